Background: an optimization exercise with open tools, aiming at small area, a short achievable clock period and few clock cycles per item. Do not read the settings as production practice.
Where RTL was checked, it was by simulation tests only, not by an equivalence proof against the original.
Order is by start time. A run may have started before the one above it ended, and the first run may already hold edits.
The series may have gaps, and a smaller design here may also do less where the tests do not look.
For runs 2 to 6, 9 to 18, 22, 24 and 25, only the layout was checked, not whether the RTL still works.

`design/flow/run.sh`:
```
#!/bin/bash
# synth_recipe.tcl (not shown) runs the flow's synth.tcl, then flattens the netlist and writes it again
# the make line also repeats each setting of config.mk as NAME=value (left out here)
make -C /OpenROAD-flow-scripts/flow DESIGN_CONFIG=/design/flow/config.mk WORK_HOME=/design/flow/orfs CLKGATE_MAP_FILE= SYNTH_SCRIPT=/design/flow/synth_recipe.tcl finish
```
`design/flow/config.mk`:
```
export PLATFORM = sky130hd
export DESIGN_NAME = cbc_aes_dec
export DESIGN_NICKNAME = cbc_aes_dec
export VERILOG_FILES = /design/flow/design.v
export SDC_FILE = /design/flow/constraint.sdc
export NUM_CORES = 8
export LEC_CHECK = 0
export CAP_MARGIN = 20
export CORE_MARGIN = 2
export CORE_UTILIZATION = 25
export SLEW_MARGIN = 20
```
`design/flow/constraint.sdc`:
```
create_clock -name core_clock -period 10.0 [get_ports {clk}]
set_input_delay 2.0000 -clock core_clock [delete_from_list [all_inputs] [get_ports {clk}]]
set_output_delay 2.0000 -clock core_clock [all_outputs]
set_load 0.01 [all_outputs]
```
`design/flow/design.v`:
```
module aes_sbox (
    input  wire [7:0] a,
    output reg  [7:0] y
);
    always @(*) begin
        case (a)
            8'h00: y = 8'h63;
            8'h01: y = 8'h7c;
            8'h02: y = 8'h77;
            8'h03: y = 8'h7b;
            8'h04: y = 8'hf2;
            8'h05: y = 8'h6b;
            8'h06: y = 8'h6f;
            8'h07: y = 8'hc5;
            8'h08: y = 8'h30;
            8'h09: y = 8'h01;
            8'h0a: y = 8'h67;
            8'h0b: y = 8'h2b;
            8'h0c: y = 8'hfe;
            8'h0d: y = 8'hd7;
            8'h0e: y = 8'hab;
            8'h0f: y = 8'h76;
            8'h10: y = 8'hca;
            8'h11: y = 8'h82;
            8'h12: y = 8'hc9;
            8'h13: y = 8'h7d;
            8'h14: y = 8'hfa;
            8'h15: y = 8'h59;
            8'h16: y = 8'h47;
            8'h17: y = 8'hf0;
            8'h18: y = 8'had;
            8'h19: y = 8'hd4;
            8'h1a: y = 8'ha2;
            8'h1b: y = 8'haf;
            8'h1c: y = 8'h9c;
            8'h1d: y = 8'ha4;
            8'h1e: y = 8'h72;
            8'h1f: y = 8'hc0;
            8'h20: y = 8'hb7;
            8'h21: y = 8'hfd;
            8'h22: y = 8'h93;
            8'h23: y = 8'h26;
            8'h24: y = 8'h36;
            8'h25: y = 8'h3f;
            8'h26: y = 8'hf7;
            8'h27: y = 8'hcc;
            8'h28: y = 8'h34;
            8'h29: y = 8'ha5;
            8'h2a: y = 8'he5;
            8'h2b: y = 8'hf1;
            8'h2c: y = 8'h71;
            8'h2d: y = 8'hd8;
            8'h2e: y = 8'h31;
            8'h2f: y = 8'h15;
            8'h30: y = 8'h04;
            8'h31: y = 8'hc7;
            8'h32: y = 8'h23;
            8'h33: y = 8'hc3;
            8'h34: y = 8'h18;
            8'h35: y = 8'h96;
            8'h36: y = 8'h05;
            8'h37: y = 8'h9a;
            8'h38: y = 8'h07;
            8'h39: y = 8'h12;
            8'h3a: y = 8'h80;
            8'h3b: y = 8'he2;
            8'h3c: y = 8'heb;
            8'h3d: y = 8'h27;
            8'h3e: y = 8'hb2;
            8'h3f: y = 8'h75;
            8'h40: y = 8'h09;
            8'h41: y = 8'h83;
            8'h42: y = 8'h2c;
            8'h43: y = 8'h1a;
            8'h44: y = 8'h1b;
            8'h45: y = 8'h6e;
            8'h46: y = 8'h5a;
            8'h47: y = 8'ha0;
            8'h48: y = 8'h52;
            8'h49: y = 8'h3b;
            8'h4a: y = 8'hd6;
            8'h4b: y = 8'hb3;
            8'h4c: y = 8'h29;
            8'h4d: y = 8'he3;
            8'h4e: y = 8'h2f;
            8'h4f: y = 8'h84;
            8'h50: y = 8'h53;
            8'h51: y = 8'hd1;
            8'h52: y = 8'h00;
            8'h53: y = 8'hed;
            8'h54: y = 8'h20;
            8'h55: y = 8'hfc;
            8'h56: y = 8'hb1;
            8'h57: y = 8'h5b;
            8'h58: y = 8'h6a;
            8'h59: y = 8'hcb;
            8'h5a: y = 8'hbe;
            8'h5b: y = 8'h39;
            8'h5c: y = 8'h4a;
            8'h5d: y = 8'h4c;
            8'h5e: y = 8'h58;
            8'h5f: y = 8'hcf;
            8'h60: y = 8'hd0;
            8'h61: y = 8'hef;
            8'h62: y = 8'haa;
            8'h63: y = 8'hfb;
            8'h64: y = 8'h43;
            8'h65: y = 8'h4d;
            8'h66: y = 8'h33;
            8'h67: y = 8'h85;
            8'h68: y = 8'h45;
            8'h69: y = 8'hf9;
            8'h6a: y = 8'h02;
            8'h6b: y = 8'h7f;
            8'h6c: y = 8'h50;
            8'h6d: y = 8'h3c;
            8'h6e: y = 8'h9f;
            8'h6f: y = 8'ha8;
            8'h70: y = 8'h51;
            8'h71: y = 8'ha3;
            8'h72: y = 8'h40;
            8'h73: y = 8'h8f;
            8'h74: y = 8'h92;
            8'h75: y = 8'h9d;
            8'h76: y = 8'h38;
            8'h77: y = 8'hf5;
            8'h78: y = 8'hbc;
            8'h79: y = 8'hb6;
            8'h7a: y = 8'hda;
            8'h7b: y = 8'h21;
            8'h7c: y = 8'h10;
            8'h7d: y = 8'hff;
            8'h7e: y = 8'hf3;
            8'h7f: y = 8'hd2;
            8'h80: y = 8'hcd;
            8'h81: y = 8'h0c;
            8'h82: y = 8'h13;
            8'h83: y = 8'hec;
            8'h84: y = 8'h5f;
            8'h85: y = 8'h97;
            8'h86: y = 8'h44;
            8'h87: y = 8'h17;
            8'h88: y = 8'hc4;
            8'h89: y = 8'ha7;
            8'h8a: y = 8'h7e;
            8'h8b: y = 8'h3d;
            8'h8c: y = 8'h64;
            8'h8d: y = 8'h5d;
            8'h8e: y = 8'h19;
            8'h8f: y = 8'h73;
            8'h90: y = 8'h60;
            8'h91: y = 8'h81;
            8'h92: y = 8'h4f;
            8'h93: y = 8'hdc;
            8'h94: y = 8'h22;
            8'h95: y = 8'h2a;
            8'h96: y = 8'h90;
            8'h97: y = 8'h88;
            8'h98: y = 8'h46;
            8'h99: y = 8'hee;
            8'h9a: y = 8'hb8;
            8'h9b: y = 8'h14;
            8'h9c: y = 8'hde;
            8'h9d: y = 8'h5e;
            8'h9e: y = 8'h0b;
            8'h9f: y = 8'hdb;
            8'ha0: y = 8'he0;
            8'ha1: y = 8'h32;
            8'ha2: y = 8'h3a;
            8'ha3: y = 8'h0a;
            8'ha4: y = 8'h49;
            8'ha5: y = 8'h06;
            8'ha6: y = 8'h24;
            8'ha7: y = 8'h5c;
            8'ha8: y = 8'hc2;
            8'ha9: y = 8'hd3;
            8'haa: y = 8'hac;
            8'hab: y = 8'h62;
            8'hac: y = 8'h91;
            8'had: y = 8'h95;
            8'hae: y = 8'he4;
            8'haf: y = 8'h79;
            8'hb0: y = 8'he7;
            8'hb1: y = 8'hc8;
            8'hb2: y = 8'h37;
            8'hb3: y = 8'h6d;
            8'hb4: y = 8'h8d;
            8'hb5: y = 8'hd5;
            8'hb6: y = 8'h4e;
            8'hb7: y = 8'ha9;
            8'hb8: y = 8'h6c;
            8'hb9: y = 8'h56;
            8'hba: y = 8'hf4;
            8'hbb: y = 8'hea;
            8'hbc: y = 8'h65;
            8'hbd: y = 8'h7a;
            8'hbe: y = 8'hae;
            8'hbf: y = 8'h08;
            8'hc0: y = 8'hba;
            8'hc1: y = 8'h78;
            8'hc2: y = 8'h25;
            8'hc3: y = 8'h2e;
            8'hc4: y = 8'h1c;
            8'hc5: y = 8'ha6;
            8'hc6: y = 8'hb4;
            8'hc7: y = 8'hc6;
            8'hc8: y = 8'he8;
            8'hc9: y = 8'hdd;
            8'hca: y = 8'h74;
            8'hcb: y = 8'h1f;
            8'hcc: y = 8'h4b;
            8'hcd: y = 8'hbd;
            8'hce: y = 8'h8b;
            8'hcf: y = 8'h8a;
            8'hd0: y = 8'h70;
            8'hd1: y = 8'h3e;
            8'hd2: y = 8'hb5;
            8'hd3: y = 8'h66;
            8'hd4: y = 8'h48;
            8'hd5: y = 8'h03;
            8'hd6: y = 8'hf6;
            8'hd7: y = 8'h0e;
            8'hd8: y = 8'h61;
            8'hd9: y = 8'h35;
            8'hda: y = 8'h57;
            8'hdb: y = 8'hb9;
            8'hdc: y = 8'h86;
            8'hdd: y = 8'hc1;
            8'hde: y = 8'h1d;
            8'hdf: y = 8'h9e;
            8'he0: y = 8'he1;
            8'he1: y = 8'hf8;
            8'he2: y = 8'h98;
            8'he3: y = 8'h11;
            8'he4: y = 8'h69;
            8'he5: y = 8'hd9;
            8'he6: y = 8'h8e;
            8'he7: y = 8'h94;
            8'he8: y = 8'h9b;
            8'he9: y = 8'h1e;
            8'hea: y = 8'h87;
            8'heb: y = 8'he9;
            8'hec: y = 8'hce;
            8'hed: y = 8'h55;
            8'hee: y = 8'h28;
            8'hef: y = 8'hdf;
            8'hf0: y = 8'h8c;
            8'hf1: y = 8'ha1;
            8'hf2: y = 8'h89;
            8'hf3: y = 8'h0d;
            8'hf4: y = 8'hbf;
            8'hf5: y = 8'he6;
            8'hf6: y = 8'h42;
            8'hf7: y = 8'h68;
            8'hf8: y = 8'h41;
            8'hf9: y = 8'h99;
            8'hfa: y = 8'h2d;
            8'hfb: y = 8'h0f;
            8'hfc: y = 8'hb0;
            8'hfd: y = 8'h54;
            8'hfe: y = 8'hbb;
            8'hff: y = 8'h16;
            default: y = 8'h00;
        endcase
    end
endmodule
module aes_inv_sbox (
    input  wire [7:0] a,
    output reg  [7:0] y
);
    always @(*) begin
        case (a)
            8'h00: y = 8'h52;
            8'h01: y = 8'h09;
            8'h02: y = 8'h6a;
            8'h03: y = 8'hd5;
            8'h04: y = 8'h30;
            8'h05: y = 8'h36;
            8'h06: y = 8'ha5;
            8'h07: y = 8'h38;
            8'h08: y = 8'hbf;
            8'h09: y = 8'h40;
            8'h0a: y = 8'ha3;
            8'h0b: y = 8'h9e;
            8'h0c: y = 8'h81;
            8'h0d: y = 8'hf3;
            8'h0e: y = 8'hd7;
            8'h0f: y = 8'hfb;
            8'h10: y = 8'h7c;
            8'h11: y = 8'he3;
            8'h12: y = 8'h39;
            8'h13: y = 8'h82;
            8'h14: y = 8'h9b;
            8'h15: y = 8'h2f;
            8'h16: y = 8'hff;
            8'h17: y = 8'h87;
            8'h18: y = 8'h34;
            8'h19: y = 8'h8e;
            8'h1a: y = 8'h43;
            8'h1b: y = 8'h44;
            8'h1c: y = 8'hc4;
            8'h1d: y = 8'hde;
            8'h1e: y = 8'he9;
            8'h1f: y = 8'hcb;
            8'h20: y = 8'h54;
            8'h21: y = 8'h7b;
            8'h22: y = 8'h94;
            8'h23: y = 8'h32;
            8'h24: y = 8'ha6;
            8'h25: y = 8'hc2;
            8'h26: y = 8'h23;
            8'h27: y = 8'h3d;
            8'h28: y = 8'hee;
            8'h29: y = 8'h4c;
            8'h2a: y = 8'h95;
            8'h2b: y = 8'h0b;
            8'h2c: y = 8'h42;
            8'h2d: y = 8'hfa;
            8'h2e: y = 8'hc3;
            8'h2f: y = 8'h4e;
            8'h30: y = 8'h08;
            8'h31: y = 8'h2e;
            8'h32: y = 8'ha1;
            8'h33: y = 8'h66;
            8'h34: y = 8'h28;
            8'h35: y = 8'hd9;
            8'h36: y = 8'h24;
            8'h37: y = 8'hb2;
            8'h38: y = 8'h76;
            8'h39: y = 8'h5b;
            8'h3a: y = 8'ha2;
            8'h3b: y = 8'h49;
            8'h3c: y = 8'h6d;
            8'h3d: y = 8'h8b;
            8'h3e: y = 8'hd1;
            8'h3f: y = 8'h25;
            8'h40: y = 8'h72;
            8'h41: y = 8'hf8;
            8'h42: y = 8'hf6;
            8'h43: y = 8'h64;
            8'h44: y = 8'h86;
            8'h45: y = 8'h68;
            8'h46: y = 8'h98;
            8'h47: y = 8'h16;
            8'h48: y = 8'hd4;
            8'h49: y = 8'ha4;
            8'h4a: y = 8'h5c;
            8'h4b: y = 8'hcc;
            8'h4c: y = 8'h5d;
            8'h4d: y = 8'h65;
            8'h4e: y = 8'hb6;
            8'h4f: y = 8'h92;
            8'h50: y = 8'h6c;
            8'h51: y = 8'h70;
            8'h52: y = 8'h48;
            8'h53: y = 8'h50;
            8'h54: y = 8'hfd;
            8'h55: y = 8'hed;
            8'h56: y = 8'hb9;
            8'h57: y = 8'hda;
            8'h58: y = 8'h5e;
            8'h59: y = 8'h15;
            8'h5a: y = 8'h46;
            8'h5b: y = 8'h57;
            8'h5c: y = 8'ha7;
            8'h5d: y = 8'h8d;
            8'h5e: y = 8'h9d;
            8'h5f: y = 8'h84;
            8'h60: y = 8'h90;
            8'h61: y = 8'hd8;
            8'h62: y = 8'hab;
            8'h63: y = 8'h00;
            8'h64: y = 8'h8c;
            8'h65: y = 8'hbc;
            8'h66: y = 8'hd3;
            8'h67: y = 8'h0a;
            8'h68: y = 8'hf7;
            8'h69: y = 8'he4;
            8'h6a: y = 8'h58;
            8'h6b: y = 8'h05;
            8'h6c: y = 8'hb8;
            8'h6d: y = 8'hb3;
            8'h6e: y = 8'h45;
            8'h6f: y = 8'h06;
            8'h70: y = 8'hd0;
            8'h71: y = 8'h2c;
            8'h72: y = 8'h1e;
            8'h73: y = 8'h8f;
            8'h74: y = 8'hca;
            8'h75: y = 8'h3f;
            8'h76: y = 8'h0f;
            8'h77: y = 8'h02;
            8'h78: y = 8'hc1;
            8'h79: y = 8'haf;
            8'h7a: y = 8'hbd;
            8'h7b: y = 8'h03;
            8'h7c: y = 8'h01;
            8'h7d: y = 8'h13;
            8'h7e: y = 8'h8a;
            8'h7f: y = 8'h6b;
            8'h80: y = 8'h3a;
            8'h81: y = 8'h91;
            8'h82: y = 8'h11;
            8'h83: y = 8'h41;
            8'h84: y = 8'h4f;
            8'h85: y = 8'h67;
            8'h86: y = 8'hdc;
            8'h87: y = 8'hea;
            8'h88: y = 8'h97;
            8'h89: y = 8'hf2;
            8'h8a: y = 8'hcf;
            8'h8b: y = 8'hce;
            8'h8c: y = 8'hf0;
            8'h8d: y = 8'hb4;
            8'h8e: y = 8'he6;
            8'h8f: y = 8'h73;
            8'h90: y = 8'h96;
            8'h91: y = 8'hac;
            8'h92: y = 8'h74;
            8'h93: y = 8'h22;
            8'h94: y = 8'he7;
            8'h95: y = 8'had;
            8'h96: y = 8'h35;
            8'h97: y = 8'h85;
            8'h98: y = 8'he2;
            8'h99: y = 8'hf9;
            8'h9a: y = 8'h37;
            8'h9b: y = 8'he8;
            8'h9c: y = 8'h1c;
            8'h9d: y = 8'h75;
            8'h9e: y = 8'hdf;
            8'h9f: y = 8'h6e;
            8'ha0: y = 8'h47;
            8'ha1: y = 8'hf1;
            8'ha2: y = 8'h1a;
            8'ha3: y = 8'h71;
            8'ha4: y = 8'h1d;
            8'ha5: y = 8'h29;
            8'ha6: y = 8'hc5;
            8'ha7: y = 8'h89;
            8'ha8: y = 8'h6f;
            8'ha9: y = 8'hb7;
            8'haa: y = 8'h62;
            8'hab: y = 8'h0e;
            8'hac: y = 8'haa;
            8'had: y = 8'h18;
            8'hae: y = 8'hbe;
            8'haf: y = 8'h1b;
            8'hb0: y = 8'hfc;
            8'hb1: y = 8'h56;
            8'hb2: y = 8'h3e;
            8'hb3: y = 8'h4b;
            8'hb4: y = 8'hc6;
            8'hb5: y = 8'hd2;
            8'hb6: y = 8'h79;
            8'hb7: y = 8'h20;
            8'hb8: y = 8'h9a;
            8'hb9: y = 8'hdb;
            8'hba: y = 8'hc0;
            8'hbb: y = 8'hfe;
            8'hbc: y = 8'h78;
            8'hbd: y = 8'hcd;
            8'hbe: y = 8'h5a;
            8'hbf: y = 8'hf4;
            8'hc0: y = 8'h1f;
            8'hc1: y = 8'hdd;
            8'hc2: y = 8'ha8;
            8'hc3: y = 8'h33;
            8'hc4: y = 8'h88;
            8'hc5: y = 8'h07;
            8'hc6: y = 8'hc7;
            8'hc7: y = 8'h31;
            8'hc8: y = 8'hb1;
            8'hc9: y = 8'h12;
            8'hca: y = 8'h10;
            8'hcb: y = 8'h59;
            8'hcc: y = 8'h27;
            8'hcd: y = 8'h80;
            8'hce: y = 8'hec;
            8'hcf: y = 8'h5f;
            8'hd0: y = 8'h60;
            8'hd1: y = 8'h51;
            8'hd2: y = 8'h7f;
            8'hd3: y = 8'ha9;
            8'hd4: y = 8'h19;
            8'hd5: y = 8'hb5;
            8'hd6: y = 8'h4a;
            8'hd7: y = 8'h0d;
            8'hd8: y = 8'h2d;
            8'hd9: y = 8'he5;
            8'hda: y = 8'h7a;
            8'hdb: y = 8'h9f;
            8'hdc: y = 8'h93;
            8'hdd: y = 8'hc9;
            8'hde: y = 8'h9c;
            8'hdf: y = 8'hef;
            8'he0: y = 8'ha0;
            8'he1: y = 8'he0;
            8'he2: y = 8'h3b;
            8'he3: y = 8'h4d;
            8'he4: y = 8'hae;
            8'he5: y = 8'h2a;
            8'he6: y = 8'hf5;
            8'he7: y = 8'hb0;
            8'he8: y = 8'hc8;
            8'he9: y = 8'heb;
            8'hea: y = 8'hbb;
            8'heb: y = 8'h3c;
            8'hec: y = 8'h83;
            8'hed: y = 8'h53;
            8'hee: y = 8'h99;
            8'hef: y = 8'h61;
            8'hf0: y = 8'h17;
            8'hf1: y = 8'h2b;
            8'hf2: y = 8'h04;
            8'hf3: y = 8'h7e;
            8'hf4: y = 8'hba;
            8'hf5: y = 8'h77;
            8'hf6: y = 8'hd6;
            8'hf7: y = 8'h26;
            8'hf8: y = 8'he1;
            8'hf9: y = 8'h69;
            8'hfa: y = 8'h14;
            8'hfb: y = 8'h63;
            8'hfc: y = 8'h55;
            8'hfd: y = 8'h21;
            8'hfe: y = 8'h0c;
            8'hff: y = 8'h7d;
            default: y = 8'h00;
        endcase
    end
endmodule
module aes_inv_mix_col (
    input  wire [31:0] col_in,
    output wire [31:0] col_out
);
    wire [7:0] a0 = col_in[31:24];
    wire [7:0] a1 = col_in[23:16];
    wire [7:0] a2 = col_in[15:8];
    wire [7:0] a3 = col_in[7:0];
    wire [7:0] a0x2 = {a0[6:0], 1'b0} ^ (a0[7] ? 8'h1b : 8'h00);
    wire [7:0] a1x2 = {a1[6:0], 1'b0} ^ (a1[7] ? 8'h1b : 8'h00);
    wire [7:0] a2x2 = {a2[6:0], 1'b0} ^ (a2[7] ? 8'h1b : 8'h00);
    wire [7:0] a3x2 = {a3[6:0], 1'b0} ^ (a3[7] ? 8'h1b : 8'h00);
    wire [7:0] a0x4 = {a0x2[6:0], 1'b0} ^ (a0x2[7] ? 8'h1b : 8'h00);
    wire [7:0] a1x4 = {a1x2[6:0], 1'b0} ^ (a1x2[7] ? 8'h1b : 8'h00);
    wire [7:0] a2x4 = {a2x2[6:0], 1'b0} ^ (a2x2[7] ? 8'h1b : 8'h00);
    wire [7:0] a3x4 = {a3x2[6:0], 1'b0} ^ (a3x2[7] ? 8'h1b : 8'h00);
    wire [7:0] a0x8 = {a0x4[6:0], 1'b0} ^ (a0x4[7] ? 8'h1b : 8'h00);
    wire [7:0] a1x8 = {a1x4[6:0], 1'b0} ^ (a1x4[7] ? 8'h1b : 8'h00);
    wire [7:0] a2x8 = {a2x4[6:0], 1'b0} ^ (a2x4[7] ? 8'h1b : 8'h00);
    wire [7:0] a3x8 = {a3x4[6:0], 1'b0} ^ (a3x4[7] ? 8'h1b : 8'h00);
    wire [7:0] a0x9  = a0x8 ^ a0;
    wire [7:0] a1x9  = a1x8 ^ a1;
    wire [7:0] a2x9  = a2x8 ^ a2;
    wire [7:0] a3x9  = a3x8 ^ a3;
    wire [7:0] a0x11 = a0x8 ^ a0x2 ^ a0;
    wire [7:0] a1x11 = a1x8 ^ a1x2 ^ a1;
    wire [7:0] a2x11 = a2x8 ^ a2x2 ^ a2;
    wire [7:0] a3x11 = a3x8 ^ a3x2 ^ a3;
    wire [7:0] a0x13 = a0x8 ^ a0x4 ^ a0;
    wire [7:0] a1x13 = a1x8 ^ a1x4 ^ a1;
    wire [7:0] a2x13 = a2x8 ^ a2x4 ^ a2;
    wire [7:0] a3x13 = a3x8 ^ a3x4 ^ a3;
    wire [7:0] a0x14 = a0x8 ^ a0x4 ^ a0x2;
    wire [7:0] a1x14 = a1x8 ^ a1x4 ^ a1x2;
    wire [7:0] a2x14 = a2x8 ^ a2x4 ^ a2x2;
    wire [7:0] a3x14 = a3x8 ^ a3x4 ^ a3x2;
    assign col_out[31:24] = a0x14 ^ a1x11 ^ a2x13 ^ a3x9;
    assign col_out[23:16] = a0x9  ^ a1x14 ^ a2x11 ^ a3x13;
    assign col_out[15:8]  = a0x13 ^ a1x9  ^ a2x14 ^ a3x11;
    assign col_out[7:0]   = a0x11 ^ a1x13 ^ a2x9  ^ a3x14;
endmodule
module cbc_aes_dec (
    input  wire         clk,
    input  wire         rst,         
    input  wire         key_load,    
    input  wire [127:0] key_in,
    input  wire         iv_load,     
    input  wire [127:0] iv_in,
    input  wire         blk_valid,   
    input  wire [127:0] blk_in,
    output wire         ready,
    output reg          out_valid,   
    output reg  [127:0] out_data
);
    localparam [1:0] S_IDLE = 2'd0,
                     S_KEXP = 2'd1,
                     S_DEC  = 2'd2;
    reg [1:0]   fsm;
    reg [3:0]   rnd;      
    reg [127:0] rk;       
    reg [127:0] dk;       
    reg [127:0] state;    
    reg [127:0] iv;       
    reg [127:0] cblk;     
    assign ready = (fsm == S_IDLE);
    wire [31:0] w0 = rk[127:96];
    wire [31:0] w1 = rk[95:64];
    wire [31:0] w2 = rk[63:32];
    wire [31:0] w3 = rk[31:0];
    reg [7:0] rcon;
    always @(*) begin
        case (rnd)
            4'd1:    rcon = 8'h01;
            4'd2:    rcon = 8'h02;
            4'd3:    rcon = 8'h04;
            4'd4:    rcon = 8'h08;
            4'd5:    rcon = 8'h10;
            4'd6:    rcon = 8'h20;
            4'd7:    rcon = 8'h40;
            4'd8:    rcon = 8'h80;
            4'd9:    rcon = 8'h1b;
            4'd10:   rcon = 8'h36;
            default: rcon = 8'h00;
        endcase
    end
    wire [31:0] prev_w3 = w3 ^ w2;
    wire [31:0] sw_in   = (fsm == S_KEXP) ? w3 : prev_w3;
    wire [31:0] sw_out;
    aes_sbox u_ks_sbox0 (.a(sw_in[23:16]), .y(sw_out[31:24]));
    aes_sbox u_ks_sbox1 (.a(sw_in[15:8]),  .y(sw_out[23:16]));
    aes_sbox u_ks_sbox2 (.a(sw_in[7:0]),   .y(sw_out[15:8]));
    aes_sbox u_ks_sbox3 (.a(sw_in[31:24]), .y(sw_out[7:0]));
    wire [31:0] ks_t = sw_out ^ {rcon, 24'h000000};
    wire [31:0] nk0 = w0 ^ ks_t;
    wire [31:0] nk1 = w1 ^ nk0;
    wire [31:0] nk2 = w2 ^ nk1;
    wire [31:0] nk3 = w3 ^ nk2;
    wire [127:0] rk_next = {nk0, nk1, nk2, nk3};
    wire [31:0] pk1 = w1 ^ w0;
    wire [31:0] pk2 = w2 ^ w1;
    wire [31:0] pk0 = w0 ^ ks_t;
    wire [127:0] rk_prev = {pk0, pk1, pk2, prev_w3};
    wire [127:0] isr;
    wire [127:0] isb;
    wire [127:0] ark;
    wire [127:0] imc;
    genvar r, c;
    generate
        for (c = 0; c < 4; c = c + 1) begin : g_col
            for (r = 0; r < 4; r = r + 1) begin : g_row
                assign isr[127 - 8*(r + 4*c) -: 8] = state[127 - 8*(r + 4*((c + 4 - r) % 4)) -: 8];
                aes_inv_sbox u_sbox (
                    .a(isr[127 - 8*(r + 4*c) -: 8]),
                    .y(isb[127 - 8*(r + 4*c) -: 8])
                );
            end
            aes_inv_mix_col u_mix (
                .col_in (ark[127 - 32*c -: 32]),
                .col_out(imc[127 - 32*c -: 32])
            );
        end
    endgenerate
    assign ark = isb ^ rk_prev;
    always @(posedge clk) begin
        if (rst) begin
            fsm       <= S_IDLE;
            rnd       <= 4'd0;
            iv        <= 128'd0;
            out_valid <= 1'b0;
        end else begin
            out_valid <= 1'b0;
            case (fsm)
                S_IDLE: begin
                    if (key_load) begin
                        rk  <= key_in;
                        rnd <= 4'd1;
                        fsm <= S_KEXP;
                    end else if (iv_load) begin
                        iv <= iv_in;
                    end else if (blk_valid) begin
                        state <= blk_in ^ dk;
                        rk    <= dk;
                        cblk  <= blk_in;
                        rnd   <= 4'd10;
                        fsm   <= S_DEC;
                    end
                end
                S_KEXP: begin
                    rk  <= rk_next;
                    rnd <= rnd + 4'd1;
                    if (rnd == 4'd10) begin
                        dk  <= rk_next;
                        fsm <= S_IDLE;
                    end
                end
                S_DEC: begin
                    rk  <= rk_prev;
                    rnd <= rnd - 4'd1;
                    if (rnd == 4'd1) begin
                        out_data  <= ark ^ iv;
                        out_valid <= 1'b1;
                        iv        <= cblk;
                        fsm       <= S_IDLE;
                    end else begin
                        state <= imc;
                    end
                end
                default: fsm <= S_IDLE;
            endcase
        end
    end
endmodule
```
==> results of run 1 <==
stage by stage:
step	cells	setup slack (ns)	utilization (%)	instance area (um2)
floorplan	16300	0.234	-	121000
CTS	23400	0.409	30.2	146000
global placement	23200	0.0973	29.3	141000
detailed placement	23200	0.451	29.3	141000
finish	23400	0.135	30.2	146000
global route	23400	0.0672	30.2	146000
final timing paths:
| path | endpoint | slack (ns) |
|---|---|---|
| worst max-delay path | g_col[3].g_row[3].u_sbox.y[1]$_DFF_P_ | 0.13 |
| worst min-delay path | iv[13]$_SDFFE_PP0P_ | 0.51 |
| worst max register to register | g_col[3].g_row[3].u_sbox.y[1]$_DFF_P_ | 0.13 |
| worst min register to register | iv[13]$_SDFFE_PP0P_ | 0.51 |
synth_stat cells (all sizes together) (194+ instances only):
| cell type | n | area, um2 |
|---|---|---|
| a21oi | 1444 | 7260 |
| o211ai | 432 | 3240 |
| a221oi | 227 | 2000 |
| mux2i | 428 | 4310 |
| dfxtp | 271 | 5430 |
| clkbuf | 1126 | 4230 |
| nand3 | 472 | 2360 |
| o22ai | 198 | 1240 |
| edfxtp | 640 | 19200 |
| nor3 | 380 | 1930 |
| xnor2 | 975 | 8870 |
| o311ai | 194 | 1700 |
| nor2 | 1557 | 5860 |
| a31oi | 273 | 1720 |
| nand2 | 1706 | 6420 |
| buf | 479 | 2440 |
| a211oi | 491 | 3720 |
| xor2 | 508 | 4480 |
| ha | 399 | 4990 |
| o21ai | 1457 | 7310 |
flip-flops by register name (all words and copies together), names as in the netlist:
signal and count:
out_data 128, g_col.g_row.u_sbox.y 128, iv 128, state 128
rk 128, fsm 2, out_valid 1, dk 128
cblk 128, rcon 8, rnd 4
routing by layer:
layer,share of wire (%),track usage (%),vias up
li1,-,-,62600
met1,38,38.3,71700
met2,40,43.3,11900
met3,14,10.9,2430
met4,8.3,19.8,32
met5,0.027,0,-
critical path, delay by kind of cell (launching register included):
kind	cells	cell delay, ns
flip-flops	1	0.42
AO/OA/AOI/OAI	6	1.64
XOR/XNOR	5	1.91
AND/OR/NAND/NOR	5	2.04
buffers and inverters	13	2.54
multiplexers	1	0.57
adder cells (fa/ha/maj)	2	0.62
cell families (layout without fill, tap and decap cells):
kind of cell	Yosys count	in the layout	share of synthesized area (%)
AO/OA/AOI/OAI	6168	6168	33.8
AND/OR/NAND/NOR	4963	4963	18.5
buffers and inverters	1800	2504	6.12
XOR/XNOR	1542	1542	12.2
flip-flops	911	911	20.4
multiplexers	517	517	4.84
adder cells (fa/ha/maj)	399	399	4.13
other	0	19	0
cell type report:
type,count,area (um2)
tap,6425,8040
timing repair buffer,2076,17600
clock buffer,157,3370
antenna,19,47.5
inverter,195,752
sequential,911,24600
multi-input combinational,13600,90400
fill,52200,336000
clock inverter,76,873
==> impl_metrics.yaml, run 1 <==
status:
  status: "finished clean"
yosys:
  yosysWarnings: 3
  syn_inst: 16300
  synth_area_per_cell_um2: 7.42
  synthArstFlopShare_pct: 0
  yosys_most_used_dff: "edfxtp_1"
  ys_seq_elements: 911
  syn_area_um2: 121000
  synth_edf_count: 640
  ys_seq_area_share_pct: 20.4
  synth_nets: 17100
  synth_cell_types: 129
cts:
  cts_root_buf: "clkbuf_16"
  clk_pin_slew_ns: 0.06
  cts_tree: "built"
  cts_buffers: 125
  cts_sinks: 911
  clk_latency_ns: 0.97
  clock_path_buffers: 4
  ctsResizeCount: 0
  ctsHoldBuffers: 0
  htree_num_levels: 3
  postCtsSetupRepairBufs: 0
final_layout:
  synthToLayoutAreaGrowth_pct: 20.5
  final_common_cell: "nand2_1"
  final_cell_mix: "1699 x nand2_1, 1547 x nor2_1, 1501 x buf_4"
  nets: 17700
  drive_above_1_share_pct: 13.0
placement:
  portBuffers: 518
  hpwl_um: 596000
  place.gp.congestion: 1.08
floorplanning:
  die-area_um2: 489000
  boundaryPins: 519
  die_h_um: 699
  fp.dieW_um: 699
  start_util_pct: 25.1
  core_um2: 482000
  rows: 255
global_routing:
  grt_usage_pct: 30.4
  grt.overflow.total: 0
  first_global_vias: 135000
  grt_max_degree: 156
  antenna_found_initial: 59
  grt_pass1_wl_um: 1090000
critical_path:
  ff2ff_path_depth: 32
  start_kind: "flop"
  cpMaxStageDelayCell: "nor2b_1"
  crit_path_end_kind: "flop"
  crit_path_start: "fsm[1]$_SDFFE_PP0P_"
  critPathRequiredTime_ns: 10.85
  arrival_ns: 10.71
  rr_startpoint: "fsm[1]$_SDFFE_PP0P_"
  path_class: "reg2reg"
  cp_max_fo: 60
  max_stage_delay_ns: 0.97
  cpMostUsedCell: "buf_4"
job:
  cap_violations: 0
sta:
  max_slew_margin_pct: 11.7
  setup-violations-final: 0
  period_share_pct: 98.7
  final.setup.tns_ns: 0
  holdWs_ns: 0.510
  worst_pin_slew_ns: 1.32
  clock_skew_ns: 0.0945
  final_hold_viol_count: 0
  slew_viol_final: 0
  rsz0062_at_grt: "no"
  timing.fmax_mhz: 101
  fin_crit_ns: 9.87
drt:
  ant_nets: 0
  drt_iter0_drc: 28100
  wl_per_cell_um: 33.6
  drc_errors: 0
  vias: 149000
  routed_wl_um: 787000
  firstDrtPassIters: 10
  viasPerCell: 6.34
hold_path:
  min_path_cells: 2
  hp-class: "reg2reg"
  hp-start: "iv[13]$_SDFFE_PP0P_"
Testbench counts, summed over its fixed seeds: cycles 29,155, blocks 2,457.
Power of run 1 is not shown: the default activity estimate is doubtful for this run.
==> run 2: changes to the inputs <==
==> design/flow/design.v (replaced) <==
module aes_sbox (
    input  wire [7:0] a,
    output wire [7:0] y
);
    wire w1;
    wire w2;
    wire w3;
    wire w4;
    wire w5;
    wire w6;
    wire w7;
    wire w8;
    wire w9;
    wire w10;
    wire w11;
    wire w12;
    wire w13;
    wire w14;
    wire w15;
    wire w16;
    wire w17;
    wire w18;
    wire w19;
    wire w20;
    wire w21;
    wire w22;
    wire w23;
    wire w24;
    wire w25;
    wire w26;
    wire w27;
    wire w28;
    wire w29;
    wire w30;
    wire w31;
    wire w32;
    wire w33;
    wire w34;
    wire w35;
    wire w36;
    wire w37;
    wire w38;
    wire w39;
    wire w40;
    wire w41;
    wire w42;
    wire w43;
    wire w44;
    wire w45;
    wire w46;
    wire w47;
    wire w48;
    wire w49;
    wire w50;
    wire w51;
    wire w52;
    wire w53;
    wire w54;
    wire w55;
    wire w56;
    wire w57;
    wire w58;
    wire w59;
    wire w60;
    wire w61;
    wire w62;
    wire w63;
    wire w64;
    wire w65;
    wire w66;
    wire w67;
    wire w68;
    wire w69;
    wire w70;
    wire w71;
    wire w72;
    wire w73;
    wire w74;
    wire w75;
    wire w76;
    wire w77;
    wire w78;
    wire w79;
    wire w80;
    wire w81;
    wire w82;
    wire w83;
    wire w84;
    wire w85;
    wire w86;
    wire w87;
    wire w88;
    wire w89;
    wire w90;
    wire w91;
    wire w92;
    wire w93;
    wire w94;
    wire w95;
    wire w96;
    wire w97;
    wire w98;
    wire w99;
    wire w100;
    wire w101;
    wire w102;
    wire w103;
    wire w104;
    wire w105;
    wire w106;
    wire w107;
    wire w108;
    wire w109;
    wire w110;
    wire w111;
    wire w112;
    wire w113;
    wire w114;
    wire w115;
    wire w116;
    wire w117;
    wire w118;
    wire w119;
    wire w120;
    wire w121;
    wire w122;
    wire w123;
    wire w124;
    wire w125;
    wire w126;
    wire w127;
    wire w128;
    wire w129;
    wire w130;
    wire w131;
    wire w132;
    wire w133;
    wire w134;
    wire w135;
    wire w136;
    wire w137;
    wire w138;
    wire w139;
    wire w140;
    wire w141;
    wire w142;
    wire w143;
    wire w144;
    wire w145;
    wire w146;
    wire w147;
    wire w148;
    wire w149;
    sb_xor2 u_w1 (.a(a[2]), .b(a[7]), .y(w1));
    sb_xor2 u_w2 (.a(a[4]), .b(a[6]), .y(w2));
    sb_xor2 u_w3 (.a(a[3]), .b(a[5]), .y(w3));
    sb_xor2 u_w4 (.a(a[0]), .b(a[1]), .y(w4));
    sb_xor2 u_w5 (.a(w1), .b(w3), .y(w5));
    sb_xor2 u_w6 (.a(a[2]), .b(a[5]), .y(w6));
    sb_xor2 u_w7 (.a(a[1]), .b(w2), .y(w7));
    sb_xor2 u_w8 (.a(a[1]), .b(a[6]), .y(w8));
    sb_xor2 u_w9 (.a(a[3]), .b(w1), .y(w9));
    sb_xor2 u_w10 (.a(a[7]), .b(w2), .y(w10));
    sb_xor2 u_w11 (.a(a[0]), .b(a[6]), .y(w11));
    sb_xor2 u_w12 (.a(a[2]), .b(a[3]), .y(w12));
    sb_xor2 u_w13 (.a(w2), .b(w4), .y(w13));
    sb_xor2 u_w14 (.a(a[7]), .b(w3), .y(w14));
    sb_xor2 u_w15 (.a(a[4]), .b(w5), .y(w15));
    sb_xor2 u_w16 (.a(a[3]), .b(a[7]), .y(w16));
    sb_xor2 u_w17 (.a(a[5]), .b(a[7]), .y(w17));
    sb_xor2 u_w18 (.a(a[0]), .b(a[4]), .y(w18));
    sb_xor2 u_w19 (.a(a[0]), .b(w2), .y(w19));
    sb_xor2 u_w20 (.a(w6), .b(w8), .y(w20));
    sb_xor2 u_w21 (.a(a[2]), .b(w3), .y(w21));
    sb_xor2 u_w22 (.a(w11), .b(w12), .y(w22));
    sb_xor2 u_w23 (.a(a[2]), .b(w4), .y(w23));
    sb_xor2 u_w24 (.a(a[6]), .b(w1), .y(w24));
    sb_xor2 u_w25 (.a(w4), .b(w6), .y(w25));
    sb_xor2 u_w26 (.a(w5), .b(w7), .y(w26));
    sb_xor2 u_w27 (.a(w8), .b(w14), .y(w27));
    sb_xor2 u_w28 (.a(a[0]), .b(w10), .y(w28));
    sb_xor2 u_w29 (.a(w4), .b(w9), .y(w29));
    sb_xor2 u_w30 (.a(w19), .b(w9), .y(w30));
    sb_xor2 u_w31 (.a(a[0]), .b(w5), .y(w31));
    sb_xor2 u_w32 (.a(a[3]), .b(a[6]), .y(w32));
    sb_xor2 u_w33 (.a(w1), .b(w32), .y(w33));
    sb_xor2 u_w34 (.a(a[1]), .b(a[4]), .y(w34));
    sb_xor2 u_w35 (.a(w34), .b(w5), .y(w35));
    sb_xor2 u_w36 (.a(w1), .b(w8), .y(w36));
    sb_xor2 u_w37 (.a(a[1]), .b(a[3]), .y(w37));
    sb_xor2 u_w38 (.a(w16), .b(w2), .y(w38));
    sb_xor2 u_w39 (.a(a[6]), .b(w4), .y(w39));
    sb_xor2 u_w40 (.a(w11), .b(w5), .y(w40));
    sb_xor2 u_w41 (.a(a[4]), .b(w1), .y(w41));
    sb_xor2 u_w42 (.a(a[4]), .b(w16), .y(w42));
    sb_xor2 u_w43 (.a(w1), .b(w13), .y(w43));
    sb_xor2 u_w44 (.a(w6), .b(w19), .y(w44));
    sb_xor2 u_w45 (.a(a[1]), .b(w5), .y(w45));
    sb_xor2 u_w46 (.a(w2), .b(w9), .y(w46));
    sb_xor2 u_w47 (.a(a[0]), .b(w21), .y(w47));
    sb_xor2 u_w48 (.a(a[4]), .b(w23), .y(w48));
    sb_xor2 u_w49 (.a(w12), .b(w18), .y(w49));
    sb_xor2 u_w50 (.a(a[6]), .b(w17), .y(w50));
    sb_xor2 u_w51 (.a(w2), .b(w21), .y(w51));
    sb_xor2 u_w52 (.a(a[1]), .b(w1), .y(w52));
    sb_xor2 u_w53 (.a(w4), .b(w10), .y(w53));
    sb_xor2 u_w54 (.a(w18), .b(w14), .y(w54));
    sb_xor2 u_w55 (.a(a[7]), .b(w7), .y(w55));
    sb_xor2 u_w56 (.a(a[1]), .b(w15), .y(w56));
    sb_xor2 u_w57 (.a(a[5]), .b(w28), .y(w57));
    sb_xor2 u_w58 (.a(w7), .b(w9), .y(w58));
    sb_xor2 u_w59 (.a(w4), .b(w15), .y(w59));
    sb_xor2 u_w60 (.a(a[1]), .b(w9), .y(w60));
    sb_xor2 u_w61 (.a(a[3]), .b(w7), .y(w61));
    sb_xor2 u_w62 (.a(a[6]), .b(w6), .y(w62));
    sb_xor2 u_w63 (.a(a[5]), .b(w24), .y(w63));
    sb_nand2 u_w64 (.a(w29), .b(w13), .y(w64));
    sb_nand2 u_w65 (.a(w7), .b(w26), .y(w65));
    sb_nand2 u_w66 (.a(w30), .b(w31), .y(w66));
    sb_nand2 u_w67 (.a(w33), .b(w35), .y(w67));
    sb_nand2 u_w68 (.a(w36), .b(w20), .y(w68));
    sb_nand2 u_w69 (.a(w37), .b(w38), .y(w69));
    sb_nand2 u_w70 (.a(w39), .b(w40), .y(w70));
    sb_nand2 u_w71 (.a(w41), .b(w42), .y(w71));
    sb_nand2 u_w72 (.a(w43), .b(w44), .y(w72));
    sb_xor2 u_w73 (.a(w10), .b(w64), .y(w73));
    sb_xor2 u_w74 (.a(w65), .b(w67), .y(w74));
    sb_xor2 u_w75 (.a(w68), .b(w71), .y(w75));
    sb_xor2 u_w76 (.a(w73), .b(w74), .y(w76));
    sb_xnor2 u_w77 (.a(w75), .b(w76), .y(w77));
    sb_xor2 u_w78 (.a(w17), .b(w64), .y(w78));
    sb_xor2 u_w79 (.a(w66), .b(w69), .y(w79));
    sb_xor2 u_w80 (.a(w71), .b(w78), .y(w80));
    sb_xor2 u_w81 (.a(w79), .b(w80), .y(w81));
    sb_xor2 u_w82 (.a(w45), .b(w64), .y(w82));
    sb_xor2 u_w83 (.a(w65), .b(w69), .y(w83));
    sb_xor2 u_w84 (.a(w70), .b(w82), .y(w84));
    sb_xor2 u_w85 (.a(w83), .b(w84), .y(w85));
    sb_xor2 u_w86 (.a(w46), .b(w64), .y(w86));
    sb_xor2 u_w87 (.a(w65), .b(w66), .y(w87));
    sb_xor2 u_w88 (.a(w67), .b(w69), .y(w88));
    sb_xor2 u_w89 (.a(w70), .b(w71), .y(w89));
    sb_xor2 u_w90 (.a(w72), .b(w86), .y(w90));
    sb_xor2 u_w91 (.a(w87), .b(w88), .y(w91));
    sb_xor2 u_w92 (.a(w89), .b(w90), .y(w92));
    sb_xor2 u_w93 (.a(w91), .b(w92), .y(w93));
    wire [3:0] n = {w93, w85, w81, w77};
    wire [3:0] ni;
    sbox_inv16 u_inv (.n(n), .ni(ni));
    sb_nand2 u_w94 (.a(ni[0]), .b(w47), .y(w94));
    sb_nand2 u_w95 (.a(ni[1]), .b(w24), .y(w95));
    sb_nand2 u_w96 (.a(ni[2]), .b(w15), .y(w96));
    sb_nand2 u_w97 (.a(ni[3]), .b(w60), .y(w97));
    sb_xor2 u_w98 (.a(w94), .b(w95), .y(w98));
    sb_xor2 u_w99 (.a(w96), .b(w97), .y(w99));
    sb_xnor2 u_w100 (.a(w98), .b(w99), .y(w100));
    assign y[0] = w100;
    sb_nand2 u_w101 (.a(ni[0]), .b(w22), .y(w101));
    sb_nand2 u_w102 (.a(ni[1]), .b(w27), .y(w102));
    sb_nand2 u_w103 (.a(ni[2]), .b(w25), .y(w103));
    sb_nand2 u_w104 (.a(ni[3]), .b(w61), .y(w104));
    sb_xor2 u_w105 (.a(w101), .b(w102), .y(w105));
    sb_xor2 u_w106 (.a(w103), .b(w104), .y(w106));
    sb_xnor2 u_w107 (.a(w105), .b(w106), .y(w107));
    assign y[1] = w107;
    sb_nand2 u_w108 (.a(ni[0]), .b(w48), .y(w108));
    sb_nand2 u_w109 (.a(ni[1]), .b(w22), .y(w109));
    sb_nand2 u_w110 (.a(ni[2]), .b(w27), .y(w110));
    sb_nand2 u_w111 (.a(ni[3]), .b(w25), .y(w111));
    sb_xor2 u_w112 (.a(w108), .b(w109), .y(w112));
    sb_xor2 u_w113 (.a(w110), .b(w111), .y(w113));
    sb_xor2 u_w114 (.a(w112), .b(w113), .y(w114));
    assign y[2] = w114;
    sb_nand2 u_w115 (.a(ni[0]), .b(w13), .y(w115));
    sb_nand2 u_w116 (.a(ni[1]), .b(w20), .y(w116));
    sb_nand2 u_w117 (.a(ni[2]), .b(w56), .y(w117));
    sb_nand2 u_w118 (.a(ni[3]), .b(w26), .y(w118));
    sb_xor2 u_w119 (.a(w115), .b(w116), .y(w119));
    sb_xor2 u_w120 (.a(w117), .b(w118), .y(w120));
    sb_xor2 u_w121 (.a(w119), .b(w120), .y(w121));
    assign y[3] = w121;
    sb_nand2 u_w122 (.a(ni[0]), .b(w49), .y(w122));
    sb_nand2 u_w123 (.a(ni[1]), .b(w53), .y(w123));
    sb_nand2 u_w124 (.a(ni[2]), .b(w57), .y(w124));
    sb_nand2 u_w125 (.a(ni[3]), .b(w62), .y(w125));
    sb_xor2 u_w126 (.a(w122), .b(w123), .y(w126));
    sb_xor2 u_w127 (.a(w124), .b(w125), .y(w127));
    sb_xor2 u_w128 (.a(w126), .b(w127), .y(w128));
    assign y[4] = w128;
    sb_nand2 u_w129 (.a(ni[0]), .b(w50), .y(w129));
    sb_nand2 u_w130 (.a(ni[1]), .b(w54), .y(w130));
    sb_nand2 u_w131 (.a(ni[2]), .b(w11), .y(w131));
    sb_nand2 u_w132 (.a(ni[3]), .b(w63), .y(w132));
    sb_xor2 u_w133 (.a(w129), .b(w130), .y(w133));
    sb_xor2 u_w134 (.a(w131), .b(w132), .y(w134));
    sb_xnor2 u_w135 (.a(w133), .b(w134), .y(w135));
    assign y[5] = w135;
    sb_nand2 u_w136 (.a(ni[0]), .b(w51), .y(w136));
    sb_nand2 u_w137 (.a(ni[1]), .b(w55), .y(w137));
    sb_nand2 u_w138 (.a(ni[2]), .b(w58), .y(w138));
    sb_nand2 u_w139 (.a(ni[3]), .b(w10), .y(w139));
    sb_xor2 u_w140 (.a(w136), .b(w137), .y(w140));
    sb_xor2 u_w141 (.a(w138), .b(w139), .y(w141));
    sb_xnor2 u_w142 (.a(w140), .b(w141), .y(w142));
    assign y[6] = w142;
    sb_nand2 u_w143 (.a(ni[0]), .b(w52), .y(w143));
    sb_nand2 u_w144 (.a(ni[1]), .b(w23), .y(w144));
    sb_nand2 u_w145 (.a(ni[2]), .b(w59), .y(w145));
    sb_nand2 u_w146 (.a(ni[3]), .b(w28), .y(w146));
    sb_xor2 u_w147 (.a(w143), .b(w144), .y(w147));
    sb_xor2 u_w148 (.a(w145), .b(w146), .y(w148));
    sb_xor2 u_w149 (.a(w147), .b(w148), .y(w149));
    assign y[7] = w149;
endmodule
module aes_inv_sbox (
    input  wire [7:0] a,
    output wire [7:0] y
);
    wire w1;
    wire w2;
    wire w3;
    wire w4;
    wire w5;
    wire w6;
    wire w7;
    wire w8;
    wire w9;
    wire w10;
    wire w11;
    wire w12;
    wire w13;
    wire w14;
    wire w15;
    wire w16;
    wire w17;
    wire w18;
    wire w19;
    wire w20;
    wire w21;
    wire w22;
    wire w23;
    wire w24;
    wire w25;
    wire w26;
    wire w27;
    wire w28;
    wire w29;
    wire w30;
    wire w31;
    wire w32;
    wire w33;
    wire w34;
    wire w35;
    wire w36;
    wire w37;
    wire w38;
    wire w39;
    wire w40;
    wire w41;
    wire w42;
    wire w43;
    wire w44;
    wire w45;
    wire w46;
    wire w47;
    wire w48;
    wire w49;
    wire w50;
    wire w51;
    wire w52;
    wire w53;
    wire w54;
    wire w55;
    wire w56;
    wire w57;
    wire w58;
    wire w59;
    wire w60;
    wire w61;
    wire w62;
    wire w63;
    wire w64;
    wire w65;
    wire w66;
    wire w67;
    wire w68;
    wire w69;
    wire w70;
    wire w71;
    wire w72;
    wire w73;
    wire w74;
    wire w75;
    wire w76;
    wire w77;
    wire w78;
    wire w79;
    wire w80;
    wire w81;
    wire w82;
    wire w83;
    wire w84;
    wire w85;
    wire w86;
    wire w87;
    wire w88;
    wire w89;
    wire w90;
    wire w91;
    wire w92;
    wire w93;
    wire w94;
    wire w95;
    wire w96;
    wire w97;
    wire w98;
    wire w99;
    wire w100;
    wire w101;
    wire w102;
    wire w103;
    wire w104;
    wire w105;
    wire w106;
    wire w107;
    wire w108;
    wire w109;
    wire w110;
    wire w111;
    wire w112;
    wire w113;
    wire w114;
    wire w115;
    wire w116;
    wire w117;
    wire w118;
    wire w119;
    wire w120;
    wire w121;
    wire w122;
    wire w123;
    wire w124;
    wire w125;
    wire w126;
    wire w127;
    wire w128;
    wire w129;
    wire w130;
    wire w131;
    wire w132;
    wire w133;
    wire w134;
    wire w135;
    wire w136;
    wire w137;
    wire w138;
    wire w139;
    wire w140;
    wire w141;
    wire w142;
    wire w143;
    wire w144;
    wire w145;
    wire w146;
    wire w147;
    wire w148;
    wire w149;
    wire w150;
    wire w151;
    wire w152;
    wire w153;
    wire w154;
    wire w155;
    wire w156;
    wire w157;
    wire w158;
    wire w159;
    wire w160;
    wire w161;
    wire w162;
    wire w163;
    sb_xor2 u_w1 (.a(a[2]), .b(a[6]), .y(w1));
    sb_xor2 u_w2 (.a(a[0]), .b(a[4]), .y(w2));
    sb_xor2 u_w3 (.a(a[1]), .b(a[7]), .y(w3));
    sb_xor2 u_w4 (.a(a[3]), .b(a[5]), .y(w4));
    sb_xor2 u_w5 (.a(a[7]), .b(w1), .y(w5));
    sb_xor2 u_w6 (.a(a[1]), .b(a[5]), .y(w6));
    sb_xor2 u_w7 (.a(w1), .b(w3), .y(w7));
    sb_xor2 u_w8 (.a(a[3]), .b(a[6]), .y(w8));
    sb_xor2 u_w9 (.a(a[4]), .b(w4), .y(w9));
    sb_xor2 u_w10 (.a(a[2]), .b(w2), .y(w10));
    sb_xor2 u_w11 (.a(a[3]), .b(a[7]), .y(w11));
    sb_xor2 u_w12 (.a(a[0]), .b(a[5]), .y(w12));
    sb_xor2 u_w13 (.a(a[5]), .b(a[7]), .y(w13));
    sb_xor2 u_w14 (.a(a[1]), .b(w2), .y(w14));
    sb_xor2 u_w15 (.a(a[3]), .b(w3), .y(w15));
    sb_xor2 u_w16 (.a(a[5]), .b(w2), .y(w16));
    sb_xor2 u_w17 (.a(a[2]), .b(w3), .y(w17));
    sb_xor2 u_w18 (.a(a[0]), .b(w6), .y(w18));
    sb_xor2 u_w19 (.a(a[4]), .b(w1), .y(w19));
    sb_xor2 u_w20 (.a(a[2]), .b(a[3]), .y(w20));
    sb_xnor2 u_w21 (.a(w20), .b(w3), .y(w21));
    sb_xor2 u_w22 (.a(a[1]), .b(w4), .y(w22));
    sb_xnor2 u_w23 (.a(w8), .b(w14), .y(w23));
    sb_xor2 u_w24 (.a(w2), .b(w5), .y(w24));
    sb_xnor2 u_w25 (.a(w1), .b(w11), .y(w25));
    sb_xor2 u_w26 (.a(a[4]), .b(a[6]), .y(w26));
    sb_xnor2 u_w27 (.a(w26), .b(w6), .y(w27));
    sb_inv u_w28 (.a(w13), .y(w28));
    sb_xnor2 u_w29 (.a(w1), .b(w6), .y(w29));
    sb_xor2 u_w30 (.a(w1), .b(w4), .y(w30));
    sb_xor2 u_w31 (.a(a[2]), .b(a[4]), .y(w31));
    sb_inv u_w32 (.a(w5), .y(w32));
    sb_xor2 u_w33 (.a(w5), .b(w9), .y(w33));
    sb_inv u_w34 (.a(w15), .y(w34));
    sb_xor2 u_w35 (.a(w4), .b(w10), .y(w35));
    sb_xor2 u_w36 (.a(a[1]), .b(a[3]), .y(w36));
    sb_xor2 u_w37 (.a(w1), .b(w36), .y(w37));
    sb_xor2 u_w38 (.a(a[0]), .b(a[6]), .y(w38));
    sb_xor2 u_w39 (.a(a[7]), .b(w38), .y(w39));
    sb_inv u_w40 (.a(w9), .y(w40));
    sb_inv u_w41 (.a(w17), .y(w41));
    sb_xnor2 u_w42 (.a(a[6]), .b(w14), .y(w42));
    sb_xor2 u_w43 (.a(a[0]), .b(w8), .y(w43));
    sb_xor2 u_w44 (.a(a[6]), .b(w3), .y(w44));
    sb_xnor2 u_w45 (.a(w4), .b(w44), .y(w45));
    sb_xor2 u_w46 (.a(a[3]), .b(w1), .y(w46));
    sb_xor2 u_w47 (.a(w2), .b(w46), .y(w47));
    sb_xor2 u_w48 (.a(a[4]), .b(a[5]), .y(w48));
    sb_xor2 u_w49 (.a(w48), .b(w5), .y(w49));
    sb_xnor2 u_w50 (.a(w12), .b(w5), .y(w50));
    sb_xnor2 u_w51 (.a(a[5]), .b(w7), .y(w51));
    sb_inv u_w52 (.a(w18), .y(w52));
    sb_inv u_w53 (.a(w8), .y(w53));
    sb_xor2 u_w54 (.a(w16), .b(w7), .y(w54));
    sb_inv u_w55 (.a(a[5]), .y(w55));
    sb_xor2 u_w56 (.a(a[3]), .b(a[4]), .y(w56));
    sb_xor2 u_w57 (.a(w56), .b(w7), .y(w57));
    sb_xnor2 u_w58 (.a(w11), .b(w10), .y(w58));
    sb_xnor2 u_w59 (.a(w11), .b(w2), .y(w59));
    sb_inv u_w60 (.a(w3), .y(w60));
    sb_xnor2 u_w61 (.a(a[2]), .b(w18), .y(w61));
    sb_xor2 u_w62 (.a(a[4]), .b(a[7]), .y(w62));
    sb_xnor2 u_w63 (.a(w62), .b(w8), .y(w63));
    sb_inv u_w64 (.a(w17), .y(w64));
    sb_xnor2 u_w65 (.a(a[2]), .b(w9), .y(w65));
    sb_xor2 u_w66 (.a(a[5]), .b(w10), .y(w66));
    sb_xor2 u_w67 (.a(a[1]), .b(w19), .y(w67));
    sb_inv u_w68 (.a(w19), .y(w68));
    sb_inv u_w69 (.a(w5), .y(w69));
    sb_xor2 u_w70 (.a(a[2]), .b(w12), .y(w70));
    sb_xor2 u_w71 (.a(a[0]), .b(a[1]), .y(w71));
    sb_xor2 u_w72 (.a(w13), .b(w10), .y(w72));
    sb_xor2 u_w73 (.a(a[1]), .b(w9), .y(w73));
    sb_xnor2 u_w74 (.a(w1), .b(w12), .y(w74));
    sb_xor2 u_w75 (.a(a[6]), .b(w2), .y(w75));
    sb_inv u_w76 (.a(w15), .y(w76));
    sb_inv u_w77 (.a(w2), .y(w77));
    sb_nand2 u_w78 (.a(a[3]), .b(w21), .y(w78));
    sb_nand2 u_w79 (.a(w22), .b(w23), .y(w79));
    sb_nand2 u_w80 (.a(w6), .b(w24), .y(w80));
    sb_nand2 u_w81 (.a(w25), .b(w27), .y(w81));
    sb_nand2 u_w82 (.a(w28), .b(w29), .y(w82));
    sb_nand2 u_w83 (.a(w30), .b(w31), .y(w83));
    sb_nand2 u_w84 (.a(w32), .b(w33), .y(w84));
    sb_nand2 u_w85 (.a(w34), .b(w35), .y(w85));
    sb_nand2 u_w86 (.a(w37), .b(w39), .y(w86));
    sb_xor2 u_w87 (.a(w16), .b(w78), .y(w87));
    sb_xor2 u_w88 (.a(w79), .b(w81), .y(w88));
    sb_xor2 u_w89 (.a(w82), .b(w85), .y(w89));
    sb_xor2 u_w90 (.a(w87), .b(w88), .y(w90));
    sb_xnor2 u_w91 (.a(w89), .b(w90), .y(w91));
    sb_xor2 u_w92 (.a(w7), .b(w78), .y(w92));
    sb_xor2 u_w93 (.a(w80), .b(w83), .y(w93));
    sb_xor2 u_w94 (.a(w85), .b(w92), .y(w94));
    sb_xor2 u_w95 (.a(w93), .b(w94), .y(w95));
    sb_xor2 u_w96 (.a(w40), .b(w78), .y(w96));
    sb_xor2 u_w97 (.a(w79), .b(w83), .y(w97));
    sb_xor2 u_w98 (.a(w84), .b(w96), .y(w98));
    sb_xor2 u_w99 (.a(w97), .b(w98), .y(w99));
    sb_xor2 u_w100 (.a(w41), .b(w78), .y(w100));
    sb_xor2 u_w101 (.a(w79), .b(w80), .y(w101));
    sb_xor2 u_w102 (.a(w81), .b(w83), .y(w102));
    sb_xor2 u_w103 (.a(w84), .b(w85), .y(w103));
    sb_xor2 u_w104 (.a(w86), .b(w100), .y(w104));
    sb_xor2 u_w105 (.a(w101), .b(w102), .y(w105));
    sb_xor2 u_w106 (.a(w103), .b(w104), .y(w106));
    sb_xor2 u_w107 (.a(w105), .b(w106), .y(w107));
    wire [3:0] n = {w107, w99, w95, w91};
    wire [3:0] ni;
    sbox_inv16 u_inv (.n(n), .ni(ni));
    sb_nand2 u_w108 (.a(ni[0]), .b(w42), .y(w108));
    sb_nand2 u_w109 (.a(ni[1]), .b(w53), .y(w109));
    sb_nand2 u_w110 (.a(ni[2]), .b(w63), .y(w110));
    sb_nand2 u_w111 (.a(ni[3]), .b(w71), .y(w111));
    sb_xor2 u_w112 (.a(w108), .b(w109), .y(w112));
    sb_xor2 u_w113 (.a(w110), .b(w111), .y(w113));
    sb_xor2 u_w114 (.a(w112), .b(w113), .y(w114));
    assign y[0] = w114;
    sb_nand2 u_w115 (.a(ni[0]), .b(w43), .y(w115));
    sb_nand2 u_w116 (.a(ni[1]), .b(w54), .y(w116));
    sb_nand2 u_w117 (.a(ni[2]), .b(w64), .y(w117));
    sb_nand2 u_w118 (.a(ni[3]), .b(w7), .y(w118));
    sb_xor2 u_w119 (.a(w115), .b(w116), .y(w119));
    sb_xor2 u_w120 (.a(w117), .b(w118), .y(w120));
    sb_xor2 u_w121 (.a(w119), .b(w120), .y(w121));
    assign y[1] = w121;
    sb_nand2 u_w122 (.a(ni[0]), .b(w45), .y(w122));
    sb_nand2 u_w123 (.a(ni[1]), .b(w55), .y(w123));
    sb_nand2 u_w124 (.a(ni[2]), .b(w65), .y(w124));
    sb_nand2 u_w125 (.a(ni[3]), .b(w72), .y(w125));
    sb_xor2 u_w126 (.a(w122), .b(w123), .y(w126));
    sb_xor2 u_w127 (.a(w124), .b(w125), .y(w127));
    sb_xor2 u_w128 (.a(w126), .b(w127), .y(w128));
    assign y[2] = w128;
    sb_nand2 u_w129 (.a(ni[0]), .b(w47), .y(w129));
    sb_nand2 u_w130 (.a(ni[1]), .b(w57), .y(w130));
    sb_nand2 u_w131 (.a(ni[2]), .b(w66), .y(w131));
    sb_nand2 u_w132 (.a(ni[3]), .b(w73), .y(w132));
    sb_xor2 u_w133 (.a(w129), .b(w130), .y(w133));
    sb_xor2 u_w134 (.a(w131), .b(w132), .y(w134));
    sb_xor2 u_w135 (.a(w133), .b(w134), .y(w135));
    assign y[3] = w135;
    sb_nand2 u_w136 (.a(ni[0]), .b(w49), .y(w136));
    sb_nand2 u_w137 (.a(ni[1]), .b(w58), .y(w137));
    sb_nand2 u_w138 (.a(ni[2]), .b(w67), .y(w138));
    sb_nand2 u_w139 (.a(ni[3]), .b(w74), .y(w139));
    sb_xor2 u_w140 (.a(w136), .b(w137), .y(w140));
    sb_xor2 u_w141 (.a(w138), .b(w139), .y(w141));
    sb_xor2 u_w142 (.a(w140), .b(w141), .y(w142));
    assign y[4] = w142;
    sb_nand2 u_w143 (.a(ni[0]), .b(w50), .y(w143));
    sb_nand2 u_w144 (.a(ni[1]), .b(w59), .y(w144));
    sb_nand2 u_w145 (.a(ni[2]), .b(w68), .y(w145));
    sb_nand2 u_w146 (.a(ni[3]), .b(w75), .y(w146));
    sb_xor2 u_w147 (.a(w143), .b(w144), .y(w147));
    sb_xor2 u_w148 (.a(w145), .b(w146), .y(w148));
    sb_xor2 u_w149 (.a(w147), .b(w148), .y(w149));
    assign y[5] = w149;
    sb_nand2 u_w150 (.a(ni[0]), .b(w51), .y(w150));
    sb_nand2 u_w151 (.a(ni[1]), .b(w60), .y(w151));
    sb_nand2 u_w152 (.a(ni[2]), .b(w69), .y(w152));
    sb_nand2 u_w153 (.a(ni[3]), .b(w76), .y(w153));
    sb_xor2 u_w154 (.a(w150), .b(w151), .y(w154));
    sb_xor2 u_w155 (.a(w152), .b(w153), .y(w155));
    sb_xor2 u_w156 (.a(w154), .b(w155), .y(w156));
    assign y[6] = w156;
    sb_nand2 u_w157 (.a(ni[0]), .b(w52), .y(w157));
    sb_nand2 u_w158 (.a(ni[1]), .b(w61), .y(w158));
    sb_nand2 u_w159 (.a(ni[2]), .b(w70), .y(w159));
    sb_nand2 u_w160 (.a(ni[3]), .b(w77), .y(w160));
    sb_xor2 u_w161 (.a(w157), .b(w158), .y(w161));
    sb_xor2 u_w162 (.a(w159), .b(w160), .y(w162));
    sb_xor2 u_w163 (.a(w161), .b(w162), .y(w163));
    assign y[7] = w163;
endmodule
module sb_xor2 (input wire a, input wire b, output wire y); assign y = a ^ b; endmodule
module sb_xnor2 (input wire a, input wire b, output wire y); assign y = ~(a ^ b); endmodule
module sb_nand2 (input wire a, input wire b, output wire y); assign y = ~(a & b); endmodule
module sb_inv (input wire a, output wire y); assign y = ~a; endmodule
module sbox_inv16 (
    input  wire [3:0] n,
    output reg  [3:0] ni
);
    always @(*) begin
        case (n)
            4'h0: ni = 4'h0;
            4'h1: ni = 4'h1;
            4'h2: ni = 4'h9;
            4'h3: ni = 4'he;
            4'h4: ni = 4'hd;
            4'h5: ni = 4'hb;
            4'h6: ni = 4'h7;
            4'h7: ni = 4'h6;
            4'h8: ni = 4'hf;
            4'h9: ni = 4'h2;
            4'ha: ni = 4'hc;
            4'hb: ni = 4'h5;
            4'hc: ni = 4'ha;
            4'hd: ni = 4'h4;
            4'he: ni = 4'h3;
            4'hf: ni = 4'h8;
        endcase
    end
endmodule
module aes_inv_mix_col (
    input  wire [31:0] col_in,
    output wire [31:0] col_out
);
    wire w1;
    wire w2;
    wire w3;
    wire w4;
    wire w5;
    wire w6;
    wire w7;
    wire w8;
    wire w9;
    wire w10;
    wire w11;
    wire w12;
    wire w13;
    wire w14;
    wire w15;
    wire w16;
    wire w17;
    wire w18;
    wire w19;
    wire w20;
    wire w21;
    wire w22;
    wire w23;
    wire w24;
    wire w25;
    wire w26;
    wire w27;
    wire w28;
    wire w29;
    wire w30;
    wire w31;
    wire w32;
    wire w33;
    wire w34;
    wire w35;
    wire w36;
    wire w37;
    wire w38;
    wire w39;
    wire w40;
    wire w41;
    wire w42;
    wire w43;
    wire w44;
    wire w45;
    wire w46;
    wire w47;
    wire w48;
    wire w49;
    wire w50;
    wire w51;
    wire w52;
    wire w53;
    wire w54;
    wire w55;
    wire w56;
    wire w57;
    wire w58;
    wire w59;
    wire w60;
    wire w61;
    wire w62;
    wire w63;
    wire w64;
    wire w65;
    wire w66;
    wire w67;
    wire w68;
    wire w69;
    wire w70;
    wire w71;
    wire w72;
    wire w73;
    wire w74;
    wire w75;
    wire w76;
    wire w77;
    wire w78;
    wire w79;
    wire w80;
    wire w81;
    wire w82;
    wire w83;
    wire w84;
    wire w85;
    wire w86;
    wire w87;
    wire w88;
    wire w89;
    wire w90;
    wire w91;
    wire w92;
    wire w93;
    wire w94;
    wire w95;
    wire w96;
    wire w97;
    wire w98;
    wire w99;
    wire w100;
    wire w101;
    wire w102;
    wire w103;
    wire w104;
    wire w105;
    wire w106;
    wire w107;
    wire w108;
    wire w109;
    wire w110;
    wire w111;
    wire w112;
    wire w113;
    wire w114;
    wire w115;
    wire w116;
    wire w117;
    wire w118;
    wire w119;
    wire w120;
    wire w121;
    wire w122;
    wire w123;
    wire w124;
    wire w125;
    wire w126;
    wire w127;
    wire w128;
    wire w129;
    wire w130;
    wire w131;
    wire w132;
    wire w133;
    wire w134;
    wire w135;
    wire w136;
    wire w137;
    wire w138;
    wire w139;
    wire w140;
    wire w141;
    wire w142;
    wire w143;
    wire w144;
    wire w145;
    wire w146;
    wire w147;
    wire w148;
    wire w149;
    wire w150;
    wire w151;
    wire w152;
    wire w153;
    wire w154;
    wire w155;
    wire w156;
    wire w157;
    wire w158;
    wire w159;
    wire w160;
    wire w161;
    wire w162;
    wire w163;
    wire w164;
    wire w165;
    wire w166;
    wire w167;
    wire w168;
    wire w169;
    wire w170;
    wire w171;
    wire w172;
    wire w173;
    wire w174;
    wire w175;
    wire w176;
    wire w177;
    wire w178;
    wire w179;
    wire w180;
    wire w181;
    wire w182;
    sb_xor2 u_w1 (.a(col_in[29]), .b(col_in[13]), .y(w1));
    sb_xor2 u_w2 (.a(col_in[21]), .b(col_in[5]), .y(w2));
    sb_xor2 u_w3 (.a(col_in[30]), .b(col_in[14]), .y(w3));
    sb_xor2 u_w4 (.a(col_in[22]), .b(col_in[6]), .y(w4));
    sb_xor2 u_w5 (.a(w1), .b(w2), .y(w5));
    sb_xor2 u_w6 (.a(col_in[31]), .b(col_in[23]), .y(w6));
    sb_xor2 u_w7 (.a(col_in[19]), .b(col_in[15]), .y(w7));
    sb_xor2 u_w8 (.a(col_in[11]), .b(col_in[7]), .y(w8));
    sb_xor2 u_w9 (.a(col_in[18]), .b(w3), .y(w9));
    sb_xor2 u_w10 (.a(col_in[10]), .b(w4), .y(w10));
    sb_xor2 u_w11 (.a(col_in[16]), .b(w5), .y(w11));
    sb_xor2 u_w12 (.a(col_in[17]), .b(col_in[1]), .y(w12));
    sb_xor2 u_w13 (.a(col_in[24]), .b(col_in[8]), .y(w13));
    sb_xor2 u_w14 (.a(col_in[25]), .b(col_in[9]), .y(w14));
    sb_xor2 u_w15 (.a(col_in[20]), .b(col_in[4]), .y(w15));
    sb_xor2 u_w16 (.a(col_in[28]), .b(col_in[12]), .y(w16));
    sb_xor2 u_w17 (.a(col_in[26]), .b(col_in[2]), .y(w17));
    sb_xor2 u_w18 (.a(col_in[27]), .b(col_in[3]), .y(w18));
    sb_xor2 u_w19 (.a(w7), .b(w8), .y(w19));
    sb_xor2 u_w20 (.a(w6), .b(w18), .y(w20));
    sb_xor2 u_w21 (.a(w9), .b(w10), .y(w21));
    sb_xor2 u_w22 (.a(col_in[0]), .b(w3), .y(w22));
    sb_xor2 u_w23 (.a(w5), .b(w12), .y(w23));
    sb_xor2 u_w24 (.a(col_in[27]), .b(col_in[23]), .y(w24));
    sb_xor2 u_w25 (.a(col_in[15]), .b(col_in[7]), .y(w25));
    sb_xor2 u_w26 (.a(col_in[0]), .b(w13), .y(w26));
    sb_xor2 u_w27 (.a(w15), .b(w16), .y(w27));
    sb_xor2 u_w28 (.a(w19), .b(w20), .y(w28));
    sb_xor2 u_w29 (.a(w14), .b(w23), .y(w29));
    sb_xor2 u_w30 (.a(w17), .b(w21), .y(w30));
    sb_xor2 u_w31 (.a(col_in[31]), .b(col_in[3]), .y(w31));
    sb_xor2 u_w32 (.a(col_in[7]), .b(w13), .y(w32));
    sb_xor2 u_w33 (.a(w11), .b(w26), .y(w33));
    sb_xor2 u_w34 (.a(col_in[23]), .b(col_in[9]), .y(w34));
    sb_xor2 u_w35 (.a(col_in[31]), .b(col_in[16]), .y(w35));
    sb_xor2 u_w36 (.a(col_in[25]), .b(col_in[0]), .y(w36));
    sb_xor2 u_w37 (.a(w4), .b(w12), .y(w37));
    sb_xor2 u_w38 (.a(col_in[26]), .b(w15), .y(w38));
    sb_xor2 u_w39 (.a(col_in[12]), .b(w7), .y(w39));
    sb_xor2 u_w40 (.a(col_in[28]), .b(w8), .y(w40));
    sb_xor2 u_w41 (.a(w2), .b(w24), .y(w41));
    sb_xor2 u_w42 (.a(w4), .b(w16), .y(w42));
    sb_xor2 u_w43 (.a(col_in[22]), .b(w25), .y(w43));
    sb_xor2 u_w44 (.a(col_in[15]), .b(w35), .y(w44));
    sb_xor2 u_w45 (.a(col_in[2]), .b(w16), .y(w45));
    sb_xor2 u_w46 (.a(w1), .b(w31), .y(w46));
    sb_xor2 u_w47 (.a(w3), .b(w15), .y(w47));
    sb_xor2 u_w48 (.a(col_in[31]), .b(w4), .y(w48));
    sb_xor2 u_w49 (.a(col_in[6]), .b(w6), .y(w49));
    sb_xor2 u_w50 (.a(w9), .b(w19), .y(w50));
    sb_xor2 u_w51 (.a(w10), .b(w38), .y(w51));
    sb_xor2 u_w52 (.a(col_in[30]), .b(w27), .y(w52));
    sb_xor2 u_w53 (.a(col_in[14]), .b(w27), .y(w53));
    sb_xor2 u_w54 (.a(w14), .b(w22), .y(w54));
    sb_xor2 u_w55 (.a(col_in[8]), .b(w6), .y(w55));
    sb_xor2 u_w56 (.a(w22), .b(w55), .y(w56));
    sb_xor2 u_w57 (.a(w11), .b(w56), .y(w57));
    sb_xor2 u_w58 (.a(col_in[15]), .b(col_in[24]), .y(w58));
    sb_xor2 u_w59 (.a(w34), .b(w58), .y(w59));
    sb_xor2 u_w60 (.a(w37), .b(w59), .y(w60));
    sb_xor2 u_w61 (.a(w11), .b(w60), .y(w61));
    sb_xor2 u_w62 (.a(col_in[17]), .b(col_in[23]), .y(w62));
    sb_xor2 u_w63 (.a(col_in[25]), .b(col_in[2]), .y(w63));
    sb_xor2 u_w64 (.a(w62), .b(w63), .y(w64));
    sb_xor2 u_w65 (.a(w32), .b(w64), .y(w65));
    sb_xor2 u_w66 (.a(w21), .b(w65), .y(w66));
    sb_xor2 u_w67 (.a(col_in[26]), .b(col_in[3]), .y(w67));
    sb_xor2 u_w68 (.a(w14), .b(w67), .y(w68));
    sb_xor2 u_w69 (.a(w68), .b(w50), .y(w69));
    sb_xor2 u_w70 (.a(w33), .b(w69), .y(w70));
    sb_xor2 u_w71 (.a(w24), .b(w39), .y(w71));
    sb_xor2 u_w72 (.a(w51), .b(w71), .y(w72));
    sb_xor2 u_w73 (.a(w29), .b(w72), .y(w73));
    sb_xor2 u_w74 (.a(col_in[13]), .b(col_in[20]), .y(w74));
    sb_xor2 u_w75 (.a(w74), .b(w40), .y(w75));
    sb_xor2 u_w76 (.a(w41), .b(w75), .y(w76));
    sb_xor2 u_w77 (.a(w30), .b(w76), .y(w77));
    sb_xor2 u_w78 (.a(col_in[14]), .b(col_in[21]), .y(w78));
    sb_xor2 u_w79 (.a(col_in[29]), .b(w78), .y(w79));
    sb_xor2 u_w80 (.a(w42), .b(w79), .y(w80));
    sb_xor2 u_w81 (.a(w28), .b(w80), .y(w81));
    sb_xor2 u_w82 (.a(col_in[23]), .b(w1), .y(w82));
    sb_xor2 u_w83 (.a(w43), .b(w82), .y(w83));
    sb_xor2 u_w84 (.a(w52), .b(w83), .y(w84));
    sb_xor2 u_w85 (.a(col_in[15]), .b(col_in[23]), .y(w85));
    sb_xor2 u_w86 (.a(w4), .b(w85), .y(w86));
    sb_xor2 u_w87 (.a(w26), .b(w5), .y(w87));
    sb_xor2 u_w88 (.a(w86), .b(w87), .y(w88));
    sb_xor2 u_w89 (.a(col_in[1]), .b(col_in[8]), .y(w89));
    sb_xor2 u_w90 (.a(w14), .b(w25), .y(w90));
    sb_xor2 u_w91 (.a(w3), .b(w89), .y(w91));
    sb_xor2 u_w92 (.a(w90), .b(w91), .y(w92));
    sb_xor2 u_w93 (.a(w11), .b(w92), .y(w93));
    sb_xor2 u_w94 (.a(col_in[17]), .b(col_in[9]), .y(w94));
    sb_xor2 u_w95 (.a(w17), .b(w94), .y(w95));
    sb_xor2 u_w96 (.a(w10), .b(w22), .y(w96));
    sb_xor2 u_w97 (.a(w44), .b(w95), .y(w97));
    sb_xor2 u_w98 (.a(w96), .b(w97), .y(w98));
    sb_xor2 u_w99 (.a(col_in[18]), .b(col_in[31]), .y(w99));
    sb_xor2 u_w100 (.a(w12), .b(w18), .y(w100));
    sb_xor2 u_w101 (.a(w8), .b(w99), .y(w101));
    sb_xor2 u_w102 (.a(w10), .b(w100), .y(w102));
    sb_xor2 u_w103 (.a(w101), .b(w102), .y(w103));
    sb_xor2 u_w104 (.a(w103), .b(w33), .y(w104));
    sb_xor2 u_w105 (.a(col_in[4]), .b(w45), .y(w105));
    sb_xor2 u_w106 (.a(w105), .b(w50), .y(w106));
    sb_xor2 u_w107 (.a(w106), .b(w29), .y(w107));
    sb_xor2 u_w108 (.a(col_in[20]), .b(col_in[5]), .y(w108));
    sb_xor2 u_w109 (.a(w108), .b(w39), .y(w109));
    sb_xor2 u_w110 (.a(w46), .b(w109), .y(w110));
    sb_xor2 u_w111 (.a(w110), .b(w30), .y(w111));
    sb_xor2 u_w112 (.a(col_in[13]), .b(col_in[21]), .y(w112));
    sb_xor2 u_w113 (.a(col_in[6]), .b(w112), .y(w113));
    sb_xor2 u_w114 (.a(w113), .b(w47), .y(w114));
    sb_xor2 u_w115 (.a(w114), .b(w28), .y(w115));
    sb_xor2 u_w116 (.a(col_in[31]), .b(w2), .y(w116));
    sb_xor2 u_w117 (.a(w116), .b(w43), .y(w117));
    sb_xor2 u_w118 (.a(w117), .b(w53), .y(w118));
    sb_xor2 u_w119 (.a(col_in[24]), .b(w25), .y(w119));
    sb_xor2 u_w120 (.a(w119), .b(w22), .y(w120));
    sb_xor2 u_w121 (.a(w11), .b(w120), .y(w121));
    sb_xor2 u_w122 (.a(col_in[7]), .b(col_in[8]), .y(w122));
    sb_xor2 u_w123 (.a(w122), .b(w36), .y(w123));
    sb_xor2 u_w124 (.a(w123), .b(w48), .y(w124));
    sb_xor2 u_w125 (.a(w124), .b(w23), .y(w125));
    sb_xor2 u_w126 (.a(col_in[1]), .b(w17), .y(w126));
    sb_xor2 u_w127 (.a(w34), .b(w4), .y(w127));
    sb_xor2 u_w128 (.a(w126), .b(w127), .y(w128));
    sb_xor2 u_w129 (.a(w32), .b(w9), .y(w129));
    sb_xor2 u_w130 (.a(w128), .b(w129), .y(w130));
    sb_xor2 u_w131 (.a(col_in[10]), .b(col_in[19]), .y(w131));
    sb_xor2 u_w132 (.a(col_in[2]), .b(w13), .y(w132));
    sb_xor2 u_w133 (.a(w131), .b(w132), .y(w133));
    sb_xor2 u_w134 (.a(w20), .b(w11), .y(w134));
    sb_xor2 u_w135 (.a(w133), .b(w54), .y(w135));
    sb_xor2 u_w136 (.a(w134), .b(w135), .y(w136));
    sb_xor2 u_w137 (.a(w31), .b(w40), .y(w137));
    sb_xor2 u_w138 (.a(w137), .b(w51), .y(w138));
    sb_xor2 u_w139 (.a(w138), .b(w29), .y(w139));
    sb_xor2 u_w140 (.a(col_in[12]), .b(col_in[29]), .y(w140));
    sb_xor2 u_w141 (.a(col_in[4]), .b(w140), .y(w141));
    sb_xor2 u_w142 (.a(w8), .b(w141), .y(w142));
    sb_xor2 u_w143 (.a(w41), .b(w142), .y(w143));
    sb_xor2 u_w144 (.a(w143), .b(w30), .y(w144));
    sb_xor2 u_w145 (.a(col_in[13]), .b(col_in[30]), .y(w145));
    sb_xor2 u_w146 (.a(col_in[5]), .b(w145), .y(w146));
    sb_xor2 u_w147 (.a(w146), .b(w42), .y(w147));
    sb_xor2 u_w148 (.a(w147), .b(w28), .y(w148));
    sb_xor2 u_w149 (.a(col_in[7]), .b(w1), .y(w149));
    sb_xor2 u_w150 (.a(w149), .b(w49), .y(w150));
    sb_xor2 u_w151 (.a(w150), .b(w53), .y(w151));
    sb_xor2 u_w152 (.a(w32), .b(w48), .y(w152));
    sb_xor2 u_w153 (.a(w11), .b(w152), .y(w153));
    sb_xor2 u_w154 (.a(col_in[17]), .b(col_in[24]), .y(w154));
    sb_xor2 u_w155 (.a(w154), .b(w6), .y(w155));
    sb_xor2 u_w156 (.a(w155), .b(w5), .y(w156));
    sb_xor2 u_w157 (.a(w156), .b(w54), .y(w157));
    sb_xor2 u_w158 (.a(col_in[1]), .b(col_in[26]), .y(w158));
    sb_xor2 u_w159 (.a(w158), .b(w36), .y(w159));
    sb_xor2 u_w160 (.a(w159), .b(w44), .y(w160));
    sb_xor2 u_w161 (.a(w160), .b(w21), .y(w161));
    sb_xor2 u_w162 (.a(col_in[11]), .b(w17), .y(w162));
    sb_xor2 u_w163 (.a(w24), .b(w7), .y(w163));
    sb_xor2 u_w164 (.a(w162), .b(w163), .y(w164));
    sb_xor2 u_w165 (.a(w37), .b(w164), .y(w165));
    sb_xor2 u_w166 (.a(w165), .b(w33), .y(w166));
    sb_xor2 u_w167 (.a(col_in[20]), .b(w20), .y(w167));
    sb_xor2 u_w168 (.a(w45), .b(w9), .y(w168));
    sb_xor2 u_w169 (.a(w167), .b(w168), .y(w169));
    sb_xor2 u_w170 (.a(w169), .b(w29), .y(w170));
    sb_xor2 u_w171 (.a(col_in[21]), .b(col_in[28]), .y(w171));
    sb_xor2 u_w172 (.a(col_in[4]), .b(w171), .y(w172));
    sb_xor2 u_w173 (.a(w7), .b(w172), .y(w173));
    sb_xor2 u_w174 (.a(w46), .b(w173), .y(w174));
    sb_xor2 u_w175 (.a(w174), .b(w30), .y(w175));
    sb_xor2 u_w176 (.a(col_in[22]), .b(col_in[29]), .y(w176));
    sb_xor2 u_w177 (.a(col_in[5]), .b(w176), .y(w177));
    sb_xor2 u_w178 (.a(w177), .b(w47), .y(w178));
    sb_xor2 u_w179 (.a(w178), .b(w28), .y(w179));
    sb_xor2 u_w180 (.a(col_in[15]), .b(w2), .y(w180));
    sb_xor2 u_w181 (.a(w180), .b(w49), .y(w181));
    sb_xor2 u_w182 (.a(w181), .b(w52), .y(w182));
    assign col_out[24] = w57;
    assign col_out[25] = w61;
    assign col_out[26] = w66;
    assign col_out[27] = w70;
    assign col_out[28] = w73;
    assign col_out[29] = w77;
    assign col_out[30] = w81;
    assign col_out[31] = w84;
    assign col_out[16] = w88;
    assign col_out[17] = w93;
    assign col_out[18] = w98;
    assign col_out[19] = w104;
    assign col_out[20] = w107;
    assign col_out[21] = w111;
    assign col_out[22] = w115;
    assign col_out[23] = w118;
    assign col_out[8] = w121;
    assign col_out[9] = w125;
    assign col_out[10] = w130;
    assign col_out[11] = w136;
    assign col_out[12] = w139;
    assign col_out[13] = w144;
    assign col_out[14] = w148;
    assign col_out[15] = w151;
    assign col_out[0] = w153;
    assign col_out[1] = w157;
    assign col_out[2] = w161;
    assign col_out[3] = w166;
    assign col_out[4] = w170;
    assign col_out[5] = w175;
    assign col_out[6] = w179;
    assign col_out[7] = w182;
endmodule
module cbc_aes_dec (
    input  wire         clk,
    input  wire         rst,         
    input  wire         key_load,    
    input  wire [127:0] key_in,
    input  wire         iv_load,     
    input  wire [127:0] iv_in,
    input  wire         blk_valid,   
    input  wire [127:0] blk_in,
    output wire         ready,
    output reg          out_valid,   
    output reg  [127:0] out_data
);
    localparam [1:0] S_IDLE = 2'd0,    
                     S_KCHK = 2'd1,    
                     S_KEXP = 2'd2,    
                     S_DEC  = 2'd3;    
    reg [1:0]   fsm;
    reg [3:0]   rnd;
    reg         kvalid;   
    reg         match;    
    reg         ks_rk;    
    reg         ks_fwd;   
    reg  [7:0]  rcon;     
    reg [127:0] rk;       
    reg [127:0] dk;       
    reg [127:0] state;    
    reg [127:0] iv;       
    reg [127:0] cblk;     
    wire last = (fsm == S_DEC) && (rnd == 4'd0);
    assign ready = (fsm == S_IDLE) || ((fsm == S_KCHK) && match) || last;
    wire take     = ready && !rst;
    wire take_key = take && key_load;
    wire take_iv  = take && !key_load && iv_load;
    wire take_blk = take && !key_load && !iv_load && blk_valid;
    wire [31:0] r0 = rk[127:96], r1 = rk[95:64], r2 = rk[63:32], r3 = rk[31:0];
    wire [31:0] d0 = dk[127:96], d1 = dk[95:64], d2 = dk[63:32], d3 = dk[31:0];
    wire [31:0] sw_in = ks_rk  ? (r3 ^ r2) :
                        ks_fwd ? d3 : (d3 ^ d2);
    wire [31:0] sw_out;
    aes_sbox u_ks_sbox0 (.a(sw_in[23:16]), .y(sw_out[31:24]));
    aes_sbox u_ks_sbox1 (.a(sw_in[15:8]),  .y(sw_out[23:16]));
    aes_sbox u_ks_sbox2 (.a(sw_in[7:0]),   .y(sw_out[15:8]));
    aes_sbox u_ks_sbox3 (.a(sw_in[31:24]), .y(sw_out[7:0]));
    wire [31:0] rc32 = {rcon, 24'h000000};
    wire [31:0] r0c  = r0 ^ rc32;
    wire [31:0] d0c  = d0 ^ rc32;
    wire [31:0] d01c = d0c ^ d1;
    wire [31:0] d012c = d01c ^ d2;
    wire [127:0] rk_prev = {r0c ^ sw_out, r1 ^ r0, r2 ^ r1, r3 ^ r2};
    wire [127:0] dk_prev = {d0c ^ sw_out, d1 ^ d0, d2 ^ d1, d3 ^ d2};
    wire [127:0] dk_next = {d0c ^ sw_out, d01c ^ sw_out, d012c ^ sw_out, (d012c ^ d3) ^ sw_out};
    wire [127:0] isr;
    wire [127:0] isb;
    wire [127:0] ark = isb ^ rk;
    wire [127:0] imc;
    genvar r, c;
    generate
        for (c = 0; c < 4; c = c + 1) begin : g_col
            for (r = 0; r < 4; r = r + 1) begin : g_row
                assign isr[127 - 8*(r + 4*c) -: 8] = state[127 - 8*(r + 4*((c + 4 - r) % 4)) -: 8];
                aes_inv_sbox u_sbox (
                    .a(isr[127 - 8*(r + 4*c) -: 8]),
                    .y(isb[127 - 8*(r + 4*c) -: 8])
                );
            end
            aes_inv_mix_col u_mix (
                .col_in (ark[127 - 32*c -: 32]),
                .col_out(imc[127 - 32*c -: 32])
            );
        end
    endgenerate
    always @(posedge clk) begin
        state    <= take_blk ? (blk_in ^ dk) : imc;
        out_data <= ark ^ iv;
        match    <= kvalid && (key_in == rk);
        if (take_key)
            rk <= key_in;
        else if (take_blk)
            rk <= dk_prev;
        else if (ks_rk)
            rk <= rk_prev;
        if (fsm == S_KCHK && !match)
            dk <= rk;
        else if (ks_fwd)
            dk <= dk_next;
        if (take_blk)
            cblk <= blk_in;
    end
    reg [1:0] fsm_n;
    reg [3:0] rnd_n;
    reg       kvalid_n;
    always @(*) begin
        fsm_n    = fsm;
        rnd_n    = rnd;
        kvalid_n = kvalid;
        if (take_key) begin
            fsm_n = S_KCHK;
        end else if (take_blk) begin
            rnd_n = 4'd9;
            fsm_n = S_DEC;
        end else begin
            case (fsm)
                S_KCHK: begin
                    if (!match) begin
                        kvalid_n = 1'b0;
                        rnd_n    = 4'd1;
                        fsm_n    = S_KEXP;
                    end else begin
                        fsm_n = S_IDLE;
                    end
                end
                S_KEXP: begin
                    rnd_n = rnd + 4'd1;
                    if (rnd == 4'd10) begin
                        kvalid_n = 1'b1;
                        fsm_n    = S_IDLE;
                    end
                end
                S_DEC: begin
                    rnd_n = rnd - 4'd1;
                    if (last)
                        fsm_n = S_IDLE;
                end
                default: ;
            endcase
        end
    end
    wire ks_rk_n  = (fsm_n == S_DEC) && (rnd_n != 4'd0);
    wire ks_fwd_n = (fsm_n == S_KEXP);
    wire [3:0] rc_idx_n = (ks_rk_n || ks_fwd_n) ? rnd_n : 4'd10;
    reg  [7:0] rcon_n;
    always @(*) begin
        case (rc_idx_n)
            4'd1:    rcon_n = 8'h01;
            4'd2:    rcon_n = 8'h02;
            4'd3:    rcon_n = 8'h04;
            4'd4:    rcon_n = 8'h08;
            4'd5:    rcon_n = 8'h10;
            4'd6:    rcon_n = 8'h20;
            4'd7:    rcon_n = 8'h40;
            4'd8:    rcon_n = 8'h80;
            4'd9:    rcon_n = 8'h1b;
            4'd10:   rcon_n = 8'h36;
            default: rcon_n = 8'h00;
        endcase
    end
    always @(posedge clk) begin
        if (rst) begin
            fsm       <= S_IDLE;
            rnd       <= 4'd0;
            kvalid    <= 1'b0;
            ks_rk     <= 1'b0;
            ks_fwd    <= 1'b0;
            iv        <= 128'd0;
            out_valid <= 1'b0;
        end else begin
            fsm       <= fsm_n;
            rnd       <= rnd_n;
            kvalid    <= kvalid_n;
            ks_rk     <= ks_rk_n;
            ks_fwd    <= ks_fwd_n;
            out_valid <= last;
            if (take_iv)
                iv <= iv_in;
            else if (last)
                iv <= cblk;
        end
        rcon <= rcon_n;
    end
endmodule
--- a/design/flow/config.mk
+++ b/design/flow/config.mk
@@ -7,5 +7,6 @@
 export LEC_CHECK = 0
 export CAP_MARGIN = 20
 export CORE_MARGIN = 2
-export CORE_UTILIZATION = 25
+export CORE_UTILIZATION = 40
 export SLEW_MARGIN = 20
+export SYNTH_HIERARCHICAL = 1
==> run 2 against run 1 <==
Still clean on timing, DRC and antenna. Critical path depth is 10 lower. Synthesized cell count fell by 47%. Worst setup slack better by 0.81 ns. Clock-buffer cell count is 19 lower. Utilization grew 15 points. Final area is 43% lower. Sequential share of layout area rose by 6.8 points.
==> impl_metrics.yaml, run 2 <==
cts:
  htree_num_levels: 3
  cts_tree: "built"
  cts_buffers: 97
  ctsHoldBuffers: 0
  postCtsSetupRepairBufs: 0
  cts_sinks: 787
  clk_pin_slew_ns: 0.07
  cts_root_buf: "clkbuf_16"
  clk_latency_ns: 0.78
  ctsResizeCount: 0
  clock_path_buffers: 3
critical_path:
  cpMostUsedCell: "xor2_1"
  critPathRequiredTime_ns: 10.51
  crit_family: "XOR/XNOR gates"
  cpMaxStageDelayCell: "dfxtp_1"
  path_class: "reg2reg"
  arrival_ns: 9.56
  cp_num_buf_inv: 1
  max_stage_delay_ns: 1.01
  worstPathCellList: "xor2_1 -> xor2_1 -> xor2_1 -> nand2_1 -> xor2_1 -> xnor2_1 -> inv_1 -> ha_1 -> nor2b_1 -> nor3_1 -> a21oi_1 -> nand2_1 -> xor2_1 -> xor2_1 -> xor2_1 -> xor2_1 -> xor2_1 -> xor2_1 -> xor2_1 -> xor2_1 -> nand2_1 -> o21ai_0"
  crit_path_end_kind: "flop"
  cp_max_fo: 8
  start_kind: "flop"
yosys:
  ys_seq_elements: 787
  synthArstFlopShare_pct: 0
  syn_area_um2: 73400
  yosysWarnings: 8
  yosys-top-cells-area: "xor2_1 37%, edfxtp_1 16%, dfxtp_1 11%"
  synth_cell_types: 71
  synth_commonest_cells: "3132 x xor2_1, 1389 x nand2_1, 620 x xnor2_1, 403 x dfxtp_1, 393 x nor2_1"
  yosys_most_used_dff: "dfxtp_1"
  synth_area_per_cell_um2: 8.55
  yosysTopAreaCellShare_pct: 37.4
  syn_inst: 8580
  ys_seq_area_share_pct: 26.7
  synth_nets: 9114
  synth_edf_count: 384
  synth.most_common_cell: "xor2_1"
  yosysTopAreaCell: "xor2_1"
drt:
  routed_wl_um: 285000
  viasPerCell: 5.19
  vias: 58200
  wl_per_cell_um: 25.4
  firstDrtPassIters: 5
  ant_nets: 0
  drc_errors: 0
  drt_iter0_drc: 5126
final_layout:
  final_cell_mix: "3126 x xor2_1, 1388 x nand2_1, 620 x xnor2_1"
  final_core_util_pct: 45.3
  final_common_cell: "xor2_1"
  nets: 9282
  drive_above_1_share_pct: 4.36
  synthToLayoutAreaGrowth_pct: 12.8
  fin_cells: 11200
global_routing:
  grt_pass1_wl_um: 401000
  antenna_found_initial: 22
  grt.overflow.total: 0
  first_global_vias: 56100
  grt_usage_pct: 29.6
  grt_max_degree: 111
placement:
  hpwl_um: 227000
  portBuffers: 518
  place.gp.congestion: 1.02
  place_inst: 11000
floorplanning:
  start_util_pct: 40.2
  rows: 157
  die-area_um2: 187000
  fp.dieW_um: 432
  core_um2: 183000
  die_h_um: 432
  boundaryPins: 519
sta:
  final_hold_viol_count: 0
  clock_skew_ns: 0.0530
  final.setup.tns_ns: 0
  rsz0062_at_grt: "no"
  slew_viol_final: 0
  period_share_pct: 90.5
  holdWs_ns: 0.419
  timing.fmax_mhz: 110
  worst_pin_slew_ns: 1.17
  setup-violations-final: 0
  max_slew_margin_pct: 22.3
  fin_crit_ns: 9.05
status:
  status: "finished clean"
hold_path:
  hp-class: "reg2reg"
job:
  cap_violations: 0
[run 2: cell count changes in the layout (fill, tap and decap cells not counted), sizes merged, moves of 355 or more]
| cell | previous run | this run |
|---|---|---|
| nand3 | 472 | 5 |
| a21oi | 1444 | 256 |
| buf | 1559 | 164 |
| xnor2 | 975 | 620 |
| o21ai | 1457 | 336 |
| mux2i | 428 | 21 |
| a211oi | 491 | 2 |
| o211ai | 432 | 12 |
| xor2 | 508 | 3132 |
| nor2 | 1557 | 393 |
[run 2: layout make-up]
type | instances | area [um2]
Fill cell | 17900 | 99900
Clock inverter | 45 | 494
Multi-Input combinational cell | 6830 | 49000
Sequential cell | 787 | 19600
Inverter | 349 | 1320
Tap cell | 2385 | 2980
Antenna cell | 13 | 32.5
Clock buffer | 138 | 2900
Timing Repair Buffer | 683 | 6420
[run 2: logic make-up (layout without fill, tap and decap cells)]
logic type | count (synthesis) | after routing | share of synthesized area [%]
simple gates | 2056 | 2056 | 11.5
compound gates | 834 | 834 | 6.88
fa+ha+maj | 145 | 145 | 2.47
flops | 787 | 787 | 26.7
xor+xnor | 3752 | 3752 | 44.8
mux | 43 | 43 | 0.931
buf+inv | 963 | 1215 | 6.70
other cells | 0 | 13 | 0
[run 2: layer usage]
metal  track usage [%]  part of all wire [%]
met1              37.6                    41
met2              46.5                    45
met3              4.04                   6.3
met4              20.5                   7.7
met5                 0                 0.011
[run 2: metrics by stage]
step / setup WS [ns] / instance area (um2)
2_1_floorplan: 3.35 / 73400
3_3_place_gp: 1.17 / 79300
3_5_place_dp: 1.18 / 79300
4_1_cts: 1.13 / 82700
5_1_grt: 0.592 / 82800
6_report: 0.948 / 82800
[run 2: path summary, 6_finish.rpt]
path	end	slack [ns]	cells after the start	startpoint
min reg2reg	out_data[24]$_DFF_P_	0.42	1	iv[24]$_SDFFE_PP0P_
min	out_data[24]$_DFF_P_	0.42	1	iv[24]$_SDFFE_PP0P_
max reg2reg	state[45]$_DFF_P_	0.95	22	state[108]$_DFF_P_
max	state[45]$_DFF_P_	0.95	22	state[108]$_DFF_P_
[run 2: modules after synthesis (local to each module, per instance), a selection]
module,cell area (um2),flops+latches
cbc_aes_dec,37500,787
aes_inv_mix_col,240,0
aes_sbox,60.1,0
aes_inv_sbox,60.1,0
sb_xnor2,8.76,0
sb_xor2,8.76,0
sb_nand2,3.75,0
sb_inv,3.75,0
Power of run 2 is not shown: default switching activity piles up to over one toggle a cycle in this logic, so the estimate is an artifact.
==> run 3: changes to the inputs <==
--- a/design/flow/design.v
+++ b/design/flow/design.v
@@ -1097,161 +1097,171 @@
     output reg          out_valid,   
     output reg  [127:0] out_data
 );
-    localparam [1:0] S_IDLE = 2'd0,    
-                     S_KCHK = 2'd1,    
-                     S_KEXP = 2'd2,    
-                     S_DEC  = 2'd3;    
+    localparam [1:0] S_RUN   = 2'd0,   
+                     S_KCHK  = 2'd1,   
+                     S_DRAIN = 2'd2,   
+                     S_EXP   = 2'd3;   
     reg [1:0]   fsm;
-    reg [3:0]   rnd;
     reg         kvalid;   
     reg         match;    
-    reg         ks_rk;    
-    reg         ks_fwd;   
-    reg  [7:0]  rcon;     
-    reg [127:0] rk;       
+    reg [127:0] key;      
     reg [127:0] dk;       
-    reg [127:0] state;    
-    reg [127:0] iv;       
-    reg [127:0] cblk;     
-    wire last = (fsm == S_DEC) && (rnd == 4'd0);
-    assign ready = (fsm == S_IDLE) || ((fsm == S_KCHK) && match) || last;
+    reg [31:0]  dkt;      
+    reg [4:0]   ecnt;     
+    reg [127:0] civ;      
+    reg         a0;       
+    reg [3:0]   r0;
+    reg [127:0] st0;      
+    reg [127:0] k0;       
+    reg [31:0]  u0;       
+    reg [127:0] iv0;      
+    reg         a1;
+    reg [3:0]   r1;
+    reg [127:0] st1;
+    reg [127:0] k1;       
+    reg [31:0]  t1;       
+    reg [127:0] iv1;
+    wire free1 = !a1 || (r1 == 4'd0);    
+    assign ready = ((fsm == S_RUN) || ((fsm == S_KCHK) && match)) && free1;
     wire take     = ready && !rst;
     wire take_key = take && key_load;
     wire take_iv  = take && !key_load && iv_load;
     wire take_blk = take && !key_load && !iv_load && blk_valid;
-    wire [31:0] r0 = rk[127:96], r1 = rk[95:64], r2 = rk[63:32], r3 = rk[31:0];
-    wire [31:0] d0 = dk[127:96], d1 = dk[95:64], d2 = dk[63:32], d3 = dk[31:0];
-    wire [31:0] sw_in = ks_rk  ? (r3 ^ r2) :
-                        ks_fwd ? d3 : (d3 ^ d2);
-    wire [31:0] sw_out;
-    aes_sbox u_ks_sbox0 (.a(sw_in[23:16]), .y(sw_out[31:24]));
-    aes_sbox u_ks_sbox1 (.a(sw_in[15:8]),  .y(sw_out[23:16]));
-    aes_sbox u_ks_sbox2 (.a(sw_in[7:0]),   .y(sw_out[15:8]));
-    aes_sbox u_ks_sbox3 (.a(sw_in[31:24]), .y(sw_out[7:0]));
-    wire [31:0] rc32 = {rcon, 24'h000000};
-    wire [31:0] r0c  = r0 ^ rc32;
-    wire [31:0] d0c  = d0 ^ rc32;
-    wire [31:0] d01c = d0c ^ d1;
-    wire [31:0] d012c = d01c ^ d2;
-    wire [127:0] rk_prev = {r0c ^ sw_out, r1 ^ r0, r2 ^ r1, r3 ^ r2};
-    wire [127:0] dk_prev = {d0c ^ sw_out, d1 ^ d0, d2 ^ d1, d3 ^ d2};
-    wire [127:0] dk_next = {d0c ^ sw_out, d01c ^ sw_out, d012c ^ sw_out, (d012c ^ d3) ^ sw_out};
     wire [127:0] isr;
     wire [127:0] isb;
-    wire [127:0] ark = isb ^ rk;
-    wire [127:0] imc;
     genvar r, c;
     generate
         for (c = 0; c < 4; c = c + 1) begin : g_col
             for (r = 0; r < 4; r = r + 1) begin : g_row
-                assign isr[127 - 8*(r + 4*c) -: 8] = state[127 - 8*(r + 4*((c + 4 - r) % 4)) -: 8];
+                assign isr[127 - 8*(r + 4*c) -: 8] = st0[127 - 8*(r + 4*((c + 4 - r) % 4)) -: 8];
                 aes_inv_sbox u_sbox (
                     .a(isr[127 - 8*(r + 4*c) -: 8]),
                     .y(isb[127 - 8*(r + 4*c) -: 8])
                 );
             end
+        end
+    endgenerate
+    wire [31:0] sw_out;
+    aes_sbox u_ks_sbox0 (.a(u0[23:16]), .y(sw_out[31:24]));
+    aes_sbox u_ks_sbox1 (.a(u0[15:8]),  .y(sw_out[23:16]));
+    aes_sbox u_ks_sbox2 (.a(u0[7:0]),   .y(sw_out[15:8]));
+    aes_sbox u_ks_sbox3 (.a(u0[31:24]), .y(sw_out[7:0]));
+    wire [127:0] ark = st1 ^ k1;
+    wire [127:0] imc;
+    generate
+        for (c = 0; c < 4; c = c + 1) begin : g_mix
             aes_inv_mix_col u_mix (
                 .col_in (ark[127 - 32*c -: 32]),
                 .col_out(imc[127 - 32*c -: 32])
             );
         end
     endgenerate
+    function [7:0] rcon_of(input [3:0] i);
+        case (i)
+            4'd1:    rcon_of = 8'h01;
+            4'd2:    rcon_of = 8'h02;
+            4'd3:    rcon_of = 8'h04;
+            4'd4:    rcon_of = 8'h08;
+            4'd5:    rcon_of = 8'h10;
+            4'd6:    rcon_of = 8'h20;
+            4'd7:    rcon_of = 8'h40;
+            4'd8:    rcon_of = 8'h80;
+            4'd9:    rcon_of = 8'h1b;
+            4'd10:   rcon_of = 8'h36;
+            default: rcon_of = 8'h00;
+        endcase
+    endfunction
+    wire [31:0] q0 = k1[127:96], q1 = k1[95:64], q2 = k1[63:32], q3 = k1[31:0];
+    wire [127:0] k1_prev = {q0 ^ {rcon_of(r1), 24'h000000} ^ t1, q1 ^ q0, q2 ^ q1, q3 ^ q2};
+    wire [31:0]  u1_prev = q3 ^ q1;      
+    wire [31:0] d0 = dk[127:96], d1 = dk[95:64], d2 = dk[63:32], d3 = dk[31:0];
+    wire [127:0] dk_prev = {d0 ^ 32'h36000000 ^ dkt, d1 ^ d0, d2 ^ d1, d3 ^ d2};
+    wire [31:0]  udk     = d3 ^ d1;
+    wire [31:0] e0 = d0 ^ {rcon_of(ecnt[4:1]), 24'h000000} ^ t1;
+    wire [31:0] e1 = e0 ^ d1;
+    wire [31:0] e2 = e1 ^ d2;
+    wire [31:0] e3 = e2 ^ d3;
     always @(posedge clk) begin
-        state    <= take_blk ? (blk_in ^ dk) : imc;
-        out_data <= ark ^ iv;
-        match    <= kvalid && (key_in == rk);
-        if (take_key)
-            rk <= key_in;
+        st1 <= isb;
+        k1  <= k0;
+        t1  <= sw_out;
+        iv1 <= iv0;
+        if (take_blk) begin
+            st0 <= blk_in ^ dk;
+            k0  <= dk_prev;
+            iv0 <= civ;
+        end else begin
+            st0 <= imc;
+            k0  <= k1_prev;
+            iv0 <= iv1;
+        end
+        if (fsm == S_DRAIN && !a0 && !a1)
+            u0 <= key[31:0];
+        else if (fsm == S_EXP)
+            u0 <= ecnt[0] ? e3 : d3;
         else if (take_blk)
-            rk <= dk_prev;
-        else if (ks_rk)
-            rk <= rk_prev;
-        if (fsm == S_KCHK && !match)
-            dk <= rk;
-        else if (ks_fwd)
-            dk <= dk_next;
-        if (take_blk)
-            cblk <= blk_in;
+            u0 <= udk;
+        else
+            u0 <= u1_prev;
+        out_data <= ark ^ iv1;
+        match <= kvalid && (key_in == key);
+        if (take_key)
+            key <= key_in;
+        if (fsm == S_DRAIN)
+            dk <= key;           
+        else if (fsm == S_EXP && ecnt[0])
+            dk <= {e0, e1, e2, e3};
+        if (fsm == S_EXP && ecnt == 5'd21)
+            dkt <= t1;
     end
-    reg [1:0] fsm_n;
-    reg [3:0] rnd_n;
-    reg       kvalid_n;
-    always @(*) begin
-        fsm_n    = fsm;
-        rnd_n    = rnd;
-        kvalid_n = kvalid;
-        if (take_key) begin
-            fsm_n = S_KCHK;
-        end else if (take_blk) begin
-            rnd_n = 4'd9;
-            fsm_n = S_DEC;
+    always @(posedge clk) begin
+        if (rst) begin
+            fsm       <= S_RUN;
+            kvalid    <= 1'b0;
+            a0        <= 1'b0;
+            a1        <= 1'b0;
+            out_valid <= 1'b0;
+            civ       <= 128'd0;
         end else begin
+            a1        <= a0;
+            r1        <= r0;
+            a0        <= take_blk || (a1 && (r1 != 4'd0));
+            r0        <= take_blk ? 4'd9 : r1 - 4'd1;
+            out_valid <= a1 && (r1 == 4'd0);
+            if (take_iv)
+                civ <= iv_in;
+            else if (take_blk)
+                civ <= blk_in;
             case (fsm)
+                S_RUN: begin
+                    if (take_key)
+                        fsm <= S_KCHK;
+                end
                 S_KCHK: begin
                     if (!match) begin
-                        kvalid_n = 1'b0;
-                        rnd_n    = 4'd1;
-                        fsm_n    = S_KEXP;
+                        kvalid <= 1'b0;
+                        fsm    <= S_DRAIN;
+                    end else if (take_key) begin
+                        fsm <= S_KCHK;
                     end else begin
-                        fsm_n = S_IDLE;
+                        fsm <= S_RUN;
                     end
                 end
-                S_KEXP: begin
-                    rnd_n = rnd + 4'd1;
-                    if (rnd == 4'd10) begin
-                        kvalid_n = 1'b1;
-                        fsm_n    = S_IDLE;
+                S_DRAIN: begin
+                    if (!a0 && !a1) begin
+                        ecnt <= 5'd2;
+                        fsm  <= S_EXP;
                     end
                 end
-                S_DEC: begin
-                    rnd_n = rnd - 4'd1;
-                    if (last)
-                        fsm_n = S_IDLE;
+                S_EXP: begin
+                    ecnt <= ecnt + 5'd1;
+                    if (ecnt == 5'd21) begin
+                        kvalid <= 1'b1;
+                        fsm    <= S_RUN;
+                    end
                 end
-                default: ;
+                default: fsm <= S_RUN;
             endcase
         end
     end
-    wire ks_rk_n  = (fsm_n == S_DEC) && (rnd_n != 4'd0);
-    wire ks_fwd_n = (fsm_n == S_KEXP);
-    wire [3:0] rc_idx_n = (ks_rk_n || ks_fwd_n) ? rnd_n : 4'd10;
-    reg  [7:0] rcon_n;
-    always @(*) begin
-        case (rc_idx_n)
-            4'd1:    rcon_n = 8'h01;
-            4'd2:    rcon_n = 8'h02;
-            4'd3:    rcon_n = 8'h04;
-            4'd4:    rcon_n = 8'h08;
-            4'd5:    rcon_n = 8'h10;
-            4'd6:    rcon_n = 8'h20;
-            4'd7:    rcon_n = 8'h40;
-            4'd8:    rcon_n = 8'h80;
-            4'd9:    rcon_n = 8'h1b;
-            4'd10:   rcon_n = 8'h36;
-            default: rcon_n = 8'h00;
-        endcase
-    end
-    always @(posedge clk) begin
-        if (rst) begin
-            fsm       <= S_IDLE;
-            rnd       <= 4'd0;
-            kvalid    <= 1'b0;
-            ks_rk     <= 1'b0;
-            ks_fwd    <= 1'b0;
-            iv        <= 128'd0;
-            out_valid <= 1'b0;
-        end else begin
-            fsm       <= fsm_n;
-            rnd       <= rnd_n;
-            kvalid    <= kvalid_n;
-            ks_rk     <= ks_rk_n;
-            ks_fwd    <= ks_fwd_n;
-            out_valid <= last;
-            if (take_iv)
-                iv <= iv_in;
-            else if (last)
-                iv <= cblk;
-        end
-        rcon <= rcon_n;
-    end
 endmodule
--- a/design/flow/config.mk
+++ b/design/flow/config.mk
@@ -7,6 +7,6 @@
 export LEC_CHECK = 0
 export CAP_MARGIN = 20
 export CORE_MARGIN = 2
-export CORE_UTILIZATION = 40
+export CORE_UTILIZATION = 50
 export SLEW_MARGIN = 20
 export SYNTH_HIERARCHICAL = 1
==> run 3 against run 2 <==
Routed wire length increased by 8.9%. Final area increased by 18%. Clock-buffer cell count increased by 94. Clock skew shrank 0.013 ns. First-iteration DRC count grew 22%. Highest routed layer unchanged. Synthesized cell count grew 10%. Synthesized area up 18%. Critical path type is now in2reg. Critical endpoint is now st0[27]$_DFF_P_. Final cell count up 7.8%. Still clean on timing, DRC and antenna. Register-to-register slack gained 3.5 ns.
==> impl_metrics.yaml, run 3 <==
yosys:
  ys_seq_area_share_pct: 36.1
  synth_mux_area_share_pct: 0.916
  synthAdderAreaFrac_pct: 2.18
  synth_simple_gate_area_share_pct: 10.1
  yosys-top-cells-area: "xor2_1 31%, dfxtp_1 26%, edfxtp_1 10%"
  synth_xor_area_share_pct: 39.1
  synth.most_common_cell: "xor2_1"
  synth_edf_count: 301
  yosysTopAreaCell: "xor2_1"
  yosysWarnings: 8
  yosysTopAreaCellShare_pct: 31.2
  yosys_most_used_dff: "dfxtp_1"
  ys_seq_elements: 1412
  syn_inst: 9451
  synthArstFlopShare_pct: 0
  syn_area_um2: 86600
  synth_cell_types: 55
  synth_commonest_cells: "3088 x xor2_1, 1394 x nand2_1, 1111 x dfxtp_1, 696 x xnor2_1, 530 x nor2_1"
  synth_comb_area_leader: "XOR/XNOR gates"
  synth_nets: 9991
  synth_area_per_cell_um2: 9.17
  synth_compound_area_share_pct: 5.99
critical_path:
  cpMaxStageDelayCell: "buf_4"
  arrival_ns: 6.17
  max_stage_delay_ns: 0.89
  worstPathCellList: "clkdlybuf4s50_1 -> or4b_4 -> a2111oi_4 -> buf_4 -> buf_12 -> buf_4 -> a21oi_1"
  start_kind: "input port"
  path_class: "in2reg"
  cp_max_fo: 188
  ff2ff_path_depth: 15
  critPathRequiredTime_ns: 10.63
  crit_path_end_kind: "flop"
  cpMostUsedCell: "buf_4"
cts:
  cts_tree: "built"
  clk_latency_ns: 0.83
  cts_root_buf: "clkbuf_16"
  clock_path_buffers: 3
  htree_num_levels: 4
  ctsHoldBuffers: 0
  cts_buffers: 158
  ctsResizeCount: 0
  clk_pin_slew_ns: 0.06
  postCtsSetupRepairBufs: 0
  cts_sinks: 1412
global_routing:
  grt_pass1_wl_um: 436000
  grt_usage_pct: 34.3
  grt_max_degree: 231
  grt.overflow.total: 0
  first_global_vias: 61300
  antenna_found_initial: 13
sta:
  clock_skew_ns: 0.0401
  max_slew_margin_pct: 18.2
  final.setup.tns_ns: 0
  fin_crit_ns: 5.54
  rsz0062_at_grt: "no"
  worst_pin_slew_ns: 1.22
  setup-violations-final: 0
  timing.fmax_mhz: 180
  period_share_pct: 55.4
  slew_viol_final: 0
  final_hold_viol_count: 0
floorplanning:
  core_um2: 172000
  die_h_um: 420
  boundaryPins: 519
  rows: 152
  fp.dieW_um: 420
  die-area_um2: 177000
  start_util_pct: 50.4
final_layout:
  final_cell_mix: "3077 x xor2_1, 1392 x nand2_1, 1110 x dfxtp_1"
  drive_above_1_share_pct: 4.43
  nets: 10200
  synthToLayoutAreaGrowth_pct: 12.8
  final_common_cell: "xor2_1"
drt:
  routed_wl_um: 310000
  viasPerCell: 5.25
  drt_iter0_drc: 6245
  firstDrtPassIters: 6
  drc_errors: 0
  ant_nets: 0
  wl_per_cell_um: 25.6
  vias: 63500
placement:
  hpwl_um: 243000
  place.gp.congestion: 0.968
  portBuffers: 518
hold_path:
  hp-class: "reg2reg"
  min_path_cells: 0
job:
  cap_violations: 0
status:
  status: "finished clean"
run 3: stage by stage:
stage / instance area [um2] / utilization [%] / cells / worst slack (ns) / hold WS (ns)
final: 97700 / 56.8 / 12100 / 4.46 / 0.311
after global routing: 97700 / 56.8 / 12100 / 4.03 / 0.312
after detailed placement: 92400 / 53.7 / 11800 / 3.75 / 0.312
after floorplan: 86600 / - / 9451 / 1.65 / 0.310
after CTS: 97700 / 56.8 / 12100 / 4.47 / 0.316
after global placement: 92300 / 53.7 / 11800 / 3.84 / 0.310
run 3: layout make-up:
class                           instances  area [um2]
Clock inverter                         54         706
Sequential cell                      1412       31300
Antenna cell                            2        5.00
Timing Repair Buffer                  643        6160
Multi-Input combinational cell       7089       50700
Clock buffer                          232        4620
Fill cell                           15600       74200
Tap cell                             2310        2890
Inverter                              367        1380
run 3: modules after synthesis (local to each module, per instance):
| module | cells inside | times used | area (um2) |
|---|---|---|---|
| aes_inv_sbox | 8 | 16 | 60.1 |
| sb_nand2 | 1 | 820 | 3.75 |
| aes_sbox | 8 | 4 | 60.1 |
| sb_xor2 | 1 | 2612 | 8.76 |
| aes_inv_mix_col | 32 | 4 | 240 |
| sb_inv | 1 | 224 | 3.75 |
| sbox_inv16 | 29 | 20 | 218 |
| cbc_aes_dec | 4651 | 1 | 50900 |
| sb_xnor2 | 1 | 276 | 8.76 |
run 3: kinds of logic after synthesis:
| family | after synthesis |
|---|---|
| xor+xnor | 3815 |
| simple gates | 2168 |
| flops | 1412 |
| buf+inv | 950 |
| compound gates | 901 |
| fa+ha+maj | 151 |
| mux | 54 |
run 3: path summary, 6_finish.rpt:
path,startpoint,slack [ns],to
worst min-delay path,k0[69]$_DFF_P_,0.31,k1[69]$_DFF_P_
worst min register to register,k0[69]$_DFF_P_,0.31,k1[69]$_DFF_P_
worst max-delay path,rst,4.46,st0[27]$_DFF_P_
worst max register to register,u0[31]$_DFF_P_,4.48,t1[7]$_DFF_P_
run 3: worst max-delay path: cells and delay by family:
family	cells	cell delay, ns
AOI/OAI and AO/OA	2	0.45
buffers and inverters	4	2.64
and+or+nand+nor	1	0.72
run 3: layer usage:
layer,routed length [um],vias up,global-route usage [%]
li1,-,30000,-
met1,133000,30800,46.0
met2,140000,2260,54.4
met3,22500,457,6.00
met4,14500,6,14.5
met5,37,-,0
Power of run 3 is left out for the same reason.
==> run 4: changes to the inputs <==
--- a/design/flow/config.mk
+++ b/design/flow/config.mk
@@ -8,5 +8,6 @@
 export CAP_MARGIN = 20
 export CORE_MARGIN = 2
 export CORE_UTILIZATION = 50
+export SETUP_SLACK_MARGIN = 5
 export SLEW_MARGIN = 20
 export SYNTH_HIERARCHICAL = 1
==> run 4 against run 3 <==
Largest cell class unchanged. Still clean on timing, DRC and antenna. Routed wire length fell by 1.1%. Utilization is 0.48 points higher. Die area is the same. Highest routed layer unchanged. Flip-flop and latch count did not move. Critical path type is now reg2out.
==> impl_metrics.yaml, run 4 <==
status:
  status: "finished clean"
yosys:
  yosysTopAreaCell: "xor2_1"
  yosys_most_used_dff: "dfxtp_1"
  synthAdderAreaFrac_pct: 2.18
  synth_mux_area_share_pct: 0.916
  synth_edf_count: 301
  yosysWarnings: 8
  synth.most_common_cell: "xor2_1"
  synthArstFlopShare_pct: 0
  synth_compound_area_share_pct: 5.99
  yosysTopAreaCellShare_pct: 31.2
  synth_nets: 9991
  synth_commonest_cells: "3088 x xor2_1, 1394 x nand2_1, 1111 x dfxtp_1, 696 x xnor2_1, 530 x nor2_1"
  synth_cell_types: 55
  synth_xor_area_share_pct: 39.1
  synth_area_per_cell_um2: 9.17
  synth_comb_area_leader: "XOR/XNOR gates"
  syn_inst: 9451
  synth_simple_gate_area_share_pct: 10.1
  ys_seq_elements: 1412
  ys_seq_area_share_pct: 36.1
  yosys-top-cells-area: "xor2_1 31%, dfxtp_1 26%, edfxtp_1 10%"
  syn_area_um2: 86600
critical_path:
  path_class: "reg2out"
  reg2reg_slack_ns: 5.19
  rr_startpoint: "st0[12]$_DFF_P_"
  r2r_end: "st1[72]$_DFF_P_"
  critPathRequiredTime_ns: 8.00
  ff2ff_path_depth: 14
  cp_max_fo: 5
  start_kind: "flop"
  arrival_ns: 2.84
  crit_path_end_kind: "primary output"
sta:
  timing.fmax_mhz: 206
  final.setup.tns_ns: 0
  final_hold_viol_count: 0
  max_slew_margin_pct: 23.7
  setup-violations-final: 0
  slew_viol_final: 0
  period_share_pct: 48.4
  rsz0062_at_grt: "yes"
  clock_skew_ns: 0.0309
  worst_pin_slew_ns: 1.14
  fin_crit_ns: 4.84
global_routing:
  grt_use_met3_pct: 4.69
  grt_most_used_layer: "met2"
  antenna_found_initial: 7
  grt.overflow.total: 0
  first_global_vias: 61000
  met1_usage_pct: 46.6
  grt_max_degree: 221
  grt_usage_pct: 33.7
  use_met2_pct: 51.5
  grt_pass1_wl_um: 429000
placement:
  hpwl_um: 238000
  place.gp.congestion: 0.945
  portBuffers: 518
final_layout:
  final_common_cell: "xor2_1"
  final_cell_mix: "3033 x xor2_1, 1392 x nand2_1, 1104 x dfxtp_1"
  nets: 10200
  synthToLayoutAreaGrowth_pct: 13.7
  drive_above_1_share_pct: 5.47
cts:
  clock_path_buffers: 3
  clk_latency_ns: 0.83
  clk_pin_slew_ns: 0.06
  htree_num_levels: 4
  cts_buffers: 157
  cts_sinks: 1412
  ctsHoldBuffers: 0
  cts_tree: "built"
  cts_root_buf: "clkbuf_16"
drt:
  wl_per_cell_um: 25.3
  viasPerCell: 5.26
  routed_wl_um: 307000
  drt_iter0_drc: 6268
  drc_errors: 0
  vias: 63800
  firstDrtPassIters: 6
  ant_nets: 0
floorplanning:
  fp.dieW_um: 420
  boundaryPins: 519
  die_h_um: 420
  start_util_pct: 50.4
  rows: 152
  core_um2: 172000
  die-area_um2: 177000
hold_path:
  worstHoldEndpoint: "k1[8]$_DFF_P_"
  min_path_cells: 0
  hp-start: "k0[8]$_DFF_P_"
  hp-class: "reg2reg"
job:
  cap_violations: 0
-- run 4: cell counts after synthesis --
Identical to the previous run, type by type.
-- run 4: how the worst max path moves through the flow --
stage / slack (ns) / from / end / cells past startpoint
4_1_cts: 5.00 / u0[7]$_DFF_P_ / t1[11]$_DFF_P_ / 15
6_report: 5.16 / r1[0]$_DFFE_PN_ / ready / 5
3_3_place_gp: 3.85 / rst / k0[27]$_DFF_P_ / 6
2_1_floorplan: 5.24 / rst / key[0]$_DFFE_PP_ / 3
3_5_place_dp: 3.76 / rst / k0[27]$_DFF_P_ / 6
5_1_grt: 4.96 / u0[6]$_DFF_P_ / t1[11]$_DFF_P_ / 15
-- run 4: repair_timing --
item,in CTS,in global routing
cloned,0,1
hold endpoints to repair,0,0
endpoints found under the setup margin,151,203
pin swaps,2,1
setup buffers,7,3
resized for setup,35,68
-- run 4: cell families after synthesis --
logic type                 after synthesis
buffers and inverters                  950
muxes                                   54
AOI/OAI and AO/OA                      901
DFF                                   1412
and+or+nand+nor                       2168
adders and majority gates              151
xor gates and xnor gates              3815
-- run 4: worst max-delay path, cell delays in order, from the launching register on --
cell	delay, ns
edfxtp_1	0.44
inv_1	0.09
ha_1	0.18
or3b_4	0.45
a211oi_2	0.28
clkdlybuf4s50_1	0.58
-- run 4: Yosys stat by module (local to each module, per instance), excerpt --
module	flops+latches	cell area, um2	cells inside	times used
aes_inv_sbox	0	60.1	8	16
sbox_inv16	0	218	29	20
aes_sbox	0	60.1	8	4
aes_inv_mix_col	0	240	32	4
sb_inv	0	3.75	1	224
sb_nand2	0	3.75	1	820
sb_xnor2	0	8.76	1	276
sb_xor2	0	8.76	1	2612
-- run 4: area by class of cell --
cell class,instances,area [um2]
Inverter,367,1380
Fill cell,15500,73400
Antenna cell,2,5.00
Clock inverter,77,986
Tap cell,2310,2890
Multi-Input combinational cell,7090,51300
Clock buffer,214,4350
Timing Repair Buffer,663,6330
Sequential cell,1412,31300
-- run 4: stage by stage --
step / setup WS [ns] / hold WS (ns) / cell area (um2) / utilization (%) / cells
6_report: 5.16 / 0.312 / 98500 / 57.3 / 12100
5_1_grt: 4.96 / 0.318 / 98500 / 57.3 / 12100
4_1_cts: 5.00 / 0.310 / 98000 / 57.0 / 12100
3_5_place_dp: 3.76 / 0.312 / 92400 / 53.7 / 11800
3_3_place_gp: 3.85 / 0.310 / 92400 / 53.7 / 11800
2_1_floorplan: 5.24 / 0.310 / 86600 / - / 9451
-- run 4: metal layers --
| layer | up-vias | part of all wire, % |
|---|---|---|
| li1 | 30000 | - |
| met1 | 31000 | 44 |
| met2 | 2291 | 44 |
| met3 | 486 | 6.7 |
| met4 | 6 | 5.4 |
| met5 | - | 0.013 |
Power of run 4 is left out for the same reason.
==> run 5: changes to the inputs <==
--- a/design/flow/design.v
+++ b/design/flow/design.v
@@ -1093,7 +1093,7 @@
     input  wire [127:0] iv_in,
     input  wire         blk_valid,   
     input  wire [127:0] blk_in,
-    output wire         ready,
+    output reg          ready,
     output reg          out_valid,   
     output reg  [127:0] out_data
 );
@@ -1121,8 +1121,6 @@
     reg [127:0] k1;       
     reg [31:0]  t1;       
     reg [127:0] iv1;
-    wire free1 = !a1 || (r1 == 4'd0);    
-    assign ready = ((fsm == S_RUN) || ((fsm == S_KCHK) && match)) && free1;
     wire take     = ready && !rst;
     wire take_key = take && key_load;
     wire take_iv  = take && !key_load && iv_load;
@@ -1204,7 +1202,6 @@
         else
             u0 <= u1_prev;
         out_data <= ark ^ iv1;
-        match <= kvalid && (key_in == key);
         if (take_key)
             key <= key_in;
         if (fsm == S_DRAIN)
@@ -1214,15 +1211,55 @@
         if (fsm == S_EXP && ecnt == 5'd21)
             dkt <= t1;
     end
+    reg  [1:0] fsm_n;
+    reg        kvalid_n;
+    wire       match_n = kvalid && (key_in == key);
+    always @(*) begin
+        fsm_n    = fsm;
+        kvalid_n = kvalid;
+        case (fsm)
+            S_RUN: begin
+                if (take_key)
+                    fsm_n = S_KCHK;
+            end
+            S_KCHK: begin
+                if (!match) begin
+                    kvalid_n = 1'b0;
+                    fsm_n    = S_DRAIN;
+                end else if (take_key) begin
+                    fsm_n = S_KCHK;
+                end else begin
+                    fsm_n = S_RUN;
+                end
+            end
+            S_DRAIN: begin
+                if (!a0 && !a1)
+                    fsm_n = S_EXP;
+            end
+            S_EXP: begin
+                if (ecnt == 5'd21) begin
+                    kvalid_n = 1'b1;
+                    fsm_n    = S_RUN;
+                end
+            end
+            default: fsm_n = S_RUN;
+        endcase
+    end
+    wire free1_n = !a0 || (r0 == 4'd0);
     always @(posedge clk) begin
+        match <= match_n;
         if (rst) begin
             fsm       <= S_RUN;
             kvalid    <= 1'b0;
+            ready     <= 1'b1;
             a0        <= 1'b0;
             a1        <= 1'b0;
             out_valid <= 1'b0;
             civ       <= 128'd0;
         end else begin
+            fsm       <= fsm_n;
+            kvalid    <= kvalid_n;
+            ready     <= ((fsm_n == S_RUN) || ((fsm_n == S_KCHK) && match_n)) && free1_n;
             a1        <= a0;
             r1        <= r0;
             a0        <= take_blk || (a1 && (r1 != 4'd0));
@@ -1232,36 +1269,10 @@
                 civ <= iv_in;
             else if (take_blk)
                 civ <= blk_in;
-            case (fsm)
-                S_RUN: begin
-                    if (take_key)
-                        fsm <= S_KCHK;
-                end
-                S_KCHK: begin
-                    if (!match) begin
-                        kvalid <= 1'b0;
-                        fsm    <= S_DRAIN;
-                    end else if (take_key) begin
-                        fsm <= S_KCHK;
-                    end else begin
-                        fsm <= S_RUN;
-                    end
-                end
-                S_DRAIN: begin
-                    if (!a0 && !a1) begin
-                        ecnt <= 5'd2;
-                        fsm  <= S_EXP;
-                    end
-                end
-                S_EXP: begin
-                    ecnt <= ecnt + 5'd1;
-                    if (ecnt == 5'd21) begin
-                        kvalid <= 1'b1;
-                        fsm    <= S_RUN;
-                    end
-                end
-                default: fsm <= S_RUN;
-            endcase
+            if (fsm == S_DRAIN)
+                ecnt <= 5'd2;
+            else
+                ecnt <= ecnt + 5'd1;
         end
     end
 endmodule
==> design/flow/flow/run.sh (new file) <==
#!/bin/bash
export SETUP_SLACK_MARGIN=6.6
bash standard.sh > standard.log 2>&1
==> design/flow/standard.sh (new file) <==
#!/bin/bash
# synth_recipe.tcl (not shown) runs the flow's synth.tcl, then flattens the netlist and writes it again
# the make line also repeats each setting of config.mk as NAME=value (left out here)
make -C /OpenROAD-flow-scripts/flow DESIGN_CONFIG=/design/flow/config.mk WORK_HOME=/design/flow/orfs CLKGATE_MAP_FILE= SYNTH_SCRIPT=/design/flow/synth_recipe.tcl "${@:-finish}"
--- a/design/flow/config.mk
+++ b/design/flow/config.mk
@@ -8,6 +8,5 @@
 export CAP_MARGIN = 20
 export CORE_MARGIN = 2
 export CORE_UTILIZATION = 50
-export SETUP_SLACK_MARGIN = 5
 export SLEW_MARGIN = 20
 export SYNTH_HIERARCHICAL = 1
removed: design/flow/run.sh
==> run 5 against run 4 <==
Critical path depth is 8 higher. Routed wire length is 9.6% higher. Final cell count is 6.0% higher. Worst setup slack better by 1.1 ns. Die area is 1.2% lower. Final area is 19% higher. First-iteration DRC count is 9.4% higher. Clock-buffer cell count is 14 higher. Synthesized cell count is 2.5% lower. Utilization is 12 points higher. Via count is 6.8% higher. Critical endpoint is now t1[16]$_DFF_P_. Largest cell class unchanged.
==> impl_metrics.yaml, run 5 <==
status:
  status: "finished clean"
yosys:
  synthArstFlopShare_pct: 0
  yosysTopAreaCell: "xor2_1"
  ys_seq_elements: 1413
  synthAdderAreaFrac_pct: 2.21
  syn_area_um2: 85600
  synth.most_common_cell: "xor2_1"
  synth_simple_gate_area_share_pct: 10.3
  synth_mux_area_share_pct: 0.703
  syn_inst: 9213
  synth_xor_area_share_pct: 39.4
  synth_nets: 9753
  synth_commonest_cells: "3146 x xor2_1, 1598 x nand2_1, 1112 x dfxtp_1, 697 x xnor2_1, 355 x o21ai_0"
  synth_edf_count: 301
  synth_comb_area_leader: "XOR/XNOR gates"
  yosysTopAreaCellShare_pct: 32.2
  yosys-top-cells-area: "xor2_1 32%, dfxtp_1 26%, edfxtp_1 11%"
  synth_area_per_cell_um2: 9.29
  ys_seq_area_share_pct: 36.6
  synth_compound_area_share_pct: 5.44
  yosysWarnings: 8
  synth_cell_types: 55
  yosys_most_used_dff: "dfxtp_1"
cts:
  cts_tree: "built"
  cts_buffers: 158
  clk_pin_slew_ns: 0.06
  cts_sinks: 1413
  clock_path_buffers: 3
  cts_root_buf: "clkbuf_16"
  clk_latency_ns: 0.84
  ctsHoldBuffers: 0
  htree_num_levels: 4
final_layout:
  nets: 11000
  final_cell_mix: "2541 x xor2_1, 1368 x nand2_1, 921 x dfxtp_1"
  drive_above_1_share_pct: 27.6
  final_core_util_pct: 69.0
  fillers: 13000
  regArea_um2: 31900
  multi_input_comb_area_um2: 59900
  final_common_cell: "xor2_1"
  synthToLayoutAreaGrowth_pct: 36.6
critical_path:
  cpMaxStageDelayCell: "mux4_2"
  critPathRequiredTime_ns: 10.72
  path_class: "reg2reg"
  max_stage_delay_ns: 0.65
  arrival_ns: 4.43
  cp_max_fo: 8
  start_kind: "flop"
  crit_path_end_kind: "flop"
  worstPathCellList: "xor2_4 -> xor2_2 -> nand2_2 -> xor2_1 -> xor2_1 -> xor2_1 -> xor2_2 -> buf_6 -> mux4_2 -> buf_6 -> nand2_4 -> xor2_2 -> xnor2_2"
global_routing:
  grt_usage_pct: 36.1
  grt_max_degree: 118
  antenna_found_initial: 21
  first_global_vias: 64400
  grt_pass1_wl_um: 457000
  grt.overflow.total: 0
drt:
  wl_per_cell_um: 26.2
  vias: 68200
  routed_wl_um: 337000
  firstDrtPassIters: 11
  viasPerCell: 5.30
  ant_nets: 0
  drt_iter0_drc: 6857
  drc_errors: 0
floorplanning:
  start_util_pct: 50.5
  die_h_um: 418
  core_um2: 170000
  rows: 151
  boundaryPins: 519
  die-area_um2: 175000
  fp.dieW_um: 418
placement:
  hpwl_um: 233000
  place.gp.congestion: 0.970
  portBuffers: 518
sta:
  period_share_pct: 37.0
  final.setup.tns_ns: 0
  final_hold_viol_count: 0
  fin_crit_ns: 3.70
  setup-violations-final: 0
  timing.fmax_mhz: 270
  clock_skew_ns: 0.0435
  rsz0062_at_grt: "yes"
  slew_viol_final: 0
  worst_pin_slew_ns: 1.16
  max_slew_margin_pct: 22.3
hold_path:
  hp-class: "reg2reg"
job:
  cap_violations: 0
## run 5: cell count changes after synthesis, moves of 28 or more
cell	delta
nor2_1	-218
nand2_1	+204
a21oi_1	-181
o22ai_1	-145
a222oi_1	+129
xor2_1	+58
nand2b_1	-46
a31oi_1	-44
o21ai_0	+43
nor3_1	+39
inv_1	-38
nor2b_1	+35
xnor3_1	-31
a221oi_1	+28
## run 5: modules after synthesis (local to each module, per instance), a selection
module | cell area (um2) | flip-flops and latches
sb_xor2 | 8.76 | 0
sb_nand2 | 3.75 | 0
sb_inv | 3.75 | 0
cbc_aes_dec | 49800 | 1413
aes_inv_mix_col | 240 | 0
sbox_inv16 | 221 | 0
aes_sbox | 60.1 | 0
sb_xnor2 | 8.76 | 0
## run 5: final cells by class
class                           count  share of cell area [%]
Clock inverter                     65                   0.622
Timing Repair Buffer             1666                    13.5
Sequential cell                  1413                    27.3
Tap cell                         2218                    2.37
Inverter                          329                    1.06
Antenna cell                       16                  0.0342
Multi-Input combinational cell   6925                    51.2
Clock buffer                      228                    3.92
## run 5: timing repair
action	in CTS	in global routing
gates resized for setup	1218	824
endpoints found under the setup margin	931	565
cloned	16	11
setup buffers	582	430
pin swaps	316	587
## run 5: worst paths after layout
check	start	endpoint	slack, ns	cells after the start
setup / recovery	u0[8]$_DFF_P_	t1[16]$_DFF_P_	6.30	13
setup reg to reg	u0[8]$_DFF_P_	t1[16]$_DFF_P_	6.30	13
hold reg to reg	k0[85]$_DFF_P_	k1[85]$_DFF_P_	0.30	0
hold / removal	k0[85]$_DFF_P_	k1[85]$_DFF_P_	0.30	0
## run 5: cells by family after synthesis
group           after synthesis
xor+xnor                   3850
fa+ha+maj                   151
buf+inv                     876
simple gates               2166
mux                          35
flops                      1413
compound gates              722
## run 5: metal layers
layer	global-route usage [%]	wire length, um	vias to the layer above
met4	19.6	21600	2
li1	-	-	31100
met2	57.7	156000	2792
met1	46.7	134000	33600
met3	6.03	24400	697
met5	0	13	-
## run 5: critical path, delay by kind of cell, from the launching register on
kind / cells / cell delay [ns]
simple gates: 2 / 0.21
xor+xnor: 8 / 1.86
mux: 1 / 0.65
buf+inv: 2 / 0.34
flops: 1 / 0.51
## run 5: through the flow
stage	std cells	area (um2)	setup slack, ns	hold slack [ns]
finish	12900	117000	6.30	0.300
global route	12900	117000	6.26	0.304
CTS	12400	109000	6.45	0.294
detailed placement	11500	94100	4.43	0.312
global placement	11500	94100	4.51	0.310
floorplan	9213	88600	6.15	0.310
Power of run 5 is left out for the same reason.
==> run 6: changes to the inputs <==
==> design/flow/design.v (replaced) <==
module aes_sbox (
    input  wire [7:0] t,
    output wire [7:0] y
);
    wire w1;
    wire w2;
    wire w3;
    wire w4;
    wire w5;
    wire w6;
    wire w7;
    wire w8;
    wire w9;
    wire w10;
    wire w11;
    wire w12;
    wire w13;
    wire w14;
    wire w15;
    wire w16;
    wire w17;
    wire w18;
    wire w19;
    wire w20;
    wire w21;
    wire w22;
    wire w23;
    wire w24;
    wire w25;
    wire w26;
    wire w27;
    wire w28;
    wire w29;
    wire w30;
    wire w31;
    wire w32;
    wire w33;
    wire w34;
    wire w35;
    wire w36;
    wire w37;
    wire w38;
    wire w39;
    wire w40;
    wire w41;
    wire w42;
    wire w43;
    wire w44;
    wire w45;
    wire w46;
    wire w47;
    wire w48;
    wire w49;
    wire w50;
    wire w51;
    wire w52;
    wire w53;
    wire w54;
    wire w55;
    wire w56;
    wire w57;
    wire w58;
    wire w59;
    wire w60;
    wire w61;
    wire w62;
    wire w63;
    wire w64;
    wire w65;
    wire w66;
    wire w67;
    wire w68;
    wire w69;
    wire w70;
    wire w71;
    wire w72;
    wire w73;
    wire w74;
    wire w75;
    wire w76;
    wire w77;
    wire w79;
    wire w80;
    wire w81;
    wire w82;
    wire w83;
    wire w84;
    wire w86;
    wire w87;
    wire w88;
    wire w89;
    wire w90;
    wire w91;
    wire w93;
    wire w94;
    wire w95;
    wire w96;
    wire w97;
    wire w98;
    wire w100;
    wire w101;
    wire w102;
    wire w103;
    wire w104;
    wire w105;
    wire w107;
    wire w108;
    wire w109;
    wire w110;
    wire w111;
    wire w112;
    wire w114;
    wire w115;
    wire w116;
    wire w117;
    wire w118;
    wire w119;
    wire w121;
    wire w122;
    wire w123;
    wire w124;
    wire w125;
    wire w126;
    sb_xor2 u_w1 (.a(t[5]), .b(t[6]), .y(w1));
    sb_xor2 u_w2 (.a(t[0]), .b(t[7]), .y(w2));
    sb_xor2 u_w3 (.a(t[2]), .b(t[4]), .y(w3));
    sb_xor2 u_w4 (.a(t[3]), .b(w1), .y(w4));
    sb_xor2 u_w5 (.a(t[1]), .b(t[5]), .y(w5));
    sb_xor2 u_w6 (.a(w2), .b(w3), .y(w6));
    sb_xor2 u_w7 (.a(t[1]), .b(t[2]), .y(w7));
    sb_xor2 u_w8 (.a(t[4]), .b(t[7]), .y(w8));
    sb_xor2 u_w9 (.a(t[1]), .b(t[4]), .y(w9));
    sb_xor2 u_w10 (.a(t[3]), .b(w5), .y(w10));
    sb_xor2 u_w11 (.a(t[1]), .b(t[7]), .y(w11));
    sb_xor2 u_w12 (.a(w1), .b(w2), .y(w12));
    sb_xor2 u_w13 (.a(w2), .b(w5), .y(w13));
    sb_xor2 u_w14 (.a(w2), .b(w9), .y(w14));
    sb_xor2 u_w15 (.a(t[0]), .b(w3), .y(w15));
    sb_xor2 u_w16 (.a(t[6]), .b(w6), .y(w16));
    sb_xor2 u_w17 (.a(w4), .b(w11), .y(w17));
    sb_xor2 u_w18 (.a(w4), .b(w6), .y(w18));
    sb_xor2 u_w19 (.a(t[0]), .b(t[3]), .y(w19));
    sb_xor2 u_w20 (.a(t[2]), .b(t[3]), .y(w20));
    sb_xor2 u_w21 (.a(t[4]), .b(w12), .y(w21));
    sb_xor2 u_w22 (.a(w2), .b(w10), .y(w22));
    sb_xor2 u_w23 (.a(t[0]), .b(t[4]), .y(w23));
    sb_xor2 u_w24 (.a(t[2]), .b(w13), .y(w24));
    sb_xor2 u_w25 (.a(t[7]), .b(w1), .y(w25));
    sb_xor2 u_w26 (.a(w7), .b(w25), .y(w26));
    sb_xor2 u_w27 (.a(w7), .b(w4), .y(w27));
    sb_xor2 u_w28 (.a(t[4]), .b(w4), .y(w28));
    sb_xor2 u_w29 (.a(t[3]), .b(t[7]), .y(w29));
    sb_xor2 u_w30 (.a(t[6]), .b(w14), .y(w30));
    sb_xor2 u_w31 (.a(w14), .b(w4), .y(w31));
    sb_xor2 u_w32 (.a(t[6]), .b(t[7]), .y(w32));
    sb_xor2 u_w33 (.a(w10), .b(w6), .y(w33));
    sb_xor2 u_w34 (.a(t[5]), .b(w3), .y(w34));
    sb_xor2 u_w35 (.a(t[2]), .b(t[6]), .y(w35));
    sb_xor2 u_w36 (.a(w1), .b(w15), .y(w36));
    sb_xor2 u_w37 (.a(t[1]), .b(t[6]), .y(w37));
    sb_xor2 u_w38 (.a(w37), .b(w15), .y(w38));
    sb_xor2 u_w39 (.a(t[1]), .b(w3), .y(w39));
    sb_xor2 u_w40 (.a(w39), .b(w4), .y(w40));
    sb_xor2 u_w41 (.a(w8), .b(w4), .y(w41));
    sb_xor2 u_w42 (.a(t[4]), .b(w10), .y(w42));
    sb_xor2 u_w43 (.a(t[5]), .b(w8), .y(w43));
    sb_nor2 u_w44 (.a(t[4]), .b(t[0]), .y(w44));
    sb_nandn u_w45 (.a(t[5]), .b(t[3]), .y(w45));
    sb_nandn u_w46 (.a(t[2]), .b(t[6]), .y(w46));
    sb_nandn u_w47 (.a(t[7]), .b(t[1]), .y(w47));
    sb_xor2 u_w48 (.a(w44), .b(w45), .y(w48));
    sb_xor2 u_w49 (.a(w46), .b(w47), .y(w49));
    sb_xor2 u_w50 (.a(w48), .b(w49), .y(w50));
    sb_nandn u_w51 (.a(t[1]), .b(t[4]), .y(w51));
    sb_nand2 u_w52 (.a(t[5]), .b(w19), .y(w52));
    sb_nand2 u_w53 (.a(t[6]), .b(w20), .y(w53));
    sb_nor2 u_w54 (.a(t[7]), .b(w7), .y(w54));
    sb_xor2 u_w55 (.a(w51), .b(w52), .y(w55));
    sb_xor2 u_w56 (.a(w53), .b(w54), .y(w56));
    sb_xor2 u_w57 (.a(w55), .b(w56), .y(w57));
    sb_nor2 u_w58 (.a(t[4]), .b(t[2]), .y(w58));
    sb_nandn u_w59 (.a(t[1]), .b(t[5]), .y(w59));
    sb_nandn u_w60 (.a(t[6]), .b(w19), .y(w60));
    sb_nandn u_w61 (.a(w20), .b(t[7]), .y(w61));
    sb_xor2 u_w62 (.a(w58), .b(w59), .y(w62));
    sb_xor2 u_w63 (.a(w60), .b(w61), .y(w63));
    sb_xor2 u_w64 (.a(w62), .b(w63), .y(w64));
    sb_nor2 u_w65 (.a(t[4]), .b(t[3]), .y(w65));
    sb_nand2 u_w66 (.a(t[5]), .b(t[2]), .y(w66));
    sb_nand2 u_w67 (.a(t[6]), .b(t[1]), .y(w67));
    sb_nand2 u_w68 (.a(t[7]), .b(w19), .y(w68));
    sb_xor2 u_w69 (.a(w65), .b(w66), .y(w69));
    sb_xor2 u_w70 (.a(w67), .b(w68), .y(w70));
    sb_xor2 u_w71 (.a(w69), .b(w70), .y(w71));
    wire [3:0] n = {w71, w64, w57, w50};
    wire [3:0] ni;
    sbox_inv16 u_inv (.n(n), .ni(ni));
    sb_nand2 u_w72 (.a(ni[0]), .b(w21), .y(w72));
    sb_nand2 u_w73 (.a(ni[1]), .b(w28), .y(w73));
    sb_nand2 u_w74 (.a(ni[2]), .b(w34), .y(w74));
    sb_nand2 u_w75 (.a(ni[3]), .b(w9), .y(w75));
    sb_xor2 u_w76 (.a(w72), .b(w73), .y(w76));
    sb_xor2 u_w77 (.a(w74), .b(w75), .y(w77));
    sb_xnor2 u_w78 (.a(w76), .b(w77), .y(y[0]));
    sb_nand2 u_w79 (.a(ni[0]), .b(w16), .y(w79));
    sb_nand2 u_w80 (.a(ni[1]), .b(w17), .y(w80));
    sb_nand2 u_w81 (.a(ni[2]), .b(w18), .y(w81));
    sb_nand2 u_w82 (.a(ni[3]), .b(w40), .y(w82));
    sb_xor2 u_w83 (.a(w79), .b(w80), .y(w83));
    sb_xor2 u_w84 (.a(w81), .b(w82), .y(w84));
    sb_xnor2 u_w85 (.a(w83), .b(w84), .y(y[1]));
    sb_nand2 u_w86 (.a(ni[0]), .b(w22), .y(w86));
    sb_nand2 u_w87 (.a(ni[1]), .b(w16), .y(w87));
    sb_nand2 u_w88 (.a(ni[2]), .b(w17), .y(w88));
    sb_nand2 u_w89 (.a(ni[3]), .b(w18), .y(w89));
    sb_xor2 u_w90 (.a(w86), .b(w87), .y(w90));
    sb_xor2 u_w91 (.a(w88), .b(w89), .y(w91));
    sb_xor2 u_w92 (.a(w90), .b(w91), .y(y[2]));
    sb_nand2 u_w93 (.a(ni[0]), .b(w23), .y(w93));
    sb_nand2 u_w94 (.a(ni[1]), .b(w29), .y(w94));
    sb_nand2 u_w95 (.a(ni[2]), .b(w35), .y(w95));
    sb_nand2 u_w96 (.a(ni[3]), .b(w5), .y(w96));
    sb_xor2 u_w97 (.a(w93), .b(w94), .y(w97));
    sb_xor2 u_w98 (.a(w95), .b(w96), .y(w98));
    sb_xor2 u_w99 (.a(w97), .b(w98), .y(y[3]));
    sb_nand2 u_w100 (.a(ni[0]), .b(w24), .y(w100));
    sb_nand2 u_w101 (.a(ni[1]), .b(w30), .y(w101));
    sb_nand2 u_w102 (.a(ni[2]), .b(w12), .y(w102));
    sb_nand2 u_w103 (.a(ni[3]), .b(w41), .y(w103));
    sb_xor2 u_w104 (.a(w100), .b(w101), .y(w104));
    sb_xor2 u_w105 (.a(w102), .b(w103), .y(w105));
    sb_xor2 u_w106 (.a(w104), .b(w105), .y(y[4]));
    sb_nand2 u_w107 (.a(ni[0]), .b(w26), .y(w107));
    sb_nand2 u_w108 (.a(ni[1]), .b(w31), .y(w108));
    sb_nand2 u_w109 (.a(ni[2]), .b(w36), .y(w109));
    sb_nand2 u_w110 (.a(ni[3]), .b(w42), .y(w110));
    sb_xor2 u_w111 (.a(w107), .b(w108), .y(w111));
    sb_xor2 u_w112 (.a(w109), .b(w110), .y(w112));
    sb_xnor2 u_w113 (.a(w111), .b(w112), .y(y[5]));
    sb_nand2 u_w114 (.a(ni[0]), .b(w8), .y(w114));
    sb_nand2 u_w115 (.a(ni[1]), .b(w32), .y(w115));
    sb_nand2 u_w116 (.a(ni[2]), .b(w1), .y(w116));
    sb_nand2 u_w117 (.a(ni[3]), .b(w43), .y(w117));
    sb_xor2 u_w118 (.a(w114), .b(w115), .y(w118));
    sb_xor2 u_w119 (.a(w116), .b(w117), .y(w119));
    sb_xnor2 u_w120 (.a(w118), .b(w119), .y(y[6]));
    sb_nand2 u_w121 (.a(ni[0]), .b(w27), .y(w121));
    sb_nand2 u_w122 (.a(ni[1]), .b(w33), .y(w122));
    sb_nand2 u_w123 (.a(ni[2]), .b(w38), .y(w123));
    sb_nand2 u_w124 (.a(ni[3]), .b(w13), .y(w124));
    sb_xor2 u_w125 (.a(w121), .b(w122), .y(w125));
    sb_xor2 u_w126 (.a(w123), .b(w124), .y(w126));
    sb_xor2 u_w127 (.a(w125), .b(w126), .y(y[7]));
endmodule
module aes_fwd_tmap (
    input  wire [7:0] a,
    output wire [7:0] t
);
    wire w1;
    wire w2;
    wire w3;
    wire w5;
    wire w9;
    sb_xor2 u_w1 (.a(a[2]), .b(a[7]), .y(w1));
    sb_xor2 u_w2 (.a(a[3]), .b(w1), .y(w2));
    sb_xor2 u_w3 (.a(a[1]), .b(a[6]), .y(w3));
    sb_xor2 u_w4 (.a(a[4]), .b(w3), .y(t[1]));
    sb_xor2 u_w5 (.a(a[0]), .b(a[1]), .y(w5));
    sb_xor2 u_w6 (.a(w5), .b(w2), .y(t[0]));
    sb_xor2 u_w7 (.a(a[6]), .b(w2), .y(t[2]));
    sb_xor2 u_w8 (.a(w1), .b(w3), .y(t[3]));
    sb_xor2 u_w9 (.a(a[4]), .b(a[6]), .y(w9));
    sb_xor2 u_w10 (.a(w9), .b(w2), .y(t[4]));
    sb_xor2 u_w11 (.a(a[5]), .b(w2), .y(t[5]));
    sb_xor2 u_w12 (.a(a[5]), .b(t[1]), .y(t[6]));
    sb_xor2 u_w13 (.a(a[5]), .b(a[7]), .y(t[7]));
endmodule
module aes_inv_sbox (
    input  wire [7:0] t,
    output wire [7:0] y
);
    wire w1;
    wire w2;
    wire w3;
    wire w4;
    wire w5;
    wire w6;
    wire w7;
    wire w8;
    wire w9;
    wire w10;
    wire w11;
    wire w12;
    wire w13;
    wire w14;
    wire w15;
    wire w16;
    wire w17;
    wire w18;
    wire w19;
    wire w20;
    wire w21;
    wire w22;
    wire w23;
    wire w24;
    wire w25;
    wire w26;
    wire w27;
    wire w28;
    wire w29;
    wire w30;
    wire w31;
    wire w32;
    wire w33;
    wire w34;
    wire w35;
    wire w36;
    wire w37;
    wire w38;
    wire w39;
    wire w40;
    wire w41;
    wire w42;
    wire w43;
    wire w44;
    wire w45;
    wire w46;
    wire w47;
    wire w48;
    wire w49;
    wire w50;
    wire w51;
    wire w52;
    wire w53;
    wire w54;
    wire w55;
    wire w56;
    wire w57;
    wire w58;
    wire w59;
    wire w60;
    wire w61;
    wire w62;
    wire w63;
    wire w64;
    wire w65;
    wire w66;
    wire w67;
    wire w68;
    wire w69;
    wire w70;
    wire w71;
    wire w72;
    wire w73;
    wire w74;
    wire w75;
    wire w76;
    wire w78;
    wire w79;
    wire w80;
    wire w81;
    wire w82;
    wire w83;
    wire w85;
    wire w86;
    wire w87;
    wire w88;
    wire w89;
    wire w90;
    wire w92;
    wire w93;
    wire w94;
    wire w95;
    wire w96;
    wire w97;
    wire w99;
    wire w100;
    wire w101;
    wire w102;
    wire w103;
    wire w104;
    wire w106;
    wire w107;
    wire w108;
    wire w109;
    wire w110;
    wire w111;
    wire w113;
    wire w114;
    wire w115;
    wire w116;
    wire w117;
    wire w118;
    wire w120;
    wire w121;
    wire w122;
    wire w123;
    wire w124;
    wire w125;
    sb_xor2 u_w1 (.a(t[4]), .b(t[6]), .y(w1));
    sb_xor2 u_w2 (.a(t[5]), .b(t[7]), .y(w2));
    sb_xor2 u_w3 (.a(t[0]), .b(t[3]), .y(w3));
    sb_xor2 u_w4 (.a(t[1]), .b(t[2]), .y(w4));
    sb_xor2 u_w5 (.a(t[2]), .b(t[3]), .y(w5));
    sb_xor2 u_w6 (.a(t[1]), .b(t[6]), .y(w6));
    sb_xor2 u_w7 (.a(t[0]), .b(t[2]), .y(w7));
    sb_xor2 u_w8 (.a(w2), .b(w3), .y(w8));
    sb_xor2 u_w9 (.a(t[4]), .b(t[5]), .y(w9));
    sb_xor2 u_w10 (.a(t[5]), .b(w1), .y(w10));
    sb_xor2 u_w11 (.a(t[4]), .b(w5), .y(w11));
    sb_xor2 u_w12 (.a(t[7]), .b(w1), .y(w12));
    sb_xor2 u_w13 (.a(t[0]), .b(t[1]), .y(w13));
    sb_xor2 u_w14 (.a(t[5]), .b(w13), .y(w14));
    sb_xor2 u_w15 (.a(w2), .b(w11), .y(w15));
    sb_xor2 u_w16 (.a(t[2]), .b(w1), .y(w16));
    sb_xor2 u_w17 (.a(t[5]), .b(w6), .y(w17));
    sb_xor2 u_w18 (.a(w2), .b(w6), .y(w18));
    sb_xor2 u_w19 (.a(t[0]), .b(t[4]), .y(w19));
    sb_xor2 u_w20 (.a(t[7]), .b(w19), .y(w20));
    sb_xor2 u_w21 (.a(t[7]), .b(w4), .y(w21));
    sb_xor2 u_w22 (.a(w1), .b(w4), .y(w22));
    sb_xor2 u_w23 (.a(t[1]), .b(w2), .y(w23));
    sb_xor2 u_w24 (.a(t[4]), .b(w8), .y(w24));
    sb_xor2 u_w25 (.a(t[1]), .b(w3), .y(w25));
    sb_xor2 u_w26 (.a(w1), .b(w8), .y(w26));
    sb_xor2 u_w27 (.a(t[3]), .b(t[6]), .y(w27));
    sb_xor2 u_w28 (.a(t[7]), .b(w27), .y(w28));
    sb_xor2 u_w29 (.a(w3), .b(w6), .y(w29));
    sb_xor2 u_w30 (.a(t[1]), .b(w8), .y(w30));
    sb_xor2 u_w31 (.a(w3), .b(w12), .y(w31));
    sb_xor2 u_w32 (.a(w1), .b(w5), .y(w32));
    sb_xor2 u_w33 (.a(w5), .b(w10), .y(w33));
    sb_xor2 u_w34 (.a(t[2]), .b(t[5]), .y(w34));
    sb_xor2 u_w35 (.a(t[6]), .b(w34), .y(w35));
    sb_xor2 u_w36 (.a(t[5]), .b(w7), .y(w36));
    sb_xor2 u_w37 (.a(w7), .b(w12), .y(w37));
    sb_xor2 u_w38 (.a(t[6]), .b(w2), .y(w38));
    sb_xor2 u_w39 (.a(w5), .b(w38), .y(w39));
    sb_xor2 u_w40 (.a(w2), .b(w4), .y(w40));
    sb_xor2 u_w41 (.a(t[1]), .b(t[3]), .y(w41));
    sb_xor2 u_w42 (.a(w4), .b(w9), .y(w42));
    sb_nor2 u_w43 (.a(t[4]), .b(t[0]), .y(w43));
    sb_nandn u_w44 (.a(t[5]), .b(t[3]), .y(w44));
    sb_nandn u_w45 (.a(t[2]), .b(t[6]), .y(w45));
    sb_nandn u_w46 (.a(t[7]), .b(t[1]), .y(w46));
    sb_xor2 u_w47 (.a(w43), .b(w44), .y(w47));
    sb_xor2 u_w48 (.a(w45), .b(w46), .y(w48));
    sb_xor2 u_w49 (.a(w47), .b(w48), .y(w49));
    sb_nandn u_w50 (.a(t[1]), .b(t[4]), .y(w50));
    sb_nand2 u_w51 (.a(t[5]), .b(w3), .y(w51));
    sb_nand2 u_w52 (.a(t[6]), .b(w5), .y(w52));
    sb_nor2 u_w53 (.a(t[7]), .b(w4), .y(w53));
    sb_xor2 u_w54 (.a(w50), .b(w51), .y(w54));
    sb_xor2 u_w55 (.a(w52), .b(w53), .y(w55));
    sb_xor2 u_w56 (.a(w54), .b(w55), .y(w56));
    sb_nor2 u_w57 (.a(t[4]), .b(t[2]), .y(w57));
    sb_nandn u_w58 (.a(t[1]), .b(t[5]), .y(w58));
    sb_nandn u_w59 (.a(t[6]), .b(w3), .y(w59));
    sb_nandn u_w60 (.a(w5), .b(t[7]), .y(w60));
    sb_xor2 u_w61 (.a(w57), .b(w58), .y(w61));
    sb_xor2 u_w62 (.a(w59), .b(w60), .y(w62));
    sb_xor2 u_w63 (.a(w61), .b(w62), .y(w63));
    sb_nor2 u_w64 (.a(t[4]), .b(t[3]), .y(w64));
    sb_nand2 u_w65 (.a(t[5]), .b(t[2]), .y(w65));
    sb_nand2 u_w66 (.a(t[6]), .b(t[1]), .y(w66));
    sb_nand2 u_w67 (.a(t[7]), .b(w3), .y(w67));
    sb_xor2 u_w68 (.a(w64), .b(w65), .y(w68));
    sb_xor2 u_w69 (.a(w66), .b(w67), .y(w69));
    sb_xor2 u_w70 (.a(w68), .b(w69), .y(w70));
    wire [3:0] n = {w70, w63, w56, w49};
    wire [3:0] ni;
    sbox_inv16 u_inv (.n(n), .ni(ni));
    sb_nand2 u_w71 (.a(ni[0]), .b(w14), .y(w71));
    sb_nand2 u_w72 (.a(ni[1]), .b(w20), .y(w72));
    sb_nand2 u_w73 (.a(ni[2]), .b(w28), .y(w73));
    sb_nand2 u_w74 (.a(ni[3]), .b(w35), .y(w74));
    sb_xor2 u_w75 (.a(w71), .b(w72), .y(w75));
    sb_xor2 u_w76 (.a(w73), .b(w74), .y(w76));
    sb_xor2 u_w77 (.a(w75), .b(w76), .y(y[0]));
    sb_nand2 u_w78 (.a(ni[0]), .b(w10), .y(w78));
    sb_nand2 u_w79 (.a(ni[1]), .b(w9), .y(w79));
    sb_nand2 u_w80 (.a(ni[2]), .b(t[4]), .y(w80));
    sb_nand2 u_w81 (.a(ni[3]), .b(t[7]), .y(w81));
    sb_xor2 u_w82 (.a(w78), .b(w79), .y(w82));
    sb_xor2 u_w83 (.a(w80), .b(w81), .y(w83));
    sb_xor2 u_w84 (.a(w82), .b(w83), .y(y[1]));
    sb_nand2 u_w85 (.a(ni[0]), .b(w11), .y(w85));
    sb_nand2 u_w86 (.a(ni[1]), .b(w21), .y(w86));
    sb_nand2 u_w87 (.a(ni[2]), .b(w29), .y(w87));
    sb_nand2 u_w88 (.a(ni[3]), .b(w36), .y(w88));
    sb_xor2 u_w89 (.a(w85), .b(w86), .y(w89));
    sb_xor2 u_w90 (.a(w87), .b(w88), .y(w90));
    sb_xor2 u_w91 (.a(w89), .b(w90), .y(y[2]));
    sb_nand2 u_w92 (.a(ni[0]), .b(w15), .y(w92));
    sb_nand2 u_w93 (.a(ni[1]), .b(w22), .y(w93));
    sb_nand2 u_w94 (.a(ni[2]), .b(w30), .y(w94));
    sb_nand2 u_w95 (.a(ni[3]), .b(w37), .y(w95));
    sb_xor2 u_w96 (.a(w92), .b(w93), .y(w96));
    sb_xor2 u_w97 (.a(w94), .b(w95), .y(w97));
    sb_xor2 u_w98 (.a(w96), .b(w97), .y(y[3]));
    sb_nand2 u_w99 (.a(ni[0]), .b(w16), .y(w99));
    sb_nand2 u_w100 (.a(ni[1]), .b(w23), .y(w100));
    sb_nand2 u_w101 (.a(ni[2]), .b(w31), .y(w101));
    sb_nand2 u_w102 (.a(ni[3]), .b(w39), .y(w102));
    sb_xor2 u_w103 (.a(w99), .b(w100), .y(w103));
    sb_xor2 u_w104 (.a(w101), .b(w102), .y(w104));
    sb_xor2 u_w105 (.a(w103), .b(w104), .y(y[4]));
    sb_nand2 u_w106 (.a(ni[0]), .b(w17), .y(w106));
    sb_nand2 u_w107 (.a(ni[1]), .b(w24), .y(w107));
    sb_nand2 u_w108 (.a(ni[2]), .b(w32), .y(w108));
    sb_nand2 u_w109 (.a(ni[3]), .b(w40), .y(w109));
    sb_xor2 u_w110 (.a(w106), .b(w107), .y(w110));
    sb_xor2 u_w111 (.a(w108), .b(w109), .y(w111));
    sb_xor2 u_w112 (.a(w110), .b(w111), .y(y[5]));
    sb_nand2 u_w113 (.a(ni[0]), .b(w4), .y(w113));
    sb_nand2 u_w114 (.a(ni[1]), .b(w25), .y(w114));
    sb_nand2 u_w115 (.a(ni[2]), .b(w7), .y(w115));
    sb_nand2 u_w116 (.a(ni[3]), .b(w41), .y(w116));
    sb_xor2 u_w117 (.a(w113), .b(w114), .y(w117));
    sb_xor2 u_w118 (.a(w115), .b(w116), .y(w118));
    sb_xor2 u_w119 (.a(w117), .b(w118), .y(y[6]));
    sb_nand2 u_w120 (.a(ni[0]), .b(w18), .y(w120));
    sb_nand2 u_w121 (.a(ni[1]), .b(w26), .y(w121));
    sb_nand2 u_w122 (.a(ni[2]), .b(w33), .y(w122));
    sb_nand2 u_w123 (.a(ni[3]), .b(w42), .y(w123));
    sb_xor2 u_w124 (.a(w120), .b(w121), .y(w124));
    sb_xor2 u_w125 (.a(w122), .b(w123), .y(w125));
    sb_xor2 u_w126 (.a(w124), .b(w125), .y(y[7]));
endmodule
module aes_inv_tmap (
    input  wire [7:0] a,
    output wire [7:0] t
);
    wire w1;
    wire w2;
    wire w3;
    wire w5;
    wire w9;
    wire w10;
    wire w12;
    sb_xor2 u_w1 (.a(a[2]), .b(a[7]), .y(w1));
    sb_xor2 u_w2 (.a(a[1]), .b(w1), .y(w2));
    sb_xor2 u_w3 (.a(a[3]), .b(a[5]), .y(w3));
    sb_xor2 u_w4 (.a(a[1]), .b(w3), .y(t[1]));
    sb_xor2 u_w5 (.a(a[3]), .b(a[6]), .y(w5));
    sb_xnor2 u_w6 (.a(w1), .b(w5), .y(t[2]));
    sb_xnor2 u_w7 (.a(a[5]), .b(a[7]), .y(t[3]));
    sb_inv u_w8 (.a(w2), .y(t[4]));
    sb_xor2 u_w9 (.a(a[0]), .b(a[4]), .y(w9));
    sb_xor2 u_w10 (.a(a[5]), .b(a[6]), .y(w10));
    sb_xnor2 u_w11 (.a(w10), .b(w9), .y(t[5]));
    sb_xor2 u_w12 (.a(a[4]), .b(w3), .y(w12));
    sb_xor2 u_w13 (.a(w12), .b(w2), .y(t[6]));
    sb_xor2 u_w14 (.a(a[6]), .b(w2), .y(t[7]));
    assign t[0] = a[3];
endmodule
module sbox_inv16 (
    input  wire [3:0] n,
    output wire [3:0] ni
);
    sbox_inv16_b0 u_b0 (.n(n), .y(ni[0]));
    sbox_inv16_b1 u_b1 (.n(n), .y(ni[1]));
    sbox_inv16_b2 u_b2 (.n(n), .y(ni[2]));
    sbox_inv16_b3 u_b3 (.n(n), .y(ni[3]));
endmodule
module sbox_inv16_b0 (input wire [3:0] n, output wire y);
    assign y = (~n[3] & ~n[2] & ~n[1] & n[0]) |
               (~n[3] & ~n[2] & n[1] & ~n[0]) |
               (~n[3] & n[2] & ~n[1] & ~n[0]) |
               (~n[3] & n[2] & ~n[1] & n[0]) |
               (~n[3] & n[2] & n[1] & ~n[0]) |
               (n[3] & ~n[2] & ~n[1] & ~n[0]) |
               (n[3] & ~n[2] & n[1] & n[0]) |
               (n[3] & n[2] & n[1] & ~n[0]);
endmodule
module sbox_inv16_b1 (input wire [3:0] n, output wire y);
    assign y = (~n[3] & ~n[2] & n[1] & n[0]) |
               (~n[3] & n[2] & ~n[1] & n[0]) |
               (~n[3] & n[2] & n[1] & ~n[0]) |
               (~n[3] & n[2] & n[1] & n[0]) |
               (n[3] & ~n[2] & ~n[1] & ~n[0]) |
               (n[3] & ~n[2] & ~n[1] & n[0]) |
               (n[3] & n[2] & ~n[1] & ~n[0]) |
               (n[3] & n[2] & n[1] & ~n[0]);
endmodule
module sbox_inv16_b2 (input wire [3:0] n, output wire y);
    assign y = (~n[3] & ~n[2] & n[1] & n[0]) |
               (~n[3] & n[2] & ~n[1] & ~n[0]) |
               (~n[3] & n[2] & n[1] & ~n[0]) |
               (~n[3] & n[2] & n[1] & n[0]) |
               (n[3] & ~n[2] & ~n[1] & ~n[0]) |
               (n[3] & ~n[2] & n[1] & ~n[0]) |
               (n[3] & ~n[2] & n[1] & n[0]) |
               (n[3] & n[2] & ~n[1] & n[0]);
endmodule
module sbox_inv16_b3 (input wire [3:0] n, output wire y);
    assign y = (~n[3] & ~n[2] & n[1] & ~n[0]) |
               (~n[3] & ~n[2] & n[1] & n[0]) |
               (~n[3] & n[2] & ~n[1] & ~n[0]) |
               (~n[3] & n[2] & ~n[1] & n[0]) |
               (n[3] & ~n[2] & ~n[1] & ~n[0]) |
               (n[3] & ~n[2] & n[1] & ~n[0]) |
               (n[3] & n[2] & ~n[1] & ~n[0]) |
               (n[3] & n[2] & n[1] & n[0]);
endmodule
module sb_xor2 (input wire a, input wire b, output wire y); assign y = a ^ b; endmodule
module sb_xnor2 (input wire a, input wire b, output wire y); assign y = ~(a ^ b); endmodule
module sb_nand2 (input wire a, input wire b, output wire y); assign y = ~(a & b); endmodule
module sb_nandn (input wire a, input wire b, output wire y); assign y = ~(a & ~b); endmodule
module sb_nor2 (input wire a, input wire b, output wire y); assign y = ~(a | b); endmodule
module sb_inv (input wire a, output wire y); assign y = ~a; endmodule
module aes_inv_mix_col (
    input  wire [31:0] col_in,
    output wire [31:0] col_out
);
    wire w1;
    wire w2;
    wire w3;
    wire w4;
    wire w5;
    wire w6;
    wire w7;
    wire w8;
    wire w9;
    wire w10;
    wire w11;
    wire w12;
    wire w13;
    wire w14;
    wire w15;
    wire w16;
    wire w17;
    wire w18;
    wire w19;
    wire w20;
    wire w21;
    wire w22;
    wire w23;
    wire w24;
    wire w25;
    wire w26;
    wire w27;
    wire w28;
    wire w29;
    wire w30;
    wire w31;
    wire w32;
    wire w33;
    wire w34;
    wire w35;
    wire w36;
    wire w37;
    wire w38;
    wire w39;
    wire w40;
    wire w41;
    wire w42;
    wire w43;
    wire w44;
    wire w45;
    wire w46;
    wire w47;
    wire w48;
    wire w49;
    wire w50;
    wire w51;
    wire w52;
    wire w53;
    wire w54;
    wire w55;
    wire w56;
    wire w57;
    wire w58;
    wire w59;
    wire w60;
    wire w61;
    wire w62;
    wire w63;
    wire w64;
    wire w65;
    wire w66;
    wire w67;
    wire w68;
    wire w69;
    wire w70;
    wire w71;
    wire w72;
    wire w73;
    wire w74;
    wire w75;
    wire w76;
    wire w77;
    wire w78;
    wire w79;
    wire w80;
    wire w81;
    wire w83;
    wire w85;
    wire w86;
    wire w87;
    wire w89;
    wire w91;
    wire w92;
    wire w93;
    wire w95;
    wire w96;
    wire w97;
    wire w98;
    wire w99;
    wire w100;
    wire w102;
    wire w103;
    wire w104;
    wire w106;
    wire w107;
    wire w108;
    wire w110;
    wire w111;
    wire w112;
    wire w113;
    wire w115;
    wire w116;
    wire w117;
    wire w118;
    wire w119;
    wire w120;
    wire w122;
    wire w123;
    wire w124;
    wire w126;
    wire w127;
    wire w128;
    wire w130;
    wire w131;
    wire w132;
    wire w134;
    wire w135;
    wire w136;
    wire w137;
    wire w138;
    wire w140;
    wire w141;
    wire w142;
    wire w144;
    wire w145;
    wire w146;
    wire w147;
    wire w148;
    wire w149;
    wire w151;
    wire w152;
    wire w153;
    wire w154;
    wire w156;
    wire w157;
    wire w158;
    wire w160;
    wire w161;
    wire w162;
    wire w163;
    wire w164;
    wire w165;
    wire w167;
    wire w168;
    wire w169;
    wire w171;
    wire w172;
    wire w173;
    wire w175;
    wire w176;
    wire w177;
    wire w178;
    wire w179;
    wire w181;
    wire w182;
    wire w184;
    wire w185;
    wire w186;
    wire w187;
    wire w188;
    wire w190;
    wire w191;
    wire w192;
    wire w193;
    wire w194;
    wire w196;
    wire w197;
    wire w198;
    wire w199;
    wire w200;
    wire w202;
    wire w203;
    wire w204;
    wire w205;
    wire w207;
    wire w208;
    wire w209;
    wire w210;
    wire w212;
    wire w213;
    wire w214;
    wire w216;
    wire w217;
    wire w218;
    wire w219;
    wire w221;
    wire w222;
    wire w223;
    wire w224;
    wire w225;
    wire w227;
    wire w228;
    wire w229;
    wire w230;
    wire w231;
    sb_xor2 u_w1 (.a(col_in[24]), .b(col_in[9]), .y(w1));
    sb_xor2 u_w2 (.a(col_in[25]), .b(col_in[8]), .y(w2));
    sb_xor2 u_w3 (.a(col_in[26]), .b(col_in[29]), .y(w3));
    sb_xor2 u_w4 (.a(col_in[18]), .b(col_in[21]), .y(w4));
    sb_xor2 u_w5 (.a(col_in[17]), .b(col_in[0]), .y(w5));
    sb_xor2 u_w6 (.a(col_in[10]), .b(col_in[13]), .y(w6));
    sb_xor2 u_w7 (.a(col_in[2]), .b(col_in[5]), .y(w7));
    sb_xor2 u_w8 (.a(col_in[16]), .b(col_in[1]), .y(w8));
    sb_xor2 u_w9 (.a(col_in[19]), .b(col_in[3]), .y(w9));
    sb_xor2 u_w10 (.a(col_in[27]), .b(col_in[11]), .y(w10));
    sb_xor2 u_w11 (.a(col_in[14]), .b(col_in[15]), .y(w11));
    sb_xor2 u_w12 (.a(col_in[30]), .b(col_in[31]), .y(w12));
    sb_xor2 u_w13 (.a(col_in[20]), .b(col_in[22]), .y(w13));
    sb_xor2 u_w14 (.a(col_in[4]), .b(col_in[6]), .y(w14));
    sb_xor2 u_w15 (.a(col_in[28]), .b(col_in[12]), .y(w15));
    sb_xor2 u_w16 (.a(col_in[7]), .b(w4), .y(w16));
    sb_xor2 u_w17 (.a(w1), .b(w3), .y(w17));
    sb_xor2 u_w18 (.a(w2), .b(w5), .y(w18));
    sb_xor2 u_w19 (.a(col_in[23]), .b(w7), .y(w19));
    sb_xor2 u_w20 (.a(w6), .b(w8), .y(w20));
    sb_xor2 u_w21 (.a(col_in[25]), .b(w5), .y(w21));
    sb_xor2 u_w22 (.a(col_in[26]), .b(w1), .y(w22));
    sb_xor2 u_w23 (.a(col_in[9]), .b(col_in[10]), .y(w23));
    sb_xor2 u_w24 (.a(col_in[22]), .b(col_in[3]), .y(w24));
    sb_xor2 u_w25 (.a(col_in[19]), .b(col_in[6]), .y(w25));
    sb_xor2 u_w26 (.a(col_in[1]), .b(col_in[2]), .y(w26));
    sb_xor2 u_w27 (.a(col_in[17]), .b(col_in[18]), .y(w27));
    sb_xor2 u_w28 (.a(w6), .b(w9), .y(w28));
    sb_xor2 u_w29 (.a(col_in[4]), .b(w13), .y(w29));
    sb_xor2 u_w30 (.a(w3), .b(w14), .y(w30));
    sb_xor2 u_w31 (.a(w4), .b(w10), .y(w31));
    sb_xor2 u_w32 (.a(col_in[30]), .b(col_in[11]), .y(w32));
    sb_xor2 u_w33 (.a(col_in[27]), .b(col_in[21]), .y(w33));
    sb_xor2 u_w34 (.a(col_in[18]), .b(col_in[14]), .y(w34));
    sb_xor2 u_w35 (.a(col_in[5]), .b(w9), .y(w35));
    sb_xor2 u_w36 (.a(col_in[20]), .b(w7), .y(w36));
    sb_xor2 u_w37 (.a(col_in[14]), .b(w2), .y(w37));
    sb_xor2 u_w38 (.a(w4), .b(w8), .y(w38));
    sb_xor2 u_w39 (.a(col_in[7]), .b(w2), .y(w39));
    sb_xor2 u_w40 (.a(col_in[23]), .b(w15), .y(w40));
    sb_xor2 u_w41 (.a(col_in[26]), .b(w12), .y(w41));
    sb_xor2 u_w42 (.a(w11), .b(w16), .y(w42));
    sb_xor2 u_w43 (.a(w12), .b(w19), .y(w43));
    sb_xor2 u_w44 (.a(w21), .b(w22), .y(w44));
    sb_xor2 u_w45 (.a(col_in[16]), .b(col_in[0]), .y(w45));
    sb_xor2 u_w46 (.a(col_in[28]), .b(col_in[1]), .y(w46));
    sb_xor2 u_w47 (.a(col_in[10]), .b(col_in[12]), .y(w47));
    sb_xor2 u_w48 (.a(col_in[29]), .b(col_in[9]), .y(w48));
    sb_xor2 u_w49 (.a(col_in[29]), .b(col_in[31]), .y(w49));
    sb_xor2 u_w50 (.a(col_in[24]), .b(col_in[8]), .y(w50));
    sb_xor2 u_w51 (.a(col_in[30]), .b(col_in[2]), .y(w51));
    sb_xor2 u_w52 (.a(col_in[17]), .b(col_in[12]), .y(w52));
    sb_xor2 u_w53 (.a(col_in[13]), .b(col_in[2]), .y(w53));
    sb_xor2 u_w54 (.a(w33), .b(w46), .y(w54));
    sb_xor2 u_w55 (.a(col_in[27]), .b(w11), .y(w55));
    sb_xor2 u_w56 (.a(w3), .b(w5), .y(w56));
    sb_xor2 u_w57 (.a(w7), .b(w47), .y(w57));
    sb_xor2 u_w58 (.a(col_in[13]), .b(w8), .y(w58));
    sb_xor2 u_w59 (.a(w6), .b(w13), .y(w59));
    sb_xor2 u_w60 (.a(col_in[15]), .b(w9), .y(w60));
    sb_xor2 u_w61 (.a(w8), .b(w23), .y(w61));
    sb_xor2 u_w62 (.a(w10), .b(w49), .y(w62));
    sb_xor2 u_w63 (.a(col_in[5]), .b(w24), .y(w63));
    sb_xor2 u_w64 (.a(col_in[22]), .b(w25), .y(w64));
    sb_xor2 u_w65 (.a(w6), .b(w15), .y(w65));
    sb_xor2 u_w66 (.a(col_in[6]), .b(w27), .y(w66));
    sb_xor2 u_w67 (.a(col_in[21]), .b(w10), .y(w67));
    sb_xor2 u_w68 (.a(col_in[29]), .b(w1), .y(w68));
    sb_xor2 u_w69 (.a(w17), .b(w35), .y(w69));
    sb_xor2 u_w70 (.a(w18), .b(w54), .y(w70));
    sb_xor2 u_w71 (.a(w23), .b(w29), .y(w71));
    sb_xor2 u_w72 (.a(w11), .b(w30), .y(w72));
    sb_xor2 u_w73 (.a(w14), .b(w36), .y(w73));
    sb_xor2 u_w74 (.a(w39), .b(w61), .y(w74));
    sb_xor2 u_w75 (.a(w20), .b(w63), .y(w75));
    sb_xor2 u_w76 (.a(w26), .b(w40), .y(w76));
    sb_xor2 u_w77 (.a(w20), .b(w27), .y(w77));
    sb_xor2 u_w78 (.a(col_in[13]), .b(w2), .y(w78));
    sb_xor2 u_w79 (.a(w32), .b(w45), .y(w79));
    sb_xor2 u_w80 (.a(w78), .b(w79), .y(w80));
    sb_xor2 u_w81 (.a(w42), .b(w69), .y(w81));
    sb_xor2 u_w82 (.a(w80), .b(w81), .y(col_out[24]));
    sb_xor2 u_w83 (.a(w28), .b(w36), .y(w83));
    sb_xor2 u_w84 (.a(w70), .b(w83), .y(col_out[25]));
    sb_xor2 u_w85 (.a(col_in[16]), .b(w55), .y(w85));
    sb_xor2 u_w86 (.a(w56), .b(w43), .y(w86));
    sb_xor2 u_w87 (.a(w71), .b(w85), .y(w87));
    sb_xnor2 u_w88 (.a(w86), .b(w87), .y(col_out[26]));
    sb_xor2 u_w89 (.a(w31), .b(w57), .y(w89));
    sb_xnor2 u_w90 (.a(w72), .b(w89), .y(col_out[27]));
    sb_xor2 u_w91 (.a(w15), .b(w19), .y(w91));
    sb_xor2 u_w92 (.a(w37), .b(w38), .y(w92));
    sb_xor2 u_w93 (.a(w71), .b(w91), .y(w93));
    sb_xnor2 u_w94 (.a(w92), .b(w93), .y(col_out[28]));
    sb_xor2 u_w95 (.a(col_in[27]), .b(w14), .y(w95));
    sb_xor2 u_w96 (.a(w24), .b(w34), .y(w96));
    sb_xor2 u_w97 (.a(w48), .b(w7), .y(w97));
    sb_xor2 u_w98 (.a(w18), .b(w58), .y(w98));
    sb_xor2 u_w99 (.a(w95), .b(w96), .y(w99));
    sb_xor2 u_w100 (.a(w97), .b(w98), .y(w100));
    sb_xnor2 u_w101 (.a(w99), .b(w100), .y(col_out[29]));
    sb_xor2 u_w102 (.a(col_in[23]), .b(col_in[3]), .y(w102));
    sb_xor2 u_w103 (.a(w102), .b(w34), .y(w103));
    sb_xor2 u_w104 (.a(w103), .b(w59), .y(w104));
    sb_xor2 u_w105 (.a(w104), .b(w44), .y(col_out[30]));
    sb_xor2 u_w106 (.a(col_in[18]), .b(w60), .y(w106));
    sb_xor2 u_w107 (.a(w62), .b(w106), .y(w107));
    sb_xor2 u_w108 (.a(w73), .b(w74), .y(w108));
    sb_xor2 u_w109 (.a(w107), .b(w108), .y(col_out[31]));
    sb_xor2 u_w110 (.a(col_in[6]), .b(w5), .y(w110));
    sb_xor2 u_w111 (.a(w50), .b(w110), .y(w111));
    sb_xor2 u_w112 (.a(w16), .b(w62), .y(w112));
    sb_xor2 u_w113 (.a(w111), .b(w112), .y(w113));
    sb_xor2 u_w114 (.a(w75), .b(w113), .y(col_out[16]));
    sb_xor2 u_w115 (.a(col_in[12]), .b(col_in[13]), .y(w115));
    sb_xor2 u_w116 (.a(col_in[19]), .b(col_in[20]), .y(w116));
    sb_xor2 u_w117 (.a(w10), .b(w115), .y(w117));
    sb_xor2 u_w118 (.a(w116), .b(w7), .y(w118));
    sb_xor2 u_w119 (.a(w117), .b(w118), .y(w119));
    sb_xor2 u_w120 (.a(w17), .b(w21), .y(w120));
    sb_xor2 u_w121 (.a(w119), .b(w120), .y(col_out[17]));
    sb_xor2 u_w122 (.a(col_in[8]), .b(w17), .y(w122));
    sb_xor2 u_w123 (.a(w64), .b(w122), .y(w123));
    sb_xor2 u_w124 (.a(w42), .b(w76), .y(w124));
    sb_xnor2 u_w125 (.a(w123), .b(w124), .y(col_out[18]));
    sb_xor2 u_w126 (.a(col_in[28]), .b(w51), .y(w126));
    sb_xor2 u_w127 (.a(w126), .b(w16), .y(w127));
    sb_xor2 u_w128 (.a(w28), .b(w30), .y(w128));
    sb_xnor2 u_w129 (.a(w127), .b(w128), .y(col_out[19]));
    sb_xor2 u_w130 (.a(col_in[20]), .b(w26), .y(w130));
    sb_xor2 u_w131 (.a(w130), .b(w18), .y(w131));
    sb_xor2 u_w132 (.a(w65), .b(w131), .y(w132));
    sb_xnor2 u_w133 (.a(w72), .b(w132), .y(col_out[20]));
    sb_xor2 u_w134 (.a(col_in[10]), .b(col_in[14]), .y(w134));
    sb_xor2 u_w135 (.a(col_in[30]), .b(col_in[5]), .y(w135));
    sb_xor2 u_w136 (.a(w134), .b(w135), .y(w136));
    sb_xor2 u_w137 (.a(w25), .b(w136), .y(w137));
    sb_xor2 u_w138 (.a(w17), .b(w137), .y(w138));
    sb_xnor2 u_w139 (.a(w70), .b(w138), .y(col_out[21]));
    sb_xor2 u_w140 (.a(w1), .b(w8), .y(w140));
    sb_xor2 u_w141 (.a(w140), .b(w55), .y(w141));
    sb_xor2 u_w142 (.a(w57), .b(w66), .y(w142));
    sb_xor2 u_w143 (.a(w141), .b(w142), .y(col_out[22]));
    sb_xor2 u_w144 (.a(col_in[10]), .b(col_in[7]), .y(w144));
    sb_xor2 u_w145 (.a(w12), .b(w144), .y(w145));
    sb_xor2 u_w146 (.a(w3), .b(w9), .y(w146));
    sb_xor2 u_w147 (.a(w145), .b(w146), .y(w147));
    sb_xor2 u_w148 (.a(w18), .b(w67), .y(w148));
    sb_xor2 u_w149 (.a(w147), .b(w148), .y(w149));
    sb_xor2 u_w150 (.a(w76), .b(w149), .y(col_out[23]));
    sb_xor2 u_w151 (.a(w33), .b(w45), .y(w151));
    sb_xor2 u_w152 (.a(w151), .b(w28), .y(w152));
    sb_xor2 u_w153 (.a(w37), .b(w68), .y(w153));
    sb_xor2 u_w154 (.a(w152), .b(w153), .y(w154));
    sb_xor2 u_w155 (.a(w43), .b(w154), .y(col_out[8]));
    sb_xor2 u_w156 (.a(col_in[11]), .b(col_in[4]), .y(w156));
    sb_xor2 u_w157 (.a(w156), .b(w52), .y(w157));
    sb_xor2 u_w158 (.a(w157), .b(w38), .y(w158));
    sb_xor2 u_w159 (.a(w158), .b(w69), .y(col_out[9]));
    sb_xor2 u_w160 (.a(col_in[0]), .b(col_in[11]), .y(w160));
    sb_xor2 u_w161 (.a(col_in[20]), .b(col_in[25]), .y(w161));
    sb_xor2 u_w162 (.a(w14), .b(w160), .y(w162));
    sb_xor2 u_w163 (.a(w161), .b(w162), .y(w163));
    sb_xor2 u_w164 (.a(w20), .b(w41), .y(w164));
    sb_xor2 u_w165 (.a(w163), .b(w164), .y(w165));
    sb_xnor2 u_w166 (.a(w42), .b(w165), .y(col_out[10]));
    sb_xor2 u_w167 (.a(col_in[28]), .b(w7), .y(w167));
    sb_xor2 u_w168 (.a(w167), .b(w31), .y(w168));
    sb_xor2 u_w169 (.a(w41), .b(w59), .y(w169));
    sb_xnor2 u_w170 (.a(w168), .b(w169), .y(col_out[11]));
    sb_xor2 u_w171 (.a(col_in[30]), .b(w15), .y(w171));
    sb_xor2 u_w172 (.a(w16), .b(w171), .y(w172));
    sb_xor2 u_w173 (.a(w172), .b(w44), .y(w173));
    sb_xnor2 u_w174 (.a(w73), .b(w173), .y(col_out[12]));
    sb_xor2 u_w175 (.a(w13), .b(w25), .y(w175));
    sb_xor2 u_w176 (.a(w32), .b(w53), .y(w176));
    sb_xor2 u_w177 (.a(w175), .b(w176), .y(w177));
    sb_xor2 u_w178 (.a(w21), .b(w38), .y(w178));
    sb_xor2 u_w179 (.a(w68), .b(w177), .y(w179));
    sb_xnor2 u_w180 (.a(w178), .b(w179), .y(col_out[13]));
    sb_xor2 u_w181 (.a(col_in[19]), .b(w51), .y(w181));
    sb_xor2 u_w182 (.a(w181), .b(w30), .y(w182));
    sb_xor2 u_w183 (.a(w182), .b(w74), .y(col_out[14]));
    sb_xor2 u_w184 (.a(col_in[23]), .b(col_in[31]), .y(w184));
    sb_xor2 u_w185 (.a(w184), .b(w53), .y(w185));
    sb_xor2 u_w186 (.a(w185), .b(w29), .y(w186));
    sb_xor2 u_w187 (.a(w31), .b(w60), .y(w187));
    sb_xor2 u_w188 (.a(w186), .b(w187), .y(w188));
    sb_xor2 u_w189 (.a(w44), .b(w188), .y(col_out[15]));
    sb_xor2 u_w190 (.a(col_in[15]), .b(w50), .y(w190));
    sb_xor2 u_w191 (.a(w19), .b(w190), .y(w191));
    sb_xor2 u_w192 (.a(w56), .b(w58), .y(w192));
    sb_xor2 u_w193 (.a(w64), .b(w67), .y(w193));
    sb_xor2 u_w194 (.a(w191), .b(w192), .y(w194));
    sb_xor2 u_w195 (.a(w193), .b(w194), .y(col_out[0]));
    sb_xor2 u_w196 (.a(col_in[28]), .b(col_in[3]), .y(w196));
    sb_xor2 u_w197 (.a(col_in[4]), .b(w196), .y(w197));
    sb_xor2 u_w198 (.a(w2), .b(w48), .y(w198));
    sb_xor2 u_w199 (.a(w197), .b(w198), .y(w199));
    sb_xor2 u_w200 (.a(w20), .b(w31), .y(w200));
    sb_xor2 u_w201 (.a(w199), .b(w200), .y(col_out[1]));
    sb_xor2 u_w202 (.a(col_in[24]), .b(w24), .y(w202));
    sb_xor2 u_w203 (.a(w202), .b(w39), .y(w203));
    sb_xor2 u_w204 (.a(w65), .b(w66), .y(w204));
    sb_xor2 u_w205 (.a(w203), .b(w204), .y(w205));
    sb_xnor2 u_w206 (.a(w43), .b(w205), .y(col_out[2]));
    sb_xor2 u_w207 (.a(col_in[12]), .b(w13), .y(w207));
    sb_xor2 u_w208 (.a(w3), .b(w34), .y(w208));
    sb_xor2 u_w209 (.a(w19), .b(w207), .y(w209));
    sb_xor2 u_w210 (.a(w208), .b(w28), .y(w210));
    sb_xnor2 u_w211 (.a(w209), .b(w210), .y(col_out[3]));
    sb_xor2 u_w212 (.a(w12), .b(w15), .y(w212));
    sb_xor2 u_w213 (.a(w17), .b(w212), .y(w213));
    sb_xor2 u_w214 (.a(w29), .b(w213), .y(w214));
    sb_xnor2 u_w215 (.a(w77), .b(w214), .y(col_out[4]));
    sb_xor2 u_w216 (.a(col_in[21]), .b(w32), .y(w216));
    sb_xor2 u_w217 (.a(w52), .b(w216), .y(w217));
    sb_xor2 u_w218 (.a(w22), .b(w37), .y(w218));
    sb_xor2 u_w219 (.a(w217), .b(w218), .y(w219));
    sb_xnor2 u_w220 (.a(w75), .b(w219), .y(col_out[5]));
    sb_xor2 u_w221 (.a(col_in[11]), .b(col_in[22]), .y(w221));
    sb_xor2 u_w222 (.a(col_in[28]), .b(w221), .y(w222));
    sb_xor2 u_w223 (.a(w26), .b(w4), .y(w223));
    sb_xor2 u_w224 (.a(w18), .b(w222), .y(w224));
    sb_xor2 u_w225 (.a(w223), .b(w41), .y(w225));
    sb_xor2 u_w226 (.a(w224), .b(w225), .y(col_out[6]));
    sb_xor2 u_w227 (.a(col_in[7]), .b(w10), .y(w227));
    sb_xor2 u_w228 (.a(w11), .b(w22), .y(w228));
    sb_xor2 u_w229 (.a(w227), .b(w35), .y(w229));
    sb_xor2 u_w230 (.a(w40), .b(w228), .y(w230));
    sb_xor2 u_w231 (.a(w229), .b(w77), .y(w231));
    sb_xor2 u_w232 (.a(w230), .b(w231), .y(col_out[7]));
endmodule
module cbc_aes_dec (
    input  wire         clk,
    input  wire         rst,         
    input  wire         key_load,    
    input  wire [127:0] key_in,
    input  wire         iv_load,     
    input  wire [127:0] iv_in,
    input  wire         blk_valid,   
    input  wire [127:0] blk_in,
    output reg          ready,
    output reg          out_valid,   
    output reg  [127:0] out_data
);
    localparam [1:0] S_RUN   = 2'd0,   
                     S_KCHK  = 2'd1,   
                     S_DRAIN = 2'd2,   
                     S_EXP   = 2'd3;   
    reg [1:0]   fsm;
    reg         kvalid;   
    reg         match;    
    reg [127:0] key;      
    reg [127:0] dk;       
    reg [31:0]  dkt;      
    reg [4:0]   ecnt;     
    reg [127:0] civ;      
    reg         ent;      
    reg         a0;       
    reg [3:0]   r0;
    reg [127:0] st0;      
    reg [127:0] k0;       
    reg [31:0]  u0;       
    reg [127:0] iv0;      
    reg         a1;
    reg [3:0]   r1;
    reg [127:0] st1;
    reg [127:0] k1;       
    reg [31:0]  t1;       
    reg [127:0] iv1;
    wire take     = ready && !rst;
    wire take_key = take && key_load;
    wire take_iv  = take && !key_load && iv_load;
    wire take_blk = take && !key_load && !iv_load && blk_valid;
    wire [127:0] isr;
    wire [127:0] isb;
    genvar r, c;
    generate
        for (c = 0; c < 4; c = c + 1) begin : g_col
            for (r = 0; r < 4; r = r + 1) begin : g_row
                assign isr[127 - 8*(r + 4*c) -: 8] = st0[127 - 8*(r + 4*((c + 4 - r) % 4)) -: 8];
                aes_inv_sbox u_sbox (
                    .t(isr[127 - 8*(r + 4*c) -: 8]),
                    .y(isb[127 - 8*(r + 4*c) -: 8])
                );
            end
        end
    endgenerate
    wire [31:0] sw_out;
    aes_sbox u_ks_sbox0 (.t(u0[23:16]), .y(sw_out[31:24]));
    aes_sbox u_ks_sbox1 (.t(u0[15:8]),  .y(sw_out[23:16]));
    aes_sbox u_ks_sbox2 (.t(u0[7:0]),   .y(sw_out[15:8]));
    aes_sbox u_ks_sbox3 (.t(u0[31:24]), .y(sw_out[7:0]));
    wire [127:0] ark = st1 ^ k1;
    wire [127:0] imc;     
    generate
        for (c = 0; c < 4; c = c + 1) begin : g_mix
            aes_inv_mix_col u_mix (
                .col_in (ark[127 - 32*c -: 32]),
                .col_out(imc[127 - 32*c -: 32])
            );
        end
    endgenerate
    function [7:0] rcon_of(input [3:0] i);
        case (i)
            4'd1:    rcon_of = 8'h01;
            4'd2:    rcon_of = 8'h02;
            4'd3:    rcon_of = 8'h04;
            4'd4:    rcon_of = 8'h08;
            4'd5:    rcon_of = 8'h10;
            4'd6:    rcon_of = 8'h20;
            4'd7:    rcon_of = 8'h40;
            4'd8:    rcon_of = 8'h80;
            4'd9:    rcon_of = 8'h1b;
            4'd10:   rcon_of = 8'h36;
            default: rcon_of = 8'h00;
        endcase
    endfunction
    wire [31:0] q0 = k1[127:96], q1 = k1[95:64], q2 = k1[63:32], q3 = k1[31:0];
    wire [127:0] k1_prev = {q0 ^ {rcon_of(r1), 24'h000000} ^ t1, q1 ^ q0, q2 ^ q1, q3 ^ q2};
    wire [31:0]  u1_prev = q3 ^ q1;      
    wire [31:0] d0 = dk[127:96], d1 = dk[95:64], d2 = dk[63:32], d3 = dk[31:0];
    wire [127:0] dk_prev = {d0 ^ 32'h36000000 ^ dkt, d1 ^ d0, d2 ^ d1, d3 ^ d2};
    wire [31:0]  udk     = d3 ^ d1;
    wire [31:0] e0 = d0 ^ {rcon_of(ecnt[4:1]), 24'h000000} ^ t1;
    wire [31:0] e1 = e0 ^ d1;
    wire [31:0] e2 = e1 ^ d2;
    wire [31:0] e3 = e2 ^ d3;
    wire [127:0] blk_x = blk_in ^ dk;
    wire [127:0] blk_t;
    generate
        for (c = 0; c < 16; c = c + 1) begin : g_in
            aes_inv_tmap u_tmap (.a(blk_x[8*c +: 8]), .t(blk_t[8*c +: 8]));
        end
    endgenerate
    wire [31:0] u0_x = (fsm == S_DRAIN && !a0 && !a1) ? key[31:0] :
                       (fsm == S_EXP)   ? (ecnt[0] ? e3 : d3) :
                       ent              ? udk : u1_prev;
    wire [31:0] u0_t;
    generate
        for (c = 0; c < 4; c = c + 1) begin : g_u
            aes_fwd_tmap u_tmap (.a(u0_x[8*c +: 8]), .t(u0_t[8*c +: 8]));
        end
    endgenerate
    always @(posedge clk) begin
        st1 <= isb;
        k1  <= k0;
        t1  <= sw_out;
        iv1 <= iv0;
        if (ent) begin
            st0 <= blk_t;
            k0  <= dk_prev;
            iv0 <= civ;
        end else begin
            st0 <= imc;
            k0  <= k1_prev;
            iv0 <= iv1;
        end
        u0 <= u0_t;
        out_data <= ark ^ iv1;
        if (take_key)
            key <= key_in;
        if (fsm == S_DRAIN)
            dk <= key;           
        else if (fsm == S_EXP && ecnt[0])
            dk <= {e0, e1, e2, e3};
        if (fsm == S_EXP && ecnt == 5'd21)
            dkt <= t1;
    end
    reg  [1:0] fsm_n;
    reg        kvalid_n;
    wire       match_n = kvalid && (key_in == key);
    always @(*) begin
        fsm_n    = fsm;
        kvalid_n = kvalid;
        case (fsm)
            S_RUN: begin
                if (take_key)
                    fsm_n = S_KCHK;
            end
            S_KCHK: begin
                if (!match) begin
                    kvalid_n = 1'b0;
                    fsm_n    = S_DRAIN;
                end else if (take_key) begin
                    fsm_n = S_KCHK;
                end else begin
                    fsm_n = S_RUN;
                end
            end
            S_DRAIN: begin
                if (!a0 && !a1)
                    fsm_n = S_EXP;
            end
            S_EXP: begin
                if (ecnt == 5'd21) begin
                    kvalid_n = 1'b1;
                    fsm_n    = S_RUN;
                end
            end
            default: fsm_n = S_RUN;
        endcase
    end
    wire free1_n = !a0 || (r0 == 4'd0);
    always @(posedge clk) begin
        match <= match_n;
        if (rst) begin
            fsm       <= S_RUN;
            kvalid    <= 1'b0;
            ready     <= 1'b1;
            ent       <= 1'b1;
            a0        <= 1'b0;
            a1        <= 1'b0;
            out_valid <= 1'b0;
            civ       <= 128'd0;
        end else begin
            fsm       <= fsm_n;
            kvalid    <= kvalid_n;
            ready     <= ((fsm_n == S_RUN) || ((fsm_n == S_KCHK) && match_n)) && free1_n;
            ent       <= free1_n;
            a1        <= a0;
            r1        <= r0;
            a0        <= take_blk || (a1 && (r1 != 4'd0));
            r0        <= take_blk ? 4'd9 : r1 - 4'd1;
            out_valid <= a1 && (r1 == 4'd0);
            if (take_iv)
                civ <= iv_in;
            else if (take_blk)
                civ <= blk_in;
            if (fsm == S_DRAIN)
                ecnt <= 5'd2;
            else
                ecnt <= ecnt + 5'd1;
        end
    end
endmodule
==> run 6 against run 5 <==
Routed wire length decreased by 8.7%. Still clean. Die area decreased by 4.5%. Flip-flop and latch count increased by 1. Critical path depth decreased by 8. Largest cell class unchanged. Synthesized cell count decreased by 9.7%. Worst setup slack improved by 0.15 ns. Synthesized area decreased by 4.5%. First-iteration DRC count decreased by 2.2%. Register-to-register slack improved by 0.29 ns.
==> impl_metrics.yaml, run 6 <==
status:
  status: "finished clean"
sta:
  max_slew_margin_pct: 18.4
  holdWs_ns: 0.311
  slew_viol_final: 0
  rsz0062_at_grt: "yes"
  setup-violations-final: 0
  final.setup.tns_ns: 0
  fin_crit_ns: 3.55
  timing.fmax_mhz: 282
  clock_skew_ns: 0.0200
  period_share_pct: 35.5
  final_hold_viol_count: 0
  worst_pin_slew_ns: 1.22
cts:
  htree_num_levels: 4
  clk_latency_ns: 0.81
  cts_buffers: 154
  cts_sinks: 1414
  ctsHoldBuffers: 0
  cts_root_buf: "clkbuf_16"
  cts_tree: "built"
  clock_path_buffers: 3
  clk_pin_slew_ns: 0.06
critical_path:
  crit_path_end_kind: "flop"
  path_class: "in2reg"
  cpMaxStageDelayCell: "o22ai_1"
  start_kind: "input port"
  arrival_ns: 4.21
  crit_family: "buffers and inverters"
  worstPathCellList: "clkdlybuf4s15_2 -> inv_4 -> clkbuf_8 -> o22ai_1 -> a21oi_1"
  critPathRequiredTime_ns: 10.66
  cp_max_fo: 57
  cp_num_buf_inv: 3
  max_stage_delay_ns: 0.68
yosys:
  yosys-top-cells-area: "xor2_1 36%, dfxtp_1 27%, edfxtp_1 11%"
  yosysTopAreaCellShare_pct: 36.0
  ys_seq_area_share_pct: 38.3
  synth_cell_types: 62
  synth_nets: 8723
  yosys_most_used_dff: "dfxtp_1"
  synth.most_common_cell: "xor2_1"
  synth_area_per_cell_um2: 9.82
  yosysWarnings: 7
  syn_area_um2: 81800
  yosysTopAreaCell: "xor2_1"
  syn_inst: 8323
  synthArstFlopShare_pct: 0
  ys_seq_elements: 1414
  synth_commonest_cells: "3358 x xor2_1, 1113 x dfxtp_1, 1000 x nand2_1, 383 x xnor2_1, 354 x o21ai_0"
  synth_edf_count: 301
placement:
  portBuffers: 518
  place_inst: 10900
  place.gp.congestion: 0.993
  hpwl_um: 231000
final_layout:
  nets: 9368
  final_cell_mix: "3182 x xor2_1, 1065 x dfxtp_1, 997 x nand2_1"
  drive_above_1_share_pct: 12.0
  final_common_cell: "xor2_1"
  fin_cells: 11300
  final_core_util_pct: 59.9
  synthToLayoutAreaGrowth_pct: 19.1
floorplanning:
  core_um2: 163000
  rows: 148
  fp.dieW_um: 408
  die_h_um: 408
  start_util_pct: 50.3
  boundaryPins: 519
  die-area_um2: 167000
global_routing:
  antenna_found_initial: 19
  grt_max_degree: 131
  grt_pass1_wl_um: 427000
  first_global_vias: 58100
  grt_usage_pct: 35.5
  grt.overflow.total: 0
job:
  cap_violations: 0
drt:
  viasPerCell: 5.42
  drc_errors: 0
  wl_per_cell_um: 27.2
  vias: 61100
  routed_wl_um: 307000
  firstDrtPassIters: 6
  ant_nets: 0
  drt_iter0_drc: 6703
hold_path:
  hp-class: "reg2reg"
[run 6: changes by cell type after synthesis, moves of 140 or more]
cell	change
xnor2_1	-314
nand2_1	-598
mux2_2	+257
ha_1	-140
inv_1	-246
nand2b_1	+163
xor2_1	+212
buf_4	-272
[run 6: metal layers]
layer | up-vias | track usage (%) | share of wire, %
met1 | 29800 | 49.3 | 43
li1 | 28200 | - | -
met5 | - | 0 | 0
met4 | 0 | 15.7 | 4.8
met2 | 2591 | 53.6 | 44
met3 | 462 | 6.47 | 8.0
[run 6: worst paths after layout]
check,from,endpoint,slack (ns),depth (start not counted)
worst min register to register,k0[102]$_DFF_P_,k1[102]$_DFF_P_,0.31,0
worst max register to register,k1[83]$_DFF_P_,st0[72]$_DFF_P_,6.59,7
worst max-delay path,iv_load,civ[2]$_SDFFE_PP0P_,6.45,5
worst min-delay path,k0[102]$_DFF_P_,k1[102]$_DFF_P_,0.31,0
[run 6: repair_timing]
action | 4_1_cts | 5_1_grt
endpoints found under the setup margin | 518 | 322
pin swaps | 5 | 31
hold endpoints to repair | 0 | 0
cloned | 6 | 10
gates resized for setup | 616 | 148
setup buffers | 6 | 16
[run 6: layout make-up]
class | instances | area, um2
Multi-Input combinational cell | 6623 | 51400
Timing Repair Buffer | 692 | 6480
Clock buffer | 229 | 4490
Antenna cell | 10 | 25.0
Sequential cell | 1414 | 31400
Inverter | 83 | 327
Fill cell | 14200 | 65200
Tap cell | 2175 | 2720
Clock inverter | 56 | 571
[run 6: kinds of logic after synthesis]
logic type	synth area share (%)
mux	3.91
xor+xnor	40.6
fa+ha+maj	0.168
compound gates	6.62
buf+inv	1.60
flops	38.3
simple gates	8.83
[run 6: per-stage QoR]
stage          area (um2)  worst slack, ns
2_1_floorplan       81800             6.31
3_3_place_gp        90000             4.96
3_5_place_dp        90000             4.91
4_1_cts             96200             6.60
5_1_grt             97300             6.51
6_report            97400             6.45
[run 6: worst register-to-register path: stages, from the launching register on]
cell     delay, ns
dfxtp_1       0.79
xor2_4        0.40
xor2_1        0.53
xor2_1        0.54
xor2_1        0.28
xor2_1        0.21
xor2_1        0.37
mux2_2        0.23
[run 6: modules after synthesis, one instance, submodules excluded, a selection]
module | cells inside | flops+latches
sbox_inv16_b2 | 5 | 0
sbox_inv16_b0 | 7 | 0
sbox_inv16_b3 | 5 | 0
sbox_inv16_b1 | 5 | 0
sb_xnor2 | 1 | 0
sb_xor2 | 1 | 0
aes_inv_tmap | 1 | 0
sb_nandn | 1 | 0
sb_nand2 | 1 | 0
Power of run 6 is left out for the same reason.
==> run 7: changes to the inputs <==
--- a/design/flow/design.v
+++ b/design/flow/design.v
@@ -1066,7 +1066,6 @@
     reg [1:0]   fsm;
     reg         kvalid;   
     reg         match;    
-    reg [127:0] key;      
     reg [127:0] dk;       
     reg [31:0]  dkt;      
     reg [4:0]   ecnt;     
@@ -1076,12 +1075,14 @@
     reg [3:0]   r0;
     reg [127:0] st0;      
     reg [127:0] k0;       
+    reg         kok0;
     reg [31:0]  u0;       
     reg [127:0] iv0;      
     reg         a1;
     reg [3:0]   r1;
     reg [127:0] st1;
     reg [127:0] k1;       
+    reg         kok1;
     reg [31:0]  t1;       
     reg [127:0] iv1;
     wire take     = ready && !rst;
@@ -1118,19 +1119,10 @@
         end
     endgenerate
     function [7:0] rcon_of(input [3:0] i);
-        case (i)
-            4'd1:    rcon_of = 8'h01;
-            4'd2:    rcon_of = 8'h02;
-            4'd3:    rcon_of = 8'h04;
-            4'd4:    rcon_of = 8'h08;
-            4'd5:    rcon_of = 8'h10;
-            4'd6:    rcon_of = 8'h20;
-            4'd7:    rcon_of = 8'h40;
-            4'd8:    rcon_of = 8'h80;
-            4'd9:    rcon_of = 8'h1b;
-            4'd10:   rcon_of = 8'h36;
-            default: rcon_of = 8'h00;
-        endcase
+        rcon_of = {i == 4'd8, i == 4'd7, i == 4'd6 || i == 4'd10,
+                   i == 4'd5 || i == 4'd9 || i == 4'd10, i == 4'd4 || i == 4'd9,
+                   i == 4'd3 || i == 4'd10, i == 4'd2 || i == 4'd9 || i == 4'd10,
+                   i == 4'd1 || i == 4'd9};
     endfunction
     wire [31:0] q0 = k1[127:96], q1 = k1[95:64], q2 = k1[63:32], q3 = k1[31:0];
     wire [127:0] k1_prev = {q0 ^ {rcon_of(r1), 24'h000000} ^ t1, q1 ^ q0, q2 ^ q1, q3 ^ q2};
@@ -1149,7 +1141,7 @@
             aes_inv_tmap u_tmap (.a(blk_x[8*c +: 8]), .t(blk_t[8*c +: 8]));
         end
     endgenerate
-    wire [31:0] u0_x = (fsm == S_DRAIN && !a0 && !a1) ? key[31:0] :
+    wire [31:0] u0_x = (fsm == S_DRAIN && !a0 && !a1) ? d3 :
                        (fsm == S_EXP)   ? (ecnt[0] ? e3 : d3) :
                        ent              ? udk : u1_prev;
     wire [31:0] u0_t;
@@ -1164,8 +1156,8 @@
         t1  <= sw_out;
         iv1 <= iv0;
         if (ent) begin
-            st0 <= blk_t;
-            k0  <= dk_prev;
+            st0 <= take_key ? key_in : blk_t;
+            k0  <= take_blk ? dk_prev : k1;
             iv0 <= civ;
         end else begin
             st0 <= imc;
@@ -1174,10 +1166,8 @@
         end
         u0 <= u0_t;
         out_data <= ark ^ iv1;
-        if (take_key)
-            key <= key_in;
-        if (fsm == S_DRAIN)
-            dk <= key;           
+        if (fsm == S_KCHK && !match)
+            dk <= st0;           
         else if (fsm == S_EXP && ecnt[0])
             dk <= {e0, e1, e2, e3};
         if (fsm == S_EXP && ecnt == 5'd21)
@@ -1185,7 +1175,7 @@
     end
     reg  [1:0] fsm_n;
     reg        kvalid_n;
-    wire       match_n = kvalid && (key_in == key);
+    wire       match_n = kvalid && kok1 && (key_in == k1);
     always @(*) begin
         fsm_n    = fsm;
         kvalid_n = kvalid;
@@ -1227,6 +1217,8 @@
             ent       <= 1'b1;
             a0        <= 1'b0;
             a1        <= 1'b0;
+            kok0      <= 1'b0;
+            kok1      <= 1'b0;
             out_valid <= 1'b0;
             civ       <= 128'd0;
         end else begin
@@ -1236,6 +1228,8 @@
             ent       <= free1_n;
             a1        <= a0;
             r1        <= r0;
+            kok1      <= kok0 && !(fsm == S_KCHK && !match);
+            kok0      <= (take_blk || kok1) && !(fsm == S_KCHK && !match);
             a0        <= take_blk || (a1 && (r1 != 4'd0));
             r0        <= take_blk ? 4'd9 : r1 - 4'd1;
             out_valid <= a1 && (r1 == 4'd0);
==> design/flow/flow/run.sh (replaced) <==
#!/bin/bash
# The standard layout (standard.sh, unchanged synthesis), with
#  - the port buffers made with the smallest buffer cell (every port still gets one).
export SETUP_SLACK_MARGIN=6.6
export BUFFER_PORTS_ARGS="-buffer_cell sky130_fd_sc_hd__buf_1"
bash standard.sh > standard.log 2>&1
==> run 7 against run 6 <==
Still clean. Register-to-register slack got worse by 0.07 ns. Worst setup slack lost 0.032 ns. Flip-flop and latch count decreased by 142. Routed wire length grew 6.5%. First-iteration DRC count up 21%.
==> impl_metrics.yaml, run 7 <==
critical_path:
  rr_startpoint: "k1[57]$_DFF_P_"
  cp_max_fo: 2
  r2r_end: "st0[52]$_DFF_P_"
  ff2ff_path_depth: 8
  start_kind: "input port"
  crit_path_end_kind: "flop"
  arrival_ns: 4.33
  reg2reg_slack_ns: 6.52
  path_class: "in2reg"
  crit_path_start: "key_in[75]"
  critPathRequiredTime_ns: 10.75
sta:
  max_slew_margin_pct: 17.0
  final.setup.tns_ns: 0
  rsz0062_at_grt: "yes"
  fin_crit_ns: 3.58
  slew_viol_final: 0
  final_hold_viol_count: 0
  timing.fmax_mhz: 279
  setup-violations-final: 0
  period_share_pct: 35.8
  clock_skew_ns: 0.0508
  worst_pin_slew_ns: 1.23
cts:
  ctsHoldBuffers: 0
  cts_tree: "built"
  clk_latency_ns: 0.83
  cts_buffers: 145
  clk_pin_slew_ns: 0.06
  htree_num_levels: 4
  cts_sinks: 1272
  cts_root_buf: "clkbuf_16"
  clock_path_buffers: 3
final_layout:
  final_common_cell: "xor2_1"
  drive_above_1_share_pct: 10.5
  fillers: 14200
  final_cell_mix: "3041 x xor2_1, 1324 x nand2_1, 1034 x dfxtp_1"
  synthToLayoutAreaGrowth_pct: 15.6
  nets: 9718
yosys:
  synth_nets: 9232
  yosysWarnings: 7
  synthArstFlopShare_pct: 0
  syn_inst: 8837
  synth_cell_types: 66
  syn_area_um2: 79800
  synth_area_per_cell_um2: 9.03
  synthAdderAreaFrac_pct: 0.0940
  ys_seq_area_share_pct: 34.1
  synth_mux_area_share_pct: 2.10
  yosys-top-cells-area: "xor2_1 35%, dfxtp_1 28%, edfxtp_1 6.5%"
  ys_seq_elements: 1272
  synth.most_common_cell: "xor2_1"
  synth_commonest_cells: "3230 x xor2_1, 1325 x nand2_1, 1099 x dfxtp_1, 542 x nor2_1, 490 x xnor2_1"
  yosysTopAreaCell: "xor2_1"
  yosys_most_used_dff: "dfxtp_1"
  synth_xor_area_share_pct: 40.9
  yosysTopAreaCellShare_pct: 35.4
  synth_comb_area_leader: "XOR/XNOR gates"
  synth_compound_area_share_pct: 8.00
  synth_edf_count: 173
  synth_simple_gate_area_share_pct: 12.2
placement:
  place.gp.congestion: 1.05
  hpwl_um: 247000
  portBuffers: 518
hold_path:
  min_path_cells: 0
  worstHoldEndpoint: "k1[43]$_DFF_P_"
  hp-start: "k0[43]$_DFF_P_"
  hp-class: "reg2reg"
drt:
  drc_errors: 0
  firstDrtPassIters: 10
  drt_iter0_drc: 8089
  wl_per_cell_um: 28.4
  routed_wl_um: 327000
  vias: 65500
  viasPerCell: 5.68
  ant_nets: 0
global_routing:
  first_global_vias: 61200
  grt.overflow.total: 0
  antenna_found_initial: 24
  grt_pass1_wl_um: 453000
  grt_max_degree: 86
  grt_usage_pct: 38.7
floorplanning:
  fp.dieW_um: 404
  core_um2: 159000
  start_util_pct: 50.4
  die_h_um: 404
  die-area_um2: 163000
  rows: 146
  boundaryPins: 519
job:
  cap_violations: 0
status:
  status: "finished clean"
-- run 7: changes by cell type in the layout (fill, tap and decap cells not counted), moves of 130 or more --
cell | previous run | this run
o22ai_1 | 136 | 6
clkdlybuf4s50_1 | 383 | 0
a21oi_1 | 229 | 79
xor2_1 | 3182 | 3041
buf_1 | 0 | 505
nand2_1 | 997 | 1324
a31oi_1 | 21 | 166
nor2_1 | 241 | 521
-- run 7: through the flow --
step | setup slack (ns) | area [um2] | cells | utilization, % | hold slack (ns)
CTS | 6.48 | 91000 | 11500 | 57.4 | 0.308
floorplan | 6.52 | 79900 | 8837 | - | 0.310
global placement | 4.76 | 84300 | 11200 | 53.1 | 0.310
detailed placement | 4.70 | 84300 | 11200 | 53.1 | 0.312
finish | 6.42 | 92300 | 11500 | 58.2 | 0.304
global route | 6.48 | 92300 | 11500 | 58.2 | 0.319
-- run 7: area by class of cell --
class / instances / area, um2 / area share [%]
inverter: 71 / 275 / 0.298
clock buffer: 196 / 4120 / 4.46
timing repair buffer: 765 / 4180 / 4.53
multi-input combinational: 7068 / 52800 / 57.2
clock inverter: 73 / 970 / 1.05
antenna: 16 / 40.0 / 0.0434
tap: 2072 / 2590 / 2.81
sequential: 1272 / 27300 / 29.6
-- run 7: Yosys stat by module (local to each module, per instance), a selection --
module / flip-flops and latches / area (um2) / times used
sb_xnor2: 0 / 8.76 / 128
sbox_inv16_b2: 0 / 41.3 / 20
sb_nor2: 0 / 3.75 / 80
sb_nand2: 0 / 3.75 / 740
sbox_inv16_b0: 0 / 40.0 / 20
sbox_inv16_b1: 0 / 33.8 / 20
sbox_inv16_b3: 0 / 38.8 / 20
sb_xor2: 0 / 8.76 / 2624
sb_inv: 0 / 3.75 / 16
cbc_aes_dec: 1272 / 48500 / 1
sb_nandn: 0 / 6.26 / 140
aes_inv_tmap: 0 / 7.51 / 16
-- run 7: timing repair --
| action | 4_1_cts | 5_1_grt |
|---|---|---|
| resized for setup | 241 | 163 |
| setup buffers | 11 | 32 |
| cloned | 8 | 3 |
| pin swaps | 7 | 24 |
| hold endpoints to repair | 0 | 0 |
| setup endpoints to repair | 575 | 432 |
-- run 7: how the worst max path moves through the flow --
stage | endpoint | cells after the start
after floorplan | ready$_SDFF_PP1_ | 6
after global placement | civ[29]$_SDFFE_PP0P_ | 7
after detailed placement | civ[47]$_SDFFE_PP0P_ | 7
after CTS | u0[24]$_DFF_P_ | 8
after global routing | st1[25]$_DFF_P_ | 10
final | ready$_SDFF_PP1_ | 7
-- run 7: critical path, stage by stage --
cell and delay, ns:
buf_1 0.42, xor2_1 0.16, nor4_1 0.75, nand3_1 0.13, or4_4 0.49, nor4_4 0.20, o31a_1 0.17
-- run 7: metal layers --
metal  vias to the layer above  GRT usage, %  wire length, um  share of wire, %
met5                         -             0               72             0.022
met4                        10          20.3            19900               6.1
met3                       708          9.22            33200                10
met2                      3305          58.3           141000                43
met1                     32000          51.2           133000                41
li1                      29500             -                -                 -
-- run 7: kinds of logic (layout without fill, tap and decap cells) --
family	Yosys count	after routing
xor gates and xnor gates	3725	3727
and+or+nand+nor	2274	2278
DFF	1272	1272
AOI/OAI and AO/OA	908	908
buffers and inverters	503	1105
muxes	149	149
adders and majority gates	6	6
other	0	16
Testbench counts for the RTL of run 7, summed over its fixed seeds: cycles 25,049, blocks 2,457.
Power of run 7 is left out for the same reason.
==> run 8: changes to the inputs <==
==> design/flow/flow/run.sh (replaced) <==
#!/bin/bash
export SETUP_SLACK_MARGIN=6.6
bash standard.sh > standard.log 2>&1
==> run 8 against run 7 <==
Global-route usage increased by 0.42 points. Sequential share of layout area decreased by 0.96 points. Die area unchanged. Utilization increased by 1.9 points. First-iteration DRC count decreased by 1.2%. Register-to-register slack improved by 0.05 ns. Critical path depth unchanged. Non-clock buffer count decreased by 12. Synthesized cell count unchanged.
==> impl_metrics.yaml, run 8 <==
status:
  status: "finished clean"
floorplanning:
  start_util_pct: 50.4
  die-area_um2: 163000
  die_h_um: 404
  boundaryPins: 519
  rows: 146
  core_um2: 159000
  fp.dieW_um: 404
placement:
  dp_slack_ns: 4.84
  hpwl_um: 249000
  portBuffers: 518
  place_inst: 11200
  place.gp.congestion: 1.07
sta:
  final.setup.tns_ns: 0
  period_share_pct: 35.4
  worst_pin_slew_ns: 1.17
  setup-violations-final: 0
  layout_setup_ws_ns: 6.46
  clock_skew_ns: 0.0237
  slew_viol_final: 0
  rsz0062_at_grt: "yes"
  timing.fmax_mhz: 283
  max_slew_margin_pct: 21.6
  final_hold_viol_count: 0
  fin_crit_ns: 3.54
yosys:
  synth_mux_area_share_pct: 2.10
  synth_nets: 9232
  yosys_most_used_dff: "dfxtp_1"
  syn_area_um2: 79800
  synth_commonest_cells: "3230 x xor2_1, 1325 x nand2_1, 1099 x dfxtp_1, 542 x nor2_1, 490 x xnor2_1"
  yosysWarnings: 7
  synth.most_common_cell: "xor2_1"
  yosys-top-cells-area: "xor2_1 35%, dfxtp_1 28%, edfxtp_1 6.5%"
  synthArstFlopShare_pct: 0
  synth_compound_area_share_pct: 8.00
  synth_cell_types: 66
  synth_comb_area_leader: "XOR/XNOR gates"
  synth_edf_count: 173
  yosysTopAreaCellShare_pct: 35.4
  synthAdderAreaFrac_pct: 0.0940
  synth_xor_area_share_pct: 40.9
  synth_simple_gate_area_share_pct: 12.2
  syn_inst: 8837
  ys_seq_elements: 1272
  synth_area_per_cell_um2: 9.03
  ys_seq_area_share_pct: 34.1
  yosysTopAreaCell: "xor2_1"
hold_path:
  min_path_cells: 0
  hp-class: "reg2reg"
  hp-start: "k0[126]$_DFF_P_"
cts:
  cts_sinks: 1272
  htree_num_levels: 4
  cts_root_buf: "clkbuf_16"
  cts_buffers: 144
  clk_pin_slew_ns: 0.06
  clk_latency_ns: 0.80
  cts_tree: "built"
  clock_path_buffers: 3
critical_path:
  crit_path_start: "key_in[2]"
  path_class: "in2reg"
  critPathRequiredTime_ns: 10.72
  cp_num_buf_inv: 1
  cp_max_fo: 2
  cpMaxStageDelayCell: "or4_4"
  cp.depth: 7
  arrival_ns: 4.26
  crit_family: "simple AND/OR/NAND/NOR gates"
  ff2ff_path_depth: 8
  crit_path_end_kind: "flop"
  rr_startpoint: "k1[29]$_DFF_P_"
  start_kind: "input port"
  worstPathCellList: "dlygate4sd2_1 -> xor2_1 -> nor4_2 -> nand4_1 -> or4_4 -> nor4_4 -> o31a_1"
  max_stage_delay_ns: 0.56
global_routing:
  grt_usage_pct: 39.1
  grt_max_degree: 129
  antenna_found_initial: 9
  met1_usage_pct: 52.3
  first_global_vias: 61900
  grt_use_met3_pct: 8.00
  grt_most_used_layer: "met2"
  grt_pass1_wl_um: 458000
  use_met2_pct: 59.8
  grt.overflow.total: 0
final_layout:
  final_cell_mix: "3026 x xor2_1, 1324 x nand2_1, 1038 x dfxtp_1"
  fillers: 14000
  synthToLayoutAreaGrowth_pct: 19.4
  fin_cells: 11500
  nets: 9703
  final_common_cell: "xor2_1"
  drive_above_1_share_pct: 11.2
drt:
  drt_iter0_drc: 7993
  routed_wl_um: 330000
  viasPerCell: 5.69
  ant_nets: 0
  wl_per_cell_um: 28.7
  vias: 65400
  firstDrtPassIters: 9
  drc_errors: 0
job:
  cap_violations: 0
==> run 8: changes by cell type in the layout (fill, tap and decap cells not counted), moves of 7 or more <==
cell / previous run / this run
buf_1: 505 / 0
buf_4: 219 / 211
clkbuf_1: 26 / 33
clkdlybuf4s15_1: 0 / 57
clkdlybuf4s15_2: 2 / 50
clkdlybuf4s50_1: 0 / 286
diode_2: 16 / 1
dlygate4sd2_1: 0 / 104
xor2_1: 3041 / 3026
xor2_2: 167 / 187
==> run 8: layout make-up <==
cell class | count | area, um2 | share of cell area (%)
Inverter | 71 | 273 | 0.286
Multi-Input combinational cell | 7066 | 53100 | 55.6
Antenna cell | 1 | 2.50 | 0.00262
Timing Repair Buffer | 753 | 7170 | 7.52
Sequential cell | 1272 | 27300 | 28.6
Clock buffer | 211 | 4290 | 4.49
Clock inverter | 54 | 687 | 0.720
Tap cell | 2072 | 2590 | 2.72
==> run 8: final timing paths <==
| kind | slack, ns | end |
|---|---|---|
| setup / recovery | 6.46 | ready$_SDFF_PP1_ |
| hold / removal | 0.31 | k1[126]$_DFF_P_ |
| setup reg to reg | 6.57 | st0[24]$_DFF_P_ |
| hold reg to reg | 0.31 | k1[126]$_DFF_P_ |
==> run 8: layer usage <==
| metal | part of all wire (%) | vias up |
|---|---|---|
| li1 | - | 29400 |
| met1 | 41 | 32000 |
| met2 | 43 | 3306 |
| met3 | 9.5 | 675 |
| met4 | 5.8 | 14 |
| met5 | 0.055 | - |
==> run 8: per-module statistics from Yosys, one instance, submodules excluded, excerpt <==
| module | flip-flops and latches | times used | area [um2] | cells |
|---|---|---|---|---|
| sb_xnor2 | 0 | 128 | 8.76 | 1 |
| sbox_inv16_b3 | 0 | 20 | 38.8 | 5 |
| sb_nandn | 0 | 140 | 6.26 | 1 |
| sb_nor2 | 0 | 80 | 3.75 | 1 |
| sb_inv | 0 | 16 | 3.75 | 1 |
| sbox_inv16_b1 | 0 | 20 | 33.8 | 5 |
| aes_inv_tmap | 0 | 16 | 7.51 | 1 |
| cbc_aes_dec | 1272 | 1 | 48500 | 4653 |
==> run 8: per-stage QoR <==
stage	area [um2]	hold slack, ns	util [%]
2_1_floorplan	79900	0.310	-
3_3_place_gp	87600	0.310	55.2
3_5_place_dp	87600	0.312	55.3
4_1_cts	94500	0.309	59.6
5_1_grt	95300	0.316	60.1
6_report	95300	0.313	60.1
==> run 8: repair_timing <==
| action | CTS | global route |
|---|---|---|
| hold buffers | 0 | 0 |
| setup buffers | 11 | 12 |
| pin swaps | 28 | 13 |
| setup endpoints to repair | 676 | 298 |
| resized for setup | 682 | 165 |
| cloned | 7 | 3 |
==> run 8: cell families (layout without fill, tap and decap cells) <==
logic type,Yosys count,in the layout
AOI/OAI and AO/OA,908,908
xor gates and xnor gates,3725,3727
adders and majority gates,6,6
buffers and inverters,503,1089
DFF,1272,1272
muxes,149,149
other,0,1
and+or+nand+nor,2274,2276
==> run 8: worst register-to-register path, cell delays in order (launching register included) <==
cell     delay (ns)
dfxtp_1        0.82
xor2_2         0.51
xor2_2         0.45
xor2_2         0.44
xor2_1         0.31
xor2_1         0.30
xor2_1         0.30
nor2_1         0.08
a31oi_1        0.14
Power of run 8 is left out for the same reason.
==> run 9: changes to the inputs <==
--- a/design/flow/design.v
+++ b/design/flow/design.v
@@ -1188,8 +1188,6 @@
                 if (!match) begin
                     kvalid_n = 1'b0;
                     fsm_n    = S_DRAIN;
-                end else if (take_key) begin
-                    fsm_n = S_KCHK;
                 end else begin
                     fsm_n = S_RUN;
                 end
@@ -1224,7 +1222,7 @@
         end else begin
             fsm       <= fsm_n;
             kvalid    <= kvalid_n;
-            ready     <= ((fsm_n == S_RUN) || ((fsm_n == S_KCHK) && match_n)) && free1_n;
+            ready     <= (fsm_n == S_RUN) && free1_n;
             ent       <= free1_n;
             a1        <= a0;
             r1        <= r0;
==> design/flow/flow/run.sh (replaced) <==
#!/bin/bash
# The standard layout (standard.sh, unchanged synthesis), with
#  - the port buffers made with the smallest buffer cell (every port still gets one).
export SETUP_SLACK_MARGIN=6.6
export BUFFER_PORTS_ARGS="-buffer_cell sky130_fd_sc_hd__buf_1"
bash standard.sh > standard.log 2>&1
==> run 9 against run 8 <==
Still clean on timing, DRC and antenna. Routed wire length shrank 2.5%. Synthesized area rose by 0.34%. Critical path depth down 1. Utilization down 2.6 points. Sequential share of layout area up 1.3 points. Largest cell class unchanged.
==> impl_metrics.yaml, run 9 <==
sta:
  final.setup.tns_ns: 0
  rsz0062_at_grt: "yes"
  max_slew_margin_pct: 26.5
  final_hold_viol_count: 0
  timing.fmax_mhz: 281
  worst_pin_slew_ns: 1.10
  slew_viol_final: 0
  clock_skew_ns: 0.0390
  fin_crit_ns: 3.56
  period_share_pct: 35.6
  layout_setup_ws_ns: 6.44
  setup-violations-final: 0
global_routing:
  first_global_vias: 59800
  grt.overflow.total: 0
  grt_usage_pct: 37.8
  grt_max_degree: 170
  antenna_found_initial: 17
  grt_pass1_wl_um: 444000
floorplanning:
  fp.dieW_um: 404
  boundaryPins: 519
  start_util_pct: 50.5
  rows: 146
  core_um2: 159000
  die_h_um: 404
  die-area_um2: 163000
cts:
  cts_root_buf: "clkbuf_16"
  ctsHoldBuffers: 0
  clock_path_buffers: 3
  cts_buffers: 144
  cts_tree: "built"
  clk_latency_ns: 0.84
  cts_sinks: 1272
  clk_pin_slew_ns: 0.06
  htree_num_levels: 4
placement:
  dp_slack_ns: 4.68
  dpl_cell_area_um2: 84200
  hpwl_um: 245000
  portBuffers: 518
  place.gp.congestion: 1.07
  place_inst: 11000
yosys:
  synth.most_common_cell: "xor2_1"
  yosysWarnings: 7
  synth_area_per_cell_um2: 9.20
  synth_edf_count: 173
  syn_inst: 8705
  ys_seq_elements: 1272
  yosys_most_used_dff: "dfxtp_1"
  synthArstFlopShare_pct: 0
  yosysTopAreaCellShare_pct: 34.7
  synth_commonest_cells: "3172 x xor2_1, 1099 x dfxtp_1, 1053 x nand2_1, 560 x nor2_1, 536 x xnor2_1"
  yosysTopAreaCell: "xor2_1"
  syn_area_um2: 80100
  synth_nets: 9100
  yosys-top-cells-area: "xor2_1 35%, dfxtp_1 27%, edfxtp_1 6.5%"
  synth_cell_types: 74
  ys_seq_area_share_pct: 33.9
hold_path:
  hp-start: "k0[78]$_DFF_P_"
  hp-class: "reg2reg"
  min_path_cells: 0
  worstHoldEndpoint: "k1[78]$_DFF_P_"
critical_path:
  crit_path_end_kind: "flop"
  start_kind: "flop"
  r2r_end: "u0[23]$_DFF_P_"
  rr_startpoint: "dk[117]$_DFFE_PP_"
  cpMostUsedCell: "xor2_1"
  cpMaxStageDelayCell: "xnor2_1"
  critPathRequiredTime_ns: 10.65
  cp_max_fo: 4
  ff2ff_path_depth: 6
  path_class: "reg2reg"
  reg2reg_slack_ns: 6.44
  worstPathCellList: "xor2_1 -> xnor2_1 -> xor2_1 -> a22oi_1 -> o22a_1 -> xor2_1"
  max_stage_delay_ns: 0.71
  arrival_ns: 4.21
drt:
  wl_per_cell_um: 28.4
  viasPerCell: 5.68
  drt_iter0_drc: 7774
  firstDrtPassIters: 10
  routed_wl_um: 322000
  ant_nets: 0
  drc_errors: 0
  vias: 64400
final_layout:
  synthToLayoutAreaGrowth_pct: 13.9
  finalInstanceArea_um2: 91300
  fin_cells: 11300
  final_cell_mix: "3000 x xor2_1, 1053 x nand2_1, 1038 x dfxtp_1"
  nets: 9547
  final_common_cell: "xor2_1"
  fillers: 14400
  drive_above_1_share_pct: 9.50
job:
  cap_violations: 0
status:
  status: "finished clean"
-- run 9: per-module statistics from Yosys, one instance, submodules excluded, a selection --
| module | cell area (um2) | cells inside | times used |
|---|---|---|---|
| sb_nandn | 6.26 | 1 | 140 |
| sbox_inv16_b0 | 40.0 | 7 | 20 |
| sb_xor2 | 8.76 | 1 | 2624 |
| sb_inv | 3.75 | 1 | 16 |
| aes_inv_tmap | 7.51 | 1 | 16 |
| sb_xnor2 | 8.76 | 1 | 128 |
| sb_nor2 | 3.75 | 1 | 80 |
| sbox_inv16_b3 | 38.8 | 5 | 20 |
| sbox_inv16_b1 | 33.8 | 5 | 20 |
| sb_nand2 | 3.75 | 1 | 740 |
| cbc_aes_dec | 48800 | 4521 | 1 |
| sbox_inv16_b2 | 41.3 | 5 | 20 |
-- run 9: final cells by class --
cell class | count | area, um2 | share of cell area [%]
multi-input combinational | 6945 | 52700 | 57.8
timing repair buffer | 713 | 3620 | 3.97
inverter | 76 | 285 | 0.313
sequential | 1272 | 27300 | 29.9
clock inverter | 66 | 732 | 0.802
antenna | 5 | 12.5 | 0.0137
clock buffer | 193 | 4030 | 4.42
tap | 2072 | 2590 | 2.84
-- run 9: timing repair --
action	CTS	global route
setup buffers	9	16
pin swaps	4	19
setup endpoints to repair	607	446
cloned	4	8
resized for setup	208	125
-- run 9: cell families (layout without fill, tap and decap cells) --
logic type	after synthesis	after routing	synth area share, %
DFF	1272	1272	33.9
adders and majority gates	6	6	0.0937
and+or+nand+nor	2044	2048	11.2
xor gates and xnor gates	3714	3720	40.7
muxes	262	262	3.51
buffers and inverters	498	1048	2.67
other	0	5	0
AOI/OAI and AO/OA	909	909	7.89
-- run 9: how the worst max path moves through the flow --
stage,startpoint,end,slack [ns],cells after the start
detailed placement,rst,k0[95]$_DFF_P_,4.68,7
global placement,rst,k0[119]$_DFF_P_,4.73,7
global route,k1[89]$_DFF_P_,st0[93]$_DFF_P_,6.58,8
floorplan,rst,k0[41]$_DFF_P_,6.70,8
CTS,st0[104]$_DFF_P_,st1[41]$_DFF_P_,6.60,9
finish,dk[117]$_DFFE_PP_,u0[23]$_DFF_P_,6.44,6
-- run 9: layer usage --
metal / GRT usage, % / up-vias / part of all wire [%]
met5: 0 / - / 0.015
met4: 23.2 / 8 / 6.9
met3: 7.52 / 694 / 8.7
met2: 56.1 / 3094 / 43
met1: 50.4 / 31600 / 41
li1: - / 29000 / -
-- run 9: critical path, delay by kind of cell, from the launching register on --
kind | cells | cell delay (ns)
DFF | 1 | 0.59
AOI/OAI and AO/OA | 2 | 0.59
xor gates and xnor gates | 4 | 2.19
-- run 9: through the flow --
| stage | hold WS, ns | util (%) |
|---|---|---|
| 5_1_grt | 0.320 | 57.5 |
| 4_1_cts | 0.320 | 57.0 |
| 2_1_floorplan | 0.310 | - |
| 6_report | 0.317 | 57.5 |
| 3_3_place_gp | 0.310 | 53.1 |
| 3_5_place_dp | 0.312 | 53.1 |
Power of run 9 is left out for the same reason.
==> run 10: changes to the inputs <==
--- a/design/flow/config.mk
+++ b/design/flow/config.mk
@@ -8,5 +8,7 @@
 export CAP_MARGIN = 20
 export CORE_MARGIN = 2
 export CORE_UTILIZATION = 50
+export CTS_CLUSTER_DIAMETER = 80
+export CTS_CLUSTER_SIZE = 24
 export SLEW_MARGIN = 20
 export SYNTH_HIERARCHICAL = 1
==> run 10 against run 9 <==
Clock skew rose by 0.0062 ns. Worst setup slack improved by 0.081 ns. Non-clock buffer count fell by 2. Global-route usage fell by 0.21 points. Die area did not move. Worst hold slack improved by 0.0025 ns. Via count fell by 0.94%. Final cell count fell by 0.86%. Final area fell by 1.6%. Critical path type unchanged. Highest routed layer unchanged.
==> impl_metrics.yaml, run 10 <==
status:
  status: "finished clean"
floorplanning:
  rows: 146
  fp.dieW_um: 404
  start_util_pct: 50.5
  die_h_um: 404
  boundaryPins: 519
  core_um2: 159000
  die-area_um2: 163000
yosys:
  synth_comb_area_leader: "XOR/XNOR gates"
  yosysWarnings: 7
  yosysTopAreaCell: "xor2_1"
  syn_inst: 8705
  synth_edf_count: 173
  synth_simple_gate_area_share_pct: 11.2
  syn_area_um2: 80100
  synth_commonest_cells: "3172 x xor2_1, 1099 x dfxtp_1, 1053 x nand2_1, 560 x nor2_1, 536 x xnor2_1"
  ys_seq_elements: 1272
  synth.most_common_cell: "xor2_1"
  ys_seq_area_share_pct: 33.9
  synth_mux_area_share_pct: 3.51
  synth_cell_types: 74
  synth_compound_area_share_pct: 7.89
  yosys-top-cells-area: "xor2_1 35%, dfxtp_1 27%, edfxtp_1 6.5%"
  synth_nets: 9100
  synthArstFlopShare_pct: 0
  synth_xor_area_share_pct: 40.7
  synthAdderAreaFrac_pct: 0.0937
  synth_area_per_cell_um2: 9.20
  yosys_most_used_dff: "dfxtp_1"
  yosysTopAreaCellShare_pct: 34.7
drt:
  routed_wl_um: 319000
  firstDrtPassIters: 10
  wl_per_cell_um: 28.4
  viasPerCell: 5.67
  vias: 63800
  drt_iter0_drc: 7552
  ant_nets: 0
  drc_errors: 0
final_layout:
  finalInstanceArea_um2: 89800
  final_cell_mix: "2994 x xor2_1, 1053 x nand2_1, 1036 x dfxtp_1"
  nets: 9490
  drive_above_1_share_pct: 8.92
  fillers: 14500
  synthToLayoutAreaGrowth_pct: 12.1
  final_common_cell: "xor2_1"
  final_core_util_pct: 56.6
hold_path:
  hp-start: "k0[17]$_DFF_P_"
  hp-class: "reg2reg"
critical_path:
  cpMaxStageDelayCell: "nor2_1"
  cpMostUsedCell: "buf_4"
  path_class: "reg2reg"
  worstPathCellList: "nand2b_1 -> nor3_4 -> buf_4 -> nor2_1 -> buf_4 -> o22a_1 -> xor2_1 -> xor2_4 -> xor2_2"
  r2r_end: "u0[16]$_DFF_P_"
  crit_family: "XOR/XNOR gates"
  critPathRequiredTime_ns: 10.64
  cp_num_buf_inv: 2
  start_kind: "flop"
  cp_max_fo: 7
  cp.depth: 9
  crit_path_start: "fsm[0]$_SDFF_PP0_"
  arrival_ns: 4.12
  max_stage_delay_ns: 0.77
  rr_startpoint: "fsm[0]$_SDFF_PP0_"
  endpoint: "u0[16]$_DFF_P_"
  reg2reg_slack_ns: 6.52
  ff2ff_path_depth: 9
  crit_path_end_kind: "flop"
placement:
  dpl_cell_area_um2: 84200
  place.gp.congestion: 1.07
  dp_slack_ns: 4.68
  hpwl_um: 245000
  portBuffers: 518
sta:
  final.setup.tns_ns: 0
  setup-violations-final: 0
  worst_pin_slew_ns: 1.10
  rsz0062_at_grt: "yes"
  timing.fmax_mhz: 288
  slew_viol_final: 0
  final_hold_viol_count: 0
  period_share_pct: 34.8
  layout_setup_ws_ns: 6.52
  max_slew_margin_pct: 26.7
  fin_crit_ns: 3.48
  clock_skew_ns: 0.0453
cts:
  htree_num_levels: 3
  cts_buffers: 90
  cts_tree: "built"
  cts_root_buf: "clkbuf_16"
  clk_latency_ns: 0.79
  cts_sinks: 1272
  clk_pin_slew_ns: 0.11
  clock_path_buffers: 3
global_routing:
  grt_max_degree: 170
  grt_usage_pct: 37.6
  antenna_found_initial: 19
  first_global_vias: 59200
  grt.overflow.total: 0
  grt_pass1_wl_um: 441000
job:
  cap_violations: 0
## run 10: cell counts after synthesis
No cell type changed its count.
## run 10: worst min-delay path by stage
stage | to | depth (start not counted)
floorplan | iv1[0]$_DFF_P_ | 0
global placement | iv1[114]$_DFF_P_ | 0
detailed placement | iv1[107]$_DFF_P_ | 0
CTS | k1[2]$_DFF_P_ | 0
global route | k1[50]$_DFF_P_ | 0
finish | k1[17]$_DFF_P_ | 0
## run 10: metrics by stage
stage	hold WS, ns	cells
3_5_place_dp	0.312	11000
3_3_place_gp	0.310	11000
4_1_cts	0.309	11200
5_1_grt	0.308	11200
2_1_floorplan	0.310	8705
6_report	0.320	11200
## run 10: final cells by class
cell class / count / area, um2 / share of cell area (%)
flip-flops and latches: 1272 / 27300 / 30.4
clock inverters: 59 / 893 / 0.995
well taps: 2072 / 2590 / 2.89
diodes: 5 / 12.5 / 0.0139
repair buffers: 711 / 3600 / 4.01
inverters: 76 / 285 / 0.318
clock buffers: 106 / 2380 / 2.66
multi-input cells: 6944 / 52800 / 58.7
## run 10: timing repair
| action | 4_1_cts | 5_1_grt |
|---|---|---|
| setup endpoints to repair | 617 | 433 |
| pin swaps | 5 | 14 |
| hold buffers | 0 | 0 |
| gates cloned | 5 | 6 |
| setup buffers | 11 | 12 |
| gates resized for setup | 212 | 127 |
## run 10: kinds of logic after synthesis
family / Yosys count
AOI/OAI and AO/OA: 909
xor gates and xnor gates: 3714
adders and majority gates: 6
buffers and inverters: 498
DFF: 1272
muxes: 262
and+or+nand+nor: 2044
## run 10: layer usage
metal,vias up,global-route usage (%),share of wire (%)
li1,28900,-,-
met2,3044,56.3,43
met3,667,6.71,8.4
met1,31200,50.4,42
met4,6,22.6,7.0
met5,-,0,0.011
## run 10: worst register-to-register path, delay by kind of cell, from the launching register on
kind            cells  cell delay [ns]
compound gates      1             0.21
xor+xnor            3             1.16
buf+inv             2             0.48
flops               1             0.44
simple gates        3             1.06
## run 10: Yosys stat by module (local to each module, per instance), a selection
module / cell area (um2) / times used / flip-flops and latches / cells
cbc_aes_dec: 48800 / 1 / 1272 / 4521
sb_nandn: 6.26 / 140 / 0 / 1
sb_xnor2: 8.76 / 128 / 0 / 1
sb_nand2: 3.75 / 740 / 0 / 1
sbox_inv16_b3: 38.8 / 20 / 0 / 5
sb_inv: 3.75 / 16 / 0 / 1
sbox_inv16_b1: 33.8 / 20 / 0 / 5
Power of run 10 is left out for the same reason.
==> run 11: changes to the inputs <==
--- a/design/flow/design.v
+++ b/design/flow/design.v
@@ -1068,7 +1068,8 @@
     reg         match;    
     reg [127:0] dk;       
     reg [31:0]  dkt;      
-    reg [4:0]   ecnt;     
+    reg [3:0]   estep;    
+    reg [1:0]   ephase;   
     reg [127:0] civ;      
     reg         ent;      
     reg         a0;       
@@ -1130,7 +1131,7 @@
     wire [31:0] d0 = dk[127:96], d1 = dk[95:64], d2 = dk[63:32], d3 = dk[31:0];
     wire [127:0] dk_prev = {d0 ^ 32'h36000000 ^ dkt, d1 ^ d0, d2 ^ d1, d3 ^ d2};
     wire [31:0]  udk     = d3 ^ d1;
-    wire [31:0] e0 = d0 ^ {rcon_of(ecnt[4:1]), 24'h000000} ^ t1;
+    wire [31:0] e0 = d0 ^ {rcon_of(estep), 24'h000000} ^ t1;
     wire [31:0] e1 = e0 ^ d1;
     wire [31:0] e2 = e1 ^ d2;
     wire [31:0] e3 = e2 ^ d3;
@@ -1142,7 +1143,7 @@
         end
     endgenerate
     wire [31:0] u0_x = (fsm == S_DRAIN && !a0 && !a1) ? d3 :
-                       (fsm == S_EXP)   ? (ecnt[0] ? e3 : d3) :
+                       (fsm == S_EXP)   ? d3 :
                        ent              ? udk : u1_prev;
     wire [31:0] u0_t;
     generate
@@ -1168,9 +1169,9 @@
         out_data <= ark ^ iv1;
         if (fsm == S_KCHK && !match)
             dk <= st0;           
-        else if (fsm == S_EXP && ecnt[0])
+        else if (fsm == S_EXP && ephase == 2'd1)
             dk <= {e0, e1, e2, e3};
-        if (fsm == S_EXP && ecnt == 5'd21)
+        if (fsm == S_EXP && ephase == 2'd1 && estep == 4'd10)
             dkt <= t1;
     end
     reg  [1:0] fsm_n;
@@ -1197,7 +1198,7 @@
                     fsm_n = S_EXP;
             end
             S_EXP: begin
-                if (ecnt == 5'd21) begin
+                if (ephase == 2'd1 && estep == 4'd10) begin
                     kvalid_n = 1'b1;
                     fsm_n    = S_RUN;
                 end
@@ -1235,10 +1236,14 @@
                 civ <= iv_in;
             else if (take_blk)
                 civ <= blk_in;
-            if (fsm == S_DRAIN)
-                ecnt <= 5'd2;
-            else
-                ecnt <= ecnt + 5'd1;
+            if (fsm == S_DRAIN) begin
+                estep  <= 4'd1;
+                ephase <= 2'd0;
+            end else begin
+                ephase <= (ephase == 2'd2) ? 2'd0 : ephase + 2'd1;
+                if (ephase == 2'd1)
+                    estep <= estep + 4'd1;
+            end
         end
     end
 endmodule
--- a/design/flow/config.mk
+++ b/design/flow/config.mk
@@ -8,7 +8,5 @@
 export CAP_MARGIN = 20
 export CORE_MARGIN = 2
 export CORE_UTILIZATION = 50
-export CTS_CLUSTER_DIAMETER = 80
-export CTS_CLUSTER_SIZE = 24
 export SLEW_MARGIN = 20
 export SYNTH_HIERARCHICAL = 1
==> run 11 against run 10 <==
Via count about the same. Worst hold slack got worse by 0.0068 ns. Clock skew decreased by 0.0021 ns. Worst setup slack improved by 0.040 ns. Flip-flop and latch count increased by 1. Final area increased by 1.4%. Critical endpoint is now st0[4]$_DFF_P_. Still clean on timing, DRC and antenna. Fmax increased by 1.2%. Critical path type unchanged. Synthesized area decreased by 0.84%. Sequential share of layout area decreased by 0.39 points. Critical path depth decreased by 1. Final cell count about the same.
==> impl_metrics.yaml, run 11 <==
status:
  status: "finished clean"
placement:
  place.gp.congestion: 1.04
  portBuffers: 518
  hpwl_um: 236000
yosys:
  synth_comb_area_leader: "XOR/XNOR gates"
  synth_commonest_cells: "3172 x xor2_1, 1099 x dfxtp_1, 1059 x nand2_1, 501 x xnor2_1, 453 x nor2_1"
  syn_area_um2: 79400
  yosysWarnings: 7
  synth_simple_gate_area_share_pct: 11.0
  synth_compound_area_share_pct: 7.71
  ys_seq_elements: 1273
  synth.most_common_cell: "xor2_1"
  yosysTopAreaCellShare_pct: 35.0
  yosys-top-cells-area: "xor2_1 35%, dfxtp_1 28%, edfxtp_1 6.6%"
  synth_area_per_cell_um2: 9.25
  ys_seq_area_share_pct: 34.3
  synthArstFlopShare_pct: 0
  synth_nets: 8989
  synthAdderAreaFrac_pct: 0.173
  yosys_most_used_dff: "dfxtp_1"
  synth_xor_area_share_pct: 40.8
  synth_mux_area_share_pct: 3.52
  syn_inst: 8589
  yosysTopAreaCell: "xor2_1"
  synth_cell_types: 64
  synth_edf_count: 174
critical_path:
  ff2ff_path_depth: 8
  path_class: "reg2reg"
  cpMaxStageDelayCell: "dfxtp_1"
  critPathRequiredTime_ns: 10.67
  arrival_ns: 4.11
  cpMostUsedCell: "xor2_2"
  max_stage_delay_ns: 0.70
  reg2reg_slack_ns: 6.56
  endpoint: "st0[4]$_DFF_P_"
  crit_path_start: "k1[29]$_DFF_P_"
  crit_path_end_kind: "flop"
  rr_startpoint: "k1[29]$_DFF_P_"
  start_kind: "flop"
  cp_max_fo: 5
  worstPathCellList: "xor2_2 -> xor2_2 -> xor2_2 -> xor2_1 -> xor2_1 -> xnor2_1 -> nor2_1 -> a21oi_1"
  r2r_end: "st0[4]$_DFF_P_"
drt:
  firstDrtPassIters: 9
  vias: 63700
  viasPerCell: 5.67
  routed_wl_um: 311000
  wl_per_cell_um: 27.6
  ant_nets: 0
  drt_iter0_drc: 7647
  drc_errors: 0
sta:
  rsz0062_at_grt: "yes"
  fin_crit_ns: 3.44
  slew_viol_final: 0
  period_share_pct: 34.4
  final_hold_viol_count: 0
  max_slew_margin_pct: 11.0
  timing.fmax_mhz: 291
  worst_pin_slew_ns: 1.32
  clock_skew_ns: 0.0432
  final.setup.tns_ns: 0
  setup-violations-final: 0
global_routing:
  grt_pass1_wl_um: 432000
  grt.overflow.total: 0
  grt_usage_pct: 36.8
  first_global_vias: 59700
  antenna_found_initial: 18
  grt_max_degree: 154
final_layout:
  final_common_cell: "xor2_1"
  nets: 9446
  synthToLayoutAreaGrowth_pct: 14.6
  final_cell_mix: "2989 x xor2_1, 1058 x nand2_1, 1039 x dfxtp_1"
  drive_above_1_share_pct: 9.58
floorplanning:
  start_util_pct: 50.3
  rows: 146
  die-area_um2: 162000
  fp.dieW_um: 403
  die_h_um: 403
  boundaryPins: 519
  core_um2: 158000
cts:
  clk_pin_slew_ns: 0.06
  cts_buffers: 144
  clk_latency_ns: 0.82
  htree_num_levels: 4
  cts_tree: "built"
  cts_root_buf: "clkbuf_16"
  cts_sinks: 1273
  clock_path_buffers: 3
  ctsHoldBuffers: 0
hold_path:
  hp-class: "reg2reg"
job:
  cap_violations: 0
run 11: metrics by stage:
stage / setup slack [ns] / instances / hold WS, ns / util, % / instance area, um2
detailed placement: 4.48 / 10900 / 0.312 / 52.8 / 83400
global route: 6.55 / 11200 / 0.320 / 57.6 / 91100
global placement: 4.60 / 10900 / 0.310 / 52.8 / 83400
CTS: 6.52 / 11200 / 0.312 / 57.0 / 90000
finish: 6.56 / 11200 / 0.313 / 57.6 / 91100
floorplan: 6.64 / 8589 / 0.310 / - / 79400
run 11: timing repair:
action	4_1_cts	5_1_grt
endpoints found under the setup margin	550	316
setup buffers	9	12
resized for setup	218	145
pin swaps	2	21
gates cloned	9	6
run 11: cells by family after synthesis:
| kind of cell | Yosys count |
|---|---|
| fa+ha+maj | 11 |
| xor+xnor | 3684 |
| simple gates | 1982 |
| compound gates | 921 |
| buf+inv | 457 |
| flops | 1273 |
| mux | 261 |
run 11: worst max-delay path, delay by kind of cell, from the launching register on:
kind	cells	cell delay [ns]
AO/OA/AOI/OAI	1	0.08
XOR/XNOR	6	2.09
flip-flops	1	0.70
AND/OR/NAND/NOR	1	0.45
run 11: layout make-up:
type	count	area [um2]
diodes	8	20.0
clock buffers	193	4140
clock inverters	74	797
fillers	14200	66900
inverters	78	297
multi-input cells	6863	52200
flip-flops and latches	1273	27300
well taps	2072	2590
repair buffers	686	3690
run 11: worst min path at each step:
stage | depth (start not counted) | endpoint | slack, ns | startpoint
6_report | 0 | k1[99]$_DFF_P_ | 0.31 | k0[99]$_DFF_P_
5_1_grt | 0 | k1[125]$_DFF_P_ | 0.32 | k0[125]$_DFF_P_
4_1_cts | 0 | k1[95]$_DFF_P_ | 0.31 | k0[95]$_DFF_P_
3_5_place_dp | 0 | iv1[25]$_DFF_P_ | 0.31 | iv0[25]$_DFF_P_
3_3_place_gp | 0 | k1[123]$_DFF_P_ | 0.31 | k0[123]$_DFF_P_
2_1_floorplan | 0 | iv1[0]$_DFF_P_ | 0.31 | iv0[0]$_DFF_P_
run 11: Yosys stat by module, one instance, submodules excluded, a selection:
module	cells inside	flops+latches	cell area [um2]	copies in the design
aes_inv_tmap	1	0	7.51	16
cbc_aes_dec	4405	1273	48100	1
sb_inv	1	0	3.75	16
sb_nand2	1	0	3.75	740
sb_nandn	1	0	6.26	140
sb_nor2	1	0	3.75	80
sb_xnor2	1	0	8.76	128
sb_xor2	1	0	8.76	2624
sbox_inv16_b0	7	0	40.0	20
sbox_inv16_b1	5	0	33.8	20
sbox_inv16_b2	5	0	41.3	20
sbox_inv16_b3	5	0	38.8	20
run 11: routing by layer:
metal | vias up | track usage [%] | part of all wire [%]
met2 | 3198 | 55.7 | 43
met4 | 14 | 18.3 | 5.7
li1 | 28700 | - | -
met1 | 31200 | 50.0 | 42
met3 | 616 | 7.17 | 9.4
met5 | - | 0 | 0.030
Power of run 11 is left out for the same reason.
==> run 12: changes to the inputs <==
--- a/design/flow/design.v
+++ b/design/flow/design.v
@@ -1065,9 +1065,7 @@
                      S_EXP   = 2'd3;   
     reg [1:0]   fsm;
     reg         kvalid;   
-    reg         match;    
     reg [127:0] dk;       
-    reg [31:0]  dkt;      
     reg [3:0]   estep;    
     reg [1:0]   ephase;   
     reg [127:0] civ;      
@@ -1109,7 +1107,16 @@
     aes_sbox u_ks_sbox1 (.t(u0[15:8]),  .y(sw_out[23:16]));
     aes_sbox u_ks_sbox2 (.t(u0[7:0]),   .y(sw_out[15:8]));
     aes_sbox u_ks_sbox3 (.t(u0[31:24]), .y(sw_out[7:0]));
-    wire [127:0] ark = st1 ^ k1;
+    function [7:0] rcon_of(input [3:0] i);
+        rcon_of = {i == 4'd8, i == 4'd7, i == 4'd6 || i == 4'd10,
+                   i == 4'd5 || i == 4'd9 || i == 4'd10, i == 4'd4 || i == 4'd9,
+                   i == 4'd3 || i == 4'd10, i == 4'd2 || i == 4'd9 || i == 4'd10,
+                   i == 4'd1 || i == 4'd9};
+    endfunction
+    wire [31:0] q0 = k1[127:96], q1 = k1[95:64], q2 = k1[63:32], q3 = k1[31:0];
+    wire [127:0] k1_prev = {q0 ^ {rcon_of(r1 + 4'd1), 24'h000000} ^ t1, q1 ^ q0, q2 ^ q1, q3 ^ q2};
+    wire [31:0]  u1_prev = q3 ^ q1;      
+    wire [127:0] ark = st1 ^ k1_prev;     
     wire [127:0] imc;     
     generate
         for (c = 0; c < 4; c = c + 1) begin : g_mix
@@ -1119,18 +1126,8 @@
             );
         end
     endgenerate
-    function [7:0] rcon_of(input [3:0] i);
-        rcon_of = {i == 4'd8, i == 4'd7, i == 4'd6 || i == 4'd10,
-                   i == 4'd5 || i == 4'd9 || i == 4'd10, i == 4'd4 || i == 4'd9,
-                   i == 4'd3 || i == 4'd10, i == 4'd2 || i == 4'd9 || i == 4'd10,
-                   i == 4'd1 || i == 4'd9};
-    endfunction
-    wire [31:0] q0 = k1[127:96], q1 = k1[95:64], q2 = k1[63:32], q3 = k1[31:0];
-    wire [127:0] k1_prev = {q0 ^ {rcon_of(r1), 24'h000000} ^ t1, q1 ^ q0, q2 ^ q1, q3 ^ q2};
-    wire [31:0]  u1_prev = q3 ^ q1;      
     wire [31:0] d0 = dk[127:96], d1 = dk[95:64], d2 = dk[63:32], d3 = dk[31:0];
-    wire [127:0] dk_prev = {d0 ^ 32'h36000000 ^ dkt, d1 ^ d0, d2 ^ d1, d3 ^ d2};
-    wire [31:0]  udk     = d3 ^ d1;
+    wire [31:0] udk = d3 ^ d2;      
     wire [31:0] e0 = d0 ^ {rcon_of(estep), 24'h000000} ^ t1;
     wire [31:0] e1 = e0 ^ d1;
     wire [31:0] e2 = e1 ^ d2;
@@ -1158,7 +1155,7 @@
         iv1 <= iv0;
         if (ent) begin
             st0 <= take_key ? key_in : blk_t;
-            k0  <= take_blk ? dk_prev : k1;
+            k0  <= take_blk ? dk : (a1 ? k1_prev : k1);
             iv0 <= civ;
         end else begin
             st0 <= imc;
@@ -1171,12 +1168,10 @@
             dk <= st0;           
         else if (fsm == S_EXP && ephase == 2'd1)
             dk <= {e0, e1, e2, e3};
-        if (fsm == S_EXP && ephase == 2'd1 && estep == 4'd10)
-            dkt <= t1;
     end
     reg  [1:0] fsm_n;
     reg        kvalid_n;
-    wire       match_n = kvalid && kok1 && (key_in == k1);
+    wire       match = kvalid && kok0 && (st0 == k0);
     always @(*) begin
         fsm_n    = fsm;
         kvalid_n = kvalid;
@@ -1208,7 +1203,6 @@
     end
     wire free1_n = !a0 || (r0 == 4'd0);
     always @(posedge clk) begin
-        match <= match_n;
         if (rst) begin
             fsm       <= S_RUN;
             kvalid    <= 1'b0;
--- a/design/flow/config.mk
+++ b/design/flow/config.mk
@@ -8,5 +8,7 @@
 export CAP_MARGIN = 20
 export CORE_MARGIN = 2
 export CORE_UTILIZATION = 50
+export CTS_CLUSTER_DIAMETER = 80
+export CTS_CLUSTER_SIZE = 24
 export SLEW_MARGIN = 20
 export SYNTH_HIERARCHICAL = 1
==> run 12 against run 11 <==
Non-clock buffer count grew 125. Clock skew grew 0.0021 ns. Final cell count grew 0.20%. First-iteration DRC count grew 5.3%. Fmax shrank 6.0%. Critical endpoint is now st0[100]$_DFF_P_. Highest routed layer unchanged.
==> impl_metrics.yaml, run 12 <==
status:
  status: "finished clean"
sta:
  worst_pin_slew_ns: 1.42
  period_share_pct: 36.6
  timing.fmax_mhz: 273
  max_slew_margin_pct: 4.78
  rsz0062_at_grt: "yes"
  setup-violations-final: 0
  final.setup.tns_ns: 0
  fin_crit_ns: 3.66
  final_hold_viol_count: 0
  clock_skew_ns: 0.0452
  slew_viol_final: 0
cts:
  cts_tree: "built"
  clock_path_buffers: 3
  cts_buffers: 86
  cts_root_buf: "clkbuf_16"
  clk_pin_slew_ns: 0.10
  clk_latency_ns: 0.76
  htree_num_levels: 3
  ctsHoldBuffers: 0
  cts_sinks: 1240
critical_path:
  cp_max_fo: 5
  cpMaxStageDelayCell: "edfxtp_1"
  worstPathCellList: "ha_4 -> xor2_4 -> buf_4 -> nor2_2 -> o21ai_2 -> xnor2_2 -> buf_4 -> xnor2_4 -> buf_12 -> xor2_4 -> buf_6 -> xor2_4 -> buf_6 -> xor2_1 -> xor2_1 -> xnor2_1 -> nor2_1 -> a21oi_2"
  cp_num_buf_inv: 5
  cp.depth: 18
  start_kind: "flop"
  arrival_ns: 4.29
  max_stage_delay_ns: 0.52
  crit_path_end_kind: "flop"
  path_class: "reg2reg"
  ff2ff_path_depth: 18
  crit_family: "XOR/XNOR gates"
  cpMostUsedCell: "xor2_4"
  critPathRequiredTime_ns: 10.64
final_layout:
  synthToLayoutAreaGrowth_pct: 17.0
  final_cell_mix: "2940 x xor2_1, 989 x dfxtp_1, 910 x nand2_1"
  multi_input_comb_area_um2: 54500
  drive_above_1_share_pct: 12.7
  nets: 9538
  regArea_um2: 26400
  fillers: 13700
  final_common_cell: "xor2_1"
drt:
  viasPerCell: 5.69
  drc_errors: 0
  routed_wl_um: 306000
  wl_per_cell_um: 27.1
  firstDrtPassIters: 10
  drt_iter0_drc: 8050
  ant_nets: 0
  vias: 64100
yosys:
  synth_area_per_cell_um2: 9.20
  yosysWarnings: 7
  ys_seq_area_share_pct: 33.4
  synth_commonest_cells: "3240 x xor2_1, 1098 x dfxtp_1, 913 x nand2_1, 379 x nor2_1, 323 x xnor2_1"
  syn_area_um2: 78600
  syn_inst: 8536
  yosys_most_used_dff: "dfxtp_1"
  synth_cell_types: 55
  synth.most_common_cell: "xor2_1"
  ys_seq_elements: 1240
  yosysTopAreaCellShare_pct: 36.1
  yosys-top-cells-area: "xor2_1 36%, dfxtp_1 28%, edfxtp_1 5.4%"
  synthArstFlopShare_pct: 0
  synth_nets: 8936
  synth_edf_count: 142
  yosysTopAreaCell: "xor2_1"
floorplanning:
  start_util_pct: 50.3
  rows: 145
  die-area_um2: 160000
  die_h_um: 400
  boundaryPins: 519
  core_um2: 156000
  fp.dieW_um: 400
placement:
  hpwl_um: 230000
  place.gp.congestion: 1.02
  portBuffers: 518
job:
  cap_violations: 0
global_routing:
  grt_max_degree: 179
  antenna_found_initial: 13
  grt_usage_pct: 36.4
  grt.overflow.total: 0
  first_global_vias: 59800
  grt_pass1_wl_um: 429000
hold_path:
  hp-class: "reg2reg"
  min_path_cells: 0
[run 12: Yosys stat by module (local to each module, per instance), excerpt]
module,cell area (um2),flip-flops and latches
sb_nand2,3.75,0
sb_xnor2,8.76,0
cbc_aes_dec,47300,1240
sbox_inv16_b1,33.8,0
aes_inv_tmap,7.51,0
sbox_inv16_b2,41.3,0
sb_nandn,6.26,0
sb_nor2,3.75,0
sb_inv,3.75,0
sbox_inv16_b0,40.0,0
sbox_inv16_b3,38.8,0
sb_xor2,8.76,0
[run 12: worst paths after layout]
kind                        start  slack (ns)               end
hold reg to reg    iv0[4]$_DFF_P_        0.32    iv1[4]$_DFF_P_
hold / removal     iv0[4]$_DFF_P_        0.32    iv1[4]$_DFF_P_
setup / recovery  r1[1]$_DFFE_PN_        6.34  st0[100]$_DFF_P_
setup reg to reg  r1[1]$_DFFE_PN_        6.34  st0[100]$_DFF_P_
[run 12: stage by stage]
stage | utilization, % | instance area [um2] | setup slack (ns) | hold slack [ns] | instances
finish | 58.9 | 91900 | 6.34 | 0.320 | 11300
global route | 58.8 | 91900 | 6.26 | 0.322 | 11300
CTS | 57.4 | 89600 | 6.57 | 0.318 | 11200
detailed placement | 53.4 | 83500 | 4.81 | 0.312 | 11000
global placement | 53.4 | 83500 | 4.80 | 0.310 | 11000
floorplan | - | 78800 | 6.42 | 0.310 | 8536
[run 12: logic make-up (layout without fill, tap and decap cells)]
group | after synthesis | after routing | synth area share (%)
AND/OR/NAND/NOR | 1832 | 1835 | 10.4
AO/OA/AOI/OAI | 1037 | 1039 | 8.37
adder cells (fa/ha/maj) | 11 | 11 | 0.175
buffers and inverters | 448 | 1110 | 2.38
XOR/XNOR | 3563 | 3565 | 39.7
other | 0 | 7 | 0
flip-flops | 1240 | 1240 | 33.4
multiplexers | 405 | 405 | 5.54
[run 12: routing by layer]
metal	part of all wire (%)	track usage (%)	wire length, um	vias up
li1	-	-	-	29100
met1	42	50.1	129000	31300
met2	44	55.6	134000	3106
met3	9.1	6.76	27700	590
met4	4.8	15.8	14700	2
met5	0.0023	0	7	-
[run 12: layout make-up]
| class | instances | area share, % |
|---|---|---|
| diodes | 7 | 0.0191 |
| clock buffers | 96 | 2.47 |
| clock inverters | 59 | 1.02 |
| inverters | 144 | 0.596 |
| multi-input cells | 6855 | 59.3 |
| flip-flops and latches | 1240 | 28.8 |
| well taps | 2058 | 2.80 |
| repair buffers | 811 | 5.04 |
[run 12: what timing repair did]
action	4_1_cts	5_1_grt
pin swaps	16	76
setup buffers	42	84
hold endpoints to repair	0	0
gates resized for setup	366	225
endpoints found under the setup margin	804	568
cloned	7	4
Power of run 12 is left out for the same reason.
==> run 13: changes to the inputs <==
==> design/flow/design.v: back to that of run 11 <==
--- a/design/flow/config.mk
+++ b/design/flow/config.mk
@@ -7,7 +7,7 @@
 export LEC_CHECK = 0
 export CAP_MARGIN = 20
 export CORE_MARGIN = 2
-export CORE_UTILIZATION = 50
+export CORE_UTILIZATION = 60
 export CTS_CLUSTER_DIAMETER = 80
 export CTS_CLUSTER_SIZE = 24
 export SLEW_MARGIN = 20
==> run 13 against run 12 <==
Synthesized area up 1.1%. Critical path depth is 10 lower. Routed wire length rose by 1.0%. Largest cell class unchanged.
==> impl_metrics.yaml, run 13 <==
global_routing:
  grt.overflow.total: 0
  use_met2_pct: 64.6
  grt_usage_pct: 43.8
  first_global_vias: 60300
  grt_max_degree: 96
  met1_usage_pct: 57.2
  grt_pass1_wl_um: 431000
  antenna_found_initial: 11
  grt_use_met3_pct: 10.1
  grt_most_used_layer: "met2"
floorplanning:
  die-area_um2: 135000
  boundaryPins: 519
  die_h_um: 368
  fp.dieW_um: 368
  rows: 133
  core_um2: 131000
  start_util_pct: 60.4
status:
  status: "finished clean"
final_layout:
  regArea_um2: 27300
  multi_input_comb_area_um2: 52100
  fillers: 10800
  final_cell_mix: "2999 x xor2_1, 1058 x nand2_1, 1032 x dfxtp_1"
  drive_above_1_share_pct: 8.71
  fin_cells: 10800
  nets: 9406
  synthToLayoutAreaGrowth_pct: 11.5
  finalInstanceArea_um2: 88500
  final_common_cell: "xor2_1"
cts:
  cts_tree: "built"
  cts_sinks: 1273
  cts_buffers: 79
  clock_path_buffers: 3
  htree_num_levels: 3
  cts_root_buf: "clkbuf_16"
  clk_pin_slew_ns: 0.09
  clk_latency_ns: 0.77
drt:
  ant_nets: 0
  routed_wl_um: 309000
  vias: 64500
  wl_per_cell_um: 28.5
  drt_iter0_drc: 8659
  drc_errors: 0
  firstDrtPassIters: 7
  viasPerCell: 5.96
yosys:
  yosysWarnings: 7
  synth_nets: 8989
  yosysTopAreaCellShare_pct: 35.0
  ys_seq_elements: 1273
  yosysTopAreaCell: "xor2_1"
  ys_seq_area_share_pct: 34.3
  yosys-top-cells-area: "xor2_1 35%, dfxtp_1 28%, edfxtp_1 6.6%"
  yosys_most_used_dff: "dfxtp_1"
  synth_edf_count: 174
  syn_inst: 8589
  syn_area_um2: 79400
  synth_cell_types: 64
  synth_area_per_cell_um2: 9.25
  synthArstFlopShare_pct: 0
  synth_commonest_cells: "3172 x xor2_1, 1099 x dfxtp_1, 1059 x nand2_1, 501 x xnor2_1, 453 x nor2_1"
  synth.most_common_cell: "xor2_1"
critical_path:
  start_kind: "flop"
  path_class: "reg2reg"
  crit_path_end_kind: "flop"
  reg2reg_slack_ns: 6.54
  critPathRequiredTime_ns: 10.63
  cp_max_fo: 5
  arrival_ns: 4.09
sta:
  slew_viol_final: 0
  rsz0062_at_grt: "yes"
  worst_pin_slew_ns: 1.27
  clock_skew_ns: 0.0587
  layout_setup_ws_ns: 6.54
  timing.fmax_mhz: 289
  final_hold_viol_count: 0
  period_share_pct: 34.6
  final.setup.tns_ns: 0
  fin_crit_ns: 3.46
  max_slew_margin_pct: 14.9
  setup-violations-final: 0
job:
  cap_violations: 0
placement:
  dpl_cell_area_um2: 83100
  place_inst: 10600
  dp_slack_ns: 4.22
  hpwl_um: 233000
  place.gp.congestion: 1.07
  portBuffers: 518
hold_path:
  hp-class: "reg2reg"
run 13: critical path, cell delays in order, from the launching register on:
cell and delay [ns]:
dfxtp_1 0.82, xor2_1 0.28, buf_4 0.23, xor2_2 0.44
xor2_1 0.66, xor2_1 0.23, xor2_1 0.21, nor2_1 0.40
a21oi_1 0.09
run 13: layer usage:
layer  part of all wire (%)  wire [um]  vias to the layer above
li1                       -          -                    28600
met2                     42     130000                     3734
met5                  0.021         64                        -
met1                     38     118000                    31400
met4                    8.2      25500                       10
met3                     11      34400                      832
run 13: area by class of cell:
| class | count | area share, % |
|---|---|---|
| tap | 1755 | 2.48 |
| antenna | 7 | 0.0198 |
| sequential | 1273 | 30.9 |
| clock inverter | 42 | 0.658 |
| inverter | 78 | 0.335 |
| timing repair buffer | 706 | 4.37 |
| clock buffer | 96 | 2.44 |
| multi-input combinational | 6868 | 58.8 |
run 13: worst paths after layout:
check	start	depth (start not counted)	endpoint
worst min-delay path	iv0[85]$_DFF_P_	0	iv1[85]$_DFF_P_
worst max register to register	k1[27]$_DFF_P_	8	st0[1]$_DFF_P_
worst min register to register	iv0[85]$_DFF_P_	0	iv1[85]$_DFF_P_
worst max-delay path	k1[27]$_DFF_P_	8	st0[1]$_DFF_P_
run 13: Yosys stat by module (local to each module, per instance), a selection:
module         cells  cell area [um2]  flops+latches
sb_xnor2           1             8.76              0
sbox_inv16_b2      5             41.3              0
sbox_inv16_b3      5             38.8              0
sbox_inv16_b1      5             33.8              0
aes_inv_tmap       1             7.51              0
sb_nand2           1             3.75              0
sbox_inv16_b0      7             40.0              0
sb_xor2            1             8.76              0
sb_nor2            1             3.75              0
sb_nandn           1             6.26              0
sb_inv             1             3.75              0
cbc_aes_dec     4405            48100           1273
run 13: through the flow:
step                      utilization [%]  hold slack [ns]
after detailed placement             63.2            0.312
after CTS                            66.6            0.307
after global placement               63.2            0.310
final                                67.4            0.306
after global routing                 67.3            0.302
after floorplan                         -            0.310
run 13: kinds of logic after synthesis:
family | synth area share [%]
xor gates and xnor gates | 40.8
and+or+nand+nor | 11.0
DFF | 34.3
AOI/OAI and AO/OA | 7.71
buffers and inverters | 2.54
muxes | 3.52
adders and majority gates | 0.173
run 13: what timing repair did:
item | CTS | global route
gates resized for setup | 223 | 135
gates cloned | 13 | 6
hold buffers | 0 | 0
setup endpoints to repair | 552 | 271
setup buffers | 14 | 19
pin swaps | 5 | 21
Power of run 13 is left out for the same reason.
==> run 14: changes to the inputs <==
--- a/design/flow/config.mk
+++ b/design/flow/config.mk
@@ -7,7 +7,7 @@
 export LEC_CHECK = 0
 export CAP_MARGIN = 20
 export CORE_MARGIN = 2
-export CORE_UTILIZATION = 60
+export CORE_UTILIZATION = 50
 export CTS_CLUSTER_DIAMETER = 80
 export CTS_CLUSTER_SIZE = 24
 export SLEW_MARGIN = 20
==> run 14 against run 13 <==
Final area increased by 0.96%. Synthesized cell count unchanged. Routed wire length increased by 0.32%. Worst hold slack got worse by 0.017 ns. Final cell count increased by 2.9%. Synthesized area unchanged. Sequential share of layout area decreased by 0.31 points. Largest cell class unchanged.
==> impl_metrics.yaml, run 14 <==
critical_path:
  arrival_ns: 4.12
  cp_max_fo: 2
  reg2reg_slack_ns: 6.58
  path_class: "in2reg"
  rr_startpoint: "fsm[0]$_SDFF_PP0_"
  crit_path_end_kind: "flop"
  critPathRequiredTime_ns: 10.67
  start_kind: "input port"
  crit_path_start: "key_in[41]"
  ff2ff_path_depth: 7
  r2r_end: "u0[16]$_DFF_P_"
  endpoint: "match$_DFF_P_"
global_routing:
  grt_usage_pct: 36.7
  grt.overflow.total: 0
  grt_max_degree: 154
  grt_pass1_wl_um: 431000
  antenna_found_initial: 17
  first_global_vias: 59200
drt:
  ant_nets: 0
  firstDrtPassIters: 9
  drc_errors: 0
  wl_per_cell_um: 27.8
  vias: 63300
  viasPerCell: 5.68
  drt_iter0_drc: 7665
  routed_wl_um: 310000
cts:
  clock_path_buffers: 3
  cts_root_buf: "clkbuf_16"
  cts_tree: "built"
  ctsHoldBuffers: 0
  cts_sinks: 1273
  clk_latency_ns: 0.77
  htree_num_levels: 3
  cts_buffers: 89
  clk_pin_slew_ns: 0.09
status:
  status: "finished clean"
final_layout:
  final_core_util_pct: 56.6
  nets: 9391
  finalInstanceArea_um2: 89400
  synthToLayoutAreaGrowth_pct: 12.5
  drive_above_1_share_pct: 8.77
  final_common_cell: "xor2_1"
  final_cell_mix: "2989 x xor2_1, 1058 x nand2_1, 1036 x dfxtp_1"
placement:
  hpwl_um: 236000
  place.gp.congestion: 1.04
  portBuffers: 518
  dpl_cell_area_um2: 83400
floorplanning:
  fp.dieW_um: 403
  boundaryPins: 519
  rows: 146
  core_um2: 158000
  start_util_pct: 50.3
  die_h_um: 403
  die-area_um2: 162000
sta:
  setup-violations-final: 0
  final_hold_viol_count: 0
  period_share_pct: 34.4
  worst_pin_slew_ns: 1.29
  slew_viol_final: 0
  timing.fmax_mhz: 290
  max_slew_margin_pct: 13.2
  fin_crit_ns: 3.44
  clock_skew_ns: 0.0521
  final.setup.tns_ns: 0
  rsz0062_at_grt: "yes"
hold_path:
  hp-class: "reg2reg"
  hp-start: "iv0[41]$_DFF_P_"
yosys:
  synth_commonest_cells: "3172 x xor2_1, 1099 x dfxtp_1, 1059 x nand2_1, 501 x xnor2_1, 453 x nor2_1"
  synth.most_common_cell: "xor2_1"
  synth_cell_types: 64
  yosys_most_used_dff: "dfxtp_1"
  ys_seq_elements: 1273
  yosysTopAreaCell: "xor2_1"
  synth_nets: 8989
  yosysTopAreaCellShare_pct: 35.0
  syn_area_um2: 79400
  syn_inst: 8589
  yosysWarnings: 7
  synthArstFlopShare_pct: 0
  synth_area_per_cell_um2: 9.25
  synth_edf_count: 174
  ys_seq_area_share_pct: 34.3
  yosys-top-cells-area: "xor2_1 35%, dfxtp_1 28%, edfxtp_1 6.6%"
job:
  cap_violations: 0
[run 14: changes by cell type in the layout (fill, tap and decap cells not counted), sizes merged, moves of 2 or more]
cell,before,now
and2,25,22
buf,696,678
clkbuf,99,104
clkdlybuf4s15,2,0
clkinv,14,25
diode,7,3
inv,102,114
[run 14: cells by family after synthesis]
family,count (synthesis),synth area share (%)
AO/OA/AOI/OAI,921,7.71
XOR/XNOR,3684,40.8
adder cells (fa/ha/maj),11,0.173
buffers and inverters,457,2.54
flip-flops,1273,34.3
multiplexers,261,3.52
AND/OR/NAND/NOR,1982,11.0
[run 14: per-layer routing]
metal  up-vias  track usage (%)  share of wire, %
met4        18             18.2               5.7
li1      28500                -                 -
met3       602             6.90               9.3
met5         -                0             0.041
met2      3015             55.8                43
met1     31100             49.7                42
[run 14: worst min path at each step]
stage | depth (start not counted) | endpoint | slack, ns
finish | 0 | iv1[41]$_DFF_P_ | 0.29
global route | 0 | k1[95]$_DFF_P_ | 0.31
CTS | 0 | iv1[112]$_DFF_P_ | 0.29
detailed placement | 0 | iv1[25]$_DFF_P_ | 0.31
global placement | 0 | k1[123]$_DFF_P_ | 0.31
floorplan | 0 | iv1[0]$_DFF_P_ | 0.31
[run 14: timing repair]
action,in CTS,in global routing
resized for setup,230,141
pin swaps,3,21
setup buffers,7,13
endpoints found under the setup margin,556,386
gates cloned,10,6
[run 14: per-module statistics from Yosys, one instance, submodules excluded, a selection]
module | flops+latches | copies in the design | cells inside | cell area, um2
sb_xnor2 | 0 | 128 | 1 | 8.76
sbox_inv16_b0 | 0 | 20 | 7 | 40.0
sbox_inv16_b1 | 0 | 20 | 5 | 33.8
aes_inv_tmap | 0 | 16 | 1 | 7.51
sb_nor2 | 0 | 80 | 1 | 3.75
sb_nandn | 0 | 140 | 1 | 6.26
cbc_aes_dec | 1273 | 1 | 4405 | 48100
sbox_inv16_b3 | 0 | 20 | 5 | 38.8
sbox_inv16_b2 | 0 | 20 | 5 | 41.3
sb_inv | 0 | 16 | 1 | 3.75
sb_xor2 | 0 | 2624 | 1 | 8.76
sb_nand2 | 0 | 740 | 1 | 3.75
[run 14: layout make-up]
cell class	instances	area [um2]
Clock inverter	63	833
Sequential cell	1273	27300
Tap cell	2072	2590
Multi-Input combinational cell	6863	52300
Antenna cell	3	7.51
Clock buffer	101	2330
Inverter	78	293
Fill cell	14300	68600
Timing Repair Buffer	686	3740
[run 14: critical path: stages]
cell,delay [ns]
buf_1,0.23
xnor2_1,0.71
nand4_1,0.43
nor4_2,0.31
nand4_1,0.15
nor4_2,0.27
[run 14: metrics by stage]
step           hold WS (ns)  instances  worst slack (ns)
6_report              0.289      11100              6.56
5_1_grt               0.306      11100              6.55
4_1_cts               0.293      11100              6.58
3_5_place_dp          0.312      10900              4.48
3_3_place_gp          0.310      10900              4.60
2_1_floorplan         0.310       8589              6.64
Power of run 14 is left out for the same reason.
==> run 15: changes to the inputs <==
==> design/flow/flow/run.sh (replaced) <==
#!/bin/bash
# The standard layout (standard.sh, unchanged synthesis), with
#  - the port buffers made with the smallest buffer cell (every port still gets one).
export SETUP_SLACK_MARGIN=6.4
export BUFFER_PORTS_ARGS="-buffer_cell sky130_fd_sc_hd__buf_1"
bash standard.sh > standard.log 2>&1
--- a/design/flow/config.mk
+++ b/design/flow/config.mk
@@ -7,7 +7,7 @@
 export LEC_CHECK = 0
 export CAP_MARGIN = 20
 export CORE_MARGIN = 2
-export CORE_UTILIZATION = 50
+export CORE_UTILIZATION = 60
 export CTS_CLUSTER_DIAMETER = 80
 export CTS_CLUSTER_SIZE = 24
 export SLEW_MARGIN = 20
==> run 15 against run 14 <==
Flip-flop and latch count stayed put. Clock-buffer cell count is 5 lower. Synthesized cell count stayed put. Non-clock buffer count is 3 lower. Critical path type is now reg2reg. Highest routed layer unchanged.
==> impl_metrics.yaml, run 15 <==
status:
  status: "finished clean"
final_layout:
  fin_cells: 10800
  multi_input_comb_area_um2: 51600
  drive_above_1_share_pct: 7.46
  finalInstanceArea_um2: 87600
  synthToLayoutAreaGrowth_pct: 10.3
  fillers: 10900
  final_common_cell: "xor2_1"
  final_cell_mix: "3033 x xor2_1, 1073 x dfxtp_1, 1058 x nand2_1"
  regArea_um2: 27300
  nets: 9378
critical_path:
  arrival_ns: 4.37
  crit_path_end_kind: "flop"
  critPathRequiredTime_ns: 10.69
  path_class: "reg2reg"
  start_kind: "flop"
  cp_max_fo: 5
  ff2ff_path_depth: 8
drt:
  ant_nets: 0
  drc_errors: 0
  routed_wl_um: 305000
  wl_per_cell_um: 28.3
  firstDrtPassIters: 10
  vias: 64100
  viasPerCell: 5.93
  drt_iter0_drc: 7988
yosys:
  ys_seq_elements: 1273
  yosys-top-cells-area: "xor2_1 35%, dfxtp_1 28%, edfxtp_1 6.6%"
  synth.most_common_cell: "xor2_1"
  yosys_most_used_dff: "dfxtp_1"
  syn_area_um2: 79400
  synth_edf_count: 174
  synth_nets: 8989
  synth_area_per_cell_um2: 9.25
  syn_inst: 8589
  ys_seq_area_share_pct: 34.3
  yosysWarnings: 7
  yosysTopAreaCellShare_pct: 35.0
  synthArstFlopShare_pct: 0
  synth_commonest_cells: "3172 x xor2_1, 1099 x dfxtp_1, 1059 x nand2_1, 501 x xnor2_1, 453 x nor2_1"
  synth_cell_types: 64
  yosysTopAreaCell: "xor2_1"
sta:
  max_slew_margin_pct: 17.7
  fin_crit_ns: 3.68
  clock_skew_ns: 0.0599
  slew_viol_final: 0
  final_hold_viol_count: 0
  rsz0062_at_grt: "yes"
  final.setup.tns_ns: 0
  worst_pin_slew_ns: 1.23
  setup-violations-final: 0
  layout_setup_ws_ns: 6.32
  period_share_pct: 36.8
  timing.fmax_mhz: 271
placement:
  dpl_cell_area_um2: 83100
  portBuffers: 518
  dp_slack_ns: 4.22
  hpwl_um: 233000
  place_inst: 10600
  place.gp.congestion: 1.07
cts:
  clock_path_buffers: 3
  cts_sinks: 1273
  clk_pin_slew_ns: 0.10
  cts_root_buf: "clkbuf_16"
  cts_tree: "built"
  clk_latency_ns: 0.76
  htree_num_levels: 3
  cts_buffers: 79
job:
  cap_violations: 0
floorplanning:
  die-area_um2: 135000
  start_util_pct: 60.4
  die_h_um: 368
  rows: 133
  core_um2: 131000
  fp.dieW_um: 368
  boundaryPins: 519
global_routing:
  grt_max_degree: 96
  grt_usage_pct: 43.6
  grt_pass1_wl_um: 428000
  first_global_vias: 60000
  grt.overflow.total: 0
  antenna_found_initial: 15
hold_path:
  min_path_cells: 0
  hp-class: "reg2reg"
run 15: cell counts after synthesis:
Identical to the previous run, type by type.
run 15: kinds of logic after synthesis:
logic type	Yosys count	synth area share (%)
compound gates	921	7.71
xor+xnor	3684	40.8
fa+ha+maj	11	0.173
buf+inv	457	2.54
flops	1273	34.3
mux	261	3.52
simple gates	1982	11.0
run 15: cell type report:
| class | count | area share (%) |
|---|---|---|
| Antenna cell | 7 | 0.0200 |
| Clock buffer | 96 | 2.46 |
| Clock inverter | 42 | 0.666 |
| Inverter | 78 | 0.339 |
| Multi-Input combinational cell | 6863 | 58.9 |
| Sequential cell | 1273 | 31.1 |
| Tap cell | 1755 | 2.51 |
| Timing Repair Buffer | 683 | 4.03 |
run 15: critical path: stages (launching register included):
cell     delay, ns
dfxtp_1       0.65
xor2_1        0.77
xor2_2        0.53
xor2_1        0.50
xor2_1        0.16
xor2_1        0.20
xnor2_1       0.55
nor2_1        0.10
a21oi_1       0.15
run 15: stage by stage:
| stage | util, % | hold WS [ns] |
|---|---|---|
| after global routing | 66.6 | 0.301 |
| after detailed placement | 63.2 | 0.312 |
| after floorplan | - | 0.310 |
| final | 66.6 | 0.306 |
| after global placement | 63.2 | 0.310 |
| after CTS | 66.1 | 0.307 |
run 15: final timing paths:
kind,slack (ns),startpoint,end
setup / recovery,6.32,k1[33]$_DFF_P_,st0[42]$_DFF_P_
hold / removal,0.31,iv0[85]$_DFF_P_,iv1[85]$_DFF_P_
setup reg to reg,6.32,k1[33]$_DFF_P_,st0[42]$_DFF_P_
hold reg to reg,0.31,iv0[85]$_DFF_P_,iv1[85]$_DFF_P_
run 15: metal layers:
layer	track usage [%]	up-vias	part of all wire [%]
met5	0	-	0.035
met1	56.6	31100	39
met3	10.5	803	11
li1	-	28500	-
met4	28.8	18	8.2
met2	64.3	3627	42
run 15: repair_timing:
| item | in CTS | in global routing |
|---|---|---|
| pin swaps | 3 | 3 |
| hold buffers | 0 | 0 |
| gates cloned | 10 | 0 |
| setup endpoints to repair | 524 | 306 |
| setup buffers | 7 | 7 |
| resized for setup | 131 | 103 |
run 15: modules after synthesis, one instance, submodules excluded, a selection:
module         times used  flops+latches
sb_xnor2              128              0
sb_nand2              740              0
sbox_inv16_b0          20              0
sb_xor2              2624              0
sb_inv                 16              0
aes_inv_tmap           16              0
sbox_inv16_b3          20              0
cbc_aes_dec             1           1273
sbox_inv16_b2          20              0
sb_nandn              140              0
sbox_inv16_b1          20              0
sb_nor2                80              0
Power of run 15 is left out for the same reason.
==> run 16: changes to the inputs <==
==> design/flow/flow/run.sh (replaced) <==
#!/bin/bash
# The standard layout (standard.sh, unchanged synthesis), with
#  - the port buffers made with the smallest buffer cell (every port still gets one).
export SETUP_SLACK_MARGIN=6.8
export BUFFER_PORTS_ARGS="-buffer_cell sky130_fd_sc_hd__buf_1"
bash standard.sh > standard.log 2>&1
==> run 16 against run 15 <==
Global-route usage fell by 0.73 points. Non-clock buffer count grew 39. Via count increased by 1.1%. Die area unchanged. Worst setup slack improved by 0.36 ns. Final cell count up 0.47%. Flip-flop and latch count unchanged. Sequential share of layout area shrank 0.60 points. Highest routed layer unchanged.
==> impl_metrics.yaml, run 16 <==
floorplanning:
  boundaryPins: 519
  core_um2: 131000
  die_h_um: 368
  start_util_pct: 60.4
  die-area_um2: 135000
  rows: 133
  fp.dieW_um: 368
final_layout:
  synthToLayoutAreaGrowth_pct: 13.2
  final_cell_mix: "2953 x xor2_1, 1058 x nand2_1, 948 x dfxtp_1"
  fillers: 10700
  multi_input_comb_area_um2: 53200
  drive_above_1_share_pct: 11.9
  final_common_cell: "xor2_1"
  regArea_um2: 27400
  nets: 9436
  finalInstanceArea_um2: 89900
yosys:
  synthArstFlopShare_pct: 0
  synth_nets: 8989
  syn_inst: 8589
  yosys_most_used_dff: "dfxtp_1"
  synth_area_per_cell_um2: 9.25
  yosysTopAreaCellShare_pct: 35.0
  yosysWarnings: 7
  synth_commonest_cells: "3172 x xor2_1, 1099 x dfxtp_1, 1059 x nand2_1, 501 x xnor2_1, 453 x nor2_1"
  yosys-top-cells-area: "xor2_1 35%, dfxtp_1 28%, edfxtp_1 6.6%"
  yosysTopAreaCell: "xor2_1"
  syn_area_um2: 79400
  synth.most_common_cell: "xor2_1"
  ys_seq_elements: 1273
  synth_cell_types: 64
  ys_seq_area_share_pct: 34.3
  synth_edf_count: 174
placement:
  place.gp.congestion: 1.08
  hpwl_um: 228000
  dpl_cell_area_um2: 83100
  portBuffers: 518
global_routing:
  met1_usage_pct: 57.5
  grt_pass1_wl_um: 423000
  use_met2_pct: 62.5
  grt_use_met3_pct: 9.63
  grt_usage_pct: 42.9
  grt_most_used_layer: "met2"
  first_global_vias: 59900
  grt.overflow.total: 0
  grt_max_degree: 182
  antenna_found_initial: 8
drt:
  ant_nets: 0
  wl_per_cell_um: 28.2
  viasPerCell: 5.97
  routed_wl_um: 305000
  drt_iter0_drc: 8801
  vias: 64800
  firstDrtPassIters: 10
  drc_errors: 0
critical_path:
  critPathRequiredTime_ns: 10.66
  crit_family: "XOR/XNOR gates"
  max_stage_delay_ns: 0.62
  path_class: "reg2reg"
  cp_max_fo: 6
  cp_num_buf_inv: 1
  crit_path_end_kind: "flop"
  start_kind: "flop"
  worstPathCellList: "xor2_1 -> buf_4 -> xor2_2 -> xor2_2 -> xor2_1 -> xor2_1 -> xor2_1 -> nor2_1 -> a21oi_1"
  arrival_ns: 3.98
  cpMaxStageDelayCell: "dfxtp_1"
  cpMostUsedCell: "xor2_1"
sta:
  final.setup.tns_ns: 0
  setup-violations-final: 0
  max_slew_margin_pct: 7.81
  worst_pin_slew_ns: 1.37
  fin_crit_ns: 3.32
  period_share_pct: 33.2
  clock_skew_ns: 0.0400
  timing.fmax_mhz: 301
  final_hold_viol_count: 0
  rsz0062_at_grt: "yes"
  slew_viol_final: 0
cts:
  cts_tree: "built"
  clk_latency_ns: 0.74
  htree_num_levels: 3
  clock_path_buffers: 3
  cts_sinks: 1273
  clk_pin_slew_ns: 0.10
  cts_root_buf: "clkbuf_16"
  cts_buffers: 76
hold_path:
  hp-class: "reg2reg"
job:
  cap_violations: 0
status:
  status: "finished clean"
[run 16: path summary, 6_finish.rpt]
| path | startpoint | end | slack (ns) | cells past startpoint |
|---|---|---|---|---|
| setup / recovery | k1[77]$_DFF_P_ | st0[71]$_DFF_P_ | 6.68 | 9 |
| hold / removal | iv0[9]$_DFF_P_ | iv1[9]$_DFF_P_ | 0.31 | 0 |
| setup reg to reg | k1[77]$_DFF_P_ | st0[71]$_DFF_P_ | 6.68 | 9 |
| hold reg to reg | iv0[9]$_DFF_P_ | iv1[9]$_DFF_P_ | 0.31 | 0 |
[run 16: cell families after synthesis]
logic type	synth area share, %
xor+xnor	40.8
simple gates	11.0
flops	34.3
compound gates	7.71
buf+inv	2.54
mux	3.52
fa+ha+maj	0.173
[run 16: modules after synthesis (local to each module, per instance), a selection]
module         flops+latches  cell area (um2)
sb_inv                     0             3.75
sb_nor2                    0             3.75
sb_nandn                   0             6.26
aes_inv_tmap               0             7.51
sbox_inv16_b2              0             41.3
sbox_inv16_b0              0             40.0
sbox_inv16_b1              0             33.8
sbox_inv16_b3              0             38.8
sb_xor2                    0             8.76
sb_xnor2                   0             8.76
sb_nand2                   0             3.75
cbc_aes_dec             1273            48100
[run 16: final cells by class]
cell class                 instances  share of cell area [%]
multi-input combinational       6885                    59.2
sequential                      1273                    30.5
timing repair buffer             722                    4.70
tap                             1755                    2.44
clock buffer                      92                    2.26
clock inverter                    42                   0.540
inverter                          78                   0.330
antenna                            1                 0.00278
[run 16: layer usage]
metal / part of all wire, % / routed length (um)
met5: 0.023 / 71
met3: 11 / 34600
met1: 39 / 120000
met2: 42 / 129000
met4: 7.1 / 21700
[run 16: per-stage QoR]
| step | std cells | hold slack, ns | utilization (%) | setup WS (ns) |
|---|---|---|---|---|
| 2_1_floorplan | 8589 | 0.310 | - | 6.74 |
| 3_5_place_dp | 10600 | 0.312 | 63.2 | 5.24 |
| 4_1_cts | 10800 | 0.319 | 67.0 | 6.75 |
| 3_3_place_gp | 10600 | 0.310 | 63.2 | 5.31 |
| 6_report | 10800 | 0.310 | 68.4 | 6.68 |
| 5_1_grt | 10800 | 0.324 | 68.4 | 6.67 |
[run 16: worst reg2reg max path: cells and delay by family (launching register included)]
| kind | cells | cell delay, ns |
|---|---|---|
| buffers and inverters | 1 | 0.24 |
| and+or+nand+nor | 1 | 0.08 |
| DFF | 1 | 0.62 |
| xor gates and xnor gates | 6 | 2.17 |
| AOI/OAI and AO/OA | 1 | 0.16 |
[run 16: timing repair]
action                                  4_1_cts  5_1_grt
setup buffers                                22       39
pin swaps                                     9       48
hold endpoints to repair                      0        0
endpoints found under the setup margin      652      349
gates cloned                                  9       22
resized for setup                           497      216
hold buffers                                  0        0
Power of run 16 is left out for the same reason.
==> run 17: changes to the inputs <==
==> design/flow/flow/run.sh (replaced) <==
#!/bin/bash
# The standard layout (standard.sh, unchanged synthesis), with
#  - the port buffers made with the smallest buffer cell (every port still gets one).
export SETUP_SLACK_MARGIN=7.0
export BUFFER_PORTS_ARGS="-buffer_cell sky130_fd_sc_hd__buf_1"
bash standard.sh > standard.log 2>&1
==> run 17 against run 16 <==
Still clean on timing, DRC and antenna. Sequential share of layout area down 1.3 points. Clock skew down 0.0088 ns. Register-to-register slack better by 0.21 ns. Critical path type is now reg2out.
==> impl_metrics.yaml, run 17 <==
status:
  status: "finished clean"
final_layout:
  fillers: 10100
  drive_above_1_share_pct: 16.9
  final_common_cell: "xor2_1"
  synthToLayoutAreaGrowth_pct: 19.0
  final_cell_mix: "2836 x xor2_1, 1057 x nand2_1, 844 x dfxtp_1"
  fin_cells: 11100
  final_core_util_pct: 71.9
  nets: 9639
global_routing:
  first_global_vias: 61300
  grt_max_degree: 81
  grt.overflow.total: 0
  grt_pass1_wl_um: 438000
  antenna_found_initial: 16
  grt_usage_pct: 44.6
critical_path:
  crit_path_start: "ready$_SDFF_PP1_"
  worstPathCellList: "buf_6"
  cp_max_fo: 2
  max_stage_delay_ns: 0.40
  cpMaxStageDelayCell: "dfxtp_4"
  arrival_ns: 1.25
  crit_family: "flip-flops"
  start_kind: "flop"
  path_class: "reg2out"
  rr_startpoint: "fsm[0]$_SDFF_PP0_"
  cp_num_buf_inv: 1
  crit_path_end_kind: "primary output"
  critPathRequiredTime_ns: 8.00
placement:
  hpwl_um: 235000
  place_inst: 10600
  portBuffers: 518
  place.gp.congestion: 1.06
sta:
  period_share_pct: 32.5
  worst_pin_slew_ns: 1.17
  clock_skew_ns: 0.0312
  fin_crit_ns: 3.25
  max_slew_margin_pct: 21.4
  slew_viol_final: 0
  final.setup.tns_ns: 0
  final_hold_viol_count: 0
  rsz0062_at_grt: "yes"
  setup-violations-final: 0
  timing.fmax_mhz: 308
cts:
  htree_num_levels: 3
  clk_latency_ns: 0.75
  cts_root_buf: "clkbuf_16"
  cts_sinks: 1273
  clock_path_buffers: 3
  cts_buffers: 79
  clk_pin_slew_ns: 0.10
  cts_tree: "built"
floorplanning:
  core_um2: 131000
  fp.dieW_um: 368
  start_util_pct: 60.4
  die_h_um: 368
  boundaryPins: 519
  die-area_um2: 135000
  rows: 133
job:
  cap_violations: 0
drt:
  wl_per_cell_um: 29.7
  ant_nets: 0
  vias: 67200
  viasPerCell: 6.07
  drt_iter0_drc: 9737
  firstDrtPassIters: 10
  drc_errors: 0
  routed_wl_um: 328000
hold_path:
  hp-class: "reg2reg"
  hp-start: "k0[123]$_DFF_P_"
yosys:
  synth_nets: 8989
  synth.most_common_cell: "xor2_1"
  synth_area_per_cell_um2: 9.25
  synth_cell_types: 64
  syn_area_um2: 79400
  synthArstFlopShare_pct: 0
  yosysTopAreaCell: "xor2_1"
  yosysTopAreaCellShare_pct: 35.0
  yosysWarnings: 7
  ys_seq_elements: 1273
  yosys_most_used_dff: "dfxtp_1"
  synth_edf_count: 174
  ys_seq_area_share_pct: 34.3
  yosys-top-cells-area: "xor2_1 35%, dfxtp_1 28%, edfxtp_1 6.6%"
  synth_commonest_cells: "3172 x xor2_1, 1099 x dfxtp_1, 1059 x nand2_1, 501 x xnor2_1, 453 x nor2_1"
  syn_inst: 8589
==> run 17: layout make-up <==
| type | count | area (um2) | share of cell area (%) |
|---|---|---|---|
| repair buffers | 925 | 6660 | 7.05 |
| inverters | 78 | 297 | 0.314 |
| well taps | 1755 | 2200 | 2.32 |
| clock buffers | 100 | 2230 | 2.36 |
| multi-input cells | 6882 | 54900 | 58.1 |
| diodes | 12 | 30.0 | 0.0318 |
| flip-flops and latches | 1273 | 27700 | 29.3 |
| clock inverters | 41 | 533 | 0.564 |
==> run 17: metrics by stage <==
stage | area, um2 | hold WS [ns] | worst slack [ns]
final | 94500 | 0.316 | 6.75
after global routing | 94500 | 0.319 | 6.74
after CTS | 90700 | 0.314 | 6.73
after detailed placement | 83400 | 0.312 | 4.50
after global placement | 83400 | 0.309 | 4.59
after floorplan | 79900 | 0.310 | 6.78
==> run 17: per-module statistics from Yosys (local to each module, per instance), a selection <==
| module | flops+latches | cells | cell area, um2 | copies in the design |
|---|---|---|---|---|
| cbc_aes_dec | 1273 | 4405 | 48100 | 1 |
| sb_nand2 | 0 | 1 | 3.75 | 740 |
| sb_nandn | 0 | 1 | 6.26 | 140 |
| sb_xor2 | 0 | 1 | 8.76 | 2624 |
| sbox_inv16_b0 | 0 | 7 | 40.0 | 20 |
| sbox_inv16_b1 | 0 | 5 | 33.8 | 20 |
| sbox_inv16_b2 | 0 | 5 | 41.3 | 20 |
==> run 17: routing by layer <==
layer	routed length [um]	vias up	track usage (%)	share of wire [%]
met1	123000	32700	59.4	38
li1	-	29000	-	-
met2	136000	4482	64.3	41
met4	27100	8	29.1	8.3
met3	41700	999	10.9	13
met5	56	-	0	0.017
==> run 17: what timing repair did <==
item,4_1_cts,5_1_grt
setup endpoints to repair,795,667
hold buffers,0,0
gates cloned,19,36
resized for setup,736,424
pin swaps,53,69
setup buffers,101,118
==> run 17: cell families (layout without fill, tap and decap cells) <==
group	Yosys count	in the layout	synth area share, %
XOR/XNOR	3684	3700	40.8
AND/OR/NAND/NOR	1982	1989	11.0
AO/OA/AOI/OAI	921	921	7.71
adder cells (fa/ha/maj)	11	11	0.173
buffers and inverters	457	1144	2.54
flip-flops	1273	1273	34.3
multiplexers	261	261	3.52
other	0	12	0
==> run 17: worst paths after layout <==
kind,end,slack (ns),cells past startpoint
setup / recovery,ready,6.75,1
hold / removal,k1[123]$_DFF_P_,0.32,0
setup reg to reg,u0[24]$_DFF_P_,6.89,7
hold reg to reg,k1[123]$_DFF_P_,0.32,0
Power of run 17 is left out for the same reason.
==> run 18: changes to the inputs <==
--- a/design/flow/design.v
+++ b/design/flow/design.v
@@ -121,49 +121,49 @@
     wire w124;
     wire w125;
     wire w126;
-    sb_xor2 u_w1 (.a(t[5]), .b(t[6]), .y(w1));
-    sb_xor2 u_w2 (.a(t[0]), .b(t[7]), .y(w2));
-    sb_xor2 u_w3 (.a(t[2]), .b(t[4]), .y(w3));
-    sb_xor2 u_w4 (.a(t[3]), .b(w1), .y(w4));
-    sb_xor2 u_w5 (.a(t[1]), .b(t[5]), .y(w5));
-    sb_xor2 u_w6 (.a(w2), .b(w3), .y(w6));
-    sb_xor2 u_w7 (.a(t[1]), .b(t[2]), .y(w7));
-    sb_xor2 u_w8 (.a(t[4]), .b(t[7]), .y(w8));
-    sb_xor2 u_w9 (.a(t[1]), .b(t[4]), .y(w9));
-    sb_xor2 u_w10 (.a(t[3]), .b(w5), .y(w10));
-    sb_xor2 u_w11 (.a(t[1]), .b(t[7]), .y(w11));
-    sb_xor2 u_w12 (.a(w1), .b(w2), .y(w12));
-    sb_xor2 u_w13 (.a(w2), .b(w5), .y(w13));
-    sb_xor2 u_w14 (.a(w2), .b(w9), .y(w14));
-    sb_xor2 u_w15 (.a(t[0]), .b(w3), .y(w15));
-    sb_xor2 u_w16 (.a(t[6]), .b(w6), .y(w16));
-    sb_xor2 u_w17 (.a(w4), .b(w11), .y(w17));
-    sb_xor2 u_w18 (.a(w4), .b(w6), .y(w18));
-    sb_xor2 u_w19 (.a(t[0]), .b(t[3]), .y(w19));
-    sb_xor2 u_w20 (.a(t[2]), .b(t[3]), .y(w20));
-    sb_xor2 u_w21 (.a(t[4]), .b(w12), .y(w21));
-    sb_xor2 u_w22 (.a(w2), .b(w10), .y(w22));
-    sb_xor2 u_w23 (.a(t[0]), .b(t[4]), .y(w23));
-    sb_xor2 u_w24 (.a(t[2]), .b(w13), .y(w24));
-    sb_xor2 u_w25 (.a(t[7]), .b(w1), .y(w25));
-    sb_xor2 u_w26 (.a(w7), .b(w25), .y(w26));
-    sb_xor2 u_w27 (.a(w7), .b(w4), .y(w27));
-    sb_xor2 u_w28 (.a(t[4]), .b(w4), .y(w28));
-    sb_xor2 u_w29 (.a(t[3]), .b(t[7]), .y(w29));
-    sb_xor2 u_w30 (.a(t[6]), .b(w14), .y(w30));
-    sb_xor2 u_w31 (.a(w14), .b(w4), .y(w31));
-    sb_xor2 u_w32 (.a(t[6]), .b(t[7]), .y(w32));
-    sb_xor2 u_w33 (.a(w10), .b(w6), .y(w33));
-    sb_xor2 u_w34 (.a(t[5]), .b(w3), .y(w34));
-    sb_xor2 u_w35 (.a(t[2]), .b(t[6]), .y(w35));
-    sb_xor2 u_w36 (.a(w1), .b(w15), .y(w36));
-    sb_xor2 u_w37 (.a(t[1]), .b(t[6]), .y(w37));
-    sb_xor2 u_w38 (.a(w37), .b(w15), .y(w38));
-    sb_xor2 u_w39 (.a(t[1]), .b(w3), .y(w39));
-    sb_xor2 u_w40 (.a(w39), .b(w4), .y(w40));
-    sb_xor2 u_w41 (.a(w8), .b(w4), .y(w41));
-    sb_xor2 u_w42 (.a(t[4]), .b(w10), .y(w42));
-    sb_xor2 u_w43 (.a(t[5]), .b(w8), .y(w43));
+    sb_xor2 u_w1 (.a(t[3]), .b(t[5]), .y(w1));
+    sb_xor2 u_w2 (.a(t[1]), .b(t[2]), .y(w2));
+    sb_xor2 u_w3 (.a(t[4]), .b(t[7]), .y(w3));
+    sb_xor2 u_w4 (.a(t[0]), .b(t[6]), .y(w4));
+    sb_xor2 u_w5 (.a(t[0]), .b(t[7]), .y(w5));
+    sb_xor2 u_w6 (.a(w3), .b(w4), .y(w6));
+    sb_xor2 u_w7 (.a(t[1]), .b(w1), .y(w7));
+    sb_xor2 u_w8 (.a(w1), .b(w2), .y(w8));
+    sb_xor2 u_w9 (.a(t[4]), .b(t[6]), .y(w9));
+    sb_xor2 u_w10 (.a(t[5]), .b(w2), .y(w10));
+    sb_xor2 u_w11 (.a(t[2]), .b(w3), .y(w11));
+    sb_xor2 u_w12 (.a(t[2]), .b(t[3]), .y(w12));
+    sb_xor2 u_w13 (.a(w1), .b(w4), .y(w13));
+    sb_xor2 u_w14 (.a(w1), .b(w11), .y(w14));
+    sb_xor2 u_w15 (.a(t[0]), .b(t[3]), .y(w15));
+    sb_xor2 u_w16 (.a(t[5]), .b(w6), .y(w16));
+    sb_xor2 u_w17 (.a(t[2]), .b(w6), .y(w17));
+    sb_xor2 u_w18 (.a(w5), .b(w7), .y(w18));
+    sb_xor2 u_w19 (.a(t[0]), .b(t[4]), .y(w19));
+    sb_xor2 u_w20 (.a(w5), .b(w10), .y(w20));
+    sb_xor2 u_w21 (.a(t[6]), .b(t[7]), .y(w21));
+    sb_xor2 u_w22 (.a(w21), .b(w10), .y(w22));
+    sb_xor2 u_w23 (.a(t[6]), .b(w8), .y(w23));
+    sb_xor2 u_w24 (.a(t[6]), .b(w7), .y(w24));
+    sb_xor2 u_w25 (.a(t[7]), .b(w7), .y(w25));
+    sb_xor2 u_w26 (.a(t[0]), .b(w7), .y(w26));
+    sb_xor2 u_w27 (.a(t[7]), .b(w4), .y(w27));
+    sb_xor2 u_w28 (.a(t[5]), .b(w9), .y(w28));
+    sb_xor2 u_w29 (.a(t[4]), .b(w12), .y(w29));
+    sb_xor2 u_w30 (.a(w5), .b(w8), .y(w30));
+    sb_xor2 u_w31 (.a(w6), .b(w8), .y(w31));
+    sb_xor2 u_w32 (.a(t[2]), .b(w13), .y(w32));
+    sb_xor2 u_w33 (.a(t[1]), .b(w9), .y(w33));
+    sb_xor2 u_w34 (.a(t[0]), .b(t[2]), .y(w34));
+    sb_xor2 u_w35 (.a(t[5]), .b(w34), .y(w35));
+    sb_xor2 u_w36 (.a(w2), .b(w6), .y(w36));
+    sb_xor2 u_w37 (.a(w2), .b(w9), .y(w37));
+    sb_xor2 u_w38 (.a(t[4]), .b(w4), .y(w38));
+    sb_xor2 u_w39 (.a(w10), .b(w38), .y(w39));
+    sb_xor2 u_w40 (.a(w3), .b(w8), .y(w40));
+    sb_xor2 u_w41 (.a(w1), .b(w5), .y(w41));
+    sb_xor2 u_w42 (.a(t[1]), .b(t[3]), .y(w42));
+    sb_xor2 u_w43 (.a(w3), .b(w42), .y(w43));
     sb_nor2 u_w44 (.a(t[4]), .b(t[0]), .y(w44));
     sb_nandn u_w45 (.a(t[5]), .b(t[3]), .y(w45));
     sb_nandn u_w46 (.a(t[2]), .b(t[6]), .y(w46));
@@ -172,82 +172,82 @@
     sb_xor2 u_w49 (.a(w46), .b(w47), .y(w49));
     sb_xor2 u_w50 (.a(w48), .b(w49), .y(w50));
     sb_nandn u_w51 (.a(t[1]), .b(t[4]), .y(w51));
-    sb_nand2 u_w52 (.a(t[5]), .b(w19), .y(w52));
-    sb_nand2 u_w53 (.a(t[6]), .b(w20), .y(w53));
-    sb_nor2 u_w54 (.a(t[7]), .b(w7), .y(w54));
+    sb_nand2 u_w52 (.a(t[5]), .b(w15), .y(w52));
+    sb_nand2 u_w53 (.a(t[6]), .b(w12), .y(w53));
+    sb_nor2 u_w54 (.a(t[7]), .b(w2), .y(w54));
     sb_xor2 u_w55 (.a(w51), .b(w52), .y(w55));
     sb_xor2 u_w56 (.a(w53), .b(w54), .y(w56));
     sb_xor2 u_w57 (.a(w55), .b(w56), .y(w57));
     sb_nor2 u_w58 (.a(t[4]), .b(t[2]), .y(w58));
     sb_nandn u_w59 (.a(t[1]), .b(t[5]), .y(w59));
-    sb_nandn u_w60 (.a(t[6]), .b(w19), .y(w60));
-    sb_nandn u_w61 (.a(w20), .b(t[7]), .y(w61));
+    sb_nandn u_w60 (.a(t[6]), .b(w15), .y(w60));
+    sb_nandn u_w61 (.a(w12), .b(t[7]), .y(w61));
     sb_xor2 u_w62 (.a(w58), .b(w59), .y(w62));
     sb_xor2 u_w63 (.a(w60), .b(w61), .y(w63));
     sb_xor2 u_w64 (.a(w62), .b(w63), .y(w64));
     sb_nor2 u_w65 (.a(t[4]), .b(t[3]), .y(w65));
     sb_nand2 u_w66 (.a(t[5]), .b(t[2]), .y(w66));
     sb_nand2 u_w67 (.a(t[6]), .b(t[1]), .y(w67));
-    sb_nand2 u_w68 (.a(t[7]), .b(w19), .y(w68));
+    sb_nand2 u_w68 (.a(t[7]), .b(w15), .y(w68));
     sb_xor2 u_w69 (.a(w65), .b(w66), .y(w69));
     sb_xor2 u_w70 (.a(w67), .b(w68), .y(w70));
     sb_xor2 u_w71 (.a(w69), .b(w70), .y(w71));
     wire [3:0] n = {w71, w64, w57, w50};
     wire [3:0] ni;
     sbox_inv16 u_inv (.n(n), .ni(ni));
-    sb_nand2 u_w72 (.a(ni[0]), .b(w21), .y(w72));
-    sb_nand2 u_w73 (.a(ni[1]), .b(w28), .y(w73));
-    sb_nand2 u_w74 (.a(ni[2]), .b(w34), .y(w74));
-    sb_nand2 u_w75 (.a(ni[3]), .b(w9), .y(w75));
+    sb_nand2 u_w72 (.a(ni[0]), .b(w16), .y(w72));
+    sb_nand2 u_w73 (.a(ni[1]), .b(w24), .y(w73));
+    sb_nand2 u_w74 (.a(ni[2]), .b(w30), .y(w74));
+    sb_nand2 u_w75 (.a(ni[3]), .b(w36), .y(w75));
     sb_xor2 u_w76 (.a(w72), .b(w73), .y(w76));
     sb_xor2 u_w77 (.a(w74), .b(w75), .y(w77));
     sb_xnor2 u_w78 (.a(w76), .b(w77), .y(y[0]));
-    sb_nand2 u_w79 (.a(ni[0]), .b(w16), .y(w79));
-    sb_nand2 u_w80 (.a(ni[1]), .b(w17), .y(w80));
-    sb_nand2 u_w81 (.a(ni[2]), .b(w18), .y(w81));
-    sb_nand2 u_w82 (.a(ni[3]), .b(w40), .y(w82));
+    sb_nand2 u_w79 (.a(ni[0]), .b(w17), .y(w79));
+    sb_nand2 u_w80 (.a(ni[1]), .b(w11), .y(w80));
+    sb_nand2 u_w81 (.a(ni[2]), .b(w14), .y(w81));
+    sb_nand2 u_w82 (.a(ni[3]), .b(w37), .y(w82));
     sb_xor2 u_w83 (.a(w79), .b(w80), .y(w83));
     sb_xor2 u_w84 (.a(w81), .b(w82), .y(w84));
     sb_xnor2 u_w85 (.a(w83), .b(w84), .y(y[1]));
-    sb_nand2 u_w86 (.a(ni[0]), .b(w22), .y(w86));
-    sb_nand2 u_w87 (.a(ni[1]), .b(w16), .y(w87));
-    sb_nand2 u_w88 (.a(ni[2]), .b(w17), .y(w88));
-    sb_nand2 u_w89 (.a(ni[3]), .b(w18), .y(w89));
+    sb_nand2 u_w86 (.a(ni[0]), .b(w18), .y(w86));
+    sb_nand2 u_w87 (.a(ni[1]), .b(w1), .y(w87));
+    sb_nand2 u_w88 (.a(ni[2]), .b(w13), .y(w88));
+    sb_nand2 u_w89 (.a(ni[3]), .b(w14), .y(w89));
     sb_xor2 u_w90 (.a(w86), .b(w87), .y(w90));
     sb_xor2 u_w91 (.a(w88), .b(w89), .y(w91));
     sb_xor2 u_w92 (.a(w90), .b(w91), .y(y[2]));
-    sb_nand2 u_w93 (.a(ni[0]), .b(w23), .y(w93));
-    sb_nand2 u_w94 (.a(ni[1]), .b(w29), .y(w94));
-    sb_nand2 u_w95 (.a(ni[2]), .b(w35), .y(w95));
-    sb_nand2 u_w96 (.a(ni[3]), .b(w5), .y(w96));
+    sb_nand2 u_w93 (.a(ni[0]), .b(w19), .y(w93));
+    sb_nand2 u_w94 (.a(ni[1]), .b(w25), .y(w94));
+    sb_nand2 u_w95 (.a(ni[2]), .b(w31), .y(w95));
+    sb_nand2 u_w96 (.a(ni[3]), .b(w39), .y(w96));
     sb_xor2 u_w97 (.a(w93), .b(w94), .y(w97));
     sb_xor2 u_w98 (.a(w95), .b(w96), .y(w98));
     sb_xor2 u_w99 (.a(w97), .b(w98), .y(y[3]));
-    sb_nand2 u_w100 (.a(ni[0]), .b(w24), .y(w100));
-    sb_nand2 u_w101 (.a(ni[1]), .b(w30), .y(w101));
-    sb_nand2 u_w102 (.a(ni[2]), .b(w12), .y(w102));
-    sb_nand2 u_w103 (.a(ni[3]), .b(w41), .y(w103));
+    sb_nand2 u_w100 (.a(ni[0]), .b(w20), .y(w100));
+    sb_nand2 u_w101 (.a(ni[1]), .b(w26), .y(w101));
+    sb_nand2 u_w102 (.a(ni[2]), .b(w32), .y(w102));
+    sb_nand2 u_w103 (.a(ni[3]), .b(w40), .y(w103));
     sb_xor2 u_w104 (.a(w100), .b(w101), .y(w104));
     sb_xor2 u_w105 (.a(w102), .b(w103), .y(w105));
     sb_xor2 u_w106 (.a(w104), .b(w105), .y(y[4]));
-    sb_nand2 u_w107 (.a(ni[0]), .b(w26), .y(w107));
-    sb_nand2 u_w108 (.a(ni[1]), .b(w31), .y(w108));
-    sb_nand2 u_w109 (.a(ni[2]), .b(w36), .y(w109));
-    sb_nand2 u_w110 (.a(ni[3]), .b(w42), .y(w110));
+    sb_nand2 u_w107 (.a(ni[0]), .b(w22), .y(w107));
+    sb_nand2 u_w108 (.a(ni[1]), .b(w27), .y(w108));
+    sb_nand2 u_w109 (.a(ni[2]), .b(w33), .y(w109));
+    sb_nand2 u_w110 (.a(ni[3]), .b(w41), .y(w110));
     sb_xor2 u_w111 (.a(w107), .b(w108), .y(w111));
     sb_xor2 u_w112 (.a(w109), .b(w110), .y(w112));
     sb_xnor2 u_w113 (.a(w111), .b(w112), .y(y[5]));
-    sb_nand2 u_w114 (.a(ni[0]), .b(w8), .y(w114));
-    sb_nand2 u_w115 (.a(ni[1]), .b(w32), .y(w115));
-    sb_nand2 u_w116 (.a(ni[2]), .b(w1), .y(w116));
-    sb_nand2 u_w117 (.a(ni[3]), .b(w43), .y(w117));
+    sb_nand2 u_w114 (.a(ni[0]), .b(w3), .y(w114));
+    sb_nand2 u_w115 (.a(ni[1]), .b(w28), .y(w115));
+    sb_nand2 u_w116 (.a(ni[2]), .b(t[7]), .y(w116));
+    sb_nand2 u_w117 (.a(ni[3]), .b(t[6]), .y(w117));
     sb_xor2 u_w118 (.a(w114), .b(w115), .y(w118));
     sb_xor2 u_w119 (.a(w116), .b(w117), .y(w119));
     sb_xnor2 u_w120 (.a(w118), .b(w119), .y(y[6]));
-    sb_nand2 u_w121 (.a(ni[0]), .b(w27), .y(w121));
-    sb_nand2 u_w122 (.a(ni[1]), .b(w33), .y(w122));
-    sb_nand2 u_w123 (.a(ni[2]), .b(w38), .y(w123));
-    sb_nand2 u_w124 (.a(ni[3]), .b(w13), .y(w124));
+    sb_nand2 u_w121 (.a(ni[0]), .b(w23), .y(w121));
+    sb_nand2 u_w122 (.a(ni[1]), .b(w29), .y(w122));
+    sb_nand2 u_w123 (.a(ni[2]), .b(w35), .y(w123));
+    sb_nand2 u_w124 (.a(ni[3]), .b(w43), .y(w124));
     sb_xor2 u_w125 (.a(w121), .b(w122), .y(w125));
     sb_xor2 u_w126 (.a(w123), .b(w124), .y(w126));
     sb_xor2 u_w127 (.a(w125), .b(w126), .y(y[7]));
@@ -351,181 +351,173 @@
     wire w70;
     wire w71;
     wire w72;
-    wire w73;
     wire w74;
     wire w75;
     wire w76;
+    wire w77;
     wire w78;
     wire w79;
-    wire w80;
     wire w81;
     wire w82;
     wire w83;
+    wire w84;
     wire w85;
     wire w86;
-    wire w87;
     wire w88;
     wire w89;
     wire w90;
+    wire w91;
     wire w92;
     wire w93;
-    wire w94;
     wire w95;
     wire w96;
     wire w97;
+    wire w98;
     wire w99;
     wire w100;
-    wire w101;
     wire w102;
     wire w103;
     wire w104;
+    wire w105;
     wire w106;
     wire w107;
-    wire w108;
     wire w109;
     wire w110;
     wire w111;
+    wire w112;
     wire w113;
     wire w114;
-    wire w115;
     wire w116;
     wire w117;
     wire w118;
+    wire w119;
     wire w120;
     wire w121;
-    wire w122;
-    wire w123;
-    wire w124;
-    wire w125;
-    sb_xor2 u_w1 (.a(t[4]), .b(t[6]), .y(w1));
-    sb_xor2 u_w2 (.a(t[5]), .b(t[7]), .y(w2));
-    sb_xor2 u_w3 (.a(t[0]), .b(t[3]), .y(w3));
-    sb_xor2 u_w4 (.a(t[1]), .b(t[2]), .y(w4));
-    sb_xor2 u_w5 (.a(t[2]), .b(t[3]), .y(w5));
-    sb_xor2 u_w6 (.a(t[1]), .b(t[6]), .y(w6));
-    sb_xor2 u_w7 (.a(t[0]), .b(t[2]), .y(w7));
-    sb_xor2 u_w8 (.a(w2), .b(w3), .y(w8));
-    sb_xor2 u_w9 (.a(t[4]), .b(t[5]), .y(w9));
-    sb_xor2 u_w10 (.a(t[5]), .b(w1), .y(w10));
-    sb_xor2 u_w11 (.a(t[4]), .b(w5), .y(w11));
-    sb_xor2 u_w12 (.a(t[7]), .b(w1), .y(w12));
-    sb_xor2 u_w13 (.a(t[0]), .b(t[1]), .y(w13));
-    sb_xor2 u_w14 (.a(t[5]), .b(w13), .y(w14));
-    sb_xor2 u_w15 (.a(w2), .b(w11), .y(w15));
-    sb_xor2 u_w16 (.a(t[2]), .b(w1), .y(w16));
-    sb_xor2 u_w17 (.a(t[5]), .b(w6), .y(w17));
-    sb_xor2 u_w18 (.a(w2), .b(w6), .y(w18));
-    sb_xor2 u_w19 (.a(t[0]), .b(t[4]), .y(w19));
-    sb_xor2 u_w20 (.a(t[7]), .b(w19), .y(w20));
-    sb_xor2 u_w21 (.a(t[7]), .b(w4), .y(w21));
-    sb_xor2 u_w22 (.a(w1), .b(w4), .y(w22));
-    sb_xor2 u_w23 (.a(t[1]), .b(w2), .y(w23));
-    sb_xor2 u_w24 (.a(t[4]), .b(w8), .y(w24));
-    sb_xor2 u_w25 (.a(t[1]), .b(w3), .y(w25));
-    sb_xor2 u_w26 (.a(w1), .b(w8), .y(w26));
-    sb_xor2 u_w27 (.a(t[3]), .b(t[6]), .y(w27));
-    sb_xor2 u_w28 (.a(t[7]), .b(w27), .y(w28));
-    sb_xor2 u_w29 (.a(w3), .b(w6), .y(w29));
-    sb_xor2 u_w30 (.a(t[1]), .b(w8), .y(w30));
-    sb_xor2 u_w31 (.a(w3), .b(w12), .y(w31));
+    sb_xor2 u_w1 (.a(t[2]), .b(t[3]), .y(w1));
+    sb_xor2 u_w2 (.a(t[5]), .b(t[6]), .y(w2));
+    sb_xor2 u_w3 (.a(t[0]), .b(t[1]), .y(w3));
+    sb_xor2 u_w4 (.a(t[4]), .b(t[7]), .y(w4));
+    sb_xor2 u_w5 (.a(t[7]), .b(w3), .y(w5));
+    sb_xor2 u_w6 (.a(t[4]), .b(w1), .y(w6));
+    sb_xor2 u_w7 (.a(t[1]), .b(w2), .y(w7));
+    sb_xor2 u_w8 (.a(t[2]), .b(w4), .y(w8));
+    sb_xor2 u_w9 (.a(t[1]), .b(t[2]), .y(w9));
+    sb_xor2 u_w10 (.a(t[0]), .b(t[3]), .y(w10));
+    sb_xor2 u_w11 (.a(t[4]), .b(t[6]), .y(w11));
+    sb_xor2 u_w12 (.a(t[1]), .b(t[6]), .y(w12));
+    sb_xor2 u_w13 (.a(t[5]), .b(w4), .y(w13));
+    sb_xor2 u_w14 (.a(t[0]), .b(w2), .y(w14));
+    sb_xor2 u_w15 (.a(t[5]), .b(w3), .y(w15));
+    sb_xor2 u_w16 (.a(t[4]), .b(w2), .y(w16));
+    sb_xor2 u_w17 (.a(w1), .b(w13), .y(w17));
+    sb_xor2 u_w18 (.a(t[2]), .b(w11), .y(w18));
+    sb_xor2 u_w19 (.a(t[7]), .b(w7), .y(w19));
+    sb_xor2 u_w20 (.a(w14), .b(w8), .y(w20));
+    sb_xor2 u_w21 (.a(t[5]), .b(w5), .y(w21));
+    sb_xor2 u_w22 (.a(w1), .b(w12), .y(w22));
+    sb_xor2 u_w23 (.a(w3), .b(w6), .y(w23));
+    sb_xor2 u_w24 (.a(t[6]), .b(w1), .y(w24));
+    sb_xor2 u_w25 (.a(w24), .b(w5), .y(w25));
+    sb_xor2 u_w26 (.a(t[1]), .b(w6), .y(w26));
+    sb_xor2 u_w27 (.a(t[6]), .b(w4), .y(w27));
+    sb_xor2 u_w28 (.a(w2), .b(w8), .y(w28));
+    sb_xor2 u_w29 (.a(t[6]), .b(w5), .y(w29));
+    sb_xor2 u_w30 (.a(t[0]), .b(t[5]), .y(w30));
+    sb_xor2 u_w31 (.a(t[0]), .b(w11), .y(w31));
     sb_xor2 u_w32 (.a(w1), .b(w5), .y(w32));
-    sb_xor2 u_w33 (.a(w5), .b(w10), .y(w33));
-    sb_xor2 u_w34 (.a(t[2]), .b(t[5]), .y(w34));
-    sb_xor2 u_w35 (.a(t[6]), .b(w34), .y(w35));
-    sb_xor2 u_w36 (.a(t[5]), .b(w7), .y(w36));
-    sb_xor2 u_w37 (.a(w7), .b(w12), .y(w37));
-    sb_xor2 u_w38 (.a(t[6]), .b(w2), .y(w38));
-    sb_xor2 u_w39 (.a(w5), .b(w38), .y(w39));
-    sb_xor2 u_w40 (.a(w2), .b(w4), .y(w40));
-    sb_xor2 u_w41 (.a(t[1]), .b(t[3]), .y(w41));
-    sb_xor2 u_w42 (.a(w4), .b(w9), .y(w42));
-    sb_nor2 u_w43 (.a(t[4]), .b(t[0]), .y(w43));
-    sb_nandn u_w44 (.a(t[5]), .b(t[3]), .y(w44));
-    sb_nandn u_w45 (.a(t[2]), .b(t[6]), .y(w45));
-    sb_nandn u_w46 (.a(t[7]), .b(t[1]), .y(w46));
-    sb_xor2 u_w47 (.a(w43), .b(w44), .y(w47));
-    sb_xor2 u_w48 (.a(w45), .b(w46), .y(w48));
-    sb_xor2 u_w49 (.a(w47), .b(w48), .y(w49));
-    sb_nandn u_w50 (.a(t[1]), .b(t[4]), .y(w50));
-    sb_nand2 u_w51 (.a(t[5]), .b(w3), .y(w51));
-    sb_nand2 u_w52 (.a(t[6]), .b(w5), .y(w52));
-    sb_nor2 u_w53 (.a(t[7]), .b(w4), .y(w53));
-    sb_xor2 u_w54 (.a(w50), .b(w51), .y(w54));
-    sb_xor2 u_w55 (.a(w52), .b(w53), .y(w55));
-    sb_xor2 u_w56 (.a(w54), .b(w55), .y(w56));
-    sb_nor2 u_w57 (.a(t[4]), .b(t[2]), .y(w57));
-    sb_nandn u_w58 (.a(t[1]), .b(t[5]), .y(w58));
-    sb_nandn u_w59 (.a(t[6]), .b(w3), .y(w59));
-    sb_nandn u_w60 (.a(w5), .b(t[7]), .y(w60));
-    sb_xor2 u_w61 (.a(w57), .b(w58), .y(w61));
-    sb_xor2 u_w62 (.a(w59), .b(w60), .y(w62));
-    sb_xor2 u_w63 (.a(w61), .b(w62), .y(w63));
-    sb_nor2 u_w64 (.a(t[4]), .b(t[3]), .y(w64));
-    sb_nand2 u_w65 (.a(t[5]), .b(t[2]), .y(w65));
-    sb_nand2 u_w66 (.a(t[6]), .b(t[1]), .y(w66));
-    sb_nand2 u_w67 (.a(t[7]), .b(w3), .y(w67));
-    sb_xor2 u_w68 (.a(w64), .b(w65), .y(w68));
-    sb_xor2 u_w69 (.a(w66), .b(w67), .y(w69));
-    sb_xor2 u_w70 (.a(w68), .b(w69), .y(w70));
-    wire [3:0] n = {w70, w63, w56, w49};
+    sb_xor2 u_w33 (.a(t[7]), .b(w2), .y(w33));
+    sb_xor2 u_w34 (.a(t[4]), .b(w7), .y(w34));
+    sb_xor2 u_w35 (.a(t[7]), .b(w12), .y(w35));
+    sb_xor2 u_w36 (.a(t[3]), .b(w4), .y(w36));
+    sb_xor2 u_w37 (.a(t[3]), .b(t[5]), .y(w37));
+    sb_xor2 u_w38 (.a(t[7]), .b(w37), .y(w38));
+    sb_nor2 u_w39 (.a(t[4]), .b(t[0]), .y(w39));
+    sb_nandn u_w40 (.a(t[5]), .b(t[3]), .y(w40));
+    sb_nandn u_w41 (.a(t[2]), .b(t[6]), .y(w41));
+    sb_nandn u_w42 (.a(t[7]), .b(t[1]), .y(w42));
+    sb_xor2 u_w43 (.a(w39), .b(w40), .y(w43));
+    sb_xor2 u_w44 (.a(w41), .b(w42), .y(w44));
+    sb_xor2 u_w45 (.a(w43), .b(w44), .y(w45));
+    sb_nandn u_w46 (.a(t[1]), .b(t[4]), .y(w46));
+    sb_nand2 u_w47 (.a(t[5]), .b(w10), .y(w47));
+    sb_nand2 u_w48 (.a(t[6]), .b(w1), .y(w48));
+    sb_nor2 u_w49 (.a(t[7]), .b(w9), .y(w49));
+    sb_xor2 u_w50 (.a(w46), .b(w47), .y(w50));
+    sb_xor2 u_w51 (.a(w48), .b(w49), .y(w51));
+    sb_xor2 u_w52 (.a(w50), .b(w51), .y(w52));
+    sb_nor2 u_w53 (.a(t[4]), .b(t[2]), .y(w53));
+    sb_nandn u_w54 (.a(t[1]), .b(t[5]), .y(w54));
+    sb_nandn u_w55 (.a(t[6]), .b(w10), .y(w55));
+    sb_nandn u_w56 (.a(w1), .b(t[7]), .y(w56));
+    sb_xor2 u_w57 (.a(w53), .b(w54), .y(w57));
+    sb_xor2 u_w58 (.a(w55), .b(w56), .y(w58));
+    sb_xor2 u_w59 (.a(w57), .b(w58), .y(w59));
+    sb_nor2 u_w60 (.a(t[4]), .b(t[3]), .y(w60));
+    sb_nand2 u_w61 (.a(t[5]), .b(t[2]), .y(w61));
+    sb_nand2 u_w62 (.a(t[6]), .b(t[1]), .y(w62));
+    sb_nand2 u_w63 (.a(t[7]), .b(w10), .y(w63));
+    sb_xor2 u_w64 (.a(w60), .b(w61), .y(w64));
+    sb_xor2 u_w65 (.a(w62), .b(w63), .y(w65));
+    sb_xor2 u_w66 (.a(w64), .b(w65), .y(w66));
+    wire [3:0] n = {w66, w59, w52, w45};
     wire [3:0] ni;
     sbox_inv16 u_inv (.n(n), .ni(ni));
-    sb_nand2 u_w71 (.a(ni[0]), .b(w14), .y(w71));
-    sb_nand2 u_w72 (.a(ni[1]), .b(w20), .y(w72));
-    sb_nand2 u_w73 (.a(ni[2]), .b(w28), .y(w73));
-    sb_nand2 u_w74 (.a(ni[3]), .b(w35), .y(w74));
-    sb_xor2 u_w75 (.a(w71), .b(w72), .y(w75));
-    sb_xor2 u_w76 (.a(w73), .b(w74), .y(w76));
-    sb_xor2 u_w77 (.a(w75), .b(w76), .y(y[0]));
-    sb_nand2 u_w78 (.a(ni[0]), .b(w10), .y(w78));
-    sb_nand2 u_w79 (.a(ni[1]), .b(w9), .y(w79));
-    sb_nand2 u_w80 (.a(ni[2]), .b(t[4]), .y(w80));
-    sb_nand2 u_w81 (.a(ni[3]), .b(t[7]), .y(w81));
-    sb_xor2 u_w82 (.a(w78), .b(w79), .y(w82));
-    sb_xor2 u_w83 (.a(w80), .b(w81), .y(w83));
-    sb_xor2 u_w84 (.a(w82), .b(w83), .y(y[1]));
-    sb_nand2 u_w85 (.a(ni[0]), .b(w11), .y(w85));
-    sb_nand2 u_w86 (.a(ni[1]), .b(w21), .y(w86));
-    sb_nand2 u_w87 (.a(ni[2]), .b(w29), .y(w87));
-    sb_nand2 u_w88 (.a(ni[3]), .b(w36), .y(w88));
-    sb_xor2 u_w89 (.a(w85), .b(w86), .y(w89));
-    sb_xor2 u_w90 (.a(w87), .b(w88), .y(w90));
-    sb_xor2 u_w91 (.a(w89), .b(w90), .y(y[2]));
-    sb_nand2 u_w92 (.a(ni[0]), .b(w15), .y(w92));
-    sb_nand2 u_w93 (.a(ni[1]), .b(w22), .y(w93));
-    sb_nand2 u_w94 (.a(ni[2]), .b(w30), .y(w94));
-    sb_nand2 u_w95 (.a(ni[3]), .b(w37), .y(w95));
-    sb_xor2 u_w96 (.a(w92), .b(w93), .y(w96));
-    sb_xor2 u_w97 (.a(w94), .b(w95), .y(w97));
-    sb_xor2 u_w98 (.a(w96), .b(w97), .y(y[3]));
-    sb_nand2 u_w99 (.a(ni[0]), .b(w16), .y(w99));
-    sb_nand2 u_w100 (.a(ni[1]), .b(w23), .y(w100));
-    sb_nand2 u_w101 (.a(ni[2]), .b(w31), .y(w101));
-    sb_nand2 u_w102 (.a(ni[3]), .b(w39), .y(w102));
-    sb_xor2 u_w103 (.a(w99), .b(w100), .y(w103));
-    sb_xor2 u_w104 (.a(w101), .b(w102), .y(w104));
-    sb_xor2 u_w105 (.a(w103), .b(w104), .y(y[4]));
-    sb_nand2 u_w106 (.a(ni[0]), .b(w17), .y(w106));
-    sb_nand2 u_w107 (.a(ni[1]), .b(w24), .y(w107));
-    sb_nand2 u_w108 (.a(ni[2]), .b(w32), .y(w108));
-    sb_nand2 u_w109 (.a(ni[3]), .b(w40), .y(w109));
-    sb_xor2 u_w110 (.a(w106), .b(w107), .y(w110));
-    sb_xor2 u_w111 (.a(w108), .b(w109), .y(w111));
-    sb_xor2 u_w112 (.a(w110), .b(w111), .y(y[5]));
-    sb_nand2 u_w113 (.a(ni[0]), .b(w4), .y(w113));
-    sb_nand2 u_w114 (.a(ni[1]), .b(w25), .y(w114));
-    sb_nand2 u_w115 (.a(ni[2]), .b(w7), .y(w115));
-    sb_nand2 u_w116 (.a(ni[3]), .b(w41), .y(w116));
-    sb_xor2 u_w117 (.a(w113), .b(w114), .y(w117));
-    sb_xor2 u_w118 (.a(w115), .b(w116), .y(w118));
-    sb_xor2 u_w119 (.a(w117), .b(w118), .y(y[6]));
-    sb_nand2 u_w120 (.a(ni[0]), .b(w18), .y(w120));
-    sb_nand2 u_w121 (.a(ni[1]), .b(w26), .y(w121));
-    sb_nand2 u_w122 (.a(ni[2]), .b(w33), .y(w122));
-    sb_nand2 u_w123 (.a(ni[3]), .b(w42), .y(w123));
-    sb_xor2 u_w124 (.a(w120), .b(w121), .y(w124));
-    sb_xor2 u_w125 (.a(w122), .b(w123), .y(w125));
-    sb_xor2 u_w126 (.a(w124), .b(w125), .y(y[7]));
+    sb_nand2 u_w67 (.a(ni[0]), .b(w15), .y(w67));
+    sb_nand2 u_w68 (.a(ni[1]), .b(w20), .y(w68));
+    sb_nand2 u_w69 (.a(ni[2]), .b(w26), .y(w69));
+    sb_nand2 u_w70 (.a(ni[3]), .b(w32), .y(w70));
+    sb_xor2 u_w71 (.a(w67), .b(w68), .y(w71));
+    sb_xor2 u_w72 (.a(w69), .b(w70), .y(w72));
+    sb_xor2 u_w73 (.a(w71), .b(w72), .y(y[0]));
+    sb_nand2 u_w74 (.a(ni[0]), .b(w16), .y(w74));
+    sb_nand2 u_w75 (.a(ni[1]), .b(w13), .y(w75));
+    sb_nand2 u_w76 (.a(ni[2]), .b(w27), .y(w76));
+    sb_nand2 u_w77 (.a(ni[3]), .b(w33), .y(w77));
+    sb_xor2 u_w78 (.a(w74), .b(w75), .y(w78));
+    sb_xor2 u_w79 (.a(w76), .b(w77), .y(w79));
+    sb_xor2 u_w80 (.a(w78), .b(w79), .y(y[1]));
+    sb_nand2 u_w81 (.a(ni[0]), .b(w6), .y(w81));
+    sb_nand2 u_w82 (.a(ni[1]), .b(w21), .y(w82));
+    sb_nand2 u_w83 (.a(ni[2]), .b(w28), .y(w83));
+    sb_nand2 u_w84 (.a(ni[3]), .b(w34), .y(w84));
+    sb_xor2 u_w85 (.a(w81), .b(w82), .y(w85));
+    sb_xor2 u_w86 (.a(w83), .b(w84), .y(w86));
+    sb_xor2 u_w87 (.a(w85), .b(w86), .y(y[2]));
+    sb_nand2 u_w88 (.a(ni[0]), .b(w17), .y(w88));
+    sb_nand2 u_w89 (.a(ni[1]), .b(w5), .y(w89));
+    sb_nand2 u_w90 (.a(ni[2]), .b(w8), .y(w90));
+    sb_nand2 u_w91 (.a(ni[3]), .b(w35), .y(w91));
+    sb_xor2 u_w92 (.a(w88), .b(w89), .y(w92));
+    sb_xor2 u_w93 (.a(w90), .b(w91), .y(w93));
+    sb_xor2 u_w94 (.a(w92), .b(w93), .y(y[3]));
+    sb_nand2 u_w95 (.a(ni[0]), .b(w18), .y(w95));
+    sb_nand2 u_w96 (.a(ni[1]), .b(w22), .y(w96));
+    sb_nand2 u_w97 (.a(ni[2]), .b(w29), .y(w97));
+    sb_nand2 u_w98 (.a(ni[3]), .b(w14), .y(w98));
+    sb_xor2 u_w99 (.a(w95), .b(w96), .y(w99));
+    sb_xor2 u_w100 (.a(w97), .b(w98), .y(w100));
+    sb_xor2 u_w101 (.a(w99), .b(w100), .y(y[4]));
+    sb_nand2 u_w102 (.a(ni[0]), .b(w7), .y(w102));
+    sb_nand2 u_w103 (.a(ni[1]), .b(w23), .y(w103));
+    sb_nand2 u_w104 (.a(ni[2]), .b(w30), .y(w104));
+    sb_nand2 u_w105 (.a(ni[3]), .b(w36), .y(w105));
+    sb_xor2 u_w106 (.a(w102), .b(w103), .y(w106));
+    sb_xor2 u_w107 (.a(w104), .b(w105), .y(w107));
+    sb_xor2 u_w108 (.a(w106), .b(w107), .y(y[5]));
+    sb_nand2 u_w109 (.a(ni[0]), .b(w9), .y(w109));
+    sb_nand2 u_w110 (.a(ni[1]), .b(t[0]), .y(w110));
+    sb_nand2 u_w111 (.a(ni[2]), .b(t[1]), .y(w111));
+    sb_nand2 u_w112 (.a(ni[3]), .b(w10), .y(w112));
+    sb_xor2 u_w113 (.a(w109), .b(w110), .y(w113));
+    sb_xor2 u_w114 (.a(w111), .b(w112), .y(w114));
+    sb_xor2 u_w115 (.a(w113), .b(w114), .y(y[6]));
+    sb_nand2 u_w116 (.a(ni[0]), .b(w19), .y(w116));
+    sb_nand2 u_w117 (.a(ni[1]), .b(w25), .y(w117));
+    sb_nand2 u_w118 (.a(ni[2]), .b(w31), .y(w118));
+    sb_nand2 u_w119 (.a(ni[3]), .b(w38), .y(w119));
+    sb_xor2 u_w120 (.a(w116), .b(w117), .y(w120));
+    sb_xor2 u_w121 (.a(w118), .b(w119), .y(w121));
+    sb_xor2 u_w122 (.a(w120), .b(w121), .y(y[7]));
 endmodule
 module aes_inv_tmap (
     input  wire [7:0] a,
@@ -566,41 +558,41 @@
 module sbox_inv16_b0 (input wire [3:0] n, output wire y);
     assign y = (~n[3] & ~n[2] & ~n[1] & n[0]) |
                (~n[3] & ~n[2] & n[1] & ~n[0]) |
-               (~n[3] & n[2] & ~n[1] & ~n[0]) |
+               (~n[3] & ~n[2] & n[1] & n[0]) |
                (~n[3] & n[2] & ~n[1] & n[0]) |
-               (~n[3] & n[2] & n[1] & ~n[0]) |
-               (n[3] & ~n[2] & ~n[1] & ~n[0]) |
-               (n[3] & ~n[2] & n[1] & n[0]) |
+               (~n[3] & n[2] & n[1] & n[0]) |
+               (n[3] & ~n[2] & n[1] & ~n[0]) |
+               (n[3] & n[2] & ~n[1] & n[0]) |
                (n[3] & n[2] & n[1] & ~n[0]);
 endmodule
 module sbox_inv16_b1 (input wire [3:0] n, output wire y);
-    assign y = (~n[3] & ~n[2] & n[1] & n[0]) |
+    assign y = (~n[3] & ~n[2] & n[1] & ~n[0]) |
                (~n[3] & n[2] & ~n[1] & n[0]) |
                (~n[3] & n[2] & n[1] & ~n[0]) |
                (~n[3] & n[2] & n[1] & n[0]) |
-               (n[3] & ~n[2] & ~n[1] & ~n[0]) |
-               (n[3] & ~n[2] & ~n[1] & n[0]) |
+               (n[3] & ~n[2] & n[1] & n[0]) |
                (n[3] & n[2] & ~n[1] & ~n[0]) |
-               (n[3] & n[2] & n[1] & ~n[0]);
+               (n[3] & n[2] & ~n[1] & n[0]) |
+               (n[3] & n[2] & n[1] & n[0]);
 endmodule
 module sbox_inv16_b2 (input wire [3:0] n, output wire y);
-    assign y = (~n[3] & ~n[2] & n[1] & n[0]) |
-               (~n[3] & n[2] & ~n[1] & ~n[0]) |
-               (~n[3] & n[2] & n[1] & ~n[0]) |
-               (~n[3] & n[2] & n[1] & n[0]) |
+    assign y = (~n[3] & ~n[2] & n[1] & ~n[0]) |
+               (~n[3] & ~n[2] & n[1] & n[0]) |
                (n[3] & ~n[2] & ~n[1] & ~n[0]) |
-               (n[3] & ~n[2] & n[1] & ~n[0]) |
+               (n[3] & ~n[2] & ~n[1] & n[0]) |
                (n[3] & ~n[2] & n[1] & n[0]) |
-               (n[3] & n[2] & ~n[1] & n[0]);
+               (n[3] & n[2] & ~n[1] & n[0]) |
+               (n[3] & n[2] & n[1] & ~n[0]) |
+               (n[3] & n[2] & n[1] & n[0]);
 endmodule
 module sbox_inv16_b3 (input wire [3:0] n, output wire y);
     assign y = (~n[3] & ~n[2] & n[1] & ~n[0]) |
-               (~n[3] & ~n[2] & n[1] & n[0]) |
                (~n[3] & n[2] & ~n[1] & ~n[0]) |
-               (~n[3] & n[2] & ~n[1] & n[0]) |
-               (n[3] & ~n[2] & ~n[1] & ~n[0]) |
+               (~n[3] & n[2] & n[1] & ~n[0]) |
+               (~n[3] & n[2] & n[1] & n[0]) |
+               (n[3] & ~n[2] & ~n[1] & n[0]) |
                (n[3] & ~n[2] & n[1] & ~n[0]) |
-               (n[3] & n[2] & ~n[1] & ~n[0]) |
+               (n[3] & n[2] & n[1] & ~n[0]) |
                (n[3] & n[2] & n[1] & n[0]);
 endmodule
 module sb_xor2 (input wire a, input wire b, output wire y); assign y = a ^ b; endmodule
==> design/flow/flow/run.sh (replaced) <==
#!/bin/bash
# The standard layout (standard.sh, unchanged synthesis), with
#  - the port buffers made with the smallest buffer cell (every port still gets one).
export SETUP_SLACK_MARGIN=6.8
export BUFFER_PORTS_ARGS="-buffer_cell sky130_fd_sc_hd__buf_1"
bash standard.sh > standard.log 2>&1
==> run 18 against run 17 <==
Still clean. Clock-buffer cell count fell by 6. Worst setup slack got worse by 0.16 ns. First-iteration DRC count fell by 5.2%. Critical path depth rose by 5. Via count fell by 4.2%. Critical endpoint is now match$_DFF_P_.
==> impl_metrics.yaml, run 18 <==
critical_path:
  cpMaxStageDelayCell: "a2111o_1"
  crit_path_start: "key_in[127]"
  rr_startpoint: "k1[94]$_DFF_P_"
  arrival_ns: 4.00
  max_stage_delay_ns: 0.47
  critPathRequiredTime_ns: 10.59
  cp_max_fo: 3
  ff2ff_path_depth: 9
  worstPathCellList: "buf_1 -> nor2b_1 -> a2111o_1 -> nor4_1 -> nand4_1 -> nor4_2"
  start_kind: "input port"
  crit_path_end_kind: "flop"
  path_class: "in2reg"
hold_path:
  hp-start: "k0[54]$_DFF_P_"
  min_path_cells: 0
  hp-class: "reg2reg"
yosys:
  synth_area_per_cell_um2: 9.25
  yosysTopAreaCellShare_pct: 34.4
  synth_edf_count: 174
  syn_inst: 8484
  ys_seq_elements: 1273
  synth_nets: 8884
  synth_cell_types: 60
  yosysTopAreaCell: "xor2_1"
  yosys-top-cells-area: "xor2_1 34%, dfxtp_1 28%, edfxtp_1 6.7%"
  ys_seq_area_share_pct: 34.7
  synth.most_common_cell: "xor2_1"
  synthArstFlopShare_pct: 0
  yosysWarnings: 7
  synth_commonest_cells: "3078 x xor2_1, 1099 x dfxtp_1, 1022 x nand2_1, 483 x xnor2_1, 444 x nor2_1"
  yosys_most_used_dff: "dfxtp_1"
  syn_area_um2: 78500
cts:
  clk_pin_slew_ns: 0.10
  clk_latency_ns: 0.74
  cts_root_buf: "clkbuf_16"
  cts_buffers: 78
  htree_num_levels: 3
  ctsHoldBuffers: 0
  cts_tree: "built"
  cts_sinks: 1273
  clock_path_buffers: 3
global_routing:
  grt_max_degree: 197
  antenna_found_initial: 21
  grt.overflow.total: 0
  grt_usage_pct: 44.4
  grt_pass1_wl_um: 425000
  first_global_vias: 59200
sta:
  fin_crit_ns: 3.41
  max_slew_margin_pct: 17.4
  worst_pin_slew_ns: 1.24
  slew_viol_final: 0
  final.setup.tns_ns: 0
  period_share_pct: 34.1
  clock_skew_ns: 0.0353
  final_hold_viol_count: 0
  rsz0062_at_grt: "yes"
  setup-violations-final: 0
  holdWs_ns: 0.318
  timing.fmax_mhz: 293
floorplanning:
  die_h_um: 366
  fp.dieW_um: 366
  die-area_um2: 134000
  core_um2: 130000
  start_util_pct: 60.5
  boundaryPins: 519
  rows: 132
drt:
  wl_per_cell_um: 28.8
  ant_nets: 0
  vias: 64400
  drt_iter0_drc: 9226
  firstDrtPassIters: 11
  drc_errors: 0
  routed_wl_um: 311000
  viasPerCell: 5.97
final_layout:
  fillers: 10400
  multi_input_comb_area_um2: 51900
  synthToLayoutAreaGrowth_pct: 14.3
  regArea_um2: 27400
  final_common_cell: "xor2_1"
  nets: 9378
  drive_above_1_share_pct: 12.8
  final_cell_mix: "2859 x xor2_1, 1021 x nand2_1, 930 x dfxtp_1"
placement:
  portBuffers: 518
  place.gp.congestion: 1.05
  hpwl_um: 229000
job:
  cap_violations: 0
status:
  status: "finished clean"
-- run 18: changes by cell type in the layout (fill, tap and decap cells not counted), moves of 39 or more --
cell,change
nor3b_1,+40
o21ai_0,+75
dfxtp_2,-40
dfxtp_4,-46
buf_4,-108
xor2_4,-77
o21ai_1,-93
o211ai_1,+39
inv_1,+39
a21oi_1,+54
xor2_2,-56
dfxtp_1,+86
-- run 18: modules after synthesis (local to each module, per instance), a selection --
module	cell area (um2)	copies in the design
sbox_inv16_b0	27.5	20
sbox_inv16_b2	42.5	20
cbc_aes_dec	48200	1
sb_inv	3.75	16
aes_inv_tmap	7.51	16
sb_xnor2	8.76	128
sbox_inv16_b1	32.5	20
-- run 18: path summary, 6_finish.rpt --
| path | to | slack, ns |
|---|---|---|
| max reg2reg | st0[74]$_DFF_P_ | 6.73 |
| min reg2reg | k1[54]$_DFF_P_ | 0.32 |
| max | match$_DFF_P_ | 6.59 |
| min | k1[54]$_DFF_P_ | 0.32 |
-- run 18: what timing repair did --
| item | in CTS | in global routing |
|---|---|---|
| setup endpoints to repair | 756 | 466 |
| setup buffers | 52 | 59 |
| resized for setup | 503 | 245 |
| pin swaps | 34 | 57 |
| gates cloned | 12 | 8 |
-- run 18: kinds of logic (layout without fill, tap and decap cells) --
group           after synthesis  after routing  share of synthesized area (%)
xor+xnor                   3571           3572                           40.0
simple gates               1968           1972                           11.3
flops                      1273           1273                           34.7
compound gates              919            921                           7.68
buf+inv                     495           1034                           2.76
mux                         247            247                           3.36
fa+ha+maj                    11             11                          0.175
other cells                   0             17                              0
-- run 18: layer usage --
layer  wire length, um  part of all wire (%)  vias up  global-route usage, %
met5               126                 0.040        -                      0
met4             26200                   8.4       20                   31.7
met3             36000                    12      959                   10.8
met2            130000                    42     3992                   64.5
met1            119000                    38    31100                   57.6
li1                  -                     -    28300                      -
-- run 18: final cells by class --
type,instances,share of cell area (%)
Antenna cell,17,0.0474
Clock buffer,94,2.30
Tap cell,1742,2.43
Multi-Input combinational cell,6723,57.8
Sequential cell,1273,30.6
Clock inverter,38,0.590
Timing Repair Buffer,785,5.74
Inverter,117,0.494
-- run 18: per-stage QoR --
step / instances / setup slack, ns / cell area, um2 / util [%]
after floorplan: 8484 / 6.73 / 78600 / -
after global placement: 10500 / 4.65 / 82100 / 63.4
after detailed placement: 10500 / 4.52 / 82200 / 63.4
after CTS: 10700 / 6.69 / 87800 / 67.7
after global routing: 10800 / 6.70 / 89700 / 69.2
final: 10800 / 6.59 / 89700 / 69.2
-- run 18: critical path: cells and delay by family --
family	cells	cell delay, ns
buffers and inverters	1	0.42
AOI/OAI and AO/OA	1	0.47
and+or+nand+nor	4	1.09
Power of run 18 is left out for the same reason.
==> run 19: changes to the inputs <==
--- a/design/flow/design.v
+++ b/design/flow/design.v
@@ -1057,7 +1057,6 @@
                      S_EXP   = 2'd3;   
     reg [1:0]   fsm;
     reg         kvalid;   
-    reg         match;    
     reg [127:0] dk;       
     reg [31:0]  dkt;      
     reg [3:0]   estep;    
@@ -1168,7 +1167,7 @@
     end
     reg  [1:0] fsm_n;
     reg        kvalid_n;
-    wire       match_n = kvalid && kok1 && (key_in == k1);
+    wire       match = kvalid && kok0 && (st0 == k0);
     always @(*) begin
         fsm_n    = fsm;
         kvalid_n = kvalid;
@@ -1200,7 +1199,6 @@
     end
     wire free1_n = !a0 || (r0 == 4'd0);
     always @(posedge clk) begin
-        match <= match_n;
         if (rst) begin
             fsm       <= S_RUN;
             kvalid    <= 1'b0;
--- a/design/flow/config.mk
+++ b/design/flow/config.mk
@@ -10,5 +10,6 @@
 export CORE_UTILIZATION = 60
 export CTS_CLUSTER_DIAMETER = 80
 export CTS_CLUSTER_SIZE = 24
+export PLACE_DENSITY = 0.7
 export SLEW_MARGIN = 20
 export SYNTH_HIERARCHICAL = 1
==> run 19 against run 18 <==
Synthesized cell count is 2.6% lower. Flip-flop and latch count is 1 lower. Final area is 0.53% higher. Routed wire length is 5.5% lower. Register-to-register slack hardly changed. Sequential share of layout area hardly changed. Final cell count is 0.60% lower. Clock skew is 0.016 ns higher. Worst hold slack worse by 0.0077 ns. Worst setup slack better by 0.14 ns. Die area is 0.58% lower. Critical path depth is 1 higher. Critical path type is now reg2reg.
==> impl_metrics.yaml, run 19 <==
critical_path:
  worstPathCellList: "xor2_1 -> nor4_1 -> nand4_1 -> nor4_4 -> buf_4 -> a211o_2 -> mux2_1"
  max_stage_delay_ns: 0.58
  arrival_ns: 3.75
  r2r_end: "dk[95]$_DFFE_PP_"
  cpMaxStageDelayCell: "nor4_1"
  cp.depth: 7
  reg2reg_slack_ns: 6.73
  endpoint: "dk[95]$_DFFE_PP_"
  cp_num_buf_inv: 1
  ff2ff_path_depth: 7
  cp_max_fo: 12
  start_kind: "flop"
  crit_family: "simple AND/OR/NAND/NOR gates"
  path_class: "reg2reg"
  crit_path_end_kind: "flop"
  rr_startpoint: "st0[126]$_DFF_P_"
  critPathRequiredTime_ns: 10.49
  crit_path_start: "st0[126]$_DFF_P_"
yosys:
  yosys_most_used_dff: "dfxtp_1"
  yosysTopAreaCellShare_pct: 35.9
  synth_comb_area_leader: "XOR/XNOR gates"
  synth_commonest_cells: "3202 x xor2_1, 1098 x dfxtp_1, 944 x nand2_1, 420 x nor2_1, 382 x xnor2_1"
  synth_mux_area_share_pct: 5.31
  ys_seq_area_share_pct: 34.9
  synth_cell_types: 54
  syn_inst: 8260
  synth_nets: 8659
  yosys-top-cells-area: "xor2_1 36%, dfxtp_1 28%, edfxtp_1 6.7%"
  syn_area_um2: 78000
  synth_xor_area_share_pct: 40.2
  synthArstFlopShare_pct: 0
  synth_edf_count: 174
  synth_compound_area_share_pct: 6.66
  yosysTopAreaCell: "xor2_1"
  synth_simple_gate_area_share_pct: 10.6
  ys_seq_elements: 1272
  yosysWarnings: 7
  synth.most_common_cell: "xor2_1"
  synth_area_per_cell_um2: 9.45
  synthAdderAreaFrac_pct: 0.160
drt:
  wl_met3_um: 31300
  ant_nets: 0
  routed_wl_um: 294000
  drt_iter0_drc: 8083
  drc_errors: 0
  firstDrtPassIters: 10
  wl_per_cell_um: 27.4
  top_layer_used: "met5"
  vias: 62800
  viasPerCell: 5.86
  dr_wl_met2_um: 126000
  wl_met1_um: 115000
final_layout:
  drive_above_1_share_pct: 13.8
  nets: 9318
  fillers: 10400
  synthToLayoutAreaGrowth_pct: 15.6
  final_common_cell: "xor2_1"
  final_cell_mix: "3003 x xor2_1, 944 x nand2_1, 894 x dfxtp_1"
sta:
  period_share_pct: 32.7
  final.setup.tns_ns: 0
  slew_viol_final: 0
  worst_pin_slew_ns: 1.24
  clock_skew_ns: 0.0511
  timing.fmax_mhz: 306
  setup-violations-final: 0
  fin_crit_ns: 3.27
  rsz0062_at_grt: "yes"
  max_slew_margin_pct: 17.2
  final_hold_viol_count: 0
cts:
  cts_sinks: 1272
  cts_tree: "built"
  clk_latency_ns: 0.77
  cts_root_buf: "clkbuf_16"
  clock_path_buffers: 3
  clk_pin_slew_ns: 0.10
  cts_buffers: 80
  htree_num_levels: 3
global_routing:
  grt_pass1_wl_um: 412000
  grt_usage_pct: 42.7
  grt_max_degree: 93
  antenna_found_initial: 16
  grt.overflow.total: 0
  first_global_vias: 58800
floorplanning:
  rows: 132
  die-area_um2: 133000
  fp.dieW_um: 365
  boundaryPins: 519
  die_h_um: 365
  start_util_pct: 60.3
  core_um2: 129000
placement:
  place.gp.congestion: 1.03
  portBuffers: 518
  hpwl_um: 218000
job:
  cap_violations: 0
status:
  status: "finished clean"
hold_path:
  hp-start: "iv0[11]$_DFF_P_"
  hp-class: "reg2reg"
[run 19: changes by cell type in the layout (fill, tap and decap cells not counted), sizes merged, moves of 16 or more]
| cell | previous run | this run |
|---|---|---|
| mux2 | 131 | 224 |
| nor2b | 45 | 29 |
| nor2 | 444 | 420 |
| o21ai | 233 | 119 |
| o211ai | 140 | 116 |
| xnor2 | 488 | 382 |
| a31oi | 24 | 50 |
| buf | 767 | 837 |
| inv | 135 | 164 |
| xor2 | 3079 | 3203 |
| mux2i | 116 | 162 |
| a21oi | 311 | 264 |
| nand2 | 1022 | 944 |
[run 19: metal layers]
metal	global-route usage (%)	up-vias
met5	0	-
met4	26.1	14
met3	9.84	775
met2	63.6	3462
met1	56.1	30500
li1	-	28100
[run 19: area by class of cell]
cell class	instances	area (um2)	share of cell area [%]
inverter	142	537	0.595
clock inverter	45	622	0.689
timing repair buffer	840	5460	6.06
sequential	1272	27600	30.5
multi-input combinational	6583	51700	57.3
antenna	2	5.00	0.00555
tap	1742	2180	2.42
clock buffer	98	2180	2.42
[run 19: timing repair]
item,4_1_cts,5_1_grt
setup buffers,76,85
endpoints found under the setup margin,864,709
hold buffers,0,0
pin swaps,40,66
gates cloned,11,2
resized for setup,467,208
[run 19: metrics by stage]
step	worst slack (ns)	utilization (%)	instances	hold WS (ns)	area (um2)
floorplan	6.46	-	8260	0.310	78700
global placement	4.98	63.8	10400	0.310	82500
detailed placement	4.94	63.8	10400	0.312	82600
CTS	6.75	68.3	10600	0.319	88300
global route	6.74	69.8	10700	0.321	90200
finish	6.73	69.8	10700	0.310	90200
[run 19: cell families after synthesis]
group | count (synthesis)
flops | 1272
xor+xnor | 3584
buf+inv | 413
mux | 386
compound gates | 764
fa+ha+maj | 10
simple gates | 1831
[run 19: worst min-delay path by stage]
stage	end	slack, ns	cells after the start
finish	iv1[11]$_DFF_P_	0.31	0
global route	iv1[16]$_DFF_P_	0.32	0
CTS	iv1[11]$_DFF_P_	0.32	0
detailed placement	iv1[25]$_DFF_P_	0.31	0
global placement	iv1[93]$_DFF_P_	0.31	0
floorplan	iv1[0]$_DFF_P_	0.31	0
[run 19: Yosys stat by module (local to each module, per instance), a selection]
module	cell area, um2	cells	times used	flops+latches
sbox_inv16_b3	28.8	6	20	0
sb_xnor2	8.76	1	128	0
sb_nor2	3.75	1	80	0
sbox_inv16_b0	27.5	4	20	0
cbc_aes_dec	47700	4180	1	1272
sb_nandn	6.26	1	140	0
sb_xor2	8.76	1	2560	0
sb_nand2	3.75	1	740	0
aes_inv_tmap	7.51	1	16	0
sb_inv	3.75	1	16	0
sbox_inv16_b2	42.5	5	20	0
sbox_inv16_b1	32.5	5	20	0
Testbench counts for the RTL of run 19, summed over its fixed seeds: cycles 25,142, blocks 2,457.
Power of run 19 is left out for the same reason.
==> run 20: changes to the inputs <==
--- a/design/flow/config.mk
+++ b/design/flow/config.mk
@@ -10,6 +10,5 @@
 export CORE_UTILIZATION = 60
 export CTS_CLUSTER_DIAMETER = 80
 export CTS_CLUSTER_SIZE = 24
-export PLACE_DENSITY = 0.7
 export SLEW_MARGIN = 20
 export SYNTH_HIERARCHICAL = 1
==> run 20 against run 19 <==
Utilization up 0.40 points. Critical path type unchanged. Global-route usage up 0.065 points. Clock-buffer cell count unchanged. Register-to-register slack worse by 0.02 ns. Routed wire length up 0.89%. Still clean. Highest routed layer unchanged. Flip-flop and latch count unchanged. Synthesized area unchanged.
==> impl_metrics.yaml, run 20 <==
hold_path:
  hp-start: "iv0[30]$_DFF_P_"
  hp-class: "reg2reg"
  worstHoldEndpoint: "iv1[30]$_DFF_P_"
  min_path_cells: 0
sta:
  period_share_pct: 32.8
  rsz0062_at_grt: "yes"
  final.setup.tns_ns: 0
  slew_viol_final: 0
  clock_skew_ns: 0.0403
  worst_pin_slew_ns: 1.04
  holdWs_ns: 0.316
  fin_crit_ns: 3.28
  layout_setup_ws_ns: 6.72
  max_slew_margin_pct: 30.7
  timing.fmax_mhz: 304
  final_hold_viol_count: 0
  setup-violations-final: 0
final_layout:
  final_cell_mix: "3006 x xor2_1, 944 x nand2_1, 896 x dfxtp_1"
  synthToLayoutAreaGrowth_pct: 16.3
  nets: 9356
  final_common_cell: "xor2_1"
  final_core_util_pct: 70.2
  drive_above_1_share_pct: 14.1
drt:
  vias: 63300
  drt_iter0_drc: 7849
  drc_errors: 0
  ant_nets: 0
  routed_wl_um: 297000
  viasPerCell: 5.88
  firstDrtPassIters: 10
  wl_per_cell_um: 27.6
floorplanning:
  die-area_um2: 133000
  die_h_um: 365
  rows: 132
  fp.dieW_um: 365
  core_um2: 129000
  start_util_pct: 60.3
  boundaryPins: 519
global_routing:
  antenna_found_initial: 15
  grt_max_degree: 89
  grt.overflow.total: 0
  first_global_vias: 58800
  grt_usage_pct: 42.7
  grt_pass1_wl_um: 412000
yosys:
  synth_area_per_cell_um2: 9.45
  synth_compound_area_share_pct: 6.66
  syn_inst: 8260
  yosysWarnings: 7
  yosysTopAreaCell: "xor2_1"
  synth_nets: 8659
  yosys-top-cells-area: "xor2_1 36%, dfxtp_1 28%, edfxtp_1 6.7%"
  yosys_most_used_dff: "dfxtp_1"
  synth_commonest_cells: "3202 x xor2_1, 1098 x dfxtp_1, 944 x nand2_1, 420 x nor2_1, 382 x xnor2_1"
  syn_area_um2: 78000
  synthArstFlopShare_pct: 0
  ys_seq_area_share_pct: 34.9
  synth_mux_area_share_pct: 5.31
  ys_seq_elements: 1272
  synth_comb_area_leader: "XOR/XNOR gates"
  yosysTopAreaCellShare_pct: 35.9
  synthAdderAreaFrac_pct: 0.160
  synth_edf_count: 174
  synth.most_common_cell: "xor2_1"
  synth_simple_gate_area_share_pct: 10.6
  synth_cell_types: 54
  synth_xor_area_share_pct: 40.2
cts:
  cts_sinks: 1272
  clk_latency_ns: 0.73
  clk_pin_slew_ns: 0.09
  cts_tree: "built"
  ctsHoldBuffers: 0
  clock_path_buffers: 3
  cts_root_buf: "clkbuf_16"
  cts_buffers: 79
  htree_num_levels: 3
placement:
  place.gp.congestion: 1.05
  dp_slack_ns: 4.62
  hpwl_um: 216000
  portBuffers: 518
job:
  cap_violations: 0
critical_path:
  crit_path_end_kind: "flop"
  ff2ff_path_depth: 9
  critPathRequiredTime_ns: 10.36
  arrival_ns: 3.65
  reg2reg_slack_ns: 6.72
  path_class: "reg2reg"
  r2r_end: "dk[40]$_DFFE_PP_"
  start_kind: "flop"
  rr_startpoint: "st0[79]$_DFF_P_"
  cp_max_fo: 43
status:
  status: "finished clean"
-- run 20: changes by cell type in the layout (fill, tap and decap cells not counted), moves of 5 or more --
cell / previous run / this run
mux2_2: 169 / 154
nor4_2: 5 / 10
clkbuf_2: 0 / 6
dfxtp_4: 37 / 54
buf_4: 283 / 305
dfxtp_2: 167 / 148
nor4_1: 20 / 12
mux2_4: 0 / 18
buf_6: 81 / 76
-- run 20: logic make-up after synthesis --
logic type / count (synthesis)
xor gates and xnor gates: 3584
buffers and inverters: 413
muxes: 386
AOI/OAI and AO/OA: 764
and+or+nand+nor: 1831
DFF: 1272
adders and majority gates: 10
-- run 20: cell type report --
cell class	count	area (um2)
Sequential cell	1272	27600
Inverter	142	544
Timing Repair Buffer	873	5820
Multi-Input combinational cell	6589	51900
Clock buffer	98	2180
Clock inverter	38	524
Tap cell	1742	2180
Fill cell	10300	38600
Antenna cell	5	12.5
-- run 20: how the worst max path moves through the flow --
stage                            to             from  slack (ns)
6_report           dk[40]$_DFFE_PP_  st0[79]$_DFF_P_        6.72
3_5_place_dp   civ[50]$_SDFFE_PP0P_              rst        4.62
4_1_cts            dk[19]$_DFFE_PP_  st0[89]$_DFF_P_        6.73
2_1_floorplan       dk[0]$_DFFE_PP_  st0[13]$_DFF_P_        6.46
3_3_place_gp   civ[41]$_SDFFE_PP0P_              rst        4.70
5_1_grt             st1[10]$_DFF_P_  st0[75]$_DFF_P_        6.70
-- run 20: through the flow --
stage	instances	area (um2)
6_report	10800	90700
4_1_cts	10600	88400
3_5_place_dp	10400	82500
2_1_floorplan	8260	78700
3_3_place_gp	10400	82500
5_1_grt	10800	90700
-- run 20: modules after synthesis (local to each module, per instance), excerpt --
module         copies in the design  cells inside
sb_inv                           16             1
sb_xnor2                        128             1
sb_xor2                        2560             1
sbox_inv16_b3                    20             6
sbox_inv16_b0                    20             4
sbox_inv16_b2                    20             5
sb_nor2                          80             1
sbox_inv16_b1                    20             5
-- run 20: per-layer routing --
layer / wire length (um) / up-vias / GRT usage (%)
met5: 63 / - / 0
met4: 21600 / 10 / 26.1
met3: 32400 / 820 / 10.1
met2: 128000 / 3559 / 64.1
met1: 115000 / 30800 / 55.7
li1: - / 28100 / -
-- run 20: repair_timing --
action / CTS / global route
gates cloned: 18 / 5
endpoints found under the setup margin: 948 / 632
resized for setup: 468 / 286
pin swaps: 43 / 71
setup buffers: 82 / 106
-- run 20: critical path, stage by stage (launching register included) --
cell     delay, ns
dfxtp_4       0.57
xor2_1        0.52
nor4_1        0.13
nand3_1       0.19
nor4_4        0.06
buf_4         0.17
buf_4         0.17
a31oi_4       0.26
buf_12        0.30
buf_8         0.43
Power of run 20 is left out for the same reason.
==> run 21: changes to the inputs <==
==> design/flow/flow/run.sh (replaced) <==
#!/bin/bash
# The standard layout (standard.sh, unchanged synthesis), with
#  - the port buffers made with the smallest buffer cell (every port still gets one).
export SETUP_SLACK_MARGIN=6.9
export BUFFER_PORTS_ARGS="-buffer_cell sky130_fd_sc_hd__buf_1"
bash standard.sh > standard.log 2>&1
--- a/design/flow/config.mk
+++ b/design/flow/config.mk
@@ -10,5 +10,6 @@
 export CORE_UTILIZATION = 60
 export CTS_CLUSTER_DIAMETER = 80
 export CTS_CLUSTER_SIZE = 24
+export PLACE_DENSITY = 0.7
 export SLEW_MARGIN = 20
 export SYNTH_HIERARCHICAL = 1
==> run 21 against run 20 <==
Non-clock buffer count grew 67. Via count up 1.5%. Utilization up 1.3 points. Critical path depth shrank 8. Clock-buffer cell count grew 4. Sequential share of layout area shrank 0.54 points. First-iteration DRC count rose by 5.4%. Die area unchanged. Worst setup slack improved by 0.076 ns. Routed wire length is 2.2% higher. Largest cell class unchanged. Fmax rose by 2.4%. Final cell count up 0.67%.
==> impl_metrics.yaml, run 21 <==
drt:
  top_layer_used: "met5"
  wl_per_cell_um: 28.0
  ant_nets: 0
  wl_met3_um: 35500
  routed_wl_um: 303000
  drt_iter0_drc: 8272
  drc_errors: 0
  viasPerCell: 5.93
  firstDrtPassIters: 14
  vias: 64300
  dr_wl_met2_um: 129000
  wl_met1_um: 117000
yosys:
  ys_seq_elements: 1272
  synth_edf_count: 174
  yosysTopAreaCellShare_pct: 35.9
  ys_seq_area_share_pct: 34.9
  syn_area_um2: 78000
  synth.most_common_cell: "xor2_1"
  yosys_most_used_dff: "dfxtp_1"
  synthArstFlopShare_pct: 0
  synth_commonest_cells: "3202 x xor2_1, 1098 x dfxtp_1, 944 x nand2_1, 420 x nor2_1, 382 x xnor2_1"
  yosysWarnings: 7
  synth_cell_types: 54
  synth_nets: 8659
  synth_area_per_cell_um2: 9.45
  syn_inst: 8260
  yosys-top-cells-area: "xor2_1 36%, dfxtp_1 28%, edfxtp_1 6.7%"
  yosysTopAreaCell: "xor2_1"
final_layout:
  drive_above_1_share_pct: 15.7
  fillers: 10000
  finalInstanceArea_um2: 92400
  final_cell_mix: "2957 x xor2_1, 939 x nand2_1, 873 x dfxtp_1"
  final_common_cell: "xor2_1"
  synthToLayoutAreaGrowth_pct: 18.5
  nets: 9423
cts:
  htree_num_levels: 3
  clk_pin_slew_ns: 0.10
  clk_latency_ns: 0.74
  clock_path_buffers: 3
  cts_tree: "built"
  cts_root_buf: "clkbuf_16"
  cts_sinks: 1272
  cts_buffers: 81
  ctsHoldBuffers: 0
sta:
  rsz0062_at_grt: "yes"
  timing.fmax_mhz: 312
  slew_viol_final: 0
  worst_pin_slew_ns: 1.23
  fin_crit_ns: 3.21
  final.setup.tns_ns: 0
  clock_skew_ns: 0.0395
  final_hold_viol_count: 0
  holdWs_ns: 0.314
  layout_setup_ws_ns: 6.79
  max_slew_margin_pct: 17.1
  period_share_pct: 32.1
  setup-violations-final: 0
placement:
  hpwl_um: 216000
  dpl_cell_area_um2: 82600
  dp_slack_ns: 4.93
  place.gp.congestion: 1.05
  portBuffers: 518
global_routing:
  grt_max_degree: 88
  first_global_vias: 59400
  grt_pass1_wl_um: 417000
  grt_usage_pct: 43.3
  antenna_found_initial: 19
  grt.overflow.total: 0
critical_path:
  crit_family: "flip-flops"
  arrival_ns: 1.21
  crit_path_end_kind: "primary output"
  cpMaxStageDelayCell: "dfxtp_4"
  cp_max_fo: 2
  start_kind: "flop"
  worstPathCellList: "buf_6"
  max_stage_delay_ns: 0.36
  critPathRequiredTime_ns: 8.00
  path_class: "reg2out"
  cp_num_buf_inv: 1
floorplanning:
  die-area_um2: 133000
  rows: 132
  fp.dieW_um: 365
  start_util_pct: 60.3
  die_h_um: 365
  boundaryPins: 519
  core_um2: 129000
status:
  status: "finished clean"
job:
  cap_violations: 0
hold_path:
  hp-class: "reg2reg"
==> run 21: cell counts after synthesis <==
Identical to the previous run, type by type.
==> run 21: per-layer routing <==
| metal | GRT usage (%) | up-vias |
|---|---|---|
| li1 | - | 28200 |
| met1 | 56.8 | 31100 |
| met2 | 64.8 | 3998 |
| met3 | 10.9 | 897 |
| met4 | 25.2 | 12 |
| met5 | 0 | - |
==> run 21: layout make-up <==
cell class | instances | area (um2) | share of cell area [%]
Clock buffer | 102 | 2220 | 2.40
Inverter | 142 | 548 | 0.593
Sequential cell | 1272 | 27600 | 29.9
Multi-Input combinational cell | 6587 | 52400 | 56.6
Tap cell | 1742 | 2180 | 2.36
Timing Repair Buffer | 940 | 6930 | 7.50
Antenna cell | 6 | 15.0 | 0.0162
Clock inverter | 40 | 579 | 0.627
==> run 21: final timing paths <==
path | startpoint | end | slack, ns | cells after the start
worst min-delay path | iv0[17]$_DFF_P_ | iv1[17]$_DFF_P_ | 0.31 | 0
worst min register to register | iv0[17]$_DFF_P_ | iv1[17]$_DFF_P_ | 0.31 | 0
worst max register to register | st0[24]$_DFF_P_ | dk[12]$_DFFE_PP_ | 6.84 | 9
worst max-delay path | ready$_SDFF_PP1_ | ready | 6.79 | 1
==> run 21: metrics by stage <==
step                utilization, %  cells
CTS                           69.2  10700
detailed placement            63.9  10400
finish                        71.5  10800
global route                  71.5  10800
floorplan                        -   8260
global placement              63.9  10400
==> run 21: repair_timing <==
action                     CTS  global route
setup buffers              100           145
setup endpoints to repair  985           634
gates resized for setup    582           234
pin swaps                   58            85
cloned                      23            20
==> run 21: kinds of logic after synthesis <==
family          count (synthesis)  synth area share (%)
buf+inv                       413                  2.20
mux                           386                  5.31
simple gates                 1831                  10.6
xor+xnor                     3584                  40.2
flops                        1272                  34.9
fa+ha+maj                      10                 0.160
compound gates                764                  6.66
==> run 21: per-module statistics from Yosys, one instance, submodules excluded, excerpt <==
module	cells inside	area (um2)	flip-flops and latches	times used
sb_xor2	1	8.76	0	2560
sb_nand2	1	3.75	0	740
cbc_aes_dec	4180	47700	1272	1
sb_nor2	1	3.75	0	80
aes_inv_tmap	1	7.51	0	16
sbox_inv16_b0	4	27.5	0	20
sbox_inv16_b2	5	42.5	0	20
sb_inv	1	3.75	0	16
sb_nandn	1	6.26	0	140
sb_xnor2	1	8.76	0	128
Power of run 21 is left out for the same reason.
==> run 22: changes to the inputs <==
--- a/design/flow/design.v
+++ b/design/flow/design.v
@@ -1122,10 +1122,14 @@
     wire [31:0] d0 = dk[127:96], d1 = dk[95:64], d2 = dk[63:32], d3 = dk[31:0];
     wire [127:0] dk_prev = {d0 ^ 32'h36000000 ^ dkt, d1 ^ d0, d2 ^ d1, d3 ^ d2};
     wire [31:0]  udk     = d3 ^ d1;
-    wire [31:0] e0 = d0 ^ {rcon_of(estep), 24'h000000} ^ t1;
-    wire [31:0] e1 = e0 ^ d1;
-    wire [31:0] e2 = e1 ^ d2;
-    wire [31:0] e3 = e2 ^ d3;
+    wire [31:0] s0 = d0 ^ {rcon_of(estep), 24'h000000};
+    wire [31:0] s1 = s0 ^ d1;
+    wire [31:0] s2 = s1 ^ d2;
+    wire [31:0] s3 = s2 ^ d3;
+    wire [31:0] e0 = s0 ^ t1;
+    wire [31:0] e1 = s1 ^ t1;
+    wire [31:0] e2 = s2 ^ t1;
+    wire [31:0] e3 = s3 ^ t1;
     wire [127:0] blk_x = blk_in ^ dk;
     wire [127:0] blk_t;
     generate
==> design/flow/flow/run.sh (replaced) <==
#!/bin/bash
# The standard layout (standard.sh, unchanged synthesis), with
#  - the port buffers made with the smallest buffer cell (every port still gets one).
export SETUP_SLACK_MARGIN=6.8
export BUFFER_PORTS_ARGS="-buffer_cell sky130_fd_sc_hd__buf_1"
bash standard.sh > standard.log 2>&1
==> run 22 against run 21 <==
Register-to-register slack worse by 0.12 ns. First-iteration DRC count down 0.33%. Global-route usage up 0.33 points. Flip-flop and latch count unchanged. Die area down 0.12%. Largest cell class unchanged. Non-clock buffer count down 28.
==> impl_metrics.yaml, run 22 <==
status:
  status: "finished clean"
global_routing:
  grt_pass1_wl_um: 418000
  grt_max_degree: 179
  grt.overflow.total: 0
  antenna_found_initial: 15
  first_global_vias: 58800
  grt_usage_pct: 43.7
yosys:
  synth_edf_count: 174
  synth.most_common_cell: "xor2_1"
  ys_seq_elements: 1272
  yosys_most_used_dff: "dfxtp_1"
  synth_commonest_cells: "3198 x xor2_1, 1098 x dfxtp_1, 951 x nand2_1, 433 x nor2_1, 380 x xnor2_1"
  syn_area_um2: 77900
  synthArstFlopShare_pct: 0
  synth_xor_area_share_pct: 40.2
  synthAdderAreaFrac_pct: 0.161
  synth_nets: 8668
  yosysTopAreaCellShare_pct: 35.9
  yosysWarnings: 7
  synth_simple_gate_area_share_pct: 10.6
  synth_comb_area_leader: "XOR/XNOR gates"
  synth_area_per_cell_um2: 9.42
  yosysTopAreaCell: "xor2_1"
  synth_cell_types: 52
  synth_mux_area_share_pct: 5.31
  yosys-top-cells-area: "xor2_1 36%, dfxtp_1 28%, edfxtp_1 6.7%"
  synth_compound_area_share_pct: 6.66
  syn_inst: 8269
  ys_seq_area_share_pct: 34.9
sta:
  worst_pin_slew_ns: 1.37
  final_hold_viol_count: 0
  fin_crit_ns: 3.28
  clock_skew_ns: 0.0591
  setup-violations-final: 0
  slew_viol_final: 0
  period_share_pct: 32.8
  timing.fmax_mhz: 305
  final.setup.tns_ns: 0
  rsz0062_at_grt: "yes"
  max_slew_margin_pct: 8.23
floorplanning:
  start_util_pct: 60.3
  boundaryPins: 519
  rows: 132
  fp.dieW_um: 364
  die_h_um: 364
  core_um2: 129000
  die-area_um2: 133000
hold_path:
  hp-class: "reg2reg"
  min_path_cells: 0
  hp-start: "iv0[45]$_DFF_P_"
  worstHoldEndpoint: "iv1[45]$_DFF_P_"
cts:
  cts_sinks: 1272
  ctsHoldBuffers: 0
  cts_root_buf: "clkbuf_16"
  htree_num_levels: 3
  clock_path_buffers: 3
  clk_latency_ns: 0.74
  cts_buffers: 73
  clk_pin_slew_ns: 0.10
  cts_tree: "built"
final_layout:
  final_common_cell: "xor2_1"
  nets: 9400
  synthToLayoutAreaGrowth_pct: 16.8
  fillers: 10200
  drive_above_1_share_pct: 14.3
  final_cell_mix: "3010 x xor2_1, 951 x nand2_1, 916 x dfxtp_1"
job:
  cap_violations: 0
critical_path:
  ff2ff_path_depth: 11
  crit_path_end_kind: "flop"
  r2r_end: "dk[102]$_DFFE_PP_"
  critPathRequiredTime_ns: 10.47
  arrival_ns: 3.75
  start_kind: "flop"
  cp_max_fo: 11
  path_class: "reg2reg"
  rr_startpoint: "st0[13]$_DFF_P_"
  reg2reg_slack_ns: 6.72
placement:
  place.gp.congestion: 1.05
  portBuffers: 518
  hpwl_um: 222000
drt:
  firstDrtPassIters: 12
  routed_wl_um: 307000
  viasPerCell: 5.93
  drc_errors: 0
  ant_nets: 0
  vias: 64200
  wl_per_cell_um: 28.4
  drt_iter0_drc: 8245
==> run 22: changes by cell type after synthesis, moves of 10 or more <==
cell,change
clkbuf_1,-13
inv_1,+10
mux2_2,-10
nand2b_1,-12
nor2_1,+13
==> run 22: critical path: stages (launching register included) <==
cell and delay [ns]:
dfxtp_2 0.34, buf_12 0.15, nor2b_4 0.14, a2111oi_4 0.43, nand4_1 0.22, nor4_4 0.36
nand4_1 0.17, buf_6 0.17, o21ai_4 0.21, buf_12 0.24, buf_8 0.22, mux2_1 0.35
==> run 22: worst max-delay path by stage <==
stage / from / endpoint / slack (ns) / cells past startpoint
6_report: st0[13]$_DFF_P_ / dk[102]$_DFFE_PP_ / 6.72 / 11
5_1_grt: st0[13]$_DFF_P_ / dk[7]$_DFFE_PP_ / 6.74 / 11
4_1_cts: k1[49]$_DFF_P_ / st0[44]$_DFF_P_ / 6.67 / 8
3_5_place_dp: rst / st0[77]$_DFF_P_ / 4.24 / 7
3_3_place_gp: rst / st0[76]$_DFF_P_ / 4.36 / 7
2_1_floorplan: st0[55]$_DFF_P_ / dk[0]$_DFFE_PP_ / 6.70 / 7
==> run 22: what timing repair did <==
action	4_1_cts	5_1_grt
setup endpoints to repair	984	603
resized for setup	491	269
pin swaps	41	84
gates cloned	16	12
setup buffers	79	136
==> run 22: layout make-up <==
cell class | count | area [um2] | area share [%]
Multi-Input combinational cell | 6590 | 51900 | 57.1
Clock inverter | 30 | 339 | 0.373
Tap cell | 1742 | 2180 | 2.40
Clock buffer | 101 | 2100 | 2.31
Timing Repair Buffer | 912 | 6190 | 6.80
Inverter | 152 | 587 | 0.645
Sequential cell | 1272 | 27600 | 30.4
Antenna cell | 11 | 27.5 | 0.0302
==> run 22: layer usage <==
metal / vias to the layer above / track usage [%] / wire length (um)
met3: 853 / 9.94 / 35700
met2: 3810 / 65.1 / 130000
li1: 28200 / - / -
met1: 31300 / 57.6 / 118000
met4: 6 / 26.4 / 23000
met5: - / 0 / 63
==> run 22: through the flow <==
step / cell area (um2) / hold slack (ns) / utilization, % / std cells / setup slack (ns)
2_1_floorplan: 78400 / 0.310 / - / 8269 / 6.70
3_3_place_gp: 82500 / 0.310 / 63.9 / 10400 / 4.36
3_5_place_dp: 82500 / 0.312 / 63.9 / 10400 / 4.24
4_1_cts: 88300 / 0.323 / 68.3 / 10700 / 6.67
5_1_grt: 91000 / 0.317 / 70.4 / 10800 / 6.74
6_report: 91000 / 0.319 / 70.5 / 10800 / 6.72
==> run 22: cell families after synthesis <==
family | count (synthesis)
mux | 386
simple gates | 1844
xor+xnor | 3578
fa+ha+maj | 10
buf+inv | 413
flops | 1272
compound gates | 766
==> run 22: per-module statistics from Yosys, one instance, submodules excluded, excerpt <==
module / cells / flops+latches
sbox_inv16_b2: 5 / 0
sbox_inv16_b0: 4 / 0
sbox_inv16_b3: 6 / 0
sb_inv: 1 / 0
sb_xor2: 1 / 0
sb_nandn: 1 / 0
aes_inv_tmap: 1 / 0
sb_nand2: 1 / 0
sbox_inv16_b1: 5 / 0
cbc_aes_dec: 4189 / 1272
sb_xnor2: 1 / 0
sb_nor2: 1 / 0
Power of run 22 is left out for the same reason.
==> run 23: changes to the inputs <==
--- a/design/flow/design.v
+++ b/design/flow/design.v
@@ -1122,14 +1122,10 @@
     wire [31:0] d0 = dk[127:96], d1 = dk[95:64], d2 = dk[63:32], d3 = dk[31:0];
     wire [127:0] dk_prev = {d0 ^ 32'h36000000 ^ dkt, d1 ^ d0, d2 ^ d1, d3 ^ d2};
     wire [31:0]  udk     = d3 ^ d1;
-    wire [31:0] s0 = d0 ^ {rcon_of(estep), 24'h000000};
-    wire [31:0] s1 = s0 ^ d1;
-    wire [31:0] s2 = s1 ^ d2;
-    wire [31:0] s3 = s2 ^ d3;
-    wire [31:0] e0 = s0 ^ t1;
-    wire [31:0] e1 = s1 ^ t1;
-    wire [31:0] e2 = s2 ^ t1;
-    wire [31:0] e3 = s3 ^ t1;
+    wire [31:0] e0 = d0 ^ {rcon_of(estep), 24'h000000} ^ t1;
+    wire [31:0] e1 = e0 ^ d1;
+    wire [31:0] e2 = e1 ^ d2;
+    wire [31:0] e3 = e2 ^ d3;
     wire [127:0] blk_x = blk_in ^ dk;
     wire [127:0] blk_t;
     generate
--- a/design/flow/config.mk
+++ b/design/flow/config.mk
@@ -8,8 +8,8 @@
 export CAP_MARGIN = 20
 export CORE_MARGIN = 2
 export CORE_UTILIZATION = 60
-export CTS_CLUSTER_DIAMETER = 80
-export CTS_CLUSTER_SIZE = 24
+export CTS_CLUSTER_DIAMETER = 75
+export CTS_CLUSTER_SIZE = 28
 export PLACE_DENSITY = 0.7
 export SLEW_MARGIN = 20
 export SYNTH_HIERARCHICAL = 1
==> run 23 against run 22 <==
Still clean on timing, DRC and antenna. First-iteration DRC count shrank 1.3%. Worst setup slack lost 0.075 ns. Die area grew 0.12%. Largest cell class unchanged.
==> impl_metrics.yaml, run 23 <==
global_routing:
  antenna_found_initial: 13
  grt_use_met3_pct: 8.80
  grt_pass1_wl_um: 412000
  grt_max_degree: 93
  grt_most_used_layer: "met2"
  first_global_vias: 58700
  grt.overflow.total: 0
  grt_usage_pct: 42.7
  use_met2_pct: 64.3
  met1_usage_pct: 56.7
cts:
  clk_pin_slew_ns: 0.11
  clk_latency_ns: 0.78
  cts_tree: "built"
  clock_path_buffers: 3
  htree_num_levels: 3
  cts_root_buf: "clkbuf_16"
  cts_buffers: 84
  cts_sinks: 1272
final_layout:
  final_core_util_pct: 70.5
  final_cell_mix: "3001 x xor2_1, 944 x nand2_1, 897 x dfxtp_1"
  fillers: 10200
  drive_above_1_share_pct: 14.5
  synthToLayoutAreaGrowth_pct: 16.9
  final_common_cell: "xor2_1"
  nets: 9370
  fin_cells: 10800
yosys:
  syn_inst: 8260
  synth_nets: 8659
  yosys_most_used_dff: "dfxtp_1"
  synth_compound_area_share_pct: 6.66
  synth_comb_area_leader: "XOR/XNOR gates"
  synth_cell_types: 54
  ys_seq_area_share_pct: 34.9
  synthAdderAreaFrac_pct: 0.160
  synth_commonest_cells: "3202 x xor2_1, 1098 x dfxtp_1, 944 x nand2_1, 420 x nor2_1, 382 x xnor2_1"
  synth_xor_area_share_pct: 40.2
  synth_simple_gate_area_share_pct: 10.6
  yosysTopAreaCellShare_pct: 35.9
  yosys-top-cells-area: "xor2_1 36%, dfxtp_1 28%, edfxtp_1 6.7%"
  synth_edf_count: 174
  yosysTopAreaCell: "xor2_1"
  ys_seq_elements: 1272
  syn_area_um2: 78000
  synth_mux_area_share_pct: 5.31
  synthArstFlopShare_pct: 0
  yosysWarnings: 7
  synth.most_common_cell: "xor2_1"
  synth_area_per_cell_um2: 9.45
drt:
  ant_nets: 0
  drc_errors: 0
  firstDrtPassIters: 10
  routed_wl_um: 295000
  viasPerCell: 5.86
  wl_per_cell_um: 27.4
  vias: 63200
  drt_iter0_drc: 8135
critical_path:
  path_class: "reg2reg"
  start_kind: "flop"
  arrival_ns: 3.85
  cp_max_fo: 13
  critPathRequiredTime_ns: 10.50
  crit_path_end_kind: "flop"
placement:
  place.gp.congestion: 1.03
  place_inst: 10400
  portBuffers: 518
  hpwl_um: 218000
sta:
  slew_viol_final: 0
  timing.fmax_mhz: 298
  clock_skew_ns: 0.0531
  worst_pin_slew_ns: 1.16
  fin_crit_ns: 3.35
  setup-violations-final: 0
  final.setup.tns_ns: 0
  rsz0062_at_grt: "yes"
  max_slew_margin_pct: 22.0
  final_hold_viol_count: 0
  period_share_pct: 33.5
floorplanning:
  core_um2: 129000
  fp.dieW_um: 365
  boundaryPins: 519
  die_h_um: 365
  start_util_pct: 60.3
  die-area_um2: 133000
  rows: 132
status:
  status: "finished clean"
hold_path:
  hp-class: "reg2reg"
job:
  cap_violations: 0
-- run 23: cell count changes after synthesis, moves of 7 or more --
cell | before | now
nor2b_1 | 36 | 29
nand2_1 | 951 | 944
o211ai_1 | 109 | 116
o21ai_0 | 112 | 119
nor2_1 | 433 | 420
nand2b_1 | 218 | 230
mux2i_1 | 169 | 162
clkbuf_1 | 196 | 209
inv_1 | 152 | 142
mux2_2 | 159 | 169
-- run 23: worst max-delay path: stages (launching register included) --
cell and delay [ns]:
dfxtp_4 0.57, xor2_1 0.16, nor4_1 0.61, nand4_1 0.26, nor4_4 0.29, buf_4 0.19
buf_4 0.11, a211o_4 0.17, buf_12 0.16, buf_16 0.19, mux2_1 0.35
-- run 23: kinds of logic after synthesis --
kind of cell    Yosys count
compound gates          764
xor+xnor               3584
flops                  1272
simple gates           1831
mux                     386
buf+inv                 413
fa+ha+maj                10
-- run 23: final timing paths --
kind | from | end | slack (ns) | cells past startpoint
max | st0[77]$_DFF_P_ | dk[96]$_DFFE_PP_ | 6.65 | 10
min | iv0[6]$_DFF_P_ | iv1[6]$_DFF_P_ | 0.31 | 0
max reg2reg | st0[77]$_DFF_P_ | dk[96]$_DFFE_PP_ | 6.65 | 10
min reg2reg | iv0[6]$_DFF_P_ | iv1[6]$_DFF_P_ | 0.31 | 0
-- run 23: timing repair --
| item | CTS | global route |
|---|---|---|
| endpoints found under the setup margin | 864 | 679 |
| setup buffers | 73 | 129 |
| gates cloned | 12 | 8 |
| hold buffers | 0 | 0 |
| pin swaps | 42 | 73 |
| gates resized for setup | 475 | 210 |
-- run 23: final cells by class --
type / instances / area [um2] / area share, %
antenna: 3 / 7.51 / 0.00823
clock buffer: 93 / 2190 / 2.40
clock inverter: 63 / 1120 / 1.23
inverter: 142 / 552 / 0.605
multi-input combinational: 6586 / 51800 / 56.7
sequential: 1272 / 27600 / 30.2
tap: 1742 / 2180 / 2.39
timing repair buffer: 885 / 5850 / 6.41
-- run 23: stage by stage --
step                      hold WS, ns  setup WS (ns)  area (um2)
final                           0.312           6.65       91200
after global routing            0.316           6.71       91200
after CTS                       0.311           6.75       88900
after detailed placement        0.312           4.94       82600
after global placement          0.310           4.98       82500
after floorplan                 0.310           6.46       78700
-- run 23: per-layer routing --
layer	up-vias	wire length [um]
met3	758	31400
met5	-	75
met2	3568	127000
li1	28200	-
met4	12	20700
met1	30700	116000
-- run 23: Yosys stat by module (local to each module, per instance), excerpt --
module,cells inside,flops+latches,area (um2)
sbox_inv16_b3,6,0,28.8
sbox_inv16_b0,4,0,27.5
sbox_inv16_b1,5,0,32.5
sb_nor2,1,0,3.75
aes_inv_tmap,1,0,7.51
sb_xor2,1,0,8.76
sbox_inv16_b2,5,0,42.5
sb_nandn,1,0,6.26
sb_xnor2,1,0,8.76
sb_nand2,1,0,3.75
sb_inv,1,0,3.75
cbc_aes_dec,4180,1272,47700
Testbench counts for the RTL of run 23, summed over its fixed seeds: cycles 25,142, blocks 2,457.
Power of run 23 is left out for the same reason.
==> run 24: changes to the inputs <==
--- a/design/flow/design.v
+++ b/design/flow/design.v
@@ -1060,7 +1060,7 @@
     reg [127:0] dk;       
     reg [31:0]  dkt;      
     reg [3:0]   estep;    
-    reg [1:0]   ephase;   
+    reg         ephase;   
     reg [127:0] civ;      
     reg         ent;      
     reg         a0;       
@@ -1122,10 +1122,14 @@
     wire [31:0] d0 = dk[127:96], d1 = dk[95:64], d2 = dk[63:32], d3 = dk[31:0];
     wire [127:0] dk_prev = {d0 ^ 32'h36000000 ^ dkt, d1 ^ d0, d2 ^ d1, d3 ^ d2};
     wire [31:0]  udk     = d3 ^ d1;
-    wire [31:0] e0 = d0 ^ {rcon_of(estep), 24'h000000} ^ t1;
-    wire [31:0] e1 = e0 ^ d1;
-    wire [31:0] e2 = e1 ^ d2;
-    wire [31:0] e3 = e2 ^ d3;
+    wire [31:0] s0 = d0 ^ {rcon_of(estep), 24'h000000};
+    wire [31:0] s1 = s0 ^ d1;
+    wire [31:0] s2 = s1 ^ d2;
+    wire [31:0] s3 = s2 ^ d3;
+    wire [31:0] e0 = s0 ^ t1;
+    wire [31:0] e1 = s1 ^ t1;
+    wire [31:0] e2 = s2 ^ t1;
+    wire [31:0] e3 = s3 ^ t1;
     wire [127:0] blk_x = blk_in ^ dk;
     wire [127:0] blk_t;
     generate
@@ -1134,7 +1138,7 @@
         end
     endgenerate
     wire [31:0] u0_x = (fsm == S_DRAIN && !a0 && !a1) ? d3 :
-                       (fsm == S_EXP)   ? d3 :
+                       (fsm == S_EXP)   ? (ephase ? e3 : d3) :
                        ent              ? udk : u1_prev;
     wire [31:0] u0_t;
     generate
@@ -1160,9 +1164,9 @@
         out_data <= ark ^ iv1;
         if (fsm == S_KCHK && !match)
             dk <= st0;           
-        else if (fsm == S_EXP && ephase == 2'd1)
+        else if (fsm == S_EXP && ephase)
             dk <= {e0, e1, e2, e3};
-        if (fsm == S_EXP && ephase == 2'd1 && estep == 4'd10)
+        if (fsm == S_EXP && ephase && estep == 4'd10)
             dkt <= t1;
     end
     reg  [1:0] fsm_n;
@@ -1189,7 +1193,7 @@
                     fsm_n = S_EXP;
             end
             S_EXP: begin
-                if (ephase == 2'd1 && estep == 4'd10) begin
+                if (ephase && estep == 4'd10) begin
                     kvalid_n = 1'b1;
                     fsm_n    = S_RUN;
                 end
@@ -1228,10 +1232,10 @@
                 civ <= blk_in;
             if (fsm == S_DRAIN) begin
                 estep  <= 4'd1;
-                ephase <= 2'd0;
+                ephase <= 1'b0;
             end else begin
-                ephase <= (ephase == 2'd2) ? 2'd0 : ephase + 2'd1;
-                if (ephase == 2'd1)
+                ephase <= !ephase;
+                if (ephase)
                     estep <= estep + 4'd1;
             end
         end
--- a/design/flow/config.mk
+++ b/design/flow/config.mk
@@ -8,8 +8,8 @@
 export CAP_MARGIN = 20
 export CORE_MARGIN = 2
 export CORE_UTILIZATION = 60
-export CTS_CLUSTER_DIAMETER = 75
-export CTS_CLUSTER_SIZE = 28
+export CTS_CLUSTER_DIAMETER = 80
+export CTS_CLUSTER_SIZE = 24
 export PLACE_DENSITY = 0.7
 export SLEW_MARGIN = 20
 export SYNTH_HIERARCHICAL = 1
==> run 24 against run 23 <==
Flip-flop and latch count shrank 1. Fmax decreased by 0.83%. Critical path depth fell by 1. First-iteration DRC count increased by 11%. Non-clock buffer count up 64. Via count increased by 3.4%. Worst setup slack got worse by 0.028 ns. Worst hold slack improved by 0.0068 ns. Utilization is 0.30 points higher. Routed wire length rose by 5.8%. Largest cell class unchanged.
==> impl_metrics.yaml, run 24 <==
status:
  status: "finished clean"
global_routing:
  grt_max_degree: 179
  grt_pass1_wl_um: 430000
  grt.overflow.total: 0
  antenna_found_initial: 17
  first_global_vias: 61200
  grt_usage_pct: 43.9
floorplanning:
  start_util_pct: 60.5
  core_um2: 130000
  rows: 132
  fp.dieW_um: 366
  die-area_um2: 134000
  boundaryPins: 519
  die_h_um: 366
sta:
  max_slew_margin_pct: 19.3
  rsz0062_at_grt: "yes"
  period_share_pct: 33.8
  timing.fmax_mhz: 296
  slew_viol_final: 0
  clock_skew_ns: 0.0439
  fin_crit_ns: 3.38
  setup-violations-final: 0
  final_hold_viol_count: 0
  worst_pin_slew_ns: 1.21
  final.setup.tns_ns: 0
critical_path:
  max_stage_delay_ns: 0.52
  arrival_ns: 3.84
  crit_path_end_kind: "flop"
  cpMostUsedCell: "nand4_1"
  worstPathCellList: "xnor2_1 -> nand4_1 -> nor2_1 -> nand4_1 -> nor4_4 -> nand2b_4 -> buf_12 -> buf_8 -> mux2_1"
  ff2ff_path_depth: 9
  critPathRequiredTime_ns: 10.46
  cp_max_fo: 15
  reg2reg_slack_ns: 6.62
  start_kind: "flop"
  r2r_end: "dk[117]$_DFFE_PP_"
  cpMaxStageDelayCell: "xnor2_1"
  cp_num_buf_inv: 2
  crit_family: "simple AND/OR/NAND/NOR gates"
  rr_startpoint: "st0[38]$_DFF_P_"
  path_class: "reg2reg"
hold_path:
  worstHoldEndpoint: "iv1[17]$_DFF_P_"
  hp-start: "iv0[17]$_DFF_P_"
  min_path_cells: 0
  hp-class: "reg2reg"
yosys:
  synth_nets: 8753
  yosys_most_used_dff: "dfxtp_1"
  syn_area_um2: 78600
  synth_commonest_cells: "3049 x xor2_1, 1098 x dfxtp_1, 962 x nand2_1, 563 x xnor2_1, 410 x nor2_1"
  synth.most_common_cell: "xor2_1"
  syn_inst: 8356
  yosys-top-cells-area: "xor2_1 34%, dfxtp_1 28%, edfxtp_1 6.6%"
  ys_seq_elements: 1271
  synth_edf_count: 173
  yosysWarnings: 7
  synthArstFlopShare_pct: 0
  synth_cell_types: 57
  synth_area_per_cell_um2: 9.40
  yosysTopAreaCellShare_pct: 34.0
  yosysTopAreaCell: "xor2_1"
  ys_seq_area_share_pct: 34.6
drt:
  firstDrtPassIters: 10
  ant_nets: 0
  drt_iter0_drc: 9026
  vias: 65400
  viasPerCell: 6.02
  routed_wl_um: 313000
  drc_errors: 0
  wl_per_cell_um: 28.8
cts:
  clock_path_buffers: 3
  cts_root_buf: "clkbuf_16"
  clk_pin_slew_ns: 0.09
  clk_latency_ns: 0.73
  cts_buffers: 75
  ctsHoldBuffers: 0
  htree_num_levels: 3
  cts_tree: "built"
  cts_sinks: 1271
final_layout:
  drive_above_1_share_pct: 14.6
  nets: 9458
  final_cell_mix: "2842 x xor2_1, 961 x nand2_1, 933 x dfxtp_1"
  synthToLayoutAreaGrowth_pct: 17.0
  final_common_cell: "xor2_1"
  fillers: 10200
placement:
  place.gp.congestion: 1.07
  portBuffers: 518
  hpwl_um: 221000
job:
  cap_violations: 0
-- run 24: what timing repair did --
| item | 4_1_cts | 5_1_grt |
|---|---|---|
| cloned | 19 | 19 |
| pin swaps | 53 | 92 |
| resized for setup | 466 | 240 |
| setup endpoints to repair | 925 | 717 |
| setup buffers | 96 | 148 |
-- run 24: per-layer routing --
metal	vias to the layer above	share of wire, %	track usage [%]
met2	4332	42	65.4
li1	28600	-	-
met4	8	7.7	27.1
met1	31500	37	56.0
met5	-	0.015	0
met3	1020	13	12.7
-- run 24: per-module statistics from Yosys (local to each module, per instance), excerpt --
module | cell area, um2 | flip-flops and latches | cells inside | times used
sb_xnor2 | 8.76 | 0 | 1 | 128
aes_inv_tmap | 7.51 | 0 | 1 | 16
sb_xor2 | 8.76 | 0 | 1 | 2560
sbox_inv16_b0 | 27.5 | 0 | 4 | 20
sbox_inv16_b2 | 42.5 | 0 | 5 | 20
sb_nor2 | 3.75 | 0 | 1 | 80
sb_inv | 3.75 | 0 | 1 | 16
sb_nandn | 6.26 | 0 | 1 | 140
cbc_aes_dec | 48300 | 1271 | 4276 | 1
sbox_inv16_b3 | 28.8 | 0 | 6 | 20
sbox_inv16_b1 | 32.5 | 0 | 5 | 20
sb_nand2 | 3.75 | 0 | 1 | 740
-- run 24: worst max path at each step --
stage	from	slack, ns	endpoint	cells past startpoint
2_1_floorplan	st0[13]$_DFF_P_	6.31	dk[0]$_DFFE_PP_	7
4_1_cts	st0[120]$_DFF_P_	6.67	dk[116]$_DFFE_PP_	9
3_5_place_dp	rst	4.67	k0[116]$_DFF_P_	8
6_report	st0[38]$_DFF_P_	6.62	dk[117]$_DFFE_PP_	9
3_3_place_gp	rst	4.74	st0[41]$_DFF_P_	6
5_1_grt	st0[2]$_DFF_P_	6.68	dk[117]$_DFFE_PP_	9
-- run 24: kinds of logic (layout without fill, tap and decap cells) --
kind of cell | after synthesis | after routing | synth area share [%]
AND/OR/NAND/NOR | 1789 | 1794 | 10.2
multiplexers | 349 | 349 | 4.77
AO/OA/AOI/OAI | 874 | 874 | 7.69
flip-flops | 1271 | 1271 | 34.6
buffers and inverters | 449 | 1200 | 2.28
XOR/XNOR | 3616 | 3620 | 40.4
other | 0 | 9 | 0
adder cells (fa/ha/maj) | 8 | 8 | 0.127
-- run 24: area by class of cell --
class / count / area, um2 / area share (%)
antenna: 9 / 22.5 / 0.0245
clock buffer: 100 / 2050 / 2.23
clock inverter: 32 / 475 / 0.517
inverter: 119 / 460 / 0.501
multi-input combinational: 6645 / 52800 / 57.4
sequential: 1271 / 27500 / 29.9
tap: 1742 / 2180 / 2.37
timing repair buffer: 949 / 6470 / 7.03
-- run 24: worst register-to-register path, cell delays in order, from the launching register on --
cell and delay, ns:
dfxtp_2 0.44, xnor2_1 0.53, nand4_1 0.33, nor2_1 0.20, nand4_1 0.22, nor4_4 0.41
nand2b_4 0.23, buf_12 0.18, buf_8 0.22, mux2_1 0.38
-- run 24: metrics by stage --
step           area (um2)  utilization (%)  worst slack [ns]  hold slack, ns  std cells
2_1_floorplan       79100                -              6.31           0.310       8356
3_3_place_gp        82900             63.8              4.74           0.310      10400
3_5_place_dp        82900             63.9              4.67           0.312      10400
4_1_cts             89000             68.5              6.67           0.318      10700
5_1_grt             91900             70.8              6.68           0.324      10900
6_report            91900             70.8              6.62           0.319      10900
Power of run 24 is left out for the same reason.
==> run 25: changes to the inputs <==
--- a/design/flow/config.mk
+++ b/design/flow/config.mk
@@ -7,9 +7,9 @@
 export LEC_CHECK = 0
 export CAP_MARGIN = 20
 export CORE_MARGIN = 2
-export CORE_UTILIZATION = 60
+export CORE_UTILIZATION = 70
 export CTS_CLUSTER_DIAMETER = 80
 export CTS_CLUSTER_SIZE = 24
-export PLACE_DENSITY = 0.7
+export PLACE_DENSITY = 0.8
 export SLEW_MARGIN = 20
 export SYNTH_HIERARCHICAL = 1
==> run 25 against run 24 <==
Sequential share of layout area is 0.087 points higher. Clock skew up 0.0045 ns. Critical path depth increased by 2. First-iteration DRC count up 35%. Utilization up 12 points. Worst hold slack better by 0.0056 ns. Non-clock buffer count down 33. Critical endpoint is now st1[6]$_DFF_P_.
==> impl_metrics.yaml, run 25 <==
final_layout:
  multi_input_comb_area_um2: 53800
  regArea_um2: 27600
  final_cell_mix: "2774 x xor2_1, 961 x nand2_1, 939 x dfxtp_1"
  final_core_util_pct: 82.7
  fillers: 6360
  drive_above_1_share_pct: 14.8
  synthToLayoutAreaGrowth_pct: 16.8
  final_common_cell: "xor2_1"
  nets: 9422
cts:
  htree_num_levels: 3
  cts_buffers: 71
  ctsHoldBuffers: 0
  clock_path_buffers: 3
  clk_pin_slew_ns: 0.11
  clk_latency_ns: 0.73
  cts_sinks: 1271
  cts_tree: "built"
  cts_root_buf: "clkbuf_16"
critical_path:
  cp.depth: 11
  cp_num_buf_inv: 2
  cpMaxStageDelayCell: "dfxtp_4"
  r2r_end: "st1[6]$_DFF_P_"
  rr_startpoint: "st0[99]$_DFF_P_"
  crit_path_start: "st0[99]$_DFF_P_"
  max_stage_delay_ns: 0.57
  crit_family: "XOR/XNOR gates"
  path_class: "reg2reg"
  critPathRequiredTime_ns: 10.52
  crit_path_end_kind: "flop"
  endpoint: "st1[6]$_DFF_P_"
  cp_max_fo: 8
  worstPathCellList: "xor2_4 -> nand2b_1 -> xor2_1 -> xor2_2 -> buf_4 -> and4bb_1 -> a211oi_4 -> buf_4 -> nand2_1 -> xor2_1 -> xor2_2"
  start_kind: "flop"
  arrival_ns: 4.14
  reg2reg_slack_ns: 6.38
  ff2ff_path_depth: 11
yosys:
  syn_area_um2: 78600
  synth.most_common_cell: "xor2_1"
  yosysTopAreaCellShare_pct: 34.0
  syn_inst: 8356
  ys_seq_elements: 1271
  yosysWarnings: 7
  synth_nets: 8753
  synth_commonest_cells: "3049 x xor2_1, 1098 x dfxtp_1, 962 x nand2_1, 563 x xnor2_1, 410 x nor2_1"
  synth_edf_count: 173
  yosys-top-cells-area: "xor2_1 34%, dfxtp_1 28%, edfxtp_1 6.6%"
  ys_seq_area_share_pct: 34.6
  synth_cell_types: 57
  synth_area_per_cell_um2: 9.40
  synthArstFlopShare_pct: 0
  yosys_most_used_dff: "dfxtp_1"
  yosysTopAreaCell: "xor2_1"
floorplanning:
  die_h_um: 339
  die-area_um2: 115000
  core_um2: 111000
  rows: 122
  boundaryPins: 519
  fp.dieW_um: 339
  start_util_pct: 70.8
sta:
  final_hold_viol_count: 0
  clock_skew_ns: 0.0485
  setup-violations-final: 0
  rsz0062_at_grt: "yes"
  slew_viol_final: 0
  timing.fmax_mhz: 276
  final.setup.tns_ns: 0
  holdWs_ns: 0.324
  fin_crit_ns: 3.62
  layout_setup_ws_ns: 6.38
  period_share_pct: 36.2
  worst_pin_slew_ns: 1.08
  max_slew_margin_pct: 27.8
drt:
  ant_nets: 0
  wl_met3_um: 51700
  vias: 69300
  dr_wl_met2_um: 133000
  drt_iter0_drc: 12200
  routed_wl_um: 328000
  drc_errors: 0
  wl_met1_um: 110000
  top_layer_used: "met5"
  viasPerCell: 6.56
  wl_per_cell_um: 31.1
  firstDrtPassIters: 13
placement:
  portBuffers: 518
  place.gp.congestion: 1.06
  dp_slack_ns: 4.93
  hpwl_um: 222000
job:
  cap_violations: 0
hold_path:
  hp-class: "reg2reg"
global_routing:
  grt.overflow.total: 0
  antenna_found_initial: 20
  first_global_vias: 64500
  grt_pass1_wl_um: 440000
  grt_usage_pct: 52.1
  grt_max_degree: 189
status:
  status: "finished clean"
## run 25: changes by cell type in the layout (fill, tap and decap cells not counted), moves of 10 or more
cell	before	now
xor2_1	2842	2774
xor2_2	172	217
buf_1	405	444
buf_2	87	62
mux2_4	0	25
xor2_4	39	62
dfxtp_2	104	87
buf_6	26	11
clkbuf_16	91	78
mux2_2	172	159
mux2_1	34	22
dfxtp_4	61	72
buf_4	357	347
## run 25: through the flow
step	cells	cell area (um2)
6_report	10600	91700
5_1_grt	10600	91700
4_1_cts	10400	88500
3_5_place_dp	10200	82500
3_3_place_gp	10200	82400
2_1_floorplan	8356	79100
## run 25: cell type report
type / count / area share (%)
repair buffers: 916 / 6.30
diodes: 8 / 0.0218
well taps: 1488 / 2.03
flip-flops and latches: 1271 / 30.0
clock inverters: 27 / 0.400
inverters: 119 / 0.507
multi-input cells: 6646 / 58.6
clock buffers: 97 / 2.09
## run 25: cell families after synthesis
| group | synth area share [%] |
|---|---|
| and+or+nand+nor | 10.2 |
| AOI/OAI and AO/OA | 7.69 |
| muxes | 4.77 |
| xor gates and xnor gates | 40.4 |
| DFF | 34.6 |
| buffers and inverters | 2.28 |
| adders and majority gates | 0.127 |
## run 25: modules after synthesis (local to each module, per instance), a selection
module	cell area [um2]	copies in the design
sbox_inv16_b2	42.5	20
sb_xor2	8.76	2560
sb_inv	3.75	16
sb_nand2	3.75	740
sbox_inv16_b1	32.5	20
sb_nandn	6.26	140
cbc_aes_dec	48300	1
aes_inv_tmap	7.51	16
sb_xnor2	8.76	128
sb_nor2	3.75	80
sbox_inv16_b3	28.8	20
sbox_inv16_b0	27.5	20
## run 25: repair_timing
item	in CTS	in global routing
cloned	16	8
gates resized for setup	483	320
pin swaps	46	90
setup buffers	89	157
endpoints found under the setup margin	891	557
## run 25: worst min-delay path by stage
| stage | start | end | slack (ns) | depth (start not counted) |
|---|---|---|---|---|
| floorplan | iv0[0]$_DFF_P_ | iv1[0]$_DFF_P_ | 0.31 | 0 |
| global placement | iv0[42]$_DFF_P_ | iv1[42]$_DFF_P_ | 0.31 | 0 |
| detailed placement | iv0[11]$_DFF_P_ | iv1[11]$_DFF_P_ | 0.31 | 0 |
| CTS | iv0[54]$_DFF_P_ | iv1[54]$_DFF_P_ | 0.32 | 0 |
| global route | iv0[58]$_DFF_P_ | iv1[58]$_DFF_P_ | 0.34 | 0 |
| finish | iv0[54]$_DFF_P_ | iv1[54]$_DFF_P_ | 0.32 | 0 |
## run 25: per-layer routing
| metal | global-route usage [%] | up-vias |
|---|---|---|
| li1 | - | 28400 |
| met1 | 62.5 | 32900 |
| met2 | 74.2 | 6109 |
| met3 | 20.4 | 1896 |
| met4 | 40.8 | 22 |
| met5 | 1.63 | - |
## run 25: worst register-to-register path, delay by kind of cell (launching register included)
family / cells / cell delay, ns
buffers and inverters: 2 / 0.40
flip-flops: 1 / 0.57
AO/OA/AOI/OAI: 1 / 0.21
XOR/XNOR: 5 / 1.75
AND/OR/NAND/NOR: 3 / 0.47
Power of run 25 is left out for the same reason.
==> run 26: changes to the inputs <==
--- a/design/flow/design.v
+++ b/design/flow/design.v
@@ -1059,6 +1059,7 @@
     reg         kvalid;   
     reg [127:0] dk;       
     reg [31:0]  dkt;      
+    reg         dkload;   
     reg [3:0]   estep;    
     reg         ephase;   
     reg [127:0] civ;      
@@ -1152,9 +1153,9 @@
         t1  <= sw_out;
         iv1 <= iv0;
         if (ent) begin
-            st0 <= take_key ? key_in : blk_t;
+            st0 <= blk_t;
             k0  <= take_blk ? dk_prev : k1;
-            iv0 <= civ;
+            iv0 <= take_key ? key_in : civ;
         end else begin
             st0 <= imc;
             k0  <= k1_prev;
@@ -1162,8 +1163,8 @@
         end
         u0 <= u0_t;
         out_data <= ark ^ iv1;
-        if (fsm == S_KCHK && !match)
-            dk <= st0;           
+        if (dkload)
+            dk <= iv1;           
         else if (fsm == S_EXP && ephase)
             dk <= {e0, e1, e2, e3};
         if (fsm == S_EXP && ephase && estep == 4'd10)
@@ -1171,7 +1172,7 @@
     end
     reg  [1:0] fsm_n;
     reg        kvalid_n;
-    wire       match = kvalid && kok0 && (st0 == k0);
+    wire       match = kvalid && kok0 && (iv0 == k0);
     always @(*) begin
         fsm_n    = fsm;
         kvalid_n = kvalid;
@@ -1189,7 +1190,7 @@
                 end
             end
             S_DRAIN: begin
-                if (!a0 && !a1)
+                if (!a0 && !a1 && !dkload)
                     fsm_n = S_EXP;
             end
             S_EXP: begin
@@ -1212,6 +1213,7 @@
             a1        <= 1'b0;
             kok0      <= 1'b0;
             kok1      <= 1'b0;
+            dkload    <= 1'b0;
             out_valid <= 1'b0;
             civ       <= 128'd0;
         end else begin
@@ -1221,6 +1223,7 @@
             ent       <= free1_n;
             a1        <= a0;
             r1        <= r0;
+            dkload    <= (fsm == S_KCHK) && !match;
             kok1      <= kok0 && !(fsm == S_KCHK && !match);
             kok0      <= (take_blk || kok1) && !(fsm == S_KCHK && !match);
             a0        <= take_blk || (a1 && (r1 != 4'd0));
--- a/design/flow/config.mk
+++ b/design/flow/config.mk
@@ -7,9 +7,9 @@
 export LEC_CHECK = 0
 export CAP_MARGIN = 20
 export CORE_MARGIN = 2
-export CORE_UTILIZATION = 70
+export CORE_UTILIZATION = 60
 export CTS_CLUSTER_DIAMETER = 80
 export CTS_CLUSTER_SIZE = 24
-export PLACE_DENSITY = 0.8
+export PLACE_DENSITY = 0.7
 export SLEW_MARGIN = 20
 export SYNTH_HIERARCHICAL = 1
==> run 26 against run 25 <==
Still clean. Flip-flop and latch count is 1 higher. Synthesized cell count grew 0.89%. Routed wire length down 9.4%. Worst setup slack better by 0.31 ns. Fmax increased by 9.5%. Clock-buffer cell count is 6 higher. Critical endpoint is now st0[12]$_DFF_P_. Largest cell class unchanged.
==> impl_metrics.yaml, run 26 <==
yosys:
  synth_nets: 8827
  synth_cell_types: 76
  yosysWarnings: 7
  yosysTopAreaCell: "xor2_1"
  synth.most_common_cell: "xor2_1"
  synth_commonest_cells: "3223 x xor2_1, 1099 x dfxtp_1, 1095 x nand2_1, 484 x nor2_1, 399 x xnor2_1"
  yosys-top-cells-area: "xor2_1 36%, dfxtp_1 28%, edfxtp_1 6.6%"
  syn_inst: 8430
  yosys_most_used_dff: "dfxtp_1"
  synth_edf_count: 173
  synthArstFlopShare_pct: 0
  ys_seq_area_share_pct: 34.7
  synth_area_per_cell_um2: 9.29
  ys_seq_elements: 1272
  syn_area_um2: 78300
  yosysTopAreaCellShare_pct: 36.0
drt:
  drt_iter0_drc: 8136
  firstDrtPassIters: 12
  drc_errors: 0
  ant_nets: 0
  viasPerCell: 5.88
  wl_per_cell_um: 27.5
  routed_wl_um: 298000
  vias: 63600
critical_path:
  cpMostUsedCell: "xor2_1"
  cp_num_buf_inv: 0
  cp.depth: 7
  crit_family: "XOR/XNOR gates"
  cp_max_fo: 4
  critPathRequiredTime_ns: 10.66
  arrival_ns: 3.97
  crit_path_end_kind: "flop"
  cpMaxStageDelayCell: "dfxtp_1"
  max_stage_delay_ns: 0.63
  ff2ff_path_depth: 7
  path_class: "reg2reg"
  start_kind: "flop"
  worstPathCellList: "xor2_1 -> xor2_4 -> xor2_2 -> xor2_1 -> xor2_1 -> xnor2_1 -> mux2_2"
placement:
  portBuffers: 518
  hpwl_um: 228000
  place.gp.congestion: 1.04
floorplanning:
  die_h_um: 365
  boundaryPins: 519
  core_um2: 129000
  rows: 132
  fp.dieW_um: 365
  start_util_pct: 60.5
  die-area_um2: 133000
sta:
  worst_pin_slew_ns: 1.05
  setup-violations-final: 0
  timing.fmax_mhz: 303
  clock_skew_ns: 0.0429
  max_slew_margin_pct: 29.7
  period_share_pct: 33.1
  final_hold_viol_count: 0
  rsz0062_at_grt: "yes"
  fin_crit_ns: 3.31
  final.setup.tns_ns: 0
  slew_viol_final: 0
cts:
  clock_path_buffers: 3
  cts_sinks: 1272
  clk_pin_slew_ns: 0.10
  clk_latency_ns: 0.74
  cts_tree: "built"
  htree_num_levels: 3
  cts_root_buf: "clkbuf_16"
  cts_buffers: 77
final_layout:
  final_common_cell: "xor2_1"
  fillers: 10400
  final_cell_mix: "2983 x xor2_1, 1095 x nand2_1, 982 x dfxtp_1"
  nets: 9395
  synthToLayoutAreaGrowth_pct: 14.9
  drive_above_1_share_pct: 12.2
hold_path:
  min_path_cells: 0
  hp-class: "reg2reg"
global_routing:
  grt_max_degree: 158
  grt_pass1_wl_um: 414000
  grt_usage_pct: 42.9
  first_global_vias: 59200
  grt.overflow.total: 0
  antenna_found_initial: 11
job:
  cap_violations: 0
status:
  status: "finished clean"
## run 26: cell families after synthesis
group / synth area share, %
xor+xnor: 40.8
simple gates: 11.2
buf+inv: 2.05
mux: 3.68
compound gates: 7.33
flops: 34.7
fa+ha+maj: 0.128
## run 26: layout make-up
type | instances | area [um2] | area share (%)
Clock buffer | 103 | 2200 | 2.45
Tap cell | 1742 | 2180 | 2.42
Sequential cell | 1272 | 27400 | 30.4
Clock inverter | 39 | 553 | 0.615
Multi-Input combinational cell | 6777 | 52500 | 58.3
Timing Repair Buffer | 768 | 4800 | 5.34
Inverter | 102 | 383 | 0.426
Antenna cell | 2 | 5.00 | 0.00556
## run 26: timing repair
item | in CTS | in global routing
hold buffers | 0 | 0
endpoints found under the setup margin | 839 | 566
resized for setup | 515 | 180
gates cloned | 5 | 5
setup buffers | 48 | 71
pin swaps | 31 | 60
## run 26: per-stage QoR
step | hold slack [ns] | utilization (%) | instance area, um2 | worst slack (ns) | cells
final | 0.350 | 69.5 | 89900 | 6.69 | 10800
after global routing | 0.358 | 69.5 | 89900 | 6.69 | 10800
after CTS | 0.346 | 68.1 | 88200 | 6.70 | 10700
after global placement | 0.338 | 63.6 | 82400 | 5.01 | 10500
after floorplan | 0.331 | - | 78400 | 6.80 | 8430
after detailed placement | 0.344 | 63.7 | 82400 | 4.89 | 10500
## run 26: path summary, 6_finish.rpt
check	slack (ns)	from	end
hold / removal	0.35	k0[39]$_DFF_P_	k1[39]$_DFF_P_
hold reg to reg	0.35	k0[39]$_DFF_P_	k1[39]$_DFF_P_
setup reg to reg	6.69	k1[24]$_DFF_P_	st0[12]$_DFF_P_
setup / recovery	6.69	k1[24]$_DFF_P_	st0[12]$_DFF_P_
## run 26: layer usage
layer | up-vias | GRT usage [%] | part of all wire, % | routed length [um]
met3 | 769 | 8.19 | 10 | 30600
met5 | - | 0 | 0.015 | 45
met2 | 3607 | 65.1 | 43 | 129000
met4 | 6 | 26.4 | 7.4 | 21900
met1 | 30900 | 56.6 | 39 | 116000
li1 | 28300 | - | - | -
## run 26: Yosys stat by module (local to each module, per instance), excerpt
module,cell area [um2],flops+latches,cells
aes_inv_tmap,7.51,0,1
sb_nor2,3.75,0,1
sb_inv,3.75,0,1
sb_nandn,6.26,0,1
sb_nand2,3.75,0,1
cbc_aes_dec,48000,1272,4350
sb_xnor2,8.76,0,1
sbox_inv16_b1,32.5,0,5
sbox_inv16_b2,42.5,0,5
sb_xor2,8.76,0,1
sbox_inv16_b3,28.8,0,6
sbox_inv16_b0,27.5,0,4
Testbench counts for the RTL of run 26, summed over its fixed seeds: cycles 25,069, blocks 2,457.
Power of run 26 is left out for the same reason.
==> run 27: changes to the inputs <==
--- a/design/flow/config.mk
+++ b/design/flow/config.mk
@@ -7,7 +7,7 @@
 export LEC_CHECK = 0
 export CAP_MARGIN = 20
 export CORE_MARGIN = 2
-export CORE_UTILIZATION = 60
+export CORE_UTILIZATION = 55
 export CTS_CLUSTER_DIAMETER = 80
 export CTS_CLUSTER_SIZE = 24
 export PLACE_DENSITY = 0.7
==> run 27 against run 26 <==
Final cell count increased by 1.8%. Synthesized cell count unchanged. Worst hold slack got worse by 0.018 ns. Critical path type is now reg2out.
==> impl_metrics.yaml, run 27 <==
status:
  status: "finished clean"
cts:
  cts_tree: "built"
  cts_buffers: 82
  cts_sinks: 1272
  clk_pin_slew_ns: 0.10
  clk_latency_ns: 0.74
  ctsHoldBuffers: 0
  cts_root_buf: "clkbuf_16"
  htree_num_levels: 3
  clock_path_buffers: 3
sta:
  max_slew_margin_pct: 26.5
  holdWs_ns: 0.332
  period_share_pct: 32.8
  rsz0062_at_grt: "yes"
  final.setup.tns_ns: 0
  slew_viol_final: 0
  worst_pin_slew_ns: 1.10
  setup-violations-final: 0
  clock_skew_ns: 0.0458
  fin_crit_ns: 3.28
  final_hold_viol_count: 0
  timing.fmax_mhz: 305
yosys:
  synth_area_per_cell_um2: 9.29
  yosysTopAreaCell: "xor2_1"
  synth_nets: 8827
  yosysWarnings: 7
  ys_seq_area_share_pct: 34.7
  synth_cell_types: 76
  synth_commonest_cells: "3223 x xor2_1, 1099 x dfxtp_1, 1095 x nand2_1, 484 x nor2_1, 399 x xnor2_1"
  syn_inst: 8430
  synth_edf_count: 173
  yosys-top-cells-area: "xor2_1 36%, dfxtp_1 28%, edfxtp_1 6.6%"
  yosysTopAreaCellShare_pct: 36.0
  synthArstFlopShare_pct: 0
  syn_area_um2: 78300
  yosys_most_used_dff: "dfxtp_1"
  ys_seq_elements: 1272
  synth.most_common_cell: "xor2_1"
drt:
  drc_errors: 0
  viasPerCell: 5.78
  routed_wl_um: 305000
  firstDrtPassIters: 10
  vias: 63600
  wl_per_cell_um: 27.7
  drt_iter0_drc: 7695
  ant_nets: 0
critical_path:
  crit_path_end_kind: "primary output"
  worstPathCellList: "buf_6"
  path_class: "reg2out"
  start_kind: "flop"
  cpMaxStageDelayCell: "dfxtp_4"
  crit_family: "flip-flops"
  arrival_ns: 1.28
  cp_max_fo: 2
  cp_num_buf_inv: 1
  max_stage_delay_ns: 0.43
  critPathRequiredTime_ns: 8.00
global_routing:
  grt_max_degree: 170
  grt_pass1_wl_um: 423000
  grt_usage_pct: 39.8
  first_global_vias: 60200
  antenna_found_initial: 13
  grt.overflow.total: 0
placement:
  dpl_cell_area_um2: 82700
  hpwl_um: 231000
  portBuffers: 518
  place.gp.congestion: 1.05
final_layout:
  synthToLayoutAreaGrowth_pct: 15.6
  final_common_cell: "xor2_1"
  drive_above_1_share_pct: 12.7
  finalInstanceArea_um2: 90500
  nets: 9446
  fillers: 11900
  final_cell_mix: "2987 x xor2_1, 1095 x nand2_1, 981 x dfxtp_1"
job:
  cap_violations: 0
floorplanning:
  boundaryPins: 519
  die-area_um2: 145000
  fp.dieW_um: 381
  rows: 138
  start_util_pct: 55.4
  core_um2: 141000
  die_h_um: 381
hold_path:
  hp-class: "reg2reg"
## run 27: cell counts after synthesis
Identical to the previous run, type by type.
## run 27: cell type report
class	instances	area (um2)	share of cell area, %
Timing Repair Buffer	815	5140	5.67
Multi-Input combinational cell	6776	52400	57.9
Antenna cell	1	2.50	0.00276
Inverter	102	383	0.423
Clock buffer	101	2220	2.45
Clock inverter	47	632	0.698
Sequential cell	1272	27400	30.2
Tap cell	1890	2360	2.61
## run 27: routing by layer
metal	part of all wire, %	global-route usage [%]
met3	10	7.81
met2	43	60.4
met1	39	52.4
met5	0.020	0
met4	7.0	23.7
## run 27: worst paths after layout
check | startpoint | end | slack [ns] | cells past startpoint
hold / removal | k0[16]$_DFF_P_ | k1[16]$_DFF_P_ | 0.33 | 0
setup / recovery | ready$_SDFF_PP1_ | ready | 6.72 | 1
setup reg to reg | dk[86]$_DFFE_PP_ | u0[22]$_DFF_P_ | 6.73 | 10
hold reg to reg | k0[16]$_DFF_P_ | k1[16]$_DFF_P_ | 0.33 | 0
## run 27: cells by family after synthesis
family	Yosys count	share of synthesized area [%]
XOR/XNOR	3635	40.8
buffers and inverters	388	2.05
AO/OA/AOI/OAI	867	7.33
multiplexers	270	3.68
flip-flops	1272	34.7
adder cells (fa/ha/maj)	8	0.128
AND/OR/NAND/NOR	1990	11.2
## run 27: modules after synthesis (local to each module, per instance), a selection
module         cell area, um2  cells inside  flops+latches
cbc_aes_dec             48000          4350           1272
sbox_inv16_b0            27.5             4              0
sb_xnor2                 8.76             1              0
sb_inv                   3.75             1              0
aes_inv_tmap             7.51             1              0
sb_xor2                  8.76             1              0
## run 27: what timing repair did
| action | in CTS | in global routing |
|---|---|---|
| setup buffers | 67 | 88 |
| pin swaps | 34 | 71 |
| setup endpoints to repair | 852 | 495 |
| gates cloned | 6 | 8 |
| resized for setup | 499 | 190 |
## run 27: through the flow
step           utilization, %  worst slack [ns]  std cells
2_1_floorplan               -              6.80       8430
5_1_grt                  64.0              6.70      11000
3_5_place_dp             58.5              4.34      10700
6_report                 64.0              6.72      11000
3_3_place_gp             58.4              4.48      10700
4_1_cts                  62.6              6.69      10900
Power of run 27 is left out for the same reason.
==> run 28: changes to the inputs <==
--- a/design/flow/config.mk
+++ b/design/flow/config.mk
@@ -7,9 +7,10 @@
 export LEC_CHECK = 0
 export CAP_MARGIN = 20
 export CORE_MARGIN = 2
-export CORE_UTILIZATION = 55
+export CORE_UTILIZATION = 60
 export CTS_CLUSTER_DIAMETER = 80
 export CTS_CLUSTER_SIZE = 24
+export GPL_ROUTABILITY_DRIVEN = 0
 export PLACE_DENSITY = 0.7
 export SLEW_MARGIN = 20
 export SYNTH_HIERARCHICAL = 1
==> run 28 against run 27 <==
Routed wire length is 5.8% lower. Utilization is 5.1 points higher. Synthesized cell count stayed put. First-iteration DRC count is 16% higher. Non-clock buffer count is 61 lower. Die area is 8.2% lower. Register-to-register slack worse by 0.03 ns. Worst setup slack worse by 0.018 ns. Critical path depth is 6 higher. Sequential share of layout area is 0.36 points higher. Critical path type is now reg2reg.
==> impl_metrics.yaml, run 28 <==
drt:
  wl_per_cell_um: 26.6
  firstDrtPassIters: 10
  drt_iter0_drc: 8956
  viasPerCell: 5.93
  drc_errors: 0
  vias: 64000
  routed_wl_um: 287000
  ant_nets: 0
floorplanning:
  die_h_um: 365
  rows: 132
  boundaryPins: 519
  start_util_pct: 60.5
  fp.dieW_um: 365
  core_um2: 129000
  die-area_um2: 133000
yosys:
  synth.most_common_cell: "xor2_1"
  synth_mux_area_share_pct: 3.68
  synth_xor_area_share_pct: 40.8
  yosysTopAreaCell: "xor2_1"
  synthAdderAreaFrac_pct: 0.128
  yosysTopAreaCellShare_pct: 36.0
  syn_area_um2: 78300
  yosysWarnings: 7
  yosys_most_used_dff: "dfxtp_1"
  synth_nets: 8827
  synth_simple_gate_area_share_pct: 11.2
  synth_area_per_cell_um2: 9.29
  synth_comb_area_leader: "XOR/XNOR gates"
  synth_cell_types: 76
  yosys-top-cells-area: "xor2_1 36%, dfxtp_1 28%, edfxtp_1 6.6%"
  ys_seq_area_share_pct: 34.7
  ys_seq_elements: 1272
  synth_edf_count: 173
  syn_inst: 8430
  synthArstFlopShare_pct: 0
  synth_commonest_cells: "3223 x xor2_1, 1099 x dfxtp_1, 1095 x nand2_1, 484 x nor2_1, 399 x xnor2_1"
  synth_compound_area_share_pct: 7.33
sta:
  timing.fmax_mhz: 303
  rsz0062_at_grt: "yes"
  holdWs_ns: 0.347
  final.setup.tns_ns: 0
  final_hold_viol_count: 0
  period_share_pct: 33.0
  clock_skew_ns: 0.0527
  worst_pin_slew_ns: 1.18
  max_slew_margin_pct: 21.2
  setup-violations-final: 0
  fin_crit_ns: 3.30
  slew_viol_final: 0
critical_path:
  ff2ff_path_depth: 7
  start_kind: "flop"
  arrival_ns: 3.92
  critPathRequiredTime_ns: 10.62
  cpMostUsedCell: "xor2_1"
  crit_family: "XOR/XNOR gates"
  cp_num_buf_inv: 0
  crit_path_start: "k1[41]$_DFF_P_"
  reg2reg_slack_ns: 6.70
  max_stage_delay_ns: 0.67
  rr_startpoint: "k1[41]$_DFF_P_"
  cp.depth: 7
  worstPathCellList: "xor2_2 -> xor2_2 -> xor2_1 -> xor2_1 -> xor2_1 -> xnor2_1 -> mux2_2"
  cpMaxStageDelayCell: "dfxtp_1"
  r2r_end: "st0[44]$_DFF_P_"
  crit_path_end_kind: "flop"
  cp_max_fo: 4
  path_class: "reg2reg"
  endpoint: "st0[44]$_DFF_P_"
final_layout:
  nets: 9378
  final_cell_mix: "2997 x xor2_1, 1095 x nand2_1, 971 x dfxtp_1"
  synthToLayoutAreaGrowth_pct: 14.3
  fillers: 10200
  final_common_cell: "xor2_1"
  drive_above_1_share_pct: 11.9
cts:
  cts_sinks: 1272
  cts_root_buf: "clkbuf_16"
  cts_tree: "built"
  clk_pin_slew_ns: 0.10
  clk_latency_ns: 0.76
  cts_buffers: 76
  htree_num_levels: 3
  ctsHoldBuffers: 0
  clock_path_buffers: 3
global_routing:
  grt_usage_pct: 41.0
  grt_max_degree: 97
  antenna_found_initial: 16
  grt.overflow.total: 0
  first_global_vias: 59700
  grt_pass1_wl_um: 400000
hold_path:
  hp-class: "reg2reg"
job:
  cap_violations: 0
placement:
  portBuffers: 518
  hpwl_um: 215000
status:
  status: "finished clean"
==> run 28: cell types whose count changed in the layout (fill, tap and decap cells not counted), sizes merged <==
| cell | change |
|---|---|
| buf | -63 |
| diode | +3 |
| clkinvlp | +1 |
| inv | -1 |
| and2 | +1 |
| bufbuf | -2 |
| xor2 | -2 |
| clkinv | -6 |
| clkbuf | +1 |
==> run 28: routing by layer <==
layer	vias to the layer above	wire (um)	GRT usage [%]
met2	4126	119000	59.5
met4	4	24800	29.1
met5	-	32	0
met1	30700	109000	52.8
met3	907	34500	11.1
li1	28300	-	-
==> run 28: worst register-to-register path, delay by kind of cell (launching register included) <==
family / cells / cell delay (ns)
flops: 1 / 0.67
mux: 1 / 0.31
xor+xnor: 6 / 2.18
==> run 28: logic make-up (layout without fill, tap and decap cells) <==
| group | Yosys count | count (layout) |
|---|---|---|
| and+or+nand+nor | 1990 | 1994 |
| xor gates and xnor gates | 3635 | 3636 |
| buffers and inverters | 388 | 995 |
| other | 0 | 4 |
| DFF | 1272 | 1272 |
| adders and majority gates | 8 | 8 |
| muxes | 270 | 270 |
| AOI/OAI and AO/OA | 867 | 867 |
==> run 28: repair_timing <==
item	CTS	global route
cloned	6	6
setup buffers	44	75
pin swaps	32	68
gates resized for setup	441	261
setup endpoints to repair	864	530
==> run 28: worst min-delay path by stage <==
stage | start | to | slack (ns) | cells after the start
detailed placement | k0[33]$_DFF_P_ | k1[33]$_DFF_P_ | 0.34 | 0
floorplan | iv0[116]$_DFF_P_ | iv1[116]$_DFF_P_ | 0.33 | 0
global route | k0[84]$_DFF_P_ | k1[84]$_DFF_P_ | 0.36 | 0
global placement | iv0[17]$_DFF_P_ | iv1[17]$_DFF_P_ | 0.34 | 0
finish | k0[49]$_DFF_P_ | k1[49]$_DFF_P_ | 0.35 | 0
CTS | k0[73]$_DFF_P_ | k1[73]$_DFF_P_ | 0.35 | 0
==> run 28: modules after synthesis (local to each module, per instance), a selection <==
module / cells inside / flip-flops and latches
aes_inv_tmap: 1 / 0
sb_nandn: 1 / 0
sb_nor2: 1 / 0
sb_xnor2: 1 / 0
sb_xor2: 1 / 0
sbox_inv16_b0: 4 / 0
sbox_inv16_b1: 5 / 0
sbox_inv16_b3: 6 / 0
==> run 28: layout make-up <==
| cell class | instances | area [um2] | share of cell area (%) |
|---|---|---|---|
| multi-input cells | 6775 | 52300 | 58.5 |
| flip-flops and latches | 1272 | 27400 | 30.6 |
| repair buffers | 754 | 4680 | 5.23 |
| well taps | 1742 | 2180 | 2.44 |
| clock buffers | 98 | 2040 | 2.28 |
| clock inverters | 41 | 490 | 0.548 |
| inverters | 102 | 383 | 0.428 |
| diodes | 4 | 10.0 | 0.0112 |
==> run 28: metrics by stage <==
step | setup slack (ns) | utilization (%) | std cells | instance area [um2]
6_report | 6.70 | 69.1 | 10800 | 89500
4_1_cts | 6.73 | 67.5 | 10700 | 87400
3_3_place_gp | 5.04 | 63.5 | 10500 | 82200
2_1_floorplan | 6.80 | - | 8430 | 78400
5_1_grt | 6.70 | 69.1 | 10800 | 89500
3_5_place_dp | 4.95 | 63.5 | 10500 | 82300
Power of run 28 is left out for the same reason.
==> run 29: changes to the inputs <==
==> design/flow/flow/run.sh (replaced) <==
#!/bin/bash
# The standard layout (standard.sh, unchanged synthesis), with
#  - the port buffers made with the smallest buffer cell (every port still gets one).
export SETUP_SLACK_MARGIN=6.75
export BUFFER_PORTS_ARGS="-buffer_cell sky130_fd_sc_hd__buf_1"
bash standard.sh > standard.log 2>&1
==> run 29 against run 28 <==
Register-to-register slack got worse by 0.07 ns. Die area unchanged. Via count decreased by 0.16%. Routed wire length decreased by 0.40%. Clock-buffer cell count increased by 4. Non-clock buffer count decreased by 22. Critical path depth unchanged. Synthesized area unchanged. Critical endpoint is now st0[71]$_DFF_P_. Largest cell class unchanged.
==> impl_metrics.yaml, run 29 <==
critical_path:
  path_class: "reg2reg"
  r2r_end: "st0[71]$_DFF_P_"
  rr_startpoint: "k1[73]$_DFF_P_"
  start_kind: "flop"
  ff2ff_path_depth: 7
  reg2reg_slack_ns: 6.63
  arrival_ns: 4.03
  crit_path_start: "k1[73]$_DFF_P_"
  crit_path_end_kind: "flop"
  cp_max_fo: 5
  critPathRequiredTime_ns: 10.66
final_layout:
  synthToLayoutAreaGrowth_pct: 12.5
  final_core_util_pct: 68.0
  fillers: 10400
  final_common_cell: "xor2_1"
  drive_above_1_share_pct: 9.50
  multi_input_comb_area_um2: 51900
  nets: 9359
  final_cell_mix: "3024 x xor2_1, 1095 x nand2_1, 1047 x dfxtp_1"
  regArea_um2: 27300
  diodes: 0
sta:
  slew_viol_final: 0
  rsz0062_at_grt: "yes"
  setup-violations-final: 0
  period_share_pct: 33.7
  max_slew_margin_pct: 11.5
  holdWs_ns: 0.334
  clock_skew_ns: 0.0491
  fin_crit_ns: 3.37
  final.setup.tns_ns: 0
  layout_setup_ws_ns: 6.63
  worst_pin_slew_ns: 1.32
  timing.fmax_mhz: 297
  final_hold_viol_count: 0
cts:
  clk_pin_slew_ns: 0.09
  cts_tree: "built"
  clk_latency_ns: 0.75
  cts_sinks: 1272
  cts_buffers: 76
  ctsHoldBuffers: 0
  clock_path_buffers: 3
  htree_num_levels: 3
  cts_root_buf: "clkbuf_16"
yosys:
  ys_seq_elements: 1272
  yosysTopAreaCellShare_pct: 36.0
  synth_nets: 8827
  synth_area_per_cell_um2: 9.29
  yosys-top-cells-area: "xor2_1 36%, dfxtp_1 28%, edfxtp_1 6.6%"
  synth_edf_count: 173
  synthArstFlopShare_pct: 0
  yosysTopAreaCell: "xor2_1"
  synth_commonest_cells: "3223 x xor2_1, 1099 x dfxtp_1, 1095 x nand2_1, 484 x nor2_1, 399 x xnor2_1"
  synth.most_common_cell: "xor2_1"
  syn_area_um2: 78300
  ys_seq_area_share_pct: 34.7
  syn_inst: 8430
  yosys_most_used_dff: "dfxtp_1"
  yosysWarnings: 7
  synth_cell_types: 76
floorplanning:
  rows: 132
  fp.dieW_um: 365
  start_util_pct: 60.5
  die-area_um2: 133000
  boundaryPins: 519
  die_h_um: 365
  core_um2: 129000
global_routing:
  grt.overflow.total: 0
  grt_usage_pct: 41.2
  grt_pass1_wl_um: 401000
  antenna_found_initial: 17
  grt_max_degree: 100
  first_global_vias: 59500
status:
  status: "finished clean"
job:
  cap_violations: 0
hold_path:
  hp-start: "k0[80]$_DFF_P_"
  worstHoldEndpoint: "k1[80]$_DFF_P_"
  hp-class: "reg2reg"
  min_path_cells: 0
drt:
  viasPerCell: 5.94
  ant_nets: 0
  vias: 63900
  drt_iter0_drc: 8866
  routed_wl_um: 286000
  wl_per_cell_um: 26.6
  drc_errors: 0
  firstDrtPassIters: 9
placement:
  portBuffers: 518
  dp_slack_ns: 4.93
  hpwl_um: 216000
run 29: cell counts after synthesis:
No cell type changed its count.
run 29: Yosys stat by module (local to each module, per instance), a selection:
module / times used / cells inside
sbox_inv16_b2: 20 / 5
sbox_inv16_b3: 20 / 6
cbc_aes_dec: 1 / 4350
sb_inv: 16 / 1
aes_inv_tmap: 16 / 1
sb_nor2: 80 / 1
sbox_inv16_b0: 20 / 4
sbox_inv16_b1: 20 / 5
sb_nandn: 140 / 1
sb_nand2: 740 / 1
sb_xnor2: 128 / 1
sb_xor2: 2560 / 1
run 29: cells by family (layout without fill, tap and decap cells):
kind of cell	count (synthesis)	in the layout	share of synthesized area [%]
simple gates	1990	1994	11.2
compound gates	867	867	7.33
buf+inv	388	969	2.05
fa+ha+maj	8	8	0.128
flops	1272	1272	34.7
mux	270	270	3.68
xor+xnor	3635	3639	40.8
run 29: final cells by class:
cell class	count	area share, %
Timing Repair Buffer	732	4.34
Clock inverter	33	0.506
Clock buffer	102	2.35
Multi-Input combinational cell	6778	58.9
Tap cell	1742	2.47
Sequential cell	1272	31.0
Inverter	102	0.435
run 29: worst max path at each step:
| stage | end | slack (ns) |
|---|---|---|
| 2_1_floorplan | st0[127]$_DFF_P_ | 6.78 |
| 3_3_place_gp | k0[59]$_DFF_P_ | 5.05 |
| 3_5_place_dp | k0[60]$_DFF_P_ | 4.93 |
| 4_1_cts | ready | 6.72 |
| 5_1_grt | st1[30]$_DFF_P_ | 6.70 |
| 6_report | st0[71]$_DFF_P_ | 6.63 |
run 29: through the flow:
stage / instance area (um2) / instances
5_1_grt: 88100 / 10800
4_1_cts: 86700 / 10700
6_report: 88100 / 10800
2_1_floorplan: 78300 / 8430
3_5_place_dp: 82100 / 10500
3_3_place_gp: 82100 / 10500
run 29: critical path, stage by stage, from the launching register on:
cell     delay [ns]
dfxtp_1        0.70
xor2_2         0.53
xor2_2         0.39
xor2_1         0.43
xor2_1         0.21
xor2_1         0.27
xor2_1         0.47
mux2_2         0.25
run 29: routing by layer:
layer	track usage [%]	wire [um]
met5	0.472	146
met2	60.1	120000
met4	28.6	24700
met1	52.9	107000
met3	10.8	34500
run 29: repair_timing:
| item | CTS | global route |
|---|---|---|
| pin swaps | 25 | 49 |
| setup endpoints to repair | 636 | 400 |
| setup buffers | 40 | 59 |
| gates resized for setup | 237 | 178 |
| gates cloned | 7 | 3 |
Power of run 29 is left out for the same reason.
==> run 30: changes to the inputs <==
==> design/flow/flow/run.sh (replaced) <==
#!/bin/bash
# The standard layout (standard.sh, unchanged synthesis), with
#  - the port buffers made with the smallest buffer cell (every port still gets one).
export SETUP_SLACK_MARGIN=6.8
export BUFFER_PORTS_ARGS="-buffer_cell sky130_fd_sc_hd__buf_1"
bash standard.sh > standard.log 2>&1
--- a/design/flow/config.mk
+++ b/design/flow/config.mk
@@ -8,8 +8,8 @@
 export CAP_MARGIN = 20
 export CORE_MARGIN = 2
 export CORE_UTILIZATION = 60
-export CTS_CLUSTER_DIAMETER = 80
-export CTS_CLUSTER_SIZE = 24
+export CTS_CLUSTER_DIAMETER = 70
+export CTS_CLUSTER_SIZE = 20
 export GPL_ROUTABILITY_DRIVEN = 0
 export PLACE_DENSITY = 0.7
 export SLEW_MARGIN = 20
==> run 30 against run 29 <==
Utilization increased by 1.7 points. Fmax increased by 1.4%. Die area unchanged. Synthesized area unchanged. Global-route usage increased by 0.34 points. Highest routed layer unchanged. Via count increased by 0.75%.
==> impl_metrics.yaml, run 30 <==
critical_path:
  cpMaxStageDelayCell: "dfxtp_4"
  cp_max_fo: 2
  worstPathCellList: "buf_6"
  cp_num_buf_inv: 1
  cp.depth: 1
  crit_path_end_kind: "primary output"
  max_stage_delay_ns: 0.43
  start_kind: "flop"
  ff2ff_path_depth: 7
  crit_family: "flip-flops"
  arrival_ns: 1.32
  path_class: "reg2out"
  critPathRequiredTime_ns: 8.00
job:
  cap_violations: 0
cts:
  htree_num_levels: 3
  clk_latency_ns: 0.78
  clock_path_buffers: 3
  cts_buffers: 96
  ctsHoldBuffers: 0
  cts_sinks: 1272
  cts_tree: "built"
  clk_pin_slew_ns: 0.10
  cts_root_buf: "clkbuf_16"
yosys:
  synth_commonest_cells: "3223 x xor2_1, 1099 x dfxtp_1, 1095 x nand2_1, 484 x nor2_1, 399 x xnor2_1"
  syn_inst: 8430
  ys_seq_area_share_pct: 34.7
  ys_seq_elements: 1272
  synthArstFlopShare_pct: 0
  yosys-top-cells-area: "xor2_1 36%, dfxtp_1 28%, edfxtp_1 6.6%"
  yosysTopAreaCellShare_pct: 36.0
  synth_area_per_cell_um2: 9.29
  yosys_most_used_dff: "dfxtp_1"
  yosysWarnings: 7
  synth_edf_count: 173
  synth_nets: 8827
  syn_area_um2: 78300
  synth_cell_types: 76
  synth.most_common_cell: "xor2_1"
  yosysTopAreaCell: "xor2_1"
global_routing:
  first_global_vias: 60100
  grt.overflow.total: 0
  antenna_found_initial: 11
  grt_usage_pct: 41.5
  grt_pass1_wl_um: 404000
  grt_max_degree: 97
status:
  status: "finished clean"
drt:
  wl_per_cell_um: 26.6
  drt_iter0_drc: 9156
  drc_errors: 0
  viasPerCell: 5.95
  vias: 64400
  ant_nets: 0
  firstDrtPassIters: 13
  routed_wl_um: 288000
final_layout:
  final_common_cell: "xor2_1"
  final_cell_mix: "2999 x xor2_1, 1095 x nand2_1, 973 x dfxtp_1"
  drive_above_1_share_pct: 12.3
  fillers: 10100
  synthToLayoutAreaGrowth_pct: 15.3
  nets: 9398
sta:
  period_share_pct: 33.2
  final.setup.tns_ns: 0
  final_hold_viol_count: 0
  max_slew_margin_pct: 19.7
  timing.fmax_mhz: 301
  rsz0062_at_grt: "yes"
  clock_skew_ns: 0.0471
  fin_crit_ns: 3.32
  worst_pin_slew_ns: 1.19
  slew_viol_final: 0
  setup-violations-final: 0
floorplanning:
  die-area_um2: 133000
  core_um2: 129000
  rows: 132
  start_util_pct: 60.5
  fp.dieW_um: 365
  die_h_um: 365
  boundaryPins: 519
hold_path:
  hp-class: "reg2reg"
  min_path_cells: 0
placement:
  hpwl_um: 215000
  portBuffers: 518
run 30: cell count changes in the layout (fill, tap and decap cells not counted), moves of 22 or more:
cell,before,now
clkbuf_16,78,100
dfxtp_1,1047,973
clkbuf_2,23,0
dfxtp_2,49,122
buf_6,5,90
buf_2,14,45
buf_1,479,387
xor2_1,3024,2999
run 30: final timing paths:
path	from	end	slack, ns
max	ready$_SDFF_PP1_	ready	6.68
min	k0[49]$_DFF_P_	k1[49]$_DFF_P_	0.35
max reg2reg	k1[29]$_DFF_P_	st0[24]$_DFF_P_	6.72
min reg2reg	k0[49]$_DFF_P_	k1[49]$_DFF_P_	0.35
run 30: modules after synthesis, one instance, submodules excluded, a selection:
module	area, um2	cells inside	copies in the design	flops+latches
aes_inv_tmap	7.51	1	16	0
sbox_inv16_b2	42.5	5	20	0
sbox_inv16_b3	28.8	6	20	0
sbox_inv16_b1	32.5	5	20	0
sb_inv	3.75	1	16	0
sb_nand2	3.75	1	740	0
sb_nandn	6.26	1	140	0
sbox_inv16_b0	27.5	4	20	0
cbc_aes_dec	48000	4350	1	1272
sb_xor2	8.76	1	2560	0
sb_xnor2	8.76	1	128	0
run 30: layout make-up:
| type | instances | area (um2) | area share, % |
|---|---|---|---|
| Clock inverter | 60 | 692 | 0.767 |
| Clock buffer | 117 | 2590 | 2.87 |
| Tap cell | 1742 | 2180 | 2.41 |
| Sequential cell | 1272 | 27400 | 30.3 |
| Inverter | 102 | 383 | 0.424 |
| Timing Repair Buffer | 756 | 4780 | 5.29 |
| Multi-Input combinational cell | 6773 | 52300 | 57.9 |
| Antenna cell | 4 | 10.0 | 0.0111 |
run 30: kinds of logic after synthesis:
group                    count (synthesis)  share of synthesized area (%)
multiplexers                           270                           3.68
flip-flops                            1272                           34.7
AO/OA/AOI/OAI                          867                           7.33
AND/OR/NAND/NOR                       1990                           11.2
XOR/XNOR                              3635                           40.8
adder cells (fa/ha/maj)                  8                          0.128
buffers and inverters                  388                           2.05
run 30: what timing repair did:
| action | CTS | global route |
|---|---|---|
| setup endpoints to repair | 868 | 594 |
| gates cloned | 8 | 0 |
| resized for setup | 487 | 223 |
| setup buffers | 43 | 80 |
| hold endpoints to repair | 0 | 0 |
| pin swaps | 29 | 72 |
run 30: metrics by stage:
step | cells | utilization, % | setup slack (ns) | cell area [um2] | hold slack [ns]
2_1_floorplan | 8430 | - | 6.80 | 78400 | 0.331
3_3_place_gp | 10500 | 63.5 | 5.04 | 82200 | 0.340
3_5_place_dp | 10500 | 63.5 | 4.95 | 82300 | 0.342
4_1_cts | 10700 | 68.3 | 6.69 | 88400 | 0.357
5_1_grt | 10800 | 69.7 | 6.67 | 90300 | 0.348
6_report | 10800 | 69.7 | 6.68 | 90300 | 0.349
run 30: per-layer routing:
metal  track usage (%)  routed length [um]  vias up
met4              29.4               24800        4
met3              11.9               35200     1004
met1              52.8              108000    30900
met2              60.3              120000     4143
met5             0.472                  96        -
li1                  -                   -    28400
Power of run 30 is left out for the same reason.

re-timing with driven ports:
In the flow no input, the clock included, has a driving cell. The finished layouts below were timed again as built, in two steps.
Step 1, drivers: a clkbuf_16 drives clk and a buf_2 each remaining input, both assumed.
Step 2 moves the port delays by t, midway between the first and last clock arrival at a register: inputs arrive t later, outputs are due t later. That takes back most of the time a late clock gives input paths.
Slacks: no drivers / after step 1 / after step 2; pairs: no drivers / after step 1.
| run | shift t [ns] | setup slack, ns | hold slack, ns | worst data-port slew with drivers (ns) | cell pins on the clock port's net |
|---|---|---|---|---|---|
| run 1 | 1.010 | 0.135 / 0.135 / 0.135 | 0.510 / 0.510 / 0.510 | 0.37 | 1 |
| run 2 | 0.836 | 0.948 / 0.948 / 0.948 | 0.419 / 0.419 / 0.419 | 0.24 | 1 |
| run 3 | 0.900 | 4.457 / 4.477 / 3.620 | 0.311 / 0.311 / 0.311 | 0.08 | 1 |
| run 4 | 0.915 | 5.156 / 5.059 / 4.380 | 0.312 / 0.312 / 0.312 | 0.10 | 1 |
| run 5 | 0.916 | 6.299 / 6.299 / 5.619 | 0.300 / 0.300 / 0.300 | 0.26 | 1 |
| run 6 | 0.871 | 6.448 / 6.496 / 5.625 | 0.311 / 0.311 / 0.311 | 0.20 | 1 |
| run 7 | 0.885 | 6.417 / 6.350 / 5.465 | 0.304 / 0.304 / 0.304 | 0.23 | 1 |
| run 8 | 0.881 | 6.464 / 6.534 / 5.653 | 0.313 / 0.313 / 0.313 | 0.07 | 1 |
| run 9 | 0.897 | 6.441 / 6.441 / 5.788 | 0.317 / 0.317 / 0.317 | 0.25 | 1 |
| run 10 | 0.851 | 6.522 / 6.522 / 5.851 | 0.320 / 0.320 / 0.320 | 0.25 | 1 |
| run 11 | 0.874 | 6.562 / 6.559 / 5.786 | 0.313 / 0.313 / 0.313 | 0.14 | 1 |
| run 12 | 0.823 | 6.341 / 6.341 / 5.916 | 0.320 / 0.320 / 0.320 | 0.16 | 1 |
| run 13 | 0.825 | 6.543 / 6.543 / 5.847 | 0.306 / 0.306 / 0.306 | 0.21 | 1 |
| run 14 | 0.825 | 6.555 / 6.581 / 5.788 | 0.289 / 0.289 / 0.289 | 0.14 | 1 |
| run 15 | 0.823 | 6.315 / 6.315 / 5.623 | 0.306 / 0.306 / 0.306 | 0.21 | 1 |
| run 16 | 0.804 | 6.680 / 6.680 / 5.961 | 0.310 / 0.310 / 0.310 | 0.10 | 1 |
| run 17 | 0.821 | 6.750 / 6.660 / 5.866 | 0.316 / 0.316 / 0.316 | 0.36 | 1 |
| run 18 | 0.798 | 6.592 / 6.644 / 5.846 | 0.318 / 0.318 / 0.318 | 0.17 | 1 |
| run 19 | 0.820 | 6.732 / 6.685 / 5.873 | 0.310 / 0.310 / 0.310 | 0.16 | 1 |
| run 20 | 0.791 | 6.715 / 6.704 / 6.056 | 0.316 / 0.316 / 0.316 | 0.13 | 1 |
| run 21 | 0.804 | 6.792 / 6.709 / 6.027 | 0.314 / 0.314 / 0.314 | 0.12 | 1 |
| run 22 | 0.805 | 6.724 / 6.695 / 5.959 | 0.319 / 0.319 / 0.319 | 0.11 | 1 |
| run 23 | 0.834 | 6.649 / 6.618 / 5.785 | 0.312 / 0.312 / 0.312 | 0.17 | 1 |
| run 24 | 0.803 | 6.621 / 6.621 / 5.946 | 0.319 / 0.319 / 0.319 | 0.09 | 1 |
| run 25 | 0.784 | 6.382 / 6.382 / 5.952 | 0.324 / 0.324 / 0.324 | 0.09 | 1 |
| run 26 | 0.807 | 6.695 / 6.646 / 6.071 | 0.350 / 0.350 / 0.350 | 0.08 | 1 |
| run 27 | 0.807 | 6.720 / 6.572 / 5.765 | 0.332 / 0.332 / 0.332 | 0.27 | 1 |
| run 28 | 0.829 | 6.703 / 6.632 / 6.024 | 0.347 / 0.347 / 0.347 | 0.06 | 1 |
| run 29 | 0.807 | 6.632 / 6.632 / 5.938 | 0.334 / 0.334 / 0.334 | 0.06 | 1 |
| run 30 | 0.839 | 6.679 / 6.595 / 6.001 | 0.349 / 0.349 / 0.349 | 0.06 | 1 |
After both steps setup and hold are still met in every run listed. For run 27, which loses most, drivers alone change the setup slack by -0.148 ns; drivers and shift together by -0.955 ns.
